From an optimization exercise on the open Yosys and OpenROAD flow, aimed at a short achievable clock period and few clock cycles; shortcuts taken in it are not production practice.
RTL that was checked went through simulation tests only; none was proved equivalent to the original.
Order is by start time. A run may have started before the one above it ended, and the first run may already hold edits.
The series may have gaps, and a smaller design here may also do less where the tests do not look.
Only the layout flow was run in runs 1 to 8, 10, 11, 25, 26 and 29; the RTL was not checked for function there.
Power figures rest on the tool's default switching activity, not on a simulated workload.

==> flow/design.v <==
module ost_desc_decode (
    input  wire [63:0] raw_lo,
    input  wire [63:0] raw_hi,
    input  wire        wide,
    output wire [63:0] base,
    output wire [19:0] limit,
    output wire [3:0]  dtype,
    output wire        s,
    output wire [1:0]  dpl,
    output wire        p,
    output wire        avl,
    output wire        l,
    output wire        db,
    output wire        g
);
    assign limit = {raw_lo[51:48], raw_lo[15:0]};
    assign base  = {(wide ? raw_hi[31:0] : 32'h0), raw_lo[63:56], raw_lo[39:32], raw_lo[31:16]};
    assign dtype = raw_lo[43:40];
    assign s     = raw_lo[44];
    assign dpl   = raw_lo[46:45];
    assign p     = raw_lo[47];
    assign avl   = raw_lo[52];
    assign l     = raw_lo[53];
    assign db    = raw_lo[54];
    assign g     = raw_lo[55];
endmodule
module ost_sel_decode (
    input  wire [15:0] sel,
    output wire [1:0]  rpl,
    output wire        ti,
    output wire [12:0] index
);
    assign rpl   = sel[1:0];
    assign ti    = sel[2];
    assign index = sel[15:3];
endmodule
module ost_ddmd (
    input  wire         clk,
    input  wire         rst,
    input  wire         req_valid,
    output wire         req_ready,
    input  wire [31:0]  req_op,
    input  wire [31:0]  req_in_len,
    input  wire [31:0]  req_out_cap,
    input  wire [95:0]  req_in,         
    output wire         resp_valid,
    input  wire         resp_ready,
    output wire [1:0]   resp_status,
    output wire [31:0]  resp_bytes,
    output wire [319:0] resp_out,       
    output wire         prim_valid,
    output wire [2:0]   prim_cmd,
    output wire [63:0]  prim_addr,
    output wire [63:0]  prim_wdata,
    input  wire         prim_ack,
    input  wire [63:0]  prim_rdata,
    input  wire [15:0]  prim_rlimit,
    input  wire         prim_fault,
    output wire         faulted
);
    localparam [1:0] ST_SUCCESS     = 2'd0;
    localparam [1:0] ST_BUF_SMALL   = 2'd1;
    localparam [1:0] ST_INV_OPERAND = 2'd2;
    localparam [1:0] ST_UNSUPPORTED = 2'd3;
    localparam [2:0] P_RDMSR  = 3'd0;
    localparam [2:0] P_WRMSR  = 3'd1;
    localparam [2:0] P_RDSREG = 3'd2;
    localparam [2:0] P_SGDT   = 3'd3;
    localparam [2:0] P_MEMRD  = 3'd4;
    reg s_idle;      
    reg s_done;      
    reg s_fault;     
    reg s_prim;      
    reg s_rdmsr, s_wrmsr, s_rdsreg, s_sgdt, s_memlo, s_memhi;
    reg [2:0]   cmd_q;
    reg [63:0]  addr_q;
    reg [63:0]  wdata_q;
    reg [1:0]   status_q;
    reg         bytes8_q, bytes40_q;
    reg [12:0]  idx_q;         
    reg [63:0]  ea8_q;         
    reg         hi_ok_q;       
    reg [63:0]  out_lo;        
    reg [31:0]  f_base_lo;
    reg [31:0]  f_base_hi;
    reg [3:0]   f_type;
    reg         f_s, f_p, f_avl, f_l, f_db, f_g;
    reg [1:0]   f_dpl;
    reg [63:0]  f_raw_lo;
    reg [63:0]  f_raw_hi;
    assign req_ready   = s_idle;
    assign resp_valid  = s_done;
    assign faulted     = s_fault;
    assign prim_valid  = s_prim;
    assign prim_cmd    = cmd_q;
    assign prim_addr   = addr_q;
    assign prim_wdata  = wdata_q;
    assign resp_status = status_q;
    assign resp_bytes  = {26'd0, bytes40_q, 1'b0, bytes40_q | bytes8_q, 3'd0};
    assign resp_out    = {f_raw_hi, f_raw_lo,
                          7'd0, f_g, 7'd0, f_db, 7'd0, f_l, 7'd0, f_avl,
                          7'd0, f_p, 6'd0, f_dpl, 7'd0, f_s, 4'd0, f_type,
                          f_base_hi, f_base_lo, out_lo};
    wire op_rd = (req_op == 32'd1);
    wire op_wr = (req_op == 32'd2);
    wire op_qs = (req_op == 32'd3);
    wire op_ok = op_rd | op_wr | op_qs;
    wire rd_size = (req_in_len[31:2] != 30'd0) && (req_out_cap[31:3] != 29'd0);
    wire wr_size = (req_in_len[31:4] != 28'd0) || (req_in_len[3:2] == 2'b11);
    wire qs_size = (req_in_len[31:1] != 31'd0) &&
                   ((req_out_cap[31:6] != 26'd0) || (req_out_cap[5:3] == 3'b101) ||
                    (req_out_cap[5:4] == 2'b11));
    wire qs_idx  = (req_in[15:3] == 13'd0) && (req_in[2:1] != 2'b11);
    wire go_rd = op_rd & rd_size;
    wire go_wr = op_wr & wr_size;
    wire go_qs = op_qs & qs_size & qs_idx;
    wire go_prim = go_rd | go_wr | go_qs;
    wire size_ok = (op_rd & rd_size) | (op_wr & wr_size) | (op_qs & qs_size);
    wire [1:0]  sel_rpl;
    wire        sel_ti;
    wire [12:0] sel_index;
    ost_sel_decode u_sel (
        .sel   (prim_rdata[15:0]),
        .rpl   (sel_rpl),
        .ti    (sel_ti),
        .index (sel_index)
    );
    wire sel_unres = sel_ti | (sel_index == 13'd0);
    wire [16:0] gdt_off   = {1'b0, idx_q, 3'b000};
    wire        lo_in_tbl = (gdt_off + 17'd7)  <= {1'b0, prim_rlimit};
    wire        hi_in_tbl = (gdt_off + 17'd15) <= {1'b0, prim_rlimit};
    wire [63:0] ea        = prim_rdata + {47'd0, gdt_off};
    wire [63:0] ea8       = prim_rdata + {47'd0, gdt_off} + 64'd8;
    wire [63:0] dec_base;
    wire [19:0] dec_limit;
    wire [3:0]  dec_type;
    wire        dec_s, dec_p, dec_avl, dec_l, dec_db, dec_g;
    wire [1:0]  dec_dpl;
    ost_desc_decode u_dec (
        .raw_lo (prim_rdata),
        .raw_hi (64'd0),
        .wide   (1'b0),
        .base   (dec_base),
        .limit  (dec_limit),
        .dtype  (dec_type),
        .s      (dec_s),
        .dpl    (dec_dpl),
        .p      (dec_p),
        .avl    (dec_avl),
        .l      (dec_l),
        .db     (dec_db),
        .g      (dec_g)
    );
    wire lo_wide = ~prim_rdata[44];
    wire lo_keep = ~(lo_wide & ~hi_ok_q);
    wire ack_ok    = prim_ack & ~prim_fault;
    wire ack_fault = prim_ack &  prim_fault;
    always @(posedge clk) begin
        if (rst) begin
            s_idle   <= 1'b1;
            s_done   <= 1'b0;
            s_fault  <= 1'b0;
            s_prim   <= 1'b0;
            s_rdmsr  <= 1'b0;
            s_wrmsr  <= 1'b0;
            s_rdsreg <= 1'b0;
            s_sgdt   <= 1'b0;
            s_memlo  <= 1'b0;
            s_memhi  <= 1'b0;
        end else begin
            if (s_idle) begin
                if (req_valid) begin
                    s_idle   <= 1'b0;
                    s_prim   <= go_prim;
                    s_done   <= ~go_prim;
                    s_rdmsr  <= go_rd;
                    s_wrmsr  <= go_wr;
                    s_rdsreg <= go_qs;
                end
            end
            if (s_done && resp_ready) begin
                s_done <= 1'b0;
                s_idle <= 1'b1;
            end
            if (s_rdmsr || s_wrmsr) begin
                if (prim_ack) begin
                    s_rdmsr <= 1'b0;
                    s_wrmsr <= 1'b0;
                    s_prim  <= 1'b0;
                    s_fault <= prim_fault;
                    s_done  <= ~prim_fault;
                end
            end
            if (s_rdsreg && prim_ack) begin
                s_rdsreg <= 1'b0;
                s_sgdt   <= ~sel_unres;
                s_prim   <= ~sel_unres;
                s_done   <= sel_unres;
            end
            if (s_sgdt && prim_ack) begin
                s_sgdt  <= 1'b0;
                s_memlo <= lo_in_tbl;
                s_prim  <= lo_in_tbl;
                s_done  <= ~lo_in_tbl;
            end
            if (s_memlo && prim_ack) begin
                s_memlo <= 1'b0;
                if (prim_fault) begin
                    s_prim  <= 1'b0;
                    s_fault <= 1'b1;
                end else begin
                    s_memhi <= lo_wide & hi_ok_q;
                    s_prim  <= lo_wide & hi_ok_q;
                    s_done  <= ~(lo_wide & hi_ok_q);
                end
            end
            if (s_memhi && prim_ack) begin
                s_memhi <= 1'b0;
                s_prim  <= 1'b0;
                s_fault <= prim_fault;
                s_done  <= ~prim_fault;
            end
        end
    end
    always @(posedge clk) begin
        if (s_idle) begin
            cmd_q        <= {1'b0, op_qs, op_wr};
            addr_q[31:0] <= req_in[31:0];
            wdata_q      <= req_in[95:32];
            status_q     <= !op_ok   ? ST_UNSUPPORTED :
                            !size_ok ? ST_BUF_SMALL   :
                            (op_qs && !qs_idx) ? ST_INV_OPERAND : ST_SUCCESS;
            bytes8_q     <= go_rd;
            bytes40_q    <= go_qs;
            out_lo       <= 64'd0;
            f_base_lo    <= 32'd0;
            f_base_hi    <= 32'd0;
            f_type       <= 4'd0;
            f_s          <= 1'b0;
            f_dpl        <= 2'd0;
            f_p          <= 1'b0;
            f_avl        <= 1'b0;
            f_l          <= 1'b0;
            f_db         <= 1'b0;
            f_g          <= 1'b0;
            f_raw_lo     <= 64'd0;
            f_raw_hi     <= 64'd0;
        end
        if (s_rdmsr)
            out_lo <= prim_rdata;
        if (s_rdsreg) begin
            out_lo[15:0] <= prim_rdata[15:0];
            idx_q        <= sel_index;
            if (prim_ack) cmd_q <= P_SGDT;
        end
        if (s_sgdt) begin
            addr_q  <= ea;
            ea8_q   <= ea8;
            hi_ok_q <= hi_in_tbl;
            if (prim_ack) cmd_q <= P_MEMRD;
        end
        if (s_memlo) begin
            out_lo[23:16] <= {7'd0, lo_keep};
            out_lo[31:24] <= {7'd0, lo_wide & hi_ok_q};
            out_lo[63:32] <= lo_keep ? {12'd0, dec_limit} : 32'd0;
            f_base_lo     <= lo_keep ? dec_base[31:0] : 32'd0;
            f_type        <= lo_keep ? dec_type : 4'd0;
            f_s           <= lo_keep & dec_s;
            f_dpl         <= lo_keep ? dec_dpl : 2'd0;
            f_p           <= lo_keep & dec_p;
            f_avl         <= lo_keep & dec_avl;
            f_l           <= lo_keep & dec_l;
            f_db          <= lo_keep & dec_db;
            f_g           <= lo_keep & dec_g;
            f_raw_lo      <= lo_keep ? prim_rdata : 64'd0;
            if (prim_ack) addr_q <= ea8_q;
        end
        if (s_memhi) begin
            f_base_hi <= prim_rdata[31:0];
            f_raw_hi  <= prim_rdata;
        end
    end
endmodule
==> flow/run.sh <==
#!/bin/bash
# synth_recipe.tcl (not shown) runs the flow's synth.tcl, then flattens the netlist and writes it again
# the make line also repeats each setting of config.mk as NAME=value (left out here)
make -C /OpenROAD-flow-scripts/flow DESIGN_CONFIG=/design/flow/config.mk WORK_HOME=/design/flow/orfs CLKGATE_MAP_FILE= SYNTH_SCRIPT=/design/flow/synth_recipe.tcl finish
==> flow/config.mk <==
export PLATFORM = sky130hd
export DESIGN_NAME = ost_ddmd
export DESIGN_NICKNAME = ost_ddmd
export VERILOG_FILES = /design/flow/design.v
export SDC_FILE = /design/flow/constraint.sdc
export NUM_CORES = 4
export LEC_CHECK = 0
export CAP_MARGIN = 20
export CORE_AREA = 10 10 310 310
export DIE_AREA = 0 0 320 320
export SLEW_MARGIN = 40
==> flow/constraint.sdc <==
create_clock -name core_clock -period 10.0 [get_ports {clk}]
set_input_delay 2.0000 -clock core_clock [delete_from_list [all_inputs] [get_ports {clk}]]
set_output_delay 2.0000 -clock core_clock [all_outputs]
set_load 0.01 [all_outputs]
==> impl_metrics.py, run 1 <==
metrics = {
    "grt": {
        "track_usage_pct": 17.08,
        "grt_overflow_total": 0,
        "first_global_vias": 16650,
        "grt_max_degree": 100,
        "grt_pass1_wl_um": 127600,
        "antenna_found_initial": 15,
    },
    "clocking": {
        "post_cts_buffers": 0,
        "cts_hold_buffers": 0,
        "clock_latency_ps": 590,
        "cts_max_level": 2,
        "cts_root_buffer": "clkbuf_16",
        "numCtsBuffers": 51,
        "cts.path.max_buffers": 3,
        "cts_tree": "done",
        "clk_pin_slew_ps": 60,
        "cts.sinks": 421,
        "post_cts_resized": 0,
    },
    "floorplan": {
        "ios": 767,
        "die-area_um2": 102400,
        "die_x_um": 320,
        "start_util_pct": 23.72,
        "rows": 109,
        "core_area_um2": 88780,
        "die_h_um": 320,
    },
    "critical_path": {
        "path_delay_family": "simple AND/OR/NAND/NOR gates",
        "startpoint_type": "input pin",
        "reg2reg_depth": 11,
        "r2r_slack_ps": 4600,
        "cp_data_required_time_ps": 10340,
        "slowest_stage": "clkdlybuf4s50_1",
        "arrival_ps": 7450,
        "crit_type": "in2reg",
        "reg2reg_to": "ea8_q[60]",
        "cp-endpoint": "ea8_q[60]",
        "r2r-start": "idx_q[1]",
        "crit_buf_inv": 2,
        "critPathCaptureType": "flip-flop",
        "worst-path-stages": 14,
        "crit_path_max_incr_delay_ps": 780,
        "critPathMaxFanout": 8,
        "cp-startpoint": "prim_rdata[3]",
        "worstPathCellList": "clkdlybuf4s50_1 > ha_1 > inv_1 > fa_1 > nand2b_1 > a2111oi_0 > a311oi_1 > a211oi_1 > o2111ai_1 > or4b_1 > nand4bb_1 > nor4_4 > nand4_1 > xor2_1",
    },
    "logic_synthesis": {
        "syn_inst": 1879,
        "synthFlopType": "edfxtp_1",
        "synth_area_leaders": "edfxtp_1 47%, dfxtp_1 8.7%, buf_4 5.7%",
        "yosysSeqAreaShare_pct": 55.70,
        "ys_types": 79,
        "synth_warnings": 1,
        "synth_edf_count": 330,
        "ys_ff_latch": 421,
        "async_flop_share_pct": 0,
        "yosysTopAreaCell": "edfxtp_1",
        "syn_area_per_cell_um2": 11.21,
        "yosysTopAreaCellShare_pct": 47.05,
        "synth.cell_area_um2": 21060,
    },
    "routing": {
        "drt-total-wl_um": 92390,
        "dr.pass1.iters": 5,
        "drc": 0,
        "vias": 16610,
        "wl_per_cell_um": 25.05,
        "drt_iter0_drc": 1323,
        "via_per_inst": 4.504,
        "ant_nets": 0,
    },
    "cells_and_area": {
        "fin_nets": 2793,
        "area_delta_synth_final_pct": 42.98,
        "final_core_util_pct": 33.92,
        "nFillCells": 8942,
        "drive_above_1_share_pct": 6.768,
        "multi_input_area_um2": 7989,
        "regArea_um2": 11740,
    },
    "power_and_ir_drop": {
        "p_leak_nw": 10.75,
        "pwr_density_cell_nw_per_um2": 152.9,
        "peakVddDrop_mv": 0.1235,
        "total_power_mw": 4.604,
    },
    "worst_hold_path": {
        "hp-class": "reg2reg",
    },
    "run_status": {
        "outcome": "no timing/DRC/antenna violations",
    },
    "timing": {
        "fin_crit_ps": 7114,
        "totalNegativeSetupSlack_ps": 0,
        "worst_pin_slew_ps": 1046,
        "setup_viol": 0,
        "max-slew-margin-rel_pct": 28.49,
        "fmax_ghz": 0.1406,
        "fin_skew_ps": 15.01,
        "period_share_pct": 71.14,
        "finalHoldViolations": 0,
        "slew_viol_final": 0,
        "rsz0062_at_grt": "no",
    },
    "flow_run": {
        "cap_viol_max_count": 0,
    },
    "placement": {
        "dp_hpwl_um": 72770,
        "port_buffers": 680,
        "place.gp.congestion": 0.8678,
    },
}
==> flip-flops by register name, indices dropped and copies added, names as in the netlist, 2 cells and up <==
name / count
addr_q: 64
cmd_q: 3
ea8_q: 64
f_base_hi: 31
f_base_lo: 31
f_raw_hi: 33
f_raw_lo: 30
f_type: 3
idx_q: 13
out_lo: 64
status_q: 2
wdata_q: 64
==> where the power goes <==
group          total [mW]  switching, mW  internal [mW]  leakage, nW
Sequential           2.03         0.0441           1.98         4.16
Combinational       0.692          0.354          0.338         5.78
Clock                1.88          0.763           1.12        0.815
==> metal layers <==
| layer | up-vias | track usage [%] | part of all wire [%] |
|---|---|---|---|
| met4 | 14 | 3.854 | 2.0 |
| li1 | 7755 | - | - |
| met1 | 8157 | 21.78 | 43 |
| met5 | - | 0 | 0.084 |
| met3 | 102 | 4.673 | 7.9 |
| met2 | 584 | 28.46 | 47 |
==> logic make-up after synthesis <==
| family | count (synthesis) | share of synthesized area, % |
|---|---|---|
| other cells | 1 | 0.01781 |
| buf+inv | 287 | 8.068 |
| fa+ha+maj | 42 | 2.531 |
| compound gates | 315 | 9.898 |
| xor+xnor | 124 | 5.157 |
| mux | 35 | 1.770 |
| simple gates | 654 | 16.85 |
| flops | 421 | 55.70 |
==> worst register-to-register path: stages, from the launching register on <==
cell and delay (ps):
edfxtp_1 520, ha_1 340, a211oi_1 460, o21ai_1 310
nand2_1 630, nand2_1 240, xnor2_1 270, or4b_1 690
nand4bb_1 630, nor4_4 700, nand4_1 190, xor2_1 180
==> cells in the mapped netlist (42+ instances only) <==
master	count
a21oi_1	42
and2_1	150
buf_4	159
clkbuf_1	66
dfxtp_1	91
edfxtp_1	330
nand2_1	175
nand3_1	46
nor2_1	71
o21ai_0	126
xnor2_1	76
xor2_1	48
==> placed cells by master, fill, tap and decap left out, types with 8 or more instances in the layout <==
master           netlist  layout
clkbuf_16              0      53
xnor2_1               76      75
a211oi_1              20      20
nor3_1                33      33
nor2b_1               23      22
o21a_1                15      15
clkbuf_1              66      13
a21o_1                27      27
mux2i_1               17      17
dfxtp_1               91      87
nand2_1              175     175
nand3_1               46      46
a2111oi_0             11      11
a22o_1                14      14
o21ai_0              126     125
edfxtp_1             330     330
o211ai_1               8       8
buf_4                159      31
ha_1                  41      41
xor2_1                48      48
inv_1                 32      31
or3_1                  9       9
clkdlybuf4s50_1        0     680
mux2_2                18      18
and2_1               150     149
nor2_1                71      69
nand2b_1              11      11
conb_1                 1      82
nor4_1                35      33
diode_2                0      11
a21oi_1               42      41
nand4_1               28      28
and3_1                18      18
==> area by class of cell <==
type,instances,share of cell area (%)
antenna,11,0.09142
clock buffer,69,4.704
clock inverter,23,0.8768
inverter,32,0.4072
multi-input combinational,1252,26.53
sequential,421,38.99
tap,1165,4.841
timing repair buffer,715,23.56
==> through the flow <==
step           hold WS (ps)  setup WS, ps  cells  cell area (um2)
3_3_place_gp          421.8          2301   3584            28340
2_1_floorplan         417.8          4271   1960            21360
4_1_cts               443.1          2921   3676            30050
6_report              437.1          2886   3688            30110
5_1_grt               462.1          2509   3678            30090
3_5_place_dp          427.5          2285   3584            28370
==> worst min path at each step <==
| stage | startpoint | endpoint | slack [ps] | cells past startpoint |
|---|---|---|---|---|
| after floorplan | ea8_q[0] | addr_q[0] | 420 | 2 |
| after global placement | ea8_q[55] | addr_q[55] | 420 | 2 |
| after detailed placement | ea8_q[57] | addr_q[57] | 430 | 2 |
| after CTS | ea8_q[49] | addr_q[49] | 440 | 1 |
| after global routing | ea8_q[49] | addr_q[49] | 460 | 1 |
| final | ea8_q[49] | addr_q[49] | 440 | 1 |
==> inputs of run 2 (changes only) <==
--- a/flow/config.mk
+++ b/flow/config.mk
@@ -6,6 +6,8 @@
 export NUM_CORES = 4
 export LEC_CHECK = 0
+export ABC_CLOCK_PERIOD_IN_PS = 1000
 export CAP_MARGIN = 20
-export CORE_AREA = 10 10 310 310
-export DIE_AREA = 0 0 320 320
+export CORE_AREA = 5 5 235 235
+export DIE_AREA = 0 0 240 240
+export SETUP_SLACK_MARGIN = 5
 export SLEW_MARGIN = 40
==> run 2 against run 1 <==
Effect of this change:
- critical path type unchanged
- total power shrank 0.95%
- final area grew 1.7%
- die area shrank 44%
- still clean
- clock power shrank 3%
- flip-flop and latch count is the same
- maximum frequency grew 40%
- sequential power is essentially flat
- worst setup slack gained 2000 ps
- wire length shrank 11%
==> impl_metrics.py, run 2 <==
metrics = {
    "run_status": {
        "outcome": "no timing/DRC/antenna violations",
    },
    "logic_synthesis": {
        "synth_area_leaders": "edfxtp_1 47%, dfxtp_1 8.7%, buf_4 5.7%",
        "syn_area_per_cell_um2": 11.21,
        "synth.cell_area_um2": 21060,
        "yosysSeqAreaShare_pct": 55.70,
        "synthFlopType": "edfxtp_1",
        "async_flop_share_pct": 0,
        "ys_ff_latch": 421,
        "yosysTopAreaCellShare_pct": 47.05,
        "synth_warnings": 1,
        "ys_types": 79,
        "synth_edf_count": 330,
        "synth_most_common_cell": "edfxtp_1",
        "yosysTopAreaCell": "edfxtp_1",
        "synth_common_cells": "330 x edfxtp_1, 175 x nand2_1, 159 x buf_4",
        "syn_inst": 1879,
    },
    "power_and_ir_drop": {
        "swShare_pct": 24.94,
        "peakVddDrop_mv": 0.1189,
        "p_seq_share_pct": 44.6,
        "clockPowerShare_pct": 40.0,
        "p_sw_mw": 1.137,
        "pwr-share-comb_pct": 15.4,
        "p_leak_nw": 11.14,
        "pwr_density_cell_nw_per_um2": 148.9,
        "total_power_mw": 4.560,
        "p_int_mw": 3.423,
    },
    "timing": {
        "setup_viol": 0,
        "holdWs_ps": 424.2,
        "fmax_ghz": 0.1961,
        "max-slew-margin-rel_pct": 45.36,
        "setup_slack_ps": 4901,
        "slew_viol_final": 0,
        "fin_skew_ps": 19.78,
        "finalHoldViolations": 0,
        "worst_pin_slew_ps": 819.6,
        "fin_crit_ps": 5099,
        "totalNegativeSetupSlack_ps": 0,
        "period_share_pct": 50.99,
        "rsz0062_at_grt": "yes",
    },
    "critical_path": {
        "startpoint_type": "input pin",
        "r2r_slack_ps": 5760,
        "cp-startpoint": "prim_rdata[7]",
        "critPathMaxFanout": 6,
        "crit_type": "in2reg",
        "r2r-start": "idx_q[0]",
        "cp_data_required_time_ps": 10310,
        "critPathCaptureType": "flip-flop",
        "arrival_ps": 5410,
    },
    "floorplan": {
        "die_h_um": 240,
        "core_area_um2": 52450,
        "start_util_pct": 40.16,
        "rows": 84,
        "die_x_um": 240,
        "die-area_um2": 57600,
        "ios": 767,
    },
    "routing": {
        "drc": 0,
        "drt-total-wl_um": 82500,
        "drt_iter0_drc": 1329,
        "via_per_inst": 5.288,
        "dr.pass1.iters": 5,
        "ant_nets": 0,
        "vias": 17110,
        "wl_per_cell_um": 25.49,
    },
    "placement": {
        "dp_hpwl_um": 61400,
        "place_ws_ps": 2440,
        "postPlaceCellArea_um2": 27890,
        "place_inst": 3086,
        "port_buffers": 680,
        "place.gp.congestion": 0.8881,
    },
    "worst_hold_path": {
        "hp-class": "reg2reg",
        "hp-start": "ea8_q[35]",
    },
    "cells_and_area": {
        "final_common_cell": "clkdlybuf4s50_1",
        "layoutNonFillerInstCount": 3236,
        "nFillCells": 4337,
        "drive_above_1_share_pct": 13.31,
        "fin_nets": 2828,
        "mostFrequentLayoutCells": "641 x clkdlybuf4s50_1, 330 x edfxtp_1, 172 x nand2_1, 148 x and2_1, 122 x o21ai_0",
        "final_core_util_pct": 58.40,
        "multi_input_area_um2": 8910,
        "area_delta_synth_final_pct": 45.44,
        "final_area_um2": 30630,
        "regArea_um2": 11740,
    },
    "grt": {
        "grt_overflow_total": 0,
        "antenna_found_initial": 6,
        "grt_pass1_wl_um": 115300,
        "track_usage_pct": 27.00,
        "grt_max_degree": 102,
        "first_global_vias": 16780,
    },
    "clocking": {
        "numCtsBuffers": 47,
        "cts_tree": "done",
        "cts.path.max_buffers": 3,
        "cts_root_buffer": "clkbuf_16",
        "clock_latency_ps": 590,
        "clk_pin_slew_ps": 60,
        "cts_hold_buffers": 0,
        "cts_max_level": 2,
        "cts.sinks": 421,
    },
    "flow_run": {
        "cap_viol_max_count": 0,
    },
}
run 2: cells by family (layout without fill, tap and decap cells):
kind of cell               Yosys count  in the layout  synth area share, %
AOI/OAI and AO/OA                  315            315                9.898
xor gates and xnor gates           124            124                5.157
and+or+nand+nor                    654            654                16.85
muxes                               35             35                1.770
adders and majority gates           42             42                2.531
DFF                                421            421                55.70
buffers and inverters              287            874                8.068
other                                1             83              0.01781
run 2: path summary, 6_finish.rpt:
check                     to  cells after the start
hold reg to reg   addr_q[35]                      2
hold / removal    addr_q[35]                      2
setup reg to reg   ea8_q[60]                     14
setup / recovery   ea8_q[60]                     13
run 2: layout make-up:
class | instances | area share, %
Antenna cell | 1 | 0.008170
Clock buffer | 69 | 4.506
Clock inverter | 19 | 0.8088
Inverter | 32 | 0.4003
Multi-Input combinational cell | 1252 | 29.09
Sequential cell | 421 | 38.33
Tap cell | 688 | 2.810
Timing Repair Buffer | 754 | 24.05
run 2: critical path, cell delays in order:
cell and delay (ps):
buf_6 140, ha_4 240, o211ai_1 400, nand2_1 190, a311oi_2 390, o21a_1 240
o2111ai_2 150, or4b_4 580, nand4bb_4 290, nor4_4 280, buf_4 210, nand4_1 120
xor2_1 170
run 2: power groups by stage:
stage | combinational, mW | clock, mW | sequential, mW
finish | 0.700 | 1.82 | 2.04
global route | 0.737 | 1.93 | 2.05
CTS | 0.694 | 1.85 | 2.04
detailed placement | 0.668 | 0 | 2.07
global placement | 0.666 | 0 | 2.07
floorplan | 0.237 | 0 | 2.10
run 2: layer usage:
metal / global-route usage [%] / routed length (um)
met1: 35.83 / 34170
met2: 45.37 / 39950
met3: 5.643 / 6085
met4: 7.135 / 2267
met5: 0 / 27
run 2: what timing repair did:
action | in CTS | in global routing
gates resized for setup | 198 | 60
pin swaps | 43 | 31
gates cloned | 0 | 0
setup endpoints to repair | 64 | 31
setup buffers | 45 | 16
==> inputs of run 3 (changes only) <==
--- a/flow/config.mk
+++ b/flow/config.mk
@@ -8,6 +8,6 @@
 export ABC_CLOCK_PERIOD_IN_PS = 1000
 export CAP_MARGIN = 20
-export CORE_AREA = 5 5 235 235
-export DIE_AREA = 0 0 240 240
+export CORE_AREA = 10 10 310 310
+export DIE_AREA = 0 0 320 320
 export SETUP_SLACK_MARGIN = 5
 export SLEW_MARGIN = 40
==> run 3 against run 2 <==
Effect of this change:
- flip-flop and latch count did not move
- first-iteration DRC count fell by 9.2%
- sequential share of layout area fell by 1.7 points
- total power rose by 5.2%
- combinational power rose by 8.3%
- non-clock buffer count rose by 63
- largest power group unchanged
==> impl_metrics.py, run 3 <==
metrics = {
    "routing": {
        "ant_nets": 0,
        "dr.pass1.iters": 7,
        "drt-total-wl_um": 99780,
        "vias": 17450,
        "drt_iter0_drc": 1207,
        "wl_per_cell_um": 26.34,
        "via_per_inst": 4.605,
        "drc": 0,
    },
    "clocking": {
        "clock_latency_ps": 640,
        "cts_max_level": 2,
        "cts_tree": "done",
        "cts_hold_buffers": 0,
        "cts_root_buffer": "clkbuf_16",
        "cts.path.max_buffers": 3,
        "numCtsBuffers": 51,
        "clk_pin_slew_ps": 60,
        "cts.sinks": 421,
    },
    "critical_path": {
        "reg2reg_depth": 14,
        "arrival_ps": 5430,
        "critPathMaxFanout": 6,
        "cp_data_required_time_ps": 10370,
        "r2r-start": "idx_q[0]",
        "critPathCaptureType": "flip-flop",
        "cp-startpoint": "prim_rdata[9]",
        "startpoint_type": "input pin",
        "crit_type": "in2reg",
    },
    "power_and_ir_drop": {
        "peakVddDrop_mv": 0.1549,
        "total_power_mw": 4.798,
        "pwr_density_cell_nw_per_um2": 149.6,
        "p_leak_nw": 11.61,
    },
    "cells_and_area": {
        "fin_nets": 2895,
        "regArea_um2": 11740,
        "final_common_cell": "clkdlybuf4s50_1",
        "nFillCells": 8768,
        "drive_above_1_share_pct": 15.94,
        "area_delta_synth_final_pct": 52.26,
        "mostFrequentLayoutCells": "643 x clkdlybuf4s50_1, 330 x edfxtp_1, 170 x nand2_1, 146 x and2_1, 121 x o21ai_0",
        "layoutNonFillerInstCount": 3789,
        "multi_input_area_um2": 9029,
    },
    "worst_hold_path": {
        "hp-start": "ea8_q[60]",
        "hold_depth": 2,
        "hp-class": "reg2reg",
    },
    "floorplan": {
        "core_area_um2": 88780,
        "die_x_um": 320,
        "start_util_pct": 23.72,
        "die_h_um": 320,
        "ios": 767,
        "rows": 109,
        "die-area_um2": 102400,
    },
    "logic_synthesis": {
        "synth_area_leaders": "edfxtp_1 47%, dfxtp_1 8.7%, buf_4 5.7%",
        "synth_warnings": 1,
        "synth.cell_area_um2": 21060,
        "yosysTopAreaCell": "edfxtp_1",
        "synth_common_cells": "330 x edfxtp_1, 175 x nand2_1, 159 x buf_4",
        "yosysTopAreaCellShare_pct": 47.05,
        "async_flop_share_pct": 0,
        "yosysSeqAreaShare_pct": 55.70,
        "ys_types": 79,
        "syn_inst": 1879,
        "syn_area_per_cell_um2": 11.21,
        "synth_edf_count": 330,
        "synthFlopType": "edfxtp_1",
        "synth_most_common_cell": "edfxtp_1",
        "ys_ff_latch": 421,
    },
    "grt": {
        "grt_overflow_total": 0,
        "antenna_found_initial": 28,
        "track_usage_pct": 18.40,
        "grt_max_degree": 88,
        "grt_pass1_wl_um": 136400,
        "first_global_vias": 17560,
    },
    "placement": {
        "place.gp.congestion": 0.8590,
        "dp_hpwl_um": 74890,
        "place_ws_ps": 2464,
        "port_buffers": 680,
        "place_inst": 3579,
    },
    "timing": {
        "period_share_pct": 50.63,
        "finalHoldViolations": 0,
        "fin_crit_ps": 5063,
        "slew_viol_final": 0,
        "max-slew-margin-rel_pct": 44.72,
        "worst_pin_slew_ps": 829.2,
        "setup_viol": 0,
        "fin_skew_ps": 61.30,
        "fmax_ghz": 0.1975,
        "rsz0062_at_grt": "yes",
        "setup_slack_ps": 4937,
        "totalNegativeSetupSlack_ps": 0,
    },
    "flow_run": {
        "cap_viol_max_count": 0,
    },
    "run_status": {
        "outcome": "no timing/DRC/antenna violations",
    },
}
run 3: routing by layer:
metal | global-route usage [%] | up-vias | share of wire, %
li1 | - | 7937 | -
met1 | 21.89 | 8617 | 41
met2 | 31.93 | 723 | 49
met3 | 5.412 | 147 | 7.7
met4 | 4.996 | 24 | 2.7
met5 | 0 | - | 0.14
run 3: path summary, 6_finish.rpt:
path	slack [ps]	endpoint
worst max-delay path	4940	ea8_q[58]
worst min-delay path	440	addr_q[60]
worst max register to register	5910	ea8_q[58]
worst min register to register	440	addr_q[60]
run 3: where the power goes:
part           switching [mW]  internal (mW)
combinational           0.392          0.365
sequential             0.0438           1.98
clock                   0.824           1.19
total                    1.26           3.54
run 3: metrics by stage:
step | utilization, % | area (um2) | hold slack, ps
6_report | 36.12 | 32070 | 436.3
5_1_grt | 36.10 | 32050 | 444.5
3_3_place_gp | 32.20 | 28580 | 422.3
2_1_floorplan | - | 21680 | 417.8
4_1_cts | 35.60 | 31610 | 418.8
3_5_place_dp | 32.26 | 28640 | 431.3
run 3: area by class of cell:
type,count,share of cell area [%]
inverters,32,0.3941
diodes,8,0.06243
repair buffers,817,24.56
well taps,1165,4.546
flip-flops and latches,421,36.61
multi-input cells,1252,28.16
clock buffers,68,4.432
clock inverters,26,1.233
run 3: critical path, cell delays in order:
cell and delay [ps]:
buf_2 100, buf_6 140, ha_4 170, buf_4 140, a2111oi_4 400, o21ai_4 170
nand2_4 170, buf_4 140, nand2_2 90, xnor2_2 230, or4b_4 600, nand4bb_4 290
nor4_4 280, buf_4 200, nand4b_1 120, xor2_1 170
run 3: logic make-up after synthesis:
kind of cell,Yosys count,share of synthesized area [%]
xor gates and xnor gates,124,5.157
muxes,35,1.770
other,1,0.01781
adders and majority gates,42,2.531
DFF,421,55.70
buffers and inverters,287,8.068
AOI/OAI and AO/OA,315,9.898
and+or+nand+nor,654,16.85
run 3: what timing repair did:
item | 4_1_cts | 5_1_grt
gates resized for setup | 178 | 78
setup buffers | 77 | 28
pin swaps | 54 | 47
gates cloned | 1 | 1
endpoints found under the setup margin | 68 | 31
==> inputs of run 4 (changes only) <==
--- a/flow/design.v
+++ b/flow/design.v
@@ -73,4 +73,5 @@
     reg s_prim;      
     reg s_rdmsr, s_wrmsr, s_rdsreg, s_sgdt, s_memlo, s_memhi;
+    reg s_fix;       
     reg [2:0]   cmd_q;
     reg [63:0]  addr_q;
@@ -79,5 +80,4 @@
     reg         bytes8_q, bytes40_q;
     reg [12:0]  idx_q;         
-    reg [63:0]  ea8_q;         
     reg         hi_ok_q;       
     reg [63:0]  out_lo;        
@@ -130,6 +130,5 @@
     wire        lo_in_tbl = (gdt_off + 17'd7)  <= {1'b0, prim_rlimit};
     wire        hi_in_tbl = (gdt_off + 17'd15) <= {1'b0, prim_rlimit};
-    wire [63:0] ea        = prim_rdata + {47'd0, gdt_off};
-    wire [63:0] ea8       = prim_rdata + {47'd0, gdt_off} + 64'd8;
+    wire [13:0] ea_mid    = {1'b0, prim_rdata[15:3]} + {1'b0, idx_q};
     wire [63:0] dec_base;
     wire [19:0] dec_limit;
@@ -168,4 +167,5 @@
             s_memlo  <= 1'b0;
             s_memhi  <= 1'b0;
+            s_fix    <= 1'b0;
         end else begin
             if (s_idle) begin
@@ -203,4 +203,9 @@
                 s_prim  <= lo_in_tbl;
                 s_done  <= ~lo_in_tbl;
+            end
+            if (s_fix) begin
+                s_fix   <= 1'b0;
+                s_memlo <= 1'b1;
+                s_prim  <= 1'b1;
             end
             if (s_memlo && prim_ack) begin
@@ -255,9 +260,10 @@
         end
         if (s_sgdt) begin
-            addr_q  <= ea;
-            ea8_q   <= ea8;
+            addr_q  <= {prim_rdata[63:16] + {47'd0, ea_mid[13]}, ea_mid[12:0], prim_rdata[2:0]};
             hi_ok_q <= hi_in_tbl;
             if (prim_ack) cmd_q <= P_MEMRD;
         end
+        if (s_fix)
+            addr_q[63:16] <= addr_q[63:16] + 48'd1;
         if (s_memlo) begin
             out_lo[23:16] <= {7'd0, lo_keep};
@@ -274,5 +280,5 @@
             f_g           <= lo_keep & dec_g;
             f_raw_lo      <= lo_keep ? prim_rdata : 64'd0;
-            if (prim_ack) addr_q <= ea8_q;
+            if (prim_ack) addr_q <= addr_q + 64'd8;
         end
         if (s_memhi) begin
==> flow/flow/run.sh (new file) <==
#!/bin/bash
set -o pipefail
MARGIN=${MARGIN:-7}
bash standard.sh SETUP_SLACK_MARGIN=$MARGIN finish > flow_standard.log 2>&1
rc=$?
cp -r orfs/logs/sky130hd/ost_ddmd/base orfs_logs 2>/dev/null
exit $rc
==> flow/standard.sh (new file) <==
#!/bin/bash
# synth_recipe.tcl (not shown) runs the flow's synth.tcl, then flattens the netlist and writes it again
# the make line also repeats each setting of config.mk as NAME=value (left out here)
make -C /OpenROAD-flow-scripts/flow DESIGN_CONFIG=/design/flow/config.mk WORK_HOME=/design/flow/orfs CLKGATE_MAP_FILE= SYNTH_SCRIPT=/design/flow/synth_recipe.tcl "${@:-finish}"
--- a/flow/config.mk
+++ b/flow/config.mk
@@ -10,4 +10,3 @@
 export CORE_AREA = 10 10 310 310
 export DIE_AREA = 0 0 320 320
-export SETUP_SLACK_MARGIN = 5
 export SLEW_MARGIN = 40
removed: flow/run.sh
==> run 4 against run 3 <==
Effect of this change:
- still clean on timing, DRC and antenna
- wire length is 8.8% lower
- critical path depth up 1
- utilization fell by 2.9 points
- final area down 8.1%
- combinational power increased by 52%
- synthesized cell count fell by 14%
- maximum frequency grew 21%
- sequential power is 8% lower
- via count is 11% lower
- non-clock buffer count up 82
- clock power is 15% lower
- critical endpoint is now addr_q[60]
- highest routed layer unchanged
==> impl_metrics.py, run 4 <==
metrics = {
    "logic_synthesis": {
        "synth.cell_area_um2": 18010,
        "yosysTopAreaCell": "edfxtp_1",
        "async_flop_share_pct": 0,
        "synth_common_cells": "269 x edfxtp_1, 161 x buf_4, 154 x and2_1",
        "ys_types": 76,
        "yosysSeqAreaShare_pct": 54.63,
        "ys_ff_latch": 357,
        "synth_area_leaders": "edfxtp_1 45%, dfxtp_1 9.8%, buf_4 6.7%",
        "synth_warnings": 1,
        "synthFlopType": "edfxtp_1",
        "synth_edf_count": 269,
        "synth_most_common_cell": "edfxtp_1",
        "yosysTopAreaCellShare_pct": 44.85,
        "syn_area_per_cell_um2": 11.11,
        "syn_inst": 1621,
    },
    "clocking": {
        "cts.path.max_buffers": 3,
        "cts.sinks": 357,
        "cts_root_buffer": "clkbuf_16",
        "clock_latency_ps": 590,
        "cts_tree": "done",
        "cts_max_level": 2,
        "clk_pin_slew_ps": 60,
        "numCtsBuffers": 43,
        "cts_hold_buffers": 0,
    },
    "power_and_ir_drop": {
        "pwr-share-comb_pct": 24.4,
        "clockPowerShare_pct": 36.0,
        "peakVddDrop_mv": 0.1036,
        "pwr_density_cell_nw_per_um2": 160.6,
        "total_power_mw": 4.734,
        "swShare_pct": 29.48,
        "p_sw_mw": 1.395,
        "p_int_mw": 3.338,
        "p_leak_nw": 12.30,
        "p_seq_share_pct": 39.6,
    },
    "critical_path": {
        "arrival_ps": 4690,
        "worst-path-stages": 17,
        "crit_buf_inv": 1,
        "slowest_stage": "or2_4",
        "cp-endpoint": "addr_q[60]",
        "critPathMaxFanout": 4,
        "reg2reg_depth": 16,
        "startpoint_type": "input pin",
        "r2r_slack_ps": 6660,
        "critPathCaptureType": "flip-flop",
        "worstPathCellList": "buf_12 > ha_4 > or2_4 > o31a_1 > a31oi_2 > a21oi_2 > nand3_1 > nand2_2 > ha_4 > ha_4 > nand3_4 > nor3_4 > nand3_2 > or2_4 > nor2_4 > xnor2_2 > a221oi_2",
        "path_delay_family": "simple AND/OR/NAND/NOR gates",
        "r2r-start": "idx_q[1]",
        "reg2reg_to": "addr_q[60]",
        "cp_data_required_time_ps": 10490,
        "cpMostUsedCell": "ha_4",
        "crit_path_max_incr_delay_ps": 340,
        "cp-startpoint": "prim_rdata[8]",
        "crit_type": "in2reg",
    },
    "run_status": {
        "outcome": "no timing/DRC/antenna violations",
    },
    "timing": {
        "totalNegativeSetupSlack_ps": 0,
        "period_share_pct": 42.01,
        "fin_skew_ps": 21.39,
        "holdWs_ps": 474.7,
        "max-slew-margin-rel_pct": 47.75,
        "worst_pin_slew_ps": 783.8,
        "slew_viol_final": 0,
        "rsz0062_at_grt": "yes",
        "finalHoldViolations": 0,
        "setup_slack_ps": 5799,
        "setup_viol": 0,
        "fin_crit_ps": 4201,
        "fmax_ghz": 0.2380,
    },
    "cells_and_area": {
        "final_core_util_pct": 33.19,
        "final_area_um2": 29470,
        "multi_input_area_um2": 8603,
        "nFillCells": 8985,
        "mostFrequentLayoutCells": "269 x edfxtp_1, 269 x buf_2, 201 x buf_6, 166 x buf_4, 157 x clkdlybuf4s50_1",
        "regArea_um2": 10040,
        "drive_above_1_share_pct": 44.71,
        "area_delta_synth_final_pct": 63.61,
        "fin_nets": 2746,
        "layoutNonFillerInstCount": 3632,
        "largestRegisters": "addr_q (64), out_lo (64), wdata_q (64)",
    },
    "routing": {
        "drt-total-wl_um": 90950,
        "dr.pass1.iters": 7,
        "drc": 0,
        "drt_iter0_drc": 970,
        "vias": 15610,
        "via_per_inst": 4.298,
        "wl_per_cell_um": 25.04,
        "ant_nets": 0,
    },
    "placement": {
        "postPlaceCellArea_um2": 25890,
        "dp_hpwl_um": 67380,
        "place.gp.congestion": 0.8061,
        "port_buffers": 680,
        "place_ws_ps": 3870,
        "place_inst": 3355,
    },
    "floorplan": {
        "die_h_um": 320,
        "start_util_pct": 20.29,
        "ios": 767,
        "core_area_um2": 88780,
        "die_x_um": 320,
        "die-area_um2": 102400,
        "rows": 109,
    },
    "grt": {
        "gr-usage-met1_pct": 20.92,
        "grtUsageMet2_pct": 27.88,
        "grt_pass1_wl_um": 124500,
        "first_global_vias": 16160,
        "antenna_found_initial": 13,
        "grt_overflow_total": 0,
        "track_usage_pct": 16.81,
        "use_met3_pct": 4.919,
        "grt_max_degree": 64,
        "busiest_layer": "met2",
    },
    "worst_hold_path": {
        "hp-class": "reg2reg",
    },
    "flow_run": {
        "cap_viol_max_count": 0,
    },
}
run 4: power by group through the flow:
stage | logic (mW) | registers (mW) | clock network [mW]
6_report | 1.15 | 1.87 | 1.71
5_1_grt | 1.23 | 1.89 | 1.80
4_1_cts | 1.10 | 1.87 | 1.74
3_5_place_dp | 0.990 | 1.91 | 0
3_3_place_gp | 0.980 | 1.91 | 0
2_1_floorplan | 0.315 | 1.96 | 0
run 4: logic make-up (layout without fill, tap and decap cells):
kind of cell / after synthesis / after routing / share of synthesized area (%)
other cells: 1 / 91 / 0.02082
mux: 34 / 34 / 1.903
compound gates: 235 / 235 / 8.816
xor+xnor: 93 / 93 / 4.522
flops: 357 / 357 / 54.63
simple gates: 604 / 604 / 18.24
fa+ha+maj: 44 / 44 / 3.098
buf+inv: 253 / 1009 / 8.774
run 4: repair_timing:
action	CTS	global route
pin swaps	136	79
gates resized for setup	2427	198
setup buffers	152	31
cloned	6	0
endpoints found under the setup margin	567	519
run 4: worst min-delay path by stage:
stage                           from    endpoint  slack [ps]  cells after the start
final                     out_lo[17]  out_lo[17]         470                      1
after global routing      out_lo[28]  out_lo[28]         490                      1
after CTS                 out_lo[17]  out_lo[17]         480                      1
after detailed placement  out_lo[28]  out_lo[28]         460                      1
after global placement    out_lo[31]  out_lo[31]         460                      1
after floorplan               s_sgdt     hi_ok_q         450                      0
run 4: metal layers:
layer  routed length (um)  part of all wire (%)  vias to the layer above
li1                     -                     -                     7250
met1                38160                    42                     7626
met2                42870                    47                      596
met3                 7032                   7.7                      132
met4                 2844                   3.1                        8
met5                   55                 0.060                        -
run 4: area by class of cell:
class	instances	share of cell area (%)
timing repair buffer	899	26.05
antenna	9	0.07643
timing repair inverter	1	0.02972
clock inverter	23	1.074
tap	1165	4.947
sequential	357	34.07
inverter	30	0.5010
clock buffer	56	4.055
multi-input combinational	1092	29.19
==> inputs of run 5 (changes only) <==
==> flow/design.v (replaced) <==
module ost_desc_decode (
    input  wire [63:0] raw_lo,
    input  wire [63:0] raw_hi,
    input  wire        wide,
    output wire [63:0] base,
    output wire [19:0] limit,
    output wire [3:0]  dtype,
    output wire        s,
    output wire [1:0]  dpl,
    output wire        p,
    output wire        avl,
    output wire        l,
    output wire        db,
    output wire        g
);
    assign limit = {raw_lo[51:48], raw_lo[15:0]};
    assign base  = {(wide ? raw_hi[31:0] : 32'h0), raw_lo[63:56], raw_lo[39:32], raw_lo[31:16]};
    assign dtype = raw_lo[43:40];
    assign s     = raw_lo[44];
    assign dpl   = raw_lo[46:45];
    assign p     = raw_lo[47];
    assign avl   = raw_lo[52];
    assign l     = raw_lo[53];
    assign db    = raw_lo[54];
    assign g     = raw_lo[55];
endmodule
module ost_sel_decode (
    input  wire [15:0] sel,
    output wire [1:0]  rpl,
    output wire        ti,
    output wire [12:0] index
);
    assign rpl   = sel[1:0];
    assign ti    = sel[2];
    assign index = sel[15:3];
endmodule
module ost_ddmd (
    input  wire         clk,
    input  wire         rst,
    input  wire         req_valid,
    output wire         req_ready,
    input  wire [31:0]  req_op,
    input  wire [31:0]  req_in_len,
    input  wire [31:0]  req_out_cap,
    input  wire [95:0]  req_in,         
    output wire         resp_valid,
    input  wire         resp_ready,
    output wire [1:0]   resp_status,
    output wire [31:0]  resp_bytes,
    output wire [319:0] resp_out,       
    output wire         prim_valid,
    output wire [2:0]   prim_cmd,
    output wire [63:0]  prim_addr,
    output wire [63:0]  prim_wdata,
    input  wire         prim_ack,
    input  wire [63:0]  prim_rdata,
    input  wire [15:0]  prim_rlimit,
    input  wire         prim_fault,
    output wire         faulted
);
    localparam [1:0] ST_SUCCESS     = 2'd0;
    localparam [1:0] ST_BUF_SMALL   = 2'd1;
    localparam [1:0] ST_INV_OPERAND = 2'd2;
    localparam [1:0] ST_UNSUPPORTED = 2'd3;
    localparam [2:0] P_RDMSR  = 3'd0;
    localparam [2:0] P_WRMSR  = 3'd1;
    localparam [2:0] P_RDSREG = 3'd2;
    localparam [2:0] P_SGDT   = 3'd3;
    localparam [2:0] P_MEMRD  = 3'd4;
    reg s_idle;      
    reg s_done;      
    reg s_fault;     
    reg s_prim;      
    reg s_msr;       
    reg s_rdsreg, s_sgdt, s_fix, s_memlo, s_memhi;
    reg [2:0]   cmd_q;
    reg [63:0]  addr_q;
    reg [63:0]  wdata_q;
    reg [1:0]   status_q;
    reg         bytes8_q, bytes40_q;
    reg [12:0]  idx_q;         
    reg         hi_ok_q;       
    reg [63:0]  out_lo;        
    reg [31:0]  f_base_lo;
    reg [31:0]  f_base_hi;
    reg [3:0]   f_type;
    reg         f_s, f_p, f_avl, f_l, f_db, f_g;
    reg [1:0]   f_dpl;
    reg [63:0]  f_raw_lo;
    reg [63:0]  f_raw_hi;
    assign req_ready   = s_idle;
    assign resp_valid  = s_done;
    assign faulted     = s_fault;
    assign prim_valid  = s_prim;
    assign prim_cmd    = cmd_q;
    assign prim_addr   = addr_q;
    assign prim_wdata  = wdata_q;
    assign resp_status = status_q;
    assign resp_bytes  = {26'd0, bytes40_q, 1'b0, bytes40_q | bytes8_q, 3'd0};
    assign resp_out    = {f_raw_hi, f_raw_lo,
                          7'd0, f_g, 7'd0, f_db, 7'd0, f_l, 7'd0, f_avl,
                          7'd0, f_p, 6'd0, f_dpl, 7'd0, f_s, 4'd0, f_type,
                          f_base_hi, f_base_lo, out_lo};
    wire op_hi0  = (req_op[31:2] == 30'd0);
    wire op_rd   = op_hi0 & (req_op[1:0] == 2'd1);
    wire op_wr   = op_hi0 & (req_op[1:0] == 2'd2);
    wire op_qs   = op_hi0 & (req_op[1:0] == 2'd3);
    wire op_ok   = op_hi0 & (req_op[1:0] != 2'd0);
    wire len_ge2  = (req_in_len[31:1] != 31'd0);
    wire len_ge4  = (req_in_len[31:2] != 30'd0);
    wire len_ge12 = (req_in_len[31:4] != 28'd0) || (req_in_len[3:2] == 2'b11);
    wire cap_ge8  = (req_out_cap[31:3] != 29'd0);
    wire cap_ge40 = (req_out_cap[31:6] != 26'd0) || (req_out_cap[5:3] == 3'b101) ||
                    (req_out_cap[5:4] == 2'b11);
    wire rd_size = len_ge4 & cap_ge8;
    wire wr_size = len_ge12;
    wire qs_size = len_ge2 & cap_ge40;
    wire qs_idx  = (req_in[15:3] == 13'd0) && (req_in[2:1] != 2'b11);
    wire go_rd   = op_rd & rd_size;
    wire go_wr   = op_wr & wr_size;
    wire go_qs   = op_qs & qs_size & qs_idx;
    wire go_prim = go_rd | go_wr | go_qs;
    wire size_ok = (op_rd & rd_size) | (op_wr & wr_size) | (op_qs & qs_size);
    wire [1:0]  sel_rpl;
    wire        sel_ti;
    wire [12:0] sel_index;
    ost_sel_decode u_sel (
        .sel   (prim_rdata[15:0]),
        .rpl   (sel_rpl),
        .ti    (sel_ti),
        .index (sel_index)
    );
    wire sel_unres = sel_ti | (sel_index == 13'd0);
    wire [13:0] idx1      = {1'b0, idx_q} + 14'd1;
    wire        lo_in_tbl = ({1'b0, idx_q} < ({1'b0, prim_rlimit[15:3]} + {13'd0, &prim_rlimit[2:0]}));
    wire        hi_in_tbl = (idx1 < ({1'b0, prim_rlimit[15:3]} + {13'd0, &prim_rlimit[2:0]}));
    wire [13:0] ea_mid    = {1'b0, prim_rdata[15:3]} + {1'b0, idx_q};
    wire [63:0] dec_base;
    wire [19:0] dec_limit;
    wire [3:0]  dec_type;
    wire        dec_s, dec_p, dec_avl, dec_l, dec_db, dec_g;
    wire [1:0]  dec_dpl;
    ost_desc_decode u_dec (
        .raw_lo (prim_rdata),
        .raw_hi (64'd0),
        .wide   (1'b0),
        .base   (dec_base),
        .limit  (dec_limit),
        .dtype  (dec_type),
        .s      (dec_s),
        .dpl    (dec_dpl),
        .p      (dec_p),
        .avl    (dec_avl),
        .l      (dec_l),
        .db     (dec_db),
        .g      (dec_g)
    );
    wire lo_wide = ~prim_rdata[44];
    wire lo_keep = prim_rdata[44] | hi_ok_q;
    wire nx_prim = (s_rdsreg & ~sel_unres) |
                   (s_sgdt & lo_in_tbl & ~ea_mid[13]) |
                   (s_memlo & ~prim_fault & lo_wide & hi_ok_q);
    wire nx_done = s_msr & ~prim_fault |
                   (s_rdsreg & sel_unres) |
                   (s_sgdt & ~lo_in_tbl) |
                   (s_memlo & ~prim_fault & ~(lo_wide & hi_ok_q)) |
                   (s_memhi & ~prim_fault);
    wire nx_fault = (s_msr | s_memlo | s_memhi) & prim_fault;
    always @(posedge clk) begin
        if (rst) begin
            s_idle   <= 1'b1;
            s_done   <= 1'b0;
            s_fault  <= 1'b0;
            s_prim   <= 1'b0;
            s_msr    <= 1'b0;
            s_rdsreg <= 1'b0;
            s_sgdt   <= 1'b0;
            s_fix    <= 1'b0;
            s_memlo  <= 1'b0;
            s_memhi  <= 1'b0;
        end else begin
            s_idle  <= s_idle ? ~req_valid : (s_done & resp_ready);
            s_done  <= s_idle ? (req_valid & ~go_prim) :
                       s_done ? ~resp_ready :
                       (s_prim & prim_ack & nx_done);
            s_prim  <= s_idle ? (req_valid & go_prim) :
                       s_fix  ? 1'b1 :
                       (s_prim & (~prim_ack | nx_prim));
            s_fault <= s_fault | (s_prim & prim_ack & nx_fault);
            s_msr   <= s_idle ? (req_valid & (go_rd | go_wr)) : (s_msr & ~prim_ack);
            s_rdsreg <= s_idle ? (req_valid & go_qs) : (s_rdsreg & ~prim_ack);
            s_sgdt  <= s_rdsreg ? (prim_ack & ~sel_unres) : (s_sgdt & ~prim_ack);
            s_fix   <= s_sgdt & prim_ack & lo_in_tbl & ea_mid[13];
            s_memlo <= s_sgdt ? (prim_ack & lo_in_tbl & ~ea_mid[13]) :
                       s_fix | (s_memlo & ~prim_ack);
            s_memhi <= s_memlo ? (prim_ack & ~prim_fault & lo_wide & hi_ok_q) :
                       (s_memhi & ~prim_ack);
        end
    end
    always @(posedge clk) begin
        if (s_idle) begin
            wdata_q      <= req_in[95:32];
            status_q     <= !op_ok   ? ST_UNSUPPORTED :
                            !size_ok ? ST_BUF_SMALL   :
                            (op_qs && !qs_idx) ? ST_INV_OPERAND : ST_SUCCESS;
            bytes8_q     <= go_rd;
            bytes40_q    <= go_qs;
        end
        if (s_idle)
            cmd_q <= {1'b0, op_qs, op_wr};
        else if (s_rdsreg & prim_ack)
            cmd_q <= P_SGDT;
        else if (s_sgdt & prim_ack)
            cmd_q <= P_MEMRD;
        if (s_sgdt)
            addr_q <= {prim_rdata[63:16], ea_mid[12:0], prim_rdata[2:0]};
        else if (s_fix)
            addr_q[63:16] <= addr_q[63:16] + 48'd1;
        else if (s_memlo & prim_ack)
            addr_q[63:3] <= addr_q[63:3] + 61'd1;
        else if (s_idle)
            addr_q[31:0] <= req_in[31:0];
        if (s_rdsreg)
            idx_q <= sel_index;
        if (s_sgdt)
            hi_ok_q <= hi_in_tbl;
        if (s_idle)
            out_lo <= 64'd0;
        else if (s_msr)
            out_lo <= prim_rdata;
        else if (s_rdsreg)
            out_lo[15:0] <= prim_rdata[15:0];
        else if (s_memlo) begin
            out_lo[23:16] <= {7'd0, lo_keep};
            out_lo[31:24] <= {7'd0, lo_wide & hi_ok_q};
            out_lo[63:32] <= lo_keep ? {12'd0, dec_limit} : 32'd0;
        end
        if (s_idle) begin
            f_base_lo <= 32'd0;
            f_type    <= 4'd0;
            f_s       <= 1'b0;
            f_dpl     <= 2'd0;
            f_p       <= 1'b0;
            f_avl     <= 1'b0;
            f_l       <= 1'b0;
            f_db      <= 1'b0;
            f_g       <= 1'b0;
            f_raw_lo  <= 64'd0;
        end else if (s_memlo) begin
            f_base_lo <= lo_keep ? dec_base[31:0] : 32'd0;
            f_type    <= lo_keep ? dec_type : 4'd0;
            f_s       <= lo_keep & dec_s;
            f_dpl     <= lo_keep ? dec_dpl : 2'd0;
            f_p       <= lo_keep & dec_p;
            f_avl     <= lo_keep & dec_avl;
            f_l       <= lo_keep & dec_l;
            f_db      <= lo_keep & dec_db;
            f_g       <= lo_keep & dec_g;
            f_raw_lo  <= lo_keep ? prim_rdata : 64'd0;
        end
        if (s_idle) begin
            f_base_hi <= 32'd0;
            f_raw_hi  <= 64'd0;
        end else if (s_memhi) begin
            f_base_hi <= prim_rdata[31:0];
            f_raw_hi  <= prim_rdata;
        end
    end
endmodule
==> run 5 against run 4 <==
Effect of this change:
- critical path depth decreased by 4
- final cell count increased by 2.9%
- wire length is 0.83% lower
- critical path type unchanged
- via count is 6.8% higher
- global-route usage shrank 0.37 points
- utilization fell by 0.78 points
- worst hold slack lost 19 ps
- final area shrank 2.4%
- total power shrank 24%
- synthesized area is 3.7% lower
- register-to-register slack improved by 440 ps
- synthesized cell count is 10% higher
==> impl_metrics.py, run 5 <==
metrics = {
    "clocking": {
        "cts.sinks": 351,
        "clk_pin_slew_ps": 60,
        "cts.path.max_buffers": 3,
        "clock_latency_ps": 590,
        "cts_hold_buffers": 0,
        "cts_max_level": 2,
        "cts_root_buffer": "clkbuf_16",
        "numCtsBuffers": 45,
        "cts_tree": "done",
    },
    "power_and_ir_drop": {
        "p_int_mw": 2.645,
        "clockPowerShare_pct": 45.1,
        "p_seq_share_pct": 42.7,
        "swShare_pct": 26.42,
        "peakVddDrop_mv": 0.09504,
        "p_sw_mw": 0.9494,
        "p_leak_nw": 10.89,
        "pwr-share-comb_pct": 12.2,
        "pwr_density_cell_nw_per_um2": 124.9,
    },
    "timing": {
        "fmax_ghz": 0.2529,
        "finalHoldViolations": 0,
        "totalNegativeSetupSlack_ps": 0,
        "setup_viol": 0,
        "fin_crit_ps": 3955,
        "fin_skew_ps": 33.43,
        "period_share_pct": 39.55,
        "worst_pin_slew_ps": 923.5,
        "slew_viol_final": 0,
        "rsz0062_at_grt": "yes",
        "max-slew-margin-rel_pct": 38.43,
    },
    "routing": {
        "ant_nets": 0,
        "drt_iter0_drc": 1110,
        "wl_per_cell_um": 24.14,
        "dr.pass1.iters": 7,
        "via_per_inst": 4.463,
        "drc": 0,
        "vias": 16680,
        "drt-total-wl_um": 90200,
    },
    "floorplan": {
        "die_h_um": 320,
        "start_util_pct": 19.53,
        "die_x_um": 320,
        "rows": 109,
        "ios": 767,
        "core_area_um2": 88780,
        "die-area_um2": 102400,
    },
    "cells_and_area": {
        "nFillCells": 9084,
        "drive_above_1_share_pct": 42.33,
        "final_area_um2": 28770,
        "mostFrequentLayoutCells": "385 x buf_6, 154 x buf_4, 150 x nor2_1, 148 x edfxtp_1, 148 x clkdlybuf4s50_1",
        "fin_nets": 2851,
        "final_common_cell": "buf_6",
        "largestRegisters": "addr_q (64), out_lo (64), wdata_q (64)",
        "area_delta_synth_final_pct": 65.97,
        "layoutNonFillerInstCount": 3736,
    },
    "run_status": {
        "outcome": "no timing/DRC/antenna violations",
    },
    "critical_path": {
        "critPathMaxFanout": 5,
        "r2r_slack_ps": 7100,
        "cp_data_required_time_ps": 10410,
        "startpoint_type": "input pin",
        "arrival_ps": 4360,
        "crit_type": "in2reg",
        "critPathCaptureType": "flip-flop",
    },
    "logic_synthesis": {
        "syn_area_per_cell_um2": 9.680,
        "synth.cell_area_um2": 17340,
        "synth_area_leaders": "edfxtp_1 26%, dfxtp_1 23%, buf_4 7.1%",
        "async_flop_share_pct": 0,
        "synth_adder_area_share_pct": 2.973,
        "yosysTopAreaCell": "edfxtp_1",
        "ys_ff_latch": 351,
        "yosysTopAreaCellShare_pct": 25.64,
        "synth_most_common_cell": "dfxtp_1",
        "synthSimpleGateAreaFrac_pct": 18.45,
        "synth_edf_count": 148,
        "yosysSeqAreaShare_pct": 49.08,
        "syn_inst": 1791,
        "synth_common_cells": "203 x dfxtp_1, 165 x buf_4, 158 x nand2_1, 158 x nor2_1, 148 x edfxtp_1",
        "synth_warnings": 1,
        "synthXorXnorAreaFrac_pct": 3.789,
        "ys_types": 71,
        "synth_compound_gate_area_share_pct": 11.94,
        "synthFlopType": "dfxtp_1",
        "synthMuxAreaShare_pct": 4.251,
        "synth_comb_area_leader": "simple AND/OR/NAND/NOR gates",
    },
    "placement": {
        "place.gp.congestion": 0.9224,
        "port_buffers": 680,
        "postPlaceCellArea_um2": 24990,
        "place_inst": 3483,
        "dp_hpwl_um": 66670,
    },
    "grt": {
        "use_met3_pct": 5.058,
        "track_usage_pct": 16.44,
        "grt_overflow_total": 0,
        "grt_max_degree": 141,
        "gr-usage-met1_pct": 20.83,
        "grtUsageMet2_pct": 27.30,
        "antenna_found_initial": 12,
        "grt_pass1_wl_um": 124500,
        "first_global_vias": 16410,
        "busiest_layer": "met2",
    },
    "worst_hold_path": {
        "hp-class": "reg2reg",
    },
    "flow_run": {
        "cap_viol_max_count": 0,
    },
}
run 5: changes by cell type in the layout (fill, tap and decap cells not counted), sizes merged, moves of 19 or more:
cell    delta
a211oi    -23
a21oi     +57
and2     -147
dfxtp    +115
edfxtp   -121
mux2i     +36
nand2     +65
nand2b    +63
nand3     +45
nor2      +53
nor2b     -19
o21ai     +37
run 5: cells by family (layout without fill, tap and decap cells):
family	count (synthesis)	after routing
and+or+nand+nor	649	652
DFF	351	351
AOI/OAI and AO/OA	327	327
buffers and inverters	274	967
xor gates and xnor gates	75	75
muxes	73	73
adders and majority gates	41	41
other	1	85
run 5: final timing paths:
kind	start	endpoint	cells after the start
setup / recovery	prim_rlimit[2]	hi_ok_q	13
hold / removal	out_lo[7]	out_lo[7]	2
setup reg to reg	addr_q[16]	addr_q[61]	9
hold reg to reg	out_lo[7]	out_lo[7]	2
run 5: cell type report:
type                       instances  area, um2  area share (%)
sequential                       351       8900           30.93
tap                             1165       1458           5.066
clock buffer                      55       1235           4.292
antenna                            3      7.507         0.02609
clock inverter                    26      216.5          0.7523
timing repair buffer             868       8312           28.89
multi-input combinational       1250       8578           29.81
inverter                          18      67.56          0.2348
run 5: what timing repair did:
action / 4_1_cts / 5_1_grt
gates cloned: 2 / 1
pin swaps: 88 / 50
endpoints found under the setup margin: 613 / 463
gates resized for setup: 2656 / 137
setup buffers: 126 / 40
run 5: critical path: stages:
cell and delay [ps]:
buf_6 90, and3_4 170, ha_4 180, ha_4 180, xnor2_2 160, ha_1 250, or3_1 330, o21ai_1 80
o2bb2ai_1 90, a211oi_2 230, o21ai_1 80, maj3_2 330, a21oi_4 170
run 5: through the flow:
step	setup slack, ps	utilization, %	hold slack [ps]	power, mW
floorplan	5712	-	452.0	1.731
global placement	4802	28.11	438.0	1.993
detailed placement	4814	28.14	445.7	1.995
CTS	6033	31.48	457.4	3.640
global route	5921	32.40	470.5	3.730
finish	6045	32.41	455.4	3.594
run 5: layer usage:
layer | routed length [um] | share of wire (%)
met1 | 38560 | 43
met2 | 42590 | 47
met3 | 7509 | 8.3
met4 | 1508 | 1.7
met5 | 34 | 0.038
run 5: power by group through the flow:
stage,Sequential (mW),Combinational [mW],Clock (mW)
final,1.54,0.437,1.62
after global routing,1.54,0.464,1.73
after CTS,1.54,0.420,1.68
after detailed placement,1.59,0.402,0
after global placement,1.59,0.401,0
after floorplan,1.61,0.125,0
==> inputs of run 6 (changes only) <==
--- a/flow/config.mk
+++ b/flow/config.mk
@@ -8,5 +8,5 @@
 export ABC_CLOCK_PERIOD_IN_PS = 1000
 export CAP_MARGIN = 20
-export CORE_AREA = 10 10 310 310
-export DIE_AREA = 0 0 320 320
+export CORE_AREA = 5 5 215 215
+export DIE_AREA = 0 0 220 220
 export SLEW_MARGIN = 40
==> run 6 against run 5 <==
Effect of this change:
- flip-flop and latch count stayed put
- first-iteration DRC count increased by 16%
- final area shrank 2.8%
- clock power decreased by 9%
- die area decreased by 53%
- sequential power about the same
- sequential share of layout area rose by 0.79 points
- total power shrank 5.1%
- synthesized cell count is the same
- worst setup slack got worse by 160 ps
- worst hold slack worse by 2.0 ps
- synthesized area stayed put
- largest cell class unchanged
==> impl_metrics.py, run 6 <==
metrics = {
    "placement": {
        "postPlaceCellArea_um2": 24190,
        "port_buffers": 680,
        "place.gp.congestion": 0.9178,
        "dp_hpwl_um": 54230,
    },
    "floorplan": {
        "ios": 767,
        "start_util_pct": 39.46,
        "die-area_um2": 48400,
        "rows": 77,
        "core_area_um2": 43930,
        "die_x_um": 220,
        "die_h_um": 220,
    },
    "routing": {
        "wl_per_cell_um": 23.81,
        "ant_nets": 0,
        "via_per_inst": 5.238,
        "drc": 0,
        "drt_iter0_drc": 1283,
        "drt-total-wl_um": 75720,
        "dr.pass1.iters": 5,
        "vias": 16660,
    },
    "timing": {
        "rsz0062_at_grt": "yes",
        "worst_pin_slew_ps": 811.6,
        "finalHoldViolations": 0,
        "fin_skew_ps": 25.05,
        "slew_viol_final": 0,
        "period_share_pct": 41.10,
        "fmax_ghz": 0.2433,
        "totalNegativeSetupSlack_ps": 0,
        "holdWs_ps": 453.5,
        "setup_viol": 0,
        "fin_crit_ps": 4110,
        "max-slew-margin-rel_pct": 45.70,
    },
    "grt": {
        "antenna_found_initial": 1,
        "first_global_vias": 16250,
        "grt_pass1_wl_um": 106500,
        "grt_max_degree": 117,
        "track_usage_pct": 29.01,
        "grt_overflow_total": 0,
    },
    "flow_run": {
        "cap_viol_max_count": 0,
    },
    "clocking": {
        "clk_pin_slew_ps": 60,
        "cts.path.max_buffers": 3,
        "numCtsBuffers": 40,
        "cts_tree": "done",
        "cts_root_buffer": "clkbuf_16",
        "clock_latency_ps": 560,
        "cts.sinks": 351,
        "cts_max_level": 2,
    },
    "worst_hold_path": {
        "hold_depth": 2,
        "hp-class": "reg2reg",
        "min_to": "out_lo[0]",
        "hp-start": "out_lo[0]",
    },
    "logic_synthesis": {
        "yosysTopAreaCellShare_pct": 25.64,
        "synthFlopType": "dfxtp_1",
        "yosysTopAreaCell": "edfxtp_1",
        "synth_common_cells": "203 x dfxtp_1, 165 x buf_4, 158 x nand2_1, 158 x nor2_1, 148 x edfxtp_1",
        "ys_types": 71,
        "synth_most_common_cell": "dfxtp_1",
        "synth_area_leaders": "edfxtp_1 26%, dfxtp_1 23%, buf_4 7.1%",
        "synth.cell_area_um2": 17340,
        "async_flop_share_pct": 0,
        "synth_edf_count": 148,
        "syn_area_per_cell_um2": 9.680,
        "synth_warnings": 1,
        "ys_ff_latch": 351,
        "yosysSeqAreaShare_pct": 49.08,
        "syn_inst": 1791,
    },
    "cells_and_area": {
        "final_area_um2": 27970,
        "largestRegisters": "addr_q (64), out_lo (64), wdata_q (64)",
        "final_common_cell": "buf_6",
        "drive_above_1_share_pct": 42.69,
        "mostFrequentLayoutCells": "396 x buf_6, 168 x buf_4, 154 x nor2_1, 154 x dfxtp_2",
        "fin_nets": 2873,
        "area_delta_synth_final_pct": 61.34,
    },
    "critical_path": {
        "crit_type": "in2reg",
        "startpoint_type": "input pin",
        "arrival_ps": 4520,
        "path_delay_family": "adder cells",
        "cp_data_required_time_ps": 10410,
        "slowest_stage": "maj3_2",
        "critPathMaxFanout": 5,
        "r2r-start": "addr_q[21]",
        "reg2reg_depth": 11,
        "reg2reg_to": "addr_q[63]",
        "crit_buf_inv": 2,
        "r2r_slack_ps": 7050,
        "critPathCaptureType": "flip-flop",
        "crit_path_max_incr_delay_ps": 330,
        "worstPathCellList": "buf_6 > and3_4 > ha_4 > ha_4 > buf_12 > xnor2_4 > ha_1 > or3_1 > o21ai_1 > o2bb2ai_1 > a211oi_2 > o21ai_1 > maj3_2 > a21oi_2",
    },
    "power_and_ir_drop": {
        "peakVddDrop_mv": 0.1237,
        "p_leak_nw": 10.95,
        "total_power_mw": 3.411,
        "pwr_density_cell_nw_per_um2": 121.9,
    },
    "run_status": {
        "outcome": "no timing/DRC/antenna violations",
    },
}
## run 6: cell type report
| cell class | count | area [um2] |
|---|---|---|
| fill | 3736 | 15960 |
| sequential | 351 | 8874 |
| timing repair buffer | 896 | 8514 |
| multi-input combinational | 1249 | 8473 |
| clock buffer | 58 | 1172 |
| tap | 592 | 740.7 |
| clock inverter | 14 | 121.4 |
| inverter | 18 | 67.56 |
| antenna | 3 | 7.507 |
## run 6: tightest hold or removal path: cells and delay by family, from the launching register on
family / cells / cell delay [ps]
AOI/OAI and AO/OA: 1 / 50
DFF: 1 / 320
and+or+nand+nor: 1 / 50
## run 6: kinds of logic (layout without fill, tap and decap cells)
kind of cell / count (synthesis) / in the layout / synth area share, %
AOI/OAI and AO/OA: 327 / 327 / 11.94
xor gates and xnor gates: 75 / 75 / 3.789
adders and majority gates: 41 / 41 / 2.973
buffers and inverters: 274 / 986 / 9.505
DFF: 351 / 351 / 49.08
muxes: 73 / 73 / 4.251
other: 1 / 85 / 0.02163
and+or+nand+nor: 649 / 651 / 18.45
## run 6: worst max path at each step
stage / from / endpoint / depth (start not counted)
floorplan: prim_rlimit[1] / s_done / 14
global placement: prim_rlimit[1] / s_memlo / 13
detailed placement: prim_rlimit[1] / s_fix / 13
CTS: prim_rlimit[2] / s_done / 14
global route: prim_rlimit[2] / hi_ok_q / 14
finish: prim_rlimit[2] / hi_ok_q / 14
## run 6: where the power goes
group	total [mW]	switching, mW	internal (mW)
clock	1.47	0.604	0.866
sequential	1.53	0.0151	1.52
combinational	0.407	0.223	0.184
## run 6: per-stage QoR
| stage | instances | util (%) | setup slack, ps |
|---|---|---|---|
| 6_report | 3181 | 63.67 | 5890 |
| 5_1_grt | 3179 | 63.66 | 5773 |
| 4_1_cts | 3121 | 61.89 | 5931 |
| 3_5_place_dp | 2899 | 55.07 | 4712 |
| 3_3_place_gp | 2897 | 54.96 | 4827 |
| 2_1_floorplan | 1872 | - | 5712 |
## run 6: what timing repair did
item / in CTS / in global routing
hold buffers: 0 / 0
setup endpoints to repair: 610 / 450
pin swaps: 74 / 46
gates cloned: 2 / 0
resized for setup: 2604 / 204
setup buffers: 148 / 57
## run 6: layer usage
layer  track usage (%)  routed length, um  vias to the layer above
met4             6.678               1376                        0
met3             7.721               6477                       83
met2             50.52              38380                      659
met5                 0                  0                        -
li1                  -                  -                     7719
met1             36.05              29490                     8201
==> inputs of run 7 (changes only) <==
--- a/flow/design.v
+++ b/flow/design.v
@@ -132,8 +132,32 @@
     );
     wire sel_unres = sel_ti | (sel_index == 13'd0);
+    function automatic [15:0] prefix16(input [15:0] g, input [15:0] p);
+        reg [15:0] gg, pp;
+        integer s, i;
+        begin
+            gg = g;
+            pp = p;
+            for (s = 1; s < 16; s = s * 2)
+                for (i = 15; i >= s; i = i - 1) begin
+                    gg[i] = gg[i] | (pp[i] & gg[i-s]);
+                    pp[i] = pp[i] & pp[i-s];
+                end
+            prefix16 = gg;
+        end
+    endfunction
+    function automatic gt16(input [15:0] a, input [15:0] b);
+        reg [15:0] gg;
+        begin
+            gg = prefix16(a & ~b, a | ~b);
+            gt16 = gg[15];
+        end
+    endfunction
     wire [13:0] idx1      = {1'b0, idx_q} + 14'd1;
-    wire        lo_in_tbl = ({1'b0, idx_q} < ({1'b0, prim_rlimit[15:3]} + {13'd0, &prim_rlimit[2:0]}));
-    wire        hi_in_tbl = (idx1 < ({1'b0, prim_rlimit[15:3]} + {13'd0, &prim_rlimit[2:0]}));
-    wire [13:0] ea_mid    = {1'b0, prim_rdata[15:3]} + {1'b0, idx_q};
+    wire        lo_in_tbl = ~gt16({idx_q, 3'b111}, prim_rlimit);
+    wire        hi_in_tbl = ~idx1[13] & ~gt16({idx1[12:0], 3'b111}, prim_rlimit);
+    wire [15:0] ea_g      = {3'd0, prim_rdata[15:3] & idx_q};
+    wire [15:0] ea_p      = {3'd0, prim_rdata[15:3] | idx_q};
+    wire [15:0] ea_c      = prefix16(ea_g, ea_p);
+    wire [13:0] ea_mid    = {ea_c[12], (prim_rdata[15:3] ^ idx_q) ^ {ea_c[11:0], 1'b0}};
     wire [63:0] dec_base;
     wire [19:0] dec_limit;
--- a/flow/config.mk
+++ b/flow/config.mk
@@ -8,5 +8,5 @@
 export ABC_CLOCK_PERIOD_IN_PS = 1000
 export CAP_MARGIN = 20
-export CORE_AREA = 5 5 215 215
-export DIE_AREA = 0 0 220 220
+export CORE_AREA = 10 10 310 310
+export DIE_AREA = 0 0 320 320
 export SLEW_MARGIN = 40
==> run 7 against run 6 <==
Effect of this change:
- wire length up 17%
- combinational power rose by 4%
- critical path depth is 2 lower
- final area is 2.7% higher
- utilization decreased by 31 points
- synthesized cell count decreased by 1.3%
- first-iteration DRC count fell by 16%
- critical path type unchanged
==> impl_metrics.py, run 7 <==
metrics = {
    "critical_path": {
        "r2r-start": "idx_q[0]",
        "slowest_stage": "fa_2",
        "critPathCaptureType": "flip-flop",
        "arrival_ps": 4240,
        "reg2reg_to": "addr_q[15]",
        "r2r_slack_ps": 6960,
        "crit_path_max_incr_delay_ps": 360,
        "crit_type": "in2reg",
        "crit_buf_inv": 2,
        "cp_data_required_time_ps": 10310,
        "worstPathCellList": "buf_12 > ha_4 > inv_2 > fa_2 > o21ba_4 > o21bai_4 > a21oi_4 > o31ai_4 > a31oi_2 > a221oi_2 > xnor2_2 > mux2i_1",
        "reg2reg_depth": 11,
        "path_delay_family": "compound AO/OA/AOI/OAI gates",
        "critPathMaxFanout": 3,
        "startpoint_type": "input pin",
    },
    "cells_and_area": {
        "area_delta_synth_final_pct": 66.40,
        "fin_nets": 2848,
        "layoutNonFillerInstCount": 3743,
        "mostFrequentLayoutCells": "375 x buf_6, 179 x buf_4, 156 x clkdlybuf4s50_1, 149 x nor2_1, 148 x edfxtp_1",
        "drive_above_1_share_pct": 42.23,
        "largestRegisters": "addr_q (64), out_lo (64), wdata_q (64)",
        "final_common_cell": "buf_6",
    },
    "timing": {
        "rsz0062_at_grt": "yes",
        "fmax_ghz": 0.2544,
        "slew_viol_final": 0,
        "worst_pin_slew_ps": 912.8,
        "fin_skew_ps": 14.95,
        "setup_viol": 0,
        "period_share_pct": 39.31,
        "totalNegativeSetupSlack_ps": 0,
        "fin_crit_ps": 3931,
        "finalHoldViolations": 0,
        "max-slew-margin-rel_pct": 39.14,
    },
    "clocking": {
        "cts.sinks": 351,
        "clock_latency_ps": 580,
        "clk_pin_slew_ps": 50,
        "cts.path.max_buffers": 3,
        "cts_root_buffer": "clkbuf_16",
        "cts_max_level": 2,
        "numCtsBuffers": 46,
        "cts_tree": "done",
    },
    "logic_synthesis": {
        "syn_inst": 1768,
        "synth_common_cells": "203 x dfxtp_1, 166 x buf_4, 156 x nor2_1",
        "yosysTopAreaCellShare_pct": 25.75,
        "synth_edf_count": 148,
        "ys_types": 84,
        "synth.cell_area_um2": 17260,
        "synth_warnings": 1,
        "async_flop_share_pct": 0,
        "synth_most_common_cell": "dfxtp_1",
        "synthFlopType": "dfxtp_1",
        "syn_area_per_cell_um2": 9.763,
        "yosysTopAreaCell": "edfxtp_1",
        "synth_area_leaders": "edfxtp_1 26%, dfxtp_1 24%, buf_4 7.2%",
        "yosysSeqAreaShare_pct": 49.29,
        "ys_ff_latch": 351,
    },
    "grt": {
        "grt_pass1_wl_um": 121500,
        "grt_overflow_total": 0,
        "track_usage_pct": 16.14,
        "antenna_found_initial": 13,
        "grt_max_degree": 87,
        "first_global_vias": 16280,
    },
    "routing": {
        "via_per_inst": 4.393,
        "drt_iter0_drc": 1072,
        "wl_per_cell_um": 23.73,
        "dr.pass1.iters": 7,
        "vias": 16440,
        "ant_nets": 0,
        "drc": 0,
        "drt-total-wl_um": 88810,
    },
    "power_and_ir_drop": {
        "peakVddDrop_mv": 0.1044,
        "pwr_density_cell_nw_per_um2": 129.5,
        "total_power_mw": 3.719,
        "p_leak_nw": 11.05,
    },
    "floorplan": {
        "start_util_pct": 19.44,
        "core_area_um2": 88780,
        "ios": 767,
        "die_h_um": 320,
        "die_x_um": 320,
        "rows": 109,
        "die-area_um2": 102400,
    },
    "placement": {
        "dp_hpwl_um": 64540,
        "place.gp.congestion": 0.8281,
        "place_inst": 3453,
        "port_buffers": 680,
    },
    "worst_hold_path": {
        "hp-start": "out_lo[13]",
        "min_to": "out_lo[13]",
        "hold_depth": 2,
        "hp-class": "reg2reg",
    },
    "run_status": {
        "outcome": "no timing/DRC/antenna violations",
    },
    "flow_run": {
        "cap_viol_max_count": 0,
    },
}
## run 7: cell count changes after synthesis, sizes merged, moves of 7 or more
cell | before | now
a221oi | 14 | 7
nand3 | 102 | 87
a222oi | 6 | 16
nor3 | 31 | 22
ha | 38 | 28
inv | 18 | 52
nand2 | 158 | 130
xor2 | 34 | 23
nand2b | 69 | 80
and3 | 20 | 12
## run 7: worst register-to-register path, stage by stage, from the launching register on
cell and delay (ps):
edfxtp_1 560, ha_4 200, inv_2 40, fa_2 360, o21ba_4 210, o21bai_4 170, a21oi_4 90, o31ai_4 280
a31oi_2 160, a221oi_2 340, xnor2_2 240, mux2i_1 130
## run 7: cell type report
cell class	instances	area (um2)
clock inverter	17	203.9
multi-input combinational	1195	8054
sequential	351	8901
inverter	52	195.2
fill	9111	60060
timing repair buffer	895	8496
antenna	4	10.01
tap	1165	1458
clock buffer	64	1405
## run 7: metrics by stage
step	area, um2	hold slack (ps)	util, %	setup slack (ps)
3_3_place_gp	24600	437.1	27.70	4256
6_report	28720	457.6	32.35	6069
5_1_grt	28720	471.5	32.34	6030
4_1_cts	27860	458.5	31.37	6223
2_1_floorplan	17840	459.4	-	5836
3_5_place_dp	24630	443.6	27.74	4315
## run 7: timing repair
action                      CTS  global route
setup endpoints to repair   586           514
cloned                        6             1
pin swaps                    66            54
resized for setup          2587           160
hold buffers                  0             0
setup buffers               137            61
## run 7: power breakdown
part / internal [mW] / leakage (nW) / switching [mW]
clock: 1.08 / 0.789 / 0.677
combinational: 0.186 / 7.06 / 0.238
sequential: 1.52 / 3.20 / 0.0187
## run 7: kinds of logic (layout without fill, tap and decap cells)
logic type	after synthesis	after routing	synth area share, %
adders and majority gates	33	33	2.385
xor gates and xnor gates	60	60	3.044
other	1	86	0.02172
and+or+nand+nor	597	603	17.25
buffers and inverters	309	1028	10.38
DFF	351	351	49.29
AOI/OAI and AO/OA	341	341	13.16
muxes	76	76	4.465
## run 7: worst max path at each step
stage	start	end	slack, ps	cells after the start
after global placement	prim_rdata[3]	addr_q[15]	4260	12
after global routing	prim_rdata[3]	addr_q[15]	6030	12
final	prim_rdata[3]	addr_q[15]	6070	12
after floorplan	prim_rdata[3]	addr_q[15]	5840	11
after CTS	prim_rdata[3]	addr_q[15]	6220	12
after detailed placement	prim_rdata[3]	addr_q[15]	4320	12
## run 7: per-layer routing
| metal | track usage (%) | routed length [um] | up-vias |
|---|---|---|---|
| li1 | - | - | 7636 |
| met2 | 26.96 | 42260 | 700 |
| met1 | 19.60 | 36200 | 8003 |
| met4 | 4.248 | 2098 | 2 |
| met3 | 5.494 | 8241 | 103 |
| met5 | 0 | 13 | - |
==> inputs of run 8 (changes only) <==
--- a/flow/config.mk
+++ b/flow/config.mk
@@ -6,5 +6,5 @@
 export NUM_CORES = 4
 export LEC_CHECK = 0
-export ABC_CLOCK_PERIOD_IN_PS = 1000
+export ABC_CLOCK_PERIOD_IN_PS = 100
 export CAP_MARGIN = 20
 export CORE_AREA = 10 10 310 310
==> run 8 against run 7 <==
Effect of this change:
- still clean
- via count stayed put
- final cell count stayed put
- sequential power hardly changed
- synthesized area stayed put
- highest routed layer unchanged
- critical endpoint unchanged
- synthesized cell count stayed put
- flip-flop and latch count stayed put
- global-route usage stayed put
- utilization stayed put
- wire length stayed put
- sequential share of layout area stayed put
- largest power group unchanged
- critical path type unchanged
==> impl_metrics.py, run 8 <==
metrics = {
    "floorplan": {
        "die_x_um": 320,
        "ios": 767,
        "core_area_um2": 88780,
        "start_util_pct": 19.44,
        "die_h_um": 320,
        "rows": 109,
        "die-area_um2": 102400,
    },
    "clocking": {
        "cts_max_level": 2,
        "numCtsBuffers": 46,
        "cts_root_buffer": "clkbuf_16",
        "cts_tree": "done",
        "cts.sinks": 351,
        "cts.path.max_buffers": 3,
        "clock_latency_ps": 580,
        "cts_hold_buffers": 0,
        "clk_pin_slew_ps": 50,
    },
    "power_and_ir_drop": {
        "p_leak_nw": 11.05,
        "p_seq_share_pct": 41.3,
        "p_sw_mw": 0.9343,
        "clockPowerShare_pct": 47.3,
        "pwr_density_cell_nw_per_um2": 129.5,
        "peakVddDrop_mv": 0.1044,
        "pwr-share-comb_pct": 11.4,
        "p_int_mw": 2.784,
        "swShare_pct": 25.12,
        "total_power_mw": 3.719,
    },
    "grt": {
        "antenna_found_initial": 13,
        "first_global_vias": 16280,
        "grt_max_degree": 87,
        "grt_pass1_wl_um": 121500,
        "grt_overflow_total": 0,
        "track_usage_pct": 16.14,
    },
    "routing": {
        "drt-total-wl_um": 88810,
        "wl_per_cell_um": 23.73,
        "dr.pass1.iters": 7,
        "via_per_inst": 4.393,
        "vias": 16440,
        "ant_nets": 0,
        "drt_iter0_drc": 1072,
        "drc": 0,
    },
    "logic_synthesis": {
        "synth_most_common_cell": "dfxtp_1",
        "syn_inst": 1768,
        "synth.cell_area_um2": 17260,
        "ys_ff_latch": 351,
        "yosysTopAreaCell": "edfxtp_1",
        "synth_area_leaders": "edfxtp_1 26%, dfxtp_1 24%, buf_4 7.2%",
        "yosysTopAreaCellShare_pct": 25.75,
        "syn_area_per_cell_um2": 9.763,
        "synth_common_cells": "203 x dfxtp_1, 166 x buf_4, 156 x nor2_1",
        "yosysSeqAreaShare_pct": 49.29,
        "synth_edf_count": 148,
        "synthFlopType": "dfxtp_1",
        "synth_warnings": 1,
        "ys_types": 84,
        "async_flop_share_pct": 0,
    },
    "placement": {
        "place_ws_ps": 4315,
        "postPlaceCellArea_um2": 24630,
        "place.gp.congestion": 0.8281,
        "dp_hpwl_um": 64540,
        "port_buffers": 680,
    },
    "timing": {
        "slew_viol_final": 0,
        "max-slew-margin-rel_pct": 39.14,
        "setup_viol": 0,
        "rsz0062_at_grt": "yes",
        "period_share_pct": 39.31,
        "fmax_ghz": 0.2544,
        "setup_slack_ps": 6069,
        "fin_crit_ps": 3931,
        "fin_skew_ps": 14.95,
        "finalHoldViolations": 0,
        "totalNegativeSetupSlack_ps": 0,
        "worst_pin_slew_ps": 912.8,
    },
    "cells_and_area": {
        "largestRegisters": "addr_q (64), out_lo (64), wdata_q (64)",
        "final_area_um2": 28720,
        "fin_nets": 2848,
        "final_common_cell": "buf_6",
        "area_delta_synth_final_pct": 66.40,
        "mostFrequentLayoutCells": "375 x buf_6, 179 x buf_4, 156 x clkdlybuf4s50_1, 149 x nor2_1, 148 x edfxtp_1",
        "drive_above_1_share_pct": 42.23,
    },
    "critical_path": {
        "critPathMaxFanout": 3,
        "critPathCaptureType": "flip-flop",
        "crit_type": "in2reg",
        "cp_data_required_time_ps": 10310,
        "arrival_ps": 4240,
        "crit_path_max_incr_delay_ps": 360,
        "startpoint_type": "input pin",
        "slowest_stage": "fa_2",
        "worstPathCellList": "buf_12 > ha_4 > inv_2 > fa_2 > o21ba_4 > o21bai_4 > a21oi_4 > o31ai_4 > a31oi_2 > a221oi_2 > xnor2_2 > mux2i_1",
    },
    "flow_run": {
        "cap_viol_max_count": 0,
    },
    "run_status": {
        "outcome": "no timing/DRC/antenna violations",
    },
    "worst_hold_path": {
        "hp-class": "reg2reg",
    },
}
==> run 8: cell counts after synthesis <==
No cell type changed its count.
==> run 8: layout make-up <==
class	count	area, um2
fill	9111	60060
sequential	351	8901
timing repair buffer	895	8496
multi-input combinational	1195	8054
tap	1165	1458
clock buffer	64	1405
clock inverter	17	203.9
inverter	52	195.2
antenna	4	10.01
==> run 8: power groups by stage <==
stage                     clock [mW]  sequential, mW  combinational [mW]
after global routing            1.86            1.54               0.449
after CTS                       1.82            1.54               0.403
after floorplan                    0            1.61               0.121
final                           1.76            1.54               0.424
after global placement             0            1.59               0.386
after detailed placement           0            1.59               0.388
==> run 8: kinds of logic after synthesis <==
logic type                 synth area share [%]
adders and majority gates                 2.385
DFF                                       49.29
other                                   0.02172
muxes                                     4.465
and+or+nand+nor                           17.25
buffers and inverters                     10.38
xor gates and xnor gates                  3.044
AOI/OAI and AO/OA                         13.16
==> run 8: per-stage QoR <==
stage,cells,hold slack [ps],util [%]
2_1_floorplan,1849,459.4,-
3_3_place_gp,3451,437.1,27.70
3_5_place_dp,3453,443.6,27.74
4_1_cts,3677,458.5,31.37
5_1_grt,3740,471.5,32.34
6_report,3743,457.6,32.35
==> run 8: worst paths after layout <==
check,from,to,slack [ps],depth (start not counted)
min,out_lo[13],out_lo[13],460,2
max,prim_rdata[3],addr_q[15],6070,12
min reg2reg,out_lo[13],out_lo[13],460,2
max reg2reg,idx_q[0],addr_q[15],6960,11
==> run 8: what timing repair did <==
| action | 4_1_cts | 5_1_grt |
|---|---|---|
| setup buffers | 137 | 61 |
| hold endpoints to repair | 0 | 0 |
| setup endpoints to repair | 586 | 514 |
| pin swaps | 66 | 54 |
| cloned | 6 | 1 |
| resized for setup | 2587 | 160 |
==> run 8: routing by layer <==
metal	GRT usage, %	vias to the layer above	share of wire [%]
met5	0	-	0.015
met4	4.248	2	2.4
met3	5.494	103	9.3
met2	26.96	700	48
met1	19.60	8003	41
li1	-	7636	-
==> run 8: worst max-delay path: cells and delay by family <==
family,cells,cell delay (ps)
xor+xnor,1,240
fa+ha+maj,2,490
compound gates,6,1250
buf+inv,2,130
mux,1,120
==> inputs of run 9 (changes only) <==
==> flow/design.v (replaced) <==
module ost_desc_decode (
    input  wire [63:0] raw_lo,
    input  wire [63:0] raw_hi,
    input  wire        wide,
    output wire [63:0] base,
    output wire [19:0] limit,
    output wire [3:0]  dtype,
    output wire        s,
    output wire [1:0]  dpl,
    output wire        p,
    output wire        avl,
    output wire        l,
    output wire        db,
    output wire        g
);
    assign limit = {raw_lo[51:48], raw_lo[15:0]};
    assign base  = {(wide ? raw_hi[31:0] : 32'h0), raw_lo[63:56], raw_lo[39:32], raw_lo[31:16]};
    assign dtype = raw_lo[43:40];
    assign s     = raw_lo[44];
    assign dpl   = raw_lo[46:45];
    assign p     = raw_lo[47];
    assign avl   = raw_lo[52];
    assign l     = raw_lo[53];
    assign db    = raw_lo[54];
    assign g     = raw_lo[55];
endmodule
module ost_sel_decode (
    input  wire [15:0] sel,
    output wire [1:0]  rpl,
    output wire        ti,
    output wire [12:0] index
);
    assign rpl   = sel[1:0];
    assign ti    = sel[2];
    assign index = sel[15:3];
endmodule
module ost_ddmd (
    input  wire         clk,
    input  wire         rst,
    input  wire         req_valid,
    output wire         req_ready,
    input  wire [31:0]  req_op,
    input  wire [31:0]  req_in_len,
    input  wire [31:0]  req_out_cap,
    input  wire [95:0]  req_in,         
    output wire         resp_valid,
    input  wire         resp_ready,
    output wire [1:0]   resp_status,
    output wire [31:0]  resp_bytes,
    output wire [319:0] resp_out,       
    output wire         prim_valid,
    output wire [2:0]   prim_cmd,
    output wire [63:0]  prim_addr,
    output wire [63:0]  prim_wdata,
    input  wire         prim_ack,
    input  wire [63:0]  prim_rdata,
    input  wire [15:0]  prim_rlimit,
    input  wire         prim_fault,
    output wire         faulted
);
    localparam [1:0] ST_SUCCESS     = 2'd0;
    localparam [1:0] ST_BUF_SMALL   = 2'd1;
    localparam [1:0] ST_INV_OPERAND = 2'd2;
    localparam [1:0] ST_UNSUPPORTED = 2'd3;
    localparam [2:0] P_RDMSR  = 3'd0;
    localparam [2:0] P_WRMSR  = 3'd1;
    localparam [2:0] P_RDSREG = 3'd2;
    localparam [2:0] P_SGDT   = 3'd3;
    localparam [2:0] P_MEMRD  = 3'd4;
    reg s_idle;      
    reg s_done;      
    reg s_fault;     
    reg s_prim;      
    reg s_rdmsr, s_wrmsr, s_rdsreg, s_sgdt, s_memlo, s_memhi;
    reg s_fix;       
    reg [2:0]   cmd_q;
    reg [63:0]  addr_q;
    reg [63:0]  wdata_q;
    reg [1:0]   status_q;
    reg         bytes8_q, bytes40_q;
    reg [12:0]  idx_q;         
    reg         hi_ok_q;       
    reg [63:0]  out_lo;        
    reg [31:0]  f_base_lo;
    reg [31:0]  f_base_hi;
    reg [3:0]   f_type;
    reg         f_s, f_p, f_avl, f_l, f_db, f_g;
    reg [1:0]   f_dpl;
    reg [63:0]  f_raw_lo;
    reg [63:0]  f_raw_hi;
    assign req_ready   = s_idle;
    assign resp_valid  = s_done;
    assign faulted     = s_fault;
    assign prim_valid  = s_prim;
    assign prim_cmd    = cmd_q;
    assign prim_addr   = addr_q;
    assign prim_wdata  = wdata_q;
    assign resp_status = status_q;
    assign resp_bytes  = {26'd0, bytes40_q, 1'b0, bytes40_q | bytes8_q, 3'd0};
    assign resp_out    = {f_raw_hi, f_raw_lo,
                          7'd0, f_g, 7'd0, f_db, 7'd0, f_l, 7'd0, f_avl,
                          7'd0, f_p, 6'd0, f_dpl, 7'd0, f_s, 4'd0, f_type,
                          f_base_hi, f_base_lo, out_lo};
    wire op_rd = (req_op == 32'd1);
    wire op_wr = (req_op == 32'd2);
    wire op_qs = (req_op == 32'd3);
    wire op_ok = op_rd | op_wr | op_qs;
    wire rd_size = (req_in_len[31:2] != 30'd0) && (req_out_cap[31:3] != 29'd0);
    wire wr_size = (req_in_len[31:4] != 28'd0) || (req_in_len[3:2] == 2'b11);
    wire qs_size = (req_in_len[31:1] != 31'd0) &&
                   ((req_out_cap[31:6] != 26'd0) || (req_out_cap[5:3] == 3'b101) ||
                    (req_out_cap[5:4] == 2'b11));
    wire qs_idx  = (req_in[15:3] == 13'd0) && (req_in[2:1] != 2'b11);
    wire go_rd = op_rd & rd_size;
    wire go_wr = op_wr & wr_size;
    wire go_qs = op_qs & qs_size & qs_idx;
    wire go_prim = go_rd | go_wr | go_qs;
    wire size_ok = (op_rd & rd_size) | (op_wr & wr_size) | (op_qs & qs_size);
    wire [1:0]  sel_rpl;
    wire        sel_ti;
    wire [12:0] sel_index;
    ost_sel_decode u_sel (
        .sel   (prim_rdata[15:0]),
        .rpl   (sel_rpl),
        .ti    (sel_ti),
        .index (sel_index)
    );
    wire sel_unres = sel_ti | (sel_index == 13'd0);
    wire [16:0] gdt_off   = {1'b0, idx_q, 3'b000};
    wire        lo_in_tbl = (gdt_off + 17'd7)  <= {1'b0, prim_rlimit};
    wire        hi_in_tbl = (gdt_off + 17'd15) <= {1'b0, prim_rlimit};
    wire [13:0] ea_mid    = {1'b0, prim_rdata[15:3]} + {1'b0, idx_q};
    wire [63:0] dec_base;
    wire [19:0] dec_limit;
    wire [3:0]  dec_type;
    wire        dec_s, dec_p, dec_avl, dec_l, dec_db, dec_g;
    wire [1:0]  dec_dpl;
    ost_desc_decode u_dec (
        .raw_lo (prim_rdata),
        .raw_hi (64'd0),
        .wide   (1'b0),
        .base   (dec_base),
        .limit  (dec_limit),
        .dtype  (dec_type),
        .s      (dec_s),
        .dpl    (dec_dpl),
        .p      (dec_p),
        .avl    (dec_avl),
        .l      (dec_l),
        .db     (dec_db),
        .g      (dec_g)
    );
    wire lo_wide = ~prim_rdata[44];
    wire lo_keep = ~(lo_wide & ~hi_ok_q);
    wire ack_ok    = prim_ack & ~prim_fault;
    wire ack_fault = prim_ack &  prim_fault;
    always @(posedge clk) begin
        if (rst) begin
            s_idle   <= 1'b1;
            s_done   <= 1'b0;
            s_fault  <= 1'b0;
            s_prim   <= 1'b0;
            s_rdmsr  <= 1'b0;
            s_wrmsr  <= 1'b0;
            s_rdsreg <= 1'b0;
            s_sgdt   <= 1'b0;
            s_memlo  <= 1'b0;
            s_memhi  <= 1'b0;
            s_fix    <= 1'b0;
        end else begin
            if (s_idle) begin
                if (req_valid) begin
                    s_idle   <= 1'b0;
                    s_prim   <= go_prim;
                    s_done   <= ~go_prim;
                    s_rdmsr  <= go_rd;
                    s_wrmsr  <= go_wr;
                    s_rdsreg <= go_qs;
                end
            end
            if (s_done && resp_ready) begin
                s_done <= 1'b0;
                s_idle <= 1'b1;
            end
            if (s_rdmsr || s_wrmsr) begin
                if (prim_ack) begin
                    s_rdmsr <= 1'b0;
                    s_wrmsr <= 1'b0;
                    s_prim  <= 1'b0;
                    s_fault <= prim_fault;
                    s_done  <= ~prim_fault;
                end
            end
            if (s_rdsreg && prim_ack) begin
                s_rdsreg <= 1'b0;
                s_sgdt   <= ~sel_unres;
                s_prim   <= ~sel_unres;
                s_done   <= sel_unres;
            end
            if (s_sgdt && prim_ack) begin
                s_sgdt  <= 1'b0;
                s_memlo <= lo_in_tbl & ~ea_mid[13];
                s_fix   <= lo_in_tbl &  ea_mid[13];
                s_prim  <= lo_in_tbl & ~ea_mid[13];
                s_done  <= ~lo_in_tbl;
            end
            if (s_fix) begin
                s_fix   <= 1'b0;
                s_memlo <= 1'b1;
                s_prim  <= 1'b1;
            end
            if (s_memlo && prim_ack) begin
                s_memlo <= 1'b0;
                if (prim_fault) begin
                    s_prim  <= 1'b0;
                    s_fault <= 1'b1;
                end else begin
                    s_memhi <= lo_wide & hi_ok_q;
                    s_prim  <= lo_wide & hi_ok_q;
                    s_done  <= ~(lo_wide & hi_ok_q);
                end
            end
            if (s_memhi && prim_ack) begin
                s_memhi <= 1'b0;
                s_prim  <= 1'b0;
                s_fault <= prim_fault;
                s_done  <= ~prim_fault;
            end
        end
    end
    always @(posedge clk) begin
        if (s_idle) begin
            cmd_q        <= {1'b0, op_qs, op_wr};
            addr_q[31:0] <= req_in[31:0];
            wdata_q      <= req_in[95:32];
            status_q     <= !op_ok   ? ST_UNSUPPORTED :
                            !size_ok ? ST_BUF_SMALL   :
                            (op_qs && !qs_idx) ? ST_INV_OPERAND : ST_SUCCESS;
            bytes8_q     <= go_rd;
            bytes40_q    <= go_qs;
            out_lo       <= 64'd0;
            f_base_lo    <= 32'd0;
            f_base_hi    <= 32'd0;
            f_type       <= 4'd0;
            f_s          <= 1'b0;
            f_dpl        <= 2'd0;
            f_p          <= 1'b0;
            f_avl        <= 1'b0;
            f_l          <= 1'b0;
            f_db         <= 1'b0;
            f_g          <= 1'b0;
            f_raw_lo     <= 64'd0;
            f_raw_hi     <= 64'd0;
        end
        if (s_rdmsr)
            out_lo <= prim_rdata;
        if (s_rdsreg) begin
            out_lo[15:0] <= prim_rdata[15:0];
            idx_q        <= sel_index;
            if (prim_ack) cmd_q <= P_SGDT;
        end
        if (s_sgdt) begin
            addr_q  <= {prim_rdata[63:16], ea_mid[12:0], prim_rdata[2:0]};
            hi_ok_q <= hi_in_tbl;
            if (prim_ack) cmd_q <= P_MEMRD;
        end
        if (s_fix)
            addr_q[63:16] <= addr_q[63:16] + 48'd1;
        if (s_memlo) begin
            out_lo[23:16] <= {7'd0, lo_keep};
            out_lo[31:24] <= {7'd0, lo_wide & hi_ok_q};
            out_lo[63:32] <= lo_keep ? {12'd0, dec_limit} : 32'd0;
            f_base_lo     <= lo_keep ? dec_base[31:0] : 32'd0;
            f_type        <= lo_keep ? dec_type : 4'd0;
            f_s           <= lo_keep & dec_s;
            f_dpl         <= lo_keep ? dec_dpl : 2'd0;
            f_p           <= lo_keep & dec_p;
            f_avl         <= lo_keep & dec_avl;
            f_l           <= lo_keep & dec_l;
            f_db          <= lo_keep & dec_db;
            f_g           <= lo_keep & dec_g;
            f_raw_lo      <= lo_keep ? prim_rdata : 64'd0;
            if (prim_ack) addr_q <= addr_q + 64'd8;
        end
        if (s_memhi) begin
            f_base_hi <= prim_rdata[31:0];
            f_raw_hi  <= prim_rdata;
        end
    end
endmodule
--- a/flow/config.mk
+++ b/flow/config.mk
@@ -6,5 +6,5 @@
 export NUM_CORES = 4
 export LEC_CHECK = 0
-export ABC_CLOCK_PERIOD_IN_PS = 100
+export ABC_CLOCK_PERIOD_IN_PS = 1000
 export CAP_MARGIN = 20
 export CORE_AREA = 10 10 310 310
==> run 9 against run 8 <==
Effect of this change:
- still clean
- die area unchanged
- sequential share of layout area increased by 3.9 points
- non-clock buffer count decreased by 24
- maximum frequency increased by 10%
- count of clock-buffer cells in the layout decreased by 4
- worst setup slack improved by 360 ps
- sequential power increased by 14%
- clock power about the same
- flip-flop and latch count increased by 7
- global-route usage increased by 0.57 points
==> impl_metrics.py, run 9 <==
metrics = {
    "clocking": {
        "cts.path.max_buffers": 3,
        "clock_latency_ps": 590,
        "numCtsBuffers": 46,
        "cts.sinks": 358,
        "clk_pin_slew_ps": 60,
        "cts_root_buffer": "clkbuf_16",
        "cts_max_level": 2,
        "cts_tree": "done",
    },
    "routing": {
        "via_per_inst": 4.422,
        "drt_iter0_drc": 950,
        "ant_nets": 0,
        "wl_per_cell_um": 25.08,
        "drc": 0,
        "drt-total-wl_um": 90690,
        "dr.pass1.iters": 5,
        "vias": 15990,
    },
    "cells_and_area": {
        "mostFrequentLayoutCells": "283 x buf_2, 269 x edfxtp_1, 183 x clkdlybuf4s50_1, 161 x buf_6, 154 x and2_1",
        "area_delta_synth_final_pct": 58.54,
        "fin_nets": 2732,
        "largestRegisters": "addr_q (64), out_lo (64), wdata_q (64)",
        "nFillCells": 9096,
        "layoutNonFillerInstCount": 3616,
        "drive_above_1_share_pct": 41.14,
        "final_core_util_pct": 32.61,
        "final_area_um2": 28960,
        "final_common_cell": "buf_2",
    },
    "floorplan": {
        "die_x_um": 320,
        "start_util_pct": 20.57,
        "core_area_um2": 88780,
        "rows": 109,
        "die-area_um2": 102400,
        "ios": 767,
        "die_h_um": 320,
    },
    "critical_path": {
        "worstPathCellList": "buf_6 > nor4_4 > nand2_2 > or4_4 > o32ai_2 > o311a_1 > o21ai_1 > a32o_1",
        "crit_type": "in2reg",
        "cp_data_required_time_ps": 10470,
        "arrival_ps": 4040,
        "startpoint_type": "input pin",
        "crit_path_max_incr_delay_ps": 590,
        "crit_buf_inv": 1,
        "critPathMaxFanout": 4,
        "path_delay_family": "simple AND/OR/NAND/NOR gates",
        "critPathCaptureType": "flip-flop",
        "slowest_stage": "or4_4",
    },
    "logic_synthesis": {
        "async_flop_share_pct": 0,
        "ys_types": 83,
        "yosysTopAreaCellShare_pct": 44.23,
        "synth_edf_count": 269,
        "yosysTopAreaCell": "edfxtp_1",
        "synth_warnings": 1,
        "synthFlopType": "edfxtp_1",
        "synth_area_leaders": "edfxtp_1 44%, dfxtp_1 9.8%, buf_4 6.6%",
        "synth.cell_area_um2": 18260,
        "ys_ff_latch": 358,
        "syn_inst": 1633,
        "syn_area_per_cell_um2": 11.18,
        "synth_most_common_cell": "edfxtp_1",
        "yosysSeqAreaShare_pct": 53.98,
        "synth_common_cells": "269 x edfxtp_1, 160 x buf_4, 154 x and2_1",
    },
    "grt": {
        "antenna_found_initial": 25,
        "grt_overflow_total": 0,
        "first_global_vias": 16370,
        "track_usage_pct": 16.70,
        "grt_max_degree": 51,
        "grt_pass1_wl_um": 124900,
    },
    "timing": {
        "worst_pin_slew_ps": 778.0,
        "fin_crit_ps": 3574,
        "fmax_ghz": 0.2798,
        "period_share_pct": 35.74,
        "fin_skew_ps": 17.55,
        "totalNegativeSetupSlack_ps": 0,
        "slew_viol_final": 0,
        "finalHoldViolations": 0,
        "max-slew-margin-rel_pct": 46.79,
        "setup_viol": 0,
        "rsz0062_at_grt": "yes",
        "holdWs_ps": 475.7,
    },
    "power_and_ir_drop": {
        "p_leak_nw": 12.03,
        "peakVddDrop_mv": 0.1144,
        "pwr_density_cell_nw_per_um2": 147.0,
    },
    "placement": {
        "place.gp.congestion": 0.8176,
        "dp_hpwl_um": 66790,
        "place_inst": 3350,
        "postPlaceCellArea_um2": 26030,
        "port_buffers": 680,
    },
    "run_status": {
        "outcome": "no timing/DRC/antenna violations",
    },
    "worst_hold_path": {
        "hp-class": "reg2reg",
    },
    "flow_run": {
        "cap_viol_max_count": 0,
    },
}
[run 9: cell count changes in the layout (fill, tap and decap cells not counted), sizes merged, moves of 26 or more]
cell and delta:
a21oi -45, buf -33, mux2i -28, dfxtp -114, clkdlybuf4s50 +27, nand2 -48, o21ai -26, and2 +150
nor2 -58, nand3 -41, nand2b -75, edfxtp +121
[run 9: repair_timing]
action                                  4_1_cts  5_1_grt
hold buffers                                  0        0
pin swaps                                    94       76
endpoints found under the setup margin      578      584
gates resized for setup                    2299      167
gates cloned                                  7        2
setup buffers                               146       23
[run 9: layer usage]
metal  global-route usage [%]  routed length (um)  vias up
met2                    28.40               43560      704
met4                    4.186                2129       20
li1                         -                   -     7318
met1                    19.91               36810     7817
met5                        0                 117        -
met3                    5.816                8080      132
[run 9: path summary, 6_finish.rpt]
check | from | to | slack (ps) | cells past startpoint
worst max-delay path | req_op[30] | s_done | 6430 | 8
worst min-delay path | out_lo[23] | out_lo[23] | 480 | 1
worst min register to register | out_lo[23] | out_lo[23] | 480 | 1
worst max register to register | s_idle | out_lo[41] | 7160 | 8
[run 9: logic make-up after synthesis]
family / Yosys count / share of synthesized area, %
fa+ha+maj: 43 / 2.987
other cells: 1 / 0.02053
xor+xnor: 62 / 2.973
compound gates: 277 / 10.21
flops: 358 / 53.98
mux: 58 / 3.302
buf+inv: 257 / 8.803
simple gates: 577 / 17.72
[run 9: per-stage QoR]
stage	setup slack (ps)	power (mW)
floorplan	6127	2.071
global placement	4689	2.512
detailed placement	4914	2.523
CTS	6390	4.279
global route	6395	4.421
finish	6426	4.256
[run 9: area by class of cell]
type                    instances  area [um2]  share of cell area, %
repair buffers                871        7381                  25.49
flip-flops and latches        358       10110                  34.92
clock inverters                25       282.8                 0.9766
diodes                          3       7.507                0.02593
multi-input cells            1105        8314                  28.71
clock buffers                  60        1265                  4.369
inverters                      29       135.1                 0.4667
well taps                    1165        1458                  5.034
[run 9: power breakdown]
part / switching [mW] / leakage, nW / internal (mW)
logic: 0.399 / 7.62 / 0.363
clock network: 0.707 / 0.764 / 1.02
registers: 0.0577 / 3.64 / 1.70
total: 1.16 / 12.0 / 3.09
Testbench counts for the RTL of run 9, summed over its fixed seeds: cycles 50,293.
==> inputs of run 10 (changes only) <==
==> flow/design.v (replaced) <==
module ost_desc_decode (
    input  wire [63:0] raw_lo,
    input  wire [63:0] raw_hi,
    input  wire        wide,
    output wire [63:0] base,
    output wire [19:0] limit,
    output wire [3:0]  dtype,
    output wire        s,
    output wire [1:0]  dpl,
    output wire        p,
    output wire        avl,
    output wire        l,
    output wire        db,
    output wire        g
);
    assign limit = {raw_lo[51:48], raw_lo[15:0]};
    assign base  = {(wide ? raw_hi[31:0] : 32'h0), raw_lo[63:56], raw_lo[39:32], raw_lo[31:16]};
    assign dtype = raw_lo[43:40];
    assign s     = raw_lo[44];
    assign dpl   = raw_lo[46:45];
    assign p     = raw_lo[47];
    assign avl   = raw_lo[52];
    assign l     = raw_lo[53];
    assign db    = raw_lo[54];
    assign g     = raw_lo[55];
endmodule
module ost_sel_decode (
    input  wire [15:0] sel,
    output wire [1:0]  rpl,
    output wire        ti,
    output wire [12:0] index
);
    assign rpl   = sel[1:0];
    assign ti    = sel[2];
    assign index = sel[15:3];
endmodule
module ost_ddmd (
    input  wire         clk,
    input  wire         rst,
    input  wire         req_valid,
    output wire         req_ready,
    input  wire [31:0]  req_op,
    input  wire [31:0]  req_in_len,
    input  wire [31:0]  req_out_cap,
    input  wire [95:0]  req_in,         
    output wire         resp_valid,
    input  wire         resp_ready,
    output wire [1:0]   resp_status,
    output wire [31:0]  resp_bytes,
    output wire [319:0] resp_out,       
    output wire         prim_valid,
    output wire [2:0]   prim_cmd,
    output wire [63:0]  prim_addr,
    output wire [63:0]  prim_wdata,
    input  wire         prim_ack,
    input  wire [63:0]  prim_rdata,
    input  wire [15:0]  prim_rlimit,
    input  wire         prim_fault,
    output wire         faulted
);
    reg s_idle;      
    reg s_done;      
    reg s_fault;     
    reg s_prim;      
    reg s_msr;       
    reg s_rdsreg, s_sgdt, s_fix, s_memlo, s_memhi;
    reg [2:0]   cmd_q;
    reg [63:0]  addr_q;
    reg [63:0]  wdata_q;
    reg [1:0]   status_q;
    reg         bytes3_q, bytes5_q;
    reg [12:0]  idx_q;         
    reg [15:0]  glim_q;        
    reg [63:0]  out_lo;        
    reg [31:0]  f_base_lo;
    reg [31:0]  f_base_hi;
    reg [3:0]   f_type;
    reg         f_s, f_p, f_avl, f_l, f_db, f_g;
    reg [1:0]   f_dpl;
    reg [63:0]  f_raw_lo;
    reg [63:0]  f_raw_hi;
    assign req_ready   = s_idle;
    assign resp_valid  = s_done;
    assign faulted     = s_fault;
    assign prim_valid  = s_prim;
    assign prim_cmd    = cmd_q;
    assign prim_addr   = addr_q;
    assign prim_wdata  = wdata_q;
    assign resp_status = status_q;
    assign resp_bytes  = {26'd0, bytes5_q, 1'b0, bytes3_q, 3'd0};
    assign resp_out    = {f_raw_hi, f_raw_lo,
                          7'd0, f_g, 7'd0, f_db, 7'd0, f_l, 7'd0, f_avl,
                          7'd0, f_p, 6'd0, f_dpl, 7'd0, f_s, 4'd0, f_type,
                          f_base_hi, f_base_lo, out_lo};
    wire op_z, len_z, cap_z, seg_nz;
    ost_req_zero u_rz (
        .op(req_op), .len(req_in_len), .cap(req_out_cap), .seg(req_in[15:0]),
        .op_z(op_z), .len_z(len_z), .cap_z(cap_z), .seg_nz(seg_nz)
    );
    wire [1:0] chk_status;
    wire       chk_b3, chk_b5;
    ost_req_status u_rs (
        .op_z(op_z), .len_z(len_z), .cap_z(cap_z), .seg_nz(seg_nz),
        .op(req_op[1:0]), .len(req_in_len[3:1]), .cap(req_out_cap[5:3]), .seg(req_in[2:1]),
        .status(chk_status), .b3(chk_b3), .b5(chk_b5)
    );
    wire [1:0]  sel_rpl;
    wire        sel_ti;
    wire [12:0] sel_index;
    ost_sel_decode u_sel (
        .sel   (prim_rdata[15:0]),
        .rpl   (sel_rpl),
        .ti    (sel_ti),
        .index (sel_index)
    );
    wire sel_unres;
    ost_sel_unres u_unres (.ti(sel_ti), .index(sel_index), .unres(sel_unres));
    wire lo_gt;
    ost_gt16 u_lo (.a({idx_q, 3'b111}), .b(prim_rlimit), .gt(lo_gt));
    wire lo_in_tbl = ~lo_gt;
    wire hi_ok_q = ({1'b0, idx_q, 3'b000} + 17'd15) <= {1'b0, glim_q};
    wire [12:0] ea_sum;
    wire        ea_cy;
    ost_add13 u_add (.a(prim_rdata[15:3]), .b(idx_q), .s(ea_sum), .co(ea_cy));
    wire n_idle, n_done, n_prim, n_fault, n_msr, n_rdsreg, n_sgdt, n_fix, n_memlo, n_memhi;
    ost_next u_next (
        .rst(rst), .req_valid(req_valid), .resp_ready(resp_ready),
        .ack(prim_ack), .fault(prim_fault), .lo_s(prim_rdata[44]),
        .op_z(op_z), .len_z(len_z), .cap_z(cap_z), .seg_nz(seg_nz),
        .op(req_op[1:0]), .len(req_in_len[3:1]), .cap(req_out_cap[5:3]), .seg(req_in[2:1]),
        .unres(sel_unres), .lo_ok(lo_in_tbl), .cy(ea_cy), .hi_ok(hi_ok_q),
        .s_idle(s_idle), .s_done(s_done), .s_prim(s_prim), .s_fault(s_fault),
        .s_msr(s_msr), .s_rdsreg(s_rdsreg), .s_sgdt(s_sgdt), .s_fix(s_fix),
        .s_memlo(s_memlo), .s_memhi(s_memhi),
        .n_idle(n_idle), .n_done(n_done), .n_prim(n_prim), .n_fault(n_fault),
        .n_msr(n_msr), .n_rdsreg(n_rdsreg), .n_sgdt(n_sgdt), .n_fix(n_fix),
        .n_memlo(n_memlo), .n_memhi(n_memhi)
    );
    always @(posedge clk) begin
        s_idle   <= n_idle;
        s_done   <= n_done;
        s_prim   <= n_prim;
        s_fault  <= n_fault;
        s_msr    <= n_msr;
        s_rdsreg <= n_rdsreg;
        s_sgdt   <= n_sgdt;
        s_fix    <= n_fix;
        s_memlo  <= n_memlo;
        s_memhi  <= n_memhi;
    end
    wire [63:0] dec_base;
    wire [19:0] dec_limit;
    wire [3:0]  dec_type;
    wire        dec_s, dec_p, dec_avl, dec_l, dec_db, dec_g;
    wire [1:0]  dec_dpl;
    ost_desc_decode u_dec (
        .raw_lo (prim_rdata),
        .raw_hi (64'd0),
        .wide   (1'b0),
        .base   (dec_base),
        .limit  (dec_limit),
        .dtype  (dec_type),
        .s      (dec_s),
        .dpl    (dec_dpl),
        .p      (dec_p),
        .avl    (dec_avl),
        .l      (dec_l),
        .db     (dec_db),
        .g      (dec_g)
    );
    wire in_prim = s_prim | s_fix;
    wire [63:0] wdata_d;
    ost_ao22 #(64) u_wdata (.a({64{s_idle}}), .b(req_in[95:32]), .c({64{~s_idle}}), .d(wdata_q), .y(wdata_d));
    wire [3:0] rq_d;
    ost_ao22 #(4) u_rq (.a({4{s_idle}}), .b({chk_status, chk_b3, chk_b5}),
                        .c({4{~s_idle}}), .d({status_q, bytes3_q, bytes5_q}), .y(rq_d));
    always @(posedge clk) begin
        wdata_q <= wdata_d;
        {status_q, bytes3_q, bytes5_q} <= rq_d;
    end
    wire [2:0] cmd_d;
    ost_cmd_next u_cmd (
        .s_idle(s_idle), .s_rdsreg(s_rdsreg), .s_sgdt(s_sgdt), .ack(prim_ack),
        .op(req_op[1:0]), .q(cmd_q), .d(cmd_d)
    );
    always @(posedge clk) cmd_q <= cmd_d;
    wire [63:0] addr_inc;
    assign addr_inc[63:16] = s_fix ? addr_q[63:16] + 48'd1 : addr_q[63:16];
    assign addr_inc[15:0]  = addr_q[15:0];
    wire [63:0] addr_nx8 = {addr_q[63:3] + 61'd1, addr_q[2:0]};
    wire [63:0] addr_d;
    ost_addr_mux u_amux (
        .s_sgdt(s_sgdt), .s_idle(s_idle), .s_memlo(s_memlo), .ack(prim_ack),
        .ea({prim_rdata[63:16], ea_sum, prim_rdata[2:0]}),
        .rq(req_in[31:0]), .nx8(addr_nx8), .q(addr_inc), .d(addr_d)
    );
    always @(posedge clk) addr_q <= addr_d;
    wire [12:0] idx_d;
    ost_ao22 #(13) u_idx (.a({13{s_rdsreg}}), .b(sel_index), .c({13{~s_rdsreg}}), .d(idx_q), .y(idx_d));
    wire [15:0] glim_d;
    ost_ao22 #(16) u_glim (.a({16{s_sgdt}}), .b(prim_rlimit), .c({16{~s_sgdt}}), .d(glim_q), .y(glim_d));
    always @(posedge clk) begin
        idx_q  <= idx_d;
        glim_q <= glim_d;
    end
    wire lo_keep = prim_rdata[44] | hi_ok_q;    
    wire lo_wide = ~prim_rdata[44] & hi_ok_q;
    wire [63:0] out_lo_new = s_msr   ? prim_rdata :
                             s_memlo ? {12'd0, dec_limit & {20{lo_keep}}, 7'd0, lo_wide, 7'd0, lo_keep, out_lo[15:0]} :
                                       {out_lo[63:16], prim_rdata[15:0]};
    wire [63:0] out_lo_ld = {{48{s_msr | s_memlo}}, {16{s_msr | s_rdsreg}}};
    wire [63:0] out_lo_hd = {{48{~s_idle & ~s_msr & ~s_memlo}}, {16{~s_idle & ~s_msr & ~s_rdsreg}}};
    wire [63:0] out_lo_d;
    ost_ao22 #(64) u_out_lo (.a(out_lo_ld), .b(out_lo_new), .c(out_lo_hd), .d(out_lo), .y(out_lo_d));
    always @(posedge clk) out_lo <= out_lo_d;
    wire [109:0] lo_new = {dec_base[31:0], dec_type, dec_s, dec_dpl, dec_p, dec_avl,
                           dec_l, dec_db, dec_g, prim_rdata};
    wire [109:0] lo_q   = {f_base_lo, f_type, f_s, f_dpl, f_p, f_avl, f_l, f_db, f_g, f_raw_lo};
    wire [109:0] lo_d;
    wire lo_ld = s_memlo & lo_keep;
    ost_ao22 #(110) u_lo_f (.a({110{lo_ld}}), .b(lo_new), .c({110{~s_idle & ~s_memlo}}), .d(lo_q), .y(lo_d));
    always @(posedge clk)
        {f_base_lo, f_type, f_s, f_dpl, f_p, f_avl, f_l, f_db, f_g, f_raw_lo} <= lo_d;
    wire [95:0] hi_q = {f_base_hi, f_raw_hi};
    wire [95:0] hi_f_d;
    ost_ao22 #(96) u_hi_f (.a({96{s_memhi}}), .b({prim_rdata[31:0], prim_rdata}),
                           .c({96{~s_idle & ~s_memhi}}), .d(hi_q), .y(hi_f_d));
    always @(posedge clk) {f_base_hi, f_raw_hi} <= hi_f_d;
endmodule
module ost_ao22 #(parameter W = 1) (
    input  wire [W-1:0] a,
    input  wire [W-1:0] b,
    input  wire [W-1:0] c,
    input  wire [W-1:0] d,
    output wire [W-1:0] y
);
    assign y = (a & b) | (c & d);
endmodule
module ost_nor2 (input wire a, input wire b, output wire y);
    assign y = ~(a | b);
endmodule
module ost_nand2 (input wire a, input wire b, output wire y);
    assign y = ~(a & b);
endmodule
module ost_z32 (
    input  wire [31:0] x,
    output wire        z
);
    wire [15:0] l1;
    wire [7:0]  l2;
    wire [3:0]  l3;
    wire [1:0]  l4;
    genvar i;
    generate
        for (i = 0; i < 16; i = i + 1) begin : a
            ost_nor2 u (.a(x[2*i]), .b(x[2*i+1]), .y(l1[i]));
        end
        for (i = 0; i < 8; i = i + 1) begin : b
            ost_nand2 u (.a(l1[2*i]), .b(l1[2*i+1]), .y(l2[i]));
        end
        for (i = 0; i < 4; i = i + 1) begin : c
            ost_nor2 u (.a(l2[2*i]), .b(l2[2*i+1]), .y(l3[i]));
        end
        for (i = 0; i < 2; i = i + 1) begin : d
            ost_nand2 u (.a(l3[2*i]), .b(l3[2*i+1]), .y(l4[i]));
        end
    endgenerate
    ost_nor2 ue (.a(l4[0]), .b(l4[1]), .y(z));
endmodule
module ost_nz16 (
    input  wire [15:0] x,
    output wire        nz
);
    wire [7:0] l1;
    wire [3:0] l2;
    wire [1:0] l3;
    genvar i;
    generate
        for (i = 0; i < 8; i = i + 1) begin : a
            ost_nor2 u (.a(x[2*i]), .b(x[2*i+1]), .y(l1[i]));
        end
        for (i = 0; i < 4; i = i + 1) begin : b
            ost_nand2 u (.a(l1[2*i]), .b(l1[2*i+1]), .y(l2[i]));
        end
        for (i = 0; i < 2; i = i + 1) begin : c
            ost_nor2 u (.a(l2[2*i]), .b(l2[2*i+1]), .y(l3[i]));
        end
    endgenerate
    ost_nand2 ud (.a(l3[0]), .b(l3[1]), .y(nz));
endmodule
module ost_req_zero (
    input  wire [31:0] op,
    input  wire [31:0] len,
    input  wire [31:0] cap,
    input  wire [15:0] seg,
    output wire        op_z,     
    output wire        len_z,    
    output wire        cap_z,    
    output wire        seg_nz    
);
    ost_z32  u_op  (.x({2'b00, op[31:2]}), .z(op_z));
    ost_z32  u_len (.x({4'b0000, len[31:4]}), .z(len_z));
    ost_z32  u_cap (.x({6'b000000, cap[31:6]}), .z(cap_z));
    ost_nz16 u_seg (.x({3'b000, seg[15:3]}), .nz(seg_nz));
endmodule
module ost_req_status (
    input  wire       op_z, input wire len_z, input wire cap_z, input wire seg_nz,
    input  wire [1:0] op,
    input  wire [3:1] len,
    input  wire [5:3] cap,
    input  wire [2:1] seg,
    output wire [1:0] status,
    output wire       b3,
    output wire       b5
);
    wire op_rd   = op_z & ~op[1] &  op[0];
    wire op_wr   = op_z &  op[1] & ~op[0];
    wire op_qs   = op_z &  op[1] &  op[0];
    wire len_ge4 = ~len_z | len[3] | len[2];
    wire len_ge2 = len_ge4 | len[1];
    wire len_ge12 = ~len_z | (len[3] & len[2]);
    wire cap_ge8 = ~cap_z | cap[5] | cap[4] | cap[3];
    wire cap_ge40 = ~cap_z | (cap[5] & (cap[4] | cap[3]));
    wire seg_ok  = ~seg_nz & ~(seg[2] & seg[1]);
    wire rd_size = len_ge4 & cap_ge8;
    wire qs_size = len_ge2 & cap_ge40;
    wire op_ok   = op_z & (op[1] | op[0]);
    wire size_ok = (op_rd & rd_size) | (op_wr & len_ge12) | (op_qs & qs_size);
    assign status = ~op_ok   ? 2'd3 :
                    ~size_ok ? 2'd1 :
                    (op_qs & ~seg_ok) ? 2'd2 : 2'd0;
    assign b3 = (op_rd & rd_size) | (op_qs & qs_size & seg_ok);
    assign b5 = op_qs & qs_size & seg_ok;
endmodule
module ost_sel_unres (
    input  wire        ti,
    input  wire [12:0] index,
    output wire        unres
);
    assign unres = ti | ~|index;
endmodule
module ost_gp (
    input  wire g1, input wire p1, input wire g0, input wire p0,
    output wire g, output wire p
);
    assign g = g1 | (p1 & g0);
    assign p = p1 & p0;
endmodule
module ost_g (
    input  wire g1, input wire p1, input wire g0,
    output wire g
);
    assign g = g1 | (p1 & g0);
endmodule
module ost_gt16 (
    input  wire [15:0] a,
    input  wire [15:0] b,
    output wire        gt
);
    wire [15:0] g0 = a & ~b;
    wire [15:0] p0 = a | ~b;
    wire [7:0] g1, p1;
    wire [3:0] g2, p2;
    wire [1:0] g3, p3;
    genvar i;
    generate
        for (i = 0; i < 8; i = i + 1) begin : l1
            ost_gp u (.g1(g0[2*i+1]), .p1(p0[2*i+1]), .g0(g0[2*i]), .p0(p0[2*i]), .g(g1[i]), .p(p1[i]));
        end
        for (i = 0; i < 4; i = i + 1) begin : l2
            ost_gp u (.g1(g1[2*i+1]), .p1(p1[2*i+1]), .g0(g1[2*i]), .p0(p1[2*i]), .g(g2[i]), .p(p2[i]));
        end
        for (i = 0; i < 2; i = i + 1) begin : l3
            ost_gp u (.g1(g2[2*i+1]), .p1(p2[2*i+1]), .g0(g2[2*i]), .p0(p2[2*i]), .g(g3[i]), .p(p3[i]));
        end
    endgenerate
    ost_g u4 (.g1(g3[1]), .p1(p3[1]), .g0(g3[0]), .g(gt));
endmodule
module ost_add13 (
    input  wire [12:0] a,
    input  wire [12:0] b,
    output wire [12:0] s,
    output wire        co
);
    wire [12:0] g0 = a & b;
    wire [12:0] p0 = a | b;
    wire [12:0] t  = a ^ b;
    wire [12:0] g1, p1, g2, p2, g3, p3, g4;
    genvar i;
    generate
        for (i = 0; i < 13; i = i + 1) begin : l1
            if (i < 1) begin : k
                assign g1[i] = g0[i];
                assign p1[i] = p0[i];
            end else begin : c
                ost_gp u (.g1(g0[i]), .p1(p0[i]), .g0(g0[i-1]), .p0(p0[i-1]), .g(g1[i]), .p(p1[i]));
            end
        end
        for (i = 0; i < 13; i = i + 1) begin : l2
            if (i < 2) begin : k
                assign g2[i] = g1[i];
                assign p2[i] = p1[i];
            end else begin : c
                ost_gp u (.g1(g1[i]), .p1(p1[i]), .g0(g1[i-2]), .p0(p1[i-2]), .g(g2[i]), .p(p2[i]));
            end
        end
        for (i = 0; i < 13; i = i + 1) begin : l3
            if (i < 4) begin : k
                assign g3[i] = g2[i];
                assign p3[i] = p2[i];
            end else begin : c
                ost_gp u (.g1(g2[i]), .p1(p2[i]), .g0(g2[i-4]), .p0(p2[i-4]), .g(g3[i]), .p(p3[i]));
            end
        end
        for (i = 0; i < 13; i = i + 1) begin : l4
            if (i < 8) begin : k
                assign g4[i] = g3[i];
            end else begin : c
                ost_g u (.g1(g3[i]), .p1(p3[i]), .g0(g3[i-8]), .g(g4[i]));
            end
        end
    endgenerate
    assign s  = t ^ {g4[11:0], 1'b0};
    assign co = g4[12];
endmodule
module ost_next (
    input  wire rst, input wire req_valid, input wire resp_ready,
    input  wire ack, input wire fault, input wire lo_s,
    input  wire op_z, input wire len_z, input wire cap_z, input wire seg_nz,
    input  wire [1:0] op, input wire [3:1] len, input wire [5:3] cap, input wire [2:1] seg,
    input  wire unres, input wire lo_ok, input wire cy, input wire hi_ok,
    input  wire s_idle, input wire s_done, input wire s_prim, input wire s_fault,
    input  wire s_msr, input wire s_rdsreg, input wire s_sgdt, input wire s_fix,
    input  wire s_memlo, input wire s_memhi,
    output wire n_idle, output wire n_done, output wire n_prim, output wire n_fault,
    output wire n_msr, output wire n_rdsreg, output wire n_sgdt, output wire n_fix,
    output wire n_memlo, output wire n_memhi
);
    wire len_ge4  = ~len_z | len[3] | len[2];
    wire len_ge2  = len_ge4 | len[1];
    wire len_ge12 = ~len_z | (len[3] & len[2]);
    wire cap_ge8  = ~cap_z | cap[5] | cap[4] | cap[3];
    wire cap_ge40 = ~cap_z | (cap[5] & (cap[4] | cap[3]));
    wire go_rd = op_z & ~op[1] &  op[0] & len_ge4 & cap_ge8;
    wire go_wr = op_z &  op[1] & ~op[0] & len_ge12;
    wire go_qs = op_z &  op[1] &  op[0] & len_ge2 & cap_ge40 & ~seg_nz & ~(seg[2] & seg[1]);
    wire acc   = s_idle & req_valid;
    wire go    = go_rd | go_wr | go_qs;
    wire hi_rd = ~lo_s & hi_ok;      
    assign n_idle  = rst | (s_idle & ~req_valid) | (s_done & resp_ready);
    assign n_done  = ~rst & ((acc & ~go) | (s_done & ~resp_ready) |
                             (ack & ~fault & (s_msr | s_memhi)) |
                             (ack & s_rdsreg & unres) |
                             (ack & s_sgdt & ~lo_ok) |
                             (ack & ~fault & s_memlo & ~hi_rd));
    assign n_prim  = ~rst & ((acc & go) | s_fix |
                             (s_prim & ~ack) |
                             (ack & s_rdsreg & ~unres) |
                             (ack & s_sgdt & lo_ok & ~cy) |
                             (ack & ~fault & s_memlo & hi_rd));
    assign n_fault = ~rst & (s_fault | (ack & fault & (s_msr | s_memlo | s_memhi)));
    assign n_msr   = ~rst & ((acc & (go_rd | go_wr)) | (s_msr & ~ack));
    assign n_rdsreg = ~rst & ((acc & go_qs) | (s_rdsreg & ~ack));
    assign n_sgdt  = ~rst & ((ack & s_rdsreg & ~unres) | (s_sgdt & ~ack));
    assign n_fix   = ~rst & ack & s_sgdt & lo_ok & cy;
    assign n_memlo = ~rst & ((ack & s_sgdt & lo_ok & ~cy) | s_fix | (s_memlo & ~ack));
    assign n_memhi = ~rst & ((ack & ~fault & s_memlo & hi_rd) | (s_memhi & ~ack));
endmodule
module ost_cmd_next (
    input  wire       s_idle, input wire s_rdsreg, input wire s_sgdt, input wire ack,
    input  wire [1:0] op,
    input  wire [2:0] q,
    output wire [2:0] d
);
    wire to_sgdt  = s_rdsreg & ack;
    wire to_memrd = s_sgdt & ack;
    wire hold     = ~s_idle & ~to_sgdt & ~to_memrd;
    assign d[0] = (s_idle & op[1] & ~op[0]) | to_sgdt | (hold & q[0]);
    assign d[1] = (s_idle & op[1] & op[0]) | to_sgdt | (hold & q[1]);
    assign d[2] = to_memrd | (hold & q[2]);
endmodule
module ost_addr_mux (
    input  wire        s_sgdt, input wire s_idle, input wire s_memlo, input wire ack,
    input  wire [63:0] ea,
    input  wire [31:0] rq,
    input  wire [63:0] nx8,
    input  wire [63:0] q,
    output wire [63:0] d
);
    wire to_hi = s_memlo & ack;
    wire [63:0] other = to_hi ? nx8 : (s_idle ? {q[63:32], rq} : q);
    assign d = s_sgdt ? ea : other;
endmodule
--- a/flow/config.mk
+++ b/flow/config.mk
@@ -6,7 +6,8 @@
 export NUM_CORES = 4
 export LEC_CHECK = 0
-export ABC_CLOCK_PERIOD_IN_PS = 1000
 export CAP_MARGIN = 20
 export CORE_AREA = 10 10 310 310
 export DIE_AREA = 0 0 320 320
 export SLEW_MARGIN = 40
+export SYNTH_HIERARCHICAL = 1
+export SYNTH_MINIMUM_KEEP_SIZE = 0
==> run 10 against run 9 <==
Effect of this change:
- still clean on timing, DRC and antenna
- worst setup slack gained 390 ps
- count of clock-buffer cells in the layout grew 7
- largest power group is now the clock network
- synthesized area grew 20%
- non-clock buffer count grew 116
- register-to-register slack lost 340 ps
- combinational power shrank 21%
- total power grew 11%
- synthesized cell count grew 40%
- final area grew 22%
- wire length grew 16%
- sequential power grew 5%
- final cell count grew 21%
==> impl_metrics.py, run 10 <==
metrics = {
    "placement": {
        "place_ws_ps": 5578,
        "postPlaceCellArea_um2": 29570,
        "place_inst": 3996,
        "place.gp.congestion": 0.8476,
        "dp_hpwl_um": 72910,
        "port_buffers": 680,
    },
    "grt": {
        "antenna_found_initial": 21,
        "use_met3_pct": 6.132,
        "grt_overflow_total": 0,
        "grt_pass1_wl_um": 148900,
        "grt_max_degree": 96,
        "grtUsageMet2_pct": 31.58,
        "gr-usage-met1_pct": 23.58,
        "busiest_layer": "met2",
        "track_usage_pct": 19.24,
        "first_global_vias": 20920,
    },
    "power_and_ir_drop": {
        "total_power_mw": 4.722,
        "pwr_density_cell_nw_per_um2": 133.4,
        "p_leak_nw": 15.90,
        "peakVddDrop_mv": 0.1102,
    },
    "timing": {
        "slew_viol_final": 0,
        "setup_slack_ps": 6817,
        "worst_pin_slew_ps": 814.9,
        "fin_skew_ps": 24.92,
        "fmax_ghz": 0.3142,
        "fin_crit_ps": 3183,
        "setup_viol": 0,
        "rsz0062_at_grt": "yes",
        "max-slew-margin-rel_pct": 45.67,
        "period_share_pct": 31.83,
        "totalNegativeSetupSlack_ps": 0,
        "finalHoldViolations": 0,
    },
    "routing": {
        "vias": 20890,
        "drc": 0,
        "via_per_inst": 4.772,
        "drt_iter0_drc": 1435,
        "dr.pass1.iters": 5,
        "wl_per_cell_um": 24.06,
        "drt-total-wl_um": 105300,
        "ant_nets": 0,
    },
    "floorplan": {
        "rows": 109,
        "die_h_um": 320,
        "ios": 767,
        "die_x_um": 320,
        "core_area_um2": 88780,
        "start_util_pct": 24.78,
        "die-area_um2": 102400,
    },
    "clocking": {
        "clock_latency_ps": 630,
        "numCtsBuffers": 54,
        "cts_tree": "done",
        "cts_max_level": 2,
        "cts_hold_buffers": 0,
        "cts_root_buffer": "clkbuf_16",
        "clk_pin_slew_ps": 60,
        "cts.path.max_buffers": 3,
        "cts.sinks": 442,
    },
    "cells_and_area": {
        "nFillCells": 8686,
        "final_area_um2": 35400,
        "layoutNonFillerInstCount": 4378,
        "fin_nets": 3479,
        "mostFrequentLayoutCells": "427 x buf_6, 391 x a22o_1, 357 x dfxtp_2, 267 x buf_4, 168 x nand2_1",
        "drive_above_1_share_pct": 48.49,
        "final_common_cell": "buf_6",
        "area_delta_synth_final_pct": 60.91,
    },
    "critical_path": {
        "crit_type": "reg2reg",
        "startpoint_type": "flip-flop",
        "critPathCaptureType": "flip-flop",
        "critPathMaxFanout": 10,
        "cp_data_required_time_ps": 10500,
        "arrival_ps": 3690,
    },
    "logic_synthesis": {
        "syn_inst": 2279,
        "syn_area_per_cell_um2": 9.654,
        "synth_warnings": 7,
        "synth.cell_area_um2": 22000,
    },
    "flow_run": {
        "cap_viol_max_count": 0,
    },
    "worst_hold_path": {
        "hp-class": "reg2reg",
    },
    "run_status": {
        "outcome": "no timing/DRC/antenna violations",
    },
}
-- run 10: timing repair --
action                      CTS  global route
setup buffers               225            33
resized for setup          3069           127
gates cloned                  7             7
pin swaps                   130           112
setup endpoints to repair   613           599
-- run 10: cell type report --
cell class	instances	area [um2]	area share, %
tap	1165	1458	4.117
clock inverter	35	539.3	1.523
multi-input combinational	1522	11880	33.55
sequential	442	9535	26.93
inverter	152	670.6	1.894
antenna	8	20.02	0.05655
clock buffer	67	1513	4.273
timing repair buffer	987	9792	27.66
-- run 10: where the power goes --
| group | switching, mW | internal (mW) | total (mW) |
|---|---|---|---|
| Clock | 0.887 | 1.39 | 2.28 |
| Sequential | 0.0376 | 1.80 | 1.84 |
| Combinational | 0.317 | 0.283 | 0.600 |
-- run 10: worst paths after layout --
| path | depth (start not counted) | from | endpoint | slack [ps] |
|---|---|---|---|---|
| worst max register to register | 13 | idx_q[1] | f_raw_lo[60] | 6820 |
| worst min-delay path | 1 | f_raw_hi[26] | f_raw_hi[26] | 470 |
| worst max-delay path | 13 | idx_q[1] | f_raw_lo[60] | 6820 |
| worst min register to register | 1 | f_raw_hi[26] | f_raw_hi[26] | 470 |
-- run 10: through the flow --
step	utilization [%]	hold slack, ps
floorplan	-	439.1
detailed placement	33.31	451.9
finish	39.88	468.6
CTS	39.25	470.8
global placement	33.25	450.4
global route	39.87	477.1
-- run 10: layer usage --
| layer | routed length, um | share of wire (%) | vias up |
|---|---|---|---|
| met4 | 2958 | 2.8 | 10 |
| li1 | - | - | 9803 |
| met3 | 9046 | 8.6 | 153 |
| met2 | 49800 | 47 | 769 |
| met1 | 43450 | 41 | 10160 |
| met5 | 71 | 0.067 | - |
-- run 10: critical path: stages, from the launching register on --
cell	delay, ps
dfxtp_4	370
nand4_1	200
nor2_2	200
and3_1	180
xor2_1	70
ha_1	310
nand2_2	80
or3_4	390
a31o_4	240
a211oi_4	260
nor2b_4	90
buf_12	170
clkbuf_16	210
a22o_1	230
==> inputs of run 11 (changes only) <==
--- a/flow/design.v
+++ b/flow/design.v
@@ -65,4 +65,5 @@
     reg s_msr;       
     reg s_rdsreg, s_sgdt, s_fix, s_memlo, s_memhi;
+    reg s_clr;       
     reg [2:0]   cmd_q;
     reg [63:0]  addr_q;
@@ -71,5 +72,5 @@
     reg         bytes3_q, bytes5_q;
     reg [12:0]  idx_q;         
-    reg [15:0]  glim_q;        
+    reg         hi_ok_q;       
     reg [63:0]  out_lo;        
     reg [31:0]  f_base_lo;
@@ -116,12 +117,13 @@
     wire sel_unres;
     ost_sel_unres u_unres (.ti(sel_ti), .index(sel_index), .unres(sel_unres));
-    wire lo_gt;
+    wire [13:0] idx1 = {1'b0, idx_q} + 14'd1;
+    wire lo_gt, hi_gt;
     ost_gt16 u_lo (.a({idx_q, 3'b111}), .b(prim_rlimit), .gt(lo_gt));
+    ost_gt16 u_hi (.a({idx1[12:0], 3'b111}), .b(prim_rlimit), .gt(hi_gt));
     wire lo_in_tbl = ~lo_gt;
-    wire hi_ok_q = ({1'b0, idx_q, 3'b000} + 17'd15) <= {1'b0, glim_q};
     wire [12:0] ea_sum;
     wire        ea_cy;
     ost_add13 u_add (.a(prim_rdata[15:3]), .b(idx_q), .s(ea_sum), .co(ea_cy));
-    wire n_idle, n_done, n_prim, n_fault, n_msr, n_rdsreg, n_sgdt, n_fix, n_memlo, n_memhi;
+    wire n_idle, n_done, n_prim, n_fault, n_msr, n_rdsreg, n_sgdt, n_fix, n_memlo, n_memhi, n_clr;
     ost_next u_next (
         .rst(rst), .req_valid(req_valid), .resp_ready(resp_ready),
@@ -132,8 +134,8 @@
         .s_idle(s_idle), .s_done(s_done), .s_prim(s_prim), .s_fault(s_fault),
         .s_msr(s_msr), .s_rdsreg(s_rdsreg), .s_sgdt(s_sgdt), .s_fix(s_fix),
-        .s_memlo(s_memlo), .s_memhi(s_memhi),
+        .s_memlo(s_memlo), .s_memhi(s_memhi), .s_clr(s_clr),
         .n_idle(n_idle), .n_done(n_done), .n_prim(n_prim), .n_fault(n_fault),
         .n_msr(n_msr), .n_rdsreg(n_rdsreg), .n_sgdt(n_sgdt), .n_fix(n_fix),
-        .n_memlo(n_memlo), .n_memhi(n_memhi)
+        .n_memlo(n_memlo), .n_memhi(n_memhi), .n_clr(n_clr)
     );
     always @(posedge clk) begin
@@ -148,4 +150,5 @@
         s_memlo  <= n_memlo;
         s_memhi  <= n_memhi;
+        s_clr    <= n_clr;
     end
     wire [63:0] dec_base;
@@ -198,17 +201,15 @@
     wire [12:0] idx_d;
     ost_ao22 #(13) u_idx (.a({13{s_rdsreg}}), .b(sel_index), .c({13{~s_rdsreg}}), .d(idx_q), .y(idx_d));
-    wire [15:0] glim_d;
-    ost_ao22 #(16) u_glim (.a({16{s_sgdt}}), .b(prim_rlimit), .c({16{~s_sgdt}}), .d(glim_q), .y(glim_d));
+    wire hi_d;
+    ost_ao22 #(1) u_hi_ok (.a(s_sgdt), .b(~hi_gt & ~idx1[13]), .c(~s_sgdt), .d(hi_ok_q), .y(hi_d));
     always @(posedge clk) begin
-        idx_q  <= idx_d;
-        glim_q <= glim_d;
+        idx_q   <= idx_d;
+        hi_ok_q <= hi_d;
     end
-    wire lo_keep = prim_rdata[44] | hi_ok_q;    
-    wire lo_wide = ~prim_rdata[44] & hi_ok_q;
     wire [63:0] out_lo_new = s_msr   ? prim_rdata :
-                             s_memlo ? {12'd0, dec_limit & {20{lo_keep}}, 7'd0, lo_wide, 7'd0, lo_keep, out_lo[15:0]} :
+                             s_memlo ? {12'd0, dec_limit, 7'd0, ~prim_rdata[44], 7'd0, 1'b1, out_lo[15:0]} :
                                        {out_lo[63:16], prim_rdata[15:0]};
     wire [63:0] out_lo_ld = {{48{s_msr | s_memlo}}, {16{s_msr | s_rdsreg}}};
-    wire [63:0] out_lo_hd = {{48{~s_idle & ~s_msr & ~s_memlo}}, {16{~s_idle & ~s_msr & ~s_rdsreg}}};
+    wire [63:0] out_lo_hd = {{48{~s_idle & ~s_msr & ~s_memlo & ~s_clr}}, {16{~s_idle & ~s_msr & ~s_rdsreg}}};
     wire [63:0] out_lo_d;
     ost_ao22 #(64) u_out_lo (.a(out_lo_ld), .b(out_lo_new), .c(out_lo_hd), .d(out_lo), .y(out_lo_d));
@@ -218,6 +219,5 @@
     wire [109:0] lo_q   = {f_base_lo, f_type, f_s, f_dpl, f_p, f_avl, f_l, f_db, f_g, f_raw_lo};
     wire [109:0] lo_d;
-    wire lo_ld = s_memlo & lo_keep;
-    ost_ao22 #(110) u_lo_f (.a({110{lo_ld}}), .b(lo_new), .c({110{~s_idle & ~s_memlo}}), .d(lo_q), .y(lo_d));
+    ost_ao22 #(110) u_lo_f (.a({110{s_memlo}}), .b(lo_new), .c({110{~s_idle & ~s_memlo & ~s_clr}}), .d(lo_q), .y(lo_d));
     always @(posedge clk)
         {f_base_lo, f_type, f_s, f_dpl, f_p, f_avl, f_l, f_db, f_g, f_raw_lo} <= lo_d;
@@ -432,8 +432,8 @@
     input  wire s_idle, input wire s_done, input wire s_prim, input wire s_fault,
     input  wire s_msr, input wire s_rdsreg, input wire s_sgdt, input wire s_fix,
-    input  wire s_memlo, input wire s_memhi,
+    input  wire s_memlo, input wire s_memhi, input wire s_clr,
     output wire n_idle, output wire n_done, output wire n_prim, output wire n_fault,
     output wire n_msr, output wire n_rdsreg, output wire n_sgdt, output wire n_fix,
-    output wire n_memlo, output wire n_memhi
+    output wire n_memlo, output wire n_memhi, output wire n_clr
 );
     wire len_ge4  = ~len_z | len[3] | len[2];
@@ -448,4 +448,5 @@
     wire go    = go_rd | go_wr | go_qs;
     wire hi_rd = ~lo_s & hi_ok;      
+    wire hi_cut = ~lo_s & ~hi_ok;    
     assign n_idle  = rst | (s_idle & ~req_valid) | (s_done & resp_ready);
     assign n_done  = ~rst & ((acc & ~go) | (s_done & ~resp_ready) |
@@ -453,5 +454,5 @@
                              (ack & s_rdsreg & unres) |
                              (ack & s_sgdt & ~lo_ok) |
-                             (ack & ~fault & s_memlo & ~hi_rd));
+                             (ack & ~fault & s_memlo & lo_s) | s_clr);
     assign n_prim  = ~rst & ((acc & go) | s_fix |
                              (s_prim & ~ack) |
@@ -466,4 +467,5 @@
     assign n_memlo = ~rst & ((ack & s_sgdt & lo_ok & ~cy) | s_fix | (s_memlo & ~ack));
     assign n_memhi = ~rst & ((ack & ~fault & s_memlo & hi_rd) | (s_memhi & ~ack));
+    assign n_clr   = ~rst & ack & ~fault & s_memlo & hi_cut;
 endmodule
 module ost_cmd_next (
==> run 11 against run 10 <==
Effect of this change:
- combinational power up 2%
- synthesized cell count down 2.3%
- final cell count down 2.5%
- utilization down 1.6 points
- flip-flop and latch count down 14
- total power down 7.6%
- critical endpoint is now req_ready
==> impl_metrics.py, run 11 <==
metrics = {
    "grt": {
        "grt_max_degree": 102,
        "track_usage_pct": 18.32,
        "grt_pass1_wl_um": 142400,
        "first_global_vias": 20450,
        "antenna_found_initial": 18,
        "grt_overflow_total": 0,
    },
    "cells_and_area": {
        "final_core_util_pct": 38.24,
        "area_delta_synth_final_pct": 56.98,
        "drive_above_1_share_pct": 49.50,
        "final_common_cell": "buf_6",
        "mostFrequentLayoutCells": "446 x buf_6, 375 x a22o_1, 346 x dfxtp_2, 234 x buf_4, 137 x clkdlybuf4s50_1",
        "fin_nets": 3358,
        "regArea_um2": 9253,
        "nFillCells": 8808,
        "multi_input_area_um2": 11840,
    },
    "clocking": {
        "cts_hold_buffers": 0,
        "cts_tree": "done",
        "cts_max_level": 2,
        "clock_latency_ps": 610,
        "numCtsBuffers": 52,
        "cts.path.max_buffers": 3,
        "cts_root_buffer": "clkbuf_16",
        "clk_pin_slew_ps": 60,
        "cts.sinks": 428,
    },
    "critical_path": {
        "worstPathCellList": "buf_16 > buf_8",
        "cp_data_required_time_ps": 8000,
        "critPathMaxFanout": 2,
        "path_delay_family": "flip-flops",
        "r2r-start": "addr_q[18]",
        "arrival_ps": 1220,
        "crit_buf_inv": 2,
        "reg2reg_depth": 8,
        "crit_path_max_incr_delay_ps": 360,
        "crit_type": "reg2out",
        "critPathCaptureType": "output port",
        "reg2reg_to": "addr_q[45]",
        "r2r_slack_ps": 7100,
        "startpoint_type": "flip-flop",
        "slowest_stage": "dfxtp_4",
    },
    "routing": {
        "wl_per_cell_um": 23.28,
        "vias": 20260,
        "drt_iter0_drc": 1273,
        "ant_nets": 0,
        "via_per_inst": 4.745,
        "drt-total-wl_um": 99360,
        "drc": 0,
        "dr.pass1.iters": 6,
    },
    "power_and_ir_drop": {
        "pwr_density_cell_nw_per_um2": 128.5,
        "p_int_mw": 3.199,
        "p_leak_nw": 15.08,
        "pwr-share-comb_pct": 14.0,
        "clockPowerShare_pct": 45.1,
        "swShare_pct": 26.66,
        "p_seq_share_pct": 40.9,
        "p_sw_mw": 1.163,
        "peakVddDrop_mv": 0.1326,
    },
    "floorplan": {
        "die_x_um": 320,
        "die_h_um": 320,
        "die-area_um2": 102400,
        "rows": 109,
        "core_area_um2": 88780,
        "start_util_pct": 24.36,
        "ios": 767,
    },
    "timing": {
        "rsz0062_at_grt": "yes",
        "max-slew-margin-rel_pct": 41.93,
        "fmax_ghz": 0.3106,
        "worst_pin_slew_ps": 867.8,
        "slew_viol_final": 0,
        "finalHoldViolations": 0,
        "fin_skew_ps": 13.64,
        "fin_crit_ps": 3219,
        "period_share_pct": 32.19,
        "setup_slack_ps": 6781,
        "holdWs_ps": 467.7,
        "totalNegativeSetupSlack_ps": 0,
        "setup_viol": 0,
    },
    "logic_synthesis": {
        "synth_warnings": 7,
        "syn_area_per_cell_um2": 9.715,
        "synth.cell_area_um2": 21630,
        "syn_inst": 2226,
    },
    "worst_hold_path": {
        "hold_depth": 1,
        "hp-class": "reg2reg",
        "min_to": "f_raw_hi[44]",
        "hp-start": "f_raw_hi[44]",
    },
    "placement": {
        "port_buffers": 680,
        "place.gp.congestion": 0.8493,
        "place_ws_ps": 5426,
        "dp_hpwl_um": 70850,
    },
    "run_status": {
        "outcome": "no timing/DRC/antenna violations",
    },
    "flow_run": {
        "cap_viol_max_count": 0,
    },
}
==> run 11: how the worst max path moves through the flow <==
| stage | slack [ps] | start | cells after the start | to |
|---|---|---|---|---|
| CTS | 6740 | s_idle | 2 | req_ready |
| finish | 6780 | s_idle | 2 | req_ready |
| floorplan | 6490 | req_in_len[15] | 9 | bytes3_q |
| detailed placement | 5430 | prim_rdata[13] | 9 | addr_q[15] |
| global route | 6740 | s_idle | 2 | req_ready |
| global placement | 5450 | prim_rdata[13] | 9 | addr_q[15] |
==> run 11: power groups by stage <==
stage | clock network, mW | logic [mW] | registers [mW]
3_3_place_gp | 0 | 0.538 | 1.83
6_report | 1.97 | 0.609 | 1.78
5_1_grt | 2.08 | 0.649 | 1.79
4_1_cts | 2.02 | 0.603 | 1.78
3_5_place_dp | 0 | 0.542 | 1.83
2_1_floorplan | 0 | 0.249 | 1.84
==> run 11: repair_timing <==
action / CTS / global route
setup buffers: 196 / 20
cloned: 1 / 0
setup endpoints to repair: 450 / 430
gates resized for setup: 3158 / 135
pin swaps: 129 / 86
==> run 11: cell type report <==
type	count	area share [%]
Timing Repair Buffer	933	26.61
Sequential cell	428	27.26
Tap cell	1165	4.294
Multi-Input combinational cell	1513	34.87
Inverter	123	1.670
Antenna cell	9	0.06634
Clock inverter	25	0.8108
Clock buffer	73	4.426
==> run 11: metrics by stage <==
stage / instance area [um2] / instances / power (mW)
global route: 33940 / 4266 / 4.522
floorplan: 22460 / 2330 / 2.088
global placement: 29080 / 3943 / 2.372
detailed placement: 29120 / 3945 / 2.375
CTS: 33630 / 4240 / 4.405
finish: 33950 / 4269 / 4.361
==> run 11: per-layer routing <==
metal	vias to the layer above	part of all wire, %	GRT usage, %
met4	8	2.7	5.485
met5	-	0.057	0
met3	142	8.9	6.163
met2	765	46	29.47
li1	9508	-	-
met1	9834	42	22.92
==> inputs of run 12 (changes only) <==
==> flow/design.v (replaced) <==
module ost_desc_decode (
    input  wire [63:0] raw_lo,
    input  wire [63:0] raw_hi,
    input  wire        wide,
    output wire [63:0] base,
    output wire [19:0] limit,
    output wire [3:0]  dtype,
    output wire        s,
    output wire [1:0]  dpl,
    output wire        p,
    output wire        avl,
    output wire        l,
    output wire        db,
    output wire        g
);
    assign limit = {raw_lo[51:48], raw_lo[15:0]};
    assign base  = {(wide ? raw_hi[31:0] : 32'h0), raw_lo[63:56], raw_lo[39:32], raw_lo[31:16]};
    assign dtype = raw_lo[43:40];
    assign s     = raw_lo[44];
    assign dpl   = raw_lo[46:45];
    assign p     = raw_lo[47];
    assign avl   = raw_lo[52];
    assign l     = raw_lo[53];
    assign db    = raw_lo[54];
    assign g     = raw_lo[55];
endmodule
module ost_sel_decode (
    input  wire [15:0] sel,
    output wire [1:0]  rpl,
    output wire        ti,
    output wire [12:0] index
);
    assign rpl   = sel[1:0];
    assign ti    = sel[2];
    assign index = sel[15:3];
endmodule
module ost_ddmd (
    input  wire         clk,
    input  wire         rst,
    input  wire         req_valid,
    output wire         req_ready,
    input  wire [31:0]  req_op,
    input  wire [31:0]  req_in_len,
    input  wire [31:0]  req_out_cap,
    input  wire [95:0]  req_in,         
    output wire         resp_valid,
    input  wire         resp_ready,
    output wire [1:0]   resp_status,
    output wire [31:0]  resp_bytes,
    output wire [319:0] resp_out,       
    output wire         prim_valid,
    output wire [2:0]   prim_cmd,
    output wire [63:0]  prim_addr,
    output wire [63:0]  prim_wdata,
    input  wire         prim_ack,
    input  wire [63:0]  prim_rdata,
    input  wire [15:0]  prim_rlimit,
    input  wire         prim_fault,
    output wire         faulted
);
    reg s_idle;      
    reg s_done;      
    reg s_fault;     
    reg s_prim;      
    reg s_msr;       
    reg s_rdsreg, s_sgdt, s_fix, s_memlo, s_memhi;
    reg s_clr;       
    reg ready_q, valid_q, pvalid_q;    
    reg [2:0]   cmd_q;
    reg [63:0]  addr_q;
    reg [63:0]  wdata_q;
    reg [1:0]   status_q;
    reg         bytes3_q, bytes5_q;
    reg [12:0]  idx_q;         
    reg         hi_ok_q;       
    reg [63:0]  out_lo;        
    reg [31:0]  f_base_lo;
    reg [31:0]  f_base_hi;
    reg [3:0]   f_type;
    reg         f_s, f_p, f_avl, f_l, f_db, f_g;
    reg [1:0]   f_dpl;
    reg [63:0]  f_raw_lo;
    reg [63:0]  f_raw_hi;
    assign req_ready   = ready_q;
    assign resp_valid  = valid_q;
    assign faulted     = s_fault;
    assign prim_valid  = pvalid_q;
    assign prim_cmd    = cmd_q;
    assign prim_addr   = addr_q;
    assign prim_wdata  = wdata_q;
    assign resp_status = status_q;
    assign resp_bytes  = {26'd0, bytes5_q, 1'b0, bytes3_q, 3'd0};
    assign resp_out    = {f_raw_hi, f_raw_lo,
                          7'd0, f_g, 7'd0, f_db, 7'd0, f_l, 7'd0, f_avl,
                          7'd0, f_p, 6'd0, f_dpl, 7'd0, f_s, 4'd0, f_type,
                          f_base_hi, f_base_lo, out_lo};
    wire go_rd, go_wr, go_qs;
    wire [1:0] chk_status;
    wire       chk_b3;
    ost_req_check u_chk (
        .op(req_op), .len(req_in_len), .cap(req_out_cap), .seg(req_in[15:0]),
        .go_rd(go_rd), .go_wr(go_wr), .go_qs(go_qs),
        .status(chk_status), .b3(chk_b3)
    );
    wire        sel_ti    = prim_rdata[2];
    wire [12:0] sel_index = prim_rdata[15:3];
    wire sel_res;
    ost_sel_res u_res (.ti(sel_ti), .index(sel_index), .res(sel_res));
    wire [13:0] idx1 = {1'b0, idx_q} + 14'd1;
    wire lo_gt, hi_gt;
    ost_gt16 u_lo (.a({idx_q, 3'b111}), .b(prim_rlimit), .gt(lo_gt));
    ost_gt16 u_hi (.a({idx1[12:0], 3'b111}), .b(prim_rlimit), .gt(hi_gt));
    wire [12:0] ea_sum;
    wire        ea_co_n;
    ost_add13 u_add (.a(prim_rdata[15:3]), .b(idx_q), .s(ea_sum), .co_n(ea_co_n));
    wire acc, a_rd, a_sg, a_sg_n, e_done_n, e_prim_n, e_msr_n, e_rd_n, e_sg_n, e_ml_n;
    wire n_idle, n_ready, n_done, n_valid, n_prim, n_pvalid, n_fault;
    wire n_msr, n_rdsreg, n_sgdt, n_fix, n_memlo, n_memhi, n_clr;
    ost_next_early u_early (
        .rst(rst), .req_valid(req_valid), .resp_ready(resp_ready),
        .ack(prim_ack), .fault(prim_fault), .lo_s(prim_rdata[44]), .hi_ok(hi_ok_q),
        .s_idle(s_idle), .s_done(s_done), .s_prim(s_prim), .s_fault(s_fault),
        .s_msr(s_msr), .s_rdsreg(s_rdsreg), .s_sgdt(s_sgdt), .s_fix(s_fix),
        .s_memlo(s_memlo), .s_memhi(s_memhi), .s_clr(s_clr),
        .acc(acc), .a_rd(a_rd), .a_sg(a_sg), .a_sg_n(a_sg_n),
        .e_done_n(e_done_n), .e_prim_n(e_prim_n), .e_msr_n(e_msr_n), .e_rd_n(e_rd_n),
        .e_sg_n(e_sg_n), .e_ml_n(e_ml_n),
        .n_fault(n_fault), .n_memhi(n_memhi), .n_clr(n_clr)
    );
    ost_next u_next (
        .go_rd(go_rd), .go_wr(go_wr), .go_qs(go_qs), .res(sel_res), .gt(lo_gt), .co_n(ea_co_n),
        .acc(acc), .a_rd(a_rd), .a_sg(a_sg), .a_sg_n(a_sg_n),
        .e_done_n(e_done_n), .e_prim_n(e_prim_n), .e_msr_n(e_msr_n), .e_rd_n(e_rd_n),
        .e_sg_n(e_sg_n), .e_ml_n(e_ml_n),
        .n_done(n_done), .n_done2(n_valid), .n_prim(n_prim), .n_prim2(n_pvalid),
        .n_msr(n_msr), .n_rdsreg(n_rdsreg), .n_sgdt(n_sgdt), .n_fix(n_fix), .n_memlo(n_memlo)
    );
    ost_idle_next u_idle  (.rst(rst), .req_valid(req_valid), .resp_ready(resp_ready),
                           .s_idle(s_idle), .s_done(s_done), .n_idle(n_idle));
    ost_idle_next u_ready (.rst(rst), .req_valid(req_valid), .resp_ready(resp_ready),
                           .s_idle(s_idle), .s_done(s_done), .n_idle(n_ready));
    always @(posedge clk) begin
        s_idle   <= n_idle;
        ready_q  <= n_ready;
        s_done   <= n_done;
        valid_q  <= n_valid;
        s_prim   <= n_prim;
        pvalid_q <= n_pvalid;
        s_fault  <= n_fault;
        s_msr    <= n_msr;
        s_rdsreg <= n_rdsreg;
        s_sgdt   <= n_sgdt;
        s_fix    <= n_fix;
        s_memlo  <= n_memlo;
        s_memhi  <= n_memhi;
        s_clr    <= n_clr;
    end
    wire [63:0] dec_base;
    wire [19:0] dec_limit;
    wire [3:0]  dec_type;
    wire        dec_s, dec_p, dec_avl, dec_l, dec_db, dec_g;
    wire [1:0]  dec_dpl;
    ost_desc_decode u_dec (
        .raw_lo (prim_rdata),
        .raw_hi (64'd0),
        .wide   (1'b0),
        .base   (dec_base),
        .limit  (dec_limit),
        .dtype  (dec_type),
        .s      (dec_s),
        .dpl    (dec_dpl),
        .p      (dec_p),
        .avl    (dec_avl),
        .l      (dec_l),
        .db     (dec_db),
        .g      (dec_g)
    );
    wire in_prim = s_prim | s_fix;
    wire [63:0] wdata_d;
    ost_ao22 #(64) u_wdata (.a({64{s_idle}}), .b(req_in[95:32]), .c({64{~s_idle}}), .d(wdata_q), .y(wdata_d));
    wire [3:0] rq_d;
    ost_ao22 #(4) u_rq (.a({4{s_idle}}), .b({chk_status, chk_b3, go_qs}),
                        .c({4{~s_idle}}), .d({status_q, bytes3_q, bytes5_q}), .y(rq_d));
    always @(posedge clk) begin
        wdata_q <= wdata_d;
        {status_q, bytes3_q, bytes5_q} <= rq_d;
    end
    wire [2:0] cmd_d;
    ost_cmd_next u_cmd (
        .s_idle(s_idle), .s_rdsreg(s_rdsreg), .s_sgdt(s_sgdt), .ack(prim_ack),
        .op(req_op[1:0]), .q(cmd_q), .d(cmd_d)
    );
    always @(posedge clk) cmd_q <= cmd_d;
    wire [63:0] addr_inc;
    assign addr_inc[63:16] = s_fix ? addr_q[63:16] + 48'd1 : addr_q[63:16];
    assign addr_inc[15:0]  = addr_q[15:0];
    wire [63:0] addr_nx8 = {addr_q[63:3] + 61'd1, addr_q[2:0]};
    wire [63:0] addr_o, addr_d;
    ost_addr_other u_aoth (
        .s_idle(s_idle), .s_memlo(s_memlo), .ack(prim_ack),
        .rq(req_in[31:0]), .nx8(addr_nx8), .q(addr_inc), .d(addr_o)
    );
    ost_mux2n #(64) u_amux (
        .s(s_sgdt), .sn(~s_sgdt),
        .a({prim_rdata[63:16], ea_sum, prim_rdata[2:0]}), .b(addr_o), .y(addr_d)
    );
    always @(posedge clk) addr_q <= addr_d;
    wire [12:0] idx_d;
    ost_ao22 #(13) u_idx (.a({13{s_rdsreg}}), .b(sel_index), .c({13{~s_rdsreg}}), .d(idx_q), .y(idx_d));
    wire hi_d;
    ost_ao22 #(1) u_hi_ok (.a(s_sgdt), .b(~hi_gt & ~idx1[13]), .c(~s_sgdt), .d(hi_ok_q), .y(hi_d));
    always @(posedge clk) begin
        idx_q   <= idx_d;
        hi_ok_q <= hi_d;
    end
    wire [63:0] out_lo_new = s_msr   ? prim_rdata :
                             s_memlo ? {12'd0, dec_limit, 7'd0, ~prim_rdata[44], 7'd0, 1'b1, out_lo[15:0]} :
                                       {out_lo[63:16], prim_rdata[15:0]};
    wire [63:0] out_lo_ld = {{48{s_msr | s_memlo}}, {16{s_msr | s_rdsreg}}};
    wire [63:0] out_lo_hd = {{48{~s_idle & ~s_msr & ~s_memlo & ~s_clr}}, {16{~s_idle & ~s_msr & ~s_rdsreg}}};
    wire [63:0] out_lo_d;
    ost_ao22 #(64) u_out_lo (.a(out_lo_ld), .b(out_lo_new), .c(out_lo_hd), .d(out_lo), .y(out_lo_d));
    always @(posedge clk) out_lo <= out_lo_d;
    wire [109:0] lo_new = {dec_base[31:0], dec_type, dec_s, dec_dpl, dec_p, dec_avl,
                           dec_l, dec_db, dec_g, prim_rdata};
    wire [109:0] lo_q   = {f_base_lo, f_type, f_s, f_dpl, f_p, f_avl, f_l, f_db, f_g, f_raw_lo};
    wire [109:0] lo_d;
    ost_ao22 #(110) u_lo_f (.a({110{s_memlo}}), .b(lo_new), .c({110{~s_idle & ~s_memlo & ~s_clr}}), .d(lo_q), .y(lo_d));
    always @(posedge clk)
        {f_base_lo, f_type, f_s, f_dpl, f_p, f_avl, f_l, f_db, f_g, f_raw_lo} <= lo_d;
    wire [95:0] hi_q = {f_base_hi, f_raw_hi};
    wire [95:0] hi_f_d;
    ost_ao22 #(96) u_hi_f (.a({96{s_memhi}}), .b({prim_rdata[31:0], prim_rdata}),
                           .c({96{~s_idle & ~s_memhi}}), .d(hi_q), .y(hi_f_d));
    always @(posedge clk) {f_base_hi, f_raw_hi} <= hi_f_d;
endmodule
module ost_ao22 #(parameter W = 1) (
    input  wire [W-1:0] a,
    input  wire [W-1:0] b,
    input  wire [W-1:0] c,
    input  wire [W-1:0] d,
    output wire [W-1:0] y
);
    assign y = (a & b) | (c & d);
endmodule
module ost_cmd_next (
    input  wire       s_idle, input wire s_rdsreg, input wire s_sgdt, input wire ack,
    input  wire [1:0] op,
    input  wire [2:0] q,
    output wire [2:0] d
);
    wire to_sgdt  = s_rdsreg & ack;
    wire to_memrd = s_sgdt & ack;
    wire hold     = ~s_idle & ~to_sgdt & ~to_memrd;
    assign d[0] = (s_idle & op[1] & ~op[0]) | to_sgdt | (hold & q[0]);
    assign d[1] = (s_idle & op[1] & op[0]) | to_sgdt | (hold & q[1]);
    assign d[2] = to_memrd | (hold & q[2]);
endmodule
module ost_inv (input wire a, output wire y);
    assign y = ~a;
endmodule
module ost_nor2 (input wire a, input wire b, output wire y);
    assign y = ~(a | b);
endmodule
module ost_nand2 (input wire a, input wire b, output wire y);
    assign y = ~(a & b);
endmodule
module ost_nor3 (input wire a, input wire b, input wire c, output wire y);
    assign y = ~(a | b | c);
endmodule
module ost_nand3 (input wire a, input wire b, input wire c, output wire y);
    assign y = ~(a & b & c);
endmodule
module ost_nand4 (input wire a, input wire b, input wire c, input wire d, output wire y);
    assign y = ~(a & b & c & d);
endmodule
module ost_aoi21 (input wire a, input wire b, input wire c, output wire y);
    assign y = ~((a & b) | c);
endmodule
module ost_oai21 (input wire a, input wire b, input wire c, output wire y);
    assign y = ~((a | b) & c);
endmodule
module ost_oai31 (input wire a, input wire b, input wire c, input wire d, output wire y);
    assign y = ~((a | b | c) & d);
endmodule
module ost_xnor2 (input wire a, input wire b, output wire y);
    assign y = ~(a ^ b);
endmodule
module ost_xor2 (input wire a, input wire b, output wire y);
    assign y = a ^ b;
endmodule
module ost_req_check (
    input  wire [31:0] op,
    input  wire [31:0] len,
    input  wire [31:0] cap,
    input  wire [15:0] seg,
    output wire        go_rd,      
    output wire        go_wr,      
    output wire        go_qs,      
    output wire [1:0]  status,     
    output wire        b3          
);
    genvar k;
    wire [14:0] z1o;
    wire [13:0] z1l;
    wire [12:0] z1c;
    wire [6:0]  z1s;
    generate
        for (k = 0; k < 15; k = k + 1) begin : o1
            ost_nor2 u (.a(op[2+2*k]), .b(op[3+2*k]), .y(z1o[k]));
        end
        for (k = 0; k < 14; k = k + 1) begin : l1
            ost_nor2 u (.a(len[4+2*k]), .b(len[5+2*k]), .y(z1l[k]));
        end
        for (k = 0; k < 13; k = k + 1) begin : c1
            ost_nor2 u (.a(cap[6+2*k]), .b(cap[7+2*k]), .y(z1c[k]));
        end
        for (k = 0; k < 6; k = k + 1) begin : s1
            ost_nor2 u (.a(seg[3+2*k]), .b(seg[4+2*k]), .y(z1s[k]));
        end
    endgenerate
    ost_inv   u_s15 (.a(seg[15]), .y(z1s[6]));
    wire zl32, zl321, nl32, zc543, c40n, s21n;
    ost_nor2  u_zl32  (.a(len[3]), .b(len[2]), .y(zl32));
    ost_nor3  u_zl321 (.a(len[3]), .b(len[2]), .c(len[1]), .y(zl321));
    ost_nand2 u_nl32  (.a(len[3]), .b(len[2]), .y(nl32));
    ost_nor3  u_zc543 (.a(cap[5]), .b(cap[4]), .c(cap[3]), .y(zc543));
    ost_oai21 u_c40n  (.a(cap[4]), .b(cap[3]), .c(cap[5]), .y(c40n));
    ost_nand2 u_s21n  (.a(seg[2]), .b(seg[1]), .y(s21n));
    wire op0n, op1n, sel_rd, sel_wr, sel_qs, sel_any;
    ost_inv   u_op0n (.a(op[0]), .y(op0n));
    ost_inv   u_op1n (.a(op[1]), .y(op1n));
    ost_nor2  u_selrd (.a(op[1]), .b(op0n), .y(sel_rd));
    ost_nor2  u_selwr (.a(op1n), .b(op[0]), .y(sel_wr));
    ost_nor2  u_selqs (.a(op1n), .b(op0n), .y(sel_qs));
    ost_nand2 u_selany (.a(op1n), .b(op0n), .y(sel_any));
    wire [4:0] n2o, n2l, n2c;
    wire [2:0] n2s;
    generate
        for (k = 0; k < 5; k = k + 1) begin : o2
            ost_nand3 u (.a(z1o[3*k]), .b(z1o[3*k+1]), .c(z1o[3*k+2]), .y(n2o[k]));
        end
        for (k = 0; k < 4; k = k + 1) begin : l2
            ost_nand3 u (.a(z1l[3*k]), .b(z1l[3*k+1]), .c(z1l[3*k+2]), .y(n2l[k]));
        end
        for (k = 0; k < 3; k = k + 1) begin : c2
            ost_nand3 u (.a(z1c[3*k]), .b(z1c[3*k+1]), .c(z1c[3*k+2]), .y(n2c[k]));
        end
    endgenerate
    ost_nand2 u_l2x (.a(z1l[12]), .b(z1l[13]), .y(n2l[4]));
    ost_nand2 u_c2x (.a(z1c[9]),  .b(z1c[10]), .y(n2c[3]));
    ost_nand2 u_c2y (.a(z1c[11]), .b(z1c[12]), .y(n2c[4]));
    ost_nand3 u_s2a (.a(z1s[0]), .b(z1s[1]), .c(z1s[2]), .y(n2s[0]));
    ost_nand2 u_s2b (.a(z1s[3]), .b(z1s[4]), .y(n2s[1]));
    ost_nand2 u_s2c (.a(z1s[5]), .b(z1s[6]), .y(n2s[2]));
    wire zoa, zob, zla, zlb, zca, zcb, zs;
    ost_nor3 u_zoa (.a(n2o[0]), .b(n2o[1]), .c(n2o[2]), .y(zoa));
    ost_nor2 u_zob (.a(n2o[3]), .b(n2o[4]), .y(zob));
    ost_nor3 u_zla (.a(n2l[0]), .b(n2l[1]), .c(n2l[2]), .y(zla));
    ost_nor2 u_zlb (.a(n2l[3]), .b(n2l[4]), .y(zlb));
    ost_nor3 u_zca (.a(n2c[0]), .b(n2c[1]), .c(n2c[2]), .y(zca));
    ost_nor2 u_zcb (.a(n2c[3]), .b(n2c[4]), .y(zcb));
    ost_nor3 u_zs  (.a(n2s[0]), .b(n2s[1]), .c(n2s[2]), .y(zs));
    wire len_ge4, len_ge2, len_ge12, cap_ge8, cap_ge40;
    ost_nand3 u_lge4  (.a(zla), .b(zlb), .c(zl32),  .y(len_ge4));
    ost_nand3 u_lge2  (.a(zla), .b(zlb), .c(zl321), .y(len_ge2));
    ost_nand3 u_lge12 (.a(zla), .b(zlb), .c(nl32),  .y(len_ge12));
    ost_nand3 u_cge8  (.a(zca), .b(zcb), .c(zc543), .y(cap_ge8));
    ost_nand3 u_cge40 (.a(zca), .b(zcb), .c(c40n),  .y(cap_ge40));
    wire oprd_n, opwr_n, opqs_n, opok_n, seg_bad;
    ost_nand3 u_oprd (.a(zoa), .b(zob), .c(sel_rd),  .y(oprd_n));
    ost_nand3 u_opwr (.a(zoa), .b(zob), .c(sel_wr),  .y(opwr_n));
    ost_nand3 u_opqs (.a(zoa), .b(zob), .c(sel_qs),  .y(opqs_n));
    ost_nand3 u_opok (.a(zoa), .b(zob), .c(sel_any), .y(opok_n));
    ost_nand2 u_segb (.a(zs), .b(s21n), .y(seg_bad));
    wire rds_n, qss_n, wrs_n, op_ok;
    ost_nand2 u_rds (.a(len_ge4), .b(cap_ge8),  .y(rds_n));
    ost_nand2 u_qss (.a(len_ge2), .b(cap_ge40), .y(qss_n));
    ost_inv   u_wrs (.a(len_ge12), .y(wrs_n));
    ost_inv   u_ok  (.a(opok_n), .y(op_ok));
    wire qs_sz;
    ost_nor2 u_gord (.a(oprd_n), .b(rds_n), .y(go_rd));
    ost_nor2 u_gowr (.a(opwr_n), .b(wrs_n), .y(go_wr));
    ost_nor3 u_goqs (.a(opqs_n), .b(qss_n), .c(seg_bad), .y(go_qs));
    ost_nor2 u_qssz (.a(opqs_n), .b(qss_n), .y(qs_sz));
    wire inv_n, b3_n;
    ost_nor3  u_st0 (.a(go_rd), .b(go_wr), .c(qs_sz), .y(status[0]));
    ost_nand2 u_invn (.a(qs_sz), .b(seg_bad), .y(inv_n));
    ost_nand2 u_st1 (.a(op_ok), .b(inv_n), .y(status[1]));
    ost_nor2  u_b3n (.a(go_rd), .b(go_qs), .y(b3_n));
    ost_inv   u_b3  (.a(b3_n), .y(b3));
endmodule
module ost_sel_res (
    input  wire        ti,
    input  wire [12:0] index,
    output wire        res       
);
    wire [6:0] z1;
    wire [2:0] n2;
    wire       z13;
    genvar k;
    generate
        for (k = 0; k < 6; k = k + 1) begin : a
            ost_nor2 u (.a(index[2*k]), .b(index[2*k+1]), .y(z1[k]));
        end
    endgenerate
    ost_inv   u_z12 (.a(index[12]), .y(z1[6]));
    ost_nand3 u_n0 (.a(z1[0]), .b(z1[1]), .c(z1[2]), .y(n2[0]));
    ost_nand2 u_n1 (.a(z1[3]), .b(z1[4]), .y(n2[1]));
    ost_nand2 u_n2 (.a(z1[5]), .b(z1[6]), .y(n2[2]));
    ost_nor3  u_z (.a(n2[0]), .b(n2[1]), .c(n2[2]), .y(z13));
    ost_nor2  u_r (.a(ti), .b(z13), .y(res));
endmodule
module ost_gt16 (
    input  wire [15:0] a,
    input  wire [15:0] b,
    output wire        gt
);
    wire [15:0] an = ~a;
    wire [15:0] g0, p0;
    wire [7:0]  g1n, p1n;
    wire [3:0]  g2, p2;
    wire [1:0]  g3n, p3n;
    genvar i;
    generate
        for (i = 0; i < 16; i = i + 1) begin : l0
            ost_nor2  ug (.a(an[i]), .b(b[i]), .y(g0[i]));
            ost_nand2 up (.a(an[i]), .b(b[i]), .y(p0[i]));
        end
        for (i = 0; i < 8; i = i + 1) begin : l1
            ost_aoi21 ug (.a(p0[2*i+1]), .b(g0[2*i]), .c(g0[2*i+1]), .y(g1n[i]));
            ost_nand2 up (.a(p0[2*i+1]), .b(p0[2*i]), .y(p1n[i]));
        end
        for (i = 0; i < 4; i = i + 1) begin : l2
            ost_oai21 ug (.a(p1n[2*i+1]), .b(g1n[2*i]), .c(g1n[2*i+1]), .y(g2[i]));
            ost_nor2  up (.a(p1n[2*i+1]), .b(p1n[2*i]), .y(p2[i]));
        end
        for (i = 0; i < 2; i = i + 1) begin : l3
            ost_aoi21 ug (.a(p2[2*i+1]), .b(g2[2*i]), .c(g2[2*i+1]), .y(g3n[i]));
            ost_nand2 up (.a(p2[2*i+1]), .b(p2[2*i]), .y(p3n[i]));
        end
    endgenerate
    ost_oai21 u4 (.a(p3n[1]), .b(g3n[0]), .c(g3n[1]), .y(gt));
endmodule
module ost_add13 (
    input  wire [12:0] a,
    input  wire [12:0] b,
    output wire [12:0] s,
    output wire        co_n
);
    wire [12:0] g0n, p0n, t;
    wire [12:0] g1, p1, g2n, p2n, g3, p3, g4n;
    genvar i;
    generate
        for (i = 0; i < 13; i = i + 1) begin : l0
            ost_nand2 ug (.a(a[i]), .b(b[i]), .y(g0n[i]));
            ost_nor2  up (.a(a[i]), .b(b[i]), .y(p0n[i]));
        end
        for (i = 0; i < 13; i = i + 1) begin : l1
            if (i < 1) begin : k
                ost_inv ug (.a(g0n[i]), .y(g1[i]));
                ost_inv up (.a(p0n[i]), .y(p1[i]));
            end else begin : c
                ost_oai21 ug (.a(p0n[i]), .b(g0n[i-1]), .c(g0n[i]), .y(g1[i]));
                ost_nor2  up (.a(p0n[i]), .b(p0n[i-1]), .y(p1[i]));
            end
        end
        for (i = 0; i < 13; i = i + 1) begin : l2
            if (i < 2) begin : k
                ost_inv ug (.a(g1[i]), .y(g2n[i]));
                ost_inv up (.a(p1[i]), .y(p2n[i]));
            end else begin : c
                ost_aoi21 ug (.a(p1[i]), .b(g1[i-2]), .c(g1[i]), .y(g2n[i]));
                ost_nand2 up (.a(p1[i]), .b(p1[i-2]), .y(p2n[i]));
            end
        end
        for (i = 0; i < 13; i = i + 1) begin : l3
            if (i < 4) begin : k
                ost_inv ug (.a(g2n[i]), .y(g3[i]));
                ost_inv up (.a(p2n[i]), .y(p3[i]));
            end else begin : c
                ost_oai21 ug (.a(p2n[i]), .b(g2n[i-4]), .c(g2n[i]), .y(g3[i]));
                ost_nor2  up (.a(p2n[i]), .b(p2n[i-4]), .y(p3[i]));
            end
        end
        for (i = 0; i < 13; i = i + 1) begin : l4
            if (i < 8) begin : k
                ost_inv ug (.a(g3[i]), .y(g4n[i]));
            end else begin : c
                ost_aoi21 ug (.a(p3[i]), .b(g3[i-8]), .c(g3[i]), .y(g4n[i]));
            end
        end
        for (i = 0; i < 13; i = i + 1) begin : sm
            if (i < 1) begin : k
                ost_xnor2 ut (.a(a[i]), .b(b[i]), .y(t[i]));     
                ost_inv   us (.a(t[i]), .y(s[i]));
            end else begin : c
                ost_xor2  ut (.a(a[i]), .b(b[i]), .y(t[i]));     
                ost_xnor2 us (.a(t[i]), .b(g4n[i-1]), .y(s[i]));
            end
        end
    endgenerate
    assign co_n = g4n[12];
endmodule
module ost_next_early (
    input  wire rst, input wire req_valid, input wire resp_ready,
    input  wire ack, input wire fault, input wire lo_s, input wire hi_ok,
    input  wire s_idle, input wire s_done, input wire s_prim, input wire s_fault,
    input  wire s_msr, input wire s_rdsreg, input wire s_sgdt, input wire s_fix,
    input  wire s_memlo, input wire s_memhi, input wire s_clr,
    output wire acc, output wire a_rd, output wire a_sg, output wire a_sg_n,
    output wire e_done_n, output wire e_prim_n, output wire e_msr_n, output wire e_rd_n,
    output wire e_sg_n, output wire e_ml_n,
    output wire n_fault, output wire n_memhi, output wire n_clr
);
    wire rstn = ~rst;
    assign acc    = rstn & s_idle & req_valid;
    assign a_rd   = rstn & ack & s_rdsreg;
    assign a_sg   = rstn & ack & s_sgdt;
    assign a_sg_n = ~(rstn & ack & s_sgdt);
    wire ok = ack & ~fault;
    assign e_done_n = ~(rstn & ((s_done & ~resp_ready) | (ok & (s_msr | s_memhi | (s_memlo & lo_s))) | s_clr));
    assign e_prim_n = ~(rstn & (s_fix | (s_prim & ~ack) | (ok & s_memlo & ~lo_s & hi_ok)));
    assign e_msr_n  = ~(rstn & s_msr & ~ack);
    assign e_rd_n   = ~(rstn & s_rdsreg & ~ack);
    assign e_sg_n   = ~(rstn & s_sgdt & ~ack);
    assign e_ml_n   = ~(rstn & (s_fix | (s_memlo & ~ack)));
    assign n_fault  = rstn & (s_fault | (ack & fault & (s_msr | s_memlo | s_memhi)));
    assign n_memhi  = rstn & ((ok & s_memlo & ~lo_s & hi_ok) | (s_memhi & ~ack));
    assign n_clr    = rstn & ok & s_memlo & ~lo_s & ~hi_ok;
endmodule
module ost_idle_next (
    input  wire rst, input wire req_valid, input wire resp_ready,
    input  wire s_idle, input wire s_done,
    output wire n_idle
);
    assign n_idle = rst | (s_idle & ~req_valid) | (s_done & resp_ready);
endmodule
module ost_next (
    input  wire go_rd, input wire go_wr, input wire go_qs,    
    input  wire res,                                          
    input  wire gt,                                           
    input  wire co_n,                                         
    input  wire acc, input wire a_rd, input wire a_sg, input wire a_sg_n,
    input  wire e_done_n, input wire e_prim_n, input wire e_msr_n, input wire e_rd_n,
    input  wire e_sg_n, input wire e_ml_n,
    output wire n_done, output wire n_done2, output wire n_prim, output wire n_prim2,
    output wire n_msr, output wire n_rdsreg, output wire n_sgdt, output wire n_fix,
    output wire n_memlo
);
    wire go_n, unres, gt_n;
    ost_nor3 u_gon (.a(go_rd), .b(go_wr), .c(go_qs), .y(go_n));
    ost_inv  u_unr (.a(res), .y(unres));
    ost_inv  u_gtn (.a(gt), .y(gt_n));
    wire t_acc_stop, t_acc_go, t_acc_msr, t_acc_qs, t_rd_stop, t_rd_go, t_sg_stop, t_sg_go;
    ost_nand2 u_t1 (.a(acc), .b(go_n), .y(t_acc_stop));
    ost_oai31 u_t2 (.a(go_rd), .b(go_wr), .c(go_qs), .d(acc), .y(t_acc_go));
    ost_oai21 u_t3 (.a(go_rd), .b(go_wr), .c(acc), .y(t_acc_msr));
    ost_nand2 u_t4 (.a(acc), .b(go_qs), .y(t_acc_qs));
    ost_nand2 u_t5 (.a(a_rd), .b(unres), .y(t_rd_stop));
    ost_nand2 u_t6 (.a(a_rd), .b(res), .y(t_rd_go));
    ost_nand2 u_t7 (.a(a_sg), .b(gt), .y(t_sg_stop));
    ost_nand3 u_t8 (.a(a_sg), .b(gt_n), .c(co_n), .y(t_sg_go));
    ost_nand4 u_done  (.a(t_acc_stop), .b(t_rd_stop), .c(t_sg_stop), .d(e_done_n), .y(n_done));
    ost_nand4 u_done2 (.a(t_acc_stop), .b(t_rd_stop), .c(t_sg_stop), .d(e_done_n), .y(n_done2));
    ost_nand4 u_prim  (.a(t_acc_go), .b(t_rd_go), .c(t_sg_go), .d(e_prim_n), .y(n_prim));
    ost_nand4 u_prim2 (.a(t_acc_go), .b(t_rd_go), .c(t_sg_go), .d(e_prim_n), .y(n_prim2));
    ost_nand2 u_msr   (.a(t_acc_msr), .b(e_msr_n), .y(n_msr));
    ost_nand2 u_rdsreg (.a(t_acc_qs), .b(e_rd_n), .y(n_rdsreg));
    ost_nand2 u_sgdt  (.a(t_rd_go), .b(e_sg_n), .y(n_sgdt));
    ost_nor3  u_fix   (.a(a_sg_n), .b(gt), .c(co_n), .y(n_fix));
    ost_nand2 u_memlo (.a(t_sg_go), .b(e_ml_n), .y(n_memlo));
endmodule
module ost_addr_other (
    input  wire        s_idle, input wire s_memlo, input wire ack,
    input  wire [31:0] rq,
    input  wire [63:0] nx8,
    input  wire [63:0] q,
    output wire [63:0] d
);
    assign d = (s_memlo & ack) ? nx8 : (s_idle ? {q[63:32], rq} : q);
endmodule
module ost_mux2n #(parameter W = 1) (
    input  wire         s,       
    input  wire         sn,      
    input  wire [W-1:0] a,
    input  wire [W-1:0] b,
    output wire [W-1:0] y
);
    wire [W-1:0] an, bn;
    genvar i;
    generate
        for (i = 0; i < W; i = i + 1) begin : m
            ost_nand2 ua (.a(s),  .b(a[i]), .y(an[i]));
            ost_nand2 ub (.a(sn), .b(b[i]), .y(bn[i]));
            ost_nand2 uy (.a(an[i]), .b(bn[i]), .y(y[i]));
        end
    endgenerate
endmodule
==> run 12 against run 11 <==
Effect of this change:
- critical path type unchanged
- worst hold slack got worse by 1.3 ps
- largest power group unchanged
- count of clock-buffer cells in the layout fell by 5
- sequential share of layout area rose by 0.92 points
- first-iteration DRC count rose by 16%
- still clean
- clock skew rose by 12 ps
==> impl_metrics.py, run 12 <==
metrics = {
    "timing": {
        "fmax_ghz": 0.3185,
        "period_share_pct": 31.40,
        "rsz0062_at_grt": "yes",
        "totalNegativeSetupSlack_ps": 0,
        "fin_crit_ps": 3140,
        "worst_pin_slew_ps": 831.9,
        "fin_skew_ps": 26.05,
        "finalHoldViolations": 0,
        "setup_viol": 0,
        "holdWs_ps": 466.4,
        "max-slew-margin-rel_pct": 44.37,
        "setup_slack_ps": 6860,
        "slew_viol_final": 0,
    },
    "power_and_ir_drop": {
        "peakVddDrop_mv": 0.1683,
        "p_leak_nw": 14.72,
        "pwr_density_cell_nw_per_um2": 131.6,
        "total_power_mw": 4.350,
    },
    "placement": {
        "port_buffers": 680,
        "place_inst": 4012,
        "dp_hpwl_um": 71150,
        "place.gp.congestion": 0.8820,
        "postPlaceCellArea_um2": 28080,
        "place_ws_ps": 5790,
    },
    "floorplan": {
        "die-area_um2": 102400,
        "die_x_um": 320,
        "rows": 109,
        "start_util_pct": 23.29,
        "core_area_um2": 88780,
        "die_h_um": 320,
        "ios": 767,
    },
    "routing": {
        "drt_iter0_drc": 1477,
        "vias": 20010,
        "via_per_inst": 4.637,
        "dr.pass1.iters": 7,
        "drt-total-wl_um": 97840,
        "ant_nets": 0,
        "wl_per_cell_um": 22.68,
        "drc": 0,
    },
    "clocking": {
        "cts_root_buffer": "clkbuf_16",
        "cts_hold_buffers": 0,
        "cts.path.max_buffers": 3,
        "numCtsBuffers": 51,
        "cts.sinks": 431,
        "clk_pin_slew_ps": 50,
        "cts_max_level": 2,
        "cts_tree": "done",
        "clock_latency_ps": 620,
    },
    "critical_path": {
        "critPathCaptureType": "output port",
        "critPathMaxFanout": 2,
        "path_delay_family": "flip-flops",
        "worstPathCellList": "buf_6 > buf_6",
        "cp_data_required_time_ps": 8000,
        "crit_path_max_incr_delay_ps": 300,
        "arrival_ps": 1140,
        "worst-path-stages": 2,
        "crit_buf_inv": 2,
        "slowest_stage": "dfxtp_1",
        "reg2reg_depth": 9,
        "cpMostUsedCell": "buf_6",
        "startpoint_type": "flip-flop",
        "crit_type": "reg2out",
    },
    "cells_and_area": {
        "drive_above_1_share_pct": 43.36,
        "layoutNonFillerInstCount": 4314,
        "area_delta_synth_final_pct": 59.85,
        "fin_nets": 3380,
        "final_area_um2": 33060,
        "final_common_cell": "buf_6",
        "final_core_util_pct": 37.23,
        "nFillCells": 8916,
        "mostFrequentLayoutCells": "418 x buf_6, 376 x a22o_1, 352 x nand2_1, 343 x dfxtp_2, 212 x buf_4",
    },
    "worst_hold_path": {
        "hp-class": "reg2reg",
        "hold_depth": 1,
    },
    "logic_synthesis": {
        "syn_area_per_cell_um2": 9.070,
        "synth_warnings": 7,
        "syn_inst": 2280,
        "synth.cell_area_um2": 20680,
    },
    "grt": {
        "grt_overflow_total": 0,
        "grt_pass1_wl_um": 138800,
        "antenna_found_initial": 19,
        "first_global_vias": 19960,
        "grt_max_degree": 79,
        "track_usage_pct": 17.91,
    },
    "flow_run": {
        "cap_viol_max_count": 0,
    },
    "run_status": {
        "outcome": "no timing/DRC/antenna violations",
    },
}
-- run 12: final timing paths --
path | endpoint | startpoint | slack [ps]
worst max-delay path | prim_addr[8] | addr_q[8] | 6860
worst min-delay path | f_raw_lo[53] | f_raw_lo[53] | 470
worst min register to register | f_raw_lo[53] | f_raw_lo[53] | 470
worst max register to register | addr_q[47] | addr_q[16] | 7110
-- run 12: cell type report --
| cell class | instances | area [um2] | share of cell area, % |
|---|---|---|---|
| Multi-Input combinational cell | 1635 | 11080 | 33.51 |
| Clock inverter | 27 | 301.5 | 0.9122 |
| Timing Repair Buffer | 908 | 9165 | 27.73 |
| Sequential cell | 431 | 9313 | 28.17 |
| Inverter | 72 | 270.3 | 0.8176 |
| Tap cell | 1165 | 1458 | 4.410 |
| Clock buffer | 68 | 1453 | 4.394 |
| Antenna cell | 8 | 20.02 | 0.06056 |
-- run 12: report_power, final --
group / total, mW / switching, mW / internal, mW
logic: 0.574 / 0.298 / 0.275
clock network: 1.97 / 0.815 / 1.16
registers: 1.80 / 0.0437 / 1.76
-- run 12: per-layer routing --
metal | vias to the layer above | part of all wire [%] | GRT usage (%)
li1 | 9509 | - | -
met1 | 9659 | 42 | 22.02
met2 | 708 | 47 | 29.58
met3 | 122 | 8.6 | 5.740
met4 | 8 | 2.5 | 5.235
met5 | - | 0.051 | 0
-- run 12: timing repair --
item / 4_1_cts / 5_1_grt
gates resized for setup: 2775 / 128
setup endpoints to repair: 478 / 448
setup buffers: 176 / 22
pin swaps: 53 / 61
Testbench counts for the RTL of run 12, summed over its fixed seeds: cycles 50,336.
==> inputs of run 13 (changes only) <==
==> flow/flow/run.sh (replaced) <==
#!/bin/bash
set -o pipefail
MARGIN=${MARGIN:-7}
bash standard.sh SETUP_SLACK_MARGIN=$MARGIN \
    "BUFFER_PORTS_ARGS=-buffer_cell sky130_fd_sc_hd__buf_4" \
    finish > flow_standard.log 2>&1
rc=$?
cp -r orfs/logs/sky130hd/ost_ddmd/base orfs_logs 2>/dev/null
exit $rc
==> run 13 against run 12 <==
Effect of this change:
- worst hold slack gained 0.69 ps
- wire length shrank 2.0%
- die area unchanged
- non-clock buffer count fell by 5
- count of clock-buffer cells in the layout up 1
- synthesized area unchanged
- still clean on timing, DRC and antenna
- register-to-register slack hardly changed
- sequential power about the same
- total power grew 0.29%
==> impl_metrics.py, run 13 <==
metrics = {
    "routing": {
        "wl_per_cell_um": 22.25,
        "vias": 19990,
        "dr.pass1.iters": 5,
        "via_per_inst": 4.638,
        "ant_nets": 0,
        "drt-total-wl_um": 95890,
        "drt_iter0_drc": 1443,
        "drc": 0,
    },
    "logic_synthesis": {
        "syn_area_per_cell_um2": 9.070,
        "synth.cell_area_um2": 20680,
        "syn_inst": 2280,
        "synth_warnings": 7,
    },
    "timing": {
        "setup_viol": 0,
        "finalHoldViolations": 0,
        "period_share_pct": 31.51,
        "fin_skew_ps": 24.23,
        "setup_slack_ps": 6849,
        "slew_viol_final": 0,
        "rsz0062_at_grt": "yes",
        "totalNegativeSetupSlack_ps": 0,
        "fin_crit_ps": 3151,
        "max-slew-margin-rel_pct": 44.55,
        "worst_pin_slew_ps": 831.8,
        "fmax_ghz": 0.3174,
    },
    "critical_path": {
        "r2r-start": "addr_q[16]",
        "worstPathCellList": "buf_6",
        "r2r_slack_ps": 7100,
        "slowest_stage": "dfxtp_4",
        "reg2reg_to": "addr_q[47]",
        "crit_type": "reg2out",
        "startpoint_type": "flip-flop",
        "worst-path-stages": 1,
        "cp-startpoint": "addr_q[16]",
        "path_delay_family": "flip-flops",
        "crit_path_max_incr_delay_ps": 410,
        "reg2reg_depth": 9,
        "crit_buf_inv": 1,
        "critPathCaptureType": "output port",
        "cp_data_required_time_ps": 8000,
        "arrival_ps": 1150,
        "critPathMaxFanout": 2,
    },
    "power_and_ir_drop": {
        "pwr_density_cell_nw_per_um2": 136.8,
        "peakVddDrop_mv": 0.1243,
        "p_leak_nw": 14.30,
        "total_power_mw": 4.363,
    },
    "clocking": {
        "cts_root_buffer": "clkbuf_16",
        "cts.sinks": 431,
        "clock_latency_ps": 620,
        "cts.path.max_buffers": 3,
        "cts_hold_buffers": 0,
        "clk_pin_slew_ps": 60,
        "cts_max_level": 2,
        "cts_tree": "done",
        "numCtsBuffers": 53,
    },
    "grt": {
        "first_global_vias": 19940,
        "grt_pass1_wl_um": 137300,
        "grt_max_degree": 65,
        "grt_overflow_total": 0,
        "antenna_found_initial": 12,
        "track_usage_pct": 17.62,
    },
    "placement": {
        "dp_hpwl_um": 70250,
        "port_buffers": 680,
        "place_ws_ps": 6414,
        "place.gp.congestion": 0.8741,
    },
    "worst_hold_path": {
        "min_to": "f_raw_lo[54]",
        "hp-start": "f_raw_lo[54]",
        "hold_depth": 1,
        "hp-class": "reg2reg",
    },
    "floorplan": {
        "ios": 767,
        "die-area_um2": 102400,
        "die_h_um": 320,
        "rows": 109,
        "core_area_um2": 88780,
        "die_x_um": 320,
        "start_util_pct": 23.29,
    },
    "cells_and_area": {
        "area_delta_synth_final_pct": 54.19,
        "mostFrequentLayoutCells": "491 x buf_4, 409 x buf_6, 376 x a22o_1, 363 x nand2_1, 348 x dfxtp_2",
        "fin_nets": 3377,
        "nFillCells": 8968,
        "final_common_cell": "buf_4",
        "drive_above_1_share_pct": 49.43,
    },
    "flow_run": {
        "cap_viol_max_count": 0,
    },
    "run_status": {
        "outcome": "no timing/DRC/antenna violations",
    },
}
## run 13: changes by cell type in the layout (fill, tap and decap cells not counted), sizes merged
| cell | delta |
|---|---|
| buf | +264 |
| clkbuf | -5 |
| clkdlybuf4s15 | -3 |
| clkdlybuf4s18 | -2 |
| clkdlybuf4s50 | -170 |
| clkinv | -3 |
| clkinvlp | +3 |
| diode | -1 |
| dlygate4sd2 | -37 |
| dlymetal6s2s | -51 |
| inv | +1 |
## run 13: metal layers
layer / part of all wire (%) / up-vias / global-route usage, %
met4: 2.7 / 2 / 6.025
met2: 47 / 705 / 28.49
met1: 43 / 9675 / 22.51
met5: 0.014 / - / 0
li1: - / 9491 / -
met3: 7.4 / 116 / 4.502
## run 13: metrics by stage
step | instance area [um2] | std cells | hold slack (ps) | util [%]
after floorplan | 21170 | 2366 | 440.7 | -
after global placement | 26270 | 4002 | 453.7 | 29.59
after detailed placement | 26330 | 4004 | 453.9 | 29.65
after CTS | 31630 | 4274 | 470.7 | 35.63
after global routing | 31880 | 4306 | 473.8 | 35.90
final | 31890 | 4310 | 467.1 | 35.91
## run 13: layout make-up
class                           instances  area [um2]  area share, %
Antenna cell                            7       17.52        0.05494
Clock buffer                           69        1498          4.697
Clock inverter                         28       316.6         0.9928
Inverter                               72       270.3         0.8476
Multi-Input combinational cell       1635       10680          33.50
Sequential cell                       431        9304          29.18
Tap cell                             1165        1458          4.571
Timing Repair Buffer                  903        8342          26.16
## run 13: how the worst max path moves through the flow
stage / endpoint / slack, ps
finish: prim_addr[16] / 6850
global route: prim_addr[35] / 6820
CTS: prim_addr[14] / 6820
detailed placement: pvalid_q / 6410
global placement: pvalid_q / 6410
floorplan: f_avl / 6780
## run 13: what timing repair did
| item | 4_1_cts | 5_1_grt |
|---|---|---|
| resized for setup | 873 | 6 |
| pin swaps | 0 | 2 |
| endpoints found under the hold margin | 0 | 0 |
| endpoints found under the setup margin | 415 | 448 |
| setup buffers | 173 | 29 |
## run 13: power by group
part	internal (mW)	total (mW)	switching, mW
combinational	0.249	0.538	0.288
sequential	1.76	1.81	0.0438
clock	1.19	2.02	0.829
total	3.20	4.36	1.16
==> inputs of run 14 (changes only) <==
--- a/flow/design.v
+++ b/flow/design.v
@@ -72,4 +72,8 @@
     reg [1:0]   status_q;
     reg         bytes3_q, bytes5_q;
+    reg [2:0]   cmd_o;
+    reg [63:0]  addr_o;
+    reg [63:0]  wdata_o;
+    reg [3:0]   rq_o;
     reg [12:0]  idx_q;         
     reg         hi_ok_q;       
@@ -86,9 +90,9 @@
     assign faulted     = s_fault;
     assign prim_valid  = pvalid_q;
-    assign prim_cmd    = cmd_q;
-    assign prim_addr   = addr_q;
-    assign prim_wdata  = wdata_q;
-    assign resp_status = status_q;
-    assign resp_bytes  = {26'd0, bytes5_q, 1'b0, bytes3_q, 3'd0};
+    assign prim_cmd    = cmd_o;
+    assign prim_addr   = addr_o;
+    assign prim_wdata  = wdata_o;
+    assign resp_status = rq_o[3:2];
+    assign resp_bytes  = {26'd0, rq_o[0], 1'b0, rq_o[1], 3'd0};
     assign resp_out    = {f_raw_hi, f_raw_lo,
                           7'd0, f_g, 7'd0, f_db, 7'd0, f_l, 7'd0, f_avl,
@@ -179,10 +183,16 @@
     wire [63:0] wdata_d;
     ost_ao22 #(64) u_wdata (.a({64{s_idle}}), .b(req_in[95:32]), .c({64{~s_idle}}), .d(wdata_q), .y(wdata_d));
-    wire [3:0] rq_d;
+    wire [63:0] wdata_od;
+    ost_ao22 #(64) u_wdata_o (.a({64{s_idle}}), .b(req_in[95:32]), .c({64{~s_idle}}), .d(wdata_q), .y(wdata_od));
+    wire [3:0] rq_d, rq_od;
     ost_ao22 #(4) u_rq (.a({4{s_idle}}), .b({chk_status, chk_b3, go_qs}),
                         .c({4{~s_idle}}), .d({status_q, bytes3_q, bytes5_q}), .y(rq_d));
+    ost_ao22 #(4) u_rq_o (.a({4{s_idle}}), .b({chk_status, chk_b3, go_qs}),
+                          .c({4{~s_idle}}), .d({status_q, bytes3_q, bytes5_q}), .y(rq_od));
     always @(posedge clk) begin
         wdata_q <= wdata_d;
+        wdata_o <= wdata_od;
         {status_q, bytes3_q, bytes5_q} <= rq_d;
+        rq_o    <= rq_od;
     end
     wire [2:0] cmd_d;
@@ -191,19 +201,34 @@
         .op(req_op[1:0]), .q(cmd_q), .d(cmd_d)
     );
-    always @(posedge clk) cmd_q <= cmd_d;
+    wire [2:0] cmd_od;
+    ost_cmd_next u_cmd_o (
+        .s_idle(s_idle), .s_rdsreg(s_rdsreg), .s_sgdt(s_sgdt), .ack(prim_ack),
+        .op(req_op[1:0]), .q(cmd_q), .d(cmd_od)
+    );
+    always @(posedge clk) begin
+        cmd_q <= cmd_d;
+        cmd_o <= cmd_od;
+    end
     wire [63:0] addr_inc;
     assign addr_inc[63:16] = s_fix ? addr_q[63:16] + 48'd1 : addr_q[63:16];
     assign addr_inc[15:0]  = addr_q[15:0];
     wire [63:0] addr_nx8 = {addr_q[63:3] + 61'd1, addr_q[2:0]};
-    wire [63:0] addr_o, addr_d;
+    wire [63:0] addr_oth, addr_d, addr_od;
     ost_addr_other u_aoth (
         .s_idle(s_idle), .s_memlo(s_memlo), .ack(prim_ack),
-        .rq(req_in[31:0]), .nx8(addr_nx8), .q(addr_inc), .d(addr_o)
+        .rq(req_in[31:0]), .nx8(addr_nx8), .q(addr_inc), .d(addr_oth)
     );
     ost_mux2n #(64) u_amux (
         .s(s_sgdt), .sn(~s_sgdt),
-        .a({prim_rdata[63:16], ea_sum, prim_rdata[2:0]}), .b(addr_o), .y(addr_d)
+        .a({prim_rdata[63:16], ea_sum, prim_rdata[2:0]}), .b(addr_oth), .y(addr_d)
     );
-    always @(posedge clk) addr_q <= addr_d;
+    ost_mux2n #(64) u_amux_o (
+        .s(s_sgdt), .sn(~s_sgdt),
+        .a({prim_rdata[63:16], ea_sum, prim_rdata[2:0]}), .b(addr_oth), .y(addr_od)
+    );
+    always @(posedge clk) begin
+        addr_q <= addr_d;
+        addr_o <= addr_od;
+    end
     wire [12:0] idx_d;
     ost_ao22 #(13) u_idx (.a({13{s_rdsreg}}), .b(sel_index), .c({13{~s_rdsreg}}), .d(idx_q), .y(idx_d));
==> run 14 against run 13 <==
Effect of this change:
- utilization increased by 4.3 points
- first-iteration DRC count is 10% higher
- wire length up 7.7%
- clock skew up 1.1 ps
- largest power group unchanged
- non-clock buffer count is 89 lower
- synthesized area increased by 19%
- register-to-register slack better by 20 ps
- worst hold slack lost 4.5 ps
- flip-flop and latch count rose by 135
==> impl_metrics.py, run 14 <==
metrics = {
    "floorplan": {
        "ios": 767,
        "start_util_pct": 27.75,
        "die-area_um2": 102400,
        "rows": 109,
        "core_area_um2": 88780,
        "die_h_um": 320,
        "die_x_um": 320,
    },
    "cells_and_area": {
        "nFillCells": 8746,
        "layoutNonFillerInstCount": 4645,
        "final_common_cell": "nand2_1",
        "area_delta_synth_final_pct": 44.73,
        "final_core_util_pct": 40.17,
        "fin_nets": 3708,
        "drive_above_1_share_pct": 42.59,
        "mostFrequentLayoutCells": "557 x nand2_1, 444 x a22o_1, 412 x buf_6, 403 x dfxtp_2, 398 x buf_4",
    },
    "routing": {
        "ant_nets": 0,
        "vias": 22310,
        "wl_per_cell_um": 22.23,
        "drc": 0,
        "via_per_inst": 4.803,
        "drt_iter0_drc": 1594,
        "drt-total-wl_um": 103300,
        "dr.pass1.iters": 5,
    },
    "critical_path": {
        "critPathMaxFanout": 1,
        "cp_data_required_time_ps": 8000,
        "crit_path_max_incr_delay_ps": 380,
        "crit_type": "reg2out",
        "slowest_stage": "dfxtp_4",
        "crit_buf_inv": 1,
        "arrival_ps": 1140,
        "path_delay_family": "flip-flops",
        "critPathCaptureType": "output port",
        "worstPathCellList": "buf_6",
        "startpoint_type": "flip-flop",
    },
    "timing": {
        "finalHoldViolations": 0,
        "totalNegativeSetupSlack_ps": 0,
        "worst_pin_slew_ps": 812.5,
        "fin_skew_ps": 25.31,
        "rsz0062_at_grt": "yes",
        "period_share_pct": 31.38,
        "fmax_ghz": 0.3187,
        "slew_viol_final": 0,
        "max-slew-margin-rel_pct": 45.84,
        "fin_crit_ps": 3138,
        "setup_viol": 0,
    },
    "grt": {
        "grt_pass1_wl_um": 149000,
        "first_global_vias": 21850,
        "antenna_found_initial": 19,
        "grt_max_degree": 99,
        "grt_overflow_total": 0,
        "track_usage_pct": 19.16,
    },
    "placement": {
        "port_buffers": 680,
        "place.gp.congestion": 0.9178,
        "dp_hpwl_um": 76490,
        "place_inst": 4411,
    },
    "logic_synthesis": {
        "synth_warnings": 7,
        "syn_inst": 2667,
        "synth.cell_area_um2": 24640,
        "syn_area_per_cell_um2": 9.238,
    },
    "clocking": {
        "cts.path.max_buffers": 3,
        "cts_tree": "done",
        "numCtsBuffers": 68,
        "clock_latency_ps": 640,
        "clk_pin_slew_ps": 60,
        "cts_root_buffer": "clkbuf_16",
        "cts.sinks": 566,
        "cts_max_level": 3,
    },
    "power_and_ir_drop": {
        "pwr_density_cell_nw_per_um2": 153.7,
        "peakVddDrop_mv": 0.1024,
        "p_leak_nw": 16.01,
    },
    "worst_hold_path": {
        "hp-class": "reg2reg",
    },
    "flow_run": {
        "cap_viol_max_count": 0,
    },
    "run_status": {
        "outcome": "no timing/DRC/antenna violations",
    },
}
run 14: final cells by class:
type                            instances  area [um2]  share of cell area [%]
Multi-Input combinational cell       1903       12080                   33.88
Sequential cell                       566       11870                   33.28
Timing Repair Buffer                  814        7704                   21.60
Clock buffer                          100        2058                   5.772
Tap cell                             1165        1458                   4.088
Inverter                               74       285.3                  0.8000
Clock inverter                         18       191.4                  0.5368
Antenna cell                            5       12.51                 0.03509
run 14: stage by stage:
stage	total power, mW	instance area [um2]	hold WS [ps]	setup slack, ps
after global routing	5.692	35650	476.5	6807
final	5.480	35660	462.6	6862
after CTS	5.547	35410	462.1	6798
after floorplan	2.715	25110	440.5	6716
after detailed placement	2.986	30430	450.7	5975
after global placement	2.977	30350	445.3	5960
run 14: what timing repair did:
action	in CTS	in global routing
hold buffers	0	0
gates resized for setup	806	29
setup endpoints to repair	480	447
setup buffers	91	20
endpoints found under the hold margin	0	0
pin swaps	0	3
run 14: metal layers:
layer  share of wire (%)  track usage (%)  routed length (um)
met1                  44            24.54               45390
met3                 8.1            6.207                8344
met5                0.10                0                 103
met2                  46            30.48               47140
met4                 2.2            5.401                2277
run 14: final timing paths:
path	to	depth (start not counted)	start	slack, ps
worst max-delay path	prim_addr[3]	1	addr_o[3]	6860
worst min-delay path	wdata_o[60]	1	wdata_q[60]	460
worst max register to register	addr_o[47]	8	addr_q[34]	7120
worst min register to register	wdata_o[60]	1	wdata_q[60]	460
run 14: power breakdown:
part	internal [mW]	total [mW]	switching, mW
Sequential	2.35	2.43	0.0729
Clock	1.48	2.50	1.02
Combinational	0.255	0.552	0.297
Total	4.09	5.48	1.39
Testbench counts for the RTL of run 14, summed over its fixed seeds: cycles 50,336.
==> inputs of run 15 (changes only) <==
--- a/flow/config.mk
+++ b/flow/config.mk
@@ -7,6 +7,6 @@
 export LEC_CHECK = 0
 export CAP_MARGIN = 20
-export CORE_AREA = 10 10 310 310
-export DIE_AREA = 0 0 320 320
+export CORE_AREA = 5 5 235 235
+export DIE_AREA = 0 0 240 240
 export SLEW_MARGIN = 40
 export SYNTH_HIERARCHICAL = 1
==> run 15 against run 14 <==
Effect of this change:
- still clean on timing, DRC and antenna
- synthesized cell count stayed put
- flip-flop and latch count did not move
- final area is 2.1% lower
- via count grew 2.1%
- maximum frequency up 1.2%
- clock skew shrank 6.9 ps
- global-route usage is 11 points higher
- total power shrank 3.0%
- combinational power fell by 2%
- critical path depth stayed put
- wire length shrank 11%
- critical path type unchanged
- largest power group is now sequential cells
==> impl_metrics.py, run 15 <==
metrics = {
    "run_status": {
        "outcome": "no timing/DRC/antenna violations",
    },
    "timing": {
        "finalHoldViolations": 0,
        "fmax_ghz": 0.3226,
        "slew_viol_final": 0,
        "period_share_pct": 31.00,
        "fin_crit_ps": 3100,
        "setup_slack_ps": 6900,
        "totalNegativeSetupSlack_ps": 0,
        "fin_skew_ps": 18.46,
        "rsz0062_at_grt": "yes",
        "setup_viol": 0,
        "worst_pin_slew_ps": 894.6,
        "max-slew-margin-rel_pct": 39.90,
    },
    "clocking": {
        "cts.path.max_buffers": 3,
        "cts_root_buffer": "clkbuf_16",
        "cts_hold_buffers": 0,
        "numCtsBuffers": 58,
        "cts.sinks": 566,
        "cts_max_level": 2,
        "clk_pin_slew_ps": 60,
        "cts_tree": "done",
        "clock_latency_ps": 620,
    },
    "cells_and_area": {
        "area_delta_synth_final_pct": 41.70,
        "antenna_cells": 0,
        "mostFrequentLayoutCells": "557 x nand2_1, 444 x a22o_1, 410 x buf_6, 405 x dfxtp_2, 403 x buf_4",
        "final_common_cell": "nand2_1",
        "fin_nets": 3701,
        "drive_above_1_share_pct": 42.61,
    },
    "critical_path": {
        "critPathMaxFanout": 1,
        "slowest_stage": "dfxtp_4",
        "path_delay_family": "flip-flops",
        "crit_buf_inv": 1,
        "arrival_ps": 1100,
        "crit_path_max_incr_delay_ps": 360,
        "worstPathCellList": "buf_6",
        "crit_type": "reg2out",
        "critPathCaptureType": "output port",
        "cp_data_required_time_ps": 8000,
        "startpoint_type": "flip-flop",
    },
    "routing": {
        "wl_per_cell_um": 22.17,
        "vias": 22770,
        "ant_nets": 0,
        "via_per_inst": 5.482,
        "drc": 0,
        "dr.pass1.iters": 7,
        "drt-total-wl_um": 92110,
        "drt_iter0_drc": 1503,
    },
    "floorplan": {
        "die_h_um": 240,
        "die-area_um2": 57600,
        "core_area_um2": 52450,
        "die_x_um": 240,
        "ios": 767,
        "start_util_pct": 46.98,
        "rows": 84,
    },
    "logic_synthesis": {
        "synth_warnings": 7,
        "syn_area_per_cell_um2": 9.238,
        "synth.cell_area_um2": 24640,
        "syn_inst": 2667,
    },
    "power_and_ir_drop": {
        "pwr_density_cell_nw_per_um2": 152.2,
        "p_sw_mw": 1.311,
        "clockPowerShare_pct": 44.1,
        "p_leak_nw": 15.93,
        "swShare_pct": 24.67,
        "p_int_mw": 4.002,
        "pwr-share-comb_pct": 10.2,
        "p_seq_share_pct": 45.7,
        "peakVddDrop_mv": 0.1526,
    },
    "placement": {
        "place.gp.congestion": 0.9470,
        "port_buffers": 680,
        "dp_hpwl_um": 66750,
        "place_ws_ps": 6134,
    },
    "flow_run": {
        "cap_viol_max_count": 0,
    },
    "grt": {
        "first_global_vias": 21980,
        "grt_pass1_wl_um": 135800,
        "antenna_found_initial": 3,
        "track_usage_pct": 29.88,
        "grt_max_degree": 82,
        "grt_overflow_total": 0,
    },
    "worst_hold_path": {
        "hp-class": "reg2reg",
    },
}
-- run 15: changes by cell type in the layout (fill, tap and decap cells not counted), moves of 2 or more --
cell       change
buf_4          +5
buf_6          -2
bufinv_16      +6
clkbuf_1       -7
clkbuf_16     -13
clkbuf_8       -3
clkinv_2       +2
dfxtp_2        +2
dfxtp_4        -2
diode_2        -5
xnor2_1        +2
xnor2_2        -2
-- run 15: layer usage --
| metal | global-route usage, % | wire [um] | vias up |
|---|---|---|---|
| met3 | 7.834 | 7981 | 90 |
| met2 | 48.98 | 43390 | 876 |
| met5 | 0 | 0 | - |
| li1 | - | - | 10680 |
| met4 | 5.605 | 1408 | 0 |
| met1 | 40.42 | 39330 | 11130 |
-- run 15: per-stage QoR --
stage	cells	instance area (um2)	utilization (%)	power, mW	hold WS (ps)
after floorplan	2753	25110	-	2.715	440.5
after global placement	3928	29730	56.69	2.953	449.0
after detailed placement	3930	29800	56.82	2.967	448.5
after CTS	4132	34680	66.12	5.340	462.7
after global routing	4154	34910	66.57	5.481	478.7
final	4154	34910	66.57	5.313	458.8
-- run 15: worst register-to-register path: cells and delay by family (launching register included) --
kind | cells | cell delay [ps]
multiplexers | 1 | 270
AND/OR/NAND/NOR | 6 | 1750
flip-flops | 1 | 590
XOR/XNOR | 1 | 160
-- run 15: power groups by stage --
stage / combinational (mW) / clock [mW] / sequential, mW
after floorplan: 0.252 / 0 / 2.46
after global placement: 0.497 / 0 / 2.46
after detailed placement: 0.508 / 0 / 2.46
after CTS: 0.538 / 2.38 / 2.43
after global routing: 0.582 / 2.46 / 2.44
final: 0.543 / 2.34 / 2.43
-- run 15: area by class of cell --
| class | instances | area [um2] |
|---|---|---|
| fill | 4183 | 17530 |
| multi-input combinational | 1903 | 12070 |
| sequential | 566 | 11860 |
| timing repair buffer | 817 | 7737 |
| clock buffer | 78 | 1679 |
| tap | 688 | 860.8 |
| clock inverter | 28 | 416.7 |
| inverter | 74 | 285.3 |
-- run 15: path summary, 6_finish.rpt --
kind | start | end | slack, ps | cells after the start
hold reg to reg | wdata_q[1] | wdata_o[1] | 460 | 1
setup reg to reg | addr_q[34] | addr_q[47] | 7110 | 8
hold / removal | wdata_q[1] | wdata_o[1] | 460 | 1
setup / recovery | addr_o[10] | prim_addr[10] | 6900 | 1
-- run 15: repair_timing --
action | 4_1_cts | 5_1_grt
resized for setup | 811 | 18
endpoints found under the setup margin | 451 | 438
pin swaps | 0 | 2
endpoints found under the hold margin | 0 | 0
setup buffers | 96 | 20
gates cloned | 0 | 0
==> inputs of run 16 (changes only) <==
--- a/flow/config.mk
+++ b/flow/config.mk
@@ -7,6 +7,6 @@
 export LEC_CHECK = 0
 export CAP_MARGIN = 20
-export CORE_AREA = 5 5 235 235
-export DIE_AREA = 0 0 240 240
+export CORE_AREA = 5 5 265 265
+export DIE_AREA = 0 0 270 270
 export SLEW_MARGIN = 40
 export SYNTH_HIERARCHICAL = 1
==> run 16 against run 15 <==
Effect of this change:
- maximum frequency about the same
- global-route usage decreased by 6.5 points
- die area is 27% higher
- flip-flop and latch count stayed put
- first-iteration DRC count grew 2.3%
- worst setup slack better by 1.9 ps
- critical path depth is the same
- register-to-register slack about the same
- utilization decreased by 14 points
- via count decreased by 3.3%
- final cell count increased by 4.5%
==> impl_metrics.py, run 16 <==
metrics = {
    "routing": {
        "wl_per_cell_um": 20.87,
        "drt-total-wl_um": 90620,
        "drt_iter0_drc": 1537,
        "dr.pass1.iters": 5,
        "ant_nets": 0,
        "drc": 0,
        "via_per_inst": 5.071,
        "vias": 22020,
    },
    "critical_path": {
        "crit_type": "reg2out",
        "reg2reg_depth": 8,
        "critPathCaptureType": "output port",
        "slowest_stage": "dfxtp_2",
        "crit_buf_inv": 1,
        "r2r-start": "addr_q[34]",
        "path_delay_family": "flip-flops",
        "worst-path-stages": 1,
        "worstPathCellList": "buf_6",
        "arrival_ps": 1100,
        "startpoint_type": "flip-flop",
        "cp_data_required_time_ps": 8000,
        "critPathMaxFanout": 1,
        "reg2reg_to": "addr_o[47]",
        "r2r_slack_ps": 7100,
        "crit_path_max_incr_delay_ps": 360,
    },
    "timing": {
        "worst_pin_slew_ps": 807.6,
        "fin_skew_ps": 21.72,
        "setup_viol": 0,
        "max-slew-margin-rel_pct": 45.74,
        "finalHoldViolations": 0,
        "period_share_pct": 30.98,
        "rsz0062_at_grt": "yes",
        "slew_viol_final": 0,
        "fmax_ghz": 0.3228,
        "holdWs_ps": 463.5,
        "totalNegativeSetupSlack_ps": 0,
        "fin_crit_ps": 3098,
    },
    "clocking": {
        "cts_max_level": 2,
        "cts_root_buffer": "clkbuf_16",
        "clock_latency_ps": 620,
        "cts_hold_buffers": 0,
        "clk_pin_slew_ps": 60,
        "cts_tree": "done",
        "cts.sinks": 566,
        "numCtsBuffers": 61,
        "cts.path.max_buffers": 3,
    },
    "flow_run": {
        "cap_viol_max_count": 0,
    },
    "power_and_ir_drop": {
        "total_power_mw": 5.251,
        "pwr_density_cell_nw_per_um2": 149.8,
        "peakVddDrop_mv": 0.1287,
        "p_leak_nw": 15.90,
    },
    "cells_and_area": {
        "area_delta_synth_final_pct": 42.29,
        "fin_nets": 3699,
        "mostFrequentLayoutCells": "556 x nand2_1, 444 x a22o_1, 410 x buf_6, 403 x dfxtp_2, 399 x buf_4",
        "nFillCells": 6192,
        "final_common_cell": "nand2_1",
        "drive_above_1_share_pct": 42.43,
        "final_area_um2": 35060,
    },
    "worst_hold_path": {
        "hp-class": "reg2reg",
        "hold_depth": 1,
        "min_to": "wdata_o[24]",
        "hp-start": "wdata_q[24]",
    },
    "grt": {
        "grt_max_degree": 105,
        "grt_overflow_total": 0,
        "first_global_vias": 20870,
        "antenna_found_initial": 4,
        "grt_pass1_wl_um": 134800,
        "track_usage_pct": 23.34,
    },
    "placement": {
        "dp_hpwl_um": 65120,
        "place.gp.congestion": 0.9253,
        "port_buffers": 680,
        "postPlaceCellArea_um2": 30030,
    },
    "run_status": {
        "outcome": "no timing/DRC/antenna violations",
    },
    "logic_synthesis": {
        "synth.cell_area_um2": 24640,
        "syn_area_per_cell_um2": 9.238,
        "synth_warnings": 7,
        "syn_inst": 2667,
    },
    "floorplan": {
        "rows": 95,
        "die-area_um2": 72900,
        "start_util_pct": 36.69,
        "ios": 767,
        "die_h_um": 270,
        "core_area_um2": 67160,
        "die_x_um": 270,
    },
}
run 16: worst max path at each step:
stage	startpoint	end
2_1_floorplan	s_memlo	f_avl
3_3_place_gp	prim_rdata[7]	addr_q[15]
3_5_place_dp	prim_rdata[7]	addr_q[15]
4_1_cts	addr_o[40]	prim_addr[40]
5_1_grt	addr_o[40]	prim_addr[40]
6_report	addr_o[23]	prim_addr[23]
run 16: layer usage:
metal / GRT usage [%] / up-vias / part of all wire [%]
met5: 0 / - / 0.052
met4: 4.078 / 6 / 1.4
met3: 5.836 / 93 / 7.9
met2: 37.80 / 791 / 46
met1: 32.10 / 10420 / 45
li1: - / 10710 / -
run 16: report_power, final:
group | switching [mW] | internal, mW | total [mW]
Clock | 0.952 | 1.34 | 2.29
Sequential | 0.0660 | 2.35 | 2.42
Combinational | 0.289 | 0.253 | 0.542
Total | 1.31 | 3.94 | 5.25
run 16: final cells by class:
class | instances | area [um2] | share of cell area (%)
Antenna cell | 1 | 2.502 | 0.007138
Tap cell | 873 | 1092 | 3.116
Clock inverter | 20 | 202.7 | 0.5782
Sequential cell | 566 | 11860 | 33.83
Timing Repair Buffer | 812 | 7667 | 21.87
Inverter | 74 | 285.3 | 0.8137
Clock buffer | 94 | 1863 | 5.314
Multi-Input combinational cell | 1903 | 12080 | 34.47
run 16: through the flow:
stage	util, %	std cells	worst slack [ps]
global route	52.20	4342	6851
global placement	44.66	4117	6277
floorplan	-	2753	6716
CTS	51.81	4321	6855
finish	52.20	4343	6902
detailed placement	44.71	4118	6283
run 16: timing repair:
action,in CTS,in global routing
setup endpoints to repair,419,436
setup buffers,89,20
gates resized for setup,792,37
pin swaps,0,3
==> inputs of run 17 (changes only) <==
--- a/flow/config.mk
+++ b/flow/config.mk
@@ -7,6 +7,8 @@
 export LEC_CHECK = 0
 export CAP_MARGIN = 20
-export CORE_AREA = 5 5 265 265
-export DIE_AREA = 0 0 270 270
+export CORE_AREA = 5 5 235 235
+export CTS_CLUSTER_DIAMETER = 100
+export CTS_CLUSTER_SIZE = 24
+export DIE_AREA = 0 0 240 240
 export SLEW_MARGIN = 40
 export SYNTH_HIERARCHICAL = 1
==> run 17 against run 16 <==
Effect of this change:
- still clean on timing, DRC and antenna
- final area shrank 4.4%
- global-route usage grew 6.1 points
- non-clock buffer count shrank 2
- worst setup slack gained 2.5 ps
- critical path type unchanged
==> impl_metrics.py, run 17 <==
metrics = {
    "flow_run": {
        "cap_viol_max_count": 0,
    },
    "power_and_ir_drop": {
        "p_sw_mw": 1.096,
        "peakVddDrop_mv": 0.1229,
        "p_leak_nw": 15.25,
        "p_seq_share_pct": 57.3,
        "clockPowerShare_pct": 29.9,
        "swShare_pct": 25.90,
        "pwr-share-comb_pct": 12.8,
        "p_int_mw": 3.134,
        "pwr_density_cell_nw_per_um2": 126.1,
    },
    "floorplan": {
        "rows": 84,
        "ios": 767,
        "die-area_um2": 57600,
        "start_util_pct": 46.98,
        "core_area_um2": 52450,
        "die_x_um": 240,
        "die_h_um": 240,
    },
    "run_status": {
        "outcome": "no timing/DRC/antenna violations",
    },
    "cells_and_area": {
        "multi_input_area_um2": 12080,
        "fin_nets": 3664,
        "regArea_um2": 11870,
        "nFillCells": 4361,
        "area_delta_synth_final_pct": 36.10,
        "final_area_um2": 33530,
        "mostFrequentLayoutCells": "557 x nand2_1, 444 x a22o_1, 410 x buf_6, 404 x dfxtp_2, 397 x buf_4",
        "drive_above_1_share_pct": 41.45,
        "final_common_cell": "nand2_1",
        "layoutNonFillerInstCount": 4076,
    },
    "critical_path": {
        "crit_buf_inv": 1,
        "cp_data_required_time_ps": 8000,
        "crit_path_max_incr_delay_ps": 370,
        "critPathCaptureType": "output port",
        "worstPathCellList": "buf_6",
        "arrival_ps": 1100,
        "path_delay_family": "flip-flops",
        "startpoint_type": "flip-flop",
        "crit_type": "reg2out",
        "slowest_stage": "dfxtp_2",
        "critPathMaxFanout": 2,
    },
    "clocking": {
        "cts_max_level": 1,
        "cts.sinks": 566,
        "cts_root_buffer": "clkbuf_16",
        "cts_tree": "done",
        "clk_pin_slew_ps": 90,
        "clock_latency_ps": 620,
        "numCtsBuffers": 28,
        "cts.path.max_buffers": 3,
    },
    "routing": {
        "wl_per_cell_um": 22.24,
        "via_per_inst": 5.483,
        "ant_nets": 0,
        "drt-total-wl_um": 90670,
        "vias": 22350,
        "dr.pass1.iters": 5,
        "drt_iter0_drc": 1520,
        "drc": 0,
    },
    "placement": {
        "port_buffers": 680,
        "dp_hpwl_um": 66750,
        "place_inst": 3930,
        "place.gp.congestion": 0.9470,
        "postPlaceCellArea_um2": 29800,
        "place_ws_ps": 6134,
    },
    "logic_synthesis": {
        "syn_area_per_cell_um2": 9.238,
        "synth.cell_area_um2": 24640,
        "synth_warnings": 7,
        "syn_inst": 2667,
    },
    "grt": {
        "grt_overflow_total": 0,
        "first_global_vias": 21680,
        "grt_max_degree": 82,
        "grt_pass1_wl_um": 134200,
        "track_usage_pct": 29.43,
        "antenna_found_initial": 4,
    },
    "timing": {
        "period_share_pct": 30.96,
        "rsz0062_at_grt": "yes",
        "setup_slack_ps": 6904,
        "slew_viol_final": 0,
        "totalNegativeSetupSlack_ps": 0,
        "max-slew-margin-rel_pct": 37.87,
        "fin_crit_ps": 3096,
        "holdWs_ps": 472.6,
        "fin_skew_ps": 29.56,
        "setup_viol": 0,
        "worst_pin_slew_ps": 924.8,
        "finalHoldViolations": 0,
        "fmax_ghz": 0.3230,
    },
    "worst_hold_path": {
        "hp-class": "reg2reg",
    },
}
-- run 17: final timing paths --
| kind | endpoint | slack, ps | from | depth (start not counted) |
|---|---|---|---|---|
| setup / recovery | resp_out[96] | 6900 | f_base_hi[0] | 1 |
| hold / removal | wdata_o[30] | 470 | wdata_q[30] | 1 |
| setup reg to reg | addr_q[47] | 7160 | addr_q[34] | 8 |
| hold reg to reg | wdata_o[30] | 470 | wdata_q[30] | 1 |
-- run 17: area by class of cell --
| type | instances | share of cell area (%) |
|---|---|---|
| Tap cell | 688 | 2.567 |
| Clock buffer | 31 | 2.187 |
| Sequential cell | 566 | 35.39 |
| Antenna cell | 1 | 0.007463 |
| Inverter | 74 | 0.8507 |
| Timing Repair Buffer | 810 | 22.88 |
| Multi-Input combinational cell | 1903 | 36.01 |
| Clock inverter | 3 | 0.1082 |
-- run 17: metrics by stage --
| stage | power, mW | util (%) |
|---|---|---|
| 5_1_grt | 4.379 | 63.93 |
| 2_1_floorplan | 2.715 | - |
| 4_1_cts | 4.251 | 63.52 |
| 6_report | 4.230 | 63.94 |
| 3_5_place_dp | 2.967 | 56.82 |
| 3_3_place_gp | 2.953 | 56.69 |
-- run 17: timing repair --
action / 4_1_cts / 5_1_grt
resized for setup: 810 / 21
setup buffers: 92 / 18
hold buffers: 0 / 0
pin swaps: 0 / 2
endpoints found under the setup margin: 452 / 443
-- run 17: power groups by stage --
| stage | Sequential [mW] | Clock, mW | Combinational [mW] |
|---|---|---|---|
| 2_1_floorplan | 2.46 | 0 | 0.252 |
| 3_3_place_gp | 2.46 | 0 | 0.497 |
| 3_5_place_dp | 2.46 | 0 | 0.508 |
| 4_1_cts | 2.42 | 1.29 | 0.538 |
| 5_1_grt | 2.43 | 1.36 | 0.582 |
| 6_report | 2.42 | 1.26 | 0.542 |
-- run 17: routing by layer --
layer | wire length, um | up-vias | track usage (%) | part of all wire [%]
li1 | - | 10550 | - | -
met1 | 39240 | 10940 | 40.37 | 43
met2 | 42850 | 780 | 48.78 | 47
met3 | 7264 | 74 | 6.871 | 8.0
met4 | 1315 | 0 | 4.384 | 1.5
met5 | 0 | - | 0 | 0
==> inputs of run 18 (changes only) <==
--- a/flow/config.mk
+++ b/flow/config.mk
@@ -8,6 +8,6 @@
 export CAP_MARGIN = 20
 export CORE_AREA = 5 5 235 235
-export CTS_CLUSTER_DIAMETER = 100
-export CTS_CLUSTER_SIZE = 24
+export CTS_CLUSTER_DIAMETER = 60
+export CTS_CLUSTER_SIZE = 10
 export DIE_AREA = 0 0 240 240
 export SLEW_MARGIN = 40
==> run 18 against run 17 <==
Effect of this change:
- count of clock-buffer cells in the layout rose by 44
- via count rose by 1.9%
- worst hold slack got worse by 16 ps
- wire length rose by 1.9%
- first-iteration DRC count fell by 2.1%
- highest routed layer unchanged
- sequential share of layout area fell by 1.3 points
- die area did not move
- final area rose by 3.7%
- sequential power barely moved
- global-route usage rose by 0.65 points
- combinational power barely moved
- flip-flop and latch count did not move
==> impl_metrics.py, run 18 <==
metrics = {
    "timing": {
        "period_share_pct": 30.88,
        "worst_pin_slew_ps": 935.5,
        "fin_skew_ps": 16.66,
        "fmax_ghz": 0.3238,
        "totalNegativeSetupSlack_ps": 0,
        "fin_crit_ps": 3088,
        "rsz0062_at_grt": "yes",
        "max-slew-margin-rel_pct": 37.16,
        "setup_viol": 0,
        "setup_slack_ps": 6912,
        "slew_viol_final": 0,
        "holdWs_ps": 456.9,
        "finalHoldViolations": 0,
    },
    "placement": {
        "place.gp.congestion": 0.9470,
        "place_ws_ps": 6134,
        "postPlaceCellArea_um2": 29800,
        "port_buffers": 680,
        "place_inst": 3930,
        "dp_hpwl_um": 66750,
    },
    "cells_and_area": {
        "final_area_um2": 34760,
        "antenna_cells": 0,
        "area_delta_synth_final_pct": 41.07,
        "fin_nets": 3711,
        "layoutNonFillerInstCount": 4134,
        "mostFrequentLayoutCells": "557 x nand2_1, 444 x a22o_1, 410 x buf_6, 405 x dfxtp_2, 403 x buf_4",
        "drive_above_1_share_pct": 42.37,
        "final_common_cell": "nand2_1",
        "final_core_util_pct": 66.27,
    },
    "clocking": {
        "clk_pin_slew_ps": 50,
        "cts.sinks": 566,
        "cts.path.max_buffers": 3,
        "cts_hold_buffers": 0,
        "cts_max_level": 3,
        "cts_root_buffer": "clkbuf_16",
        "clock_latency_ps": 610,
        "cts_tree": "done",
        "numCtsBuffers": 69,
    },
    "grt": {
        "first_global_vias": 22080,
        "track_usage_pct": 30.08,
        "grt_max_degree": 82,
        "grt_overflow_total": 0,
        "antenna_found_initial": 4,
        "grt_pass1_wl_um": 136000,
    },
    "flow_run": {
        "cap_viol_max_count": 0,
    },
    "logic_synthesis": {
        "syn_area_per_cell_um2": 9.238,
        "synth_warnings": 7,
        "synth.cell_area_um2": 24640,
        "syn_inst": 2667,
    },
    "critical_path": {
        "crit_type": "reg2out",
        "path_delay_family": "flip-flops",
        "slowest_stage": "dfxtp_2",
        "crit_path_max_incr_delay_ps": 370,
        "critPathCaptureType": "output port",
        "crit_buf_inv": 1,
        "startpoint_type": "flip-flop",
        "arrival_ps": 1090,
        "cp_data_required_time_ps": 8000,
        "worstPathCellList": "buf_6",
        "critPathMaxFanout": 2,
    },
    "power_and_ir_drop": {
        "p_int_mw": 3.923,
        "swShare_pct": 25.01,
        "total_power_mw": 5.231,
        "p_seq_share_pct": 46.5,
        "p_leak_nw": 15.86,
        "peakVddDrop_mv": 0.1180,
        "pwr_density_cell_nw_per_um2": 150.5,
        "pwr-share-comb_pct": 10.4,
        "clockPowerShare_pct": 43.2,
        "p_sw_mw": 1.308,
    },
    "floorplan": {
        "rows": 84,
        "ios": 767,
        "start_util_pct": 46.98,
        "die_h_um": 240,
        "core_area_um2": 52450,
        "die_x_um": 240,
        "die-area_um2": 57600,
    },
    "routing": {
        "drc": 0,
        "drt_iter0_drc": 1488,
        "drt-total-wl_um": 92380,
        "ant_nets": 0,
        "via_per_inst": 5.506,
        "wl_per_cell_um": 22.35,
        "dr.pass1.iters": 5,
        "vias": 22760,
    },
    "run_status": {
        "outcome": "no timing/DRC/antenna violations",
    },
    "worst_hold_path": {
        "hp-class": "reg2reg",
    },
}
-- run 18: what timing repair did --
action | 4_1_cts | 5_1_grt
setup endpoints to repair | 452 | 449
setup buffers | 96 | 20
pin swaps | 0 | 1
resized for setup | 810 | 19
-- run 18: power groups by stage --
stage / combinational (mW) / sequential [mW] / clock [mW]
2_1_floorplan: 0.252 / 2.46 / 0
3_3_place_gp: 0.497 / 2.46 / 0
3_5_place_dp: 0.508 / 2.46 / 0
4_1_cts: 0.538 / 2.43 / 2.29
5_1_grt: 0.582 / 2.44 / 2.38
6_report: 0.542 / 2.43 / 2.26
-- run 18: worst paths after layout --
path	slack, ps	depth (start not counted)	startpoint	to
setup / recovery	6910	1	f_raw_hi[38]	resp_out[294]
hold / removal	460	1	wdata_q[42]	wdata_o[42]
setup reg to reg	7160	8	addr_q[34]	addr_q[47]
hold reg to reg	460	1	wdata_q[42]	wdata_o[42]
-- run 18: metal layers --
layer	global-route usage [%]	share of wire (%)
met3	8.660	8.8
met1	40.54	43
met2	48.99	47
met4	5.485	1.3
met5	0	0
-- run 18: layout make-up --
type,instances,area [um2]
inverter,74,285.3
multi-input combinational,1903,12070
sequential,566,11860
clock inverter,12,190.2
tap,688,860.8
fill,4219,17690
clock buffer,75,1769
timing repair buffer,816,7717
==> inputs of run 19 (changes only) <==
--- a/flow/config.mk
+++ b/flow/config.mk
@@ -7,8 +7,8 @@
 export LEC_CHECK = 0
 export CAP_MARGIN = 20
-export CORE_AREA = 5 5 235 235
+export CORE_AREA = 5 5 215 215
 export CTS_CLUSTER_DIAMETER = 60
 export CTS_CLUSTER_SIZE = 10
-export DIE_AREA = 0 0 240 240
+export DIE_AREA = 0 0 220 220
 export SLEW_MARGIN = 40
 export SYNTH_HIERARCHICAL = 1
==> run 19 against run 18 <==
Effect of this change:
- clock power is essentially flat
- clock skew up 4.5 ps
- utilization rose by 13 points
- largest cell class unchanged
- critical path depth is the same
- first-iteration DRC count grew 86%
- critical path type unchanged
==> impl_metrics.py, run 19 <==
metrics = {
    "floorplan": {
        "rows": 77,
        "die-area_um2": 48400,
        "core_area_um2": 43930,
        "ios": 767,
        "start_util_pct": 56.08,
        "die_h_um": 220,
        "die_x_um": 220,
    },
    "placement": {
        "place_ws_ps": 6403,
        "port_buffers": 680,
        "place.gp.congestion": 0.9556,
        "dp_hpwl_um": 65140,
        "place_inst": 3833,
    },
    "cells_and_area": {
        "mostFrequentLayoutCells": "557 x nand2_1, 446 x buf_4, 444 x a22o_1, 412 x buf_6, 404 x dfxtp_2",
        "final_core_util_pct": 79.56,
        "multi_input_area_um2": 12100,
        "area_delta_synth_final_pct": 41.85,
        "final_common_cell": "nand2_1",
        "nFillCells": 2614,
        "fin_nets": 3755,
        "regArea_um2": 11860,
        "layoutNonFillerInstCount": 4087,
        "drive_above_1_share_pct": 43.28,
    },
    "clocking": {
        "cts.sinks": 566,
        "clock_latency_ps": 590,
        "clk_pin_slew_ps": 60,
        "numCtsBuffers": 70,
        "cts.path.max_buffers": 3,
        "cts_max_level": 3,
        "cts_root_buffer": "clkbuf_16",
        "cts_tree": "done",
    },
    "logic_synthesis": {
        "syn_area_per_cell_um2": 9.238,
        "synth_warnings": 7,
        "syn_inst": 2667,
        "synth.cell_area_um2": 24640,
    },
    "power_and_ir_drop": {
        "pwr_density_cell_nw_per_um2": 151.4,
        "pwr-share-comb_pct": 10.7,
        "p_leak_nw": 16.09,
        "clockPowerShare_pct": 43.3,
        "swShare_pct": 25.90,
        "p_int_mw": 3.921,
        "p_seq_share_pct": 46.0,
        "p_sw_mw": 1.370,
        "peakVddDrop_mv": 0.1245,
    },
    "critical_path": {
        "r2r-start": "s_memlo",
        "reg2reg_to": "f_raw_lo[12]",
        "arrival_ps": 1110,
        "startpoint_type": "flip-flop",
        "reg2reg_depth": 6,
        "crit_buf_inv": 1,
        "critPathMaxFanout": 2,
        "r2r_slack_ps": 7080,
        "path_delay_family": "flip-flops",
        "slowest_stage": "dfxtp_2",
        "worstPathCellList": "buf_6",
        "crit_type": "reg2out",
        "critPathCaptureType": "output port",
        "cp_data_required_time_ps": 8000,
        "crit_path_max_incr_delay_ps": 390,
    },
    "flow_run": {
        "cap_viol_max_count": 0,
    },
    "run_status": {
        "outcome": "no timing/DRC/antenna violations",
    },
    "timing": {
        "worst_pin_slew_ps": 885.3,
        "slew_viol_final": 0,
        "holdWs_ps": 458.1,
        "rsz0062_at_grt": "yes",
        "setup_slack_ps": 6889,
        "totalNegativeSetupSlack_ps": 0,
        "finalHoldViolations": 0,
        "max-slew-margin-rel_pct": 40.98,
        "period_share_pct": 31.11,
        "fin_skew_ps": 21.15,
        "setup_viol": 0,
        "fmax_ghz": 0.3215,
        "fin_crit_ps": 3111,
    },
    "grt": {
        "grt_pass1_wl_um": 147800,
        "track_usage_pct": 39.44,
        "first_global_vias": 23980,
        "antenna_found_initial": 7,
        "grt_overflow_total": 0,
        "grt_max_degree": 85,
    },
    "routing": {
        "drc": 0,
        "dr.pass1.iters": 6,
        "drt_iter0_drc": 2762,
        "vias": 24680,
        "ant_nets": 0,
        "drt-total-wl_um": 104400,
        "via_per_inst": 6.038,
        "wl_per_cell_um": 25.55,
    },
    "worst_hold_path": {
        "hp-start": "wdata_q[47]",
        "hp-class": "reg2reg",
        "min_to": "wdata_o[47]",
        "hold_depth": 1,
    },
}
==> run 19: through the flow <==
stage               power (mW)  cell area [um2]
floorplan                2.715            25110
global placement         2.948            29620
detailed placement       2.961            29630
CTS                      5.220            34470
global route             5.420            34950
finish                   5.292            34950
==> run 19: final cells by class <==
| cell class | count | share of cell area (%) |
|---|---|---|
| clock inverter | 12 | 0.3616 |
| clock buffer | 75 | 5.184 |
| timing repair buffer | 859 | 22.91 |
| sequential | 566 | 33.94 |
| tap | 592 | 2.119 |
| multi-input combinational | 1903 | 34.62 |
| antenna | 6 | 0.04296 |
| inverter | 74 | 0.8162 |
==> run 19: worst max-delay path by stage <==
stage / cells after the start / slack [ps] / end / startpoint
global route: 1 / 6880 / resp_out[127] / f_base_hi[31]
detailed placement: 5 / 6400 / addr_o[42] / prim_ack
global placement: 5 / 6390 / addr_o[42] / prim_ack
floorplan: 4 / 6720 / f_avl / s_memlo
CTS: 1 / 6880 / faulted / s_fault
finish: 1 / 6890 / resp_out[127] / f_base_hi[31]
==> run 19: what timing repair did <==
| action | CTS | global route |
|---|---|---|
| gates cloned | 0 | 0 |
| hold buffers | 0 | 0 |
| setup buffers | 116 | 44 |
| hold endpoints to repair | 0 | 0 |
| resized for setup | 799 | 38 |
| setup endpoints to repair | 468 | 573 |
| pin swaps | 0 | 2 |
==> run 19: layer usage <==
metal	track usage, %	vias up	share of wire [%]
li1	-	10750	-
met2	64.51	1659	47
met5	0	-	0.0067
met4	22.55	2	6.6
met1	46.30	11870	36
met3	11.50	394	10
==> run 19: worst register-to-register path, stage by stage, from the launching register on <==
cell     delay (ps)
dfxtp_4         660
buf_4           530
buf_6           490
nor3_4           90
buf_4           350
buf_6           350
a22o_1          350
==> run 19: power groups by stage <==
| stage | clock network (mW) | registers, mW | logic [mW] |
|---|---|---|---|
| detailed placement | 0 | 2.46 | 0.505 |
| finish | 2.29 | 2.43 | 0.566 |
| CTS | 2.26 | 2.43 | 0.536 |
| floorplan | 0 | 2.46 | 0.252 |
| global placement | 0 | 2.45 | 0.495 |
| global route | 2.39 | 2.44 | 0.593 |
==> inputs of run 20 (changes only) <==
--- a/flow/config.mk
+++ b/flow/config.mk
@@ -7,8 +7,9 @@
 export LEC_CHECK = 0
 export CAP_MARGIN = 20
-export CORE_AREA = 5 5 215 215
+export CORE_AREA = 5 5 235 235
 export CTS_CLUSTER_DIAMETER = 60
 export CTS_CLUSTER_SIZE = 10
-export DIE_AREA = 0 0 220 220
+export DIE_AREA = 0 0 240 240
+export PLACE_DENSITY = 0.8
 export SLEW_MARGIN = 40
 export SYNTH_HIERARCHICAL = 1
==> run 20 against run 19 <==
Effect of this change:
- via count shrank 3.8%
- die area grew 19%
- first-iteration DRC count shrank 25%
- global-route usage shrank 8.4 points
- worst setup slack gained 17 ps
- critical path type unchanged
==> impl_metrics.py, run 20 <==
metrics = {
    "critical_path": {
        "worstPathCellList": "buf_6",
        "crit_type": "reg2out",
        "crit_path_max_incr_delay_ps": 370,
        "slowest_stage": "dfxtp_2",
        "critPathCaptureType": "output port",
        "arrival_ps": 1090,
        "crit_buf_inv": 1,
        "startpoint_type": "flip-flop",
        "cp_data_required_time_ps": 8000,
        "path_delay_family": "flip-flops",
        "critPathMaxFanout": 2,
    },
    "logic_synthesis": {
        "syn_area_per_cell_um2": 9.238,
        "syn_inst": 2667,
        "synth.cell_area_um2": 24640,
        "synth_warnings": 7,
    },
    "timing": {
        "max-slew-margin-rel_pct": 37.82,
        "fin_crit_ps": 3094,
        "rsz0062_at_grt": "yes",
        "fmax_ghz": 0.3232,
        "totalNegativeSetupSlack_ps": 0,
        "finalHoldViolations": 0,
        "setup_viol": 0,
        "holdWs_ps": 461.9,
        "setup_slack_ps": 6906,
        "period_share_pct": 30.94,
        "fin_skew_ps": 27.21,
        "slew_viol_final": 0,
        "worst_pin_slew_ps": 932.7,
    },
    "cells_and_area": {
        "area_delta_synth_final_pct": 42.42,
        "layoutNonFillerInstCount": 4175,
        "fin_nets": 3749,
        "drive_above_1_share_pct": 43.01,
        "nFillCells": 3695,
        "final_common_cell": "nand2_1",
        "mostFrequentLayoutCells": "557 x nand2_1, 444 x a22o_1, 441 x buf_4, 412 x buf_6, 401 x dfxtp_2",
    },
    "clocking": {
        "cts_tree": "done",
        "cts.path.max_buffers": 3,
        "clock_latency_ps": 610,
        "cts_root_buffer": "clkbuf_16",
        "cts_hold_buffers": 0,
        "numCtsBuffers": 70,
        "cts_max_level": 3,
        "cts.sinks": 566,
        "clk_pin_slew_ps": 60,
    },
    "power_and_ir_drop": {
        "p_seq_share_pct": 45.7,
        "peakVddDrop_mv": 0.1305,
        "clockPowerShare_pct": 43.9,
        "pwr-share-comb_pct": 10.3,
        "swShare_pct": 25.19,
        "pwr_density_cell_nw_per_um2": 151.2,
        "p_int_mw": 3.969,
        "p_leak_nw": 16.11,
        "p_sw_mw": 1.337,
    },
    "floorplan": {
        "rows": 84,
        "start_util_pct": 46.98,
        "die_h_um": 240,
        "die-area_um2": 57600,
        "ios": 767,
        "core_area_um2": 52450,
        "die_x_um": 240,
    },
    "placement": {
        "place_inst": 3931,
        "place_ws_ps": 6081,
        "dp_hpwl_um": 62480,
        "port_buffers": 680,
        "place.gp.congestion": 0.9741,
    },
    "routing": {
        "drt-total-wl_um": 97230,
        "ant_nets": 0,
        "drt_iter0_drc": 2082,
        "dr.pass1.iters": 8,
        "via_per_inst": 5.683,
        "drc": 0,
        "vias": 23730,
        "wl_per_cell_um": 23.29,
    },
    "worst_hold_path": {
        "hp-class": "reg2reg",
    },
    "grt": {
        "grt_pass1_wl_um": 139400,
        "first_global_vias": 22790,
        "grt_max_degree": 97,
        "grt_overflow_total": 0,
        "antenna_found_initial": 4,
        "track_usage_pct": 31.03,
    },
    "flow_run": {
        "cap_viol_max_count": 0,
    },
    "run_status": {
        "outcome": "no timing/DRC/antenna violations",
    },
}
[run 20: repair_timing]
action / 4_1_cts / 5_1_grt
setup endpoints to repair: 449 / 457
pin swaps: 0 / 2
resized for setup: 785 / 47
setup buffers: 110 / 43
endpoints found under the hold margin: 0 / 0
[run 20: layer usage]
metal  vias up  global-route usage [%]  share of wire (%)
li1      10750                       -                  -
met1     11330                   39.37                 39
met2      1344                   49.50                 46
met3       293                   8.626                 10
met4         2                   13.98                4.8
met5         -                       0              0.013
[run 20: cell type report]
cell class / count / area (um2) / share of cell area, %
inverters: 74 / 284.0 / 0.8094
diodes: 2 / 5.005 / 0.01426
multi-input cells: 1903 / 12100 / 34.47
repair buffers: 853 / 7950 / 22.66
clock inverters: 12 / 191.4 / 0.5455
flip-flops and latches: 566 / 11860 / 33.81
clock buffers: 77 / 1841 / 5.245
well taps: 688 / 860.8 / 2.453
[run 20: power groups by stage]
stage               Clock (mW)  Combinational (mW)  Sequential, mW
global placement             0               0.498            2.45
floorplan                    0               0.252            2.46
finish                    2.33               0.548            2.43
detailed placement           0               0.504            2.45
global route              2.45               0.583            2.44
CTS                       2.34               0.534            2.42
[run 20: per-stage QoR]
step / instance area [um2] / util (%) / total power [mW]
6_report: 35090 / 66.91 / 5.305
5_1_grt: 35090 / 66.91 / 5.471
4_1_cts: 34630 / 66.02 / 5.297
3_5_place_dp: 29760 / 56.75 / 2.958
3_3_place_gp: 29750 / 56.73 / 2.949
2_1_floorplan: 25110 / - / 2.715
[run 20: worst paths after layout]
check                                  start           end  slack [ps]  cells past startpoint
worst max-delay path            f_base_lo[4]  resp_out[68]        6910                      1
worst min-delay path             wdata_q[37]   wdata_o[37]         460                      1
worst max register to register    addr_q[34]    addr_o[47]        7100                      8
worst min register to register   wdata_q[37]   wdata_o[37]         460                      1
==> inputs of run 21 (changes only) <==
--- a/flow/flow/run.sh
+++ b/flow/flow/run.sh
@@ -1,5 +1,5 @@
 #!/bin/bash
 set -o pipefail
-MARGIN=${MARGIN:-7}
+MARGIN=${MARGIN:-8}
 bash standard.sh SETUP_SLACK_MARGIN=$MARGIN \
     "BUFFER_PORTS_ARGS=-buffer_cell sky130_fd_sc_hd__buf_4" \
--- a/flow/config.mk
+++ b/flow/config.mk
@@ -11,5 +11,4 @@
 export CTS_CLUSTER_SIZE = 10
 export DIE_AREA = 0 0 240 240
-export PLACE_DENSITY = 0.8
 export SLEW_MARGIN = 40
 export SYNTH_HIERARCHICAL = 1
==> run 21 against run 20 <==
Effect of this change:
- still clean
- non-clock buffer count increased by 183
- clock power decreased by 4%
- sequential share of layout area decreased by 3.7 points
- combinational power increased by 29%
- flip-flop and latch count unchanged
- synthesized area unchanged
- clock skew decreased by 5.1 ps
- count of clock-buffer cells in the layout decreased by 3
- worst setup slack got worse by 6.4 ps
- register-to-register slack improved by 450 ps
- wire length increased by 6.0%
- synthesized cell count unchanged
- largest power group unchanged
==> impl_metrics.py, run 21 <==
metrics = {
    "floorplan": {
        "ios": 767,
        "die_h_um": 240,
        "die_x_um": 240,
        "start_util_pct": 46.98,
        "rows": 84,
        "core_area_um2": 52450,
        "die-area_um2": 57600,
    },
    "timing": {
        "fmax_ghz": 0.3226,
        "fin_crit_ps": 3100,
        "setup_viol": 0,
        "worst_pin_slew_ps": 878.8,
        "totalNegativeSetupSlack_ps": 0,
        "max-slew-margin-rel_pct": 41.41,
        "finalHoldViolations": 0,
        "slew_viol_final": 0,
        "fin_skew_ps": 22.14,
        "setup_slack_ps": 6900,
        "period_share_pct": 31.00,
        "rsz0062_at_grt": "yes",
    },
    "routing": {
        "via_per_inst": 5.615,
        "drt_iter0_drc": 1531,
        "ant_nets": 0,
        "vias": 24490,
        "dr.pass1.iters": 5,
        "drt-total-wl_um": 103100,
        "wl_per_cell_um": 23.63,
        "drc": 0,
    },
    "critical_path": {
        "reg2reg_to": "addr_o[47]",
        "worstPathCellList": "buf_6",
        "cp-endpoint": "prim_addr[14]",
        "cp-startpoint": "addr_o[14]",
        "slowest_stage": "dfxtp_4",
        "arrival_ps": 1100,
        "crit_type": "reg2out",
        "crit_buf_inv": 1,
        "critPathMaxFanout": 1,
        "critPathCaptureType": "output port",
        "r2r-start": "addr_q[20]",
        "r2r_slack_ps": 7550,
        "path_delay_family": "flip-flops",
        "crit_path_max_incr_delay_ps": 380,
        "startpoint_type": "flip-flop",
        "worst-path-stages": 1,
        "reg2reg_depth": 8,
        "cp_data_required_time_ps": 8000,
    },
    "placement": {
        "dp_hpwl_um": 66750,
        "postPlaceCellArea_um2": 30470,
        "port_buffers": 680,
        "place.gp.congestion": 0.9358,
        "place_ws_ps": 6412,
    },
    "flow_run": {
        "cap_viol_max_count": 0,
    },
    "clocking": {
        "cts.path.max_buffers": 3,
        "cts_tree": "done",
        "clock_latency_ps": 610,
        "clk_pin_slew_ps": 60,
        "cts_max_level": 3,
        "cts.sinks": 566,
        "cts_hold_buffers": 0,
        "cts_root_buffer": "clkbuf_16",
        "numCtsBuffers": 69,
    },
    "cells_and_area": {
        "final_area_um2": 39790,
        "drive_above_1_share_pct": 55.68,
        "mostFrequentLayoutCells": "501 x buf_6, 461 x buf_4, 446 x nand2_1, 444 x a22o_1, 422 x dfxtp_2",
        "fin_nets": 3937,
        "final_core_util_pct": 75.86,
        "nFillCells": 3532,
        "final_common_cell": "buf_6",
        "area_delta_synth_final_pct": 61.48,
    },
    "power_and_ir_drop": {
        "p_leak_nw": 18.08,
        "pwr_density_cell_nw_per_um2": 134.5,
        "peakVddDrop_mv": 0.1241,
        "total_power_mw": 5.349,
    },
    "worst_hold_path": {
        "hold_depth": 1,
        "hp-class": "reg2reg",
    },
    "grt": {
        "track_usage_pct": 32.57,
        "grt_overflow_total": 0,
        "grt_pass1_wl_um": 146500,
        "antenna_found_initial": 12,
        "grt_max_degree": 117,
        "first_global_vias": 23820,
    },
    "logic_synthesis": {
        "syn_area_per_cell_um2": 9.238,
        "synth.cell_area_um2": 24640,
        "synth_warnings": 7,
        "syn_inst": 2667,
    },
    "run_status": {
        "outcome": "no timing/DRC/antenna violations",
    },
}
[run 21: worst reg2reg max path: stages, from the launching register on]
cell     delay [ps]
dfxtp_4         390
nand3_4         130
or3_4           450
or3_4           360
or4_4           440
xnor2_2         150
mux2_4          270
nand2_1          60
nand2_1          80
[run 21: area by class of cell]
class / count / area [um2] / area share [%]
inverter: 74 / 312.8 / 0.7862
clock inverter: 12 / 141.4 / 0.3554
tap: 688 / 860.8 / 2.164
clock buffer: 74 / 1765 / 4.437
multi-input combinational: 1908 / 14090 / 35.41
timing repair buffer: 1036 / 10620 / 26.70
antenna: 3 / 7.507 / 0.01887
timing repair inverter: 1 / 7.507 / 0.01887
sequential: 566 / 11980 / 30.11
[run 21: metrics by stage]
| step | hold WS (ps) | std cells |
|---|---|---|
| after floorplan | 440.5 | 2753 |
| after CTS | 461.2 | 4269 |
| after detailed placement | 443.3 | 3931 |
| after global routing | 474.3 | 4360 |
| after global placement | 440.9 | 3927 |
| final | 464.6 | 4362 |
[run 21: how the worst min path moves through the flow]
| stage | start | end |
|---|---|---|
| 2_1_floorplan | bytes5_q | rq_o[0] |
| 3_3_place_gp | f_raw_hi[22] | f_raw_hi[22] |
| 3_5_place_dp | f_raw_hi[34] | f_raw_hi[34] |
| 4_1_cts | wdata_q[57] | wdata_o[57] |
| 5_1_grt | wdata_q[54] | wdata_o[54] |
| 6_report | wdata_q[57] | wdata_o[57] |
[run 21: metal layers]
metal  share of wire [%]  global-route usage [%]  vias up
li1                    -                       -    11180
met1                  39                   39.57    12070
met2                  49                   55.77     1001
met3                 8.4                   9.039      226
met4                 4.0                   11.23       16
met5                0.10                       0        -
[run 21: what timing repair did]
item | 4_1_cts | 5_1_grt
resized for setup | 941 | 240
endpoints found under the setup margin | 794 | 634
pin swaps | 196 | 150
gates cloned | 16 | 2
setup buffers | 236 | 87
[run 21: power by group]
group	switching, mW	internal [mW]	total (mW)
Clock	0.963	1.26	2.23
Combinational	0.353	0.352	0.706
Sequential	0.0635	2.36	2.42
==> inputs of run 22 (changes only) <==
==> flow/flow/run.sh (replaced) <==
#!/bin/bash
set -o pipefail
MARGIN=${MARGIN:-7}
bash standard.sh SETUP_SLACK_MARGIN=$MARGIN \
    "BUFFER_PORTS_ARGS=-buffer_cell sky130_fd_sc_hd__buf_4" \
    "PLACE_PINS_ARGS=-min_distance 1 -min_distance_in_tracks" \
    finish > flow_standard.log 2>&1
rc=$?
cp -r orfs/logs/sky130hd/ost_ddmd/base orfs_logs 2>/dev/null
exit $rc
==> run 22 against run 21 <==
Effect of this change:
- final cell count down 5.4%
- non-clock buffer count fell by 228
- first-iteration DRC count decreased by 5.8%
- sequential power barely moved
- sequential share of layout area grew 4.2 points
- critical path depth unchanged
- wire length shrank 15%
- total power fell by 5.2%
- maximum frequency is 1.5% higher
- critical path type unchanged
- largest cell class unchanged
==> impl_metrics.py, run 22 <==
metrics = {
    "timing": {
        "period_share_pct": 30.53,
        "finalHoldViolations": 0,
        "fin_crit_ps": 3053,
        "holdWs_ps": 446.4,
        "fin_skew_ps": 25.13,
        "slew_viol_final": 0,
        "worst_pin_slew_ps": 823.4,
        "totalNegativeSetupSlack_ps": 0,
        "rsz0062_at_grt": "yes",
        "setup_viol": 0,
        "fmax_ghz": 0.3276,
        "max-slew-margin-rel_pct": 45.11,
    },
    "clocking": {
        "clk_pin_slew_ps": 50,
        "cts.path.max_buffers": 3,
        "cts_hold_buffers": 0,
        "cts_root_buffer": "clkbuf_16",
        "clock_latency_ps": 590,
        "cts_max_level": 3,
        "cts.sinks": 566,
        "numCtsBuffers": 67,
        "cts_tree": "done",
    },
    "routing": {
        "ant_nets": 0,
        "wl_per_cell_um": 21.18,
        "drt_iter0_drc": 1442,
        "drt-total-wl_um": 87420,
        "vias": 22600,
        "drc": 0,
        "dr.pass1.iters": 7,
        "via_per_inst": 5.475,
    },
    "cells_and_area": {
        "mostFrequentLayoutCells": "557 x nand2_1, 444 x a22o_1, 412 x buf_6, 404 x dfxtp_2, 393 x buf_4",
        "area_delta_synth_final_pct": 40.29,
        "drive_above_1_share_pct": 42.07,
        "final_common_cell": "nand2_1",
        "layoutNonFillerInstCount": 4127,
        "fin_nets": 3701,
    },
    "grt": {
        "track_usage_pct": 28.31,
        "grt_overflow_total": 0,
        "grt_max_degree": 99,
        "first_global_vias": 21970,
        "grt_pass1_wl_um": 129400,
        "antenna_found_initial": 8,
    },
    "floorplan": {
        "core_area_um2": 52450,
        "die_x_um": 240,
        "die-area_um2": 57600,
        "rows": 84,
        "die_h_um": 240,
        "start_util_pct": 46.98,
        "ios": 767,
    },
    "logic_synthesis": {
        "synth_warnings": 7,
        "syn_area_per_cell_um2": 9.238,
        "synth.cell_area_um2": 24640,
        "syn_inst": 2667,
    },
    "power_and_ir_drop": {
        "peakVddDrop_mv": 0.1077,
        "total_power_mw": 5.071,
        "p_leak_nw": 15.75,
        "pwr_density_cell_nw_per_um2": 146.7,
    },
    "critical_path": {
        "crit_buf_inv": 1,
        "startpoint_type": "flip-flop",
        "critPathMaxFanout": 2,
        "crit_path_max_incr_delay_ps": 350,
        "critPathCaptureType": "output port",
        "crit_type": "reg2out",
        "worstPathCellList": "buf_6",
        "cp_data_required_time_ps": 8000,
        "arrival_ps": 1050,
        "path_delay_family": "flip-flops",
        "slowest_stage": "dfxtp_2",
    },
    "placement": {
        "dp_hpwl_um": 62550,
        "place_inst": 3930,
        "port_buffers": 680,
        "place.gp.congestion": 0.9684,
    },
    "worst_hold_path": {
        "hp-class": "reg2reg",
    },
    "flow_run": {
        "cap_viol_max_count": 0,
    },
    "run_status": {
        "outcome": "no timing/DRC/antenna violations",
    },
}
==> run 22: layout make-up <==
cell class | count | area, um2
Antenna cell | 7 | 17.52
Clock buffer | 73 | 1730
Clock inverter | 8 | 80.08
Fill cell | 4173 | 17880
Inverter | 74 | 284.0
Multi-Input combinational cell | 1903 | 12080
Sequential cell | 566 | 11860
Tap cell | 688 | 860.8
Timing Repair Buffer | 808 | 7652
==> run 22: final timing paths <==
check | start | endpoint | slack (ps) | cells past startpoint
max | f_raw_hi[49] | resp_out[305] | 6950 | 1
min | wdata_q[4] | wdata_o[4] | 450 | 1
min reg2reg | wdata_q[4] | wdata_o[4] | 450 | 1
max reg2reg | addr_q[18] | addr_o[47] | 7110 | 8
==> run 22: report_power, final <==
group	internal [mW]	switching (mW)
sequential	2.36	0.0698
combinational	0.254	0.271
clock	1.22	0.899
==> run 22: what timing repair did <==
item / in CTS / in global routing
setup buffers: 95 / 13
endpoints found under the setup margin: 422 / 474
gates resized for setup: 793 / 31
==> run 22: layer usage <==
| metal | up-vias | track usage (%) | routed length, um |
|---|---|---|---|
| met5 | - | 0 | 13 |
| met4 | 2 | 14.12 | 4486 |
| met3 | 185 | 8.293 | 8203 |
| met2 | 948 | 42.94 | 38530 |
| met1 | 10800 | 36.96 | 36190 |
| li1 | 10660 | - | - |
==> run 22: through the flow <==
step	instance area [um2]	setup slack [ps]	utilization, %
4_1_cts	34330	6914	65.45
2_1_floorplan	25110	6716	-
3_3_place_gp	29730	5855	56.69
3_5_place_dp	29790	6253	56.80
5_1_grt	34560	6906	65.91
6_report	34560	6947	65.91
==> inputs of run 23 (changes only) <==
--- a/flow/config.mk
+++ b/flow/config.mk
@@ -7,8 +7,8 @@
 export LEC_CHECK = 0
 export CAP_MARGIN = 20
-export CORE_AREA = 5 5 235 235
+export CORE_AREA = 5 5 215 215
 export CTS_CLUSTER_DIAMETER = 60
 export CTS_CLUSTER_SIZE = 10
-export DIE_AREA = 0 0 240 240
+export DIE_AREA = 0 0 220 220
 export SLEW_MARGIN = 40
 export SYNTH_HIERARCHICAL = 1
==> run 23 against run 22 <==
Effect of this change:
- total power grew 3.2%
- count of clock-buffer cells in the layout grew 3
- global-route usage grew 7.8 points
- worst hold slack gained 19 ps
- wire length grew 13%
- critical path type unchanged
- critical endpoint is now resp_out[65]
==> impl_metrics.py, run 23 <==
metrics = {
    "clocking": {
        "cts_max_level": 3,
        "cts.path.max_buffers": 3,
        "cts_tree": "done",
        "clk_pin_slew_ps": 50,
        "clock_latency_ps": 600,
        "cts_root_buffer": "clkbuf_16",
        "cts.sinks": 566,
        "numCtsBuffers": 68,
    },
    "grt": {
        "antenna_found_initial": 12,
        "track_usage_pct": 36.13,
        "grt_pass1_wl_um": 138000,
        "grt_max_degree": 129,
        "first_global_vias": 23440,
        "grt_overflow_total": 0,
    },
    "worst_hold_path": {
        "hold_depth": 1,
        "hp-class": "reg2reg",
    },
    "cells_and_area": {
        "fin_nets": 3760,
        "final_area_um2": 35000,
        "area_delta_synth_final_pct": 42.07,
        "drive_above_1_share_pct": 42.98,
        "mostFrequentLayoutCells": "557 x nand2_1, 448 x buf_4, 444 x a22o_1, 412 x buf_6, 402 x dfxtp_2",
        "final_common_cell": "nand2_1",
    },
    "timing": {
        "setup_viol": 0,
        "finalHoldViolations": 0,
        "max-slew-margin-rel_pct": 41.90,
        "rsz0062_at_grt": "yes",
        "fmax_ghz": 0.3246,
        "slew_viol_final": 0,
        "totalNegativeSetupSlack_ps": 0,
        "fin_crit_ps": 3081,
        "fin_skew_ps": 10.68,
        "worst_pin_slew_ps": 871.4,
        "period_share_pct": 30.81,
    },
    "logic_synthesis": {
        "syn_area_per_cell_um2": 9.238,
        "syn_inst": 2667,
        "synth.cell_area_um2": 24640,
        "synth_warnings": 7,
    },
    "placement": {
        "dp_hpwl_um": 59840,
        "port_buffers": 680,
        "place.gp.congestion": 0.9608,
        "postPlaceCellArea_um2": 29630,
    },
    "critical_path": {
        "path_delay_family": "flip-flops",
        "worstPathCellList": "buf_6",
        "startpoint_type": "flip-flop",
        "cp_data_required_time_ps": 8000,
        "crit_type": "reg2out",
        "r2r_slack_ps": 7040,
        "slowest_stage": "dfxtp_2",
        "critPathMaxFanout": 2,
        "arrival_ps": 1080,
        "reg2reg_depth": 5,
        "critPathCaptureType": "output port",
        "worst-path-stages": 1,
        "crit_path_max_incr_delay_ps": 370,
        "crit_buf_inv": 1,
    },
    "routing": {
        "via_per_inst": 5.960,
        "wl_per_cell_um": 24.16,
        "ant_nets": 0,
        "drt_iter0_drc": 2337,
        "dr.pass1.iters": 5,
        "drc": 0,
        "drt-total-wl_um": 99020,
        "vias": 24420,
    },
    "floorplan": {
        "die-area_um2": 48400,
        "die_x_um": 220,
        "ios": 767,
        "rows": 77,
        "die_h_um": 220,
        "start_util_pct": 56.08,
        "core_area_um2": 43930,
    },
    "power_and_ir_drop": {
        "p_seq_share_pct": 46.4,
        "swShare_pct": 25.58,
        "p_leak_nw": 16.12,
        "peakVddDrop_mv": 0.1556,
        "total_power_mw": 5.235,
        "pwr-share-comb_pct": 10.5,
        "p_sw_mw": 1.339,
        "clockPowerShare_pct": 43.1,
        "pwr_density_cell_nw_per_um2": 149.6,
        "p_int_mw": 3.896,
    },
    "flow_run": {
        "cap_viol_max_count": 0,
    },
    "run_status": {
        "outcome": "no timing/DRC/antenna violations",
    },
}
[run 23: path summary, 6_finish.rpt]
| check | start | end |
|---|---|---|
| min | wdata_q[63] | wdata_o[63] |
| max | f_base_lo[1] | resp_out[65] |
| max reg2reg | s_memlo | f_base_lo[1] |
| min reg2reg | wdata_q[63] | wdata_o[63] |
[run 23: metal layers]
layer	wire, um	GRT usage (%)
met1	36250	43.96
met3	9490	9.287
met5	47	0.6250
met4	6561	21.03
met2	46680	57.96
[run 23: timing repair]
item | in CTS | in global routing
endpoints found under the setup margin | 525 | 545
gates resized for setup | 791 | 34
hold buffers | 0 | 0
pin swaps | 0 | 1
setup buffers | 105 | 65
[run 23: area by class of cell]
cell class                 instances  area [um2]
antenna                           11       27.53
clock buffer                      76        1773
clock inverter                    10       158.9
fill                            2689        8929
inverter                          74       284.0
multi-input combinational       1903       12050
sequential                       566       11860
tap                              592       740.7
timing repair buffer             866        8107
[run 23: per-stage QoR]
step / worst slack, ps / hold slack (ps) / utilization, % / cells
after floorplan: 6716 / 440.5 / - / 2753
final: 6919 / 465.3 / 79.68 / 4098
after global placement: 5977 / 448.4 / 67.37 / 3830
after detailed placement: 6377 / 451.3 / 67.44 / 3830
after global routing: 6892 / 480.1 / 79.68 / 4098
after CTS: 6897 / 462.4 / 78.21 / 4021
[run 23: power groups by stage]
stage / Sequential [mW] / Clock (mW) / Combinational, mW
floorplan: 2.46 / 0 / 0.252
global placement: 2.45 / 0 / 0.475
detailed placement: 2.45 / 0 / 0.489
CTS: 2.42 / 2.24 / 0.520
global route: 2.44 / 2.37 / 0.582
finish: 2.43 / 2.26 / 0.550
==> inputs of run 24 (changes only) <==
--- a/flow/config.mk
+++ b/flow/config.mk
@@ -7,8 +7,8 @@
 export LEC_CHECK = 0
 export CAP_MARGIN = 20
-export CORE_AREA = 5 5 215 215
+export CORE_AREA = 5 5 255 255
 export CTS_CLUSTER_DIAMETER = 60
 export CTS_CLUSTER_SIZE = 10
-export DIE_AREA = 0 0 220 220
+export DIE_AREA = 0 0 260 260
 export SLEW_MARGIN = 40
 export SYNTH_HIERARCHICAL = 1
==> run 24 against run 23 <==
Effect of this change:
- sequential power about the same
- clock power increased by 2%
- critical endpoint is now resp_out[13]
- critical path depth is the same
- worst hold slack got worse by 3.9 ps
- synthesized area is the same
- flip-flop and latch count unchanged
- still clean
==> impl_metrics.py, run 24 <==
metrics = {
    "floorplan": {
        "start_util_pct": 39.85,
        "die-area_um2": 67600,
        "die_h_um": 260,
        "die_x_um": 260,
        "rows": 91,
        "ios": 767,
        "core_area_um2": 61830,
    },
    "critical_path": {
        "critPathMaxFanout": 2,
        "path_delay_family": "flip-flops",
        "crit_type": "reg2out",
        "r2r_slack_ps": 7090,
        "critPathCaptureType": "output port",
        "worstPathCellList": "buf_6",
        "r2r-start": "addr_q[41]",
        "slowest_stage": "dfxtp_2",
        "reg2reg_to": "addr_o[61]",
        "cp-startpoint": "out_lo[13]",
        "crit_path_max_incr_delay_ps": 350,
        "startpoint_type": "flip-flop",
        "arrival_ps": 1080,
        "cp_data_required_time_ps": 8000,
        "crit_buf_inv": 1,
        "reg2reg_depth": 8,
    },
    "worst_hold_path": {
        "hp-start": "wdata_q[63]",
        "hold_depth": 1,
        "min_to": "wdata_o[63]",
        "hp-class": "reg2reg",
    },
    "run_status": {
        "outcome": "no timing/DRC/antenna violations",
    },
    "power_and_ir_drop": {
        "peakVddDrop_mv": 0.1238,
        "pwr_density_cell_nw_per_um2": 150.3,
        "p_leak_nw": 15.93,
    },
    "timing": {
        "fmax_ghz": 0.3243,
        "setup_viol": 0,
        "period_share_pct": 30.84,
        "fin_crit_ps": 3084,
        "slew_viol_final": 0,
        "totalNegativeSetupSlack_ps": 0,
        "setup_slack_ps": 6916,
        "finalHoldViolations": 0,
        "max-slew-margin-rel_pct": 43.85,
        "worst_pin_slew_ps": 842.2,
        "fin_skew_ps": 19.17,
        "rsz0062_at_grt": "yes",
    },
    "routing": {
        "drt-total-wl_um": 90290,
        "wl_per_cell_um": 21.02,
        "drt_iter0_drc": 1704,
        "via_per_inst": 5.290,
        "drc": 0,
        "dr.pass1.iters": 23,
        "ant_nets": 0,
        "vias": 22720,
    },
    "cells_and_area": {
        "fin_nets": 3717,
        "final_common_cell": "nand2_1",
        "drive_above_1_share_pct": 42.53,
        "nFillCells": 5446,
        "mostFrequentLayoutCells": "557 x nand2_1, 444 x a22o_1, 411 x buf_4, 409 x buf_6, 407 x dfxtp_2",
        "area_delta_synth_final_pct": 42.17,
    },
    "grt": {
        "grt_pass1_wl_um": 134200,
        "grt_overflow_total": 0,
        "first_global_vias": 22380,
        "antenna_found_initial": 5,
        "grt_max_degree": 134,
        "track_usage_pct": 25.03,
    },
    "clocking": {
        "cts_tree": "done",
        "cts_max_level": 3,
        "clock_latency_ps": 610,
        "cts.sinks": 566,
        "clk_pin_slew_ps": 60,
        "cts_hold_buffers": 0,
        "cts.path.max_buffers": 3,
        "cts_root_buffer": "clkbuf_16",
        "numCtsBuffers": 69,
    },
    "placement": {
        "place_ws_ps": 6363,
        "place.gp.congestion": 0.9292,
        "port_buffers": 680,
        "dp_hpwl_um": 64650,
    },
    "logic_synthesis": {
        "synth_warnings": 7,
        "syn_inst": 2667,
        "synth.cell_area_um2": 24640,
        "syn_area_per_cell_um2": 9.238,
    },
    "flow_run": {
        "cap_viol_max_count": 0,
    },
}
[run 24: layout make-up]
cell class | instances | area [um2] | area share, %
multi-input cells | 1903 | 12080 | 34.49
flip-flops and latches | 566 | 11860 | 33.85
diodes | 4 | 10.01 | 0.02857
clock inverters | 12 | 207.7 | 0.5929
well taps | 837 | 1047 | 2.990
repair buffers | 822 | 7731 | 22.07
inverters | 74 | 284.0 | 0.8108
clock buffers | 77 | 1808 | 5.161
[run 24: per-stage QoR]
step,hold slack (ps),util [%],instance area (um2),total power [mW],std cells
after floorplan,440.5,-,25110,2.715,2753
after global placement,446.7,48.42,29940,2.934,4078
after detailed placement,450.4,48.43,29950,2.947,4078
after CTS,453.0,56.28,34790,5.302,4275
after global routing,460.1,56.66,35030,5.462,4295
final,461.4,56.66,35030,5.263,4295
[run 24: worst max-delay path by stage]
stage                               end  slack, ps  depth (start not counted)
final                      resp_out[13]       6920                          1
after global routing      resp_out[308]       6880                          1
after CTS                  resp_out[21]       6900                          1
after detailed placement     addr_q[13]       6360                          9
after global placement       addr_q[13]       6390                          9
after floorplan                   f_avl       6720                          4
[run 24: what timing repair did]
| action | CTS | global route |
|---|---|---|
| setup buffers | 108 | 15 |
| pin swaps | 0 | 1 |
| gates cloned | 0 | 0 |
| endpoints found under the setup margin | 417 | 454 |
| resized for setup | 794 | 32 |
[run 24: per-layer routing]
layer	vias up	GRT usage, %	wire [um]
li1	10690	-	-
met5	-	0	20
met2	927	37.85	39380
met1	10910	32.81	38710
met4	2	11.27	4301
met3	197	7.942	7879
[run 24: report_power, final]
part / internal, mW / leakage (nW) / switching, mW / total, mW
combinational: 0.253 / 10.1 / 0.277 / 0.530
sequential: 2.36 / 4.80 / 0.0681 / 2.42
clock: 1.36 / 0.980 / 0.948 / 2.31
==> inputs of run 25 (changes only) <==
--- a/flow/design.v
+++ b/flow/design.v
@@ -95,8 +95,11 @@
     assign resp_status = rq_o[3:2];
     assign resp_bytes  = {26'd0, rq_o[0], 1'b0, rq_o[1], 3'd0};
-    assign resp_out    = {f_raw_hi, f_raw_lo,
-                          7'd0, f_g, 7'd0, f_db, 7'd0, f_l, 7'd0, f_avl,
-                          7'd0, f_p, 6'd0, f_dpl, 7'd0, f_s, 4'd0, f_type,
-                          f_base_hi, f_base_lo, out_lo};
+    reg [63:0]  out_lo_o;
+    reg [107:0] lo_f_o;        
+    reg [95:0]  hi_f_o;        
+    assign resp_out    = {hi_f_o[63:0], lo_f_o[63:0],
+                          7'd0, lo_f_o[64], 7'd0, lo_f_o[65], 7'd0, lo_f_o[66], 7'd0, lo_f_o[67],
+                          7'd0, lo_f_o[68], 6'd0, lo_f_o[70:69], 7'd0, lo_f_o[71], 4'd0, lo_f_o[75:72],
+                          hi_f_o[95:64], lo_f_o[107:76], out_lo_o};
     wire go_rd, go_wr, go_qs;
     wire [1:0] chk_status;
@@ -246,5 +249,10 @@
     wire [63:0] out_lo_d;
     ost_ao22 #(64) u_out_lo (.a(out_lo_ld), .b(out_lo_new), .c(out_lo_hd), .d(out_lo), .y(out_lo_d));
-    always @(posedge clk) out_lo <= out_lo_d;
+    wire [63:0] out_lo_od;
+    ost_ao22 #(64) u_out_lo_o (.a(out_lo_ld), .b(out_lo_new), .c(out_lo_hd), .d(out_lo), .y(out_lo_od));
+    always @(posedge clk) begin
+        out_lo   <= out_lo_d;
+        out_lo_o <= out_lo_od;
+    end
     wire [109:0] lo_new = {dec_base[31:0], dec_type, dec_s, dec_dpl, dec_p, dec_avl,
                            dec_l, dec_db, dec_g, prim_rdata};
@@ -252,11 +260,21 @@
     wire [109:0] lo_d;
     ost_ao22 #(110) u_lo_f (.a({110{s_memlo}}), .b(lo_new), .c({110{~s_idle & ~s_memlo & ~s_clr}}), .d(lo_q), .y(lo_d));
-    always @(posedge clk)
+    wire [109:0] lo_od;
+    ost_ao22 #(110) u_lo_f_o (.a({110{s_memlo}}), .b(lo_new), .c({110{~s_idle & ~s_memlo & ~s_clr}}), .d(lo_q), .y(lo_od));
+    always @(posedge clk) begin
         {f_base_lo, f_type, f_s, f_dpl, f_p, f_avl, f_l, f_db, f_g, f_raw_lo} <= lo_d;
+        lo_f_o <= lo_od;
+    end
     wire [95:0] hi_q = {f_base_hi, f_raw_hi};
     wire [95:0] hi_f_d;
     ost_ao22 #(96) u_hi_f (.a({96{s_memhi}}), .b({prim_rdata[31:0], prim_rdata}),
                            .c({96{~s_idle & ~s_memhi}}), .d(hi_q), .y(hi_f_d));
-    always @(posedge clk) {f_base_hi, f_raw_hi} <= hi_f_d;
+    wire [95:0] hi_f_od;
+    ost_ao22 #(96) u_hi_f_o (.a({96{s_memhi}}), .b({prim_rdata[31:0], prim_rdata}),
+                             .c({96{~s_idle & ~s_memhi}}), .d(hi_q), .y(hi_f_od));
+    always @(posedge clk) begin
+        {f_base_hi, f_raw_hi} <= hi_f_d;
+        hi_f_o <= hi_f_od;
+    end
 endmodule
 module ost_ao22 #(parameter W = 1) (
--- a/flow/config.mk
+++ b/flow/config.mk
@@ -7,8 +7,8 @@
 export LEC_CHECK = 0
 export CAP_MARGIN = 20
-export CORE_AREA = 5 5 255 255
+export CORE_AREA = 5 5 235 235
 export CTS_CLUSTER_DIAMETER = 60
 export CTS_CLUSTER_SIZE = 10
-export DIE_AREA = 0 0 260 260
+export DIE_AREA = 0 0 240 240
 export SLEW_MARGIN = 40
 export SYNTH_HIERARCHICAL = 1
==> run 25 against run 24 <==
Effect of this change:
- wire length increased by 16%
- combinational power is 9.2% higher
- final area up 20%
- critical path type unchanged
- largest cell class is now flip-flops and latches
- largest power group unchanged
==> impl_metrics.py, run 25 <==
metrics = {
    "run_status": {
        "outcome": "no timing/DRC/antenna violations",
    },
    "placement": {
        "port_buffers": 680,
        "dp_hpwl_um": 66790,
        "place_inst": 4467,
        "postPlaceCellArea_um2": 37420,
        "place.gp.congestion": 0.9686,
    },
    "floorplan": {
        "start_util_pct": 61.60,
        "die_h_um": 240,
        "ios": 767,
        "rows": 84,
        "core_area_um2": 52450,
        "die_x_um": 240,
        "die-area_um2": 57600,
    },
    "cells_and_area": {
        "drive_above_1_share_pct": 34.69,
        "regArea_um2": 17220,
        "final_core_util_pct": 80.47,
        "multi_input_area_um2": 14320,
        "largestRegisters": "lo_f_o (108), hi_f_o (96)",
        "layoutNonFillerInstCount": 4595,
        "final_common_cell": "a22o_1",
        "largest-register": "lo_f_o",
        "final_area_um2": 42200,
        "mostFrequentLayoutCells": "712 x a22o_1, 558 x nand2_1, 428 x dfxtp_1, 415 x buf_6, 401 x dfxtp_2",
        "largest_register_ffs": 108,
        "area_delta_synth_final_pct": 30.64,
        "fin_nets": 4161,
        "nFillCells": 3076,
    },
    "grt": {
        "grt_pass1_wl_um": 156000,
        "grt_max_degree": 217,
        "antenna_found_initial": 12,
        "first_global_vias": 26880,
        "grt_overflow_total": 0,
        "track_usage_pct": 33.95,
    },
    "power_and_ir_drop": {
        "p_leak_nw": 18.54,
        "total_power_mw": 7.111,
        "peakVddDrop_mv": 0.1434,
        "pwr_density_cell_nw_per_um2": 168.5,
    },
    "critical_path": {
        "crit_buf_inv": 1,
        "crit_path_max_incr_delay_ps": 340,
        "slowest_stage": "dfxtp_2",
        "critPathCaptureType": "output port",
        "worstPathCellList": "buf_6",
        "startpoint_type": "flip-flop",
        "arrival_ps": 1100,
        "cp_data_required_time_ps": 8000,
        "critPathMaxFanout": 1,
        "path_delay_family": "flip-flops",
        "crit_type": "reg2out",
    },
    "routing": {
        "dr.pass1.iters": 5,
        "ant_nets": 0,
        "vias": 28070,
        "wl_per_cell_um": 22.81,
        "drt_iter0_drc": 2376,
        "via_per_inst": 6.108,
        "drt-total-wl_um": 104800,
        "drc": 0,
    },
    "flow_run": {
        "cap_viol_max_count": 0,
    },
    "logic_synthesis": {
        "syn_area_per_cell_um2": 10.11,
        "synth.cell_area_um2": 32310,
        "synth_warnings": 7,
        "syn_inst": 3197,
    },
    "timing": {
        "fin_crit_ps": 3096,
        "finalHoldViolations": 0,
        "worst_pin_slew_ps": 848.0,
        "slew_viol_final": 0,
        "fmax_ghz": 0.3230,
        "period_share_pct": 30.96,
        "holdWs_ps": 465.6,
        "rsz0062_at_grt": "yes",
        "fin_skew_ps": 27.70,
        "max-slew-margin-rel_pct": 43.46,
        "setup_viol": 0,
    },
    "clocking": {
        "cts_tree": "done",
        "cts.path.max_buffers": 3,
        "numCtsBuffers": 96,
        "clock_latency_ps": 640,
        "clk_pin_slew_ps": 60,
        "cts_root_buffer": "clkbuf_16",
        "cts_hold_buffers": 0,
        "cts.sinks": 834,
        "cts_max_level": 3,
    },
    "worst_hold_path": {
        "hp-class": "reg2reg",
    },
}
-- run 25: final cells by class --
class,instances,share of cell area (%)
diodes,12,0.07115
clock buffers,101,5.760
clock inverters,12,0.4091
inverters,74,0.6670
multi-input cells,2171,33.92
flip-flops and latches,834,40.79
well taps,688,2.040
repair buffers,703,16.34
-- run 25: final timing paths --
check	start	end	slack, ps	cells past startpoint
hold / removal	f_raw_lo[32]	lo_f_o[32]	470	1
setup / recovery	lo_f_o[24]	resp_out[216]	6900	1
setup reg to reg	s_memlo	out_lo[59]	7100	5
hold reg to reg	f_raw_lo[32]	lo_f_o[32]	470	1
-- run 25: metrics by stage --
stage	setup slack, ps	setup TNS [ps]
floorplan	-2951	-637320
global placement	6423	0
detailed placement	6389	0
CTS	6880	0
global route	6885	0
finish	6905	0
-- run 25: worst register-to-register path, stage by stage (launching register included) --
cell,delay [ps]
dfxtp_4,630
buf_6,560
buf_8,640
nor4_2,190
buf_6,290
a22o_1,460
-- run 25: routing by layer --
metal	GRT usage (%)	wire, um	share of wire (%)	vias up
met1	41.56	39240	37	13670
met3	10.12	10410	9.9	284
met4	17.38	5826	5.6	4
met2	54.52	49290	47	1446
li1	-	-	-	12670
met5	0.7576	56	0.053	-
-- run 25: power by group --
group	internal, mW	switching, mW	total (mW)
logic	0.257	0.322	0.579
clock network	1.72	1.31	3.04
registers	3.42	0.0713	3.50
-- run 25: what timing repair did --
action                                  in CTS  in global routing
gates resized for setup                    761                 61
setup buffers                                1                  1
endpoints found under the setup margin     509                515
pin swaps                                    0                  1
==> inputs of run 26 (changes only) <==
--- a/flow/design.v
+++ b/flow/design.v
@@ -65,5 +65,4 @@
     reg s_msr;       
     reg s_rdsreg, s_sgdt, s_fix, s_memlo, s_memhi;
-    reg s_clr;       
     reg ready_q, valid_q, pvalid_q;    
     reg [2:0]   cmd_q;
@@ -95,11 +94,8 @@
     assign resp_status = rq_o[3:2];
     assign resp_bytes  = {26'd0, rq_o[0], 1'b0, rq_o[1], 3'd0};
-    reg [63:0]  out_lo_o;
-    reg [107:0] lo_f_o;        
-    reg [95:0]  hi_f_o;        
-    assign resp_out    = {hi_f_o[63:0], lo_f_o[63:0],
-                          7'd0, lo_f_o[64], 7'd0, lo_f_o[65], 7'd0, lo_f_o[66], 7'd0, lo_f_o[67],
-                          7'd0, lo_f_o[68], 6'd0, lo_f_o[70:69], 7'd0, lo_f_o[71], 4'd0, lo_f_o[75:72],
-                          hi_f_o[95:64], lo_f_o[107:76], out_lo_o};
+    assign resp_out    = {f_raw_hi, f_raw_lo,
+                          7'd0, f_g, 7'd0, f_db, 7'd0, f_l, 7'd0, f_avl,
+                          7'd0, f_p, 6'd0, f_dpl, 7'd0, f_s, 4'd0, f_type,
+                          f_base_hi, f_base_lo, out_lo};
     wire go_rd, go_wr, go_qs;
     wire [1:0] chk_status;
@@ -123,5 +119,5 @@
     wire acc, a_rd, a_sg, a_sg_n, e_done_n, e_prim_n, e_msr_n, e_rd_n, e_sg_n, e_ml_n;
     wire n_idle, n_ready, n_done, n_valid, n_prim, n_pvalid, n_fault;
-    wire n_msr, n_rdsreg, n_sgdt, n_fix, n_memlo, n_memhi, n_clr;
+    wire n_msr, n_rdsreg, n_sgdt, n_fix, n_memlo, n_memhi;
     ost_next_early u_early (
         .rst(rst), .req_valid(req_valid), .resp_ready(resp_ready),
@@ -129,9 +125,9 @@
         .s_idle(s_idle), .s_done(s_done), .s_prim(s_prim), .s_fault(s_fault),
         .s_msr(s_msr), .s_rdsreg(s_rdsreg), .s_sgdt(s_sgdt), .s_fix(s_fix),
-        .s_memlo(s_memlo), .s_memhi(s_memhi), .s_clr(s_clr),
+        .s_memlo(s_memlo), .s_memhi(s_memhi),
         .acc(acc), .a_rd(a_rd), .a_sg(a_sg), .a_sg_n(a_sg_n),
         .e_done_n(e_done_n), .e_prim_n(e_prim_n), .e_msr_n(e_msr_n), .e_rd_n(e_rd_n),
         .e_sg_n(e_sg_n), .e_ml_n(e_ml_n),
-        .n_fault(n_fault), .n_memhi(n_memhi), .n_clr(n_clr)
+        .n_fault(n_fault), .n_memhi(n_memhi)
     );
     ost_next u_next (
@@ -161,5 +157,4 @@
         s_memlo  <= n_memlo;
         s_memhi  <= n_memhi;
-        s_clr    <= n_clr;
     end
     wire [63:0] dec_base;
@@ -242,39 +237,26 @@
         hi_ok_q <= hi_d;
     end
+    wire lo_keep = prim_rdata[44] | hi_ok_q;
+    wire lo_wide = ~prim_rdata[44] & hi_ok_q;
     wire [63:0] out_lo_new = s_msr   ? prim_rdata :
-                             s_memlo ? {12'd0, dec_limit, 7'd0, ~prim_rdata[44], 7'd0, 1'b1, out_lo[15:0]} :
+                             s_memlo ? {12'd0, dec_limit & {20{lo_keep}}, 7'd0, lo_wide, 7'd0, lo_keep, out_lo[15:0]} :
                                        {out_lo[63:16], prim_rdata[15:0]};
     wire [63:0] out_lo_ld = {{48{s_msr | s_memlo}}, {16{s_msr | s_rdsreg}}};
-    wire [63:0] out_lo_hd = {{48{~s_idle & ~s_msr & ~s_memlo & ~s_clr}}, {16{~s_idle & ~s_msr & ~s_rdsreg}}};
+    wire [63:0] out_lo_hd = {{48{~s_idle & ~s_msr & ~s_memlo}}, {16{~s_idle & ~s_msr & ~s_rdsreg}}};
     wire [63:0] out_lo_d;
     ost_ao22 #(64) u_out_lo (.a(out_lo_ld), .b(out_lo_new), .c(out_lo_hd), .d(out_lo), .y(out_lo_d));
-    wire [63:0] out_lo_od;
-    ost_ao22 #(64) u_out_lo_o (.a(out_lo_ld), .b(out_lo_new), .c(out_lo_hd), .d(out_lo), .y(out_lo_od));
-    always @(posedge clk) begin
-        out_lo   <= out_lo_d;
-        out_lo_o <= out_lo_od;
-    end
+    always @(posedge clk) out_lo <= out_lo_d;
     wire [109:0] lo_new = {dec_base[31:0], dec_type, dec_s, dec_dpl, dec_p, dec_avl,
                            dec_l, dec_db, dec_g, prim_rdata};
     wire [109:0] lo_q   = {f_base_lo, f_type, f_s, f_dpl, f_p, f_avl, f_l, f_db, f_g, f_raw_lo};
     wire [109:0] lo_d;
-    ost_ao22 #(110) u_lo_f (.a({110{s_memlo}}), .b(lo_new), .c({110{~s_idle & ~s_memlo & ~s_clr}}), .d(lo_q), .y(lo_d));
-    wire [109:0] lo_od;
-    ost_ao22 #(110) u_lo_f_o (.a({110{s_memlo}}), .b(lo_new), .c({110{~s_idle & ~s_memlo & ~s_clr}}), .d(lo_q), .y(lo_od));
-    always @(posedge clk) begin
+    ost_ao22 #(110) u_lo_f (.a({110{s_memlo & lo_keep}}), .b(lo_new), .c({110{~s_idle & ~s_memlo}}), .d(lo_q), .y(lo_d));
+    always @(posedge clk)
         {f_base_lo, f_type, f_s, f_dpl, f_p, f_avl, f_l, f_db, f_g, f_raw_lo} <= lo_d;
-        lo_f_o <= lo_od;
-    end
     wire [95:0] hi_q = {f_base_hi, f_raw_hi};
     wire [95:0] hi_f_d;
     ost_ao22 #(96) u_hi_f (.a({96{s_memhi}}), .b({prim_rdata[31:0], prim_rdata}),
                            .c({96{~s_idle & ~s_memhi}}), .d(hi_q), .y(hi_f_d));
-    wire [95:0] hi_f_od;
-    ost_ao22 #(96) u_hi_f_o (.a({96{s_memhi}}), .b({prim_rdata[31:0], prim_rdata}),
-                             .c({96{~s_idle & ~s_memhi}}), .d(hi_q), .y(hi_f_od));
-    always @(posedge clk) begin
-        {f_base_hi, f_raw_hi} <= hi_f_d;
-        hi_f_o <= hi_f_od;
-    end
+    always @(posedge clk) {f_base_hi, f_raw_hi} <= hi_f_d;
 endmodule
 module ost_ao22 #(parameter W = 1) (
@@ -551,9 +533,9 @@
     input  wire s_idle, input wire s_done, input wire s_prim, input wire s_fault,
     input  wire s_msr, input wire s_rdsreg, input wire s_sgdt, input wire s_fix,
-    input  wire s_memlo, input wire s_memhi, input wire s_clr,
+    input  wire s_memlo, input wire s_memhi,
     output wire acc, output wire a_rd, output wire a_sg, output wire a_sg_n,
     output wire e_done_n, output wire e_prim_n, output wire e_msr_n, output wire e_rd_n,
     output wire e_sg_n, output wire e_ml_n,
-    output wire n_fault, output wire n_memhi, output wire n_clr
+    output wire n_fault, output wire n_memhi
 );
     wire rstn = ~rst;
@@ -563,5 +545,5 @@
     assign a_sg_n = ~(rstn & ack & s_sgdt);
     wire ok = ack & ~fault;
-    assign e_done_n = ~(rstn & ((s_done & ~resp_ready) | (ok & (s_msr | s_memhi | (s_memlo & lo_s))) | s_clr));
+    assign e_done_n = ~(rstn & ((s_done & ~resp_ready) | (ok & (s_msr | s_memhi | (s_memlo & (lo_s | ~hi_ok))))));
     assign e_prim_n = ~(rstn & (s_fix | (s_prim & ~ack) | (ok & s_memlo & ~lo_s & hi_ok)));
     assign e_msr_n  = ~(rstn & s_msr & ~ack);
@@ -571,5 +553,4 @@
     assign n_fault  = rstn & (s_fault | (ack & fault & (s_msr | s_memlo | s_memhi)));
     assign n_memhi  = rstn & ((ok & s_memlo & ~lo_s & hi_ok) | (s_memhi & ~ack));
-    assign n_clr    = rstn & ok & s_memlo & ~lo_s & ~hi_ok;
 endmodule
 module ost_idle_next (
==> run 26 against run 25 <==
Effect of this change:
- still clean on timing, DRC and antenna
- combinational power down 8.6%
- critical path depth unchanged
- final cell count down 9.8%
- register-to-register slack better by 140 ps
- largest power group unchanged
==> impl_metrics.py, run 26 <==
metrics = {
    "run_status": {
        "outcome": "no timing/DRC/antenna violations",
    },
    "clocking": {
        "clock_latency_ps": 600,
        "cts.path.max_buffers": 3,
        "cts_max_level": 3,
        "cts.sinks": 565,
        "clk_pin_slew_ps": 50,
        "numCtsBuffers": 69,
        "cts_root_buffer": "clkbuf_16",
        "cts_tree": "done",
    },
    "power_and_ir_drop": {
        "p_leak_nw": 15.91,
        "peakVddDrop_mv": 0.1024,
        "pwr_density_cell_nw_per_um2": 148.3,
    },
    "logic_synthesis": {
        "syn_area_per_cell_um2": 9.262,
        "synth_warnings": 7,
        "syn_inst": 2644,
        "synth.cell_area_um2": 24490,
    },
    "grt": {
        "antenna_found_initial": 15,
        "grt_overflow_total": 0,
        "track_usage_pct": 27.52,
        "first_global_vias": 21970,
        "grt_pass1_wl_um": 126400,
        "grt_max_degree": 100,
    },
    "routing": {
        "drt_iter0_drc": 1390,
        "wl_per_cell_um": 20.56,
        "drc": 0,
        "via_per_inst": 5.463,
        "vias": 22650,
        "dr.pass1.iters": 6,
        "ant_nets": 0,
        "drt-total-wl_um": 85230,
    },
    "timing": {
        "max-slew-margin-rel_pct": 42.53,
        "totalNegativeSetupSlack_ps": 0,
        "setup_slack_ps": 6905,
        "worst_pin_slew_ps": 862.0,
        "fin_skew_ps": 16.27,
        "fin_crit_ps": 3095,
        "finalHoldViolations": 0,
        "holdWs_ps": 464.3,
        "fmax_ghz": 0.3231,
        "slew_viol_final": 0,
        "period_share_pct": 30.95,
        "rsz0062_at_grt": "yes",
        "setup_viol": 0,
    },
    "cells_and_area": {
        "mostFrequentLayoutCells": "552 x nand2_1, 443 x a22o_1, 414 x buf_4, 410 x buf_6, 407 x dfxtp_2",
        "final_area_um2": 34710,
        "area_delta_synth_final_pct": 41.76,
        "drive_above_1_share_pct": 42.79,
        "layoutNonFillerInstCount": 4146,
        "final_common_cell": "nand2_1",
        "fin_nets": 3707,
    },
    "placement": {
        "port_buffers": 680,
        "dp_hpwl_um": 59840,
        "place.gp.congestion": 0.9056,
        "postPlaceCellArea_um2": 29680,
        "place_inst": 3913,
        "place_ws_ps": 5925,
    },
    "critical_path": {
        "critPathMaxFanout": 1,
        "critPathCaptureType": "output port",
        "path_delay_family": "flip-flops",
        "worstPathCellList": "buf_6",
        "arrival_ps": 1100,
        "r2r_slack_ps": 7240,
        "crit_buf_inv": 1,
        "crit_path_max_incr_delay_ps": 380,
        "reg2reg_depth": 5,
        "worst-path-stages": 1,
        "startpoint_type": "flip-flop",
        "slowest_stage": "dfxtp_2",
        "crit_type": "reg2out",
        "cp_data_required_time_ps": 8000,
    },
    "floorplan": {
        "die_h_um": 240,
        "rows": 84,
        "start_util_pct": 46.69,
        "die-area_um2": 57600,
        "die_x_um": 240,
        "ios": 767,
        "core_area_um2": 52450,
    },
    "flow_run": {
        "cap_viol_max_count": 0,
    },
    "worst_hold_path": {
        "hp-class": "reg2reg",
        "hold_depth": 1,
    },
}
run 26: per-stage QoR:
step	total power, mW	utilization [%]
6_report	5.147	66.19
3_3_place_gp	2.931	56.45
3_5_place_dp	2.944	56.59
5_1_grt	5.337	66.18
2_1_floorplan	2.711	-
4_1_cts	5.183	65.52
run 26: path summary, 6_finish.rpt:
| path | end | start |
|---|---|---|
| setup / recovery | prim_addr[5] | addr_o[5] |
| hold reg to reg | wdata_o[0] | wdata_q[0] |
| setup reg to reg | wdata_q[19] | s_idle |
| hold / removal | wdata_o[0] | wdata_q[0] |
run 26: layout make-up:
cell class	count	area, um2
Fill cell	4283	17730
Multi-Input combinational cell	1882	11900
Sequential cell	565	11840
Timing Repair Buffer	831	7888
Clock buffer	75	1769
Tap cell	688	860.8
Inverter	77	294.0
Clock inverter	10	116.4
Antenna cell	18	45.04
run 26: layer usage:
metal | up-vias | routed length [um] | GRT usage (%) | part of all wire [%]
li1 | 10660 | - | - | -
met1 | 10860 | 33040 | 32.69 | 39
met2 | 907 | 39970 | 44.88 | 47
met3 | 223 | 6609 | 7.295 | 7.8
met4 | 0 | 5608 | 16.30 | 6.6
met5 | - | 0 | 0 | 0
run 26: timing repair:
item,in CTS,in global routing
setup buffers,102,26
pin swaps,0,1
endpoints found under the setup margin,486,500
gates cloned,0,1
hold buffers,0,0
gates resized for setup,796,32
run 26: power breakdown:
part / leakage, nW / switching [mW] / internal, mW / total (mW)
clock network: 0.929 / 0.921 / 1.28 / 2.20
logic: 10.2 / 0.275 / 0.254 / 0.529
registers: 4.79 / 0.0667 / 2.35 / 2.42
total: 15.9 / 1.26 / 3.88 / 5.15
==> inputs of run 27 (changes only) <==
==> flow/design.v: back to that of run 14 <==
--- a/flow/flow/run.sh
+++ b/flow/flow/run.sh
@@ -1,5 +1,5 @@
 #!/bin/bash
 set -o pipefail
-MARGIN=${MARGIN:-7}
+MARGIN=${MARGIN:-6.5}
 bash standard.sh SETUP_SLACK_MARGIN=$MARGIN \
     "BUFFER_PORTS_ARGS=-buffer_cell sky130_fd_sc_hd__buf_4" \
==> run 27 against run 26 <==
Effect of this change:
- first-iteration DRC count increased by 0.65%
- register-to-register slack got worse by 380 ps
- maximum frequency is 1.3% lower
- clock skew is 6.0 ps higher
- synthesized area increased by 0.61%
- wire length down 0.67%
- total power fell by 1.2%
- utilization is 5.9 points lower
- die area did not move
- highest routed layer is now met5
- clock power about the same
- flip-flop and latch count up 1
- largest power group unchanged
==> impl_metrics.py, run 27 <==
metrics = {
    "run_status": {
        "outcome": "no timing/DRC/antenna violations",
    },
    "worst_hold_path": {
        "hold_depth": 1,
        "hp-class": "reg2reg",
    },
    "timing": {
        "slew_viol_final": 0,
        "totalNegativeSetupSlack_ps": 0,
        "rsz0062_at_grt": "no",
        "max-slew-margin-rel_pct": 43.54,
        "fin_skew_ps": 22.31,
        "finalHoldViolations": 0,
        "worst_pin_slew_ps": 846.8,
        "setup_viol": 0,
        "fin_crit_ps": 3135,
        "fmax_ghz": 0.3190,
        "period_share_pct": 31.35,
        "setup_slack_ps": 6865,
    },
    "routing": {
        "wl_met2_um": 36400,
        "met3_length_um": 7978,
        "dr.pass1.iters": 7,
        "drt_iter0_drc": 1399,
        "top_layer": "met5",
        "drc": 0,
        "drt-met1-wl_um": 36390,
        "drt-total-wl_um": 84660,
        "ant_nets": 0,
        "wl_per_cell_um": 21.06,
        "via_per_inst": 5.487,
        "vias": 22060,
    },
    "critical_path": {
        "crit_buf_inv": 0,
        "cpMostUsedCell": "nand2_1",
        "critPathMaxFanout": 10,
        "cp_data_required_time_ps": 10500,
        "crit_type": "reg2reg",
        "path_delay_family": "simple AND/OR/NAND/NOR gates",
        "arrival_ps": 3630,
        "startpoint_type": "flip-flop",
        "slowest_stage": "or4_1",
        "crit_path_max_incr_delay_ps": 670,
        "worstPathCellList": "nand4_1 > or4_1 > nor3_1 > nand2b_1 > xnor2_1 > mux2_4 > nand2_1 > nand2_1",
        "critPathCaptureType": "flip-flop",
        "reg2reg_depth": 8,
        "worst-path-stages": 8,
    },
    "cells_and_area": {
        "nFillCells": 4642,
        "mostFrequentLayoutCells": "692 x buf_4, 561 x dfxtp_1, 558 x nand2_1, 444 x a22o_1, 189 x nor2_1",
        "final_core_util_pct": 60.25,
        "area_delta_synth_final_pct": 28.26,
        "final_common_cell": "buf_4",
        "drive_above_1_share_pct": 27.30,
        "fin_nets": 3591,
    },
    "clocking": {
        "cts_hold_buffers": 0,
        "cts.path.max_buffers": 3,
        "clk_pin_slew_ps": 50,
        "post_cts_resized": 0,
        "clock_latency_ps": 610,
        "post_cts_buffers": 0,
        "cts.sinks": 566,
        "numCtsBuffers": 68,
        "cts_tree": "done",
        "cts_root_buffer": "clkbuf_16",
        "cts_max_level": 3,
    },
    "power_and_ir_drop": {
        "pwr_density_cell_nw_per_um2": 160.9,
        "total_power_mw": 5.083,
        "p_leak_nw": 14.63,
        "peakVddDrop_mv": 0.1173,
    },
    "logic_synthesis": {
        "syn_inst": 2667,
        "synth_warnings": 7,
        "synth.cell_area_um2": 24640,
        "syn_area_per_cell_um2": 9.238,
    },
    "grt": {
        "first_global_vias": 21020,
        "track_usage_pct": 27.45,
        "grt_overflow_total": 0,
        "grt_pass1_wl_um": 125400,
        "grt_max_degree": 103,
        "antenna_found_initial": 8,
    },
    "placement": {
        "port_buffers": 680,
        "dp_hpwl_um": 61800,
        "place.gp.congestion": 0.9406,
        "place_ws_ps": 6408,
    },
    "floorplan": {
        "die_h_um": 240,
        "ios": 767,
        "start_util_pct": 46.98,
        "die-area_um2": 57600,
        "rows": 84,
        "die_x_um": 240,
        "core_area_um2": 52450,
    },
    "flow_run": {
        "cap_viol_max_count": 0,
    },
}
run 27: cell count changes in the layout (fill, tap and decap cells not counted), moves of 19 or more:
| cell | previous run | this run |
|---|---|---|
| dfxtp_1 | 153 | 561 |
| dfxtp_2 | 407 | 0 |
| mux2i_1 | 32 | 53 |
| buf_6 | 410 | 4 |
| a22oi_1 | 19 | 0 |
| buf_4 | 414 | 692 |
run 27: final cells by class:
| class | instances | area (um2) | share of cell area, % |
|---|---|---|---|
| multi-input cells | 1903 | 11940 | 37.78 |
| flip-flops and latches | 566 | 11350 | 35.92 |
| repair buffers | 697 | 5254 | 16.63 |
| clock buffers | 76 | 1763 | 5.579 |
| well taps | 688 | 860.8 | 2.724 |
| inverters | 74 | 285.3 | 0.9028 |
| clock inverters | 10 | 135.1 | 0.4276 |
| diodes | 6 | 15.01 | 0.04751 |
run 27: path summary, 6_finish.rpt:
kind / end / slack, ps / startpoint
hold reg to reg: wdata_o[51] / 450 / wdata_q[51]
setup / recovery: addr_o[57] / 6860 / s_fix
hold / removal: wdata_o[51] / 450 / wdata_q[51]
setup reg to reg: addr_o[57] / 6860 / s_fix
run 27: power breakdown:
part / switching, mW / total, mW / internal (mW)
clock network: 0.929 / 2.18 / 1.25
logic: 0.270 / 0.493 / 0.223
registers: 0.0596 / 2.41 / 2.35
run 27: routing by layer:
metal  vias to the layer above  GRT usage, %
met5                         -             0
met4                         4         11.90
met3                       180         8.763
met2                       897         40.79
met1                     10530         36.87
li1                      10450             -
run 27: stage by stage:
step | cell area [um2] | instances | hold slack, ps
floorplan | 25010 | 2753 | 440.5
global placement | 29650 | 3928 | 449.0
detailed placement | 29660 | 3928 | 451.4
CTS | 31560 | 4014 | 457.7
global route | 31600 | 4020 | 473.2
finish | 31600 | 4020 | 453.0
Testbench counts for the RTL of run 27, summed over its fixed seeds: cycles 50,336.
==> inputs of run 28 (changes only) <==
--- a/flow/flow/run.sh
+++ b/flow/flow/run.sh
@@ -1,5 +1,5 @@
 #!/bin/bash
 set -o pipefail
-MARGIN=${MARGIN:-6.5}
+MARGIN=${MARGIN:-7.5}
 bash standard.sh SETUP_SLACK_MARGIN=$MARGIN \
     "BUFFER_PORTS_ARGS=-buffer_cell sky130_fd_sc_hd__buf_4" \
==> run 28 against run 27 <==
Effect of this change:
- still clean on timing, DRC and antenna
- total power grew 0.73%
- synthesized area is the same
- first-iteration DRC count grew 18%
- critical path depth shrank 7
- flip-flop and latch count is the same
- synthesized cell count is the same
- critical endpoint is now resp_out[42]
- largest cell class unchanged
- largest power group unchanged
- highest routed layer is now met4
==> impl_metrics.py, run 28 <==
metrics = {
    "run_status": {
        "outcome": "no timing/DRC/antenna violations",
    },
    "timing": {
        "fin_skew_ps": 12.83,
        "finalHoldViolations": 0,
        "max-slew-margin-rel_pct": 44.09,
        "setup_viol": 0,
        "setup_slack_ps": 6940,
        "holdWs_ps": 455.7,
        "worst_pin_slew_ps": 838.6,
        "totalNegativeSetupSlack_ps": 0,
        "rsz0062_at_grt": "yes",
        "fmax_ghz": 0.3268,
        "period_share_pct": 30.60,
        "slew_viol_final": 0,
        "fin_crit_ps": 3060,
    },
    "cells_and_area": {
        "multi_input_area_um2": 13020,
        "drive_above_1_share_pct": 48.61,
        "nFillCells": 3995,
        "final_common_cell": "nand2_1",
        "area_delta_synth_final_pct": 48.59,
        "layoutNonFillerInstCount": 4221,
        "regArea_um2": 11930,
        "fin_nets": 3801,
        "mostFrequentLayoutCells": "536 x nand2_1, 447 x buf_4, 444 x a22o_1, 441 x buf_6, 423 x dfxtp_2",
    },
    "routing": {
        "dr.pass1.iters": 5,
        "drc": 0,
        "ant_nets": 0,
        "via_per_inst": 5.516,
        "vias": 23280,
        "drt_iter0_drc": 1651,
        "drt-total-wl_um": 89350,
        "wl_per_cell_um": 21.17,
    },
    "critical_path": {
        "critPathMaxFanout": 2,
        "crit_path_max_incr_delay_ps": 340,
        "cp_data_required_time_ps": 8000,
        "slowest_stage": "dfxtp_2",
        "path_delay_family": "flip-flops",
        "crit_buf_inv": 1,
        "critPathCaptureType": "output port",
        "crit_type": "reg2out",
        "worstPathCellList": "buf_6",
        "arrival_ps": 1060,
        "startpoint_type": "flip-flop",
    },
    "logic_synthesis": {
        "syn_area_per_cell_um2": 9.238,
        "syn_inst": 2667,
        "synth.cell_area_um2": 24640,
        "synth_warnings": 7,
    },
    "floorplan": {
        "start_util_pct": 46.98,
        "die_h_um": 240,
        "die-area_um2": 57600,
        "ios": 767,
        "rows": 84,
        "die_x_um": 240,
        "core_area_um2": 52450,
    },
    "power_and_ir_drop": {
        "swShare_pct": 24.59,
        "pwr_density_cell_nw_per_um2": 139.8,
        "pwr-share-comb_pct": 11.2,
        "p_int_mw": 3.861,
        "peakVddDrop_mv": 0.1131,
        "p_leak_nw": 16.67,
        "clockPowerShare_pct": 41.4,
        "p_seq_share_pct": 47.4,
        "p_sw_mw": 1.259,
    },
    "clocking": {
        "clk_pin_slew_ps": 60,
        "numCtsBuffers": 67,
        "cts.path.max_buffers": 3,
        "cts_tree": "done",
        "cts.sinks": 566,
        "cts_root_buffer": "clkbuf_16",
        "clock_latency_ps": 600,
        "cts_hold_buffers": 0,
        "cts_max_level": 3,
    },
    "grt": {
        "grtUsageMet2_pct": 44.82,
        "grt_max_degree": 129,
        "busiest_layer": "met2",
        "gr-usage-met1_pct": 37.39,
        "first_global_vias": 22450,
        "antenna_found_initial": 1,
        "grt_overflow_total": 0,
        "use_met3_pct": 7.421,
        "track_usage_pct": 28.66,
        "grt_pass1_wl_um": 131400,
    },
    "placement": {
        "place_inst": 3932,
        "place_ws_ps": 6423,
        "dp_hpwl_um": 61590,
        "place.gp.congestion": 0.8930,
        "port_buffers": 680,
    },
    "worst_hold_path": {
        "hp-class": "reg2reg",
    },
    "flow_run": {
        "cap_viol_max_count": 0,
    },
}
## run 28: timing repair
action,4_1_cts,5_1_grt
resized for setup,972,124
setup buffers,160,44
pin swaps,77,87
gates cloned,2,1
endpoints found under the setup margin,685,614
## run 28: final timing paths
path / start / end / slack (ps) / cells after the start
max: out_lo[42] / resp_out[42] / 6940 / 1
min: wdata_q[4] / wdata_o[4] / 460 / 1
max reg2reg: addr_q[20] / addr_o[47] / 7520 / 8
min reg2reg: wdata_q[4] / wdata_o[4] / 460 / 1
## run 28: metal layers
layer,up-vias,part of all wire (%)
met5,-,0
met4,0,5.0
met3,232,8.4
met2,988,45
met1,11190,41
li1,10870,-
## run 28: power by group through the flow
| stage | combinational (mW) | sequential (mW) | clock, mW |
|---|---|---|---|
| floorplan | 0.261 | 2.46 | 0 |
| detailed placement | 0.493 | 2.46 | 0 |
| global placement | 0.484 | 2.45 | 0 |
| CTS | 0.547 | 2.43 | 2.16 |
| finish | 0.574 | 2.43 | 2.12 |
| global route | 0.614 | 2.44 | 2.25 |
## run 28: per-stage QoR
| step | cell area (um2) | util [%] | power [mW] |
|---|---|---|---|
| 2_1_floorplan | 25400 | - | 2.724 |
| 3_3_place_gp | 29940 | 57.08 | 2.938 |
| 3_5_place_dp | 30020 | 57.24 | 2.949 |
| 4_1_cts | 35790 | 68.23 | 5.133 |
| 5_1_grt | 36610 | 69.81 | 5.303 |
| 6_report | 36610 | 69.81 | 5.120 |
## run 28: layout make-up
cell class,count,area share [%]
multi-input cells,1906,35.56
diodes,1,0.006835
clock buffers,74,4.737
inverters,74,0.8065
repair buffers,905,23.74
flip-flops and latches,566,32.58
clock inverters,7,0.2187
well taps,688,2.351
==> inputs of run 29 (changes only) <==
--- a/flow/design.v
+++ b/flow/design.v
@@ -74,5 +74,4 @@
     reg [2:0]   cmd_o;
     reg [63:0]  addr_o;
-    reg [63:0]  wdata_o;
     reg [3:0]   rq_o;
     reg [12:0]  idx_q;         
@@ -92,5 +91,5 @@
     assign prim_cmd    = cmd_o;
     assign prim_addr   = addr_o;
-    assign prim_wdata  = wdata_o;
+    assign prim_wdata  = wdata_q;
     assign resp_status = rq_o[3:2];
     assign resp_bytes  = {26'd0, rq_o[0], 1'b0, rq_o[1], 3'd0};
@@ -183,6 +182,4 @@
     wire [63:0] wdata_d;
     ost_ao22 #(64) u_wdata (.a({64{s_idle}}), .b(req_in[95:32]), .c({64{~s_idle}}), .d(wdata_q), .y(wdata_d));
-    wire [63:0] wdata_od;
-    ost_ao22 #(64) u_wdata_o (.a({64{s_idle}}), .b(req_in[95:32]), .c({64{~s_idle}}), .d(wdata_q), .y(wdata_od));
     wire [3:0] rq_d, rq_od;
     ost_ao22 #(4) u_rq (.a({4{s_idle}}), .b({chk_status, chk_b3, go_qs}),
@@ -192,5 +189,4 @@
     always @(posedge clk) begin
         wdata_q <= wdata_d;
-        wdata_o <= wdata_od;
         {status_q, bytes3_q, bytes5_q} <= rq_d;
         rq_o    <= rq_od;
--- a/flow/flow/run.sh
+++ b/flow/flow/run.sh
@@ -1,5 +1,5 @@
 #!/bin/bash
 set -o pipefail
-MARGIN=${MARGIN:-7.5}
+MARGIN=${MARGIN:-7}
 bash standard.sh SETUP_SLACK_MARGIN=$MARGIN \
     "BUFFER_PORTS_ARGS=-buffer_cell sky130_fd_sc_hd__buf_4" \
==> run 29 against run 28 <==
Effect of this change:
- first-iteration DRC count shrank 29%
- critical path depth is the same
- sequential power shrank 12%
- non-clock buffer count shrank 92
- final area shrank 11%
- global-route usage shrank 1.5 points
- still clean
- wire length shrank 6.1%
- largest power group unchanged
- worst setup slack lost 19 ps
==> impl_metrics.py, run 29 <==
metrics = {
    "critical_path": {
        "crit_buf_inv": 1,
        "path_delay_family": "flip-flops",
        "arrival_ps": 1080,
        "crit_type": "reg2out",
        "critPathCaptureType": "output port",
        "r2r-start": "addr_q[22]",
        "startpoint_type": "flip-flop",
        "crit_path_max_incr_delay_ps": 350,
        "critPathMaxFanout": 3,
        "cp_data_required_time_ps": 8000,
        "worstPathCellList": "buf_6",
        "cp-startpoint": "out_lo[13]",
        "slowest_stage": "dfxtp_2",
    },
    "power_and_ir_drop": {
        "peakVddDrop_mv": 0.1226,
        "pwr_density_cell_nw_per_um2": 138.6,
        "total_power_mw": 4.507,
        "p_leak_nw": 14.89,
    },
    "cells_and_area": {
        "final_area_um2": 32530,
        "layoutNonFillerInstCount": 3998,
        "area_delta_synth_final_pct": 42.69,
        "final_common_cell": "nand2_1",
        "mostFrequentLayoutCells": "557 x nand2_1, 412 x buf_6, 407 x dfxtp_2, 400 x buf_4, 380 x a22o_1",
        "drive_above_1_share_pct": 43.77,
        "fin_nets": 3570,
    },
    "clocking": {
        "cts.sinks": 502,
        "cts_root_buffer": "clkbuf_16",
        "numCtsBuffers": 59,
        "cts_max_level": 2,
        "clock_latency_ps": 620,
        "cts.path.max_buffers": 3,
        "clk_pin_slew_ps": 50,
        "cts_tree": "done",
        "cts_hold_buffers": 0,
    },
    "grt": {
        "first_global_vias": 20950,
        "grt_max_degree": 95,
        "antenna_found_initial": 11,
        "grt_pass1_wl_um": 124300,
        "busiest_layer": "met2",
        "track_usage_pct": 27.20,
        "grtUsageMet2_pct": 46.05,
        "gr-usage-met1_pct": 32.37,
        "grt_overflow_total": 0,
        "use_met3_pct": 7.008,
    },
    "logic_synthesis": {
        "synth_warnings": 7,
        "synth.cell_area_um2": 22800,
        "syn_area_per_cell_um2": 8.979,
        "syn_inst": 2539,
    },
    "timing": {
        "fmax_ghz": 0.3248,
        "max-slew-margin-rel_pct": 44.46,
        "period_share_pct": 30.79,
        "rsz0062_at_grt": "yes",
        "fin_skew_ps": 15.95,
        "holdWs_ps": 468.4,
        "fin_crit_ps": 3079,
        "slew_viol_final": 0,
        "setup_viol": 0,
        "totalNegativeSetupSlack_ps": 0,
        "finalHoldViolations": 0,
        "worst_pin_slew_ps": 833.1,
    },
    "routing": {
        "drt-total-wl_um": 83880,
        "via_per_inst": 5.324,
        "vias": 21290,
        "wl_per_cell_um": 20.98,
        "drt_iter0_drc": 1178,
        "ant_nets": 0,
        "dr.pass1.iters": 5,
        "drc": 0,
    },
    "worst_hold_path": {
        "hp-class": "reg2reg",
        "hp-start": "f_base_hi[11]",
    },
    "floorplan": {
        "die_x_um": 240,
        "ios": 767,
        "rows": 84,
        "start_util_pct": 43.47,
        "die_h_um": 240,
        "core_area_um2": 52450,
        "die-area_um2": 57600,
    },
    "placement": {
        "dp_hpwl_um": 59880,
        "place.gp.congestion": 0.8888,
        "place_inst": 3800,
        "port_buffers": 680,
        "postPlaceCellArea_um2": 27940,
    },
    "flow_run": {
        "cap_viol_max_count": 0,
    },
    "run_status": {
        "outcome": "no timing/DRC/antenna violations",
    },
}
[run 29: power breakdown]
group | internal [mW] | switching [mW]
Sequential | 2.07 | 0.0633
Clock | 1.06 | 0.823
Combinational | 0.233 | 0.256
Total | 3.37 | 1.14
[run 29: cell type report]
cell class	instances	area [um2]
Inverter	74	285.3
Clock buffer	64	1516
Antenna cell	9	22.52
Tap cell	688	860.8
Sequential cell	502	10580
Fill cell	4514	19920
Clock inverter	9	77.57
Multi-Input combinational cell	1839	11510
Timing Repair Buffer	813	7670
[run 29: layer usage]
layer / vias up / wire [um]
met1: 10120 / 32670
met4: 6 / 4545
met2: 822 / 40230
met3: 206 / 6381
li1: 10130 / -
met5: - / 51
[run 29: final timing paths]
path,end,slack [ps],cells after the start
max reg2reg,addr_o[47],7160,8
min reg2reg,f_base_hi[11],470,1
max,resp_out[13],6920,1
min,f_base_hi[11],470,1
[run 29: stage by stage]
step                      setup WS (ps)  utilization [%]
final                              6921            62.02
after global routing               6877            62.01
after CTS                          6882            61.60
after detailed placement           6150            53.28
after global placement             6150            53.20
after floorplan                    6766                -
[run 29: repair_timing]
item | in CTS | in global routing
gates resized for setup | 814 | 11
endpoints found under the setup margin | 447 | 425
setup buffers | 97 | 19

separate check: timing with driven ports:
How much do the figures lean on ideal ports? The routed layouts below were timed once more, with nothing changed but the port constraints. Step 1, drivers: a clkbuf_16 drives clk and a buf_2 each remaining input, both assumed. Step 2 moves the port delays by t, midway between the first and last clock arrival at a register: inputs arrive t later, outputs are due t later. That takes back most of the time a late clock gives input paths. a / b / c = ideal ports / drivers / drivers and shift; a / b = the first two.
run | t (ns) | setup WS [ns] | cell pins on the clock port's net
run 1 | 0.647 | 2.886 / 2.855 / 2.208 | 1
run 2 | 0.643 | 4.901 / 4.901 / 4.258 | 1
run 3 | 0.665 | 4.937 / 4.944 / 4.279 | 1
run 4 | 0.631 | 5.799 / 5.792 / 5.162 | 1
run 5 | 0.633 | 6.045 / 6.066 / 5.433 | 1
run 6 | 0.607 | 5.890 / 5.916 / 5.308 | 1
run 7 | 0.630 | 6.069 / 6.047 / 5.417 | 1
run 8 | 0.630 | 6.069 / 6.047 / 5.417 | 1
run 9 | 0.633 | 6.426 / 6.436 / 5.803 | 1
run 10 | 0.684 | 6.817 / 6.789 / 6.184 | 1
run 11 | 0.652 | 6.781 / 6.728 / 6.124 | 1
run 12 | 0.661 | 6.860 / 6.809 / 6.326 | 1
run 13 | 0.661 | 6.849 / 6.799 / 6.485 | 1
run 14 | 0.688 | 6.862 / 6.799 / 6.303 | 1
run 15 | 0.673 | 6.900 / 6.839 / 6.399 | 1
run 16 | 0.668 | 6.902 / 6.841 / 6.403 | 1
run 17 | 0.663 | 6.904 / 6.844 / 6.451 | 1
run 18 | 0.663 | 6.912 / 6.849 / 6.420 | 1
run 19 | 0.643 | 6.889 / 6.826 / 6.337 | 1
run 20 | 0.650 | 6.906 / 6.852 / 6.354 | 1
run 21 | 0.658 | 6.900 / 6.843 / 6.457 | 1
run 22 | 0.639 | 6.947 / 6.888 / 6.412 | 1
run 23 | 0.651 | 6.919 / 6.860 / 6.432 | 1
run 24 | 0.662 | 6.916 / 6.854 / 6.461 | 1
run 25 | 0.690 | 6.904 / 6.841 / 6.393 | 1
run 26 | 0.654 | 6.905 / 6.843 / 6.377 | 1
run 27 | 0.664 | 6.865 / 6.804 / 6.344 | 1
run 28 | 0.655 | 6.940 / 6.874 / 6.439 | 1
run 29 | 0.675 | 6.921 / 6.859 / 6.486 | 1
After both steps setup and hold are still met in every run listed. For run 1, which loses most, drivers alone change the setup slack by -0.031 ns; drivers and shift together by -0.678 ns.
